From an optimization exercise on the open Yosys and OpenROAD flow, aimed at small area, a short achievable clock period and few clock cycles; shortcuts taken in it are not production practice. The RTL was checked by simulation tests, not by an equivalence proof against the original design. Order is by start time. A run may have started before the one above it ended, and the first run may already hold edits. The series may have gaps, and a smaller design here may also do less where the tests do not look. Power figures rest on the tool's default switching activity, not on a simulated workload.

### design/flow/config.mk
export PLATFORM = sky130hd
export DESIGN_NAME = qr_rs_encoder
export DESIGN_NICKNAME = qr_rs_encoder
export VERILOG_FILES = /design/flow/design.v
export SDC_FILE = /design/flow/constraint.sdc
export NUM_CORES = 4
export LEC_CHECK = 0
export CAP_MARGIN = 20
export CORE_MARGIN = 2
export CORE_UTILIZATION = 40
export PLACE_DENSITY = 0.6
export SLEW_MARGIN = 20
export SYNTH_MEMORY_MAX_BITS = 16384
### design/flow/constraint.sdc
create_clock -name core_clock -period 6.5 [get_ports {clk}]
set_input_delay 1.3000 -clock core_clock [delete_from_list [all_inputs] [get_ports {clk}]]
set_output_delay 1.3000 -clock core_clock [all_outputs]
set_load 0.01 [all_outputs]
### design/flow/design.v
module qr_rs_blocktable (
    input  wire [5:0] version,
    input  wire [1:0] ecl,
    output reg  [3:0] ecode,
    output reg  [6:0] n1,
    output reg  [6:0] k1,
    output reg  [6:0] n2
);
  always @(*) begin
    case ({version, ecl})
      {6'd1, 2'd0}: begin ecode = 4'd0; n1 = 7'd1; k1 = 7'd19; n2 = 7'd0; end
      {6'd1, 2'd1}: begin ecode = 4'd1; n1 = 7'd1; k1 = 7'd16; n2 = 7'd0; end
      {6'd1, 2'd2}: begin ecode = 4'd2; n1 = 7'd1; k1 = 7'd13; n2 = 7'd0; end
      {6'd1, 2'd3}: begin ecode = 4'd5; n1 = 7'd1; k1 = 7'd9; n2 = 7'd0; end
      {6'd2, 2'd0}: begin ecode = 4'd1; n1 = 7'd1; k1 = 7'd34; n2 = 7'd0; end
      {6'd2, 2'd1}: begin ecode = 4'd4; n1 = 7'd1; k1 = 7'd28; n2 = 7'd0; end
      {6'd2, 2'd2}: begin ecode = 4'd8; n1 = 7'd1; k1 = 7'd22; n2 = 7'd0; end
      {6'd2, 2'd3}: begin ecode = 4'd11; n1 = 7'd1; k1 = 7'd16; n2 = 7'd0; end
      {6'd3, 2'd0}: begin ecode = 4'd3; n1 = 7'd1; k1 = 7'd55; n2 = 7'd0; end
      {6'd3, 2'd1}: begin ecode = 4'd10; n1 = 7'd1; k1 = 7'd44; n2 = 7'd0; end
      {6'd3, 2'd2}: begin ecode = 4'd6; n1 = 7'd2; k1 = 7'd17; n2 = 7'd0; end
      {6'd3, 2'd3}: begin ecode = 4'd8; n1 = 7'd2; k1 = 7'd13; n2 = 7'd0; end
      {6'd4, 2'd0}: begin ecode = 4'd7; n1 = 7'd1; k1 = 7'd80; n2 = 7'd0; end
      {6'd4, 2'd1}: begin ecode = 4'd6; n1 = 7'd2; k1 = 7'd32; n2 = 7'd0; end
      {6'd4, 2'd2}: begin ecode = 4'd10; n1 = 7'd2; k1 = 7'd24; n2 = 7'd0; end
      {6'd4, 2'd3}: begin ecode = 4'd4; n1 = 7'd4; k1 = 7'd9; n2 = 7'd0; end
      {6'd5, 2'd0}: begin ecode = 4'd10; n1 = 7'd1; k1 = 7'd108; n2 = 7'd0; end
      {6'd5, 2'd1}: begin ecode = 4'd9; n1 = 7'd2; k1 = 7'd43; n2 = 7'd0; end
      {6'd5, 2'd2}: begin ecode = 4'd6; n1 = 7'd2; k1 = 7'd15; n2 = 7'd2; end
      {6'd5, 2'd3}: begin ecode = 4'd8; n1 = 7'd2; k1 = 7'd11; n2 = 7'd2; end
      {6'd6, 2'd0}: begin ecode = 4'd6; n1 = 7'd2; k1 = 7'd68; n2 = 7'd0; end
      {6'd6, 2'd1}: begin ecode = 4'd4; n1 = 7'd4; k1 = 7'd27; n2 = 7'd0; end
      {6'd6, 2'd2}: begin ecode = 4'd9; n1 = 7'd4; k1 = 7'd19; n2 = 7'd0; end
      {6'd6, 2'd3}: begin ecode = 4'd11; n1 = 7'd4; k1 = 7'd15; n2 = 7'd0; end
      {6'd7, 2'd0}: begin ecode = 4'd7; n1 = 7'd2; k1 = 7'd78; n2 = 7'd0; end
      {6'd7, 2'd1}: begin ecode = 4'd6; n1 = 7'd4; k1 = 7'd31; n2 = 7'd0; end
      {6'd7, 2'd2}: begin ecode = 4'd6; n1 = 7'd2; k1 = 7'd14; n2 = 7'd4; end
      {6'd7, 2'd3}: begin ecode = 4'd10; n1 = 7'd4; k1 = 7'd13; n2 = 7'd1; end
      {6'd8, 2'd0}: begin ecode = 4'd9; n1 = 7'd2; k1 = 7'd97; n2 = 7'd0; end
      {6'd8, 2'd1}: begin ecode = 4'd8; n1 = 7'd2; k1 = 7'd38; n2 = 7'd2; end
      {6'd8, 2'd2}: begin ecode = 4'd8; n1 = 7'd4; k1 = 7'd18; n2 = 7'd2; end
      {6'd8, 2'd3}: begin ecode = 4'd10; n1 = 7'd4; k1 = 7'd14; n2 = 7'd2; end
      {6'd9, 2'd0}: begin ecode = 4'd12; n1 = 7'd2; k1 = 7'd116; n2 = 7'd0; end
      {6'd9, 2'd1}: begin ecode = 4'd8; n1 = 7'd3; k1 = 7'd36; n2 = 7'd2; end
      {6'd9, 2'd2}: begin ecode = 4'd7; n1 = 7'd4; k1 = 7'd16; n2 = 7'd4; end
      {6'd9, 2'd3}: begin ecode = 4'd9; n1 = 7'd4; k1 = 7'd12; n2 = 7'd4; end
      {6'd10, 2'd0}: begin ecode = 4'd6; n1 = 7'd2; k1 = 7'd68; n2 = 7'd2; end
      {6'd10, 2'd1}: begin ecode = 4'd10; n1 = 7'd4; k1 = 7'd43; n2 = 7'd1; end
      {6'd10, 2'd2}: begin ecode = 4'd9; n1 = 7'd6; k1 = 7'd19; n2 = 7'd2; end
      {6'd10, 2'd3}: begin ecode = 4'd11; n1 = 7'd6; k1 = 7'd15; n2 = 7'd2; end
      {6'd11, 2'd0}: begin ecode = 4'd7; n1 = 7'd4; k1 = 7'd81; n2 = 7'd0; end
      {6'd11, 2'd1}: begin ecode = 4'd12; n1 = 7'd1; k1 = 7'd50; n2 = 7'd4; end
      {6'd11, 2'd2}: begin ecode = 4'd11; n1 = 7'd4; k1 = 7'd22; n2 = 7'd4; end
      {6'd11, 2'd3}: begin ecode = 4'd9; n1 = 7'd3; k1 = 7'd12; n2 = 7'd8; end
      {6'd12, 2'd0}: begin ecode = 4'd9; n1 = 7'd2; k1 = 7'd92; n2 = 7'd2; end
      {6'd12, 2'd1}: begin ecode = 4'd8; n1 = 7'd6; k1 = 7'd36; n2 = 7'd2; end
      {6'd12, 2'd2}: begin ecode = 4'd10; n1 = 7'd4; k1 = 7'd20; n2 = 7'd6; end
      {6'd12, 2'd3}: begin ecode = 4'd11; n1 = 7'd7; k1 = 7'd14; n2 = 7'd4; end
      {6'd13, 2'd0}: begin ecode = 4'd10; n1 = 7'd4; k1 = 7'd107; n2 = 7'd0; end
      {6'd13, 2'd1}: begin ecode = 4'd8; n1 = 7'd8; k1 = 7'd37; n2 = 7'd1; end
      {6'd13, 2'd2}: begin ecode = 4'd9; n1 = 7'd8; k1 = 7'd20; n2 = 7'd4; end
      {6'd13, 2'd3}: begin ecode = 4'd8; n1 = 7'd12; k1 = 7'd11; n2 = 7'd4; end
      {6'd14, 2'd0}: begin ecode = 4'd12; n1 = 7'd3; k1 = 7'd115; n2 = 7'd1; end
      {6'd14, 2'd1}: begin ecode = 4'd9; n1 = 7'd4; k1 = 7'd40; n2 = 7'd5; end
      {6'd14, 2'd2}: begin ecode = 4'd7; n1 = 7'd11; k1 = 7'd16; n2 = 7'd5; end
      {6'd14, 2'd3}: begin ecode = 4'd9; n1 = 7'd11; k1 = 7'd12; n2 = 7'd5; end
      {6'd15, 2'd0}: begin ecode = 4'd8; n1 = 7'd5; k1 = 7'd87; n2 = 7'd1; end
      {6'd15, 2'd1}: begin ecode = 4'd9; n1 = 7'd5; k1 = 7'd41; n2 = 7'd5; end
      {6'd15, 2'd2}: begin ecode = 4'd12; n1 = 7'd5; k1 = 7'd24; n2 = 7'd7; end
      {6'd15, 2'd3}: begin ecode = 4'd9; n1 = 7'd11; k1 = 7'd12; n2 = 7'd7; end
      {6'd16, 2'd0}: begin ecode = 4'd9; n1 = 7'd5; k1 = 7'd98; n2 = 7'd1; end
      {6'd16, 2'd1}: begin ecode = 4'd11; n1 = 7'd7; k1 = 7'd45; n2 = 7'd3; end
      {6'd16, 2'd2}: begin ecode = 4'd9; n1 = 7'd15; k1 = 7'd19; n2 = 7'd2; end
      {6'd16, 2'd3}: begin ecode = 4'd12; n1 = 7'd3; k1 = 7'd15; n2 = 7'd13; end
      {6'd17, 2'd0}: begin ecode = 4'd11; n1 = 7'd1; k1 = 7'd107; n2 = 7'd5; end
      {6'd17, 2'd1}: begin ecode = 4'd11; n1 = 7'd10; k1 = 7'd46; n2 = 7'd1; end
      {6'd17, 2'd2}: begin ecode = 4'd11; n1 = 7'd1; k1 = 7'd22; n2 = 7'd15; end
      {6'd17, 2'd3}: begin ecode = 4'd11; n1 = 7'd2; k1 = 7'd14; n2 = 7'd17; end
      {6'd18, 2'd0}: begin ecode = 4'd12; n1 = 7'd5; k1 = 7'd120; n2 = 7'd1; end
      {6'd18, 2'd1}: begin ecode = 4'd10; n1 = 7'd9; k1 = 7'd43; n2 = 7'd4; end
      {6'd18, 2'd2}: begin ecode = 4'd11; n1 = 7'd17; k1 = 7'd22; n2 = 7'd1; end
      {6'd18, 2'd3}: begin ecode = 4'd11; n1 = 7'd2; k1 = 7'd14; n2 = 7'd19; end
      {6'd19, 2'd0}: begin ecode = 4'd11; n1 = 7'd3; k1 = 7'd113; n2 = 7'd4; end
      {6'd19, 2'd1}: begin ecode = 4'd10; n1 = 7'd3; k1 = 7'd44; n2 = 7'd11; end
      {6'd19, 2'd2}: begin ecode = 4'd10; n1 = 7'd17; k1 = 7'd21; n2 = 7'd4; end
      {6'd19, 2'd3}: begin ecode = 4'd10; n1 = 7'd9; k1 = 7'd13; n2 = 7'd16; end
      {6'd20, 2'd0}: begin ecode = 4'd11; n1 = 7'd3; k1 = 7'd107; n2 = 7'd5; end
      {6'd20, 2'd1}: begin ecode = 4'd10; n1 = 7'd3; k1 = 7'd41; n2 = 7'd13; end
      {6'd20, 2'd2}: begin ecode = 4'd12; n1 = 7'd15; k1 = 7'd24; n2 = 7'd5; end
      {6'd20, 2'd3}: begin ecode = 4'd11; n1 = 7'd15; k1 = 7'd15; n2 = 7'd10; end
      {6'd21, 2'd0}: begin ecode = 4'd11; n1 = 7'd4; k1 = 7'd116; n2 = 7'd4; end
      {6'd21, 2'd1}: begin ecode = 4'd10; n1 = 7'd17; k1 = 7'd42; n2 = 7'd0; end
      {6'd21, 2'd2}: begin ecode = 4'd11; n1 = 7'd17; k1 = 7'd22; n2 = 7'd6; end
      {6'd21, 2'd3}: begin ecode = 4'd12; n1 = 7'd19; k1 = 7'd16; n2 = 7'd6; end
      {6'd22, 2'd0}: begin ecode = 4'd11; n1 = 7'd2; k1 = 7'd111; n2 = 7'd7; end
      {6'd22, 2'd1}: begin ecode = 4'd11; n1 = 7'd17; k1 = 7'd46; n2 = 7'd0; end
      {6'd22, 2'd2}: begin ecode = 4'd12; n1 = 7'd7; k1 = 7'd24; n2 = 7'd16; end
      {6'd22, 2'd3}: begin ecode = 4'd9; n1 = 7'd34; k1 = 7'd13; n2 = 7'd0; end
      {6'd23, 2'd0}: begin ecode = 4'd12; n1 = 7'd4; k1 = 7'd121; n2 = 7'd5; end
      {6'd23, 2'd1}: begin ecode = 4'd11; n1 = 7'd4; k1 = 7'd47; n2 = 7'd14; end
      {6'd23, 2'd2}: begin ecode = 4'd12; n1 = 7'd11; k1 = 7'd24; n2 = 7'd14; end
      {6'd23, 2'd3}: begin ecode = 4'd12; n1 = 7'd16; k1 = 7'd15; n2 = 7'd14; end
      {6'd24, 2'd0}: begin ecode = 4'd12; n1 = 7'd6; k1 = 7'd117; n2 = 7'd4; end
      {6'd24, 2'd1}: begin ecode = 4'd11; n1 = 7'd6; k1 = 7'd45; n2 = 7'd14; end
      {6'd24, 2'd2}: begin ecode = 4'd12; n1 = 7'd11; k1 = 7'd24; n2 = 7'd16; end
      {6'd24, 2'd3}: begin ecode = 4'd12; n1 = 7'd30; k1 = 7'd16; n2 = 7'd2; end
      {6'd25, 2'd0}: begin ecode = 4'd10; n1 = 7'd8; k1 = 7'd106; n2 = 7'd4; end
      {6'd25, 2'd1}: begin ecode = 4'd11; n1 = 7'd8; k1 = 7'd47; n2 = 7'd13; end
      {6'd25, 2'd2}: begin ecode = 4'd12; n1 = 7'd7; k1 = 7'd24; n2 = 7'd22; end
      {6'd25, 2'd3}: begin ecode = 4'd12; n1 = 7'd22; k1 = 7'd15; n2 = 7'd13; end
      {6'd26, 2'd0}: begin ecode = 4'd11; n1 = 7'd10; k1 = 7'd114; n2 = 7'd2; end
      {6'd26, 2'd1}: begin ecode = 4'd11; n1 = 7'd19; k1 = 7'd46; n2 = 7'd4; end
      {6'd26, 2'd2}: begin ecode = 4'd11; n1 = 7'd28; k1 = 7'd22; n2 = 7'd6; end
      {6'd26, 2'd3}: begin ecode = 4'd12; n1 = 7'd33; k1 = 7'd16; n2 = 7'd4; end
      {6'd27, 2'd0}: begin ecode = 4'd12; n1 = 7'd8; k1 = 7'd122; n2 = 7'd4; end
      {6'd27, 2'd1}: begin ecode = 4'd11; n1 = 7'd22; k1 = 7'd45; n2 = 7'd3; end
      {6'd27, 2'd2}: begin ecode = 4'd12; n1 = 7'd8; k1 = 7'd23; n2 = 7'd26; end
      {6'd27, 2'd3}: begin ecode = 4'd12; n1 = 7'd12; k1 = 7'd15; n2 = 7'd28; end
      {6'd28, 2'd0}: begin ecode = 4'd12; n1 = 7'd3; k1 = 7'd117; n2 = 7'd10; end
      {6'd28, 2'd1}: begin ecode = 4'd11; n1 = 7'd3; k1 = 7'd45; n2 = 7'd23; end
      {6'd28, 2'd2}: begin ecode = 4'd12; n1 = 7'd4; k1 = 7'd24; n2 = 7'd31; end
      {6'd28, 2'd3}: begin ecode = 4'd12; n1 = 7'd11; k1 = 7'd15; n2 = 7'd31; end
      {6'd29, 2'd0}: begin ecode = 4'd12; n1 = 7'd7; k1 = 7'd116; n2 = 7'd7; end
      {6'd29, 2'd1}: begin ecode = 4'd11; n1 = 7'd21; k1 = 7'd45; n2 = 7'd7; end
      {6'd29, 2'd2}: begin ecode = 4'd12; n1 = 7'd1; k1 = 7'd23; n2 = 7'd37; end
      {6'd29, 2'd3}: begin ecode = 4'd12; n1 = 7'd19; k1 = 7'd15; n2 = 7'd26; end
      {6'd30, 2'd0}: begin ecode = 4'd12; n1 = 7'd5; k1 = 7'd115; n2 = 7'd10; end
      {6'd30, 2'd1}: begin ecode = 4'd11; n1 = 7'd19; k1 = 7'd47; n2 = 7'd10; end
      {6'd30, 2'd2}: begin ecode = 4'd12; n1 = 7'd15; k1 = 7'd24; n2 = 7'd25; end
      {6'd30, 2'd3}: begin ecode = 4'd12; n1 = 7'd23; k1 = 7'd15; n2 = 7'd25; end
      {6'd31, 2'd0}: begin ecode = 4'd12; n1 = 7'd13; k1 = 7'd115; n2 = 7'd3; end
      {6'd31, 2'd1}: begin ecode = 4'd11; n1 = 7'd2; k1 = 7'd46; n2 = 7'd29; end
      {6'd31, 2'd2}: begin ecode = 4'd12; n1 = 7'd42; k1 = 7'd24; n2 = 7'd1; end
      {6'd31, 2'd3}: begin ecode = 4'd12; n1 = 7'd23; k1 = 7'd15; n2 = 7'd28; end
      {6'd32, 2'd0}: begin ecode = 4'd12; n1 = 7'd17; k1 = 7'd115; n2 = 7'd0; end
      {6'd32, 2'd1}: begin ecode = 4'd11; n1 = 7'd10; k1 = 7'd46; n2 = 7'd23; end
      {6'd32, 2'd2}: begin ecode = 4'd12; n1 = 7'd10; k1 = 7'd24; n2 = 7'd35; end
      {6'd32, 2'd3}: begin ecode = 4'd12; n1 = 7'd19; k1 = 7'd15; n2 = 7'd35; end
      {6'd33, 2'd0}: begin ecode = 4'd12; n1 = 7'd17; k1 = 7'd115; n2 = 7'd1; end
      {6'd33, 2'd1}: begin ecode = 4'd11; n1 = 7'd14; k1 = 7'd46; n2 = 7'd21; end
      {6'd33, 2'd2}: begin ecode = 4'd12; n1 = 7'd29; k1 = 7'd24; n2 = 7'd19; end
      {6'd33, 2'd3}: begin ecode = 4'd12; n1 = 7'd11; k1 = 7'd15; n2 = 7'd46; end
      {6'd34, 2'd0}: begin ecode = 4'd12; n1 = 7'd13; k1 = 7'd115; n2 = 7'd6; end
      {6'd34, 2'd1}: begin ecode = 4'd11; n1 = 7'd14; k1 = 7'd46; n2 = 7'd23; end
      {6'd34, 2'd2}: begin ecode = 4'd12; n1 = 7'd44; k1 = 7'd24; n2 = 7'd7; end
      {6'd34, 2'd3}: begin ecode = 4'd12; n1 = 7'd59; k1 = 7'd16; n2 = 7'd1; end
      {6'd35, 2'd0}: begin ecode = 4'd12; n1 = 7'd12; k1 = 7'd121; n2 = 7'd7; end
      {6'd35, 2'd1}: begin ecode = 4'd11; n1 = 7'd12; k1 = 7'd47; n2 = 7'd26; end
      {6'd35, 2'd2}: begin ecode = 4'd12; n1 = 7'd39; k1 = 7'd24; n2 = 7'd14; end
      {6'd35, 2'd3}: begin ecode = 4'd12; n1 = 7'd22; k1 = 7'd15; n2 = 7'd41; end
      {6'd36, 2'd0}: begin ecode = 4'd12; n1 = 7'd6; k1 = 7'd121; n2 = 7'd14; end
      {6'd36, 2'd1}: begin ecode = 4'd11; n1 = 7'd6; k1 = 7'd47; n2 = 7'd34; end
      {6'd36, 2'd2}: begin ecode = 4'd12; n1 = 7'd46; k1 = 7'd24; n2 = 7'd10; end
      {6'd36, 2'd3}: begin ecode = 4'd12; n1 = 7'd2; k1 = 7'd15; n2 = 7'd64; end
      {6'd37, 2'd0}: begin ecode = 4'd12; n1 = 7'd17; k1 = 7'd122; n2 = 7'd4; end
      {6'd37, 2'd1}: begin ecode = 4'd11; n1 = 7'd29; k1 = 7'd46; n2 = 7'd14; end
      {6'd37, 2'd2}: begin ecode = 4'd12; n1 = 7'd49; k1 = 7'd24; n2 = 7'd10; end
      {6'd37, 2'd3}: begin ecode = 4'd12; n1 = 7'd24; k1 = 7'd15; n2 = 7'd46; end
      {6'd38, 2'd0}: begin ecode = 4'd12; n1 = 7'd4; k1 = 7'd122; n2 = 7'd18; end
      {6'd38, 2'd1}: begin ecode = 4'd11; n1 = 7'd13; k1 = 7'd46; n2 = 7'd32; end
      {6'd38, 2'd2}: begin ecode = 4'd12; n1 = 7'd48; k1 = 7'd24; n2 = 7'd14; end
      {6'd38, 2'd3}: begin ecode = 4'd12; n1 = 7'd42; k1 = 7'd15; n2 = 7'd32; end
      {6'd39, 2'd0}: begin ecode = 4'd12; n1 = 7'd20; k1 = 7'd117; n2 = 7'd4; end
      {6'd39, 2'd1}: begin ecode = 4'd11; n1 = 7'd40; k1 = 7'd47; n2 = 7'd7; end
      {6'd39, 2'd2}: begin ecode = 4'd12; n1 = 7'd43; k1 = 7'd24; n2 = 7'd22; end
      {6'd39, 2'd3}: begin ecode = 4'd12; n1 = 7'd10; k1 = 7'd15; n2 = 7'd67; end
      {6'd40, 2'd0}: begin ecode = 4'd12; n1 = 7'd19; k1 = 7'd118; n2 = 7'd6; end
      {6'd40, 2'd1}: begin ecode = 4'd11; n1 = 7'd18; k1 = 7'd47; n2 = 7'd31; end
      {6'd40, 2'd2}: begin ecode = 4'd12; n1 = 7'd34; k1 = 7'd24; n2 = 7'd34; end
      {6'd40, 2'd3}: begin ecode = 4'd12; n1 = 7'd20; k1 = 7'd15; n2 = 7'd61; end
      default: begin ecode = 4'd0; n1 = 7'd0; k1 = 7'd0; n2 = 7'd0; end
    endcase
  end
endmodule
module qr_rs_genpoly (
    input  wire [3:0]   ecode,
    output reg  [239:0] coef
);
  always @(*) begin
    case (ecode)
      4'd0: coef = 240'h000000000000000000000000000000000000000000000075440ba49a7a7f;  
      4'd1: coef = 240'h0000000000000000000000000000000000000000c19d715f5ec76f9fc2d8;  
      4'd2: coef = 240'h00000000000000000000000000000000007884532b2e0d3411b111e34989;  
      4'd3: coef = 240'h0000000000000000000000000000001a862097848b69690a4a70a36fc41d;  
      4'd4: coef = 240'h00000000000000000000000000003b243262e52941a3081ed144bd680d3b;  
      4'd5: coef = 240'h000000000000000000000000004f637d3555868f29f953c5167778534277;  
      4'd6: coef = 240'h00000000000000000000000092d943204bad5249dcf0d7c7af9571b7fbef;  
      4'd7: coef = 240'h00000000000000000000aea57979c6e416bb24459670dc06636f05f0b998;  
      4'd8: coef = 240'h0000000000000000f5911ae6da56fd437b1d891c2845bd13f4b6b083b359;  
      4'd9: coef = 240'h0000000000007590d97ff7ed01ce2b3d488249e5967366d8edb246a9767a;  
      4'd10: coef = 240'h000000005e2b4d92904644872ae975d1289118ce384d98c7628804b733f6;  
      4'd11: coef = 240'h0000c53a4ab0937964b57fe9777538f70ca72964ae6796d0fb120d1c09fc;  
      4'd12: coef = 240'h96826a0bc3d84ae42e121948f6b5338ad916b1674605624bc0c3494df6d4;  
      default: coef = 240'h0;
    endcase
  end
endmodule
module qr_rs_encoder (
    input  wire       clk,
    input  wire       rst,           
    input  wire       start,
    input  wire [5:0] cfg_version,
    input  wire [1:0] cfg_ecl,
    output wire       idle,
    output reg        cfg_err,
    input  wire       in_valid,
    input  wire [7:0] in_data,
    output wire       in_ready,
    output wire       out_valid,
    output wire [7:0] out_data,
    output wire       out_last_blk,
    output wire       out_last,
    input  wire       out_ready
);
  localparam S_IDLE  = 2'd0;
  localparam S_SETUP = 2'd1;
  localparam S_DATA  = 2'd2;
  localparam S_OUT   = 2'd3;
  function [7:0] gfmul;
    input [7:0] a;
    input [7:0] b;
    integer i;
    reg [8:0] r;
    begin
      r = 9'd0;
      for (i = 7; i >= 0; i = i - 1) begin
        r = {r[7:0], 1'b0};
        if (r[8]) r = r ^ 9'h11D;
        if (b[i]) r = r ^ {1'b0, a};
      end
      gfmul = r[7:0];
    end
  endfunction
  reg [1:0] state;
  reg [5:0] ver_q;
  reg [1:0] ecl_q;
  reg [4:0] e_len;
  reg [6:0] n1_q;
  reg [6:0] k1_q;
  reg [6:0] nblk;
  reg [6:0] blk;        
  reg [6:0] cnt;        
  reg [7:0] gcoef [0:29];    
  reg [7:0] rem   [0:29];    
  wire [3:0]   t_ecode;
  wire [6:0]   t_n1, t_k1, t_n2;
  wire [239:0] t_coef;
  qr_rs_blocktable u_table (
      .version(ver_q), .ecl(ecl_q),
      .ecode(t_ecode), .n1(t_n1), .k1(t_k1), .n2(t_n2)
  );
  qr_rs_genpoly u_genpoly (.ecode(t_ecode), .coef(t_coef));
  reg [4:0] t_e;
  always @(*) begin
    case (t_ecode)
      4'd0:    t_e = 5'd7;
      4'd1:    t_e = 5'd10;
      4'd2:    t_e = 5'd13;
      4'd3:    t_e = 5'd15;
      4'd4:    t_e = 5'd16;
      4'd5:    t_e = 5'd17;
      4'd6:    t_e = 5'd18;
      4'd7:    t_e = 5'd20;
      4'd8:    t_e = 5'd22;
      4'd9:    t_e = 5'd24;
      4'd10:   t_e = 5'd26;
      4'd11:   t_e = 5'd28;
      default: t_e = 5'd30;
    endcase
  end
  wire cfg_ok = (cfg_version >= 6'd1) && (cfg_version <= 6'd40);
  wire [6:0] k_len = (blk < n1_q) ? k1_q : k1_q + 7'd1;
  wire [7:0] fb = in_data ^ rem[0];
  wire take = (state == S_DATA) && in_valid;
  wire give = (state == S_OUT) && out_ready;
  wire blk_end = (cnt == {2'b00, e_len} - 7'd1);
  assign idle         = (state == S_IDLE);
  assign in_ready     = (state == S_DATA);
  assign out_valid    = (state == S_OUT);
  assign out_data     = rem[0];
  assign out_last_blk = out_valid && blk_end;
  assign out_last     = out_valid && blk_end && (blk == nblk - 7'd1);
  integer j;
  always @(posedge clk) begin
    if (rst) begin
      state   <= S_IDLE;
      cfg_err <= 1'b0;
    end else begin
      case (state)
        S_IDLE: begin
          if (start) begin
            cfg_err <= !cfg_ok;
            if (cfg_ok) begin
              ver_q <= cfg_version;
              ecl_q <= cfg_ecl;
              state <= S_SETUP;
            end
          end
        end
        S_SETUP: begin
          e_len <= t_e;
          n1_q  <= t_n1;
          k1_q  <= t_k1;
          nblk  <= t_n1 + t_n2;
          blk   <= 7'd0;
          cnt   <= 7'd0;
          for (j = 0; j < 30; j = j + 1) begin
            gcoef[j] <= t_coef[8*j +: 8];
            rem[j]   <= 8'd0;
          end
          state <= S_DATA;
        end
        S_DATA: begin
          if (take) begin
            for (j = 0; j < 29; j = j + 1)
              rem[j] <= rem[j+1] ^ gfmul(gcoef[j], fb);
            rem[29] <= gfmul(gcoef[29], fb);
            if (cnt == k_len - 7'd1) begin
              cnt   <= 7'd0;
              state <= S_OUT;
            end else begin
              cnt <= cnt + 7'd1;
            end
          end
        end
        S_OUT: begin
          if (give) begin
            for (j = 0; j < 29; j = j + 1)
              rem[j] <= rem[j+1];
            rem[29] <= 8'd0;
            if (blk_end) begin
              cnt <= 7'd0;
              if (blk == nblk - 7'd1) begin
                state <= S_IDLE;
              end else begin
                blk   <= blk + 7'd1;
                state <= S_DATA;
              end
            end else begin
              cnt <= cnt + 7'd1;
            end
          end
        end
      endcase
    end
  end
endmodule
### design/flow/run.sh
#!/bin/bash
# synth_recipe.tcl (not shown) runs the flow's synth.tcl, then flattens the netlist and writes it again
# the make line also repeats each setting of config.mk as NAME=value (left out here)
make -C /OpenROAD-flow-scripts/flow DESIGN_CONFIG=/design/flow/config.mk WORK_HOME=/design/flow/orfs CLKGATE_MAP_FILE= SYNTH_SCRIPT=/design/flow/synth_recipe.tcl finish
==> metrics.md, run 1 <==
| Metric | Value |
|---|---|
| Design area | 54600 sq um |
| IR drop worst, VDD | 207 uV |
| Total gr overflow | 0 |
| CTS tree | built |
| Sequential area share after synthesis | 27.9% |
| Cell count after synthesis | 6361 |
| Async set-or-reset flop fraction in the synthesized netlist | 0% |
| Largest net degree at the start of global routing | 117 |
| Final slew viol count | 0 |
| Kind of critical path | input pin to flip-flop |
| Initial Util | 40.3% |
| Post-CTS resize count | 0 |
| Final period util | 81.3% |
| DIE HEIGHT | 360 um |
| CP Launch Type | input pin |
| Yosys warns | 5 |
| Proportion of layout cells with a drive suffix above 1 | 6.04% |
| Area delta synth->final | 8.02% |
| Max_cap viols | 0 |
| Initial antenna violation count | 2 |
| Die area | 129000 sq um |
| Main combinational cell family by area after synthesis | XOR/XNOR gates |
| Worst-path fanout max | 16 |
| RSZ-0062 raised after global routing | false |
| Relative slew slack | 30.8% |
| Final Worst Setup Slack | 1220 ps |
| GR Util met2 | 43.1% |
| Avg Synthesized Cell Area | 7.95 sq um |
| Required time of the critical path | 7040 ps |
| Post-CTS Hold Fix Bufs | 0 |
| WP data arrival | 5830 ps |
| Final Core Density | 43.5% |
| GR Layer Usage met1 | 35.8% |
| DR pass1 iterations | 6 |
| Number of setup buffers added after CTS | 0 |
| DR DRC count | 0 |
| Status | timing/DRC/antenna clean |
| Adder-cell share of the synthesized area | 1.81% |
| Latest clock arrival within the worst-skew pair | 700 ps |
| Post-route ant nets | 0 |
| Post-synthesis mux area share | 0.765% |
| HPWL Detailed | 124000 um |
| Die width | 360 um |
| # rows | 130 |
| Fin crit period | 5280 ps |
| Clock Skews | 42.0 ps |
| Aggregate routed wire length | 178000 um |
| Worst path cell trace | clkdlybuf4s50_1, nor3b_1, buf_4, o2111a_1, nor2b_4, mux2i_1, buf_12, inv_1, ha_1, inv_1, ha_1, nor2_1, a211oi_1, a311oi_1, a311oi_1, a31o_2, a32o_1 |
| H-tree levels | 2 |
| GRT Total Usage | 26.7% |
| Worst hold path type | flip-flop to flip-flop |
| I/O pins | 35 |
| Netlist cell types | 75 |
| Hold_ws | 399 ps |
| CP max stage delay | 490 ps |
| Worst setup EP type | flip-flop |
| M3 GR Usage | 3.30% |
| Fin. Hold Viols | 0 |
| Count leader, synth | nand2_1 |
| Fmax achieved | 0.189 GHz |
| Slowest CP cell | nor3b_1 |
| Synth cell count leaders | 1429 x nand2_1, 1416 x xnor2_1, 534 x o21ai_0, 451 x edfxtp_1, 379 x xor2_1 |
| Post-synthesis compound-gate area fraction | 14.0% |
| Drt initial violations | 5201 |
| Sink Count | 478 |
| CTS Buf Count | 57 |
| Vias in the first global route | 41800 |
| Dpl cells | 7685 |
| Most used DFF post-synth | edfxtp_1 |
| Post-synthesis xor/xnor area fraction | 33.1% |
| Clock buffer depth | 3 |
| Worst Tran Pin Value | 1030 ps |
| IO buf count | 34 |
| CORE AREA | 126000 sq um |
| Share of the synthesized area in the top cell type | 26.8% |
| Total power | 15.5 mW |
| Synth area leaders | edfxtp_1 27%, xnor2_1 25%, nand2_1 11% |
| Post-synth EDFFs | 451 |
| Net count after synthesis | 6452 |
| First-pass GRT wire length | 269000 um |
| Area of the multi-input gates | 34200 sq um |
| Reg area | 14100 sq um |
| Post-Layout Cell Count | 7793 |
| Mapped Area | 50600 sq um |
| DP Worst Slack | 630 ps |
| Clk slew on worst S/H paths | 60 ps |
| GPL Wtd Cong | 1.01 |
| Yosys reg bits | 478 |
| N_diodes | 0 |
| Clock Tree Root | clkbuf_16 |
| Global route hottest layer | met2 |
| Leak | 18.9 nW |
| Simple-Gate Fraction of Synth Area | 17.4% |
| Avg Vias per Cell | 5.72 |
| Setup Total Neg Slack | 0 ps |
| Fill cells | 12500 |
| Largest area contributor in the synthesized netlist | edfxtp_1 |
| Nets@finish | 6185 |
| Drt wl/cell | 22.9 um |
| Power Density | 284 nW/um^2 |
| Area of placed instances | 52600 sq um |
| Final setup viols | 0 |
| Vias | 44600 |
flip-flops by register name, summed over array words and instances (netlist names):
| register | count |
|---|---|
| blk | 7 |
| cfg_err | 1 |
| cnt | 7 |
| e_len | 5 |
| ecl_q | 2 |
| gcoef | 164 |
| k1_q | 7 |
| n1_q | 6 |
| nblk | 7 |
| rem | 240 |
| state | 2 |
| t_ecode | 4 |
| t_k1 | 7 |
| t_n1 | 6 |
| t_n2 | 7 |
| ver_q | 6 |
cells in the final DEF (no fill, tap or decap), drive strengths merged, types with 71 or more instances in the layout:
master  instances
a22oi          77
a21oi         339
or3           229
xor2          384
clkbuf         71
nor2          262
nand2        1431
xnor2        1449
buf           186
edfxtp        451
o21ai         536
power by group:
group	switching (mW)	internal [mW]	total [mW]	leakage (nW)
Clock	1.48	2.05	3.54	0.980
Combinational	4.61	3.57	8.18	13.5
Sequential	0.180	3.60	3.78	4.42
Total	6.28	9.22	15.5	18.9
worst paths after layout:
kind,startpoint,end,slack [ps],cells past startpoint
hold reg to reg,t_k1[3],k1_q[3],400,0
setup reg to reg,state[0],t_k1[1],1720,16
hold / removal,t_k1[3],k1_q[3],400,0
setup / recovery,start,t_k1[1],1220,17
area by class of cell:
cell class / count / area share (%)
multi-input combinational: 5274 / 62.5
inverter: 63 / 0.447
clock buffer: 71 / 2.90
clock inverter: 37 / 0.795
tap: 1650 / 3.78
timing repair buffer: 220 / 3.73
sequential: 478 / 25.8
critical path: cells and delay by family:
| family | cells | cell delay [ps] |
|---|---|---|
| buffers and inverters | 5 | 1280 |
| adders and majority gates | 2 | 740 |
| AOI/OAI and AO/OA | 6 | 1430 |
| muxes | 1 | 160 |
| and+or+nand+nor | 3 | 920 |
logic make-up after synthesis:
| family | after synthesis |
|---|---|
| AOI/OAI and AO/OA | 1223 |
| buffers and inverters | 609 |
| muxes | 37 |
| and+or+nand+nor | 2095 |
| xor gates and xnor gates | 1849 |
| DFF | 478 |
| adders and majority gates | 70 |
routing by layer:
layer / share of wire, % / wire [um] / up-vias
met5: 0.0039 / 7 / -
met2: 46 / 81700 / 2065
met3: 7.7 / 13700 / 422
met4: 4.9 / 8730 / 2
met1: 42 / 74300 / 21500
li1: - / - / 20600
Testbench counts, summed over its fixed seeds: cycles 95,512.
==> inputs of run 2 (changes only) <==
==> design/flow/design.v (replaced) <==
module qr_rs_blocktable (
    input  wire [5:0] version,
    input  wire [1:0] ecl,
    output wire [3:0] ecode,
    output wire [6:0] n1,
    output wire [6:0] k1,
    output wire [6:0] nblk
);
  localparam [6399:0] TAB = 6400'hc283e8e223112c92f6384fb19c143e6e2b3106d42f5f853a98c543e563030fac6ae5b813d16c303e363130eeceae57847d15c043e162e30e2c32f5181bc94c2c3dfe2730d6c62f4d833c93c7641e62c30cec72e4b837993c163dce1d30c2c72e47847992c263db60a30b6c52e43847991c2e3d9e2a30aec12e3f837990c2e3d860f30a2c9af3b81798fc263d6e012e9acaad3981fa0ec163d5604308ec1ad3580fa8dc183d46082e8acb2d33823d0cc42412d9c2c8ac9ae2f62b90cc2c3d1e073076c42f2b42350cc3c41060b306ec32d2981ba8ac203cf60b3066c22f25813c89944351607305ec8ae2360b789c2640cd912c5e88aa23613a08b1e3cce0f305281a92160f588a1234cd112a5681ac1d60f887b0438ad912c4a84ab1b817c06b04389d812c42c52e17607586c063c848f2646c3ad15217106916309605303242a915016b8691630838b204242281380f9848182c84882832042513413584b0e385d04282a03241120ae04906305d842c2300b20ae12884b0c3c44862622822b0ac0a204908304384202201a40b80ba02a08383404241a01260920b082a08342b021c19821f08e0a702b083c24842611021b08c0a2028042c23021e12412b054076014082425023009812004e06801804341302220a80ac02605b81b02400c012c05009c022051015022409011a044090020049810000000000000000000000000;
  wire [24:0] w = TAB[{version, ecl} * 25 +: 25];
  assign ecode = w[24:21];
  assign n1    = w[20:14];
  assign k1    = w[13:7];
  assign nblk  = w[6:0];
endmodule
module qr_rs_genpoly (
    input  wire [3:0]   ecode,
    output wire [239:0] coef
);
  localparam [3839:0] TAB = 3840'h96826a0bc3d84ae42e121948f6b5338ad916b1674605624bc0c3494df6d40000c53a4ab0937964b57fe9777538f70ca72964ae6796d0fb120d1c09fc000000005e2b4d92904644872ae975d1289118ce384d98c7628804b733f60000000000007590d97ff7ed01ce2b3d488249e5967366d8edb246a9767a0000000000000000f5911ae6da56fd437b1d891c2845bd13f4b6b083b35900000000000000000000aea57979c6e416bb24459670dc06636f05f0b99800000000000000000000000092d943204bad5249dcf0d7c7af9571b7fbef000000000000000000000000004f637d3555868f29f953c516777853427700000000000000000000000000003b243262e52941a3081ed144bd680d3b0000000000000000000000000000001a862097848b69690a4a70a36fc41d00000000000000000000000000000000007884532b2e0d3411b111e349890000000000000000000000000000000000000000c19d715f5ec76f9fc2d8000000000000000000000000000000000000000000000075440ba49a7a7f;
  assign coef = TAB[ecode * 240 +: 240];
endmodule
module qr_rs_encoder (
    input  wire       clk,
    input  wire       rst,           
    input  wire       start,
    input  wire [5:0] cfg_version,
    input  wire [1:0] cfg_ecl,
    output wire       idle,
    output reg        cfg_err,
    input  wire       in_valid,
    input  wire [7:0] in_data,
    output wire       in_ready,
    output reg        out_valid,
    output wire [7:0] out_data,
    output reg        out_last_blk,
    output reg        out_last,
    input  wire       out_ready
);
  localparam S_IDLE  = 2'd0;
  localparam S_SETUP = 2'd1;
  localparam S_RUN   = 2'd2;
  function [7:0] xtime;
    input [7:0] a;
    begin
      xtime = {a[6:0], 1'b0} ^ (a[7] ? 8'h1D : 8'h00);
    end
  endfunction
  reg [1:0] state;
  reg [5:0] ver_q;
  reg [1:0] ecl_q;
  reg [3:0] ecode_q;
  reg [4:0] e_len;
  reg [6:0] n1_q;
  reg [6:0] k1_q;
  reg [6:0] nblk;
  reg [6:0] in_blk;      
  reg [6:0] in_cnt;      
  reg       in_done;     
  reg       ib_valid;
  reg [7:0] ib_data;
  reg       ib_last;     
  reg       ib_lastcmd;  
  reg [7:0] rem [0:29];
  reg [7:0] ob  [0:29];
  reg [4:0] ocnt;        
  reg       ob_lastcmd;
  wire [3:0]   t_ecode;
  wire [6:0]   t_n1, t_k1, t_nblk;
  wire [239:0] gcoef;
  qr_rs_blocktable u_table (
      .version(ver_q), .ecl(ecl_q),
      .ecode(t_ecode), .n1(t_n1), .k1(t_k1), .nblk(t_nblk)
  );
  qr_rs_genpoly u_genpoly (.ecode(ecode_q), .coef(gcoef));
  reg [4:0] t_e;
  always @(*) begin
    case (t_ecode)
      4'd0:    t_e = 5'd7;
      4'd1:    t_e = 5'd10;
      4'd2:    t_e = 5'd13;
      4'd3:    t_e = 5'd15;
      4'd4:    t_e = 5'd16;
      4'd5:    t_e = 5'd17;
      4'd6:    t_e = 5'd18;
      4'd7:    t_e = 5'd20;
      4'd8:    t_e = 5'd22;
      4'd9:    t_e = 5'd24;
      4'd10:   t_e = 5'd26;
      4'd11:   t_e = 5'd28;
      default: t_e = 5'd30;
    endcase
  end
  wire cfg_ok = (cfg_version >= 6'd1) && (cfg_version <= 6'd40);
  wire [6:0] k_len = (in_blk < n1_q) ? k1_q : k1_q + 7'd1;
  wire       in_blk_end = (state == S_RUN) && (in_cnt == k_len - 7'd1);
  wire       in_cmd_end = in_blk_end && (in_blk == nblk - 7'd1);
  wire give     = out_valid && out_ready;
  wire out_done = give && out_last_blk;
  wire ob_free  = !out_valid || out_done;
  wire consume  = ib_valid && (!ib_last || ob_free);
  wire load     = consume && ib_last;
  wire consume0 = ib_valid && (!ib_last || !out_valid);
  assign in_ready = (state == S_RUN || state == S_SETUP) && !in_done && (!ib_valid || consume0);
  wire   take     = in_valid && in_ready;
  assign idle     = (state == S_IDLE);
  assign out_data = ob[0];
  wire [7:0] fb = ib_data ^ rem[0];
  reg  [7:0] fx [0:7];
  integer i, j;
  always @(*) begin
    fx[0] = fb;
    for (i = 1; i < 8; i = i + 1)
      fx[i] = xtime(fx[i-1]);
  end
  reg [7:0] nrem [0:29];
  always @(*) begin
    for (j = 0; j < 30; j = j + 1) begin
      nrem[j] = (j < 29) ? rem[(j < 29) ? j + 1 : 0] : 8'd0;
      for (i = 0; i < 8; i = i + 1)
        if (gcoef[8*j + i]) nrem[j] = nrem[j] ^ fx[i];
    end
  end
  always @(posedge clk) begin
    if (rst) begin
      state        <= S_IDLE;
      cfg_err      <= 1'b0;
      ib_valid     <= 1'b0;
      out_valid    <= 1'b0;
      out_last_blk <= 1'b0;
      out_last     <= 1'b0;
      in_done      <= 1'b0;
    end else begin
      case (state)
        S_IDLE: begin
          if (start) begin
            cfg_err <= !cfg_ok;
            if (cfg_ok) begin
              ver_q   <= cfg_version;
              ecl_q   <= cfg_ecl;
              in_blk  <= 7'd0;
              in_cnt  <= 7'd0;
              in_done <= 1'b0;
              state   <= S_SETUP;
            end
          end
        end
        S_SETUP: begin
          ecode_q <= t_ecode;
          e_len   <= t_e;
          n1_q    <= t_n1;
          k1_q    <= t_k1;
          nblk    <= t_nblk;
          state   <= S_RUN;
        end
        default: begin
          if (out_done && out_last)
            state <= S_IDLE;
        end
      endcase
      if (take) begin
        ib_valid   <= 1'b1;
        ib_data    <= in_data;
        ib_last    <= in_blk_end;
        ib_lastcmd <= in_cmd_end;
        if (in_blk_end) begin
          in_cnt <= 7'd0;
          in_blk <= in_blk + 7'd1;
        end else begin
          in_cnt <= in_cnt + 7'd1;
        end
        if (in_cmd_end)
          in_done <= 1'b1;
      end else if (consume) begin
        ib_valid <= 1'b0;
      end
      if (load) begin
        out_valid    <= 1'b1;
        out_last_blk <= 1'b0;
        out_last     <= 1'b0;
        ocnt         <= e_len - 5'd1;
        ob_lastcmd   <= ib_lastcmd;
      end else if (give) begin
        out_valid    <= !out_last_blk;
        out_last_blk <= (ocnt == 5'd1);
        out_last     <= (ocnt == 5'd1) && ob_lastcmd;
        ocnt         <= ocnt - 5'd1;
      end
    end
  end
  always @(posedge clk) begin
    for (j = 0; j < 30; j = j + 1) begin
      if (state == S_SETUP)
        rem[j] <= 8'd0;
      else if (consume)
        rem[j] <= ib_last ? 8'd0 : nrem[j];
      if (load)
        ob[j] <= nrem[j];
      else if (give)
        ob[j] <= (j < 29) ? ob[(j < 29) ? j + 1 : 0] : 8'd0;
    end
  end
endmodule
==> metrics.md, run 2 <==
| Metric | Value |
|---|---|
| Status | timing/DRC/antenna clean |
| Worst path cell trace | inv_1, ha_1, buf_4, nand3b_1, nor2_1, xnor2_1, xnor2_1, xnor2_1, xnor2_1, xnor2_1, o21ai_0 |
| Area of placed instances | 54000 sq um (+2.7%) |
| Relative slew slack | 16.0% (-15 points) |
| Fin. Hold Viols | 0 (unchanged) |
| Initial Util | 40.3% (about the same) |
| Final slew viol count | 0 (unchanged) |
| Avg Synthesized Cell Area | 7.66 sq um (-3.6%) |
| Post-synthesis mux area share | 1.74% (+0.97 points) |
| Post-route ant nets | 0 (unchanged) |
| Most frequent CP cell | xnor2_1 |
| GRT Total Usage | 33.6% (+6.9 points) |
| Fmax achieved | 0.216 GHz (+14%) |
| Kind of critical path | flip-flop to flip-flop |
| Internal | 15.3 mW (+66%) |
| Power Density | 559 nW/um^2 (+97%) |
| Post-CTS Hold Fix Bufs | 0 (unchanged) |
| Psw | 16.1 mW (+160%) |
| IO buf count | 34 (unchanged) |
| Post-CTS resize count | 0 (unchanged) |
| Synth area leaders | xnor2_1 21%, edfxtp_1 18%, dfxtp_1 9.7% |
| Worst Tran Pin Value | 1250 ps (+216 ps) |
| DR pass1 iterations | 8 (+2) |
| Combinational power share | 72.6% (+20 points) |
| Drt initial violations | 7147 (+37%) |
| Sequential area share after synthesis | 27.6% (-0.24 points) |
| Post-synthesis compound-gate area fraction | 16.0% (+2.0 points) |
| Post-synthesis xor/xnor area fraction | 28.7% (-4.4 points) |
| Cell count after synthesis | 6703 (+5.4%) |
| GPL Wtd Cong | 1.04 (+2.6%) |
| Sw Ratio | 51.3% (+11 points) |
| Worst R2R End | ob[23][5] |
| Final period util | 71.3% (-10 points) |
| Clock Tree Root | clkbuf_16 |
| # rows | 131 (+0.77%) |
| R2R Path Start | ecode_q[0] |
| Clk slew on worst S/H paths | 70 ps (about the same) |
| Most common cell after layout, fill and taps aside | xnor2_1 |
| Worst-path fanout max | 21 (+5) |
| Vias | 49900 (+12%) |
| Main combinational cell family by area after synthesis | XOR/XNOR gates |
| Cell family with most CP delay | simple AND/OR/NAND/NOR gates |
| Worst path depth | 11 (-6) |
| Sink Count | 555 (+16%) |
| Clk network pwr share | 12.4% (-10 points) |
| Design area | 56200 sq um (+3.0%) |
| CP max stage delay | 760 ps (+270 ps) |
| CP Launch Type | flip-flop |
| H-tree levels | 3 (+1) |
| Clock Skews | 37.6 ps (-4.44 ps) |
| Max_cap viols | 0 (unchanged) |
| Drt wl/cell | 27.6 um (+20%) |
| I/O pins | 35 (unchanged) |
| Yosys reg bits | 555 (+16%) |
| Yosys warns | 5 (unchanged) |
| CORE AREA | 128000 sq um (+1.6%) |
| Fill cells | 12900 (+2.7%) |
| Initial antenna violation count | 7 (+5) |
| Final Core Density | 44.1% (+0.62 points) |
| Die area | 131000 sq um (+1.6%) |
| Area delta synth->final | 9.52% |
| Share of the synthesized area in the top cell type | 21.2% (-5.6 points) |
| Required time of the critical path | 6930 ps (-110 ps) |
| Count leader, synth | xnor2_1 |
| IR drop worst, VDD | 722 uV (+250%) |
| Worst setup EP type | flip-flop |
| Aggregate routed wire length | 227000 um (+27%) |
| Clock buffer depth | 3 (unchanged) |
| Mapped Area | 51400 sq um (+1.6%) |
| DIE HEIGHT | 362 um (+0.78%) |
| Proportion of layout cells with a drive suffix above 1 | 7.12% (+1.1 points) |
| Most used DFF post-synth | edfxtp_1 |
| Slowest CP cell | ha_1 |
| Worst hold path type | flip-flop to flip-flop |
| Simple-Gate Fraction of Synth Area | 19.8% (+2.4 points) |
| CTS tree | built |
| Buf/Inv on CP | 2 (-3) |
| Critical path capture point | ob[23][5] |
| Net count after synthesis | 6796 (+5.3%) |
| Die width | 362 um (+0.78%) |
| Async set-or-reset flop fraction in the synthesized netlist | 0% (unchanged) |
| Largest area contributor in the synthesized netlist | xnor2_1 |
| CTS Buf Count | 68 (+19%) |
| Fin crit period | 4640 ps (-648 ps) |
| WP data arrival | 5070 ps (-760 ps) |
| Most frequent cells in the layout | 1230 x xnor2_1, 1122 x nand2_1, 995 x nor2_1 |
| Avg Vias per Cell | 6.07 (+6.0%) |
| Latest clock arrival within the worst-skew pair | 710 ps (about the same) |
| Number of setup buffers added after CTS | 0 (unchanged) |
| DR DRC count | 0 (unchanged) |
| Synth cell count leaders | 1243 x xnor2_1, 1126 x nand2_1, 999 x nor2_1, 507 x o21ai_0, 366 x clkbuf_1 |
| Setup Total Neg Slack | 0 ps (unchanged) |
| Netlist cell types | 87 (+16%) |
| HPWL Detailed | 152000 um (+23%) |
| Largest regs | ob: 240 flops, rem: 240 flops, ib_data: 8 flops |
| RSZ-0062 raised after global routing | false |
| Share of power burned in registers | 15.0% (-9.4 points) |
| R2r setup slk | 1860 ps (+140 ps) |
| Nets@finish | 6599 (+6.7%) |
| Worst r2r path cells | 11 (-5) |
| Leak | 20.3 nW (+7.6%) |
| Post-synth EDFFs | 307 (-32%) |
| Vias in the first global route | 46600 (+12%) |
| Total gr overflow | 0 (unchanged) |
| Largest net degree at the start of global routing | 175 (+50%) |
| First-pass GRT wire length | 328000 um (+22%) |
| Final setup viols | 0 (unchanged) |
| Crit. Startpoint | ecode_q[0] |
| Adder-cell share of the synthesized area | 1.80% (-0.0085 points) |
==> run 2: cell types whose count changed after synthesis, moves of 58 or more <==
cell | previous run | this run
nand2_1 | 1429 | 1126
xor2_1 | 379 | 321
nor2_1 | 261 | 999
xnor2_1 | 1416 | 1243
edfxtp_1 | 451 | 307
or3_1 | 229 | 11
a2bb2oi_1 | 4 | 99
dfxtp_1 | 27 | 248
a21oi_1 | 339 | 268
==> run 2: power by group through the flow <==
stage | logic [mW] | registers (mW) | clock network [mW]
floorplan | 18.1 | 4.63 | 0
global placement | 21.7 | 4.77 | 0
detailed placement | 21.9 | 4.78 | 0
CTS | 22.0 | 4.71 | 3.94
global route | 23.7 | 4.77 | 4.07
finish | 22.8 | 4.72 | 3.89
==> run 2: cell families (layout without fill, tap and decap cells) <==
logic type / Yosys count / count (layout)
multiplexers: 73 / 73
flip-flops: 555 / 555
adder cells (fa/ha/maj): 72 / 72
other: 0 / 1
XOR/XNOR: 1615 / 1615
AO/OA/AOI/OAI: 1324 / 1324
buffers and inverters: 568 / 427
AND/OR/NAND/NOR: 2496 / 2496
==> run 2: final cells by class <==
class	instances	area, sq um	share of cell area (%)
Sequential cell	555	14200	25.2
Antenna cell	1	2.50	0.00445
Tap cell	1662	2080	3.70
Clock inverter	32	320	0.570
Timing Repair Buffer	247	2130	3.79
Multi-Input combinational cell	5580	35500	63.0
Inverter	54	203	0.360
Clock buffer	94	1870	3.33
==> run 2: per-stage QoR <==
stage,instances,setup WS [ps],total power [mW],hold slack (ps)
4_1_cts,8223,1960,30.7,429
3_3_place_gp,8095,2080,26.5,418
2_1_floorplan,6703,534,22.8,400
6_report,8225,1860,31.4,433
5_1_grt,8224,1730,32.5,438
3_5_place_dp,8097,2000,26.7,415
==> run 2: worst min path at each step <==
stage               cells after the start       start         end
floorplan                               0  ib_lastcmd  ob_lastcmd
global placement                        0  ib_lastcmd  ob_lastcmd
detailed placement                      0  ib_lastcmd  ob_lastcmd
CTS                                     0  ib_lastcmd  ob_lastcmd
global route                            0  ib_lastcmd  ob_lastcmd
finish                                  0  ib_lastcmd  ob_lastcmd
==> run 2: per-layer routing <==
layer  vias up  routed length [um]  global-route usage [%]  share of wire (%)
li1      22000                   -                       -                  -
met1     23900               92900                    46.1                 41
met2      3302               94900                    49.5                 42
met3       701               28400                    9.18                 13
met4        14               10500                    13.9                4.6
met5         -                 110                       0              0.048
Testbench counts for the RTL of run 2, summed over its fixed seeds: cycles 65,258.
==> inputs of run 3 (changes only) <==
--- a/design/flow/design.v
+++ b/design/flow/design.v
@@ -15,9 +15,81 @@
 endmodule
 module qr_rs_genpoly (
-    input  wire [3:0]   ecode,
-    output wire [239:0] coef
+    input  wire [12:0]  esel,      
+    output wire [809:0] coef
 );
-  localparam [3839:0] TAB = 3840'h96826a0bc3d84ae42e121948f6b5338ad916b1674605624bc0c3494df6d40000c53a4ab0937964b57fe9777538f70ca72964ae6796d0fb120d1c09fc000000005e2b4d92904644872ae975d1289118ce384d98c7628804b733f60000000000007590d97ff7ed01ce2b3d488249e5967366d8edb246a9767a0000000000000000f5911ae6da56fd437b1d891c2845bd13f4b6b083b35900000000000000000000aea57979c6e416bb24459670dc06636f05f0b99800000000000000000000000092d943204bad5249dcf0d7c7af9571b7fbef000000000000000000000000004f637d3555868f29f953c516777853427700000000000000000000000000003b243262e52941a3081ed144bd680d3b0000000000000000000000000000001a862097848b69690a4a70a36fc41d00000000000000000000000000000000007884532b2e0d3411b111e349890000000000000000000000000000000000000000c19d715f5ec76f9fc2d8000000000000000000000000000000000000000000000075440ba49a7a7f;
-  assign coef = TAB[ecode * 240 +: 240];
+  localparam [12959:0] TAB = 12960'h18c2bae87856d8d8078579bcd8036168c2d0f5d5d1ab62bbb0a18d43db015bb6bb43bb31a87b06c31aba1ebb5dabbb06c0ac6bb00050de61eaed74001e63001da1e6c3b457aecd801db5d0f0d76185b45770ad80f6c2d185005a18db01ae6eba1ebb575b19b000000000000030a35a1b1b61ae1ab62bb76d83b58cc6003b5e76815da2ed76aeec1b1aed707b0af3bb6146af3c2eba87b01abb75d760f5d98d9b003cf375d768aed176c2e6ed01e6c3b58c2baebb70ac679b6360edaed0f5cc6635d8561e0f66f37761add8000000000000000000000000001dad86c07abb76d80d73776bb001e776cd8af5d9bd76b8001e636175cedbb07b0af379e175d5d1ab1856ed76d0d8d9b635da861ed750e87b01aec06b9baed7400001ab603c35d80d400d8d8576baf3ae8adb02b1ad743d7600000000000000000000000000000000000000001e785d73ceed9b7987abad8d76b9dbaebb6b9b1aed86c0001ed750c3d5dbb50ebb68d83618c1e15b60016863001e635630aebac66c5a35d6876d0f5d5dd73635cf3d85d857aecd802edae630d46ad8a1bcc000000000000000000000000000000000000000000000000000002d1ae76d0d8d9ba1dd9b035a1eb98dae6350de74363616ec2ba1b1ad0f379b1b361ec2ec1b1761587856ed768783c006c5d8575d76d0db01e76d0dda2bbb6c1dbaecdb628600bb5a06a1e000000000000000000000000000000000000000000000000000000000000000000030b9bb4078016876bced0ed79da361856c6c28635ae8003ced15bb46b9b158783c00630aebaf3b43cde6f3000d6bac6d761761b079dd800edaeda287b0b40aeed5dae800000000000000000000000000000000000000000000000000000000000000000000000000000000002ed76003cc3d5d15d0d8d85635db0b68aeec056f379eb83c00b4319e6f3005a287b0b45a000001ab606a2bb43cf36c6a1b61e6f3ae8ade6d8d80adb0350000000000000000000000000000000000000000000000000000000000000000000000000000000000000000351a8035d85d85775c3576dd9e776a1b635d76c2ec1da1ecdd75db766c0ae861e0f6146b43ae8003d76c28d6bb43b450c3c1ecdbcd8d76c28d40000000000000000000000000000000000000000000000000000000000000000000000000000000000000000000000bb0035c35cd8aed19b1a8786bb0003cc6b9baebb75d43ae8aebbaed70af36f315e16ba35636bb5c006c5d856350f6c35cc6635d801ae0000000000000000000000000000000000000000000000000000000000000000000000000000000000000000000000000000050eecd8d75db0b85635daed9bae8aeec1e006c28785d76c30baed80ac56001ab62baf3b43cc575dd76c1e7761ae1686c6cd878000000000000000000000000000000000000000000000000000000000000000000000000000000000000000000000000000000000000000000576876815dd83d430f0783d5dbb07b602bd73198d5d633cdb0ed6c31800ed6c3b5b035d73cc01686361760d80000000000000000000000000000000000000000000000000000000000000000000000000000000000000000000000000000000000000000000000000000000000000001ada03d5dd857686d879d76d0d876b61b0001ab6360f3bb36360c6003630b43d757400000000000000000000000000000000000000000000000000000000000000000000000000000000000000000000000000000000000000000000000000000000000000000000000000000000000f3c2ebb5dae0066f3600d76c2d0d8aee6db14379b635dae;
+  integer e;
+  reg [809:0] c;
+  always @(*) begin
+    c = 810'd0;
+    for (e = 0; e < 13; e = e + 1)
+      if (esel[e]) c = c | TAB[e * 810 +: 810];
+  end
+  assign coef = c;
+endmodule
+module qr_rs_to_tower (input wire [7:0] s, output wire [7:0] t);
+  assign t[0] = s[0] ^ s[2] ^ s[4] ^ s[6];
+  assign t[1] = s[2] ^ s[3] ^ s[4] ^ s[7];
+  assign t[2] = s[2] ^ s[4] ^ s[5];
+  assign t[3] = s[3] ^ s[5] ^ s[6] ^ s[7];
+  assign t[4] = s[4] ^ s[7];
+  assign t[5] = s[2] ^ s[6];
+  assign t[6] = s[1] ^ s[2] ^ s[3] ^ s[4] ^ s[6];
+  assign t[7] = s[5];
+endmodule
+module qr_rs_from_tower (input wire [7:0] t, output wire [7:0] s);
+  assign s[0] = t[0] ^ t[1] ^ t[3] ^ t[7];
+  assign s[1] = t[1] ^ t[2] ^ t[4] ^ t[5] ^ t[6] ^ t[7];
+  assign s[2] = t[1] ^ t[2] ^ t[3] ^ t[5];
+  assign s[3] = t[2] ^ t[3] ^ t[4] ^ t[5];
+  assign s[4] = t[1] ^ t[3] ^ t[5] ^ t[7];
+  assign s[5] = t[7];
+  assign s[6] = t[1] ^ t[2] ^ t[3];
+  assign s[7] = t[1] ^ t[3] ^ t[4] ^ t[5] ^ t[7];
+endmodule
+module qr_rs_dyn (input wire [7:0] a, output wire [26:0] d);
+  assign d[0] = a[7];
+  assign d[1] = a[6];
+  assign d[2] = a[6] ^ a[7];
+  assign d[3] = a[5];
+  assign d[4] = a[4];
+  assign d[5] = a[4] ^ a[5];
+  assign d[6] = a[5] ^ a[7];
+  assign d[7] = a[4] ^ a[6];
+  assign d[8] = a[4] ^ a[5] ^ a[6] ^ a[7];
+  assign d[9] = a[3];
+  assign d[10] = a[2];
+  assign d[11] = a[2] ^ a[3];
+  assign d[12] = a[1];
+  assign d[13] = a[0];
+  assign d[14] = a[0] ^ a[1];
+  assign d[15] = a[1] ^ a[3];
+  assign d[16] = a[0] ^ a[2];
+  assign d[17] = a[0] ^ a[1] ^ a[2] ^ a[3];
+  assign d[18] = a[3] ^ a[7];
+  assign d[19] = a[2] ^ a[6];
+  assign d[20] = a[2] ^ a[3] ^ a[6] ^ a[7];
+  assign d[21] = a[1] ^ a[5];
+  assign d[22] = a[0] ^ a[4];
+  assign d[23] = a[0] ^ a[1] ^ a[4] ^ a[5];
+  assign d[24] = a[1] ^ a[3] ^ a[5] ^ a[7];
+  assign d[25] = a[0] ^ a[2] ^ a[4] ^ a[6];
+  assign d[26] = a[0] ^ a[1] ^ a[2] ^ a[3] ^ a[4] ^ a[5] ^ a[6] ^ a[7];
+endmodule
+module qr_rs_tmul (input wire [26:0] d, input wire [26:0] s, output wire [7:0] p);
+  wire [26:0] t = d & s;
+  wire [17:0] c4;    
+  genvar i;
+  generate for (i = 0; i < 9; i = i + 1) begin : g4
+    assign c4[2*i+1] = t[3*i+2] ^ t[3*i+1];
+    assign c4[2*i]   = t[3*i+1] ^ t[3*i];
+  end endgenerate
+  wire [11:0] c16;   
+  generate for (i = 0; i < 3; i = i + 1) begin : g16
+    assign c16[4*i+3 -: 2] = c4[6*i+5 -: 2] ^ c4[6*i+3 -: 2];
+    assign c16[4*i+1 -: 2] = c4[6*i+3 -: 2] ^ c4[6*i+1 -: 2];
+  end endgenerate
+  assign p[7:4] = c16[11:8] ^ c16[7:4];
+  assign p[3:0] = c16[7:4] ^ c16[3:0];
 endmodule
 module qr_rs_encoder (
@@ -41,20 +113,15 @@
   localparam S_SETUP = 2'd1;
   localparam S_RUN   = 2'd2;
-  function [7:0] xtime;
-    input [7:0] a;
-    begin
-      xtime = {a[6:0], 1'b0} ^ (a[7] ? 8'h1D : 8'h00);
-    end
-  endfunction
   reg [1:0] state;
   reg [5:0] ver_q;
   reg [1:0] ecl_q;
-  reg [3:0] ecode_q;
+  reg [12:0] esel_q;     
   reg [4:0] e_len;
-  reg [6:0] n1_q;
-  reg [6:0] k1_q;
-  reg [6:0] nblk;
-  reg [6:0] in_blk;      
-  reg [6:0] in_cnt;      
+  reg [6:0] k1m1;        
+  reg [6:0] in_rem;      
+  reg [6:0] sh_left;     
+  reg [6:0] blk_left;    
+  reg       blk_end_f;   
+  reg       last_blk_f;  
   reg       in_done;     
   reg       ib_valid;
@@ -68,10 +135,10 @@
   wire [3:0]   t_ecode;
   wire [6:0]   t_n1, t_k1, t_nblk;
-  wire [239:0] gcoef;
+  wire [809:0] gcoef;
   qr_rs_blocktable u_table (
       .version(ver_q), .ecl(ecl_q),
       .ecode(t_ecode), .n1(t_n1), .k1(t_k1), .nblk(t_nblk)
   );
-  qr_rs_genpoly u_genpoly (.ecode(ecode_q), .coef(gcoef));
+  qr_rs_genpoly u_genpoly (.esel(esel_q), .coef(gcoef));
   reg [4:0] t_e;
   always @(*) begin
@@ -93,7 +160,6 @@
   end
   wire cfg_ok = (cfg_version >= 6'd1) && (cfg_version <= 6'd40);
-  wire [6:0] k_len = (in_blk < n1_q) ? k1_q : k1_q + 7'd1;
-  wire       in_blk_end = (state == S_RUN) && (in_cnt == k_len - 7'd1);
-  wire       in_cmd_end = in_blk_end && (in_blk == nblk - 7'd1);
+  wire       in_blk_end = blk_end_f;
+  wire       in_cmd_end = blk_end_f && last_blk_f;
   wire give     = out_valid && out_ready;
   wire out_done = give && out_last_blk;
@@ -105,20 +171,21 @@
   wire   take     = in_valid && in_ready;
   assign idle     = (state == S_IDLE);
-  assign out_data = ob[0];
-  wire [7:0] fb = ib_data ^ rem[0];
-  reg  [7:0] fx [0:7];
-  integer i, j;
-  always @(*) begin
-    fx[0] = fb;
-    for (i = 1; i < 8; i = i + 1)
-      fx[i] = xtime(fx[i-1]);
-  end
+  wire [7:0] in_t;
+  qr_rs_to_tower   u_to   (.s(in_data), .t(in_t));
+  qr_rs_from_tower u_from (.t(ob[0]), .s(out_data));
+  wire [7:0]  fb = ib_data ^ rem[0];
+  wire [26:0] fdyn;
+  qr_rs_dyn u_dyn (.a(fb), .d(fdyn));
+  wire [7:0] prod [0:29];
+  genvar gj;
+  generate for (gj = 0; gj < 30; gj = gj + 1) begin : g_mul
+    qr_rs_tmul u_mul (.d(fdyn), .s(gcoef[27*gj +: 27]), .p(prod[gj]));
+  end endgenerate
+  integer j;
   reg [7:0] nrem [0:29];
   always @(*) begin
-    for (j = 0; j < 30; j = j + 1) begin
-      nrem[j] = (j < 29) ? rem[(j < 29) ? j + 1 : 0] : 8'd0;
-      for (i = 0; i < 8; i = i + 1)
-        if (gcoef[8*j + i]) nrem[j] = nrem[j] ^ fx[i];
-    end
+    for (j = 0; j < 29; j = j + 1)
+      nrem[j] = rem[j+1] ^ prod[j];
+    nrem[29] = prod[29];
   end
   always @(posedge clk) begin
@@ -139,7 +206,7 @@
               ver_q   <= cfg_version;
               ecl_q   <= cfg_ecl;
-              in_blk  <= 7'd0;
-              in_cnt  <= 7'd0;
-              in_done <= 1'b0;
+              in_done    <= 1'b0;
+              blk_end_f  <= 1'b0;
+              last_blk_f <= 1'b0;
               state   <= S_SETUP;
             end
@@ -147,9 +214,11 @@
         end
         S_SETUP: begin
-          ecode_q <= t_ecode;
+          esel_q  <= 13'd1 << t_ecode;
           e_len   <= t_e;
-          n1_q    <= t_n1;
-          k1_q    <= t_k1;
-          nblk    <= t_nblk;
+          k1m1       <= t_k1 - 7'd1;
+          in_rem     <= take ? t_k1 - 7'd2 : t_k1 - 7'd1;
+          sh_left    <= t_n1 - 7'd1;
+          blk_left   <= t_nblk - 7'd1;
+          last_blk_f <= (t_nblk == 7'd1);
           state   <= S_RUN;
         end
@@ -161,12 +230,18 @@
       if (take) begin
         ib_valid   <= 1'b1;
-        ib_data    <= in_data;
+        ib_data    <= in_t;
         ib_last    <= in_blk_end;
         ib_lastcmd <= in_cmd_end;
-        if (in_blk_end) begin
-          in_cnt <= 7'd0;
-          in_blk <= in_blk + 7'd1;
-        end else begin
-          in_cnt <= in_cnt + 7'd1;
+        if (state == S_RUN) begin
+          if (blk_end_f) begin
+            in_rem     <= (sh_left != 7'd0) ? k1m1 : k1m1 + 7'd1;
+            sh_left    <= (sh_left != 7'd0) ? sh_left - 7'd1 : 7'd0;
+            blk_left   <= blk_left - 7'd1;
+            blk_end_f  <= 1'b0;
+            last_blk_f <= (blk_left == 7'd1);
+          end else begin
+            in_rem    <= in_rem - 7'd1;
+            blk_end_f <= (in_rem == 7'd1);
+          end
         end
         if (in_cmd_end)
==> metrics.md, run 3 <==
| Metric | Value |
|---|---|
| Status | timing/DRC/antenna clean |
| IO buf count | 34 (unchanged) |
| Yosys reg bits | 560 (+0.90%) |
| Aggregate routed wire length | 236000 um (+4.1%) |
| Worst hold path type | flip-flop to flip-flop |
| Largest net degree at the start of global routing | 148 (-15%) |
| Fin crit period | 4860 ps (+221 ps) |
| Most frequent cells in the layout | 905 x xnor2_1, 608 x nand2_1, 411 x nor2_1 |
| Yosys warns | 8 (+3) |
| HPWL Detailed | 163000 um (+7.4%) |
| Synth area leaders | edfxtp_1 21%, xnor2_1 18%, dfxtp_1 11% |
| Initial antenna violation count | 11 (+4) |
| Post-Layout Cell Count | 6784 (-18%) |
| WP data arrival | 5360 ps (+290 ps) |
| Area delta synth->final | 11.0% |
| Post-route ant nets | 0 (unchanged) |
| Mapped Area | 45400 sq um (-12%) |
| Latest clock arrival within the worst-skew pair | 740 ps (+30 ps) |
| R2R Path Start | ib_data[6] |
| Total gr overflow | 0 (unchanged) |
| Net count after synthesis | 5428 (-20%) |
| Netlist cell types | 88 (+1.1%) |
| Fin. Hold Viols | 0 (unchanged) |
| Dpl cells | 6666 (-18%) |
| Async set-or-reset flop fraction in the synthesized netlist | 0% (unchanged) |
| Final period util | 74.7% (+3.4 points) |
| Cell count after synthesis | 5368 (-20%) |
| Die area | 116000 sq um (-11%) |
| GPL Wtd Cong | 1.09 (+5.2%) |
| Most used DFF post-synth | edfxtp_1 |
| CTS Buf Count | 61 (-10%) |
| DR DRC count | 0 (unchanged) |
| Largest regs | ob: 240 flops, rem: 240 flops, esel_q: 13 flops |
| Sequential area share after synthesis | 31.6% (+3.9 points) |
| Drt wl/cell | 34.8 um (+26%) |
| Drt initial violations | 6673 (-6.6%) |
| Die width | 341 um (-5.9%) |
| I/O pins | 35 (unchanged) |
| CORE AREA | 112000 sq um (-12%) |
| Final Core Density | 44.8% (+0.70 points) |
| CTS tree | built |
| Worst-path fanout max | 40 (+90%) |
| Number of setup buffers added after CTS | 0 (unchanged) |
| Clk slew on worst S/H paths | 60 ps (about the same) |
| Relative slew slack | 12.7% (-3.3 points) |
| DR pass1 iterations | 9 (+1) |
| H-tree levels | 2 (-1) |
| Setup Total Neg Slack | 0 ps (unchanged) |
| Final slew viol count | 0 (unchanged) |
| Post-CTS Hold Fix Bufs | 0 (unchanged) |
| Clock Tree Root | clkbuf_16 |
| Most common cell after layout, fill and taps aside | xnor2_1 |
| CP Launch Type | flip-flop |
| GRT Total Usage | 39.4% (+5.8 points) |
| Max_cap viols | 0 (unchanged) |
| Count leader, synth | xnor2_1 |
| Worst Tran Pin Value | 1300 ps (+47.9 ps) |
| Proportion of layout cells with a drive suffix above 1 | 11.2% (+4.1 points) |
| Fmax achieved | 0.206 GHz (-4.5%) |
| Share of the synthesized area in the top cell type | 20.6% (-0.57 points) |
| Initial Util | 40.4% (+0.098 points) |
| Crit. Startpoint | ib_data[6] |
| First-pass GRT wire length | 329000 um (+0.18%) |
| Post-CTS resize count | 0 (unchanged) |
| Largest area contributor in the synthesized netlist | edfxtp_1 |
| Vias in the first global route | 42300 (-9.3%) |
| Hold_ws | 423 ps (-10.7 ps) |
| Required time of the critical path | 7000 ps (+70 ps) |
| Worst setup EP type | flip-flop |
| Sink Count | 560 (+0.90%) |
| # rows | 123 (-6.1%) |
| Avg Synthesized Cell Area | 8.46 sq um (+10%) |
| Nets@finish | 5290 (-20%) |
| Vias | 44200 (-11%) |
| DIE HEIGHT | 341 um (-5.9%) |
| RSZ-0062 raised after global routing | false |
| Avg Vias per Cell | 6.51 (+7.3%) |
| Synth cell count leaders | 919 x xnor2_1, 610 x nand2_1, 429 x nor2_1, 354 x a21oi_1, 332 x clkbuf_1 |
| Final setup viols | 0 (unchanged) |
| Hold Crit Start | ib_lastcmd |
| Post-synth EDFFs | 312 (+1.6%) |
| Kind of critical path | flip-flop to flip-flop |
| Clock Skews | 52.9 ps (+15.3 ps) |
| Clock buffer depth | 3 (unchanged) |
| Fill cells | 11100 (-14%) |
-- run 3: path summary, 6_finish.rpt --
kind / end / slack (ps) / depth (start not counted)
worst max register to register: ob[2][7] / 1640 / 10
worst max-delay path: ob[2][7] / 1640 / 10
worst min register to register: ob_lastcmd / 420 / 0
worst min-delay path: ob_lastcmd / 420 / 0
-- run 3: logic make-up (layout without fill, tap and decap cells) --
| logic type | count (synthesis) | after routing | synth area share (%) |
|---|---|---|---|
| buf+inv | 506 | 421 | 4.37 |
| simple gates | 1527 | 1527 | 15.0 |
| flops | 560 | 560 | 31.6 |
| mux | 160 | 160 | 4.07 |
| fa+ha+maj | 39 | 39 | 1.07 |
| xor+xnor | 1217 | 1217 | 24.8 |
| compound gates | 1359 | 1359 | 19.1 |
| other cells | 0 | 1 | 0 |
-- run 3: layout make-up --
cell class              instances  area [sq um]  share of cell area [%]
flip-flops and latches        560         14300                    28.4
multi-input cells            4302         29700                    59.0
well taps                    1500          1880                    3.72
clock inverters                38           438                   0.869
inverters                      53           199                   0.395
diodes                          1          2.50                 0.00496
clock buffers                  78          1670                    3.31
repair buffers                252          2150                    4.26
-- run 3: per-stage QoR --
stage | worst slack, ps | instance area [sq um]
after floorplan | 1030 | 45400
after global placement | 1700 | 48200
after detailed placement | 1720 | 48300
after CTS | 1660 | 50400
after global routing | 1800 | 50400
final | 1640 | 50400
-- run 3: metal layers --
metal	wire, um	GRT usage, %	vias to the layer above
met1	92700	50.9	21400
li1	-	-	18600
met5	209	0.817	-
met3	27200	11.3	918
met4	18400	24.8	14
met2	97700	57.5	3241
-- run 3: worst max-delay path, stage by stage (launching register included) --
cell and delay (ps):
edfxtp_1 520, xnor2_4 210, buf_4 720, xnor2_2 230
xnor2_4 290, buf_4 310, xnor2_1 970, o21ai_0 420
xnor2_1 350, xnor3_1 280, o21ai_0 240
Testbench counts for the RTL of run 3, summed over its fixed seeds: cycles 65,258.
Power of run 3 is left out: the tool's default activity adds up to more than one toggle a clock period on the data nets, which glitch-free logic cannot reach.
==> inputs of run 4 (changes only) <==
--- a/design/flow/design.v
+++ b/design/flow/design.v
@@ -1,16 +1,14 @@
 module qr_rs_blocktable (
-    input  wire [5:0] version,
-    input  wire [1:0] ecl,
-    output wire [3:0] ecode,
-    output wire [6:0] n1,
-    output wire [6:0] k1,
-    output wire [6:0] nblk
+    input  wire [5:0]  version,
+    input  wire [1:0]  ecl,
+    output wire [12:0] esel,
+    output wire [4:0]  em1,
+    output wire [6:0]  k1m1,
+    output wire [6:0]  n1m1,
+    output wire [6:0]  nbm1,
+    output wire        nb1
 );
-  localparam [6399:0] TAB = 6400'hc283e8e223112c92f6384fb19c143e6e2b3106d42f5f853a98c543e563030fac6ae5b813d16c303e363130eeceae57847d15c043e162e30e2c32f5181bc94c2c3dfe2730d6c62f4d833c93c7641e62c30cec72e4b837993c163dce1d30c2c72e47847992c263db60a30b6c52e43847991c2e3d9e2a30aec12e3f837990c2e3d860f30a2c9af3b81798fc263d6e012e9acaad3981fa0ec163d5604308ec1ad3580fa8dc183d46082e8acb2d33823d0cc42412d9c2c8ac9ae2f62b90cc2c3d1e073076c42f2b42350cc3c41060b306ec32d2981ba8ac203cf60b3066c22f25813c89944351607305ec8ae2360b789c2640cd912c5e88aa23613a08b1e3cce0f305281a92160f588a1234cd112a5681ac1d60f887b0438ad912c4a84ab1b817c06b04389d812c42c52e17607586c063c848f2646c3ad15217106916309605303242a915016b8691630838b204242281380f9848182c84882832042513413584b0e385d04282a03241120ae04906305d842c2300b20ae12884b0c3c44862622822b0ac0a204908304384202201a40b80ba02a08383404241a01260920b082a08342b021c19821f08e0a702b083c24842611021b08c0a2028042c23021e12412b054076014082425023009812004e06801804341302220a80ac02605b81b02400c012c05009c022051015022409011a044090020049810000000000000000000000000;
-  wire [24:0] w = TAB[{version, ecl} * 25 +: 25];
-  assign ecode = w[24:21];
-  assign n1    = w[20:14];
-  assign k1    = w[13:7];
-  assign nblk  = w[6:0];
+  localparam [10239:0] TAB = 10240'h80074713a080074ba1864006d7116080077a9230800747099880074baa804006d7275c80077a132e800747299280074baf7a4006d68c5880077c832a800747178a80074bb0744006d69c5480077c9028800747018280074bad6e4006d7054e80077c0526800747157c80074ba6684006d70b4a80077c0b24800747ba7680074bab644006d68d488007790c248007470a7080074b9c5e4006d68d448007791022800747126a80074b89584006d689408007791020800747166480074ba9544006d6813c8007790c1e800747165e80074b8e4e4006d71238800779041c800747125880074b004a4006d61436800779861a8007470a5280074b83444006d6023280077a02188007470b4e80074b07424006d6153080077c8716800747a0484006ca9b424006d6922c4006f88916800747154480074b86384006d7072820067487168007479d3e80074b8a344006d6052680077a05128007470f3a80074b8a304006d7032280077c03101005c6214280074b862c4006d690204006f7011080074792304006ca902c20065490204006f9830e4006c70e3080074b8e26200654021e4006f5020e200646083020064a1028200655821a4006f8020c4006c681284006ca9022200655081880077b840a4006c681244006ca801e4006d689144006f5000a800747021e1005c90e204006d606121005f0840a1005c58a2280074b84161005d4041208056b040a1005c58a1e0404c78a1e1005d3831080077902060805450b1e1005c98716080552071020067503064006c686142006498312080551850e1005ed81061005c582144006ca830e80075880080404e803064006c7050e1005c9050e200655030802046181061005c5830e0404c7830e08055182088007798102200646830a080548830a08055281061005f001022006460308020446810a02044f03060404e681024006c703061005c903060083cd03060204618102080545010602044701061005d5010220067580010083c4030620064b810202044f81020404e7800108054601020204480102200655800100439b00014006c7800108054a80010083cd8001001250800101040400010023060001001247800100098900010000000000000000000000000000000000000000;
+  assign {esel, em1, k1m1, n1m1, nbm1, nb1} = TAB[{version, ecl} * 40 +: 40];
 endmodule
 module qr_rs_genpoly (
@@ -105,5 +103,5 @@
     output wire       in_ready,
     output reg        out_valid,
-    output wire [7:0] out_data,
+    output reg  [7:0] out_data,
     output reg        out_last_blk,
     output reg        out_last,
@@ -116,62 +114,49 @@
   reg [5:0] ver_q;
   reg [1:0] ecl_q;
-  reg [12:0] esel_q;     
-  reg [4:0] e_len;
-  reg [6:0] k1m1;        
-  reg [6:0] in_rem;      
-  reg [6:0] sh_left;     
-  reg [6:0] blk_left;    
-  reg       blk_end_f;   
-  reg       last_blk_f;  
-  reg       in_done;     
+  reg [12:0] esel_q;      
+  reg [4:0]  em1_q;       
+  reg [6:0]  k1m1_q;      
+  reg [6:0] in_cnt;       
+  reg [6:0] klim;         
+  reg [6:0] sh_left;      
+  reg [6:0] blk_left;     
+  reg       blk_end_f;    
+  reg       last_blk_f;   
+  reg       in_done;      
   reg       ib_valid;
   reg [7:0] ib_data;
-  reg       ib_last;     
-  reg       ib_lastcmd;  
+  reg       ib_last;      
+  reg       ib_lastcmd;   
   reg [7:0] rem [0:29];
   reg [7:0] ob  [0:29];
-  reg [4:0] ocnt;        
-  reg       ob_lastcmd;
-  wire [3:0]   t_ecode;
-  wire [6:0]   t_n1, t_k1, t_nblk;
+  reg [4:0] ob_n;         
+  reg       ob_has;       
+  reg       ob_one;       
+  reg       ob_lastcmd;   
+  reg       sk_valid;
+  reg [7:0] sk_data;
+  reg       sk_last_blk;
+  reg       sk_last;
+  wire [12:0]  t_esel;
+  wire [4:0]   t_em1;
+  wire [6:0]   t_k1m1, t_n1m1, t_nbm1;
+  wire         t_nb1;
   wire [809:0] gcoef;
   qr_rs_blocktable u_table (
       .version(ver_q), .ecl(ecl_q),
-      .ecode(t_ecode), .n1(t_n1), .k1(t_k1), .nblk(t_nblk)
+      .esel(t_esel), .em1(t_em1), .k1m1(t_k1m1), .n1m1(t_n1m1), .nbm1(t_nbm1), .nb1(t_nb1)
   );
   qr_rs_genpoly u_genpoly (.esel(esel_q), .coef(gcoef));
-  reg [4:0] t_e;
-  always @(*) begin
-    case (t_ecode)
-      4'd0:    t_e = 5'd7;
-      4'd1:    t_e = 5'd10;
-      4'd2:    t_e = 5'd13;
-      4'd3:    t_e = 5'd15;
-      4'd4:    t_e = 5'd16;
-      4'd5:    t_e = 5'd17;
-      4'd6:    t_e = 5'd18;
-      4'd7:    t_e = 5'd20;
-      4'd8:    t_e = 5'd22;
-      4'd9:    t_e = 5'd24;
-      4'd10:   t_e = 5'd26;
-      4'd11:   t_e = 5'd28;
-      default: t_e = 5'd30;
-    endcase
-  end
   wire cfg_ok = (cfg_version >= 6'd1) && (cfg_version <= 6'd40);
-  wire       in_blk_end = blk_end_f;
-  wire       in_cmd_end = blk_end_f && last_blk_f;
-  wire give     = out_valid && out_ready;
-  wire out_done = give && out_last_blk;
-  wire ob_free  = !out_valid || out_done;
-  wire consume  = ib_valid && (!ib_last || ob_free);
-  wire load     = consume && ib_last;
-  wire consume0 = ib_valid && (!ib_last || !out_valid);
-  assign in_ready = (state == S_RUN || state == S_SETUP) && !in_done && (!ib_valid || consume0);
+  wire pop     = ob_has && !sk_valid;
+  wire ob_free = !ob_has || (pop && ob_one);
+  wire consume = ib_valid && (!ib_last || ob_free);
+  wire load    = consume && ib_last;
+  assign in_ready = (state == S_RUN || state == S_SETUP) && !in_done && (!ib_valid || consume);
   wire   take     = in_valid && in_ready;
-  assign idle     = (state == S_IDLE);
-  wire [7:0] in_t;
+  assign idle = (state == S_IDLE);
+  wire [7:0] in_t, ob0_s;
   qr_rs_to_tower   u_to   (.s(in_data), .t(in_t));
-  qr_rs_from_tower u_from (.t(ob[0]), .s(out_data));
+  qr_rs_from_tower u_from (.t(ob[0]), .s(ob0_s));
   wire [7:0]  fb = ib_data ^ rem[0];
   wire [26:0] fdyn;
@@ -189,13 +174,17 @@
     nrem[29] = prod[29];
   end
+  wire give = out_valid && out_ready;
   always @(posedge clk) begin
     if (rst) begin
-      state        <= S_IDLE;
-      cfg_err      <= 1'b0;
-      ib_valid     <= 1'b0;
+      state     <= S_IDLE;
+      cfg_err   <= 1'b0;
+      ib_valid  <= 1'b0;
+      in_done   <= 1'b0;
+      ob_has    <= 1'b0;
+      ob_one    <= 1'b0;
+      sk_valid  <= 1'b0;
       out_valid    <= 1'b0;
       out_last_blk <= 1'b0;
       out_last     <= 1'b0;
-      in_done      <= 1'b0;
     end else begin
       case (state)
@@ -204,25 +193,26 @@
             cfg_err <= !cfg_ok;
             if (cfg_ok) begin
-              ver_q   <= cfg_version;
-              ecl_q   <= cfg_ecl;
+              ver_q      <= cfg_version;
+              ecl_q      <= cfg_ecl;
               in_done    <= 1'b0;
+              in_cnt     <= 7'd0;
               blk_end_f  <= 1'b0;
               last_blk_f <= 1'b0;
-              state   <= S_SETUP;
+              state      <= S_SETUP;
             end
           end
         end
         S_SETUP: begin
-          esel_q  <= 13'd1 << t_ecode;
-          e_len   <= t_e;
-          k1m1       <= t_k1 - 7'd1;
-          in_rem     <= take ? t_k1 - 7'd2 : t_k1 - 7'd1;
-          sh_left    <= t_n1 - 7'd1;
-          blk_left   <= t_nblk - 7'd1;
-          last_blk_f <= (t_nblk == 7'd1);
-          state   <= S_RUN;
+          esel_q     <= t_esel;
+          em1_q      <= t_em1;
+          k1m1_q     <= t_k1m1;
+          klim       <= t_k1m1;
+          sh_left    <= t_n1m1;
+          blk_left   <= t_nbm1;
+          last_blk_f <= t_nb1;
+          state      <= S_RUN;
         end
         default: begin
-          if (out_done && out_last)
+          if (give && out_last)
             state <= S_IDLE;
         end
@@ -231,19 +221,18 @@
         ib_valid   <= 1'b1;
         ib_data    <= in_t;
-        ib_last    <= in_blk_end;
-        ib_lastcmd <= in_cmd_end;
-        if (state == S_RUN) begin
-          if (blk_end_f) begin
-            in_rem     <= (sh_left != 7'd0) ? k1m1 : k1m1 + 7'd1;
-            sh_left    <= (sh_left != 7'd0) ? sh_left - 7'd1 : 7'd0;
-            blk_left   <= blk_left - 7'd1;
-            blk_end_f  <= 1'b0;
-            last_blk_f <= (blk_left == 7'd1);
-          end else begin
-            in_rem    <= in_rem - 7'd1;
-            blk_end_f <= (in_rem == 7'd1);
-          end
-        end
-        if (in_cmd_end)
+        ib_last    <= blk_end_f;
+        ib_lastcmd <= blk_end_f && last_blk_f;
+        if (blk_end_f) begin
+          in_cnt     <= 7'd0;
+          klim       <= (sh_left != 7'd0) ? k1m1_q : k1m1_q + 7'd1;
+          sh_left    <= (sh_left != 7'd0) ? sh_left - 7'd1 : 7'd0;
+          blk_left   <= blk_left - 7'd1;
+          blk_end_f  <= 1'b0;
+          last_blk_f <= (blk_left == 7'd1);
+        end else begin
+          in_cnt    <= in_cnt + 7'd1;
+          blk_end_f <= (state == S_RUN) && (in_cnt + 7'd1 == klim);
+        end
+        if (blk_end_f && last_blk_f)
           in_done <= 1'b1;
       end else if (consume) begin
@@ -251,14 +240,30 @@
       end
       if (load) begin
-        out_valid    <= 1'b1;
-        out_last_blk <= 1'b0;
-        out_last     <= 1'b0;
-        ocnt         <= e_len - 5'd1;
-        ob_lastcmd   <= ib_lastcmd;
-      end else if (give) begin
-        out_valid    <= !out_last_blk;
-        out_last_blk <= (ocnt == 5'd1);
-        out_last     <= (ocnt == 5'd1) && ob_lastcmd;
-        ocnt         <= ocnt - 5'd1;
+        ob_n       <= em1_q;
+        ob_has     <= 1'b1;
+        ob_one     <= 1'b0;
+        ob_lastcmd <= ib_lastcmd;
+      end else if (pop) begin
+        ob_n   <= ob_n - 5'd1;
+        ob_has <= !ob_one;
+        ob_one <= (ob_n == 5'd1);
+      end
+      if (!out_valid || out_ready) begin
+        out_valid <= sk_valid || pop;
+        if (sk_valid) begin
+          out_data     <= sk_data;
+          out_last_blk <= sk_last_blk;
+          out_last     <= sk_last;
+        end else begin
+          out_data     <= ob0_s;
+          out_last_blk <= ob_one;
+          out_last     <= ob_one && ob_lastcmd;
+        end
+        sk_valid <= 1'b0;
+      end else if (pop) begin
+        sk_valid    <= 1'b1;
+        sk_data     <= ob0_s;
+        sk_last_blk <= ob_one;
+        sk_last     <= ob_one && ob_lastcmd;
       end
     end
@@ -272,5 +277,5 @@
       if (load)
         ob[j] <= nrem[j];
-      else if (give)
+      else if (pop)
         ob[j] <= (j < 29) ? ob[(j < 29) ? j + 1 : 0] : 8'd0;
     end
==> metrics.md, run 4 <==
| Metric | Value |
|---|---|
| Status | timing/DRC/antenna clean |
| Sink Count | 588 (+5.0%) |
| Largest area contributor in the synthesized netlist | edfxtp_1 |
| M3 GR Usage | 13.1% (+1.8 points) |
| Clk slew on worst S/H paths | 60 ps (about the same) |
| Most frequent cells in the layout | 852 x xnor2_1, 706 x nand2_1, 572 x o21ai_0 |
| Drt wl/cell | 31.7 um (-9.0%) |
| Mapped Area | 45500 sq um (+0.21%) |
| H-tree levels | 3 (+1) |
| Vias in the first global route | 42600 (+0.76%) |
| Relative slew slack | 11.1% (-1.6 points) |
| Area of placed instances | 48100 sq um (-0.43%) |
| DIE HEIGHT | 341 um (+0.11%) |
| Setup Total Neg Slack | 0 ps (unchanged) |
| Global route hottest layer | met2 |
| Buf/Inv on CP | 2 (unchanged) |
| Max_cap viols | 0 (unchanged) |
| Final slew viol count | 0 (unchanged) |
| GR Layer Usage met1 | 45.6% (-5.3 points) |
| Post-CTS Hold Fix Bufs | 0 (unchanged) |
| Number of setup buffers added after CTS | 0 (unchanged) |
| Async set-or-reset flop fraction in the synthesized netlist | 0% (unchanged) |
| Vias | 44800 (+1.5%) |
| RSZ-0062 raised after global routing | false |
| Most used DFF post-synth | edfxtp_1 |
| Netlist cell types | 83 (-5.7%) |
| # rows | 123 (unchanged) |
| Yosys reg bits | 588 (+5.0%) |
| Sequential area share after synthesis | 33.3% (+1.7 points) |
| Synth area leaders | edfxtp_1 22%, xnor2_1 17%, dfxtp_1 11% |
| GR Util met2 | 53.9% (-3.7 points) |
| Die area | 116000 sq um (+0.21%) |
| Most common cell after layout, fill and taps aside | xnor2_1 |
| Post-CTS resize count | 0 (unchanged) |
| Fill cells | 11300 (+2.3%) |
| Drt initial violations | 7337 (+10%) |
| Avg Vias per Cell | 6.42 (-1.3%) |
| Fin. Hold Viols | 0 (unchanged) |
| First-pass GRT wire length | 313000 um (-4.7%) |
| CORE AREA | 113000 sq um (+0.14%) |
| Post-synthesis mux area share | 1.04% (-3.0 points) |
| Cell count after synthesis | 5587 (+4.1%) |
| Avg Synthesized Cell Area | 8.15 sq um (-3.7%) |
| Post-synthesis xor/xnor area fraction | 24.6% (-0.28 points) |
| GRT Total Usage | 36.9% (-2.5 points) |
| Clock Skews | 32.6 ps (-20.3 ps) |
| CP Launch Type | flip-flop |
| Clock Tree Root | clkbuf_16 |
| Proportion of layout cells with a drive suffix above 1 | 8.00% (-3.2 points) |
| Nets@finish | 5463 (+3.3%) |
| Count leader, synth | xnor2_1 |
| HPWL Detailed | 151000 um (-7.6%) |
| Fin crit period | 4680 ps (-175 ps) |
| Required time of the critical path | 6880 ps (-120 ps) |
| Slowest CP cell | xnor2_4 |
| Latest clock arrival within the worst-skew pair | 680 ps (-60 ps) |
| GPL Wtd Cong | 1.11 (+1.6%) |
| DR DRC count | 0 (unchanged) |
| Net count after synthesis | 5631 (+3.7%) |
| Worst path cell trace | xnor2_4, buf_4, xnor2_2, buf_4, nand2_1, xnor2_1, xnor2_2, xnor2_1, xor2_1, o21ai_0 |
| Main combinational cell family by area after synthesis | XOR/XNOR gates |
| Post-synth EDFFs | 337 (+8.0%) |
| IO buf count | 34 (unchanged) |
| DR pass1 iterations | 13 (+4) |
| Post-synthesis compound-gate area fraction | 19.6% (+0.46 points) |
| Total gr overflow | 0 (unchanged) |
| Initial antenna violation count | 12 (+1) |
| Area delta synth->final | 10.7% |
| Final setup viols | 0 (unchanged) |
| Synth cell count leaders | 874 x xnor2_1, 711 x nand2_1, 572 x o21ai_0, 521 x nor2_1, 365 x a21oi_1 |
| Clock buffer depth | 3 (unchanged) |
| Worst hold path type | flip-flop to flip-flop |
| Post-route ant nets | 0 (unchanged) |
| Die width | 341 um (+0.11%) |
| Cell family with most CP delay | XOR/XNOR gates |
| Final period util | 72.0% (-2.7 points) |
| Aggregate routed wire length | 221000 um (-6.4%) |
| Simple-Gate Fraction of Synth Area | 16.7% (+1.8 points) |
| CP max stage delay | 750 ps (-220 ps) |
| Yosys warns | 8 (unchanged) |
| Worst-path fanout max | 31 (-23%) |
| I/O pins | 35 (unchanged) |
| Largest net degree at the start of global routing | 198 (+34%) |
| Worst setup EP type | flip-flop |
| WP data arrival | 5070 ps (-290 ps) |
| CTS Buf Count | 68 (+11%) |
| Design area | 50400 sq um (about the same) |
| Fmax achieved | 0.214 GHz (+3.7%) |
| Initial Util | 40.4% (about the same) |
| CTS tree | built |
| Largest regs | ob: 240 flops, rem: 240 flops, esel_q: 13 flops |
| Adder-cell share of the synthesized area | 0.665% (-0.41 points) |
| Worst Tran Pin Value | 1320 ps (+24.9 ps) |
| Share of the synthesized area in the top cell type | 22.2% (+1.6 points) |
| Kind of critical path | flip-flop to flip-flop |
-- run 4: changes by cell type in the layout (fill, tap and decap cells not counted), sizes merged, moves of 64 or more --
cell / change
a22o: -113
a22oi: -64
mux2: -110
nand2: +101
nor2: +90
o21ai: +286
-- run 4: final timing paths --
kind,slack [ps],from,to,cells past startpoint
min,440,ib_lastcmd,ob_lastcmd,0
min reg2reg,440,ib_lastcmd,ob_lastcmd,0
max,1820,ib_data[6],ob[4][3],10
max reg2reg,1820,ib_data[6],ob[4][3],10
-- run 4: cells by family after synthesis --
logic type,count (synthesis)
compound gates,1516
xor+xnor,1195
fa+ha+maj,23
buf+inv,488
flops,588
mux,41
simple gates,1736
-- run 4: area by class of cell --
class | count | area, sq um | area share (%)
multi-input cells | 4511 | 29200 | 57.9
flip-flops and latches | 588 | 15100 | 30.1
clock buffers | 97 | 1940 | 3.86
well taps | 1500 | 1880 | 3.73
repair buffers | 218 | 1820 | 3.62
clock inverters | 27 | 282 | 0.559
inverters | 32 | 121 | 0.241
diodes | 5 | 12.5 | 0.0248
-- run 4: through the flow --
step | utilization, % | instances | hold WS [ps] | worst slack [ps]
after detailed placement | 42.7 | 6846 | 407 | 2030
after global placement | 42.6 | 6846 | 403 | 2000
after CTS | 44.6 | 6970 | 439 | 2020
final | 44.7 | 6978 | 441 | 1820
after floorplan | - | 5587 | 400 | 1440
after global routing | 44.7 | 6973 | 455 | 1780
-- run 4: routing by layer --
layer  wire [um]  vias up
met1       83600    21300
met5          63        -
met4       19200       12
met2       91100     3335
met3       27200     1109
li1            -    19100
-- run 4: worst reg2reg max path: cells and delay by family, from the launching register on --
kind,cells,cell delay (ps)
AOI/OAI and AO/OA,1,100
xor gates and xnor gates,6,2520
buffers and inverters,2,1140
DFF,1,500
and+or+nand+nor,1,160
Testbench counts for the RTL of run 4, summed over its fixed seeds: cycles 65,338.
Power of run 4 is not shown: the default activity estimate is doubtful for this run.
==> inputs of run 5 (changes only) <==
--- a/design/flow/design.v
+++ b/design/flow/design.v
@@ -75,6 +75,6 @@
   assign d[26] = a[0] ^ a[1] ^ a[2] ^ a[3] ^ a[4] ^ a[5] ^ a[6] ^ a[7];
 endmodule
-module qr_rs_tmul (input wire [26:0] d, input wire [26:0] s, output wire [7:0] p);
-  wire [26:0] t = d & s;
+module qr_rs_tmul (input wire [26:0] d, input wire [26:0] s, output wire [7:0] p, output wire [26:0] t);
+  assign t = d & s;
   wire [17:0] c4;    
   genvar i;
@@ -91,4 +91,62 @@
   assign p[3:0] = c16[7:4] ^ c16[3:0];
 endmodule
+module qr_rs_dyn_std (input wire [7:0] s, output wire [26:0] d);
+  assign d[0] = s[5];
+  assign d[1] = s[1] ^ s[2] ^ s[3] ^ s[4] ^ s[6];
+  assign d[2] = s[1] ^ s[2] ^ s[3] ^ s[4] ^ s[5] ^ s[6];
+  assign d[3] = s[2] ^ s[6];
+  assign d[4] = s[4] ^ s[7];
+  assign d[5] = s[2] ^ s[4] ^ s[6] ^ s[7];
+  assign d[6] = s[2] ^ s[5] ^ s[6];
+  assign d[7] = s[1] ^ s[2] ^ s[3] ^ s[6] ^ s[7];
+  assign d[8] = s[1] ^ s[3] ^ s[5] ^ s[7];
+  assign d[9] = s[3] ^ s[5] ^ s[6] ^ s[7];
+  assign d[10] = s[2] ^ s[4] ^ s[5];
+  assign d[11] = s[2] ^ s[3] ^ s[4] ^ s[6] ^ s[7];
+  assign d[12] = s[2] ^ s[3] ^ s[4] ^ s[7];
+  assign d[13] = s[0] ^ s[2] ^ s[4] ^ s[6];
+  assign d[14] = s[0] ^ s[3] ^ s[6] ^ s[7];
+  assign d[15] = s[2] ^ s[4] ^ s[5] ^ s[6];
+  assign d[16] = s[0] ^ s[5] ^ s[6];
+  assign d[17] = s[0] ^ s[2] ^ s[4];
+  assign d[18] = s[3] ^ s[6] ^ s[7];
+  assign d[19] = s[1] ^ s[3] ^ s[5] ^ s[6];
+  assign d[20] = s[1] ^ s[5] ^ s[7];
+  assign d[21] = s[3] ^ s[4] ^ s[6] ^ s[7];
+  assign d[22] = s[0] ^ s[2] ^ s[6] ^ s[7];
+  assign d[23] = s[0] ^ s[2] ^ s[3] ^ s[4];
+  assign d[24] = s[4];
+  assign d[25] = s[0] ^ s[1] ^ s[2] ^ s[3] ^ s[5] ^ s[7];
+  assign d[26] = s[0] ^ s[1] ^ s[2] ^ s[3] ^ s[4] ^ s[5] ^ s[7];
+endmodule
+module qr_rs_dyn_prod (input wire [26:0] t, output wire [26:0] d);
+  assign d[0] = t[13] ^ t[14] ^ t[16] ^ t[17] ^ t[22] ^ t[23] ^ t[25] ^ t[26];
+  assign d[1] = t[12] ^ t[13] ^ t[15] ^ t[16] ^ t[21] ^ t[22] ^ t[24] ^ t[25];
+  assign d[2] = t[12] ^ t[14] ^ t[15] ^ t[17] ^ t[21] ^ t[23] ^ t[24] ^ t[26];
+  assign d[3] = t[10] ^ t[11] ^ t[13] ^ t[14] ^ t[19] ^ t[20] ^ t[22] ^ t[23];
+  assign d[4] = t[9] ^ t[10] ^ t[12] ^ t[13] ^ t[18] ^ t[19] ^ t[21] ^ t[22];
+  assign d[5] = t[9] ^ t[11] ^ t[12] ^ t[14] ^ t[18] ^ t[20] ^ t[21] ^ t[23];
+  assign d[6] = t[10] ^ t[11] ^ t[16] ^ t[17] ^ t[19] ^ t[20] ^ t[25] ^ t[26];
+  assign d[7] = t[9] ^ t[10] ^ t[15] ^ t[16] ^ t[18] ^ t[19] ^ t[24] ^ t[25];
+  assign d[8] = t[9] ^ t[11] ^ t[15] ^ t[17] ^ t[18] ^ t[20] ^ t[24] ^ t[26];
+  assign d[9] = t[4] ^ t[5] ^ t[7] ^ t[8] ^ t[13] ^ t[14] ^ t[16] ^ t[17];
+  assign d[10] = t[3] ^ t[4] ^ t[6] ^ t[7] ^ t[12] ^ t[13] ^ t[15] ^ t[16];
+  assign d[11] = t[3] ^ t[5] ^ t[6] ^ t[8] ^ t[12] ^ t[14] ^ t[15] ^ t[17];
+  assign d[12] = t[1] ^ t[2] ^ t[4] ^ t[5] ^ t[10] ^ t[11] ^ t[13] ^ t[14];
+  assign d[13] = t[0] ^ t[1] ^ t[3] ^ t[4] ^ t[9] ^ t[10] ^ t[12] ^ t[13];
+  assign d[14] = t[0] ^ t[2] ^ t[3] ^ t[5] ^ t[9] ^ t[11] ^ t[12] ^ t[14];
+  assign d[15] = t[1] ^ t[2] ^ t[7] ^ t[8] ^ t[10] ^ t[11] ^ t[16] ^ t[17];
+  assign d[16] = t[0] ^ t[1] ^ t[6] ^ t[7] ^ t[9] ^ t[10] ^ t[15] ^ t[16];
+  assign d[17] = t[0] ^ t[2] ^ t[6] ^ t[8] ^ t[9] ^ t[11] ^ t[15] ^ t[17];
+  assign d[18] = t[4] ^ t[5] ^ t[7] ^ t[8] ^ t[22] ^ t[23] ^ t[25] ^ t[26];
+  assign d[19] = t[3] ^ t[4] ^ t[6] ^ t[7] ^ t[21] ^ t[22] ^ t[24] ^ t[25];
+  assign d[20] = t[3] ^ t[5] ^ t[6] ^ t[8] ^ t[21] ^ t[23] ^ t[24] ^ t[26];
+  assign d[21] = t[1] ^ t[2] ^ t[4] ^ t[5] ^ t[19] ^ t[20] ^ t[22] ^ t[23];
+  assign d[22] = t[0] ^ t[1] ^ t[3] ^ t[4] ^ t[18] ^ t[19] ^ t[21] ^ t[22];
+  assign d[23] = t[0] ^ t[2] ^ t[3] ^ t[5] ^ t[18] ^ t[20] ^ t[21] ^ t[23];
+  assign d[24] = t[1] ^ t[2] ^ t[7] ^ t[8] ^ t[19] ^ t[20] ^ t[25] ^ t[26];
+  assign d[25] = t[0] ^ t[1] ^ t[6] ^ t[7] ^ t[18] ^ t[19] ^ t[24] ^ t[25];
+  assign d[26] = t[0] ^ t[2] ^ t[6] ^ t[8] ^ t[18] ^ t[20] ^ t[24] ^ t[26];
+endmodule
 module qr_rs_encoder (
     input  wire       clk,
@@ -124,9 +182,10 @@
   reg       last_blk_f;   
   reg       in_done;      
-  reg       ib_valid;
-  reg [7:0] ib_data;
+  reg        ib_valid;
+  reg [26:0] ib_dyn;      
   reg       ib_last;      
   reg       ib_lastcmd;   
-  reg [7:0] rem [0:29];
+  reg [7:0]  rem [1:29];  
+  reg [26:0] r0d;         
   reg [7:0] ob  [0:29];
   reg [4:0] ob_n;         
@@ -156,15 +215,18 @@
   wire   take     = in_valid && in_ready;
   assign idle = (state == S_IDLE);
-  wire [7:0] in_t, ob0_s;
-  qr_rs_to_tower   u_to   (.s(in_data), .t(in_t));
+  wire [26:0] in_dyn;
+  wire [7:0]  ob0_s;
+  qr_rs_dyn_std    u_in   (.s(in_data), .d(in_dyn));
   qr_rs_from_tower u_from (.t(ob[0]), .s(ob0_s));
-  wire [7:0]  fb = ib_data ^ rem[0];
-  wire [26:0] fdyn;
-  qr_rs_dyn u_dyn (.a(fb), .d(fdyn));
-  wire [7:0] prod [0:29];
+  wire [26:0] fdyn = ib_dyn ^ r0d;
+  wire [7:0]  prod [0:29];
+  wire [26:0] leaf [0:29];
   genvar gj;
   generate for (gj = 0; gj < 30; gj = gj + 1) begin : g_mul
-    qr_rs_tmul u_mul (.d(fdyn), .s(gcoef[27*gj +: 27]), .p(prod[gj]));
+    qr_rs_tmul u_mul (.d(fdyn), .s(gcoef[27*gj +: 27]), .p(prod[gj]), .t(leaf[gj]));
   end endgenerate
+  wire [26:0] r1d, p0d;
+  qr_rs_dyn      u_r1d (.a(rem[1]), .d(r1d));
+  qr_rs_dyn_prod u_p0d (.t(leaf[0]), .d(p0d));
   integer j;
   reg [7:0] nrem [0:29];
@@ -220,5 +282,5 @@
       if (take) begin
         ib_valid   <= 1'b1;
-        ib_data    <= in_t;
+        ib_dyn     <= in_dyn;
         ib_last    <= blk_end_f;
         ib_lastcmd <= blk_end_f && last_blk_f;
@@ -270,9 +332,15 @@
   end
   always @(posedge clk) begin
-    for (j = 0; j < 30; j = j + 1) begin
+    if (state == S_SETUP)
+      r0d <= 27'd0;
+    else if (consume)
+      r0d <= ib_last ? 27'd0 : (r1d ^ p0d);
+    for (j = 1; j < 30; j = j + 1) begin
       if (state == S_SETUP)
         rem[j] <= 8'd0;
       else if (consume)
         rem[j] <= ib_last ? 8'd0 : nrem[j];
+    end
+    for (j = 0; j < 30; j = j + 1) begin
       if (load)
         ob[j] <= nrem[j];
--- a/design/flow/config.mk
+++ b/design/flow/config.mk
@@ -10,4 +10,5 @@
 export CORE_UTILIZATION = 40
 export PLACE_DENSITY = 0.6
+export SETUP_SLACK_MARGIN = 3.5
 export SLEW_MARGIN = 20
 export SYNTH_MEMORY_MAX_BITS = 16384
==> metrics.md, run 5 <==
| Metric | Value |
|---|---|
| GPL Wtd Cong | 1.12 (+0.91%) |
| CTS Buf Count | 74 (+8.8%) |
| Final period util | 48.1% (-24 points) |
| Area of the multi-input gates | 31500 sq um (+8.0%) |
| Worst Tran Pin Value | 1070 ps (-250 ps) |
| Worst setup EP type | flip-flop |
| Most used DFF post-synth | edfxtp_1 |
| Final slew viol count | 0 (unchanged) |
| Largest area contributor in the synthesized netlist | edfxtp_1 |
| First-pass GRT wire length | 326000 um (+4.2%) |
| Worst hold path type | flip-flop to flip-flop |
| Total gr overflow | 0 (unchanged) |
| HPWL Detailed | 158000 um (+4.3%) |
| CP Launch Type | flip-flop |
| Net count after synthesis | 5385 (-4.4%) |
| Fmax achieved | 0.320 GHz (+50%) |
| Nets@finish | 5394 (-1.3%) |
| CORE AREA | 118000 sq um (+5.0%) |
| Sink Count | 626 (+6.5%) |
| Worst-path fanout max | 5 (-84%) |
| Fin. Hold Viols | 0 (unchanged) |
| Post-route ant nets | 0 (unchanged) |
| Mapped Area | 47700 sq um (+4.8%) |
| Relative slew slack | 28.5% (+17 points) |
| Setup Total Neg Slack | 0 ps (unchanged) |
| CTS tree | built |
| Post-synth EDFFs | 356 (+5.6%) |
| Die area | 122000 sq um (+4.7%) |
| Reg area | 16100 sq um (+6.3%) |
| Buf/Inv on CP | 2 (unchanged) |
| # rows | 126 (+2.4%) |
| DR pass1 iterations | 10 (-3) |
| Final Core Density | 47.1% (+2.4 points) |
| Most frequent CP cell | xnor2_1 |
| H-tree levels | 3 (unchanged) |
| Clock Tree Root | clkbuf_16 |
| Area delta synth->final | 16.8% |
| Clk slew on worst S/H paths | 70 ps (about the same) |
| Max_cap viols | 0 (unchanged) |
| Die width | 349 um (+2.3%) |
| CP max stage delay | 510 ps (-240 ps) |
| Largest net degree at the start of global routing | 140 (-29%) |
| Initial antenna violation count | 15 (+3) |
| Drt initial violations | 8005 (+9.1%) |
| Avg Vias per Cell | 6.53 (+1.7%) |
| Netlist cell types | 96 (+16%) |
| Status | timing/DRC/antenna clean |
| Async set-or-reset flop fraction in the synthesized netlist | 0% (unchanged) |
| I/O pins | 35 (unchanged) |
| Synth area leaders | edfxtp_1 22%, xnor2_1 17%, dfxtp_1 11% |
| Fin crit period | 3130 ps (-1550 ps) |
| Required time of the critical path | 6910 ps (+30 ps) |
| Vias | 45400 (+1.2%) |
| Cell count after synthesis | 5335 (-4.5%) |
| Drt wl/cell | 34.0 um (+7.3%) |
| Fill cells | 11300 (-0.56%) |
| Yosys reg bits | 626 (+6.5%) |
| GRT Total Usage | 37.5% (+0.63 points) |
| Proportion of layout cells with a drive suffix above 1 | 16.0% (+8.0 points) |
| Hold_ws | 428 ps (-13.1 ps) |
| Count leader, synth | xnor2_1 |
| Largest regs | ob: 240 flops, rem: 232 flops |
| Initial Util | 40.3% (-0.061 points) |
| Sequential area share after synthesis | 33.7% (+0.47 points) |
| DIE HEIGHT | 349 um (+2.3%) |
| Clock buffer depth | 3 (unchanged) |
| Final setup viols | 0 (unchanged) |
| DR DRC count | 0 (unchanged) |
| Synth cell count leaders | 899 x xnor2_1, 561 x nand2_1, 505 x nor2_1, 398 x o21ai_0, 360 x a21oi_1 |
| Max FFs per register | 240 |
| Avg Synthesized Cell Area | 8.94 sq um (+9.8%) |
| Yosys warns | 8 (unchanged) |
| Vias in the first global route | 41900 (-1.5%) |
| RSZ-0062 raised after global routing | true |
| Worst path cell trace | buf_4, buf_4, nor2_4, a41oi_1, xnor2_1, xnor2_1, xnor2_1, o21ai_1 |
| Most common cell after layout, fill and taps aside | xnor2_1 |
| Latest clock arrival within the worst-skew pair | 690 ps (about the same) |
| Cell family with most CP delay | XOR/XNOR gates |
| Clock Skews | 28.3 ps (-4.31 ps) |
| WP data arrival | 3540 ps (-1530 ps) |
| IO buf count | 34 (unchanged) |
| Slowest CP cell | xnor2_1 |
| Share of the synthesized area in the top cell type | 22.4% (+0.18 points) |
| Aggregate routed wire length | 236000 um (+6.7%) |
| Largest Register | ob |
| Most frequent cells in the layout | 834 x xnor2_1, 555 x nand2_1, 467 x nor2_1 |
| Kind of critical path | flip-flop to flip-flop |
==> run 5: path summary, 6_finish.rpt <==
check	start	endpoint	slack, ps	cells after the start
worst max-delay path	esel_q[1]	ob[0][0]	3370	8
worst min-delay path	ib_lastcmd	ob_lastcmd	430	0
worst min register to register	ib_lastcmd	ob_lastcmd	430	0
worst max register to register	esel_q[1]	ob[0][0]	3370	8
==> run 5: final cells by class <==
cell class / count / share of cell area (%)
clock buffers: 107 / 3.73
clock inverters: 29 / 0.768
inverters: 41 / 0.317
well taps: 1536 / 3.45
diodes: 2 / 0.00899
flip-flops and latches: 626 / 28.9
multi-input cells: 4239 / 56.5
repair buffers: 362 / 6.29
==> run 5: per-stage QoR <==
| step | setup WS, ps | instance area [sq um] | cells |
|---|---|---|---|
| 6_report | 3370 | 55700 | 6942 |
| 5_1_grt | 3370 | 55700 | 6941 |
| 4_1_cts | 3340 | 54000 | 6869 |
| 3_5_place_dp | 2720 | 49900 | 6643 |
| 3_3_place_gp | 2680 | 49800 | 6641 |
| 2_1_floorplan | 3500 | 47700 | 5335 |
==> run 5: cells by family after synthesis <==
family / Yosys count / synth area share, %
AO/OA/AOI/OAI: 1458 / 19.0
XOR/XNOR: 1283 / 27.4
adder cells (fa/ha/maj): 29 / 0.808
buffers and inverters: 476 / 4.59
flip-flops: 626 / 33.7
multiplexers: 36 / 0.897
AND/OR/NAND/NOR: 1427 / 13.6
==> run 5: timing repair <==
item | 4_1_cts | 5_1_grt
setup buffers | 82 | 66
resized for setup | 179 | 188
hold buffers | 0 | 0
pin swaps | 36 | 40
gates cloned | 8 | 5
endpoints found under the setup margin | 681 | 404
==> run 5: metal layers <==
layer	vias up	track usage [%]	routed length [um]
met1	21800	48.3	90700
met3	1038	17.2	35300
met2	3692	51.4	92200
met5	-	2.04	624
li1	18800	-	-
met4	30	20.9	17400
Testbench counts for the RTL of run 5, summed over its fixed seeds: cycles 65,338.
Power of run 5 is not shown: the default activity estimate is doubtful for this run.
==> inputs of run 6 (changes only) <==
--- a/design/flow/design.v
+++ b/design/flow/design.v
@@ -208,10 +208,14 @@
   qr_rs_genpoly u_genpoly (.esel(esel_q), .coef(gcoef));
   wire cfg_ok = (cfg_version >= 6'd1) && (cfg_version <= 6'd40);
-  wire pop     = ob_has && !sk_valid;
-  wire ob_free = !ob_has || (pop && ob_one);
-  wire consume = ib_valid && (!ib_last || ob_free);
-  wire load    = consume && ib_last;
+  reg pop, consume, load, setup;
   assign in_ready = (state == S_RUN || state == S_SETUP) && !in_done && (!ib_valid || consume);
   wire   take     = in_valid && in_ready;
+  wire ib_valid_n = take || (ib_valid && !consume);
+  wire ib_last_n  = take ? blk_end_f : ib_last;
+  wire ob_has_n   = load || (ob_has && !(pop && ob_one));
+  wire ob_one_n   = !load && (pop ? (ob_n == 5'd1) : ob_one);
+  wire sk_valid_n = out_valid && !out_ready && (sk_valid || pop);
+  wire pop_n      = ob_has_n && !sk_valid_n;
+  wire consume_n  = ib_valid_n && (!ib_last_n || !ob_has_n || (pop_n && ob_one_n));
   assign idle = (state == S_IDLE);
   wire [26:0] in_dyn;
@@ -249,5 +253,13 @@
       out_last_blk <= 1'b0;
       out_last     <= 1'b0;
+      pop          <= 1'b0;
+      consume      <= 1'b0;
+      load         <= 1'b0;
+      setup        <= 1'b0;
     end else begin
+      pop     <= pop_n;
+      consume <= consume_n;
+      load    <= consume_n && ib_last_n;
+      setup   <= (state == S_IDLE) && start && cfg_ok;
       case (state)
         S_IDLE: begin
@@ -332,10 +344,10 @@
   end
   always @(posedge clk) begin
-    if (state == S_SETUP)
+    if (setup)
       r0d <= 27'd0;
     else if (consume)
       r0d <= ib_last ? 27'd0 : (r1d ^ p0d);
     for (j = 1; j < 30; j = j + 1) begin
-      if (state == S_SETUP)
+      if (setup)
         rem[j] <= 8'd0;
       else if (consume)
==> metrics.md, run 6 <==
| Metric | Value |
|---|---|
| Slowest CP cell | a222oi_1 |
| Netlist cell types | 89 (-7.3%) |
| Fin crit period | 3160 ps (+27.3 ps) |
| Most used DFF post-synth | edfxtp_1 |
| CTS Buf Count | 78 (+5.4%) |
| Largest net degree at the start of global routing | 152 (+8.6%) |
| GRT Total Usage | 35.8% (-1.8 points) |
| Area delta synth->final | 21.1% |
| Vias in the first global route | 42300 (+0.83%) |
| First-pass GRT wire length | 313000 um (-4.3%) |
| Post-synthesis mux area share | 4.86% (+4.0 points) |
| IO buf count | 34 (unchanged) |
| Synth area leaders | edfxtp_1 23%, xnor2_1 17%, dfxtp_1 12% |
| Post-synthesis xor/xnor area fraction | 27.4% (about the same) |
| Yosys reg bits | 630 (+0.64%) |
| Die width | 347 um (-0.78%) |
| Clock Tree Root | clkbuf_16 |
| Relative slew slack | 20.2% (-8.3 points) |
| Drt wl/cell | 33.2 um (-2.4%) |
| Net count after synthesis | 5090 (-5.5%) |
| Initial antenna violation count | 12 (-3) |
| HPWL Detailed | 146000 um (-7.3%) |
| Proportion of layout cells with a drive suffix above 1 | 21.8% (+5.8 points) |
| Clk slew on worst S/H paths | 60 ps (about the same) |
| Die area | 120000 sq um (-1.6%) |
| DR DRC count | 0 (unchanged) |
| Post-synthesis compound-gate area fraction | 17.5% (-1.4 points) |
| Worst hold path depth | 0 (unchanged) |
| Final period util | 48.6% (+0.42 points) |
| Fill cells | 10900 (-2.9%) |
| Area of placed instances | 49500 sq um (-0.75%) |
| Vias | 44100 (-2.8%) |
| Simple-Gate Fraction of Synth Area | 11.1% (-2.5 points) |
| Largest area contributor in the synthesized netlist | edfxtp_1 |
| Kind of critical path | flip-flop to flip-flop |
| Avg Vias per Cell | 6.53 (about the same) |
| Worst Tran Pin Value | 1200 ps (+125 ps) |
| Buf/Inv on CP | 1 (-1) |
| Largest Register | ob |
| Clock Skews | 46.8 ps (+18.5 ps) |
| Aggregate routed wire length | 224000 um (-5.1%) |
| CP Launch Type | flip-flop |
| Mapped Area | 46900 sq um (-1.6%) |
| Status | timing/DRC/antenna clean |
| H-tree levels | 3 (unchanged) |
| Hold_ws | 439 ps (+11.1 ps) |
| Main combinational cell family by area after synthesis | XOR/XNOR gates |
| Total gr overflow | 0 (unchanged) |
| Count leader, synth | xnor2_1 |
| WP data arrival | 3620 ps (+80 ps) |
| Worst path depth | 8 (unchanged) |
| Worst path cell trace | buf_6, nor2_2, nand2_1, o21ai_0, a222oi_1, xnor2_2, xnor2_1, mux2_2 |
| DIE HEIGHT | 347 um (-0.78%) |
| Sink Count | 630 (+0.64%) |
| Final slew viol count | 0 (unchanged) |
| Max FFs per register | 240 (unchanged) |
| Avg Synthesized Cell Area | 9.31 sq um (+4.2%) |
| DR pass1 iterations | 9 (-1) |
| Leak | 20.5 nW |
| Power Density | 584 nW/um^2 |
| Worst setup EP type | flip-flop |
| Max_cap viols | 0 (unchanged) |
| Largest regs | ob: 240 flops, rem: 232 flops |
| Final setup viols | 0 (unchanged) |
| Latest clock arrival within the worst-skew pair | 730 ps (+40 ps) |
| Worst-path fanout max | 23 (+18) |
| Met2 wire length | 92000 um (-0.14%) |
| Post-route ant nets | 0 (unchanged) |
| IR drop worst, VDD | 312 uV |
| CP max stage delay | 850 ps (+340 ps) |
| Most common cell after layout, fill and taps aside | xnor2_1 |
| Adder-cell share of the synthesized area | 0.794% (-0.014 points) |
| Post-synth EDFFs | 356 (unchanged) |
| Async set-or-reset flop fraction in the synthesized netlist | 0% (unchanged) |
| Share of the synthesized area in the top cell type | 22.8% (+0.36 points) |
| Worst hold path type | flip-flop to flip-flop |
| CORE AREA | 116000 sq um (-1.6%) |
| Met3 WL post-DR | 29400 um (-17%) |
| Sequential area share after synthesis | 34.5% (+0.71 points) |
| CTS tree | built |
| Nets@finish | 5200 (-3.6%) |
| Fmax achieved | 0.317 GHz (-0.87%) |
| Fin. Hold Viols | 0 (unchanged) |
| Drt initial violations | 6691 (-16%) |
| Clock buffer depth | 3 (unchanged) |
| Cell count after synthesis | 5041 (-5.5%) |
| Most frequent cells in the layout | 805 x xnor2_1, 476 x nor2_1, 426 x a21oi_1 |
| Worst r2r path cells | 8 (unchanged) |
| Synth cell count leaders | 922 x xnor2_1, 539 x nor2_1, 441 x a21oi_1, 356 x edfxtp_1, 278 x clkbuf_1 |
| I/O pins | 35 (unchanged) |
| Setup Total Neg Slack | 0 ps (unchanged) |
| Met1 WL | 85400 um (-5.8%) |
| GPL Wtd Cong | 1.08 (-3.4%) |
| # rows | 125 (-0.79%) |
| Highest Signal Layer | met5 |
| Initial Util | 40.3% (about the same) |
| Design area | 56900 sq um (+2.1%) |
| Cell family with most CP delay | compound AO/OA/AOI/OAI gates |
| Yosys warns | 8 (unchanged) |
| RSZ-0062 raised after global routing | true |
| Required time of the critical path | 6970 ps (+60 ps) |
run 6: changes by cell type after synthesis, moves of 29 or more:
| cell | delta |
|---|---|
| nand2_1 | -317 |
| a22oi_1 | +83 |
| a2bb2oi_1 | -98 |
| clkbuf_1 | +49 |
| a21oi_1 | +81 |
| mux2_2 | +164 |
| xnor2_2 | -32 |
| a22o_1 | +67 |
| buf_4 | -29 |
| o21ai_1 | -94 |
| nor2_1 | +34 |
| o21ai_0 | -193 |
| buf_2 | -45 |
run 6: power by group:
part | internal (mW) | leakage (nW) | switching, mW
Combinational | 10.2 | 13.7 | 12.6
Sequential | 5.20 | 5.52 | 0.695
Clock | 2.63 | 1.27 | 1.90
Total | 18.0 | 20.5 | 15.2
run 6: final timing paths:
| path | start | to | slack, ps |
|---|---|---|---|
| setup / recovery | esel_q[12] | ob[13][5] | 3340 |
| hold / removal | ib_lastcmd | ob_lastcmd | 440 |
| setup reg to reg | esel_q[12] | ob[13][5] | 3340 |
| hold reg to reg | ib_lastcmd | ob_lastcmd | 440 |
run 6: layer usage:
layer / global-route usage, % / vias to the layer above
li1: - / 18200
met1: 45.8 / 21300
met2: 52.1 / 3467
met3: 11.9 / 1073
met4: 21.4 / 10
met5: 0.680 / -
run 6: area by class of cell:
cell class	instances	area (sq um)	share of cell area, %
clock inverter	43	497	0.873
timing repair buffer	430	4140	7.27
antenna	7	17.5	0.0308
multi-input combinational	3971	31800	55.9
clock buffer	101	2140	3.76
sequential	630	16200	28.5
tap	1524	1910	3.35
inverter	40	186	0.328
run 6: repair_timing:
action | CTS | global route
cloned | 9 | 6
setup buffers | 117 | 86
gates resized for setup | 288 | 231
endpoints found under the setup margin | 521 | 239
hold buffers | 0 | 0
pin swaps | 58 | 82
run 6: logic make-up (layout without fill, tap and decap cells):
kind of cell,count (synthesis),in the layout
buf+inv,444,614
mux,202,202
simple gates,1151,1155
fa+ha+maj,28,28
compound gates,1295,1295
xor+xnor,1291,1291
flops,630,630
other cells,0,7
run 6: through the flow:
step / cells / total power, mW / util (%) / setup slack, ps
after floorplan: 5041 / 21.3 / - / 3440
after global placement: 6374 / 26.6 / 42.5 / 2250
after detailed placement: 6377 / 26.7 / 42.5 / 2220
after CTS: 6647 / 32.0 / 47.1 / 3310
after global routing: 6739 / 34.7 / 48.9 / 3410
final: 6746 / 33.2 / 48.9 / 3340
Testbench counts for the RTL of run 6, summed over its fixed seeds: cycles 65,338.
==> inputs of run 7 (changes only) <==
==> design/flow/design.v (replaced) <==
module qr_rs_blocktable (
    input  wire [5:0]  version,
    input  wire [1:0]  ecl,
    output wire [12:0] esel,
    output wire [4:0]  em1,
    output wire [6:0]  k1m1,
    output wire [6:0]  n1m1,
    output wire [6:0]  nbm1,
    output wire        nb1
);
  localparam [10239:0] TAB = 10240'h80074713a080074ba1864006d7116080077a9230800747099880074baa804006d7275c80077a132e800747299280074baf7a4006d68c5880077c832a800747178a80074bb0744006d69c5480077c9028800747018280074bad6e4006d7054e80077c0526800747157c80074ba6684006d70b4a80077c0b24800747ba7680074bab644006d68d488007790c248007470a7080074b9c5e4006d68d448007791022800747126a80074b89584006d689408007791020800747166480074ba9544006d6813c8007790c1e800747165e80074b8e4e4006d71238800779041c800747125880074b004a4006d61436800779861a8007470a5280074b83444006d6023280077a02188007470b4e80074b07424006d6153080077c8716800747a0484006ca9b424006d6922c4006f88916800747154480074b86384006d7072820067487168007479d3e80074b8a344006d6052680077a05128007470f3a80074b8a304006d7032280077c03101005c6214280074b862c4006d690204006f7011080074792304006ca902c20065490204006f9830e4006c70e3080074b8e26200654021e4006f5020e200646083020064a1028200655821a4006f8020c4006c681284006ca9022200655081880077b840a4006c681244006ca801e4006d689144006f5000a800747021e1005c90e204006d606121005f0840a1005c58a2280074b84161005d4041208056b040a1005c58a1e0404c78a1e1005d3831080077902060805450b1e1005c98716080552071020067503064006c686142006498312080551850e1005ed81061005c582144006ca830e80075880080404e803064006c7050e1005c9050e200655030802046181061005c5830e0404c7830e08055182088007798102200646830a080548830a08055281061005f001022006460308020446810a02044f03060404e681024006c703061005c903060083cd03060204618102080545010602044701061005d5010220067580010083c4030620064b810202044f81020404e7800108054601020204480102200655800100439b00014006c7800108054a80010083cd8001001250800101040400010023060001001247800100098900010000000000000000000000000000000000000000;
  assign {esel, em1, k1m1, n1m1, nbm1, nb1} = TAB[{version, ecl} * 40 +: 40];
endmodule
module qr_rs_genpoly (
    input  wire [12:0]  esel,
    input  wire [7:0]   f,
    output wire [239:0] p
);
  wire [255:1] fm;    
  assign fm[1] = f[0];
  assign fm[2] = f[1];
  assign fm[3] = f[0] ^ f[1];
  assign fm[4] = f[2];
  assign fm[5] = f[0] ^ f[2];
  assign fm[6] = f[1] ^ f[2];
  assign fm[7] = f[0] ^ f[1] ^ f[2];
  assign fm[8] = f[3];
  assign fm[9] = f[0] ^ f[3];
  assign fm[10] = f[1] ^ f[3];
  assign fm[11] = f[0] ^ f[1] ^ f[3];
  assign fm[12] = f[2] ^ f[3];
  assign fm[13] = f[0] ^ f[2] ^ f[3];
  assign fm[14] = f[1] ^ f[2] ^ f[3];
  assign fm[15] = f[0] ^ f[1] ^ f[2] ^ f[3];
  assign fm[16] = f[4];
  assign fm[17] = f[0] ^ f[4];
  assign fm[18] = f[1] ^ f[4];
  assign fm[19] = f[0] ^ f[1] ^ f[4];
  assign fm[20] = f[2] ^ f[4];
  assign fm[21] = f[0] ^ f[2] ^ f[4];
  assign fm[22] = f[1] ^ f[2] ^ f[4];
  assign fm[23] = f[0] ^ f[1] ^ f[2] ^ f[4];
  assign fm[24] = f[3] ^ f[4];
  assign fm[25] = f[0] ^ f[3] ^ f[4];
  assign fm[26] = f[1] ^ f[3] ^ f[4];
  assign fm[27] = f[0] ^ f[1] ^ f[3] ^ f[4];
  assign fm[28] = f[2] ^ f[3] ^ f[4];
  assign fm[29] = f[0] ^ f[2] ^ f[3] ^ f[4];
  assign fm[30] = f[1] ^ f[2] ^ f[3] ^ f[4];
  assign fm[31] = f[0] ^ f[1] ^ f[2] ^ f[3] ^ f[4];
  assign fm[32] = f[5];
  assign fm[33] = f[0] ^ f[5];
  assign fm[34] = f[1] ^ f[5];
  assign fm[35] = f[0] ^ f[1] ^ f[5];
  assign fm[36] = f[2] ^ f[5];
  assign fm[37] = f[0] ^ f[2] ^ f[5];
  assign fm[38] = f[1] ^ f[2] ^ f[5];
  assign fm[39] = f[0] ^ f[1] ^ f[2] ^ f[5];
  assign fm[40] = f[3] ^ f[5];
  assign fm[41] = f[0] ^ f[3] ^ f[5];
  assign fm[42] = f[1] ^ f[3] ^ f[5];
  assign fm[43] = f[0] ^ f[1] ^ f[3] ^ f[5];
  assign fm[44] = f[2] ^ f[3] ^ f[5];
  assign fm[45] = f[0] ^ f[2] ^ f[3] ^ f[5];
  assign fm[46] = f[1] ^ f[2] ^ f[3] ^ f[5];
  assign fm[47] = f[0] ^ f[1] ^ f[2] ^ f[3] ^ f[5];
  assign fm[48] = f[4] ^ f[5];
  assign fm[49] = f[0] ^ f[4] ^ f[5];
  assign fm[50] = f[1] ^ f[4] ^ f[5];
  assign fm[51] = f[0] ^ f[1] ^ f[4] ^ f[5];
  assign fm[52] = f[2] ^ f[4] ^ f[5];
  assign fm[53] = f[0] ^ f[2] ^ f[4] ^ f[5];
  assign fm[54] = f[1] ^ f[2] ^ f[4] ^ f[5];
  assign fm[55] = f[0] ^ f[1] ^ f[2] ^ f[4] ^ f[5];
  assign fm[56] = f[3] ^ f[4] ^ f[5];
  assign fm[57] = f[0] ^ f[3] ^ f[4] ^ f[5];
  assign fm[58] = f[1] ^ f[3] ^ f[4] ^ f[5];
  assign fm[59] = f[0] ^ f[1] ^ f[3] ^ f[4] ^ f[5];
  assign fm[60] = f[2] ^ f[3] ^ f[4] ^ f[5];
  assign fm[61] = f[0] ^ f[2] ^ f[3] ^ f[4] ^ f[5];
  assign fm[62] = f[1] ^ f[2] ^ f[3] ^ f[4] ^ f[5];
  assign fm[63] = f[0] ^ f[1] ^ f[2] ^ f[3] ^ f[4] ^ f[5];
  assign fm[64] = f[6];
  assign fm[65] = f[0] ^ f[6];
  assign fm[66] = f[1] ^ f[6];
  assign fm[67] = f[0] ^ f[1] ^ f[6];
  assign fm[68] = f[2] ^ f[6];
  assign fm[69] = f[0] ^ f[2] ^ f[6];
  assign fm[70] = f[1] ^ f[2] ^ f[6];
  assign fm[71] = f[0] ^ f[1] ^ f[2] ^ f[6];
  assign fm[72] = f[3] ^ f[6];
  assign fm[73] = f[0] ^ f[3] ^ f[6];
  assign fm[74] = f[1] ^ f[3] ^ f[6];
  assign fm[75] = f[0] ^ f[1] ^ f[3] ^ f[6];
  assign fm[76] = f[2] ^ f[3] ^ f[6];
  assign fm[77] = f[0] ^ f[2] ^ f[3] ^ f[6];
  assign fm[78] = f[1] ^ f[2] ^ f[3] ^ f[6];
  assign fm[79] = f[0] ^ f[1] ^ f[2] ^ f[3] ^ f[6];
  assign fm[80] = f[4] ^ f[6];
  assign fm[81] = f[0] ^ f[4] ^ f[6];
  assign fm[82] = f[1] ^ f[4] ^ f[6];
  assign fm[83] = f[0] ^ f[1] ^ f[4] ^ f[6];
  assign fm[84] = f[2] ^ f[4] ^ f[6];
  assign fm[85] = f[0] ^ f[2] ^ f[4] ^ f[6];
  assign fm[86] = f[1] ^ f[2] ^ f[4] ^ f[6];
  assign fm[87] = f[0] ^ f[1] ^ f[2] ^ f[4] ^ f[6];
  assign fm[88] = f[3] ^ f[4] ^ f[6];
  assign fm[89] = f[0] ^ f[3] ^ f[4] ^ f[6];
  assign fm[90] = f[1] ^ f[3] ^ f[4] ^ f[6];
  assign fm[91] = f[0] ^ f[1] ^ f[3] ^ f[4] ^ f[6];
  assign fm[92] = f[2] ^ f[3] ^ f[4] ^ f[6];
  assign fm[93] = f[0] ^ f[2] ^ f[3] ^ f[4] ^ f[6];
  assign fm[94] = f[1] ^ f[2] ^ f[3] ^ f[4] ^ f[6];
  assign fm[95] = f[0] ^ f[1] ^ f[2] ^ f[3] ^ f[4] ^ f[6];
  assign fm[96] = f[5] ^ f[6];
  assign fm[97] = f[0] ^ f[5] ^ f[6];
  assign fm[98] = f[1] ^ f[5] ^ f[6];
  assign fm[99] = f[0] ^ f[1] ^ f[5] ^ f[6];
  assign fm[100] = f[2] ^ f[5] ^ f[6];
  assign fm[101] = f[0] ^ f[2] ^ f[5] ^ f[6];
  assign fm[102] = f[1] ^ f[2] ^ f[5] ^ f[6];
  assign fm[103] = f[0] ^ f[1] ^ f[2] ^ f[5] ^ f[6];
  assign fm[104] = f[3] ^ f[5] ^ f[6];
  assign fm[105] = f[0] ^ f[3] ^ f[5] ^ f[6];
  assign fm[106] = f[1] ^ f[3] ^ f[5] ^ f[6];
  assign fm[107] = f[0] ^ f[1] ^ f[3] ^ f[5] ^ f[6];
  assign fm[108] = f[2] ^ f[3] ^ f[5] ^ f[6];
  assign fm[109] = f[0] ^ f[2] ^ f[3] ^ f[5] ^ f[6];
  assign fm[110] = f[1] ^ f[2] ^ f[3] ^ f[5] ^ f[6];
  assign fm[111] = f[0] ^ f[1] ^ f[2] ^ f[3] ^ f[5] ^ f[6];
  assign fm[112] = f[4] ^ f[5] ^ f[6];
  assign fm[113] = f[0] ^ f[4] ^ f[5] ^ f[6];
  assign fm[114] = f[1] ^ f[4] ^ f[5] ^ f[6];
  assign fm[115] = f[0] ^ f[1] ^ f[4] ^ f[5] ^ f[6];
  assign fm[116] = f[2] ^ f[4] ^ f[5] ^ f[6];
  assign fm[117] = f[0] ^ f[2] ^ f[4] ^ f[5] ^ f[6];
  assign fm[118] = f[1] ^ f[2] ^ f[4] ^ f[5] ^ f[6];
  assign fm[119] = f[0] ^ f[1] ^ f[2] ^ f[4] ^ f[5] ^ f[6];
  assign fm[120] = f[3] ^ f[4] ^ f[5] ^ f[6];
  assign fm[121] = f[0] ^ f[3] ^ f[4] ^ f[5] ^ f[6];
  assign fm[122] = f[1] ^ f[3] ^ f[4] ^ f[5] ^ f[6];
  assign fm[123] = f[0] ^ f[1] ^ f[3] ^ f[4] ^ f[5] ^ f[6];
  assign fm[124] = f[2] ^ f[3] ^ f[4] ^ f[5] ^ f[6];
  assign fm[125] = f[0] ^ f[2] ^ f[3] ^ f[4] ^ f[5] ^ f[6];
  assign fm[126] = f[1] ^ f[2] ^ f[3] ^ f[4] ^ f[5] ^ f[6];
  assign fm[127] = f[0] ^ f[1] ^ f[2] ^ f[3] ^ f[4] ^ f[5] ^ f[6];
  assign fm[128] = f[7];
  assign fm[129] = f[0] ^ f[7];
  assign fm[130] = f[1] ^ f[7];
  assign fm[131] = f[0] ^ f[1] ^ f[7];
  assign fm[132] = f[2] ^ f[7];
  assign fm[133] = f[0] ^ f[2] ^ f[7];
  assign fm[134] = f[1] ^ f[2] ^ f[7];
  assign fm[135] = f[0] ^ f[1] ^ f[2] ^ f[7];
  assign fm[136] = f[3] ^ f[7];
  assign fm[137] = f[0] ^ f[3] ^ f[7];
  assign fm[138] = f[1] ^ f[3] ^ f[7];
  assign fm[139] = f[0] ^ f[1] ^ f[3] ^ f[7];
  assign fm[140] = f[2] ^ f[3] ^ f[7];
  assign fm[141] = f[0] ^ f[2] ^ f[3] ^ f[7];
  assign fm[142] = f[1] ^ f[2] ^ f[3] ^ f[7];
  assign fm[143] = f[0] ^ f[1] ^ f[2] ^ f[3] ^ f[7];
  assign fm[144] = f[4] ^ f[7];
  assign fm[145] = f[0] ^ f[4] ^ f[7];
  assign fm[146] = f[1] ^ f[4] ^ f[7];
  assign fm[147] = f[0] ^ f[1] ^ f[4] ^ f[7];
  assign fm[148] = f[2] ^ f[4] ^ f[7];
  assign fm[149] = f[0] ^ f[2] ^ f[4] ^ f[7];
  assign fm[150] = f[1] ^ f[2] ^ f[4] ^ f[7];
  assign fm[151] = f[0] ^ f[1] ^ f[2] ^ f[4] ^ f[7];
  assign fm[152] = f[3] ^ f[4] ^ f[7];
  assign fm[153] = f[0] ^ f[3] ^ f[4] ^ f[7];
  assign fm[154] = f[1] ^ f[3] ^ f[4] ^ f[7];
  assign fm[155] = f[0] ^ f[1] ^ f[3] ^ f[4] ^ f[7];
  assign fm[156] = f[2] ^ f[3] ^ f[4] ^ f[7];
  assign fm[157] = f[0] ^ f[2] ^ f[3] ^ f[4] ^ f[7];
  assign fm[158] = f[1] ^ f[2] ^ f[3] ^ f[4] ^ f[7];
  assign fm[159] = f[0] ^ f[1] ^ f[2] ^ f[3] ^ f[4] ^ f[7];
  assign fm[160] = f[5] ^ f[7];
  assign fm[161] = f[0] ^ f[5] ^ f[7];
  assign fm[162] = f[1] ^ f[5] ^ f[7];
  assign fm[163] = f[0] ^ f[1] ^ f[5] ^ f[7];
  assign fm[164] = f[2] ^ f[5] ^ f[7];
  assign fm[165] = f[0] ^ f[2] ^ f[5] ^ f[7];
  assign fm[166] = f[1] ^ f[2] ^ f[5] ^ f[7];
  assign fm[167] = f[0] ^ f[1] ^ f[2] ^ f[5] ^ f[7];
  assign fm[168] = f[3] ^ f[5] ^ f[7];
  assign fm[169] = f[0] ^ f[3] ^ f[5] ^ f[7];
  assign fm[170] = f[1] ^ f[3] ^ f[5] ^ f[7];
  assign fm[171] = f[0] ^ f[1] ^ f[3] ^ f[5] ^ f[7];
  assign fm[172] = f[2] ^ f[3] ^ f[5] ^ f[7];
  assign fm[173] = f[0] ^ f[2] ^ f[3] ^ f[5] ^ f[7];
  assign fm[174] = f[1] ^ f[2] ^ f[3] ^ f[5] ^ f[7];
  assign fm[175] = f[0] ^ f[1] ^ f[2] ^ f[3] ^ f[5] ^ f[7];
  assign fm[176] = f[4] ^ f[5] ^ f[7];
  assign fm[177] = f[0] ^ f[4] ^ f[5] ^ f[7];
  assign fm[178] = f[1] ^ f[4] ^ f[5] ^ f[7];
  assign fm[179] = f[0] ^ f[1] ^ f[4] ^ f[5] ^ f[7];
  assign fm[180] = f[2] ^ f[4] ^ f[5] ^ f[7];
  assign fm[181] = f[0] ^ f[2] ^ f[4] ^ f[5] ^ f[7];
  assign fm[182] = f[1] ^ f[2] ^ f[4] ^ f[5] ^ f[7];
  assign fm[183] = f[0] ^ f[1] ^ f[2] ^ f[4] ^ f[5] ^ f[7];
  assign fm[184] = f[3] ^ f[4] ^ f[5] ^ f[7];
  assign fm[185] = f[0] ^ f[3] ^ f[4] ^ f[5] ^ f[7];
  assign fm[186] = f[1] ^ f[3] ^ f[4] ^ f[5] ^ f[7];
  assign fm[187] = f[0] ^ f[1] ^ f[3] ^ f[4] ^ f[5] ^ f[7];
  assign fm[188] = f[2] ^ f[3] ^ f[4] ^ f[5] ^ f[7];
  assign fm[189] = f[0] ^ f[2] ^ f[3] ^ f[4] ^ f[5] ^ f[7];
  assign fm[190] = f[1] ^ f[2] ^ f[3] ^ f[4] ^ f[5] ^ f[7];
  assign fm[191] = f[0] ^ f[1] ^ f[2] ^ f[3] ^ f[4] ^ f[5] ^ f[7];
  assign fm[192] = f[6] ^ f[7];
  assign fm[193] = f[0] ^ f[6] ^ f[7];
  assign fm[194] = f[1] ^ f[6] ^ f[7];
  assign fm[195] = f[0] ^ f[1] ^ f[6] ^ f[7];
  assign fm[196] = f[2] ^ f[6] ^ f[7];
  assign fm[197] = f[0] ^ f[2] ^ f[6] ^ f[7];
  assign fm[198] = f[1] ^ f[2] ^ f[6] ^ f[7];
  assign fm[199] = f[0] ^ f[1] ^ f[2] ^ f[6] ^ f[7];
  assign fm[200] = f[3] ^ f[6] ^ f[7];
  assign fm[201] = f[0] ^ f[3] ^ f[6] ^ f[7];
  assign fm[202] = f[1] ^ f[3] ^ f[6] ^ f[7];
  assign fm[203] = f[0] ^ f[1] ^ f[3] ^ f[6] ^ f[7];
  assign fm[204] = f[2] ^ f[3] ^ f[6] ^ f[7];
  assign fm[205] = f[0] ^ f[2] ^ f[3] ^ f[6] ^ f[7];
  assign fm[206] = f[1] ^ f[2] ^ f[3] ^ f[6] ^ f[7];
  assign fm[207] = f[0] ^ f[1] ^ f[2] ^ f[3] ^ f[6] ^ f[7];
  assign fm[208] = f[4] ^ f[6] ^ f[7];
  assign fm[209] = f[0] ^ f[4] ^ f[6] ^ f[7];
  assign fm[210] = f[1] ^ f[4] ^ f[6] ^ f[7];
  assign fm[211] = f[0] ^ f[1] ^ f[4] ^ f[6] ^ f[7];
  assign fm[212] = f[2] ^ f[4] ^ f[6] ^ f[7];
  assign fm[213] = f[0] ^ f[2] ^ f[4] ^ f[6] ^ f[7];
  assign fm[214] = f[1] ^ f[2] ^ f[4] ^ f[6] ^ f[7];
  assign fm[215] = f[0] ^ f[1] ^ f[2] ^ f[4] ^ f[6] ^ f[7];
  assign fm[216] = f[3] ^ f[4] ^ f[6] ^ f[7];
  assign fm[217] = f[0] ^ f[3] ^ f[4] ^ f[6] ^ f[7];
  assign fm[218] = f[1] ^ f[3] ^ f[4] ^ f[6] ^ f[7];
  assign fm[219] = f[0] ^ f[1] ^ f[3] ^ f[4] ^ f[6] ^ f[7];
  assign fm[220] = f[2] ^ f[3] ^ f[4] ^ f[6] ^ f[7];
  assign fm[221] = f[0] ^ f[2] ^ f[3] ^ f[4] ^ f[6] ^ f[7];
  assign fm[222] = f[1] ^ f[2] ^ f[3] ^ f[4] ^ f[6] ^ f[7];
  assign fm[223] = f[0] ^ f[1] ^ f[2] ^ f[3] ^ f[4] ^ f[6] ^ f[7];
  assign fm[224] = f[5] ^ f[6] ^ f[7];
  assign fm[225] = f[0] ^ f[5] ^ f[6] ^ f[7];
  assign fm[226] = f[1] ^ f[5] ^ f[6] ^ f[7];
  assign fm[227] = f[0] ^ f[1] ^ f[5] ^ f[6] ^ f[7];
  assign fm[228] = f[2] ^ f[5] ^ f[6] ^ f[7];
  assign fm[229] = f[0] ^ f[2] ^ f[5] ^ f[6] ^ f[7];
  assign fm[230] = f[1] ^ f[2] ^ f[5] ^ f[6] ^ f[7];
  assign fm[231] = f[0] ^ f[1] ^ f[2] ^ f[5] ^ f[6] ^ f[7];
  assign fm[232] = f[3] ^ f[5] ^ f[6] ^ f[7];
  assign fm[233] = f[0] ^ f[3] ^ f[5] ^ f[6] ^ f[7];
  assign fm[234] = f[1] ^ f[3] ^ f[5] ^ f[6] ^ f[7];
  assign fm[235] = f[0] ^ f[1] ^ f[3] ^ f[5] ^ f[6] ^ f[7];
  assign fm[236] = f[2] ^ f[3] ^ f[5] ^ f[6] ^ f[7];
  assign fm[237] = f[0] ^ f[2] ^ f[3] ^ f[5] ^ f[6] ^ f[7];
  assign fm[238] = f[1] ^ f[2] ^ f[3] ^ f[5] ^ f[6] ^ f[7];
  assign fm[239] = f[0] ^ f[1] ^ f[2] ^ f[3] ^ f[5] ^ f[6] ^ f[7];
  assign fm[240] = f[4] ^ f[5] ^ f[6] ^ f[7];
  assign fm[241] = f[0] ^ f[4] ^ f[5] ^ f[6] ^ f[7];
  assign fm[242] = f[1] ^ f[4] ^ f[5] ^ f[6] ^ f[7];
  assign fm[243] = f[0] ^ f[1] ^ f[4] ^ f[5] ^ f[6] ^ f[7];
  assign fm[244] = f[2] ^ f[4] ^ f[5] ^ f[6] ^ f[7];
  assign fm[245] = f[0] ^ f[2] ^ f[4] ^ f[5] ^ f[6] ^ f[7];
  assign fm[246] = f[1] ^ f[2] ^ f[4] ^ f[5] ^ f[6] ^ f[7];
  assign fm[247] = f[0] ^ f[1] ^ f[2] ^ f[4] ^ f[5] ^ f[6] ^ f[7];
  assign fm[248] = f[3] ^ f[4] ^ f[5] ^ f[6] ^ f[7];
  assign fm[249] = f[0] ^ f[3] ^ f[4] ^ f[5] ^ f[6] ^ f[7];
  assign fm[250] = f[1] ^ f[3] ^ f[4] ^ f[5] ^ f[6] ^ f[7];
  assign fm[251] = f[0] ^ f[1] ^ f[3] ^ f[4] ^ f[5] ^ f[6] ^ f[7];
  assign fm[252] = f[2] ^ f[3] ^ f[4] ^ f[5] ^ f[6] ^ f[7];
  assign fm[253] = f[0] ^ f[2] ^ f[3] ^ f[4] ^ f[5] ^ f[6] ^ f[7];
  assign fm[254] = f[1] ^ f[2] ^ f[3] ^ f[4] ^ f[5] ^ f[6] ^ f[7];
  assign fm[255] = f[0] ^ f[1] ^ f[2] ^ f[3] ^ f[4] ^ f[5] ^ f[6] ^ f[7];
  assign p[0] = (fm[22] & (esel[1])) | (fm[57] & (esel[4])) | (fm[79] & (esel[6])) | (fm[113] & (esel[3])) | (fm[118] & (esel[12])) | (fm[126] & (esel[10])) | (fm[157] & (esel[5])) | (fm[189] & (esel[0])) | (fm[195] & (esel[2])) | (fm[210] & (esel[7])) | (fm[222] & (esel[11])) | (fm[245] & (esel[8])) | (fm[252] & (esel[9]));
  assign p[1] = (fm[44] & (esel[1])) | (fm[59] & (esel[5])) | (fm[115] & (esel[4])) | (fm[123] & (esel[0])) | (fm[134] & (esel[2])) | (fm[159] & (esel[6])) | (fm[164] & (esel[7])) | (fm[188] & (esel[11])) | (fm[226] & (esel[3])) | (fm[234] & (esel[8])) | (fm[236] & (esel[12])) | (fm[249] & (esel[9])) | (fm[253] & (esel[10]));
  assign p[2] = (fm[14] & (esel[9])) | (fm[32] & (esel[8])) | (fm[75] & (esel[0])) | (fm[78] & (esel[1])) | (fm[113] & (esel[6])) | (fm[133] & (esel[10])) | (fm[154] & (esel[7])) | (fm[167] & (esel[11])) | (fm[175] & (esel[12])) | (fm[181] & (esel[3])) | (fm[206] & (esel[2])) | (fm[222] & (esel[4])) | (fm[235] & (esel[5]));
  assign p[3] = (fm[27] & (esel[3])) | (fm[40] & (esel[12])) | (fm[43] & (esel[0])) | (fm[74] & (esel[5])) | (fm[95] & (esel[2])) | (fm[116] & (esel[10])) | (fm[133] & (esel[4])) | (fm[139] & (esel[1])) | (fm[145] & (esel[11])) | (fm[173] & (esel[6])) | (fm[181] & (esel[8])) | (fm[225] & (esel[9])) | (fm[231] & (esel[7]));
  assign p[4] = (fm[1] & (esel[1])) | (fm[9] & (esel[5])) | (fm[20] & (esel[6])) | (fm[29] & (esel[7])) | (fm[39] & (esel[12])) | (fm[51] & (esel[4])) | (fm[63] & (esel[9])) | (fm[71] & (esel[3])) | (fm[124] & (esel[2])) | (fm[151] & (esel[10])) | (fm[159] & (esel[8])) | (fm[235] & (esel[0])) | (fm[253] & (esel[11]));
  assign p[5] = (fm[2] & (esel[1])) | (fm[19] & (esel[5])) | (fm[41] & (esel[6])) | (fm[47] & (esel[10])) | (fm[58] & (esel[7])) | (fm[62] & (esel[8])) | (fm[78] & (esel[12])) | (fm[103] & (esel[4])) | (fm[127] & (esel[9])) | (fm[142] & (esel[3])) | (fm[215] & (esel[0])) | (fm[248] & (esel[2])) | (fm[251] & (esel[11]));
  assign p[6] = (fm[5] & (esel[1])) | (fm[28] & (esel[3])) | (fm[39] & (esel[5])) | (fm[83] & (esel[6])) | (fm[95] & (esel[10])) | (fm[116] & (esel[7])) | (fm[125] & (esel[8])) | (fm[157] & (esel[12])) | (fm[175] & (esel[0])) | (fm[206] & (esel[4])) | (fm[240] & (esel[2])) | (fm[247] & (esel[11])) | (fm[255] & (esel[9]));
  assign p[7] = (fm[11] & (esel[1])) | (fm[56] & (esel[3])) | (fm[59] & (esel[12])) | (fm[78] & (esel[5])) | (fm[94] & (esel[0])) | (fm[156] & (esel[4])) | (fm[167] & (esel[6])) | (fm[191] & (esel[10])) | (fm[225] & (esel[2])) | (fm[233] & (esel[7])) | (fm[239] & (esel[11])) | (fm[250] & (esel[8])) | (fm[254] & (esel[9]));
  assign p[8] = (fm[25] & (esel[10])) | (fm[31] & (esel[6])) | (fm[33] & (esel[11])) | (fm[68] & (esel[5])) | (fm[91] & (esel[7])) | (fm[97] & (esel[4])) | (fm[102] & (esel[3])) | (fm[126] & (esel[12])) | (fm[156] & (esel[9])) | (fm[166] & (esel[1])) | (fm[229] & (esel[2])) | (fm[251] & (esel[8])) | (fm[252] & (esel[0]));
  assign p[9] = (fm[51] & (esel[10])) | (fm[57] & (esel[9])) | (fm[63] & (esel[6])) | (fm[66] & (esel[11])) | (fm[77] & (esel[1])) | (fm[137] & (esel[5])) | (fm[182] & (esel[7])) | (fm[194] & (esel[4])) | (fm[202] & (esel[2])) | (fm[204] & (esel[3])) | (fm[247] & (esel[8])) | (fm[249] & (esel[0])) | (fm[253] & (esel[12]));
  assign p[10] = (fm[14] & (esel[0])) | (fm[20] & (esel[8])) | (fm[54] & (esel[7])) | (fm[60] & (esel[1])) | (fm[86] & (esel[5])) | (fm[96] & (esel[6])) | (fm[112] & (esel[2])) | (fm[126] & (esel[10])) | (fm[133] & (esel[12])) | (fm[164] & (esel[11])) | (fm[229] & (esel[4])) | (fm[239] & (esel[9])) | (fm[255] & (esel[3]));
  assign p[11] = (fm[5] & (esel[2])) | (fm[55] & (esel[7])) | (fm[66] & (esel[9])) | (fm[105] & (esel[11])) | (fm[116] & (esel[12])) | (fm[152] & (esel[3])) | (fm[171] & (esel[4])) | (fm[210] & (esel[8])) | (fm[222] & (esel[1])) | (fm[223] & (esel[6])) | (fm[225] & (esel[0])) | (fm[228] & (esel[10])) | (fm[232] & (esel[5]));
  assign p[12] = (fm[25] & (esel[9])) | (fm[26] & (esel[1])) | (fm[53] & (esel[7])) | (fm[54] & (esel[4])) | (fm[63] & (esel[0])) | (fm[86] & (esel[3])) | (fm[95] & (esel[8])) | (fm[148] & (esel[5])) | (fm[151] & (esel[12])) | (fm[161] & (esel[6])) | (fm[209] & (esel[10])) | (fm[238] & (esel[2])) | (fm[242] & (esel[11]));
  assign p[13] = (fm[40] & (esel[5])) | (fm[47] & (esel[12])) | (fm[51] & (esel[9])) | (fm[52] & (esel[1])) | (fm[67] & (esel[6])) | (fm[107] & (esel[7])) | (fm[108] & (esel[4])) | (fm[127] & (esel[0])) | (fm[163] & (esel[10])) | (fm[172] & (esel[3])) | (fm[191] & (esel[8])) | (fm[220] & (esel[2])) | (fm[228] & (esel[11]));
  assign p[14] = (fm[70] & (esel[10])) | (fm[81] & (esel[5])) | (fm[89] & (esel[3])) | (fm[95] & (esel[12])) | (fm[103] & (esel[9])) | (fm[105] & (esel[1])) | (fm[126] & (esel[8])) | (fm[135] & (esel[6])) | (fm[185] & (esel[2])) | (fm[200] & (esel[11])) | (fm[214] & (esel[7])) | (fm[216] & (esel[4])) | (fm[255] & (esel[0]));
  assign p[15] = (fm[15] & (esel[6])) | (fm[114] & (esel[2])) | (fm[140] & (esel[10])) | (fm[144] & (esel[11])) | (fm[162] & (esel[5])) | (fm[173] & (esel[7])) | (fm[176] & (esel[4])) | (fm[179] & (esel[3])) | (fm[191] & (esel[12])) | (fm[206] & (esel[9])) | (fm[211] & (esel[1])) | (fm[253] & (esel[8])) | (fm[254] & (esel[0]));
  assign p[16] = (fm[19] & (esel[1])) | (fm[47] & (esel[2])) | (fm[75] & (esel[9])) | (fm[82] & (esel[0])) | (fm[85] & (esel[5])) | (fm[99] & (esel[8])) | (fm[108] & (esel[4])) | (fm[112] & (esel[11])) | (fm[165] & (esel[12])) | (fm[173] & (esel[3])) | (fm[187] & (esel[6] | esel[10])) | (fm[190] & (esel[7]));
  assign p[17] = (fm[39] & (esel[1])) | (fm[74] & (esel[12])) | (fm[91] & (esel[3])) | (fm[95] & (esel[2])) | (fm[119] & (esel[6] | esel[10])) | (fm[124] & (esel[7])) | (fm[150] & (esel[9])) | (fm[165] & (esel[0])) | (fm[171] & (esel[5])) | (fm[199] & (esel[8])) | (fm[216] & (esel[4])) | (fm[224] & (esel[11]));
  assign p[18] = (fm[2] & (esel[5])) | (fm[24] & (esel[0])) | (fm[27] & (esel[3])) | (fm[49] & (esel[12])) | (fm[70] & (esel[7])) | (fm[85] & (esel[6] | esel[10])) | (fm[93] & (esel[1])) | (fm[102] & (esel[9])) | (fm[144] & (esel[2])) | (fm[177] & (esel[11])) | (fm[220] & (esel[4])) | (fm[236] & (esel[8]));
  assign p[19] = (fm[14] & (esel[2])) | (fm[16] & (esel[6] | esel[10])) | (fm[19] & (esel[11])) | (fm[50] & (esel[7])) | (fm[80] & (esel[5])) | (fm[99] & (esel[0])) | (fm[135] & (esel[9])) | (fm[155] & (esel[3])) | (fm[169] & (esel[1])) | (fm[186] & (esel[8])) | (fm[199] & (esel[12])) | (fm[213] & (esel[4]));
  assign p[20] = (fm[22] & (esel[8])) | (fm[42] & (esel[12])) | (fm[50] & (esel[2])) | (fm[65] & (esel[1])) | (fm[68] & (esel[9])) | (fm[87] & (esel[11])) | (fm[149] & (esel[0])) | (fm[154] & (esel[3])) | (fm[155] & (esel[6] | esel[10])) | (fm[198] & (esel[4])) | (fm[219] & (esel[7])) | (fm[245] & (esel[5]));
  assign p[21] = (fm[42] & (esel[0])) | (fm[44] & (esel[8])) | (fm[53] & (esel[3])) | (fm[55] & (esel[6] | esel[10])) | (fm[84] & (esel[12])) | (fm[101] & (esel[2])) | (fm[130] & (esel[1])) | (fm[137] & (esel[9])) | (fm[141] & (esel[4])) | (fm[174] & (esel[11])) | (fm[183] & (esel[7])) | (fm[234] & (esel[5]));
  assign p[22] = (fm[4] & (esel[1])) | (fm[18] & (esel[9])) | (fm[27] & (esel[4])) | (fm[84] & (esel[0])) | (fm[88] & (esel[8])) | (fm[92] & (esel[11])) | (fm[107] & (esel[3])) | (fm[110] & (esel[6] | esel[10])) | (fm[111] & (esel[7])) | (fm[169] & (esel[12])) | (fm[203] & (esel[2])) | (fm[213] & (esel[5]));
  assign p[23] = (fm[9] & (esel[1])) | (fm[37] & (esel[9])) | (fm[54] & (esel[4])) | (fm[82] & (esel[12])) | (fm[151] & (esel[2])) | (fm[169] & (esel[0])) | (fm[170] & (esel[5])) | (fm[177] & (esel[8])) | (fm[184] & (esel[11])) | (fm[214] & (esel[3])) | (fm[221] & (esel[6] | esel[10])) | (fm[223] & (esel[7]));
  assign p[24] = (fm[4] & (esel[9])) | (fm[17] & (esel[2])) | (fm[27] & (esel[4])) | (fm[42] & (esel[0])) | (fm[64] & (esel[10])) | (fm[65] & (esel[7])) | (fm[93] & (esel[6])) | (fm[97] & (esel[11])) | (fm[122] & (esel[8])) | (fm[124] & (esel[5])) | (fm[173] & (esel[1])) | (fm[229] & (esel[12])) | (fm[235] & (esel[3]));
  assign p[25] = (fm[9] & (esel[9])) | (fm[34] & (esel[2])) | (fm[54] & (esel[4])) | (fm[84] & (esel[0])) | (fm[91] & (esel[1])) | (fm[128] & (esel[10])) | (fm[130] & (esel[7])) | (fm[186] & (esel[6])) | (fm[194] & (esel[11])) | (fm[202] & (esel[12])) | (fm[215] & (esel[3])) | (fm[244] & (esel[8])) | (fm[248] & (esel[5]));
  assign p[26] = (fm[23] & (esel[9])) | (fm[27] & (esel[1])) | (fm[40] & (esel[6])) | (fm[65] & (esel[10])) | (fm[68] & (esel[3])) | (fm[69] & (esel[7])) | (fm[84] & (esel[2])) | (fm[112] & (esel[12])) | (fm[119] & (esel[4])) | (fm[131] & (esel[0])) | (fm[140] & (esel[5])) | (fm[146] & (esel[8])) | (fm[229] & (esel[11]));
  assign p[27] = (fm[5] & (esel[12])) | (fm[12] & (esel[6])) | (fm[42] & (esel[9])) | (fm[44] & (esel[0])) | (fm[94] & (esel[8])) | (fm[98] & (esel[3])) | (fm[101] & (esel[5])) | (fm[155] & (esel[1])) | (fm[171] & (esel[11])) | (fm[184] & (esel[2])) | (fm[194] & (esel[10])) | (fm[202] & (esel[7])) | (fm[245] & (esel[4]));
  assign p[28] = (fm[46] & (esel[3])) | (fm[54] & (esel[11])) | (fm[69] & (esel[6])) | (fm[80] & (esel[9])) | (fm[97] & (esel[2])) | (fm[114] & (esel[0])) | (fm[154] & (esel[1])) | (fm[183] & (esel[5])) | (fm[196] & (esel[10])) | (fm[199] & (esel[8])) | (fm[212] & (esel[7])) | (fm[238] & (esel[12])) | (fm[241] & (esel[4]));
  assign p[29] = (fm[53] & (esel[1])) | (fm[93] & (esel[3])) | (fm[108] & (esel[11])) | (fm[111] & (esel[5])) | (fm[136] & (esel[10])) | (fm[139] & (esel[6])) | (fm[143] & (esel[8])) | (fm[160] & (esel[9])) | (fm[168] & (esel[7])) | (fm[194] & (esel[2])) | (fm[220] & (esel[12])) | (fm[227] & (esel[4])) | (fm[229] & (esel[0]));
  assign p[30] = (fm[16] & (esel[10])) | (fm[23] & (esel[6])) | (fm[30] & (esel[8])) | (fm[65] & (esel[9])) | (fm[80] & (esel[7])) | (fm[107] & (esel[1])) | (fm[132] & (esel[2])) | (fm[185] & (esel[12])) | (fm[186] & (esel[3])) | (fm[198] & (esel[4])) | (fm[202] & (esel[0])) | (fm[216] & (esel[11])) | (fm[223] & (esel[5]));
  assign p[31] = (fm[8] & (esel[2])) | (fm[32] & (esel[10])) | (fm[46] & (esel[6])) | (fm[61] & (esel[8])) | (fm[114] & (esel[12])) | (fm[117] & (esel[3])) | (fm[130] & (esel[9])) | (fm[141] & (esel[4])) | (fm[149] & (esel[0])) | (fm[160] & (esel[7])) | (fm[176] & (esel[11])) | (fm[190] & (esel[5])) | (fm[214] & (esel[1]));
  assign p[32] = (fm[92] & (esel[3])) | (fm[123] & (esel[2])) | (fm[132] & (esel[4])) | (fm[144] & (esel[11])) | (fm[157] & (esel[5])) | (fm[161] & (esel[0])) | (fm[167] & (esel[12])) | (fm[173] & (esel[7])) | (fm[179] & (esel[6])) | (fm[186] & (esel[8])) | (fm[194] & (esel[10])) | (fm[231] & (esel[1])) | (fm[250] & (esel[9]));
  assign p[33] = (fm[8] & (esel[4])) | (fm[33] & (esel[11])) | (fm[59] & (esel[5])) | (fm[67] & (esel[0])) | (fm[79] & (esel[12])) | (fm[91] & (esel[7])) | (fm[102] & (esel[6])) | (fm[117] & (esel[8])) | (fm[132] & (esel[10])) | (fm[184] & (esel[3])) | (fm[207] & (esel[1])) | (fm[245] & (esel[9])) | (fm[246] & (esel[2]));
  assign p[34] = (fm[16] & (esel[9])) | (fm[27] & (esel[7])) | (fm[38] & (esel[0])) | (fm[44] & (esel[3])) | (fm[56] & (esel[12])) | (fm[81] & (esel[8])) | (fm[121] & (esel[1])) | (fm[127] & (esel[6])) | (fm[149] & (esel[4])) | (fm[150] & (esel[2])) | (fm[202] & (esel[10])) | (fm[210] & (esel[11])) | (fm[235] & (esel[5]));
  assign p[35] = (fm[4] & (esel[3])) | (fm[20] & (esel[1])) | (fm[24] & (esel[8])) | (fm[52] & (esel[11])) | (fm[74] & (esel[5])) | (fm[76] & (esel[6])) | (fm[86] & (esel[2])) | (fm[87] & (esel[10])) | (fm[155] & (esel[7])) | (fm[174] & (esel[4])) | (fm[214] & (esel[12])) | (fm[218] & (esel[9])) | (fm[237] & (esel[0]));
  assign p[36] = (fm[9] & (esel[5])) | (fm[10] & (esel[12])) | (fm[43] & (esel[6])) | (fm[79] & (esel[9])) | (fm[85] & (esel[3])) | (fm[108] & (esel[10])) | (fm[122] & (esel[0])) | (fm[139] & (esel[8])) | (fm[154] & (esel[7])) | (fm[206] & (esel[1])) | (fm[215] & (esel[2])) | (fm[216] & (esel[4])) | (fm[249] & (esel[11]));
  assign p[37] = (fm[19] & (esel[5])) | (fm[20] & (esel[12])) | (fm[23] & (esel[8])) | (fm[53] & (esel[7])) | (fm[86] & (esel[6])) | (fm[156] & (esel[1])) | (fm[159] & (esel[9])) | (fm[171] & (esel[3])) | (fm[175] & (esel[2])) | (fm[176] & (esel[4])) | (fm[216] & (esel[10])) | (fm[242] & (esel[11])) | (fm[244] & (esel[0]));
  assign p[38] = (fm[39] & (esel[5])) | (fm[41] & (esel[12])) | (fm[46] & (esel[8])) | (fm[57] & (esel[1])) | (fm[62] & (esel[9])) | (fm[87] & (esel[3])) | (fm[94] & (esel[2])) | (fm[97] & (esel[4])) | (fm[107] & (esel[7])) | (fm[172] & (esel[6])) | (fm[176] & (esel[10])) | (fm[228] & (esel[11])) | (fm[232] & (esel[0]));
  assign p[39] = (fm[78] & (esel[5])) | (fm[83] & (esel[12])) | (fm[89] & (esel[6])) | (fm[93] & (esel[8])) | (fm[97] & (esel[10])) | (fm[115] & (esel[1])) | (fm[125] & (esel[9])) | (fm[174] & (esel[3])) | (fm[189] & (esel[2])) | (fm[194] & (esel[4])) | (fm[200] & (esel[11])) | (fm[208] & (esel[0])) | (fm[214] & (esel[7]));
  assign p[40] = (fm[17] & (esel[2])) | (fm[31] & (esel[11])) | (fm[38] & (esel[12])) | (fm[52] & (esel[1])) | (fm[55] & (esel[4])) | (fm[100] & (esel[3])) | (fm[132] & (esel[0])) | (fm[139] & (esel[6])) | (fm[204] & (esel[10])) | (fm[205] & (esel[7])) | (fm[207] & (esel[9])) | (fm[208] & (esel[5])) | (fm[254] & (esel[8]));
  assign p[41] = (fm[8] & (esel[0])) | (fm[23] & (esel[6])) | (fm[34] & (esel[2])) | (fm[63] & (esel[11])) | (fm[76] & (esel[12])) | (fm[105] & (esel[1])) | (fm[110] & (esel[4])) | (fm[153] & (esel[10])) | (fm[155] & (esel[7])) | (fm[158] & (esel[9])) | (fm[161] & (esel[5])) | (fm[201] & (esel[3])) | (fm[252] & (esel[8]));
  assign p[42] = (fm[7] & (esel[8])) | (fm[84] & (esel[2])) | (fm[96] & (esel[11])) | (fm[147] & (esel[5])) | (fm[149] & (esel[0])) | (fm[165] & (esel[6])) | (fm[190] & (esel[12])) | (fm[231] & (esel[1])) | (fm[234] & (esel[4])) | (fm[243] & (esel[9])) | (fm[246] & (esel[3])) | (fm[250] & (esel[7])) | (fm[254] & (esel[10]));
  assign p[43] = (fm[41] & (esel[9])) | (fm[48] & (esel[10])) | (fm[56] & (esel[7])) | (fm[90] & (esel[12])) | (fm[137] & (esel[3])) | (fm[174] & (esel[0])) | (fm[184] & (esel[2])) | (fm[193] & (esel[6])) | (fm[223] & (esel[11])) | (fm[226] & (esel[4])) | (fm[240] & (esel[8])) | (fm[246] & (esel[5])) | (fm[251] & (esel[1]));
  assign p[44] = (fm[8] & (esel[6])) | (fm[31] & (esel[8])) | (fm[61] & (esel[5])) | (fm[97] & (esel[2])) | (fm[118] & (esel[3])) | (fm[146] & (esel[12])) | (fm[156] & (esel[9])) | (fm[161] & (esel[11])) | (fm[172] & (esel[10])) | (fm[188] & (esel[7])) | (fm[195] & (esel[1])) | (fm[216] & (esel[0])) | (fm[243] & (esel[4]));
  assign p[45] = (fm[17] & (esel[6])) | (fm[36] & (esel[12])) | (fm[57] & (esel[9])) | (fm[63] & (esel[8])) | (fm[67] & (esel[11])) | (fm[89] & (esel[10])) | (fm[121] & (esel[7])) | (fm[122] & (esel[5])) | (fm[134] & (esel[1])) | (fm[176] & (esel[0])) | (fm[194] & (esel[2])) | (fm[230] & (esel[4])) | (fm[236] & (esel[3]));
  assign p[46] = (fm[13] & (esel[1])) | (fm[34] & (esel[6])) | (fm[73] & (esel[12])) | (fm[97] & (esel[0])) | (fm[115] & (esel[9])) | (fm[127] & (esel[8])) | (fm[132] & (esel[2])) | (fm[135] & (esel[11])) | (fm[179] & (esel[10])) | (fm[205] & (esel[4])) | (fm[217] & (esel[3])) | (fm[243] & (esel[7])) | (fm[244] & (esel[5]));
  assign p[47] = (fm[8] & (esel[2])) | (fm[15] & (esel[11])) | (fm[26] & (esel[1])) | (fm[69] & (esel[6])) | (fm[102] & (esel[10])) | (fm[147] & (esel[12])) | (fm[155] & (esel[4])) | (fm[178] & (esel[3])) | (fm[194] & (esel[0])) | (fm[230] & (esel[7])) | (fm[231] & (esel[9])) | (fm[232] & (esel[5])) | (fm[255] & (esel[8]));
  assign p[48] = (fm[22] & (esel[9])) | (fm[29] & (esel[0])) | (fm[53] & (esel[1])) | (fm[54] & (esel[11])) | (fm[101] & (esel[12])) | (fm[103] & (esel[5])) | (fm[145] & (esel[8])) | (fm[160] & (esel[3])) | (fm[192] & (esel[7])) | (fm[216] & (esel[2])) | (fm[231] & (esel[6] | esel[10])) | (fm[240] & (esel[4]));
  assign p[49] = (fm[35] & (esel[8])) | (fm[44] & (esel[9])) | (fm[58] & (esel[0])) | (fm[65] & (esel[3])) | (fm[107] & (esel[1])) | (fm[108] & (esel[11])) | (fm[129] & (esel[7])) | (fm[176] & (esel[2])) | (fm[203] & (esel[12])) | (fm[206] & (esel[5])) | (fm[207] & (esel[6] | esel[10])) | (fm[225] & (esel[4]));
  assign p[50] = (fm[34] & (esel[3])) | (fm[51] & (esel[4])) | (fm[78] & (esel[9])) | (fm[105] & (esel[0])) | (fm[121] & (esel[6] | esel[10])) | (fm[185] & (esel[2])) | (fm[195] & (esel[7])) | (fm[214] & (esel[8])) | (fm[227] & (esel[1])) | (fm[238] & (esel[11])) | (fm[242] & (esel[12])) | (fm[251] & (esel[5]));
  assign p[51] = (fm[20] & (esel[6] | esel[10])) | (fm[60] & (esel[8])) | (fm[70] & (esel[7])) | (fm[129] & (esel[12])) | (fm[139] & (esel[9])) | (fm[144] & (esel[5])) | (fm[151] & (esel[4])) | (fm[170] & (esel[2])) | (fm[206] & (esel[0])) | (fm[229] & (esel[3])) | (fm[234] & (esel[11])) | (fm[243] & (esel[1]));
  assign p[52] = (fm[1] & (esel[9])) | (fm[70] & (esel[5])) | (fm[76] & (esel[7])) | (fm[102] & (esel[12])) | (fm[106] & (esel[3])) | (fm[129] & (esel[0])) | (fm[141] & (esel[2])) | (fm[206] & (esel[6] | esel[10])) | (fm[211] & (esel[1])) | (fm[223] & (esel[4])) | (fm[227] & (esel[11])) | (fm[233] & (esel[8]));
  assign p[53] = (fm[2] & (esel[9])) | (fm[3] & (esel[0])) | (fm[27] & (esel[2])) | (fm[140] & (esel[5])) | (fm[152] & (esel[7])) | (fm[156] & (esel[6] | esel[10])) | (fm[166] & (esel[1])) | (fm[190] & (esel[4])) | (fm[198] & (esel[11])) | (fm[204] & (esel[12])) | (fm[210] & (esel[8])) | (fm[212] & (esel[3]));
  assign p[54] = (fm[5] & (esel[9])) | (fm[7] & (esel[0])) | (fm[25] & (esel[5])) | (fm[48] & (esel[7])) | (fm[54] & (esel[2])) | (fm[57] & (esel[6] | esel[10])) | (fm[77] & (esel[1])) | (fm[124] & (esel[4])) | (fm[141] & (esel[11])) | (fm[153] & (esel[12])) | (fm[164] & (esel[8])) | (fm[168] & (esel[3]));
  assign p[55] = (fm[11] & (esel[9])) | (fm[14] & (esel[0])) | (fm[27] & (esel[11])) | (fm[50] & (esel[12])) | (fm[51] & (esel[5])) | (fm[72] & (esel[8])) | (fm[80] & (esel[3])) | (fm[96] & (esel[7])) | (fm[108] & (esel[2])) | (fm[115] & (esel[6] | esel[10])) | (fm[154] & (esel[1])) | (fm[248] & (esel[4]));
  assign p[56] = (fm[27] & (esel[8])) | (fm[32] & (esel[4])) | (fm[50] & (esel[11])) | (fm[85] & (esel[5])) | (fm[86] & (esel[7])) | (fm[93] & (esel[1])) | (fm[97] & (esel[2])) | (fm[109] & (esel[3])) | (fm[140] & (esel[9])) | (fm[204] & (esel[12])) | (fm[210] & (esel[10])) | (fm[247] & (esel[6]));
  assign p[57] = (fm[25] & (esel[9])) | (fm[54] & (esel[8])) | (fm[64] & (esel[4])) | (fm[101] & (esel[11])) | (fm[153] & (esel[12])) | (fm[164] & (esel[10])) | (fm[171] & (esel[5])) | (fm[172] & (esel[7])) | (fm[186] & (esel[1])) | (fm[194] & (esel[2])) | (fm[218] & (esel[3])) | (fm[239] & (esel[6]));
  assign p[58] = (fm[2] & (esel[5])) | (fm[15] & (esel[7])) | (fm[40] & (esel[1])) | (fm[41] & (esel[6])) | (fm[119] & (esel[8])) | (fm[154] & (esel[10])) | (fm[160] & (esel[4])) | (fm[191] & (esel[9])) | (fm[216] & (esel[3])) | (fm[229] & (esel[2])) | (fm[249] & (esel[11])) | (fm[254] & (esel[12]));
  assign p[59] = (fm[12] & (esel[1])) | (fm[48] & (esel[12])) | (fm[73] & (esel[7])) | (fm[80] & (esel[5])) | (fm[97] & (esel[4])) | (fm[164] & (esel[6])) | (fm[171] & (esel[2])) | (fm[192] & (esel[11])) | (fm[221] & (esel[3])) | (fm[231] & (esel[10])) | (fm[242] & (esel[9])) | (fm[245] & (esel[8]));
  assign p[60] = (fm[29] & (esel[10])) | (fm[54] & (esel[2])) | (fm[69] & (esel[1])) | (fm[104] & (esel[9])) | (fm[172] & (esel[12])) | (fm[179] & (esel[11])) | (fm[191] & (esel[6])) | (fm[197] & (esel[7])) | (fm[214] & (esel[3])) | (fm[226] & (esel[4])) | (fm[241] & (esel[8])) | (fm[245] & (esel[5]));
  assign p[61] = (fm[58] & (esel[10])) | (fm[89] & (esel[12])) | (fm[102] & (esel[11])) | (fm[108] & (esel[2])) | (fm[126] & (esel[6])) | (fm[138] & (esel[7])) | (fm[139] & (esel[1])) | (fm[173] & (esel[3])) | (fm[196] & (esel[4])) | (fm[209] & (esel[9])) | (fm[227] & (esel[8])) | (fm[234] & (esel[5]));
  assign p[62] = (fm[21] & (esel[7])) | (fm[23] & (esel[1])) | (fm[91] & (esel[3])) | (fm[116] & (esel[10])) | (fm[136] & (esel[4])) | (fm[163] & (esel[9])) | (fm[179] & (esel[12])) | (fm[198] & (esel[8])) | (fm[204] & (esel[11])) | (fm[213] & (esel[5])) | (fm[216] & (esel[2])) | (fm[253] & (esel[6]));
  assign p[63] = (fm[16] & (esel[4])) | (fm[43] & (esel[7])) | (fm[46] & (esel[1])) | (fm[70] & (esel[9])) | (fm[102] & (esel[12])) | (fm[141] & (esel[8])) | (fm[153] & (esel[11])) | (fm[170] & (esel[5])) | (fm[176] & (esel[2])) | (fm[182] & (esel[3])) | (fm[233] & (esel[10])) | (fm[251] & (esel[6]));
  assign p[64] = (fm[65] & (esel[12])) | (fm[92] & (esel[7])) | (fm[104] & (esel[2])) | (fm[109] & (esel[3])) | (fm[133] & (esel[8])) | (fm[141] & (esel[11])) | (fm[147] & (esel[1])) | (fm[159] & (esel[5])) | (fm[165] & (esel[10])) | (fm[190] & (esel[6])) | (fm[221] & (esel[9])) | (fm[235] & (esel[4]));
  assign p[65] = (fm[10] & (esel[8])) | (fm[27] & (esel[11])) | (fm[38] & (esel[1])) | (fm[62] & (esel[5])) | (fm[74] & (esel[10])) | (fm[124] & (esel[6])) | (fm[130] & (esel[12])) | (fm[184] & (esel[7])) | (fm[187] & (esel[9])) | (fm[209] & (esel[2])) | (fm[215] & (esel[4])) | (fm[218] & (esel[3]));
  assign p[66] = (fm[44] & (esel[7])) | (fm[49] & (esel[10])) | (fm[68] & (esel[4])) | (fm[69] & (esel[12])) | (fm[70] & (esel[6])) | (fm[145] & (esel[8])) | (fm[170] & (esel[9])) | (fm[187] & (esel[11])) | (fm[203] & (esel[2])) | (fm[216] & (esel[3])) | (fm[223] & (esel[1])) | (fm[226] & (esel[5]));
  assign p[67] = (fm[4] & (esel[7])) | (fm[45] & (esel[1])) | (fm[50] & (esel[6])) | (fm[91] & (esel[5])) | (fm[98] & (esel[4])) | (fm[136] & (esel[9])) | (fm[166] & (esel[8])) | (fm[199] & (esel[10])) | (fm[202] & (esel[12])) | (fm[221] & (esel[3])) | (fm[250] & (esel[11])) | (fm[255] & (esel[2]));
  assign p[68] = (fm[41] & (esel[5])) | (fm[42] & (esel[10])) | (fm[46] & (esel[4])) | (fm[85] & (esel[7])) | (fm[120] & (esel[11])) | (fm[150] & (esel[2])) | (fm[200] & (esel[8])) | (fm[201] & (esel[1])) | (fm[205] & (esel[9])) | (fm[212] & (esel[12])) | (fm[214] & (esel[3])) | (fm[219] & (esel[6]));
  assign p[69] = (fm[45] & (esel[2])) | (fm[83] & (esel[5])) | (fm[84] & (esel[10])) | (fm[93] & (esel[4])) | (fm[144] & (esel[8])) | (fm[146] & (esel[1])) | (fm[155] & (esel[9])) | (fm[168] & (esel[12])) | (fm[171] & (esel[7])) | (fm[173] & (esel[3])) | (fm[183] & (esel[6])) | (fm[241] & (esel[11]));
  assign p[70] = (fm[33] & (esel[8])) | (fm[36] & (esel[1])) | (fm[55] & (esel[9])) | (fm[80] & (esel[12])) | (fm[87] & (esel[7])) | (fm[90] & (esel[2])) | (fm[91] & (esel[3])) | (fm[111] & (esel[6])) | (fm[167] & (esel[5])) | (fm[169] & (esel[10])) | (fm[186] & (esel[4])) | (fm[227] & (esel[11]));
  assign p[71] = (fm[66] & (esel[8])) | (fm[73] & (esel[1])) | (fm[79] & (esel[5])) | (fm[82] & (esel[10])) | (fm[110] & (esel[9])) | (fm[117] & (esel[4])) | (fm[160] & (esel[12])) | (fm[174] & (esel[7])) | (fm[180] & (esel[2])) | (fm[182] & (esel[3])) | (fm[198] & (esel[11])) | (fm[223] & (esel[6]));
  assign p[72] = (fm[4] & (esel[12])) | (fm[39] & (esel[1])) | (fm[41] & (esel[2])) | (fm[50] & (esel[7] | esel[9])) | (fm[67] & (esel[3])) | (fm[86] & (esel[6])) | (fm[138] & (esel[11])) | (fm[168] & (esel[8])) | (fm[169] & (esel[5])) | (fm[184] & (esel[10])) | (fm[197] & (esel[4]));
  assign p[73] = (fm[9] & (esel[12])) | (fm[21] & (esel[11])) | (fm[78] & (esel[1])) | (fm[80] & (esel[8])) | (fm[82] & (esel[5])) | (fm[83] & (esel[2])) | (fm[101] & (esel[7] | esel[9])) | (fm[112] & (esel[10])) | (fm[135] & (esel[3])) | (fm[138] & (esel[4])) | (fm[172] & (esel[6]));
  assign p[74] = (fm[8] & (esel[8])) | (fm[12] & (esel[5])) | (fm[15] & (esel[6])) | (fm[23] & (esel[12])) | (fm[76] & (esel[3])) | (fm[88] & (esel[10])) | (fm[142] & (esel[2])) | (fm[161] & (esel[11])) | (fm[186] & (esel[1])) | (fm[208] & (esel[4])) | (fm[249] & (esel[7] | esel[9]));
  assign p[75] = (fm[9] & (esel[10])) | (fm[42] & (esel[12])) | (fm[53] & (esel[2])) | (fm[73] & (esel[6])) | (fm[82] & (esel[1])) | (fm[100] & (esel[4])) | (fm[177] & (esel[5])) | (fm[185] & (esel[8])) | (fm[192] & (esel[7] | esel[9])) | (fm[201] & (esel[11])) | (fm[219] & (esel[3]));
  assign p[76] = (fm[12] & (esel[4])) | (fm[24] & (esel[11])) | (fm[66] & (esel[2])) | (fm[80] & (esel[12])) | (fm[130] & (esel[1])) | (fm[171] & (esel[10])) | (fm[179] & (esel[7] | esel[9])) | (fm[197] & (esel[6])) | (fm[202] & (esel[5])) | (fm[218] & (esel[8])) | (fm[244] & (esel[3]));
  assign p[77] = (fm[4] & (esel[1])) | (fm[24] & (esel[4])) | (fm[49] & (esel[11])) | (fm[87] & (esel[10])) | (fm[102] & (esel[7] | esel[9])) | (fm[133] & (esel[2])) | (fm[138] & (esel[6])) | (fm[149] & (esel[5])) | (fm[160] & (esel[12])) | (fm[181] & (esel[8])) | (fm[232] & (esel[3]));
  assign p[78] = (fm[9] & (esel[1])) | (fm[10] & (esel[2])) | (fm[21] & (esel[6])) | (fm[42] & (esel[5])) | (fm[49] & (esel[4])) | (fm[65] & (esel[12])) | (fm[98] & (esel[11])) | (fm[106] & (esel[8])) | (fm[174] & (esel[10])) | (fm[204] & (esel[7] | esel[9])) | (fm[208] & (esel[3]));
  assign p[79] = (fm[19] & (esel[1])) | (fm[20] & (esel[2])) | (fm[43] & (esel[6])) | (fm[84] & (esel[5])) | (fm[92] & (esel[10])) | (fm[98] & (esel[4])) | (fm[130] & (esel[12])) | (fm[153] & (esel[7] | esel[9])) | (fm[161] & (esel[3])) | (fm[197] & (esel[11])) | (fm[212] & (esel[8]));
  assign p[80] = (fm[3] & (esel[5])) | (fm[12] & (esel[11])) | (fm[85] & (esel[2])) | (fm[112] & (esel[8])) | (fm[133] & (esel[7])) | (fm[141] & (esel[12])) | (fm[162] & (esel[3])) | (fm[169] & (esel[4])) | (fm[198] & (esel[10])) | (fm[229] & (esel[6])) | (fm[239] & (esel[9]));
  assign p[81] = (fm[7] & (esel[5])) | (fm[10] & (esel[7])) | (fm[24] & (esel[11])) | (fm[27] & (esel[12])) | (fm[68] & (esel[3])) | (fm[82] & (esel[4])) | (fm[141] & (esel[10])) | (fm[171] & (esel[2])) | (fm[202] & (esel[6])) | (fm[222] & (esel[9])) | (fm[224] & (esel[8]));
  assign p[82] = (fm[2] & (esel[2])) | (fm[12] & (esel[4])) | (fm[13] & (esel[5])) | (fm[43] & (esel[3])) | (fm[61] & (esel[11])) | (fm[83] & (esel[9])) | (fm[112] & (esel[6])) | (fm[145] & (esel[7])) | (fm[177] & (esel[8])) | (fm[187] & (esel[12])) | (fm[221] & (esel[10]));
  assign p[83] = (fm[5] & (esel[6])) | (fm[19] & (esel[8])) | (fm[25] & (esel[5])) | (fm[72] & (esel[9])) | (fm[80] & (esel[2])) | (fm[118] & (esel[11])) | (fm[125] & (esel[10])) | (fm[166] & (esel[7])) | (fm[177] & (esel[4])) | (fm[244] & (esel[3])) | (fm[250] & (esel[12]));
  assign p[84] = (fm[48] & (esel[5])) | (fm[60] & (esel[10])) | (fm[74] & (esel[3])) | (fm[87] & (esel[8])) | (fm[120] & (esel[12])) | (fm[126] & (esel[9])) | (fm[200] & (esel[7])) | (fm[202] & (esel[4])) | (fm[224] & (esel[11])) | (fm[238] & (esel[6])) | (fm[245] & (esel[2]));
  assign p[85] = (fm[96] & (esel[5])) | (fm[120] & (esel[10])) | (fm[144] & (esel[7])) | (fm[148] & (esel[3])) | (fm[149] & (esel[4])) | (fm[174] & (esel[8])) | (fm[193] & (esel[11])) | (fm[220] & (esel[6])) | (fm[234] & (esel[2])) | (fm[241] & (esel[12])) | (fm[253] & (esel[9]));
  assign p[86] = (fm[33] & (esel[7])) | (fm[40] & (esel[3])) | (fm[42] & (esel[4])) | (fm[92] & (esel[8])) | (fm[131] & (esel[11])) | (fm[185] & (esel[6])) | (fm[192] & (esel[5])) | (fm[213] & (esel[2])) | (fm[227] & (esel[12])) | (fm[241] & (esel[10])) | (fm[251] & (esel[9]));
  assign p[87] = (fm[6] & (esel[11])) | (fm[66] & (esel[7])) | (fm[81] & (esel[3])) | (fm[84] & (esel[4])) | (fm[114] & (esel[6])) | (fm[129] & (esel[5])) | (fm[170] & (esel[2])) | (fm[184] & (esel[8])) | (fm[198] & (esel[12])) | (fm[227] & (esel[10])) | (fm[247] & (esel[9]));
  assign p[88] = (fm[34] & (esel[5])) | (fm[48] & (esel[10])) | (fm[51] & (esel[3])) | (fm[84] & (esel[6])) | (fm[123] & (esel[12])) | (fm[162] & (esel[2])) | (fm[169] & (esel[11])) | (fm[195] & (esel[8])) | (fm[200] & (esel[7])) | (fm[229] & (esel[9])) | (fm[239] & (esel[4]));
  assign p[89] = (fm[68] & (esel[2])) | (fm[69] & (esel[5])) | (fm[82] & (esel[11])) | (fm[96] & (esel[10])) | (fm[103] & (esel[3])) | (fm[134] & (esel[8])) | (fm[144] & (esel[7])) | (fm[169] & (esel[6])) | (fm[202] & (esel[9])) | (fm[222] & (esel[4])) | (fm[246] & (esel[12]));
  assign p[90] = (fm[6] & (esel[6])) | (fm[12] & (esel[11])) | (fm[43] & (esel[2])) | (fm[83] & (esel[4])) | (fm[112] & (esel[9])) | (fm[150] & (esel[12])) | (fm[169] & (esel[5])) | (fm[206] & (esel[8])) | (fm[233] & (esel[7])) | (fm[240] & (esel[10])) | (fm[253] & (esel[3]));
  assign p[91] = (fm[5] & (esel[9])) | (fm[26] & (esel[7])) | (fm[72] & (esel[4])) | (fm[86] & (esel[12])) | (fm[88] & (esel[6])) | (fm[95] & (esel[8])) | (fm[112] & (esel[5])) | (fm[177] & (esel[11])) | (fm[200] & (esel[3])) | (fm[209] & (esel[10])) | (fm[244] & (esel[2]));
  assign p[92] = (fm[74] & (esel[2])) | (fm[124] & (esel[8])) | (fm[126] & (esel[4])) | (fm[147] & (esel[10])) | (fm[163] & (esel[3])) | (fm[194] & (esel[5])) | (fm[202] & (esel[11])) | (fm[215] & (esel[12])) | (fm[229] & (esel[6])) | (fm[238] & (esel[9])) | (fm[252] & (esel[7]));
  assign p[93] = (fm[38] & (esel[10])) | (fm[70] & (esel[3])) | (fm[132] & (esel[5])) | (fm[148] & (esel[2])) | (fm[149] & (esel[11])) | (fm[175] & (esel[12])) | (fm[202] & (esel[6])) | (fm[220] & (esel[9])) | (fm[248] & (esel[8])) | (fm[249] & (esel[7])) | (fm[253] & (esel[4]));
  assign p[94] = (fm[8] & (esel[5])) | (fm[40] & (esel[2])) | (fm[42] & (esel[11])) | (fm[76] & (esel[10])) | (fm[94] & (esel[12])) | (fm[140] & (esel[3])) | (fm[149] & (esel[6])) | (fm[185] & (esel[9])) | (fm[240] & (esel[8])) | (fm[242] & (esel[7])) | (fm[251] & (esel[4]));
  assign p[95] = (fm[17] & (esel[5])) | (fm[25] & (esel[3])) | (fm[42] & (esel[6])) | (fm[81] & (esel[2])) | (fm[84] & (esel[11])) | (fm[114] & (esel[9])) | (fm[152] & (esel[10])) | (fm[189] & (esel[12])) | (fm[225] & (esel[8])) | (fm[228] & (esel[7])) | (fm[247] & (esel[4]));
  assign p[96] = (fm[11] & (esel[6])) | (fm[98] & (esel[9])) | (fm[113] & (esel[8])) | (fm[124] & (esel[2])) | (fm[136] & (esel[3])) | (fm[149] & (esel[5])) | (fm[171] & (esel[11])) | (fm[204] & (esel[4])) | (fm[208] & (esel[12])) | (fm[219] & (esel[7])) | (fm[243] & (esel[10]));
  assign p[97] = (fm[16] & (esel[3])) | (fm[22] & (esel[6])) | (fm[42] & (esel[5])) | (fm[87] & (esel[11])) | (fm[153] & (esel[4])) | (fm[161] & (esel[12])) | (fm[183] & (esel[7])) | (fm[197] & (esel[9])) | (fm[226] & (esel[8])) | (fm[230] & (esel[10])) | (fm[248] & (esel[2]));
  assign p[98] = (fm[5] & (esel[11])) | (fm[39] & (esel[6])) | (fm[62] & (esel[10])) | (fm[140] & (esel[2])) | (fm[147] & (esel[12])) | (fm[168] & (esel[3])) | (fm[180] & (esel[7])) | (fm[181] & (esel[8])) | (fm[193] & (esel[5])) | (fm[232] & (esel[9])) | (fm[254] & (esel[4]));
  assign p[99] = (fm[22] & (esel[5])) | (fm[27] & (esel[8])) | (fm[48] & (esel[4])) | (fm[69] & (esel[6])) | (fm[101] & (esel[2])) | (fm[142] & (esel[10])) | (fm[160] & (esel[11])) | (fm[178] & (esel[9])) | (fm[179] & (esel[7])) | (fm[216] & (esel[3])) | (fm[246] & (esel[12]));
  assign p[100] = (fm[6] & (esel[9])) | (fm[56] & (esel[3])) | (fm[61] & (esel[12])) | (fm[71] & (esel[8])) | (fm[128] & (esel[6])) | (fm[172] & (esel[4])) | (fm[183] & (esel[2])) | (fm[185] & (esel[5])) | (fm[189] & (esel[7])) | (fm[234] & (esel[11])) | (fm[239] & (esel[10]));
  assign p[101] = (fm[1] & (esel[6])) | (fm[12] & (esel[9])) | (fm[89] & (esel[4])) | (fm[111] & (esel[2])) | (fm[113] & (esel[3])) | (fm[114] & (esel[5])) | (fm[122] & (esel[12])) | (fm[123] & (esel[7])) | (fm[142] & (esel[8])) | (fm[213] & (esel[11])) | (fm[222] & (esel[10]));
  assign p[102] = (fm[2] & (esel[6])) | (fm[24] & (esel[9])) | (fm[28] & (esel[8])) | (fm[170] & (esel[11])) | (fm[179] & (esel[4])) | (fm[188] & (esel[10])) | (fm[223] & (esel[2])) | (fm[226] & (esel[3])) | (fm[229] & (esel[5])) | (fm[244] & (esel[12])) | (fm[246] & (esel[7]));
  assign p[103] = (fm[5] & (esel[6])) | (fm[49] & (esel[9])) | (fm[56] & (esel[8])) | (fm[85] & (esel[11])) | (fm[102] & (esel[4])) | (fm[121] & (esel[10])) | (fm[190] & (esel[2])) | (fm[196] & (esel[3])) | (fm[202] & (esel[5])) | (fm[232] & (esel[12])) | (fm[237] & (esel[7]));
  assign p[104] = (fm[23] & (esel[12])) | (fm[24] & (esel[4])) | (fm[34] & (esel[3])) | (fm[96] & (esel[11])) | (fm[101] & (esel[6])) | (fm[168] & (esel[10])) | (fm[208] & (esel[7])) | (fm[217] & (esel[5])) | (fm[228] & (esel[9])) | (fm[253] & (esel[8]));
  assign p[105] = (fm[46] & (esel[12])) | (fm[49] & (esel[4])) | (fm[69] & (esel[3])) | (fm[80] & (esel[10])) | (fm[161] & (esel[7])) | (fm[178] & (esel[5])) | (fm[192] & (esel[11])) | (fm[200] & (esel[9])) | (fm[203] & (esel[6])) | (fm[251] & (esel[8]));
  assign p[106] = (fm[8] & (esel[10])) | (fm[10] & (esel[8])) | (fm[74] & (esel[12])) | (fm[116] & (esel[9])) | (fm[122] & (esel[4])) | (fm[147] & (esel[7])) | (fm[169] & (esel[3])) | (fm[189] & (esel[5])) | (fm[225] & (esel[11])) | (fm[242] & (esel[6]));
  assign p[107] = (fm[13] & (esel[9])) | (fm[112] & (esel[3])) | (fm[129] & (esel[6])) | (fm[131] & (esel[12])) | (fm[162] & (esel[5])) | (fm[163] & (esel[11])) | (fm[185] & (esel[10])) | (fm[233] & (esel[8])) | (fm[236] & (esel[4])) | (fm[246] & (esel[7]));
  assign p[108] = (fm[17] & (esel[12])) | (fm[38] & (esel[11])) | (fm[47] & (esel[8])) | (fm[61] & (esel[7])) | (fm[102] & (esel[6])) | (fm[157] & (esel[5])) | (fm[193] & (esel[4])) | (fm[194] & (esel[3])) | (fm[218] & (esel[10])) | (fm[254] & (esel[9]));
  assign p[109] = (fm[34] & (esel[12])) | (fm[59] & (esel[5])) | (fm[76] & (esel[11])) | (fm[95] & (esel[8])) | (fm[122] & (esel[7])) | (fm[131] & (esel[4])) | (fm[132] & (esel[3])) | (fm[181] & (esel[10])) | (fm[204] & (esel[6])) | (fm[252] & (esel[9]));
  assign p[110] = (fm[6] & (esel[4])) | (fm[8] & (esel[3])) | (fm[69] & (esel[12])) | (fm[106] & (esel[10])) | (fm[118] & (esel[5])) | (fm[152] & (esel[11])) | (fm[153] & (esel[6])) | (fm[191] & (esel[8])) | (fm[244] & (esel[7])) | (fm[249] & (esel[9]));
  assign p[111] = (fm[12] & (esel[4])) | (fm[17] & (esel[3])) | (fm[48] & (esel[11])) | (fm[50] & (esel[6])) | (fm[126] & (esel[8])) | (fm[139] & (esel[12])) | (fm[212] & (esel[10])) | (fm[232] & (esel[7])) | (fm[236] & (esel[5])) | (fm[242] & (esel[9]));
  assign p[112] = (fm[55] & (esel[10])) | (fm[61] & (esel[5])) | (fm[66] & (esel[12])) | (fm[69] & (esel[8])) | (fm[127] & (esel[11])) | (fm[136] & (esel[6])) | (fm[176] & (esel[3])) | (fm[200] & (esel[4])) | (fm[238] & (esel[7])) | (fm[249] & (esel[9]));
  assign p[113] = (fm[16] & (esel[6])) | (fm[97] & (esel[3])) | (fm[110] & (esel[10])) | (fm[122] & (esel[5])) | (fm[133] & (esel[12])) | (fm[139] & (esel[8])) | (fm[144] & (esel[4])) | (fm[220] & (esel[7])) | (fm[242] & (esel[9])) | (fm[255] & (esel[11]));
  assign p[114] = (fm[29] & (esel[9])) | (fm[72] & (esel[12])) | (fm[82] & (esel[8])) | (fm[87] & (esel[7])) | (fm[114] & (esel[3])) | (fm[129] & (esel[11])) | (fm[168] & (esel[6])) | (fm[201] & (esel[5])) | (fm[233] & (esel[4])) | (fm[234] & (esel[10]));
  assign p[115] = (fm[26] & (esel[4])) | (fm[64] & (esel[7])) | (fm[85] & (esel[3])) | (fm[124] & (esel[11])) | (fm[175] & (esel[5])) | (fm[195] & (esel[9])) | (fm[211] & (esel[12])) | (fm[216] & (esel[6])) | (fm[224] & (esel[8])) | (fm[226] & (esel[10]));
  assign p[116] = (fm[27] & (esel[3])) | (fm[56] & (esel[6])) | (fm[99] & (esel[5])) | (fm[110] & (esel[7])) | (fm[127] & (esel[9])) | (fm[132] & (esel[8])) | (fm[135] & (esel[11])) | (fm[228] & (esel[12])) | (fm[243] & (esel[10])) | (fm[252] & (esel[4]));
  assign p[117] = (fm[8] & (esel[8])) | (fm[15] & (esel[11])) | (fm[54] & (esel[3])) | (fm[113] & (esel[6])) | (fm[199] & (esel[5])) | (fm[200] & (esel[12])) | (fm[221] & (esel[7])) | (fm[230] & (esel[10])) | (fm[249] & (esel[4])) | (fm[255] & (esel[9]));
  assign p[118] = (fm[17] & (esel[8])) | (fm[31] & (esel[11])) | (fm[108] & (esel[3])) | (fm[143] & (esel[5])) | (fm[144] & (esel[12])) | (fm[187] & (esel[7])) | (fm[205] & (esel[10])) | (fm[226] & (esel[6])) | (fm[242] & (esel[4])) | (fm[254] & (esel[9]));
  assign p[119] = (fm[30] & (esel[5])) | (fm[33] & (esel[12])) | (fm[34] & (esel[8])) | (fm[63] & (esel[11])) | (fm[119] & (esel[7])) | (fm[155] & (esel[10])) | (fm[196] & (esel[6])) | (fm[216] & (esel[3])) | (fm[228] & (esel[4])) | (fm[252] & (esel[9]));
  assign p[120] = (fm[25] & (esel[12])) | (fm[29] & (esel[10])) | (fm[41] & (esel[9])) | (fm[57] & (esel[4])) | (fm[69] & (esel[6])) | (fm[184] & (esel[11])) | (fm[205] & (esel[5])) | (fm[223] & (esel[8])) | (fm[230] & (esel[7]));
  assign p[121] = (fm[51] & (esel[12])) | (fm[58] & (esel[10])) | (fm[83] & (esel[9])) | (fm[112] & (esel[11])) | (fm[115] & (esel[4])) | (fm[139] & (esel[6])) | (fm[155] & (esel[5])) | (fm[190] & (esel[8])) | (fm[205] & (esel[7]));
  assign p[122] = (fm[82] & (esel[6])) | (fm[88] & (esel[11])) | (fm[105] & (esel[10])) | (fm[125] & (esel[7])) | (fm[126] & (esel[12])) | (fm[142] & (esel[9])) | (fm[163] & (esel[8])) | (fm[222] & (esel[4])) | (fm[250] & (esel[5]));
  assign p[123] = (fm[9] & (esel[11])) | (fm[28] & (esel[7])) | (fm[53] & (esel[9])) | (fm[56] & (esel[5])) | (fm[133] & (esel[4])) | (fm[153] & (esel[8])) | (fm[206] & (esel[10])) | (fm[224] & (esel[6])) | (fm[228] & (esel[12]));
  assign p[124] = (fm[51] & (esel[4])) | (fm[66] & (esel[9])) | (fm[129] & (esel[10])) | (fm[132] & (esel[6])) | (fm[171] & (esel[11])) | (fm[188] & (esel[5])) | (fm[209] & (esel[12])) | (fm[222] & (esel[7])) | (fm[237] & (esel[8]));
  assign p[125] = (fm[3] & (esel[10])) | (fm[8] & (esel[6])) | (fm[87] & (esel[11])) | (fm[103] & (esel[4])) | (fm[121] & (esel[5])) | (fm[133] & (esel[9])) | (fm[163] & (esel[12])) | (fm[188] & (esel[7])) | (fm[219] & (esel[8]));
  assign p[126] = (fm[7] & (esel[10])) | (fm[10] & (esel[9])) | (fm[17] & (esel[6])) | (fm[70] & (esel[12])) | (fm[121] & (esel[7])) | (fm[174] & (esel[11])) | (fm[183] & (esel[8])) | (fm[206] & (esel[4])) | (fm[243] & (esel[5]));
  assign p[127] = (fm[14] & (esel[10])) | (fm[20] & (esel[9])) | (fm[34] & (esel[6])) | (fm[92] & (esel[11])) | (fm[111] & (esel[8])) | (fm[140] & (esel[12])) | (fm[156] & (esel[4])) | (fm[230] & (esel[5])) | (fm[243] & (esel[7]));
  assign p[128] = (fm[20] & (esel[8])) | (fm[23] & (esel[6])) | (fm[29] & (esel[11])) | (fm[37] & (esel[5])) | (fm[59] & (esel[12])) | (fm[125] & (esel[7])) | (fm[143] & (esel[10])) | (fm[198] & (esel[9]));
  assign p[129] = (fm[30] & (esel[10])) | (fm[41] & (esel[8])) | (fm[46] & (esel[6])) | (fm[58] & (esel[11])) | (fm[75] & (esel[5])) | (fm[118] & (esel[12])) | (fm[141] & (esel[9])) | (fm[250] & (esel[7]));
  assign p[130] = (fm[71] & (esel[8])) | (fm[74] & (esel[6])) | (fm[105] & (esel[11])) | (fm[136] & (esel[7])) | (fm[178] & (esel[10])) | (fm[179] & (esel[5])) | (fm[215] & (esel[12])) | (fm[221] & (esel[9]));
  assign p[131] = (fm[67] & (esel[5])) | (fm[109] & (esel[7])) | (fm[125] & (esel[9])) | (fm[131] & (esel[6])) | (fm[148] & (esel[12])) | (fm[154] & (esel[8])) | (fm[206] & (esel[11])) | (fm[235] & (esel[10]));
  assign p[132] = (fm[17] & (esel[6])) | (fm[19] & (esel[12])) | (fm[33] & (esel[8])) | (fm[60] & (esel[9])) | (fm[88] & (esel[10])) | (fm[129] & (esel[11])) | (fm[162] & (esel[5])) | (fm[167] & (esel[7]));
  assign p[133] = (fm[3] & (esel[11])) | (fm[34] & (esel[6])) | (fm[39] & (esel[12])) | (fm[66] & (esel[8])) | (fm[68] & (esel[5])) | (fm[79] & (esel[7])) | (fm[120] & (esel[9])) | (fm[177] & (esel[10]));
  assign p[134] = (fm[7] & (esel[11])) | (fm[69] & (esel[6])) | (fm[78] & (esel[12])) | (fm[99] & (esel[10])) | (fm[133] & (esel[8])) | (fm[137] & (esel[5])) | (fm[159] & (esel[7])) | (fm[241] & (esel[9]));
  assign p[135] = (fm[10] & (esel[8])) | (fm[14] & (esel[11])) | (fm[18] & (esel[5])) | (fm[62] & (esel[7])) | (fm[139] & (esel[6])) | (fm[157] & (esel[12])) | (fm[199] & (esel[10])) | (fm[227] & (esel[9]));
  assign p[136] = (fm[1] & (esel[9])) | (fm[40] & (esel[10])) | (fm[114] & (esel[6])) | (fm[125] & (esel[7])) | (fm[126] & (esel[12])) | (fm[150] & (esel[8])) | (fm[157] & (esel[11]));
  assign p[137] = (fm[2] & (esel[9])) | (fm[45] & (esel[8])) | (fm[59] & (esel[11])) | (fm[81] & (esel[10])) | (fm[229] & (esel[6])) | (fm[250] & (esel[7])) | (fm[253] & (esel[12]));
  assign p[138] = (fm[4] & (esel[9])) | (fm[133] & (esel[12])) | (fm[136] & (esel[7])) | (fm[138] & (esel[10])) | (fm[184] & (esel[6])) | (fm[204] & (esel[8])) | (fm[235] & (esel[11]));
  assign p[139] = (fm[2] & (esel[6])) | (fm[8] & (esel[9])) | (fm[15] & (esel[8])) | (fm[61] & (esel[10])) | (fm[74] & (esel[11])) | (fm[109] & (esel[7])) | (fm[116] & (esel[12]));
  assign p[140] = (fm[9] & (esel[11])) | (fm[16] & (esel[9])) | (fm[82] & (esel[10])) | (fm[119] & (esel[6])) | (fm[137] & (esel[8])) | (fm[151] & (esel[12])) | (fm[167] & (esel[7]));
  assign p[141] = (fm[18] & (esel[8])) | (fm[19] & (esel[11])) | (fm[32] & (esel[9])) | (fm[47] & (esel[12])) | (fm[79] & (esel[7])) | (fm[165] & (esel[10])) | (fm[238] & (esel[6]));
  assign p[142] = (fm[37] & (esel[8])) | (fm[39] & (esel[11])) | (fm[64] & (esel[9])) | (fm[74] & (esel[10])) | (fm[95] & (esel[12])) | (fm[159] & (esel[7])) | (fm[220] & (esel[6]));
  assign p[143] = (fm[62] & (esel[7])) | (fm[75] & (esel[8])) | (fm[78] & (esel[11])) | (fm[128] & (esel[9])) | (fm[148] & (esel[10])) | (fm[185] & (esel[6])) | (fm[191] & (esel[12]));
  assign p[144] = (fm[35] & (esel[10])) | (fm[43] & (esel[7])) | (fm[110] & (esel[8])) | (fm[143] & (esel[11])) | (fm[207] & (esel[9])) | (fm[228] & (esel[12]));
  assign p[145] = (fm[30] & (esel[11])) | (fm[71] & (esel[10])) | (fm[86] & (esel[7])) | (fm[158] & (esel[9])) | (fm[200] & (esel[12])) | (fm[221] & (esel[8]));
  assign p[146] = (fm[116] & (esel[12])) | (fm[135] & (esel[7])) | (fm[173] & (esel[10])) | (fm[178] & (esel[11])) | (fm[213] & (esel[8])) | (fm[243] & (esel[9]));
  assign p[147] = (fm[13] & (esel[12])) | (fm[36] & (esel[7])) | (fm[41] & (esel[9])) | (fm[120] & (esel[10])) | (fm[196] & (esel[8])) | (fm[235] & (esel[11]));
  assign p[148] = (fm[88] & (esel[11])) | (fm[98] & (esel[7])) | (fm[156] & (esel[9])) | (fm[210] & (esel[10])) | (fm[230] & (esel[8])) | (fm[254] & (esel[12]));
  assign p[149] = (fm[57] & (esel[9])) | (fm[164] & (esel[10])) | (fm[177] & (esel[11])) | (fm[197] & (esel[7])) | (fm[205] & (esel[8])) | (fm[252] & (esel[12]));
  assign p[150] = (fm[72] & (esel[10])) | (fm[99] & (esel[11])) | (fm[115] & (esel[9])) | (fm[138] & (esel[7])) | (fm[155] & (esel[8])) | (fm[249] & (esel[12]));
  assign p[151] = (fm[21] & (esel[7])) | (fm[55] & (esel[8])) | (fm[145] & (esel[10])) | (fm[199] & (esel[11])) | (fm[231] & (esel[9])) | (fm[242] & (esel[12]));
  assign p[152] = (fm[49] & (esel[12])) | (fm[127] & (esel[9])) | (fm[132] & (esel[10])) | (fm[138] & (esel[7])) | (fm[176] & (esel[8])) | (fm[189] & (esel[11]));
  assign p[153] = (fm[8] & (esel[10])) | (fm[21] & (esel[7])) | (fm[97] & (esel[8])) | (fm[98] & (esel[12])) | (fm[123] & (esel[11])) | (fm[255] & (esel[9]));
  assign p[154] = (fm[75] & (esel[11])) | (fm[114] & (esel[8])) | (fm[129] & (esel[9])) | (fm[149] & (esel[10])) | (fm[161] & (esel[7])) | (fm[244] & (esel[12]));
  assign p[155] = (fm[43] & (esel[11])) | (fm[85] & (esel[8])) | (fm[124] & (esel[9])) | (fm[174] & (esel[10])) | (fm[201] & (esel[7])) | (fm[217] & (esel[12]));
  assign p[156] = (fm[24] & (esel[7])) | (fm[27] & (esel[8])) | (fm[131] & (esel[12])) | (fm[135] & (esel[9])) | (fm[216] & (esel[10])) | (fm[235] & (esel[11]));
  assign p[157] = (fm[6] & (esel[12])) | (fm[15] & (esel[9])) | (fm[49] & (esel[7])) | (fm[54] & (esel[8])) | (fm[176] & (esel[10])) | (fm[215] & (esel[11]));
  assign p[158] = (fm[12] & (esel[12])) | (fm[31] & (esel[9])) | (fm[97] & (esel[10])) | (fm[98] & (esel[7])) | (fm[108] & (esel[8])) | (fm[175] & (esel[11]));
  assign p[159] = (fm[24] & (esel[12])) | (fm[63] & (esel[9])) | (fm[94] & (esel[11])) | (fm[194] & (esel[10])) | (fm[197] & (esel[7])) | (fm[216] & (esel[8]));
  assign p[160] = (fm[4] & (esel[10])) | (fm[59] & (esel[11])) | (fm[144] & (esel[12])) | (fm[189] & (esel[9])) | (fm[243] & (esel[8]));
  assign p[161] = (fm[9] & (esel[10])) | (fm[33] & (esel[12])) | (fm[118] & (esel[11])) | (fm[123] & (esel[9])) | (fm[230] & (esel[8]));
  assign p[162] = (fm[23] & (esel[10])) | (fm[62] & (esel[8])) | (fm[75] & (esel[9])) | (fm[210] & (esel[12])) | (fm[215] & (esel[11]));
  assign p[163] = (fm[42] & (esel[10])) | (fm[43] & (esel[9])) | (fm[52] & (esel[12])) | (fm[142] & (esel[8])) | (fm[148] & (esel[11]));
  assign p[164] = (fm[19] & (esel[11])) | (fm[80] & (esel[10])) | (fm[235] & (esel[9])) | (fm[239] & (esel[8])) | (fm[249] & (esel[12]));
  assign p[165] = (fm[39] & (esel[11])) | (fm[160] & (esel[10])) | (fm[215] & (esel[9])) | (fm[222] & (esel[8])) | (fm[242] & (esel[12]));
  assign p[166] = (fm[65] & (esel[10])) | (fm[78] & (esel[11])) | (fm[175] & (esel[9])) | (fm[188] & (esel[8])) | (fm[228] & (esel[12]));
  assign p[167] = (fm[94] & (esel[9])) | (fm[121] & (esel[8])) | (fm[130] & (esel[10])) | (fm[157] & (esel[11])) | (fm[200] & (esel[12]));
  assign p[168] = (fm[12] & (esel[11])) | (fm[23] & (esel[9])) | (fm[104] & (esel[12])) | (fm[242] & (esel[10])) | (fm[255] & (esel[8]));
  assign p[169] = (fm[24] & (esel[11])) | (fm[46] & (esel[9])) | (fm[209] & (esel[12])) | (fm[228] & (esel[10])) | (fm[254] & (esel[8]));
  assign p[170] = (fm[3] & (esel[8])) | (fm[58] & (esel[10])) | (fm[61] & (esel[11])) | (fm[74] & (esel[9])) | (fm[203] & (esel[12]));
  assign p[171] = (fm[118] & (esel[11])) | (fm[131] & (esel[9])) | (fm[134] & (esel[10])) | (fm[248] & (esel[8])) | (fm[255] & (esel[12]));
  assign p[172] = (fm[15] & (esel[8])) | (fm[17] & (esel[9])) | (fm[150] & (esel[12])) | (fm[224] & (esel[11])) | (fm[255] & (esel[10]));
  assign p[173] = (fm[31] & (esel[8])) | (fm[34] & (esel[9])) | (fm[45] & (esel[12])) | (fm[193] & (esel[11])) | (fm[254] & (esel[10]));
  assign p[174] = (fm[63] & (esel[8])) | (fm[69] & (esel[9])) | (fm[90] & (esel[12])) | (fm[131] & (esel[11])) | (fm[252] & (esel[10]));
  assign p[175] = (fm[6] & (esel[11])) | (fm[127] & (esel[8])) | (fm[139] & (esel[9])) | (fm[180] & (esel[12])) | (fm[249] & (esel[10]));
  assign p[176] = (fm[114] & (esel[10])) | (fm[125] & (esel[11])) | (fm[238] & (esel[12])) | (fm[242] & (esel[9]));
  assign p[177] = (fm[220] & (esel[12])) | (fm[228] & (esel[9])) | (fm[229] & (esel[10])) | (fm[250] & (esel[11]));
  assign p[178] = (fm[58] & (esel[9])) | (fm[87] & (esel[12])) | (fm[136] & (esel[11])) | (fm[184] & (esel[10]));
  assign p[179] = (fm[2] & (esel[10])) | (fm[64] & (esel[12])) | (fm[109] & (esel[11])) | (fm[134] & (esel[9]));
  assign p[180] = (fm[110] & (esel[12])) | (fm[119] & (esel[10])) | (fm[167] & (esel[11])) | (fm[255] & (esel[9]));
  assign p[181] = (fm[79] & (esel[11])) | (fm[221] & (esel[12])) | (fm[238] & (esel[10])) | (fm[254] & (esel[9]));
  assign p[182] = (fm[159] & (esel[11])) | (fm[187] & (esel[12])) | (fm[220] & (esel[10])) | (fm[252] & (esel[9]));
  assign p[183] = (fm[62] & (esel[11])) | (fm[119] & (esel[12])) | (fm[185] & (esel[10])) | (fm[249] & (esel[9]));
  assign p[184] = (fm[29] & (esel[9])) | (fm[100] & (esel[12])) | (fm[115] & (esel[11])) | (fm[165] & (esel[10]));
  assign p[185] = (fm[58] & (esel[9])) | (fm[74] & (esel[10])) | (fm[201] & (esel[12])) | (fm[231] & (esel[11]));
  assign p[186] = (fm[49] & (esel[10])) | (fm[105] & (esel[9])) | (fm[188] & (esel[11])) | (fm[246] & (esel[12]));
  assign p[187] = (fm[10] & (esel[11])) | (fm[137] & (esel[12])) | (fm[199] & (esel[10])) | (fm[206] & (esel[9]));
  assign p[188] = (fm[42] & (esel[10])) | (fm[103] & (esel[11])) | (fm[118] & (esel[12])) | (fm[129] & (esel[9]));
  assign p[189] = (fm[3] & (esel[9])) | (fm[84] & (esel[10])) | (fm[206] & (esel[11])) | (fm[236] & (esel[12]));
  assign p[190] = (fm[7] & (esel[9])) | (fm[156] & (esel[11])) | (fm[169] & (esel[10])) | (fm[217] & (esel[12]));
  assign p[191] = (fm[14] & (esel[9])) | (fm[57] & (esel[11])) | (fm[82] & (esel[10])) | (fm[178] & (esel[12]));
  assign p[192] = (fm[22] & (esel[12])) | (fm[41] & (esel[10])) | (fm[122] & (esel[11]));
  assign p[193] = (fm[44] & (esel[12])) | (fm[83] & (esel[10])) | (fm[244] & (esel[11]));
  assign p[194] = (fm[78] & (esel[12])) | (fm[142] & (esel[10])) | (fm[146] & (esel[11]));
  assign p[195] = (fm[53] & (esel[10])) | (fm[94] & (esel[11])) | (fm[139] & (esel[12]));
  assign p[196] = (fm[1] & (esel[12])) | (fm[66] & (esel[10])) | (fm[199] & (esel[11]));
  assign p[197] = (fm[2] & (esel[12])) | (fm[133] & (esel[10])) | (fm[143] & (esel[11]));
  assign p[198] = (fm[5] & (esel[12])) | (fm[10] & (esel[10])) | (fm[30] & (esel[11]));
  assign p[199] = (fm[11] & (esel[12])) | (fm[20] & (esel[10])) | (fm[61] & (esel[11]));
  assign p[200] = (fm[52] & (esel[10])) | (fm[100] & (esel[11])) | (fm[167] & (esel[12]));
  assign p[201] = (fm[79] & (esel[12])) | (fm[105] & (esel[10])) | (fm[201] & (esel[11]));
  assign p[202] = (fm[56] & (esel[12])) | (fm[231] & (esel[10])) | (fm[246] & (esel[11]));
  assign p[203] = (fm[137] & (esel[11])) | (fm[214] & (esel[12])) | (fm[251] & (esel[10]));
  assign p[204] = (fm[10] & (esel[12])) | (fm[118] & (esel[11])) | (fm[195] & (esel[10]));
  assign p[205] = (fm[20] & (esel[12])) | (fm[134] & (esel[10])) | (fm[236] & (esel[11]));
  assign p[206] = (fm[13] & (esel[10])) | (fm[41] & (esel[12])) | (fm[217] & (esel[11]));
  assign p[207] = (fm[26] & (esel[10])) | (fm[83] & (esel[12])) | (fm[178] & (esel[11]));
  assign p[208] = (fm[56] & (esel[11])) | (fm[161] & (esel[12]));
  assign p[209] = (fm[67] & (esel[12])) | (fm[113] & (esel[11]));
  assign p[210] = (fm[38] & (esel[12])) | (fm[218] & (esel[11]));
  assign p[211] = (fm[141] & (esel[11])) | (fm[237] & (esel[12]));
  assign p[212] = (fm[35] & (esel[11])) | (fm[122] & (esel[12]));
  assign p[213] = (fm[71] & (esel[11])) | (fm[244] & (esel[12]));
  assign p[214] = (fm[142] & (esel[11])) | (fm[232] & (esel[12]));
  assign p[215] = (fm[28] & (esel[11])) | (fm[208] & (esel[12]));
  assign p[216] = (fm[103] & (esel[11])) | (fm[236] & (esel[12]));
  assign p[217] = (fm[206] & (esel[11])) | (fm[217] & (esel[12]));
  assign p[218] = (fm[94] & (esel[12])) | (fm[251] & (esel[11]));
  assign p[219] = (fm[81] & (esel[12])) | (fm[144] & (esel[11]));
  assign p[220] = (fm[70] & (esel[11])) | (fm[78] & (esel[12]));
  assign p[221] = (fm[140] & (esel[11])) | (fm[157] & (esel[12]));
  assign p[222] = (fm[25] & (esel[11])) | (fm[59] & (esel[12]));
  assign p[223] = (fm[51] & (esel[11])) | (fm[118] & (esel[12]));
  assign p[224] = (fm[98] & (esel[12]));
  assign p[225] = (fm[197] & (esel[12]));
  assign p[226] = (fm[232] & (esel[12]));
  assign p[227] = (fm[178] & (esel[12]));
  assign p[228] = (fm[6] & (esel[12]));
  assign p[229] = (fm[12] & (esel[12]));
  assign p[230] = (fm[24] & (esel[12]));
  assign p[231] = (fm[49] & (esel[12]));
  assign p[232] = (fm[50] & (esel[12]));
  assign p[233] = (fm[101] & (esel[12]));
  assign p[234] = (fm[249] & (esel[12]));
  assign p[235] = (fm[192] & (esel[12]));
  assign p[236] = (fm[179] & (esel[12]));
  assign p[237] = (fm[102] & (esel[12]));
  assign p[238] = (fm[204] & (esel[12]));
  assign p[239] = (fm[153] & (esel[12]));
endmodule
module qr_rs_encoder (
    input  wire       clk,
    input  wire       rst,           
    input  wire       start,
    input  wire [5:0] cfg_version,
    input  wire [1:0] cfg_ecl,
    output wire       idle,
    output reg        cfg_err,
    input  wire       in_valid,
    input  wire [7:0] in_data,
    output wire       in_ready,
    output reg        out_valid,
    output reg  [7:0] out_data,
    output reg        out_last_blk,
    output reg        out_last,
    input  wire       out_ready
);
  localparam S_IDLE  = 2'd0;
  localparam S_SETUP = 2'd1;    
  localparam S_LOAD  = 2'd3;    
  localparam S_RUN   = 2'd2;
  reg [1:0] state;
  reg [5:0] ver_q;
  reg [1:0] ecl_q;
  reg [12:0] esel_q;      
  reg [4:0]  em1_q;       
  reg [6:0]  k1m1_q;      
  reg [6:0]  n1m1_q;      
  reg [6:0]  nbm1_q;      
  reg        nb1_q;       
  reg [6:0] in_cnt;       
  reg [6:0] klim;         
  reg [6:0] sh_left;      
  reg [6:0] blk_left;     
  reg       blk_end_f;    
  reg       last_blk_f;   
  reg       in_done;      
  reg       ib_valid;
  reg [7:0] ib_data;
  reg [7:0] fb;           
  reg       ib_last;      
  reg       ib_lastcmd;   
  reg [7:0] rem [0:29];
  reg [7:0] ob  [0:29];
  reg [4:0] ob_n;         
  reg       ob_has;       
  reg       ob_one;       
  reg       ob_lastcmd;   
  reg       sk_valid;
  reg [7:0] sk_data;
  reg       sk_last_blk;
  reg       sk_last;
  wire [12:0]  t_esel;
  wire [4:0]   t_em1;
  wire [6:0]   t_k1m1, t_n1m1, t_nbm1;
  wire         t_nb1;
  qr_rs_blocktable u_table (
      .version(ver_q), .ecl(ecl_q),
      .esel(t_esel), .em1(t_em1), .k1m1(t_k1m1), .n1m1(t_n1m1), .nbm1(t_nbm1), .nb1(t_nb1)
  );
  wire cfg_ok = (cfg_version >= 6'd1) && (cfg_version <= 6'd40);
  reg pop, consume, load, setup;
  assign in_ready = (state != S_IDLE) && !in_done && (!ib_valid || consume);
  wire   take     = in_valid && in_ready;
  wire ib_valid_n = take || (ib_valid && !consume);
  wire ib_last_n  = take ? blk_end_f : ib_last;
  wire ob_has_n   = load || (ob_has && !(pop && ob_one));
  wire ob_one_n   = !load && (pop ? (ob_n == 5'd1) : ob_one);
  wire sk_valid_n = out_valid && !out_ready && (sk_valid || pop);
  wire pop_n      = ob_has_n && !sk_valid_n;
  wire consume_n  = ib_valid_n && (!ib_last_n || !ob_has_n || (pop_n && ob_one_n));
  assign idle = (state == S_IDLE);
  wire [239:0] prod;
  qr_rs_genpoly u_genpoly (.esel(esel_q), .f(fb), .p(prod));
  integer j;
  reg [7:0] nrem [0:29];
  always @(*) begin
    for (j = 0; j < 29; j = j + 1)
      nrem[j] = rem[j+1] ^ prod[8*j +: 8];
    nrem[29] = prod[239:232];
  end
  wire give = out_valid && out_ready;
  always @(posedge clk) begin
    if (rst) begin
      state     <= S_IDLE;
      cfg_err   <= 1'b0;
      ib_valid  <= 1'b0;
      in_done   <= 1'b0;
      ob_has    <= 1'b0;
      ob_one    <= 1'b0;
      sk_valid  <= 1'b0;
      out_valid    <= 1'b0;
      out_last_blk <= 1'b0;
      out_last     <= 1'b0;
      pop          <= 1'b0;
      consume      <= 1'b0;
      load         <= 1'b0;
      setup        <= 1'b0;
    end else begin
      pop     <= pop_n;
      consume <= consume_n;
      load    <= consume_n && ib_last_n;
      setup   <= (state == S_IDLE) && start && cfg_ok;
      case (state)
        S_IDLE: begin
          if (start) begin
            cfg_err <= !cfg_ok;
            if (cfg_ok) begin
              ver_q      <= cfg_version;
              ecl_q      <= cfg_ecl;
              in_done    <= 1'b0;
              in_cnt     <= 7'd0;
              blk_end_f  <= 1'b0;
              last_blk_f <= 1'b0;
              state      <= S_SETUP;
            end
          end
        end
        S_SETUP: begin
          esel_q     <= t_esel;
          em1_q      <= t_em1;
          k1m1_q     <= t_k1m1;
          n1m1_q     <= t_n1m1;
          nbm1_q     <= t_nbm1;
          nb1_q      <= t_nb1;
          state      <= S_LOAD;
        end
        S_LOAD: begin
          klim       <= k1m1_q;
          sh_left    <= n1m1_q;
          blk_left   <= nbm1_q;
          last_blk_f <= nb1_q;
          state      <= S_RUN;
        end
        default: begin
          if (give && out_last)
            state <= S_IDLE;
        end
      endcase
      if (take) begin
        ib_valid   <= 1'b1;
        ib_data    <= in_data;
        ib_last    <= blk_end_f;
        ib_lastcmd <= blk_end_f && last_blk_f;
        if (blk_end_f) begin
          in_cnt     <= 7'd0;
          klim       <= (sh_left != 7'd0) ? k1m1_q : k1m1_q + 7'd1;
          sh_left    <= (sh_left != 7'd0) ? sh_left - 7'd1 : 7'd0;
          blk_left   <= blk_left - 7'd1;
          blk_end_f  <= 1'b0;
          last_blk_f <= (blk_left == 7'd1);
        end else begin
          in_cnt    <= in_cnt + 7'd1;
          blk_end_f <= (state == S_RUN) && (in_cnt + 7'd1 == klim);
        end
        if (blk_end_f && last_blk_f)
          in_done <= 1'b1;
      end else if (consume) begin
        ib_valid <= 1'b0;
      end
      if (load) begin
        ob_n       <= em1_q;
        ob_has     <= 1'b1;
        ob_one     <= 1'b0;
        ob_lastcmd <= ib_lastcmd;
      end else if (pop) begin
        ob_n   <= ob_n - 5'd1;
        ob_has <= !ob_one;
        ob_one <= (ob_n == 5'd1);
      end
      if (!out_valid || out_ready) begin
        out_valid <= sk_valid || pop;
        if (sk_valid) begin
          out_data     <= sk_data;
          out_last_blk <= sk_last_blk;
          out_last     <= sk_last;
        end else begin
          out_data     <= ob[0];
          out_last_blk <= ob_one;
          out_last     <= ob_one && ob_lastcmd;
        end
        sk_valid <= 1'b0;
      end else if (pop) begin
        sk_valid    <= 1'b1;
        sk_data     <= ob[0];
        sk_last_blk <= ob_one;
        sk_last     <= ob_one && ob_lastcmd;
      end
    end
  end
  always @(posedge clk) begin
    if (consume && !ib_last)
      fb <= (take ? in_data : ib_data) ^ rem[1] ^ prod[7:0];
    else if (consume || setup)
      fb <= take ? in_data : ib_data;
    else
      fb <= (take ? in_data : ib_data) ^ rem[0];
    for (j = 0; j < 30; j = j + 1) begin
      if (setup)
        rem[j] <= 8'd0;
      else if (consume)
        rem[j] <= ib_last ? 8'd0 : nrem[j];
    end
    for (j = 0; j < 30; j = j + 1) begin
      if (load)
        ob[j] <= nrem[j];
      else if (pop)
        ob[j] <= (j < 29) ? ob[(j < 29) ? j + 1 : 0] : 8'd0;
    end
  end
endmodule
==> metrics.md, run 7 <==
| Metric | Value |
|---|---|
| Largest net degree at the start of global routing | 160 |
| Clock buffer depth | 3 (unchanged) |
| Die width | 335 um (-3.5%) |
| Cell count after synthesis | 4620 (-8.4%) |
| Post-synth EDFFs | 351 (-1.4%) |
| GRT Total Usage | 61.8% |
| Largest area contributor in the synthesized netlist | edfxtp_1 |
| Initial Util | 40.2% (-0.13 points) |
| Failed at | global routing |
| Avg Synthesized Cell Area | 9.46 sq um (+1.6%) |
| Status | aborted with a tool error |
| I/O pins | 35 (unchanged) |
| Share of the synthesized area in the top cell type | 24.1% (+1.3 points) |
| DIE HEIGHT | 335 um (-3.5%) |
| CTS Buf Count | 70 (-10%) |
| Sink Count | 614 (-2.5%) |
| Netlist cell types | 87 (-2.2%) |
| Total gr overflow | 1 |
| HPWL Detailed | 217000 um (+49%) |
| Async set-or-reset flop fraction in the synthesized netlist | 0% (unchanged) |
| Yosys warns | 4 (-4) |
| Synth area leaders | edfxtp_1 24%, dfxtp_1 12%, mux2_2 5.9% |
| GPL Wtd Cong | 1.23 (+14%) |
| Error | [ERROR GRT-0232] Routing congestion too high. Check the congestion heatmap in the GUI. |
| Yosys reg bits | 614 (-2.5%) |
| Most used DFF post-synth | edfxtp_1 |
| Post-CTS Hold Fix Bufs | 0 (unchanged) |
| H-tree levels | 3 (unchanged) |
| # rows | 121 (-3.2%) |
| Sequential area share after synthesis | 36.2% (+1.7 points) |
| Synth cell count leaders | 494 x nand2_1, 372 x clkbuf_1, 351 x edfxtp_1, 286 x xnor2_1, 263 x dfxtp_1 |
| Clock Tree Root | clkbuf_16 |
| Net count after synthesis | 4676 (-8.1%) |
| Count leader, synth | nand2_1 |
| IO buf count | 34 (unchanged) |
| Mapped Area | 43700 sq um (-6.9%) |
==> run 7: cell count changes after synthesis, moves of 68 or more <==
cell / previous run / this run
xnor2_1: 922 / 286
a31oi_1: 164 / 58
a221oi_1: 11 / 109
xor2_1: 252 / 143
a222oi_1: 2 / 171
nand2_1: 244 / 494
clkbuf_1: 278 / 372
nand3_1: 56 / 151
nand4_1: 2 / 100
a22o_1: 79 / 224
a21oi_1: 441 / 210
a22oi_1: 110 / 231
nor2_1: 539 / 184
xnor3_1: 103 / 35
==> run 7: stage by stage <==
step           hold WS (ps)  utilization, %  cell area [sq um]  worst slack, ps  instances
3_3_place_gp            411            43.2              47000             1490       5877
3_5_place_dp            429            43.3              47100             1560       5880
2_1_floorplan           400               -              43700             3450       4620
4_1_cts                 443            57.2              62100             3120       6699
==> run 7: repair_timing <==
item	in CTS
resized for setup	1263
setup buffers	677
setup endpoints to repair	561
gates cloned	14
pin swaps	475
==> run 7: layer usage <==
metal / track usage [%] / GRT overflow
met1: 67.9 / 0
met2: 72.8 / 1
met3: 48.0 / 0
met4: 50.7 / 0
met5: 36.5 / 0
==> run 7: how the worst max path moves through the flow <==
stage	from	end	slack, ps	depth (start not counted)
CTS	fb[4]	ob[17][7]	3120	11
detailed placement	fb[4]	fb[0]	1560	8
global placement	fb[4]	fb[0]	1490	8
floorplan	load	ob_n[0]	3450	4
==> run 7: cells by family after synthesis <==
group,share of synthesized area (%)
compound gates,24.8
simple gates,13.4
flops,36.2
buf+inv,5.20
xor+xnor,13.1
mux,6.37
fa+ha+maj,1.00
Testbench counts for the RTL of run 7, summed over its fixed seeds: cycles 65,338.
==> inputs of run 8 (changes only) <==
==> design/flow/design.v (replaced) <==
module qr_rs_blocktable (
    input  wire [5:0]  version,
    input  wire [1:0]  ecl,
    output wire [12:0] esel,
    output wire [4:0]  em1,
    output wire [6:0]  k1m1,
    output wire [6:0]  n1m1,
    output wire [6:0]  nbm1,
    output wire        nb1
);
  localparam [10239:0] TAB = 10240'h80074713a080074ba1864006d7116080077a9230800747099880074baa804006d7275c80077a132e800747299280074baf7a4006d68c5880077c832a800747178a80074bb0744006d69c5480077c9028800747018280074bad6e4006d7054e80077c0526800747157c80074ba6684006d70b4a80077c0b24800747ba7680074bab644006d68d488007790c248007470a7080074b9c5e4006d68d448007791022800747126a80074b89584006d689408007791020800747166480074ba9544006d6813c8007790c1e800747165e80074b8e4e4006d71238800779041c800747125880074b004a4006d61436800779861a8007470a5280074b83444006d6023280077a02188007470b4e80074b07424006d6153080077c8716800747a0484006ca9b424006d6922c4006f88916800747154480074b86384006d7072820067487168007479d3e80074b8a344006d6052680077a05128007470f3a80074b8a304006d7032280077c03101005c6214280074b862c4006d690204006f7011080074792304006ca902c20065490204006f9830e4006c70e3080074b8e26200654021e4006f5020e200646083020064a1028200655821a4006f8020c4006c681284006ca9022200655081880077b840a4006c681244006ca801e4006d689144006f5000a800747021e1005c90e204006d606121005f0840a1005c58a2280074b84161005d4041208056b040a1005c58a1e0404c78a1e1005d3831080077902060805450b1e1005c98716080552071020067503064006c686142006498312080551850e1005ed81061005c582144006ca830e80075880080404e803064006c7050e1005c9050e200655030802046181061005c5830e0404c7830e08055182088007798102200646830a080548830a08055281061005f001022006460308020446810a02044f03060404e681024006c703061005c903060083cd03060204618102080545010602044701061005d5010220067580010083c4030620064b810202044f81020404e7800108054601020204480102200655800100439b00014006c7800108054a80010083cd8001001250800101040400010023060001001247800100098900010000000000000000000000000000000000000000;
  assign {esel, em1, k1m1, n1m1, nbm1, nb1} = TAB[{version, ecl} * 40 +: 40];
endmodule
module qr_rs_genpoly (
    input  wire [12:0]  esel,      
    output wire [809:0] coef
);
  localparam [12959:0] TAB = 12960'h18c2bae87856d8d8078579bcd8036168c2d0f5d5d1ab62bbb0a18d43db015bb6bb43bb31a87b06c31aba1ebb5dabbb06c0ac6bb00050de61eaed74001e63001da1e6c3b457aecd801db5d0f0d76185b45770ad80f6c2d185005a18db01ae6eba1ebb575b19b000000000000030a35a1b1b61ae1ab62bb76d83b58cc6003b5e76815da2ed76aeec1b1aed707b0af3bb6146af3c2eba87b01abb75d760f5d98d9b003cf375d768aed176c2e6ed01e6c3b58c2baebb70ac679b6360edaed0f5cc6635d8561e0f66f37761add8000000000000000000000000001dad86c07abb76d80d73776bb001e776cd8af5d9bd76b8001e636175cedbb07b0af379e175d5d1ab1856ed76d0d8d9b635da861ed750e87b01aec06b9baed7400001ab603c35d80d400d8d8576baf3ae8adb02b1ad743d7600000000000000000000000000000000000000001e785d73ceed9b7987abad8d76b9dbaebb6b9b1aed86c0001ed750c3d5dbb50ebb68d83618c1e15b60016863001e635630aebac66c5a35d6876d0f5d5dd73635cf3d85d857aecd802edae630d46ad8a1bcc000000000000000000000000000000000000000000000000000002d1ae76d0d8d9ba1dd9b035a1eb98dae6350de74363616ec2ba1b1ad0f379b1b361ec2ec1b1761587856ed768783c006c5d8575d76d0db01e76d0dda2bbb6c1dbaecdb628600bb5a06a1e000000000000000000000000000000000000000000000000000000000000000000030b9bb4078016876bced0ed79da361856c6c28635ae8003ced15bb46b9b158783c00630aebaf3b43cde6f3000d6bac6d761761b079dd800edaeda287b0b40aeed5dae800000000000000000000000000000000000000000000000000000000000000000000000000000000002ed76003cc3d5d15d0d8d85635db0b68aeec056f379eb83c00b4319e6f3005a287b0b45a000001ab606a2bb43cf36c6a1b61e6f3ae8ade6d8d80adb0350000000000000000000000000000000000000000000000000000000000000000000000000000000000000000351a8035d85d85775c3576dd9e776a1b635d76c2ec1da1ecdd75db766c0ae861e0f6146b43ae8003d76c28d6bb43b450c3c1ecdbcd8d76c28d40000000000000000000000000000000000000000000000000000000000000000000000000000000000000000000000bb0035c35cd8aed19b1a8786bb0003cc6b9baebb75d43ae8aebbaed70af36f315e16ba35636bb5c006c5d856350f6c35cc6635d801ae0000000000000000000000000000000000000000000000000000000000000000000000000000000000000000000000000000050eecd8d75db0b85635daed9bae8aeec1e006c28785d76c30baed80ac56001ab62baf3b43cc575dd76c1e7761ae1686c6cd878000000000000000000000000000000000000000000000000000000000000000000000000000000000000000000000000000000000000000000576876815dd83d430f0783d5dbb07b602bd73198d5d633cdb0ed6c31800ed6c3b5b035d73cc01686361760d80000000000000000000000000000000000000000000000000000000000000000000000000000000000000000000000000000000000000000000000000000000000000001ada03d5dd857686d879d76d0d876b61b0001ab6360f3bb36360c6003630b43d757400000000000000000000000000000000000000000000000000000000000000000000000000000000000000000000000000000000000000000000000000000000000000000000000000000000000f3c2ebb5dae0066f3600d76c2d0d8aee6db14379b635dae;
  integer e;
  reg [809:0] c;
  always @(*) begin
    c = 810'd0;
    for (e = 0; e < 13; e = e + 1)
      if (esel[e]) c = c | TAB[e * 810 +: 810];
  end
  assign coef = c;
endmodule
module qr_rs_to_tower (input wire [7:0] s, output wire [7:0] t);
  assign t[0] = s[0] ^ s[2] ^ s[4] ^ s[6];
  assign t[1] = s[2] ^ s[3] ^ s[4] ^ s[7];
  assign t[2] = s[2] ^ s[4] ^ s[5];
  assign t[3] = s[3] ^ s[5] ^ s[6] ^ s[7];
  assign t[4] = s[4] ^ s[7];
  assign t[5] = s[2] ^ s[6];
  assign t[6] = s[1] ^ s[2] ^ s[3] ^ s[4] ^ s[6];
  assign t[7] = s[5];
endmodule
module qr_rs_from_tower (input wire [7:0] t, output wire [7:0] s);
  assign s[0] = t[0] ^ t[1] ^ t[3] ^ t[7];
  assign s[1] = t[1] ^ t[2] ^ t[4] ^ t[5] ^ t[6] ^ t[7];
  assign s[2] = t[1] ^ t[2] ^ t[3] ^ t[5];
  assign s[3] = t[2] ^ t[3] ^ t[4] ^ t[5];
  assign s[4] = t[1] ^ t[3] ^ t[5] ^ t[7];
  assign s[5] = t[7];
  assign s[6] = t[1] ^ t[2] ^ t[3];
  assign s[7] = t[1] ^ t[3] ^ t[4] ^ t[5] ^ t[7];
endmodule
module qr_rs_dyn (input wire [7:0] a, output wire [26:0] d);
  assign d[0] = a[7];
  assign d[1] = a[6];
  assign d[2] = a[6] ^ a[7];
  assign d[3] = a[5];
  assign d[4] = a[4];
  assign d[5] = a[4] ^ a[5];
  assign d[6] = a[5] ^ a[7];
  assign d[7] = a[4] ^ a[6];
  assign d[8] = a[4] ^ a[5] ^ a[6] ^ a[7];
  assign d[9] = a[3];
  assign d[10] = a[2];
  assign d[11] = a[2] ^ a[3];
  assign d[12] = a[1];
  assign d[13] = a[0];
  assign d[14] = a[0] ^ a[1];
  assign d[15] = a[1] ^ a[3];
  assign d[16] = a[0] ^ a[2];
  assign d[17] = a[0] ^ a[1] ^ a[2] ^ a[3];
  assign d[18] = a[3] ^ a[7];
  assign d[19] = a[2] ^ a[6];
  assign d[20] = a[2] ^ a[3] ^ a[6] ^ a[7];
  assign d[21] = a[1] ^ a[5];
  assign d[22] = a[0] ^ a[4];
  assign d[23] = a[0] ^ a[1] ^ a[4] ^ a[5];
  assign d[24] = a[1] ^ a[3] ^ a[5] ^ a[7];
  assign d[25] = a[0] ^ a[2] ^ a[4] ^ a[6];
  assign d[26] = a[0] ^ a[1] ^ a[2] ^ a[3] ^ a[4] ^ a[5] ^ a[6] ^ a[7];
endmodule
module qr_rs_tmul (input wire [26:0] d, input wire [26:0] s, output wire [7:0] p, output wire [26:0] t);
  assign t = d & s;
  wire [17:0] c4;    
  genvar i;
  generate for (i = 0; i < 9; i = i + 1) begin : g4
    assign c4[2*i+1] = t[3*i+2] ^ t[3*i+1];
    assign c4[2*i]   = t[3*i+1] ^ t[3*i];
  end endgenerate
  wire [11:0] c16;   
  generate for (i = 0; i < 3; i = i + 1) begin : g16
    assign c16[4*i+3 -: 2] = c4[6*i+5 -: 2] ^ c4[6*i+3 -: 2];
    assign c16[4*i+1 -: 2] = c4[6*i+3 -: 2] ^ c4[6*i+1 -: 2];
  end endgenerate
  assign p[7:4] = c16[11:8] ^ c16[7:4];
  assign p[3:0] = c16[7:4] ^ c16[3:0];
endmodule
module qr_rs_dyn_std (input wire [7:0] s, output wire [26:0] d);
  assign d[0] = s[5];
  assign d[1] = s[1] ^ s[2] ^ s[3] ^ s[4] ^ s[6];
  assign d[2] = s[1] ^ s[2] ^ s[3] ^ s[4] ^ s[5] ^ s[6];
  assign d[3] = s[2] ^ s[6];
  assign d[4] = s[4] ^ s[7];
  assign d[5] = s[2] ^ s[4] ^ s[6] ^ s[7];
  assign d[6] = s[2] ^ s[5] ^ s[6];
  assign d[7] = s[1] ^ s[2] ^ s[3] ^ s[6] ^ s[7];
  assign d[8] = s[1] ^ s[3] ^ s[5] ^ s[7];
  assign d[9] = s[3] ^ s[5] ^ s[6] ^ s[7];
  assign d[10] = s[2] ^ s[4] ^ s[5];
  assign d[11] = s[2] ^ s[3] ^ s[4] ^ s[6] ^ s[7];
  assign d[12] = s[2] ^ s[3] ^ s[4] ^ s[7];
  assign d[13] = s[0] ^ s[2] ^ s[4] ^ s[6];
  assign d[14] = s[0] ^ s[3] ^ s[6] ^ s[7];
  assign d[15] = s[2] ^ s[4] ^ s[5] ^ s[6];
  assign d[16] = s[0] ^ s[5] ^ s[6];
  assign d[17] = s[0] ^ s[2] ^ s[4];
  assign d[18] = s[3] ^ s[6] ^ s[7];
  assign d[19] = s[1] ^ s[3] ^ s[5] ^ s[6];
  assign d[20] = s[1] ^ s[5] ^ s[7];
  assign d[21] = s[3] ^ s[4] ^ s[6] ^ s[7];
  assign d[22] = s[0] ^ s[2] ^ s[6] ^ s[7];
  assign d[23] = s[0] ^ s[2] ^ s[3] ^ s[4];
  assign d[24] = s[4];
  assign d[25] = s[0] ^ s[1] ^ s[2] ^ s[3] ^ s[5] ^ s[7];
  assign d[26] = s[0] ^ s[1] ^ s[2] ^ s[3] ^ s[4] ^ s[5] ^ s[7];
endmodule
module qr_rs_dyn_prod (input wire [26:0] t, output wire [26:0] d);
  assign d[0] = t[13] ^ t[14] ^ t[16] ^ t[17] ^ t[22] ^ t[23] ^ t[25] ^ t[26];
  assign d[1] = t[12] ^ t[13] ^ t[15] ^ t[16] ^ t[21] ^ t[22] ^ t[24] ^ t[25];
  assign d[2] = t[12] ^ t[14] ^ t[15] ^ t[17] ^ t[21] ^ t[23] ^ t[24] ^ t[26];
  assign d[3] = t[10] ^ t[11] ^ t[13] ^ t[14] ^ t[19] ^ t[20] ^ t[22] ^ t[23];
  assign d[4] = t[9] ^ t[10] ^ t[12] ^ t[13] ^ t[18] ^ t[19] ^ t[21] ^ t[22];
  assign d[5] = t[9] ^ t[11] ^ t[12] ^ t[14] ^ t[18] ^ t[20] ^ t[21] ^ t[23];
  assign d[6] = t[10] ^ t[11] ^ t[16] ^ t[17] ^ t[19] ^ t[20] ^ t[25] ^ t[26];
  assign d[7] = t[9] ^ t[10] ^ t[15] ^ t[16] ^ t[18] ^ t[19] ^ t[24] ^ t[25];
  assign d[8] = t[9] ^ t[11] ^ t[15] ^ t[17] ^ t[18] ^ t[20] ^ t[24] ^ t[26];
  assign d[9] = t[4] ^ t[5] ^ t[7] ^ t[8] ^ t[13] ^ t[14] ^ t[16] ^ t[17];
  assign d[10] = t[3] ^ t[4] ^ t[6] ^ t[7] ^ t[12] ^ t[13] ^ t[15] ^ t[16];
  assign d[11] = t[3] ^ t[5] ^ t[6] ^ t[8] ^ t[12] ^ t[14] ^ t[15] ^ t[17];
  assign d[12] = t[1] ^ t[2] ^ t[4] ^ t[5] ^ t[10] ^ t[11] ^ t[13] ^ t[14];
  assign d[13] = t[0] ^ t[1] ^ t[3] ^ t[4] ^ t[9] ^ t[10] ^ t[12] ^ t[13];
  assign d[14] = t[0] ^ t[2] ^ t[3] ^ t[5] ^ t[9] ^ t[11] ^ t[12] ^ t[14];
  assign d[15] = t[1] ^ t[2] ^ t[7] ^ t[8] ^ t[10] ^ t[11] ^ t[16] ^ t[17];
  assign d[16] = t[0] ^ t[1] ^ t[6] ^ t[7] ^ t[9] ^ t[10] ^ t[15] ^ t[16];
  assign d[17] = t[0] ^ t[2] ^ t[6] ^ t[8] ^ t[9] ^ t[11] ^ t[15] ^ t[17];
  assign d[18] = t[4] ^ t[5] ^ t[7] ^ t[8] ^ t[22] ^ t[23] ^ t[25] ^ t[26];
  assign d[19] = t[3] ^ t[4] ^ t[6] ^ t[7] ^ t[21] ^ t[22] ^ t[24] ^ t[25];
  assign d[20] = t[3] ^ t[5] ^ t[6] ^ t[8] ^ t[21] ^ t[23] ^ t[24] ^ t[26];
  assign d[21] = t[1] ^ t[2] ^ t[4] ^ t[5] ^ t[19] ^ t[20] ^ t[22] ^ t[23];
  assign d[22] = t[0] ^ t[1] ^ t[3] ^ t[4] ^ t[18] ^ t[19] ^ t[21] ^ t[22];
  assign d[23] = t[0] ^ t[2] ^ t[3] ^ t[5] ^ t[18] ^ t[20] ^ t[21] ^ t[23];
  assign d[24] = t[1] ^ t[2] ^ t[7] ^ t[8] ^ t[19] ^ t[20] ^ t[25] ^ t[26];
  assign d[25] = t[0] ^ t[1] ^ t[6] ^ t[7] ^ t[18] ^ t[19] ^ t[24] ^ t[25];
  assign d[26] = t[0] ^ t[2] ^ t[6] ^ t[8] ^ t[18] ^ t[20] ^ t[24] ^ t[26];
endmodule
module qr_rs_encoder (
    input  wire       clk,
    input  wire       rst,           
    input  wire       start,
    input  wire [5:0] cfg_version,
    input  wire [1:0] cfg_ecl,
    output wire       idle,
    output reg        cfg_err,
    input  wire       in_valid,
    input  wire [7:0] in_data,
    output wire       in_ready,
    output reg        out_valid,
    output reg  [7:0] out_data,
    output reg        out_last_blk,
    output reg        out_last,
    input  wire       out_ready
);
  localparam S_IDLE  = 2'd0;
  localparam S_SETUP = 2'd1;    
  localparam S_LOAD  = 2'd3;    
  localparam S_RUN   = 2'd2;
  reg [1:0] state;
  reg [5:0] ver_q;
  reg [1:0] ecl_q;
  reg [12:0] esel_q;      
  reg [12:0] eseln_q;     
  reg [4:0]  em1_q;       
  reg [6:0]  k1m1_q;      
  reg [6:0]  n1m1_q;      
  reg [6:0]  nbm1_q;      
  reg        nb1_q;       
  reg [6:0] in_cnt;       
  reg [6:0] klim;         
  reg [6:0] sh_left;      
  reg [6:0] blk_left;     
  reg       blk_end_f;    
  reg       last_blk_f;   
  reg       in_done;      
  reg       ib_valid;
  reg [26:0] ib_dyn;      
  reg [26:0] fd;          
  reg [26:0] fdn;         
  reg       ib_last;      
  reg       ib_lastcmd;   
  reg [7:0] rem [0:29];
  reg [7:0] ob  [0:29];
  reg [4:0] ob_n;         
  reg       ob_has;       
  reg       ob_one;       
  reg       ob_lastcmd;   
  reg       sk_valid;
  reg [7:0] sk_data;
  reg       sk_last_blk;
  reg       sk_last;
  wire [12:0]  t_esel;
  wire [4:0]   t_em1;
  wire [6:0]   t_k1m1, t_n1m1, t_nbm1;
  wire         t_nb1;
  qr_rs_blocktable u_table (
      .version(ver_q), .ecl(ecl_q),
      .esel(t_esel), .em1(t_em1), .k1m1(t_k1m1), .n1m1(t_n1m1), .nbm1(t_nbm1), .nb1(t_nb1)
  );
  wire cfg_ok = (cfg_version >= 6'd1) && (cfg_version <= 6'd40);
  reg pop, consume, load, setup;
  assign in_ready = (state != S_IDLE) && !in_done && (!ib_valid || consume);
  wire   take     = in_valid && in_ready;
  wire ib_valid_n = take || (ib_valid && !consume);
  wire ib_last_n  = take ? blk_end_f : ib_last;
  wire ob_has_n   = load || (ob_has && !(pop && ob_one));
  wire ob_one_n   = !load && (pop ? (ob_n == 5'd1) : ob_one);
  wire sk_valid_n = out_valid && !out_ready && (sk_valid || pop);
  wire pop_n      = ob_has_n && !sk_valid_n;
  wire consume_n  = ib_valid_n && (!ib_last_n || !ob_has_n || (pop_n && ob_one_n));
  assign idle = (state == S_IDLE);
  wire [809:0] gcoef, gcoef_lo, gcoef_hi;
  qr_rs_genpoly u_gen_lo (.esel(esel_q), .coef(gcoef_lo));
  qr_rs_genpoly u_gen_hi (.esel(~eseln_q), .coef(gcoef_hi));
  assign gcoef = {gcoef_hi[809:405], gcoef_lo[404:0]};
  wire [7:0]  prod [0:29];
  wire [26:0] leaf [0:29];
  genvar gj;
  generate for (gj = 0; gj < 30; gj = gj + 1) begin : g_mul
    qr_rs_tmul u_mul (.d(gj < 15 ? fd : ~fdn), .s(gcoef[27*gj +: 27]), .p(prod[gj]), .t(leaf[gj]));
  end endgenerate
  wire [26:0] in_dyn, r0d, r1d, p0d;
  qr_rs_dyn_std  u_in  (.s(in_data), .d(in_dyn));
  qr_rs_dyn      u_r0d (.a(rem[0]), .d(r0d));
  qr_rs_dyn      u_r1d (.a(rem[1]), .d(r1d));
  qr_rs_dyn_prod u_p0d (.t(leaf[0]), .d(p0d));
  wire [26:0] ib_dyn_n = take ? in_dyn : ib_dyn;
  wire [7:0] ob0_s;
  qr_rs_from_tower u_from (.t(ob[0]), .s(ob0_s));
  integer j;
  reg [7:0] nrem [0:29];
  always @(*) begin
    for (j = 0; j < 29; j = j + 1)
      nrem[j] = rem[j+1] ^ prod[j];
    nrem[29] = prod[29];
  end
  wire give = out_valid && out_ready;
  always @(posedge clk) begin
    if (rst) begin
      state     <= S_IDLE;
      cfg_err   <= 1'b0;
      ib_valid  <= 1'b0;
      in_done   <= 1'b0;
      ob_has    <= 1'b0;
      ob_one    <= 1'b0;
      sk_valid  <= 1'b0;
      out_valid    <= 1'b0;
      out_last_blk <= 1'b0;
      out_last     <= 1'b0;
      pop          <= 1'b0;
      consume      <= 1'b0;
      load         <= 1'b0;
      setup        <= 1'b0;
    end else begin
      pop     <= pop_n;
      consume <= consume_n;
      load    <= consume_n && ib_last_n;
      setup   <= (state == S_IDLE) && start && cfg_ok;
      case (state)
        S_IDLE: begin
          if (start) begin
            cfg_err <= !cfg_ok;
            if (cfg_ok) begin
              ver_q      <= cfg_version;
              ecl_q      <= cfg_ecl;
              in_done    <= 1'b0;
              in_cnt     <= 7'd0;
              blk_end_f  <= 1'b0;
              last_blk_f <= 1'b0;
              state      <= S_SETUP;
            end
          end
        end
        S_SETUP: begin
          esel_q     <= t_esel;
          eseln_q    <= ~t_esel;
          em1_q      <= t_em1;
          k1m1_q     <= t_k1m1;
          n1m1_q     <= t_n1m1;
          nbm1_q     <= t_nbm1;
          nb1_q      <= t_nb1;
          state      <= S_LOAD;
        end
        S_LOAD: begin
          klim       <= k1m1_q;
          sh_left    <= n1m1_q;
          blk_left   <= nbm1_q;
          last_blk_f <= nb1_q;
          state      <= S_RUN;
        end
        default: begin
          if (give && out_last)
            state <= S_IDLE;
        end
      endcase
      if (take) begin
        ib_valid   <= 1'b1;
        ib_dyn     <= in_dyn;
        ib_last    <= blk_end_f;
        ib_lastcmd <= blk_end_f && last_blk_f;
        if (blk_end_f) begin
          in_cnt     <= 7'd0;
          klim       <= (sh_left != 7'd0) ? k1m1_q : k1m1_q + 7'd1;
          sh_left    <= (sh_left != 7'd0) ? sh_left - 7'd1 : 7'd0;
          blk_left   <= blk_left - 7'd1;
          blk_end_f  <= 1'b0;
          last_blk_f <= (blk_left == 7'd1);
        end else begin
          in_cnt    <= in_cnt + 7'd1;
          blk_end_f <= (state == S_RUN) && (in_cnt + 7'd1 == klim);
        end
        if (blk_end_f && last_blk_f)
          in_done <= 1'b1;
      end else if (consume) begin
        ib_valid <= 1'b0;
      end
      if (load) begin
        ob_n       <= em1_q;
        ob_has     <= 1'b1;
        ob_one     <= 1'b0;
        ob_lastcmd <= ib_lastcmd;
      end else if (pop) begin
        ob_n   <= ob_n - 5'd1;
        ob_has <= !ob_one;
        ob_one <= (ob_n == 5'd1);
      end
      if (!out_valid || out_ready) begin
        out_valid <= sk_valid || pop;
        if (sk_valid) begin
          out_data     <= sk_data;
          out_last_blk <= sk_last_blk;
          out_last     <= sk_last;
        end else begin
          out_data     <= ob0_s;
          out_last_blk <= ob_one;
          out_last     <= ob_one && ob_lastcmd;
        end
        sk_valid <= 1'b0;
      end else if (pop) begin
        sk_valid    <= 1'b1;
        sk_data     <= ob0_s;
        sk_last_blk <= ob_one;
        sk_last     <= ob_one && ob_lastcmd;
      end
    end
  end
  always @(posedge clk) begin
    if (consume && !ib_last)
      fd <= (ib_dyn_n ^ r1d) ^ p0d;
    else if (consume || setup)
      fd <= ib_dyn_n;
    else
      fd <= ib_dyn_n ^ r0d;
    if (consume && !ib_last)
      fdn <= ~((ib_dyn_n ^ r1d) ^ p0d);
    else if (consume || setup)
      fdn <= ~ib_dyn_n;
    else
      fdn <= ~(ib_dyn_n ^ r0d);
    for (j = 0; j < 30; j = j + 1) begin
      if (setup)
        rem[j] <= 8'd0;
      else if (consume)
        rem[j] <= ib_last ? 8'd0 : nrem[j];
    end
    for (j = 0; j < 30; j = j + 1) begin
      if (load)
        ob[j] <= nrem[j];
      else if (pop)
        ob[j] <= (j < 29) ? ob[(j < 29) ? j + 1 : 0] : 8'd0;
    end
  end
endmodule
--- a/design/flow/config.mk
+++ b/design/flow/config.mk
@@ -13,2 +13,3 @@
 export SLEW_MARGIN = 20
 export SYNTH_MEMORY_MAX_BITS = 16384
+export TNS_END_PERCENT = 10
==> metrics.md, run 8 <==
| Metric | Value |
|---|---|
| Drt wl/cell | 28.6 um |
| Highest Signal Layer | met5 |
| Proportion of layout cells with a drive suffix above 1 | 17.4% |
| Slowest CP cell | edfxtp_1 |
| Area of placed instances | 50000 sq um (+6.2%) |
| Post-synthesis xor/xnor area fraction | 25.3% (+12 points) |
| Drt initial violations | 6189 |
| CORE AREA | 120000 sq um |
| Clock Skews | 40.3 ps |
| Final period util | 49.3% |
| Netlist cell types | 82 (-5.7%) |
| Adder-cell share of the synthesized area | 0.905% (-0.097 points) |
| Buf/Inv on CP | 3 |
| Yosys warns | 8 (+4) |
| Clk slew on worst S/H paths | 60 ps |
| Nets@finish | 5388 |
| Aggregate routed wire length | 201000 um |
| Area delta synth->final | 16.6% |
| Setup Total Neg Slack | 0 ps |
| Clock Tree Root | clkbuf_16 |
| Largest area contributor in the synthesized netlist | edfxtp_1 |
| Kind of critical path | flip-flop to flip-flop |
| Final setup viols | 0 |
| Max_cap viols | 0 |
| DIE HEIGHT | 352 um (+5.2%) |
| Sink Count | 688 (+12%) |
| # rows | 127 (+5.0%) |
| Share of the synthesized area in the top cell type | 23.5% (-0.60 points) |
| DR DRC count | 0 |
| First-pass GRT wire length | 290000 um |
| CP max stage delay | 530 ps |
| Post-route ant nets | 0 |
| Clock buffer depth | 3 (unchanged) |
| Reg area | 17600 sq um |
| Post-synthesis compound-gate area fraction | 17.9% (-6.8 points) |
| Die width | 352 um (+5.2%) |
| CP Launch Type | flip-flop |
| Post-synthesis mux area share | 4.13% (-2.2 points) |
| Latest clock arrival within the worst-skew pair | 710 ps |
| HPWL Detailed | 134000 um (-38%) |
| Synth cell count leaders | 1023 x xnor2_1, 492 x nor2_1, 456 x o21ai_0, 411 x nand2_1, 387 x clkbuf_1 |
| Worst hold path type | flip-flop to flip-flop |
| Required time of the critical path | 6950 ps |
| WP data arrival | 3650 ps |
| Sequential area share after synthesis | 36.3% (+0.14 points) |
| Largest regs | ob: 240 flops, rem: 240 flops |
| DR pass1 iterations | 13 |
| Worst path cell trace | buf_6, buf_6, nor2_2, nand2b_2, o31ai_1, xor2_1, buf_4, xnor2_1, xnor2_2, mux2_2 |
| Final slew viol count | 0 |
| Most used DFF post-synth | edfxtp_1 |
| Mapped Area | 48400 sq um (+11%) |
| Relative slew slack | 13.0% |
| Fin. Hold Viols | 0 |
| CTS Buf Count | 79 (+13%) |
| Met3 WL post-DR | 21500 um |
| Initial Util | 40.3% (+0.13 points) |
| Avg Synthesized Cell Area | 8.91 sq um (-5.9%) |
| CTS tree | built |
| H-tree levels | 3 (unchanged) |
| Most common cell after layout, fill and taps aside | xnor2_1 |
| Worst-path fanout max | 21 |
| Synth area leaders | edfxtp_1 24%, xnor2_1 19%, dfxtp_1 13% |
| Avg Vias per Cell | 6.11 |
| Fill cells | 11500 |
| Fin crit period | 3200 ps |
| Yosys reg bits | 688 (+12%) |
| Main combinational cell family by area after synthesis | XOR/XNOR gates |
| GRT Total Usage | 31.7% |
| RSZ-0062 raised after global routing | true |
| Fmax achieved | 0.312 GHz |
| Met1 WL | 81200 um |
| Worst Tran Pin Value | 1300 ps |
| Area of the multi-input gates | 31300 sq um |
| Status | timing/DRC/antenna clean |
| Total gr overflow | 0 |
| IO buf count | 34 (unchanged) |
| Most frequent CP cell | buf_6 |
| Cell family with most CP delay | simple AND/OR/NAND/NOR gates |
| Largest net degree at the start of global routing | 166 |
| Cell count after synthesis | 5434 (+18%) |
| Met2 wire length | 85200 um |
| Count leader, synth | xnor2_1 |
| I/O pins | 35 (unchanged) |
| Simple-Gate Fraction of Synth Area | 11.4% (-2.0 points) |
| Vias in the first global route | 41300 |
| Initial antenna violation count | 8 |
| Most frequent cells in the layout | 969 x xnor2_1, 466 x nor2_1, 411 x o21ai_0 |
| Post-synth EDFFs | 379 (+8.0%) |
| Die area | 124000 sq um |
| Vias | 42800 |
| Design area | 56400 sq um |
| Async set-or-reset flop fraction in the synthesized netlist | 0% (unchanged) |
| Hold_ws | 421 ps |
| GPL Wtd Cong | 1.06 (-14%) |
| Net count after synthesis | 5490 (+17%) |
| Worst setup EP type | flip-flop |
[run 8: kinds of logic after synthesis]
kind of cell               count (synthesis)
AOI/OAI and AO/OA                       1369
xor gates and xnor gates                1392
adders and majority gates                 35
buffers and inverters                    525
DFF                                      688
muxes                                    173
and+or+nand+nor                         1252
[run 8: final timing paths]
check	start	endpoint	slack, ps	cells past startpoint
min	ib_lastcmd	ob_lastcmd	420	0
max	esel_q[10]	ob[2][0]	3300	10
min reg2reg	ib_lastcmd	ob_lastcmd	420	0
max reg2reg	esel_q[10]	ob[2][0]	3300	10
[run 8: final cells by class]
class	count	share of cell area, %
Sequential cell	688	31.2
Clock buffer	110	3.93
Timing Repair Buffer	268	4.41
Multi-Input combinational cell	4222	55.4
Inverter	73	0.532
Clock inverter	38	0.956
Tap cell	1612	3.58
Antenna cell	2	0.00887
[run 8: repair_timing]
action / in CTS / in global routing
cloned: 5 / 0
gates resized for setup: 322 / 217
endpoints found under the setup margin: 561 / 448
pin swaps: 55 / 46
hold buffers: 0 / 0
setup buffers: 76 / 39
[run 8: through the flow]
| stage | cells | utilization [%] | setup WS [ps] |
|---|---|---|---|
| after floorplan | 5434 | - | 3390 |
| after global placement | 6743 | 41.7 | 2090 |
| after detailed placement | 6743 | 41.7 | 2100 |
| after CTS | 6972 | 45.8 | 3320 |
| after global routing | 7011 | 47.0 | 3270 |
| final | 7013 | 47.0 | 3300 |
[run 8: layer usage]
layer | vias to the layer above | global-route usage [%]
met1 | 20600 | 41.7
met4 | 12 | 15.8
met5 | - | 0
li1 | 18600 | -
met3 | 844 | 9.07
met2 | 2768 | 47.5
Testbench counts for the RTL of run 8, summed over its fixed seeds: cycles 65,338.
Power of run 8 is not shown: the default activity estimate is doubtful for this run.
==> inputs of run 9 (changes only) <==
==> design/flow/design.v: back to that of run 5 <==
==> metrics.md, run 9 <==
| Metric | Value |
|---|---|
| Netlist cell types | 96 (+17%) |
| Count leader, synth | xnor2_1 |
| First-pass GRT wire length | 322000 um (+11%) |
| Worst hold path type | flip-flop to flip-flop |
| Aggregate routed wire length | 231000 um (+15%) |
| Die area | 122000 sq um (-1.4%) |
| Largest net degree at the start of global routing | 134 (-19%) |
| Net count after synthesis | 5385 (-1.9%) |
| Sink Count | 626 (-9.0%) |
| Initial antenna violation count | 16 (+8) |
| Cell count after synthesis | 5335 (-1.8%) |
| Avg Synthesized Cell Area | 8.94 sq um (+0.38%) |
| Largest Register | ob |
| Mapped Area | 47700 sq um (-1.4%) |
| Vias in the first global route | 42200 (+2.4%) |
| Fmax achieved | 0.300 GHz (-4.1%) |
| Share of the synthesized area in the top cell type | 22.4% (-1.1 points) |
| Kind of critical path | flip-flop to flip-flop |
| Sequential area share after synthesis | 33.7% (-2.6 points) |
| Avg Vias per Cell | 6.50 (+6.4%) |
| Initial Util | 40.3% (about the same) |
| Max FFs per register | 240 |
| DIE HEIGHT | 349 um (-0.72%) |
| Final period util | 51.4% (+2.1 points) |
| Largest regs | ob: 240 flops, rem: 232 flops |
| DR pass1 iterations | 8 (-5) |
| Design area | 54100 sq um (-4.1%) |
| Area delta synth->final | 13.4% |
| CP Launch Type | flip-flop |
| Proportion of layout cells with a drive suffix above 1 | 13.0% (-4.5 points) |
| Largest area contributor in the synthesized netlist | edfxtp_1 |
| Final Core Density | 45.7% (-1.3 points) |
| H-tree levels | 3 (unchanged) |
| Most frequent cells in the layout | 863 x xnor2_1, 556 x nand2_1, 478 x nor2_1 |
| Met2 wire length | 91600 um (+7.5%) |
| GPL Wtd Cong | 1.10 (+3.5%) |
| Synth area leaders | edfxtp_1 22%, xnor2_1 17%, dfxtp_1 11% |
| Most common cell after layout, fill and taps aside | xnor2_1 |
| Worst setup EP type | flip-flop |
| Max_cap viols | 0 (unchanged) |
| Die width | 349 um (-0.72%) |
| RSZ-0062 raised after global routing | true |
| Highest Signal Layer | met5 |
| Async set-or-reset flop fraction in the synthesized netlist | 0% (unchanged) |
| Clk slew on worst S/H paths | 60 ps (about the same) |
| Fin. Hold Viols | 0 (unchanged) |
| Yosys reg bits | 626 (-9.0%) |
| Clock Tree Root | clkbuf_16 |
| Required time of the critical path | 6900 ps (-50 ps) |
| Fin crit period | 3340 ps (+137 ps) |
| Clock Skews | 42.1 ps (+1.73 ps) |
| Area of placed instances | 49800 sq um (-0.47%) |
| Worst-path fanout max | 42 (+100%) |
| Most used DFF post-synth | edfxtp_1 |
| WP data arrival | 3740 ps (+90 ps) |
| Drt initial violations | 7986 (+29%) |
| GRT Total Usage | 36.9% (+5.1 points) |
| CTS tree | built |
| Synth cell count leaders | 899 x xnor2_1, 561 x nand2_1, 505 x nor2_1, 398 x o21ai_0, 360 x a21oi_1 |
| Post-route ant nets | 0 (unchanged) |
| Final slew viol count | 0 (unchanged) |
| Final setup viols | 0 (unchanged) |
| CORE AREA | 118000 sq um (-1.4%) |
| Met3 WL post-DR | 33100 um (+54%) |
| Status | timing/DRC/antenna clean |
| Latest clock arrival within the worst-skew pair | 700 ps (about the same) |
| I/O pins | 35 (unchanged) |
| CTS Buf Count | 75 (-5.1%) |
| Post-synth EDFFs | 356 (-6.1%) |
| Worst Tran Pin Value | 1230 ps (-72.8 ps) |
| Vias | 44700 (+4.3%) |
| Total gr overflow | 0 (unchanged) |
| # rows | 126 (-0.79%) |
| IO buf count | 34 (unchanged) |
| Clock buffer depth | 3 (unchanged) |
| Relative slew slack | 17.7% (+4.7 points) |
| DR DRC count | 0 (unchanged) |
| Yosys warns | 8 (unchanged) |
| Drt wl/cell | 33.7 um (+18%) |
| Nets@finish | 5322 (-1.2%) |
| Setup Total Neg Slack | 0 ps (unchanged) |
| HPWL Detailed | 154000 um (+15%) |
| Met1 WL | 91000 um (+12%) |
run 9: changes by cell type after synthesis, sizes merged, moves of 39 or more:
cell,delta
clkbuf,-158
nand2,+150
buf,+141
mux2,-139
a22o,-138
xor2,-131
a31oi,+129
xnor3,+104
a2bb2oi,+101
xnor2,-85
o31ai,-69
nor3,+58
or2,-47
dfxtp,-39
run 9: final timing paths:
path	start	endpoint	slack, ps	cells past startpoint
min	ib_lastcmd	ob_lastcmd	430	0
max	esel_q[4]	ob[11][0]	3160	8
max reg2reg	esel_q[4]	ob[11][0]	3160	8
min reg2reg	ib_lastcmd	ob_lastcmd	430	0
run 9: per-layer routing:
metal	GRT usage [%]	vias to the layer above
li1	-	18600
met2	50.9	3463
met1	48.3	21600
met4	19.7	20
met5	0.549	-
met3	15.7	983
run 9: what timing repair did:
item / in CTS / in global routing
setup buffers: 54 / 20
endpoints found under the setup margin: 695 / 624
pin swaps: 21 / 10
hold buffers: 0 / 0
cloned: 6 / 3
hold endpoints to repair: 0 / 0
gates resized for setup: 126 / 72
run 9: critical path: stages, from the launching register on:
cell	delay [ps]
edfxtp_1	460
buf_8	260
nor3_1	930
a21oi_1	430
xor2_1	270
xnor2_1	210
xnor2_1	160
xnor2_1	160
o21ai_0	120
run 9: per-stage QoR:
stage                     cells  setup slack (ps)  hold slack [ps]
after floorplan            5335              3190              400
after global placement     6648              2580              404
after detailed placement   6648              2570              405
after CTS                  6847              3280              426
after global routing       6871              3220              447
final                      6874              3160              429
run 9: cell type report:
class	instances	area [sq um]
Sequential cell	626	16100
Clock buffer	101	2040
Timing Repair Buffer	289	2730
Antenna cell	4	10.0
Fill cell	11600	64200
Tap cell	1536	1920
Multi-Input combinational cell	4239	30600
Inverter	41	166
Clock inverter	38	488
run 9: cell families after synthesis:
kind of cell             after synthesis  share of synthesized area, %
AO/OA/AOI/OAI                       1458                          19.0
XOR/XNOR                            1283                          27.4
adder cells (fa/ha/maj)               29                         0.808
buffers and inverters                476                          4.59
flip-flops                           626                          33.7
multiplexers                          36                         0.897
AND/OR/NAND/NOR                     1427                          13.6
Testbench counts for the RTL of run 9, summed over its fixed seeds: cycles 65,338.
Power of run 9 is not shown: the default activity estimate is doubtful for this run.
==> inputs of run 10 (changes only) <==
--- a/design/flow/design.v
+++ b/design/flow/design.v
@@ -167,5 +167,6 @@
 );
   localparam S_IDLE  = 2'd0;
-  localparam S_SETUP = 2'd1;
+  localparam S_SETUP = 2'd1;    
+  localparam S_LOAD  = 2'd3;    
   localparam S_RUN   = 2'd2;
   reg [1:0] state;
@@ -175,4 +176,7 @@
   reg [4:0]  em1_q;       
   reg [6:0]  k1m1_q;      
+  reg [6:0]  n1m1_q;      
+  reg [6:0]  nbm1_q;      
+  reg        nb1_q;       
   reg [6:0] in_cnt;       
   reg [6:0] klim;         
@@ -182,10 +186,10 @@
   reg       last_blk_f;   
   reg       in_done;      
-  reg        ib_valid;
-  reg [26:0] ib_dyn;      
+  reg       ib_valid;
+  reg [7:0]  ib_data;     
+  reg [26:0] fd;          
   reg       ib_last;      
   reg       ib_lastcmd;   
-  reg [7:0]  rem [1:29];  
-  reg [26:0] r0d;         
+  reg [7:0] rem [0:29];
   reg [7:0] ob  [0:29];
   reg [4:0] ob_n;         
@@ -201,32 +205,35 @@
   wire [6:0]   t_k1m1, t_n1m1, t_nbm1;
   wire         t_nb1;
-  wire [809:0] gcoef;
   qr_rs_blocktable u_table (
       .version(ver_q), .ecl(ecl_q),
       .esel(t_esel), .em1(t_em1), .k1m1(t_k1m1), .n1m1(t_n1m1), .nbm1(t_nbm1), .nb1(t_nb1)
   );
-  qr_rs_genpoly u_genpoly (.esel(esel_q), .coef(gcoef));
   wire cfg_ok = (cfg_version >= 6'd1) && (cfg_version <= 6'd40);
-  wire pop     = ob_has && !sk_valid;
-  wire ob_free = !ob_has || (pop && ob_one);
-  wire consume = ib_valid && (!ib_last || ob_free);
-  wire load    = consume && ib_last;
-  assign in_ready = (state == S_RUN || state == S_SETUP) && !in_done && (!ib_valid || consume);
+  reg pop, consume, load, setup;
+  assign in_ready = (state != S_IDLE) && !in_done && (!ib_valid || consume);
   wire   take     = in_valid && in_ready;
+  wire ib_valid_n = take || (ib_valid && !consume);
+  wire ib_last_n  = take ? blk_end_f : ib_last;
+  wire ob_has_n   = load || (ob_has && !(pop && ob_one));
+  wire ob_one_n   = !load && (pop ? (ob_n == 5'd1) : ob_one);
+  wire sk_valid_n = out_valid && !out_ready && (sk_valid || pop);
+  wire pop_n      = ob_has_n && !sk_valid_n;
+  wire consume_n  = ib_valid_n && (!ib_last_n || !ob_has_n || (pop_n && ob_one_n));
   assign idle = (state == S_IDLE);
-  wire [26:0] in_dyn;
-  wire [7:0]  ob0_s;
-  qr_rs_dyn_std    u_in   (.s(in_data), .d(in_dyn));
-  qr_rs_from_tower u_from (.t(ob[0]), .s(ob0_s));
-  wire [26:0] fdyn = ib_dyn ^ r0d;
+  wire [809:0] gcoef;
+  qr_rs_genpoly u_genpoly (.esel(esel_q), .coef(gcoef));
   wire [7:0]  prod [0:29];
   wire [26:0] leaf [0:29];
   genvar gj;
   generate for (gj = 0; gj < 30; gj = gj + 1) begin : g_mul
-    qr_rs_tmul u_mul (.d(fdyn), .s(gcoef[27*gj +: 27]), .p(prod[gj]), .t(leaf[gj]));
+    qr_rs_tmul u_mul (.d(fd), .s(gcoef[27*gj +: 27]), .p(prod[gj]), .t(leaf[gj]));
   end endgenerate
-  wire [26:0] r1d, p0d;
+  wire [26:0] ib_dyn_n, r0d, r1d, p0d;
+  qr_rs_dyn_std  u_in  (.s(take ? in_data : ib_data), .d(ib_dyn_n));
+  qr_rs_dyn      u_r0d (.a(rem[0]), .d(r0d));
   qr_rs_dyn      u_r1d (.a(rem[1]), .d(r1d));
   qr_rs_dyn_prod u_p0d (.t(leaf[0]), .d(p0d));
+  wire [7:0] ob0_s;
+  qr_rs_from_tower u_from (.t(ob[0]), .s(ob0_s));
   integer j;
   reg [7:0] nrem [0:29];
@@ -249,5 +256,13 @@
       out_last_blk <= 1'b0;
       out_last     <= 1'b0;
+      pop          <= 1'b0;
+      consume      <= 1'b0;
+      load         <= 1'b0;
+      setup        <= 1'b0;
     end else begin
+      pop     <= pop_n;
+      consume <= consume_n;
+      load    <= consume_n && ib_last_n;
+      setup   <= (state == S_IDLE) && start && cfg_ok;
       case (state)
         S_IDLE: begin
@@ -269,8 +284,14 @@
           em1_q      <= t_em1;
           k1m1_q     <= t_k1m1;
-          klim       <= t_k1m1;
-          sh_left    <= t_n1m1;
-          blk_left   <= t_nbm1;
-          last_blk_f <= t_nb1;
+          n1m1_q     <= t_n1m1;
+          nbm1_q     <= t_nbm1;
+          nb1_q      <= t_nb1;
+          state      <= S_LOAD;
+        end
+        S_LOAD: begin
+          klim       <= k1m1_q;
+          sh_left    <= n1m1_q;
+          blk_left   <= nbm1_q;
+          last_blk_f <= nb1_q;
           state      <= S_RUN;
         end
@@ -282,5 +303,5 @@
       if (take) begin
         ib_valid   <= 1'b1;
-        ib_dyn     <= in_dyn;
+        ib_data    <= in_data;
         ib_last    <= blk_end_f;
         ib_lastcmd <= blk_end_f && last_blk_f;
@@ -332,10 +353,12 @@
   end
   always @(posedge clk) begin
-    if (state == S_SETUP)
-      r0d <= 27'd0;
-    else if (consume)
-      r0d <= ib_last ? 27'd0 : (r1d ^ p0d);
-    for (j = 1; j < 30; j = j + 1) begin
-      if (state == S_SETUP)
+    if (consume && !ib_last)
+      fd <= (ib_dyn_n ^ r1d) ^ p0d;
+    else if (consume || setup)
+      fd <= ib_dyn_n;
+    else
+      fd <= ib_dyn_n ^ r0d;
+    for (j = 0; j < 30; j = j + 1) begin
+      if (setup)
         rem[j] <= 8'd0;
       else if (consume)
--- a/design/flow/config.mk
+++ b/design/flow/config.mk
@@ -13,3 +13,2 @@
 export SLEW_MARGIN = 20
 export SYNTH_MEMORY_MAX_BITS = 16384
-export TNS_END_PERCENT = 10
==> metrics.md, run 10 <==
| Metric | Value |
|---|---|
| Avg Synthesized Cell Area | 8.88 sq um (-0.66%) |
| # rows | 124 (-1.6%) |
| Latest clock arrival within the worst-skew pair | 710 ps (about the same) |
| Yosys warns | 8 (unchanged) |
| RSZ-0062 raised after global routing | true |
| GPL Wtd Cong | 1.09 (-1.1%) |
| Aggregate routed wire length | 209000 um (-9.6%) |
| Fmax achieved | 0.313 GHz (+4.6%) |
| Vias in the first global route | 40900 (-3.1%) |
| Buf/Inv on CP | 2 (+1) |
| Area of the multi-input gates | 32300 sq um (+5.5%) |
| Slowest CP cell | edfxtp_1 |
| Synth cell count leaders | 943 x xnor2_1, 559 x nand2_1, 493 x o21ai_0, 441 x xor2_1, 360 x clkbuf_1 |
| Kind of critical path | flip-flop to flip-flop |
| WP data arrival | 3600 ps (-140 ps) |
| Required time of the critical path | 6910 ps (about the same) |
| Clock buffer depth | 3 (unchanged) |
| Post-synth EDFFs | 351 (-1.4%) |
| Post-CTS Hold Fix Bufs | 0 (unchanged) |
| Clk slew on worst S/H paths | 60 ps (about the same) |
| Worst-path fanout max | 7 (-83%) |
| Sink Count | 633 (+1.1%) |
| Worst setup EP type | flip-flop |
| Clock Skews | 63.6 ps (+21.5 ps) |
| DR pass1 iterations | 10 (+2) |
| Final slew viol count | 0 (unchanged) |
| Worst hold path type | flip-flop to flip-flop |
| Final period util | 49.1% (-2.3 points) |
| CP Launch Type | flip-flop |
| Mapped Area | 46400 sq um (-2.8%) |
| Post-route ant nets | 0 (unchanged) |
| Largest area contributor in the synthesized netlist | edfxtp_1 |
| CP max stage delay | 500 ps (-430 ps) |
| Relative slew slack | 14.6% (-3.1 points) |
| Worst path cell trace | buf_8, buf_2, nor2_2, nand2_1, o21ai_4, xor2_2, xnor2_1, xnor2_1, xnor2_1, mux2_2 |
| Final setup viols | 0 (unchanged) |
| Proportion of layout cells with a drive suffix above 1 | 22.7% (+9.7 points) |
| Most frequent CP cell | xnor2_1 |
| Status | timing/DRC/antenna clean |
| Cell family with most CP delay | XOR/XNOR gates |
| Initial antenna violation count | 7 (-9) |
| CORE AREA | 115000 sq um (-3.0%) |
| Share of the synthesized area in the top cell type | 22.7% (+0.31 points) |
| Total gr overflow | 0 (unchanged) |
| CTS tree | built |
| CTS Buf Count | 73 (-2.7%) |
| Die area | 119000 sq um (-2.7%) |
| Most used DFF post-synth | edfxtp_1 |
| GRT Total Usage | 33.7% (-3.2 points) |
| Die width | 345 um (-1.4%) |
| Fin crit period | 3190 ps (-147 ps) |
| Area delta synth->final | 22.2% |
| Async set-or-reset flop fraction in the synthesized netlist | 0% (unchanged) |
| DIE HEIGHT | 345 um (-1.4%) |
| H-tree levels | 3 (unchanged) |
| Count leader, synth | xnor2_1 |
| Clock Tree Root | clkbuf_16 |
| DR DRC count | 0 (unchanged) |
| Initial Util | 40.4% (+0.11 points) |
| Cell count after synthesis | 5222 (-2.1%) |
| Most common cell after layout, fill and taps aside | xnor2_1 |
| I/O pins | 35 (unchanged) |
| Most frequent cells in the layout | 837 x xnor2_1, 524 x nand2_1, 373 x o21ai_0 |
| Fill cells | 10700 (-7.9%) |
| Nets@finish | 5271 (-0.96%) |
| Avg Vias per Cell | 6.34 (-2.5%) |
| Yosys reg bits | 633 (+1.1%) |
| Net count after synthesis | 5278 (-2.0%) |
| HPWL Detailed | 133000 um (-14%) |
| Sequential area share after synthesis | 34.9% (+1.2 points) |
| Largest regs | ob: 240 flops, rem: 240 flops, fd: 27 flops |
| Worst Tran Pin Value | 1280 ps (+50.8 ps) |
| Largest net degree at the start of global routing | 184 (+37%) |
| Netlist cell types | 79 (-18%) |
| Drt wl/cell | 30.8 um (-8.5%) |
| Reg area | 16200 sq um (+0.75%) |
| Fin. Hold Viols | 0 (unchanged) |
| First-pass GRT wire length | 291000 um (-9.5%) |
| Max_cap viols | 0 (unchanged) |
| Drt initial violations | 6203 (-22%) |
| Synth area leaders | edfxtp_1 23%, xnor2_1 18%, dfxtp_1 12% |
| Setup Total Neg Slack | 0 ps (unchanged) |
| IO buf count | 34 (unchanged) |
| Vias | 43000 (-3.7%) |
run 10: cell count changes after synthesis, sizes merged, moves of 69 or more:
cell	previous run	this run
nor2	527	279
xor2	237	444
a31oi	167	22
mux2	14	158
a22o	12	155
clkbuf	229	360
buf	206	80
a21oi	373	260
xnor3	105	1
a2bb2oi	102	1
nor3	108	39
run 10: layout make-up:
class,count,share of cell area (%)
Antenna cell,5,0.0221
Inverter,35,0.265
Clock buffer,95,3.57
Multi-Input combinational cell,4115,57.0
Timing Repair Buffer,357,6.42
Sequential cell,633,28.6
Tap cell,1512,3.34
Clock inverter,39,0.781
run 10: cell families after synthesis:
kind of cell               Yosys count  share of synthesized area [%]
adders and majority gates           35                          0.944
and+or+nand+nor                   1203                           11.5
muxes                              183                           4.46
DFF                                633                           34.9
buffers and inverters              475                           3.92
AOI/OAI and AO/OA                 1304                           17.9
xor gates and xnor gates          1389                           26.3
run 10: final timing paths:
path                                 start         end  slack [ps]  cells past startpoint
worst max register to register   esel_q[8]   ob[13][0]        3310                     10
worst max-delay path             esel_q[8]   ob[13][0]        3310                     10
worst min-delay path            ib_lastcmd  ob_lastcmd         420                      0
worst min register to register  ib_lastcmd  ob_lastcmd         420                      0
run 10: metal layers:
layer  track usage, %  wire, um  vias up
met5                0       121        -
met4             22.6     17500        6
met3             10.3     25100     1074
met2             51.3     89200     3160
met1             41.0     77100    20700
li1                 -         -    18100
run 10: per-stage QoR:
step                      setup WS, ps  hold slack (ps)  utilization, %  cell area, sq um  instances
after global placement            2450              405            41.6             47700       6418
after floorplan                   3440              400               -             46400       5222
after detailed placement          2400              409            41.6             47700       6419
after global routing              3280              439            49.4             56700       6787
final                             3310              425            49.4             56700       6791
after CTS                         3350              422            46.5             53400       6659
run 10: what timing repair did:
item,CTS,global route
resized for setup,483,410
setup buffers,99,118
endpoints found under the setup margin,520,271
gates cloned,7,9
pin swaps,65,148
Testbench counts for the RTL of run 10, summed over its fixed seeds: cycles 65,338.
Power of run 10 is not shown: the default activity estimate is doubtful for this run.
==> inputs of run 11 (changes only) <==
--- a/design/flow/design.v
+++ b/design/flow/design.v
@@ -174,4 +174,5 @@
   reg [1:0] ecl_q;
   reg [12:0] esel_q;      
+  reg [12:0] eseln_q;     
   reg [4:0]  em1_q;       
   reg [6:0]  k1m1_q;      
@@ -189,4 +190,5 @@
   reg [7:0]  ib_data;     
   reg [26:0] fd;          
+  reg [26:0] fdn;         
   reg       ib_last;      
   reg       ib_lastcmd;   
@@ -221,11 +223,13 @@
   wire consume_n  = ib_valid_n && (!ib_last_n || !ob_has_n || (pop_n && ob_one_n));
   assign idle = (state == S_IDLE);
-  wire [809:0] gcoef;
-  qr_rs_genpoly u_genpoly (.esel(esel_q), .coef(gcoef));
+  wire [809:0] gcoef, gcoef_lo, gcoef_hi;
+  qr_rs_genpoly u_gen_lo (.esel(esel_q), .coef(gcoef_lo));
+  qr_rs_genpoly u_gen_hi (.esel(~eseln_q), .coef(gcoef_hi));
+  assign gcoef = {gcoef_hi[809:405], gcoef_lo[404:0]};
   wire [7:0]  prod [0:29];
   wire [26:0] leaf [0:29];
   genvar gj;
   generate for (gj = 0; gj < 30; gj = gj + 1) begin : g_mul
-    qr_rs_tmul u_mul (.d(fd), .s(gcoef[27*gj +: 27]), .p(prod[gj]), .t(leaf[gj]));
+    qr_rs_tmul u_mul (.d(gj < 15 ? fd : ~fdn), .s(gcoef[27*gj +: 27]), .p(prod[gj]), .t(leaf[gj]));
   end endgenerate
   wire [26:0] ib_dyn_n, r0d, r1d, p0d;
@@ -282,4 +286,5 @@
         S_SETUP: begin
           esel_q     <= t_esel;
+          eseln_q    <= ~t_esel;
           em1_q      <= t_em1;
           k1m1_q     <= t_k1m1;
@@ -359,4 +364,10 @@
     else
       fd <= ib_dyn_n ^ r0d;
+    if (consume && !ib_last)
+      fdn <= ~((ib_dyn_n ^ r1d) ^ p0d);
+    else if (consume || setup)
+      fdn <= ~ib_dyn_n;
+    else
+      fdn <= ~(ib_dyn_n ^ r0d);
     for (j = 0; j < 30; j = j + 1) begin
       if (setup)
==> metrics.md, run 11 <==
| Metric | Value |
|---|---|
| Status | timing/DRC/antenna clean |
| Relative slew slack | 10.9% (-3.7 points) |
| Fin crit period | 3350 ps (+161 ps) |
| Die width | 350 um (+1.5%) |
| Post-synthesis compound-gate area fraction | 18.2% (+0.25 points) |
| Clk slew on worst S/H paths | 60 ps (about the same) |
| Avg Vias per Cell | 6.17 (-2.7%) |
| Nets@finish | 5384 (+2.1%) |
| I/O pins | 35 (unchanged) |
| IO buf count | 34 (unchanged) |
| Initial Util | 40.4% (-0.053 points) |
| Largest area contributor in the synthesized netlist | edfxtp_1 |
| Post-synthesis mux area share | 4.16% (-0.30 points) |
| Worst hold path type | flip-flop to flip-flop |
| Async set-or-reset flop fraction in the synthesized netlist | 0% (unchanged) |
| CORE AREA | 118000 sq um (+3.3%) |
| Mapped Area | 47800 sq um (+3.1%) |
| H-tree levels | 3 (unchanged) |
| Post-CTS Hold Fix Bufs | 0 (unchanged) |
| Net count after synthesis | 5408 (+2.5%) |
| CTS Buf Count | 77 (+5.5%) |
| Max_cap viols | 0 (unchanged) |
| Most frequent cells in the layout | 921 x xnor2_1, 460 x nor2_1, 404 x o21ai_0 |
| GPL Wtd Cong | 1.09 (about the same) |
| DR DRC count | 0 (unchanged) |
| Worst Tran Pin Value | 1340 ps (+54.0 ps) |
| Yosys reg bits | 669 (+5.7%) |
| Drt wl/cell | 28.5 um (-7.5%) |
| Final setup viols | 0 (unchanged) |
| DIE HEIGHT | 350 um (+1.5%) |
| Final period util | 51.6% (+2.5 points) |
| Initial antenna violation count | 10 (+3) |
| Proportion of layout cells with a drive suffix above 1 | 20.7% (-1.9 points) |
| Fin. Hold Viols | 0 (unchanged) |
| Setup Total Neg Slack | 0 ps (unchanged) |
| Slowest CP cell | or4_4 |
| Vias | 43200 (+0.32%) |
| Clock buffer depth | 3 (unchanged) |
| Netlist cell types | 87 (+10%) |
| Post-route ant nets | 0 (unchanged) |
| Most common cell after layout, fill and taps aside | xnor2_1 |
| HPWL Detailed | 126000 um (-4.9%) |
| First-pass GRT wire length | 282000 um (-3.2%) |
| Worst path cell trace | buf_6, buf_12, or4_4, o31ai_4, xor2_2, xnor2_2, buf_4, xor2_2, xnor2_2, mux2_2 |
| Area delta synth->final | 20.8% |
| Latest clock arrival within the worst-skew pair | 730 ps (+20 ps) |
| Largest net degree at the start of global routing | 180 (-2.2%) |
| Fmax achieved | 0.298 GHz (-4.8%) |
| Hold EP | ob_lastcmd |
| Adder-cell share of the synthesized area | 0.916% (-0.029 points) |
| Die area | 122000 sq um (+3.1%) |
| DR pass1 iterations | 13 (+3) |
| R2r setup slk | 3150 ps (-160 ps) |
| Post-synthesis xor/xnor area fraction | 25.9% (-0.45 points) |
| Clock Skews | 52.8 ps (-10.7 ps) |
| Clock Tree Root | clkbuf_16 |
| Aggregate routed wire length | 199000 um (-4.6%) |
| CTS tree | built |
| Worst hold path depth | 0 (unchanged) |
| Most used DFF post-synth | edfxtp_1 |
| Drt initial violations | 6267 (+1.0%) |
| Kind of critical path | flip-flop to flip-flop |
| R2R Path Start | esel_q[10] |
| GRT Total Usage | 31.1% (-2.6 points) |
| Worst setup EP type | flip-flop |
| Synth cell count leaders | 1011 x xnor2_1, 494 x nor2_1, 486 x o21ai_0, 396 x nand2_1, 393 x xor2_1 |
| Cell count after synthesis | 5352 (+2.5%) |
| # rows | 126 (+1.6%) |
| Post-synth EDFFs | 360 (+2.6%) |
| Synth area leaders | edfxtp_1 23%, xnor2_1 19%, dfxtp_1 13% |
| Avg Synthesized Cell Area | 8.94 sq um (+0.62%) |
| Final slew viol count | 0 (unchanged) |
| WP data arrival | 3780 ps (+180 ps) |
| Share of the synthesized area in the top cell type | 22.6% (-0.12 points) |
| Sequential area share after synthesis | 35.5% (+0.64 points) |
| Worst R2R End | ob[0][5] |
| Yosys warns | 8 (unchanged) |
| Total gr overflow | 0 (unchanged) |
| Largest regs | ob: 240 flops, rem: 240 flops |
| Worst r2r path cells | 10 (unchanged) |
| Hold Crit Start | ib_lastcmd |
| RSZ-0062 raised after global routing | true |
| Main combinational cell family by area after synthesis | XOR/XNOR gates |
| Count leader, synth | xnor2_1 |
| Vias in the first global route | 41500 (+1.4%) |
| CP Launch Type | flip-flop |
| Required time of the critical path | 6930 ps (+20 ps) |
| CP max stage delay | 610 ps (+110 ps) |
| Sink Count | 669 (+5.7%) |
| Worst-path fanout max | 7 (unchanged) |
| Simple-Gate Fraction of Synth Area | 11.4% (-0.16 points) |
run 11: critical path: cells and delay by family, from the launching register on:
family	cells	cell delay, ps
AO/OA/AOI/OAI	1	430
flip-flops	1	390
multiplexers	1	300
buffers and inverters	3	500
XOR/XNOR	4	820
AND/OR/NAND/NOR	1	610
run 11: how the worst max path moves through the flow:
stage | from | end | slack (ps) | depth (start not counted)
floorplan | load | ob_n[0] | 3510 | 3
global placement | in_valid | sh_left[2] | 2270 | 6
detailed placement | in_valid | sh_left[3] | 2300 | 6
CTS | state[0] | in_ready | 3250 | 5
global route | esel_q[10] | ob[0][5] | 3160 | 10
finish | esel_q[10] | ob[0][5] | 3150 | 10
run 11: metal layers:
metal	routed length [um]	vias to the layer above	track usage (%)
met4	15300	10	18.2
met5	84	-	0
li1	-	18500	-
met2	84900	2924	46.9
met1	76200	20600	39.0
met3	22800	1083	10.0
run 11: cell families after synthesis:
kind of cell | Yosys count
DFF | 669
adders and majority gates | 35
xor gates and xnor gates | 1409
buffers and inverters | 489
and+or+nand+nor | 1234
AOI/OAI and AO/OA | 1340
muxes | 176
run 11: final cells by class:
| type | instances | area, sq um |
|---|---|---|
| Clock buffer | 110 | 2220 |
| Inverter | 47 | 200 |
| Fill cell | 11000 | 60600 |
| Timing Repair Buffer | 338 | 3500 |
| Multi-Input combinational cell | 4195 | 32300 |
| Sequential cell | 669 | 17000 |
| Antenna cell | 7 | 17.5 |
| Clock inverter | 34 | 526 |
| Tap cell | 1600 | 2000 |
run 11: what timing repair did:
| item | 4_1_cts | 5_1_grt |
|---|---|---|
| setup endpoints to repair | 485 | 295 |
| pin swaps | 92 | 152 |
| setup buffers | 80 | 92 |
| resized for setup | 385 | 375 |
| cloned | 17 | 5 |
run 11: metrics by stage:
stage	hold WS, ps	cells	area [sq um]	utilization [%]	worst slack (ps)
floorplan	400	5352	47900	-	3510
global placement	408	6655	49400	41.7	2270
detailed placement	412	6655	49400	41.7	2300
CTS	426	6896	54900	46.4	3250
global route	433	6994	57800	48.8	3160
finish	426	7000	57800	48.8	3150
Testbench counts for the RTL of run 11, summed over its fixed seeds: cycles 65,338.
Power of run 11 is not shown: the default activity estimate is doubtful for this run.
==> inputs of run 12 (changes only) <==
--- a/design/flow/design.v
+++ b/design/flow/design.v
@@ -160,13 +160,12 @@
     input  wire [7:0] in_data,
     output wire       in_ready,
-    output reg        out_valid,
-    output reg  [7:0] out_data,
-    output reg        out_last_blk,
-    output reg        out_last,
+    output wire       out_valid,
+    output wire [7:0] out_data,
+    output wire       out_last_blk,
+    output wire       out_last,
     input  wire       out_ready
 );
   localparam S_IDLE  = 2'd0;
-  localparam S_SETUP = 2'd1;    
-  localparam S_LOAD  = 2'd3;    
+  localparam S_SETUP = 2'd1;
   localparam S_RUN   = 2'd2;
   reg [1:0] state;
@@ -174,10 +173,6 @@
   reg [1:0] ecl_q;
   reg [12:0] esel_q;      
-  reg [12:0] eseln_q;     
   reg [4:0]  em1_q;       
   reg [6:0]  k1m1_q;      
-  reg [6:0]  n1m1_q;      
-  reg [6:0]  nbm1_q;      
-  reg        nb1_q;       
   reg [6:0] in_cnt;       
   reg [6:0] klim;         
@@ -187,11 +182,10 @@
   reg       last_blk_f;   
   reg       in_done;      
-  reg       ib_valid;
-  reg [7:0]  ib_data;     
-  reg [26:0] fd;          
-  reg [26:0] fdn;         
+  reg        ib_valid;
+  reg [26:0] ib_dyn;      
   reg       ib_last;      
   reg       ib_lastcmd;   
-  reg [7:0] rem [0:29];
+  reg [7:0]  rem [1:29];  
+  reg [26:0] r0d;         
   reg [7:0] ob  [0:29];
   reg [4:0] ob_n;         
@@ -199,45 +193,39 @@
   reg       ob_one;       
   reg       ob_lastcmd;   
-  reg       sk_valid;
-  reg [7:0] sk_data;
-  reg       sk_last_blk;
-  reg       sk_last;
   wire [12:0]  t_esel;
   wire [4:0]   t_em1;
   wire [6:0]   t_k1m1, t_n1m1, t_nbm1;
   wire         t_nb1;
+  wire [809:0] gcoef;
   qr_rs_blocktable u_table (
       .version(ver_q), .ecl(ecl_q),
       .esel(t_esel), .em1(t_em1), .k1m1(t_k1m1), .n1m1(t_n1m1), .nbm1(t_nbm1), .nb1(t_nb1)
   );
+  qr_rs_genpoly u_genpoly (.esel(esel_q), .coef(gcoef));
   wire cfg_ok = (cfg_version >= 6'd1) && (cfg_version <= 6'd40);
-  reg pop, consume, load, setup;
-  assign in_ready = (state != S_IDLE) && !in_done && (!ib_valid || consume);
+  assign out_valid    = ob_has;
+  assign out_last_blk = ob_one;
+  assign out_last     = ob_one && ob_lastcmd;
+  wire   pop          = ob_has && out_ready;
+  wire   ob_free      = !ob_has || (pop && ob_one);
+  wire consume = ib_valid && (!ib_last || ob_free);
+  wire load    = consume && ib_last;
+  wire   consume0 = ib_valid && (!ib_last || !ob_has);
+  assign in_ready = (state == S_RUN || state == S_SETUP) && !in_done && (!ib_valid || consume0);
   wire   take     = in_valid && in_ready;
-  wire ib_valid_n = take || (ib_valid && !consume);
-  wire ib_last_n  = take ? blk_end_f : ib_last;
-  wire ob_has_n   = load || (ob_has && !(pop && ob_one));
-  wire ob_one_n   = !load && (pop ? (ob_n == 5'd1) : ob_one);
-  wire sk_valid_n = out_valid && !out_ready && (sk_valid || pop);
-  wire pop_n      = ob_has_n && !sk_valid_n;
-  wire consume_n  = ib_valid_n && (!ib_last_n || !ob_has_n || (pop_n && ob_one_n));
   assign idle = (state == S_IDLE);
-  wire [809:0] gcoef, gcoef_lo, gcoef_hi;
-  qr_rs_genpoly u_gen_lo (.esel(esel_q), .coef(gcoef_lo));
-  qr_rs_genpoly u_gen_hi (.esel(~eseln_q), .coef(gcoef_hi));
-  assign gcoef = {gcoef_hi[809:405], gcoef_lo[404:0]};
+  wire [26:0] in_dyn;
+  qr_rs_dyn_std    u_in   (.s(in_data), .d(in_dyn));
+  qr_rs_from_tower u_from (.t(ob[0]), .s(out_data));
+  wire [26:0] fdyn = ib_dyn ^ r0d;
   wire [7:0]  prod [0:29];
   wire [26:0] leaf [0:29];
   genvar gj;
   generate for (gj = 0; gj < 30; gj = gj + 1) begin : g_mul
-    qr_rs_tmul u_mul (.d(gj < 15 ? fd : ~fdn), .s(gcoef[27*gj +: 27]), .p(prod[gj]), .t(leaf[gj]));
+    qr_rs_tmul u_mul (.d(fdyn), .s(gcoef[27*gj +: 27]), .p(prod[gj]), .t(leaf[gj]));
   end endgenerate
-  wire [26:0] ib_dyn_n, r0d, r1d, p0d;
-  qr_rs_dyn_std  u_in  (.s(take ? in_data : ib_data), .d(ib_dyn_n));
-  qr_rs_dyn      u_r0d (.a(rem[0]), .d(r0d));
+  wire [26:0] r1d, p0d;
   qr_rs_dyn      u_r1d (.a(rem[1]), .d(r1d));
   qr_rs_dyn_prod u_p0d (.t(leaf[0]), .d(p0d));
-  wire [7:0] ob0_s;
-  qr_rs_from_tower u_from (.t(ob[0]), .s(ob0_s));
   integer j;
   reg [7:0] nrem [0:29];
@@ -256,17 +244,5 @@
       ob_has    <= 1'b0;
       ob_one    <= 1'b0;
-      sk_valid  <= 1'b0;
-      out_valid    <= 1'b0;
-      out_last_blk <= 1'b0;
-      out_last     <= 1'b0;
-      pop          <= 1'b0;
-      consume      <= 1'b0;
-      load         <= 1'b0;
-      setup        <= 1'b0;
     end else begin
-      pop     <= pop_n;
-      consume <= consume_n;
-      load    <= consume_n && ib_last_n;
-      setup   <= (state == S_IDLE) && start && cfg_ok;
       case (state)
         S_IDLE: begin
@@ -286,17 +262,10 @@
         S_SETUP: begin
           esel_q     <= t_esel;
-          eseln_q    <= ~t_esel;
           em1_q      <= t_em1;
           k1m1_q     <= t_k1m1;
-          n1m1_q     <= t_n1m1;
-          nbm1_q     <= t_nbm1;
-          nb1_q      <= t_nb1;
-          state      <= S_LOAD;
-        end
-        S_LOAD: begin
-          klim       <= k1m1_q;
-          sh_left    <= n1m1_q;
-          blk_left   <= nbm1_q;
-          last_blk_f <= nb1_q;
+          klim       <= t_k1m1;
+          sh_left    <= t_n1m1;
+          blk_left   <= t_nbm1;
+          last_blk_f <= t_nb1;
           state      <= S_RUN;
         end
@@ -308,5 +277,5 @@
       if (take) begin
         ib_valid   <= 1'b1;
-        ib_data    <= in_data;
+        ib_dyn     <= in_dyn;
         ib_last    <= blk_end_f;
         ib_lastcmd <= blk_end_f && last_blk_f;
@@ -337,39 +306,13 @@
         ob_one <= (ob_n == 5'd1);
       end
-      if (!out_valid || out_ready) begin
-        out_valid <= sk_valid || pop;
-        if (sk_valid) begin
-          out_data     <= sk_data;
-          out_last_blk <= sk_last_blk;
-          out_last     <= sk_last;
-        end else begin
-          out_data     <= ob0_s;
-          out_last_blk <= ob_one;
-          out_last     <= ob_one && ob_lastcmd;
-        end
-        sk_valid <= 1'b0;
-      end else if (pop) begin
-        sk_valid    <= 1'b1;
-        sk_data     <= ob0_s;
-        sk_last_blk <= ob_one;
-        sk_last     <= ob_one && ob_lastcmd;
-      end
     end
   end
   always @(posedge clk) begin
-    if (consume && !ib_last)
-      fd <= (ib_dyn_n ^ r1d) ^ p0d;
-    else if (consume || setup)
-      fd <= ib_dyn_n;
-    else
-      fd <= ib_dyn_n ^ r0d;
-    if (consume && !ib_last)
-      fdn <= ~((ib_dyn_n ^ r1d) ^ p0d);
-    else if (consume || setup)
-      fdn <= ~ib_dyn_n;
-    else
-      fdn <= ~(ib_dyn_n ^ r0d);
-    for (j = 0; j < 30; j = j + 1) begin
-      if (setup)
+    if (state == S_SETUP)
+      r0d <= 27'd0;
+    else if (consume)
+      r0d <= ib_last ? 27'd0 : (r1d ^ p0d);
+    for (j = 1; j < 30; j = j + 1) begin
+      if (state == S_SETUP)
         rem[j] <= 8'd0;
       else if (consume)
--- a/design/flow/config.mk
+++ b/design/flow/config.mk
@@ -10,5 +10,5 @@
 export CORE_UTILIZATION = 40
 export PLACE_DENSITY = 0.6
-export SETUP_SLACK_MARGIN = 3.5
+export SETUP_SLACK_MARGIN = 4.0
 export SLEW_MARGIN = 20
 export SYNTH_MEMORY_MAX_BITS = 16384
==> metrics.md, run 12 <==
| Metric | Value |
|---|---|
| Yosys warns | 8 (unchanged) |
| Yosys reg bits | 604 (-9.7%) |
| Post-synthesis mux area share | 2.24% (-1.9 points) |
| Netlist cell types | 93 (+6.9%) |
| Adder-cell share of the synthesized area | 0.822% (-0.094 points) |
| Share of the synthesized area in the top cell type | 21.6% (-0.96 points) |
| Synth cell count leaders | 914 x xnor2_1, 626 x nand2_1, 471 x nor2_1, 381 x a21oi_1, 338 x edfxtp_1 |
| HPWL Detailed | 140000 um (+11%) |
| I/O pins | 35 (unchanged) |
| Mapped Area | 46900 sq um (-2.0%) |
| Avg Synthesized Cell Area | 8.94 sq um (about the same) |
| Main combinational cell family by area after synthesis | XOR/XNOR gates |
| GPL Wtd Cong | 1.08 (-0.47%) |
| # rows | 125 (-0.79%) |
| Cell count after synthesis | 5245 (-2.0%) |
| Sequential area share after synthesis | 33.0% (-2.5 points) |
| Sink Count | 604 (-9.7%) |
| Most used DFF post-synth | edfxtp_1 |
| Initial Util | 40.3% (-0.047 points) |
| Largest net degree at the start of global routing | 78 |
| Synth area leaders | edfxtp_1 22%, xnor2_1 17%, dfxtp_1 11% |
| Die width | 346 um (-0.98%) |
| Status | aborted with a tool error |
| Total gr overflow | 133 |
| Largest area contributor in the synthesized netlist | edfxtp_1 |
| Net count after synthesis | 5295 (-2.1%) |
| Count leader, synth | xnor2_1 |
| Error | [ERROR GRT-0232] Routing congestion too high. Check the congestion heatmap in the GUI. |
| DIE HEIGHT | 346 um (-0.98%) |
| DP Worst Slack | 2280 ps (-12.8 ps) |
| GRT Total Usage | 74.0% |
| CTS Buf Count | 70 (-9.1%) |
| Async set-or-reset flop fraction in the synthesized netlist | 0% (unchanged) |
| H-tree levels | 3 (unchanged) |
| Post-CTS Hold Fix Bufs | 0 (unchanged) |
| Post-synthesis xor/xnor area fraction | 27.5% (+1.6 points) |
| Post-synthesis compound-gate area fraction | 17.8% (-0.37 points) |
| Clock Tree Root | clkbuf_16 |
| Simple-Gate Fraction of Synth Area | 14.2% (+2.8 points) |
| Post-synth EDFFs | 338 (-6.1%) |
| Clock buffer depth | 3 (unchanged) |
| Failed at | global routing |
| IO buf count | 34 (unchanged) |
run 12: cell count changes after synthesis, sizes merged, moves of 110 or more:
cell / delta
buf: +112
o21ai: -239
clkbuf: -131
a21oi: +112
xnor3: +110
a31oi: +119
xor2: -163
nand2: +230
run 12: stage by stage:
step                      area, sq um  std cells  hold slack (ps)
after detailed placement        49300       6541              428
after CTS                       73500       7645              431
after floorplan                 47500       5245              400
after global placement          49200       6538              405
run 12: how the worst min path moves through the flow:
stage                from    endpoint  depth (start not counted)
2_1_floorplan  ib_lastcmd  ob_lastcmd                          0
3_3_place_gp   ib_lastcmd  ob_lastcmd                          0
3_5_place_dp   ib_lastcmd  ob_lastcmd                          0
4_1_cts        ib_lastcmd  ob_lastcmd                          0
run 12: what timing repair did:
action	in CTS
pin swaps	1070
setup buffers	896
gates resized for setup	2371
cloned	79
setup endpoints to repair	890
run 12: kinds of logic after synthesis:
group,count (synthesis)
simple gates,1474
compound gates,1303
xor+xnor,1274
flops,604
buf+inv,466
mux,95
fa+ha+maj,29
run 12: layer usage:
layer	GRT usage, %	overflow
met2	82.8	39
met1	72.9	28
met4	68.2	41
met3	69.7	24
met5	57.8	1
Testbench counts for the RTL of run 12, summed over its fixed seeds: cycles 65,258.
==> inputs of run 13 (changes only) <==
--- a/design/flow/design.v
+++ b/design/flow/design.v
@@ -160,12 +160,13 @@
     input  wire [7:0] in_data,
     output wire       in_ready,
-    output wire       out_valid,
-    output wire [7:0] out_data,
-    output wire       out_last_blk,
-    output wire       out_last,
+    output reg        out_valid,
+    output reg  [7:0] out_data,
+    output reg        out_last_blk,
+    output reg        out_last,
     input  wire       out_ready
 );
   localparam S_IDLE  = 2'd0;
-  localparam S_SETUP = 2'd1;
+  localparam S_SETUP = 2'd1;    
+  localparam S_LOAD  = 2'd3;    
   localparam S_RUN   = 2'd2;
   reg [1:0] state;
@@ -175,4 +176,7 @@
   reg [4:0]  em1_q;       
   reg [6:0]  k1m1_q;      
+  reg [6:0]  n1m1_q;      
+  reg [6:0]  nbm1_q;      
+  reg        nb1_q;       
   reg [6:0] in_cnt;       
   reg [6:0] klim;         
@@ -204,18 +208,17 @@
   qr_rs_genpoly u_genpoly (.esel(esel_q), .coef(gcoef));
   wire cfg_ok = (cfg_version >= 6'd1) && (cfg_version <= 6'd40);
-  assign out_valid    = ob_has;
-  assign out_last_blk = ob_one;
-  assign out_last     = ob_one && ob_lastcmd;
-  wire   pop          = ob_has && out_ready;
+  wire   give         = out_valid && out_ready;
+  wire   pop          = ob_has && (!out_valid || out_ready);
   wire   ob_free      = !ob_has || (pop && ob_one);
   wire consume = ib_valid && (!ib_last || ob_free);
   wire load    = consume && ib_last;
   wire   consume0 = ib_valid && (!ib_last || !ob_has);
-  assign in_ready = (state == S_RUN || state == S_SETUP) && !in_done && (!ib_valid || consume0);
+  assign in_ready = (state != S_IDLE) && !in_done && (!ib_valid || consume0);
   wire   take     = in_valid && in_ready;
   assign idle = (state == S_IDLE);
   wire [26:0] in_dyn;
   qr_rs_dyn_std    u_in   (.s(in_data), .d(in_dyn));
-  qr_rs_from_tower u_from (.t(ob[0]), .s(out_data));
+  wire [7:0] ob0_s;
+  qr_rs_from_tower u_from (.t(ob[0]), .s(ob0_s));
   wire [26:0] fdyn = ib_dyn ^ r0d;
   wire [7:0]  prod [0:29];
@@ -235,5 +238,4 @@
     nrem[29] = prod[29];
   end
-  wire give = out_valid && out_ready;
   always @(posedge clk) begin
     if (rst) begin
@@ -242,4 +244,7 @@
       ib_valid  <= 1'b0;
       in_done   <= 1'b0;
+      out_valid    <= 1'b0;
+      out_last_blk <= 1'b0;
+      out_last     <= 1'b0;
       ob_has    <= 1'b0;
       ob_one    <= 1'b0;
@@ -264,8 +269,14 @@
           em1_q      <= t_em1;
           k1m1_q     <= t_k1m1;
-          klim       <= t_k1m1;
-          sh_left    <= t_n1m1;
-          blk_left   <= t_nbm1;
-          last_blk_f <= t_nb1;
+          n1m1_q     <= t_n1m1;
+          nbm1_q     <= t_nbm1;
+          nb1_q      <= t_nb1;
+          state      <= S_LOAD;
+        end
+        S_LOAD: begin
+          klim       <= k1m1_q;
+          sh_left    <= n1m1_q;
+          blk_left   <= nbm1_q;
+          last_blk_f <= nb1_q;
           state      <= S_RUN;
         end
@@ -306,4 +317,10 @@
         ob_one <= (ob_n == 5'd1);
       end
+      if (!out_valid || out_ready) begin
+        out_valid    <= pop;
+        out_data     <= ob0_s;
+        out_last_blk <= ob_one;
+        out_last     <= ob_one && ob_lastcmd;
+      end
     end
   end
--- a/design/flow/config.mk
+++ b/design/flow/config.mk
@@ -10,5 +10,5 @@
 export CORE_UTILIZATION = 40
 export PLACE_DENSITY = 0.6
-export SETUP_SLACK_MARGIN = 4.0
+export SETUP_SLACK_MARGIN = 3.5
 export SLEW_MARGIN = 20
 export SYNTH_MEMORY_MAX_BITS = 16384
==> metrics.md, run 13 <==
| Metric | Value |
|---|---|
| Status | timing/DRC/antenna clean |
| Netlist cell types | 92 (-1.1%) |
| Nets@finish | 5373 |
| Final slew viol count | 0 |
| Aggregate routed wire length | 233000 um |
| Largest Register | ob |
| CTS Buf Count | 74 (+5.7%) |
| Worst r2r path cells | 7 |
| Synth area leaders | edfxtp_1 23%, xnor2_1 17%, dfxtp_1 11% |
| WP data arrival | 3580 ps |
| Worst-path fanout max | 15 |
| Post-route ant nets | 0 |
| Most common cell after layout, fill and taps aside | xnor2_1 |
| Required time of the critical path | 6910 ps |
| Worst Tran Pin Value | 1300 ps |
| Area delta synth->final | 21.1% |
| Avg Vias per Cell | 6.53 |
| Net count after synthesis | 5298 (+0.057%) |
| Share of the synthesized area in the top cell type | 23.0% (+1.3 points) |
| Setup Total Neg Slack | 0 ps |
| Die area | 120000 sq um |
| Reg area | 16200 sq um |
| DIE HEIGHT | 347 um (+0.21%) |
| Final setup viols | 0 |
| GRT Total Usage | 37.5% |
| Largest regs | ob: 240 flops, rem: 232 flops |
| Yosys warns | 8 (unchanged) |
| Cell count after synthesis | 5242 (-0.057%) |
| GPL Wtd Cong | 1.12 (+2.9%) |
| Largest net degree at the start of global routing | 113 |
| Largest area contributor in the synthesized netlist | edfxtp_1 |
| Area of the multi-input gates | 32100 sq um |
| H-tree levels | 3 (unchanged) |
| Fmax achieved | 0.316 GHz |
| Clock Skews | 43.5 ps |
| Worst hold path depth | 0 |
| Initial antenna violation count | 12 |
| I/O pins | 35 (unchanged) |
| Post-synth EDFFs | 360 (+6.5%) |
| CORE AREA | 117000 sq um |
| Drt wl/cell | 33.8 um |
| Clk slew on worst S/H paths | 70 ps |
| Die width | 347 um (+0.21%) |
| Relative slew slack | 13.2% |
| Mapped Area | 47100 sq um (+0.42%) |
| Fin crit period | 3170 ps |
| Latest clock arrival within the worst-skew pair | 710 ps |
| Total gr overflow | 0 |
| First-pass GRT wire length | 324000 um |
| Final period util | 48.7% |
| CP Launch Type | flip-flop |
| Worst setup EP type | flip-flop |
| Vias in the first global route | 42700 |
| RSZ-0062 raised after global routing | true |
| Post-CTS Hold Fix Bufs | 0 (unchanged) |
| CTS tree | built |
| Clock buffer depth | 3 (unchanged) |
| DR DRC count | 0 |
| Sink Count | 629 (+4.1%) |
| IO buf count | 34 (unchanged) |
| Vias | 45100 |
| Yosys reg bits | 629 (+4.1%) |
| Drt initial violations | 7343 |
| Fin. Hold Viols | 0 |
| Avg Synthesized Cell Area | 8.98 sq um (+0.48%) |
| Proportion of layout cells with a drive suffix above 1 | 19.9% |
| Max_cap viols | 0 |
| Worst hold path type | flip-flop to flip-flop |
| Synth cell count leaders | 937 x xnor2_1, 606 x nand2_1, 485 x nor2_1, 429 x a21oi_1, 360 x edfxtp_1 |
| Fill cells | 10900 |
| Clock Tree Root | clkbuf_16 |
| Max FFs per register | 240 |
| Sequential area share after synthesis | 34.4% (+1.4 points) |
| Count leader, synth | xnor2_1 |
| # rows | 125 (unchanged) |
| Most used DFF post-synth | edfxtp_1 |
| HPWL Detailed | 152000 um (+8.0%) |
| Kind of critical path | flip-flop to flip-flop |
| Initial Util | 40.4% (+0.062 points) |
| Most frequent cells in the layout | 786 x xnor2_1, 596 x nand2_1, 438 x nor2_1 |
| Async set-or-reset flop fraction in the synthesized netlist | 0% (unchanged) |
| DR pass1 iterations | 8 |
[run 13: cell types whose count changed after synthesis, sizes merged, moves of 14 or more]
cell	change
a21oi	+41
a22o	+21
a311oi	-14
and2	-18
edfxtp	+22
mux2	+16
nand2	-20
nand3	+17
o211ai	-16
o21a	-18
o21ai	-24
xnor2	+18
[run 13: repair_timing]
action,4_1_cts,5_1_grt
cloned,13,3
endpoints found under the setup margin,702,302
pin swaps,37,81
setup buffers,101,78
endpoints found under the hold margin,0,0
resized for setup,266,255
[run 13: cell type report]
| cell class | instances | share of cell area, % |
|---|---|---|
| antenna | 7 | 0.0307 |
| clock buffer | 98 | 3.64 |
| clock inverter | 39 | 0.849 |
| inverter | 35 | 0.276 |
| multi-input combinational | 4171 | 56.3 |
| sequential | 629 | 28.4 |
| tap | 1524 | 3.34 |
| timing repair buffer | 406 | 7.17 |
[run 13: metal layers]
layer  up-vias  global-route usage (%)  wire length, um
li1      18600                       -                -
met1     21700                    45.0            83900
met3      1196                    14.1            30900
met4        12                    27.9            22000
met5         -                   0.960              230
met2      3633                    54.4            96200
[run 13: kinds of logic after synthesis]
| logic type | after synthesis | share of synthesized area (%) |
|---|---|---|
| compound gates | 1301 | 17.4 |
| xor+xnor | 1278 | 27.0 |
| fa+ha+maj | 35 | 0.930 |
| buf+inv | 448 | 4.08 |
| flops | 629 | 34.4 |
| mux | 111 | 2.70 |
| simple gates | 1440 | 13.5 |
[run 13: final timing paths]
check              from         end  slack (ps)
min reg2reg  ib_lastcmd  ob_lastcmd         420
min          ib_lastcmd  ob_lastcmd         420
max reg2reg   esel_q[1]    ob[6][6]        3330
max           esel_q[1]    ob[6][6]        3330
[run 13: worst max-delay path, cell delays in order (launching register included)]
cell	delay, ps
edfxtp_1	550
buf_4	300
nor4_1	590
a21oi_1	440
xor2_1	390
xnor2_1	140
xnor2_1	160
mux2_2	310
[run 13: through the flow]
stage                     area [sq um]  setup slack (ps)  std cells  utilization, %  hold slack, ps
after floorplan                  47200              3180       5242               -             400
after global placement           49700              2060       6570            42.6             415
after detailed placement         49700              1990       6570            42.7             406
after CTS                        54800              3330       6821            47.0             419
after global routing             57000              3360       6902            48.9             444
final                            57000              3330       6909            48.9             418
Testbench counts for the RTL of run 13, summed over its fixed seeds: cycles 65,338.
Power of run 13 is not shown: the default activity estimate is doubtful for this run.
==> inputs of run 14 (changes only) <==
--- a/design/flow/config.mk
+++ b/design/flow/config.mk
@@ -8,6 +8,6 @@
 export CAP_MARGIN = 20
 export CORE_MARGIN = 2
-export CORE_UTILIZATION = 40
-export PLACE_DENSITY = 0.6
+export CORE_UTILIZATION = 45
+export PLACE_DENSITY = 0.65
 export SETUP_SLACK_MARGIN = 3.5
 export SLEW_MARGIN = 20
==> metrics.md, run 14 <==
| Metric | Value |
|---|---|
| Most common cell after layout, fill and taps aside | xnor2_1 |
| Avg Synthesized Cell Area | 8.98 sq um (unchanged) |
| Worst-path fanout max | 8 (-7) |
| CP Launch Type | flip-flop |
| CTS tree | built |
| Fin crit period | 3180 ps (+15.5 ps) |
| Proportion of layout cells with a drive suffix above 1 | 18.1% (-1.9 points) |
| Initial Util | 45.4% (+5.0 points) |
| Share of the synthesized area in the top cell type | 23.0% (unchanged) |
| R2r setup slk | 3320 ps (-20 ps) |
| Nets@finish | 5339 (-0.63%) |
| Largest net degree at the start of global routing | 148 (+31%) |
| Kind of critical path | flip-flop to flip-flop |
| Latest clock arrival within the worst-skew pair | 680 ps (-30 ps) |
| Drt initial violations | 8305 (+13%) |
| CTS Buf Count | 74 (unchanged) |
| DIE HEIGHT | 327 um (-5.7%) |
| WP data arrival | 3590 ps (about the same) |
| Dpl cells | 6397 (-2.6%) |
| Drt wl/cell | 32.5 um (-3.7%) |
| IO buf count | 34 (unchanged) |
| DR DRC count | 0 (unchanged) |
| Reg area | 16200 sq um (unchanged) |
| Async set-or-reset flop fraction in the synthesized netlist | 0% (unchanged) |
| Post-synth EDFFs | 360 (unchanged) |
| Largest Register | ob |
| Yosys warns | 8 (unchanged) |
| Sink Count | 629 (unchanged) |
| Post-route ant nets | 0 (unchanged) |
| Post-Layout Cell Count | 6728 (-2.6%) |
| Count leader, synth | xnor2_1 |
| Sequential area share after synthesis | 34.4% (unchanged) |
| Area delta synth->final | 19.0% |
| First-pass GRT wire length | 307000 um (-5.2%) |
| Area of the multi-input gates | 31700 sq um (-1.1%) |
| Netlist cell types | 92 (unchanged) |
| GPL Wtd Cong | 1.11 (-0.35%) |
| Most frequent cells in the layout | 823 x xnor2_1, 598 x nand2_1, 436 x nor2_1 |
| Clock Tree Root | clkbuf_16 |
| # rows | 118 (-5.6%) |
| Largest regs | ob: 240 flops, rem: 232 flops |
| GRT Total Usage | 39.5% (+2.0 points) |
| Post-CTS Hold Fix Bufs | 0 (unchanged) |
| H-tree levels | 3 (unchanged) |
| Clock buffer depth | 3 (unchanged) |
| Worst setup EP type | flip-flop |
| Clk slew on worst S/H paths | 60 ps (about the same) |
| Largest area contributor in the synthesized netlist | edfxtp_1 |
| Initial antenna violation count | 6 (-6) |
| Vias in the first global route | 42100 (-1.4%) |
| Relative slew slack | 25.2% (+12 points) |
| Net count after synthesis | 5298 (unchanged) |
| Mapped Area | 47100 sq um (unchanged) |
| Yosys reg bits | 629 (unchanged) |
| Synth cell count leaders | 937 x xnor2_1, 606 x nand2_1, 485 x nor2_1, 429 x a21oi_1, 360 x edfxtp_1 |
| Synth area leaders | edfxtp_1 23%, xnor2_1 17%, dfxtp_1 11% |
| Final slew viol count | 0 (unchanged) |
| Worst hold path type | flip-flop to flip-flop |
| Avg Vias per Cell | 6.62 (+1.4%) |
| HPWL Detailed | 142000 um (-6.5%) |
| Fin. Hold Viols | 0 (unchanged) |
| RSZ-0062 raised after global routing | true |
| Cell count after synthesis | 5242 (unchanged) |
| Status | timing/DRC/antenna clean |
| Final setup viols | 0 (unchanged) |
| Required time of the critical path | 6910 ps (about the same) |
| Die width | 327 um (-5.7%) |
| Die area | 107000 sq um (-11%) |
| Max_cap viols | 0 (unchanged) |
| Most used DFF post-synth | edfxtp_1 |
| Total gr overflow | 0 (unchanged) |
| Final period util | 48.9% (+0.24 points) |
| Fill cells | 9314 (-15%) |
| Worst Tran Pin Value | 1120 ps (-178 ps) |
| Fmax achieved | 0.314 GHz (-0.49%) |
| Max FFs per register | 240 (unchanged) |
| Aggregate routed wire length | 219000 um (-6.2%) |
| Vias | 44600 (-1.2%) |
| DR pass1 iterations | 10 (+2) |
| Clock Skews | 30.0 ps (-13.6 ps) |
| I/O pins | 35 (unchanged) |
| CORE AREA | 104000 sq um (-11%) |
| Setup Total Neg Slack | 0 ps (unchanged) |
[run 14: cell counts after synthesis]
Identical to the previous run, type by type.
[run 14: logic make-up after synthesis]
| family | after synthesis | share of synthesized area (%) |
|---|---|---|
| buffers and inverters | 448 | 4.08 |
| muxes | 111 | 2.70 |
| AOI/OAI and AO/OA | 1301 | 17.4 |
| DFF | 629 | 34.4 |
| xor gates and xnor gates | 1278 | 27.0 |
| and+or+nand+nor | 1440 | 13.5 |
| adders and majority gates | 35 | 0.930 |
[run 14: worst paths after layout]
kind / startpoint / to / depth (start not counted)
setup / recovery: esel_q[11] / ob[4][7] / 12
hold / removal: ib_lastcmd / ob_lastcmd / 0
setup reg to reg: esel_q[11] / ob[4][7] / 12
hold reg to reg: ib_lastcmd / ob_lastcmd / 0
[run 14: what timing repair did]
action / 4_1_cts / 5_1_grt
gates cloned: 6 / 10
pin swaps: 32 / 66
gates resized for setup: 226 / 263
setup buffers: 81 / 92
setup endpoints to repair: 671 / 450
[run 14: worst max-delay path: stages, from the launching register on]
cell	delay (ps)
edfxtp_1	410
buf_4	190
buf_4	140
buf_6	170
buf_4	160
nor4_4	330
buf_4	180
buf_6	190
a31oi_2	230
xnor2_1	230
xnor2_1	270
xnor2_1	140
mux2_2	280
[run 14: layout make-up]
| type | instances | share of cell area, % |
|---|---|---|
| clock inverters | 30 | 0.616 |
| well taps | 1380 | 3.08 |
| repair buffers | 371 | 6.60 |
| flip-flops and latches | 629 | 28.9 |
| clock buffers | 107 | 3.84 |
| inverters | 35 | 0.292 |
| repair inverters | 1 | 0.00893 |
| diodes | 4 | 0.0179 |
| multi-input cells | 4171 | 56.6 |
[run 14: routing by layer]
metal	vias up	track usage (%)	wire, um
met5	-	0.887	89
met4	6	25.4	19200
met3	1188	15.1	29800
met2	3673	57.2	89900
met1	21200	48.8	79800
li1	18500	-	-
[run 14: per-stage QoR]
step	setup WS [ps]	cell area, sq um	utilization (%)	hold slack [ps]
2_1_floorplan	3180	47200	-	400
3_3_place_gp	2360	49100	47.4	404
3_5_place_dp	2290	49200	47.5	444
4_1_cts	3390	53700	51.8	443
5_1_grt	3310	56000	54.1	468
6_report	3320	56000	54.1	436
Power of run 14 is not shown: the default activity estimate is doubtful for this run.
==> inputs of run 15 (changes only) <==
==> design/flow/design.v: back to that of run 5 <==
==> metrics.md, run 15 <==
| Metric | Value |
|---|---|
| Status | timing/DRC/antenna clean |
| Buf/Inv on CP | 2 (-4) |
| Netlist cell types | 96 (+4.3%) |
| Drt initial violations | 8206 (-1.2%) |
| Vias in the first global route | 43000 (+2.1%) |
| Largest net degree at the start of global routing | 207 (+40%) |
| Most frequent cells in the layout | 831 x xnor2_1, 554 x nand2_1, 461 x nor2_1 |
| Largest area contributor in the synthesized netlist | edfxtp_1 |
| Clk slew on worst S/H paths | 60 ps (about the same) |
| Mapped Area | 47700 sq um (+1.3%) |
| Relative slew slack | 21.2% (-4.0 points) |
| # rows | 119 (+0.85%) |
| CTS tree | built |
| CP Launch Type | flip-flop |
| Clock Skews | 34.5 ps (+4.50 ps) |
| HPWL Detailed | 151000 um (+6.8%) |
| DIE HEIGHT | 330 um (+0.64%) |
| Critical path capture point | rem[7][1] |
| Net count after synthesis | 5385 (+1.6%) |
| WP data arrival | 3710 ps (+120 ps) |
| Post-synth EDFFs | 356 (-1.1%) |
| Worst path depth | 9 (-3) |
| Sink Count | 626 (-0.48%) |
| Die area | 109000 sq um (+1.3%) |
| H-tree levels | 3 (unchanged) |
| Max FFs per register | 240 (unchanged) |
| Proportion of layout cells with a drive suffix above 1 | 16.5% (-1.6 points) |
| Vias | 46500 (+4.4%) |
| Final Core Density | 53.0% (-1.1 points) |
| Clock Tree Root | clkbuf_16 |
| Required time of the critical path | 7040 ps (+130 ps) |
| Worst path cell trace | clkbuf_16, nor2_4, buf_12, nand2_1, o21ai_0, xnor3_1, xnor2_1, a2bb2oi_1, nor2_1 |
| Final setup viols | 0 (unchanged) |
| R2r setup slk | 3330 ps (about the same) |
| GPL Wtd Cong | 1.15 (+3.7%) |
| Worst setup EP type | flip-flop |
| Area delta synth->final | 16.9% |
| Most used DFF post-synth | edfxtp_1 |
| Largest Register | ob |
| Crit. Startpoint | esel_q[5] |
| GRT Total Usage | 41.1% (+1.6 points) |
| Kind of critical path | flip-flop to flip-flop |
| Count leader, synth | xnor2_1 |
| Nets@finish | 5416 (+1.4%) |
| M3 GR Usage | 19.2% (+4.1 points) |
| Sequential area share after synthesis | 33.7% (-0.65 points) |
| Drt wl/cell | 34.4 um (+5.9%) |
| CTS Buf Count | 74 (unchanged) |
| Cell count after synthesis | 5335 (+1.8%) |
| CP max stage delay | 910 ps (+500 ps) |
| Total gr overflow | 0 (unchanged) |
| Aggregate routed wire length | 235000 um (+7.4%) |
| Worst Tran Pin Value | 1180 ps (+55.6 ps) |
| DR pass1 iterations | 12 (+2) |
| Die width | 330 um (+0.64%) |
| Setup Total Neg Slack | 0 ps (unchanged) |
| Initial antenna violation count | 8 (+2) |
| Final slew viol count | 0 (unchanged) |
| I/O pins | 35 (unchanged) |
| Share of the synthesized area in the top cell type | 22.4% (-0.55 points) |
| Worst r2r path cells | 9 (-3) |
| Worst-path fanout max | 23 (+15) |
| Fin. Hold Viols | 0 (unchanged) |
| IO buf count | 34 (unchanged) |
| Max_cap viols | 0 (unchanged) |
| Worst R2R End | rem[7][1] |
| Worst hold path type | flip-flop to flip-flop |
| CORE AREA | 105000 sq um (+1.6%) |
| Async set-or-reset flop fraction in the synthesized netlist | 0% (unchanged) |
| R2R Path Start | esel_q[5] |
| Fmax achieved | 0.316 GHz (+0.35%) |
| DR DRC count | 0 (unchanged) |
| Yosys reg bits | 626 (-0.48%) |
| Synth cell count leaders | 899 x xnor2_1, 561 x nand2_1, 505 x nor2_1, 398 x o21ai_0, 360 x a21oi_1 |
| Cell family with most CP delay | compound AO/OA/AOI/OAI gates |
| Avg Synthesized Cell Area | 8.94 sq um (-0.47%) |
| Largest regs | ob: 240 flops, rem: 232 flops |
| Global route hottest layer | met2 |
| Post-route ant nets | 0 (unchanged) |
| RSZ-0062 raised after global routing | true |
| Most common cell after layout, fill and taps aside | xnor2_1 |
| Latest clock arrival within the worst-skew pair | 700 ps (+20 ps) |
| Slowest CP cell | o21ai_0 |
| Post-CTS Hold Fix Bufs | 0 (unchanged) |
| Yosys warns | 8 (unchanged) |
| Fin crit period | 3170 ps (-11.0 ps) |
| GR Util met2 | 56.1% (-1.1 points) |
| Initial Util | 45.3% (-0.12 points) |
| Synth area leaders | edfxtp_1 22%, xnor2_1 17%, dfxtp_1 11% |
| Final period util | 48.8% (-0.17 points) |
| Clock buffer depth | 3 (unchanged) |
| GR Layer Usage met1 | 52.6% (+3.7 points) |
| Avg Vias per Cell | 6.82 (+2.9%) |
| Hold_ws | 442 ps (+5.22 ps) |
| First-pass GRT wire length | 319000 um (+3.9%) |
[run 15: worst min-delay path by stage]
| stage | startpoint | to | cells past startpoint |
|---|---|---|---|
| 6_report | ib_lastcmd | ob_lastcmd | 0 |
| 5_1_grt | ib_lastcmd | ob_lastcmd | 0 |
| 4_1_cts | ib_lastcmd | ob_lastcmd | 0 |
| 3_5_place_dp | ib_lastcmd | ob_lastcmd | 0 |
| 3_3_place_gp | ib_lastcmd | ob_lastcmd | 0 |
| 2_1_floorplan | ib_lastcmd | ob_lastcmd | 0 |
[run 15: metrics by stage]
| step | setup slack, ps | std cells | area (sq um) |
|---|---|---|---|
| 6_report | 3330 | 6824 | 55700 |
| 5_1_grt | 3310 | 6818 | 55700 |
| 4_1_cts | 3250 | 6730 | 54100 |
| 3_5_place_dp | 2530 | 6492 | 49600 |
| 3_3_place_gp | 2560 | 6488 | 49500 |
| 2_1_floorplan | 3500 | 5335 | 47700 |
[run 15: kinds of logic after synthesis]
| logic type | after synthesis | share of synthesized area, % |
|---|---|---|
| DFF | 626 | 33.7 |
| adders and majority gates | 29 | 0.808 |
| AOI/OAI and AO/OA | 1458 | 19.0 |
| xor gates and xnor gates | 1283 | 27.4 |
| buffers and inverters | 476 | 4.59 |
| muxes | 36 | 0.897 |
| and+or+nand+nor | 1427 | 13.6 |
[run 15: repair_timing]
| item | in CTS | in global routing |
|---|---|---|
| resized for setup | 175 | 166 |
| setup endpoints to repair | 684 | 432 |
| cloned | 8 | 9 |
| pin swaps | 39 | 56 |
| setup buffers | 93 | 79 |
[run 15: area by class of cell]
| type | instances | area, sq um |
|---|---|---|
| Tap cell | 1391 | 1740 |
| Timing Repair Buffer | 385 | 3780 |
| Clock inverter | 44 | 618 |
| Clock buffer | 93 | 2040 |
| Sequential cell | 626 | 16100 |
| Multi-Input combinational cell | 4238 | 31300 |
| Antenna cell | 6 | 15.0 |
| Inverter | 41 | 170 |
| Fill cell | 9680 | 49500 |
[run 15: layer usage]
metal  vias to the layer above  part of all wire (%)
li1                      18800                     -
met1                     22400                    38
met5                         -                  0.46
met2                      4048                    39
met4                        42                   7.6
met3                      1259                    15
Testbench counts for the RTL of run 15, summed over its fixed seeds: cycles 65,338.
Power of run 15 is not shown: the default activity estimate is doubtful for this run.
==> inputs of run 16 (changes only) <==
==> design/flow/design.v: back to that of run 13 <==
--- a/design/flow/config.mk
+++ b/design/flow/config.mk
@@ -8,6 +8,6 @@
 export CAP_MARGIN = 20
 export CORE_MARGIN = 2
-export CORE_UTILIZATION = 45
-export PLACE_DENSITY = 0.65
+export CORE_UTILIZATION = 50
+export PLACE_DENSITY = 0.7
 export SETUP_SLACK_MARGIN = 3.5
 export SLEW_MARGIN = 20
==> metrics.md, run 16 <==
| Metric | Value |
|---|---|
| Worst r2r path cells | 7 (-2) |
| DR pass1 iterations | 13 (+1) |
| HPWL Detailed | 140000 um (-7.7%) |
| Max_cap viols | 0 (unchanged) |
| Hold EP | ob_lastcmd |
| Avg Vias per Cell | 6.82 (+0.10%) |
| Drt wl/cell | 32.9 um (-4.3%) |
| Clock buffer depth | 3 (unchanged) |
| Drt initial violations | 7929 (-3.4%) |
| Post-route ant nets | 0 (unchanged) |
| Proportion of layout cells with a drive suffix above 1 | 18.5% (+2.0 points) |
| Largest Register | ob |
| Dpl cells | 6272 (-3.4%) |
| # rows | 112 (-5.9%) |
| Setup Total Neg Slack | 0 ps (unchanged) |
| Share of the synthesized area in the top cell type | 23.0% (+0.55 points) |
| Status | timing/DRC/antenna clean |
| Slowest CP cell | xnor2_1 |
| Clk slew on worst S/H paths | 60 ps (about the same) |
| Aggregate routed wire length | 219000 um (-6.9%) |
| Nets@finish | 5379 (-0.68%) |
| Final slew viol count | 0 (unchanged) |
| Latest clock arrival within the worst-skew pair | 700 ps (about the same) |
| Buf/Inv on CP | 1 (-1) |
| Worst path cell trace | xnor2_2, buf_6, xnor2_1, a21oi_1, xnor2_1, xnor2_1, o21ai_0 |
| DR DRC count | 0 (unchanged) |
| Worst hold path type | flip-flop to flip-flop |
| Largest area contributor in the synthesized netlist | edfxtp_1 |
| Post-synth EDFFs | 360 (+1.1%) |
| Die area | 96600 sq um (-11%) |
| Sequential area share after synthesis | 34.4% (+0.65 points) |
| Fill cells | 8102 (-16%) |
| I/O pins | 35 (unchanged) |
| Total gr overflow | 0 (unchanged) |
| Clock Tree Root | clkbuf_16 |
| Most frequent cells in the layout | 839 x xnor2_1, 594 x nand2_1, 440 x nor2_1 |
| Post-synthesis mux area share | 2.70% (+1.8 points) |
| Worst R2R End | ob[1][2] |
| Vias | 45300 (-2.6%) |
| Clock Skews | 24.3 ps (-10.2 ps) |
| Post-Layout Cell Count | 6642 (-2.7%) |
| Worst-path fanout max | 30 (+30%) |
| Most common cell after layout, fill and taps aside | xnor2_1 |
| Kind of critical path | flip-flop to flip-flop |
| CP Launch Type | flip-flop |
| Avg Synthesized Cell Area | 8.98 sq um (+0.47%) |
| First-pass GRT wire length | 308000 um (-3.5%) |
| Adder-cell share of the synthesized area | 0.930% (+0.12 points) |
| Post-synthesis xor/xnor area fraction | 27.0% (-0.41 points) |
| GPL Wtd Cong | 1.08 (-6.7%) |
| Worst setup EP type | flip-flop |
| WP data arrival | 3680 ps (-30 ps) |
| Main combinational cell family by area after synthesis | XOR/XNOR gates |
| Cell count after synthesis | 5242 (-1.7%) |
| CP max stage delay | 980 ps (+70 ps) |
| Initial antenna violation count | 15 (+7) |
| Initial Util | 50.5% (+5.1 points) |
| GRT Total Usage | 43.6% (+2.5 points) |
| H-tree levels | 3 (unchanged) |
| Yosys reg bits | 629 (+0.48%) |
| Synth cell count leaders | 937 x xnor2_1, 606 x nand2_1, 485 x nor2_1, 429 x a21oi_1, 360 x edfxtp_1 |
| RSZ-0062 raised after global routing | true |
| Relative slew slack | 20.7% (-0.51 points) |
| Final setup viols | 0 (unchanged) |
| Area delta synth->final | 18.9% |
| CORE AREA | 93300 sq um (-11%) |
| Most used DFF post-synth | edfxtp_1 |
| Synth area leaders | edfxtp_1 23%, xnor2_1 17%, dfxtp_1 11% |
| Largest net degree at the start of global routing | 195 (-5.8%) |
| IO buf count | 34 (unchanged) |
| Max FFs per register | 240 (unchanged) |
| Worst Tran Pin Value | 1180 ps (+3.08 ps) |
| DIE HEIGHT | 311 um (-5.7%) |
| Final period util | 50.5% (+1.7 points) |
| Design area | 56000 sq um (+0.44%) |
| Hold Crit Start | ib_lastcmd |
| Yosys warns | 8 (unchanged) |
| Netlist cell types | 92 (-4.2%) |
| Vias in the first global route | 43400 (+1.1%) |
| Post-synthesis compound-gate area fraction | 17.4% (-1.5 points) |
| Largest regs | ob: 240 flops, rem: 232 flops |
| Count leader, synth | xnor2_1 |
| Fin crit period | 3280 ps (+110 ps) |
| Most frequent CP cell | xnor2_1 |
| Cell family with most CP delay | XOR/XNOR gates |
| R2R Path Start | ib_dyn[3] |
| Die width | 311 um (-5.7%) |
| Net count after synthesis | 5298 (-1.6%) |
| Required time of the critical path | 6900 ps (-140 ps) |
| Async set-or-reset flop fraction in the synthesized netlist | 0% (unchanged) |
| Fmax achieved | 0.305 GHz (-3.3%) |
| R2r setup slk | 3220 ps (-110 ps) |
| Mapped Area | 47100 sq um (-1.3%) |
| Worst hold path depth | 0 (unchanged) |
| CTS Buf Count | 72 (-2.7%) |
| CTS tree | built |
| Fin. Hold Viols | 0 (unchanged) |
| Area of placed instances | 49000 sq um (-1.1%) |
| Simple-Gate Fraction of Synth Area | 13.5% (-0.15 points) |
| Sink Count | 629 (+0.48%) |
## run 16: cell count changes after synthesis, sizes merged, moves of 17 or more
| cell | delta |
|---|---|
| o21ai | -262 |
| a22oi | +93 |
| a22o | +88 |
| a2bb2oi | -86 |
| mux2 | +73 |
| a21oi | +58 |
| nand2 | +45 |
| buf | -35 |
| nor2 | -34 |
| nand3 | +17 |
## run 16: final cells by class
class                      count  area, sq um  share of cell area, %
clock inverter                33          325                  0.581
inverter                      35          158                  0.282
antenna                        5         12.5                 0.0223
sequential                   629        16200                   28.9
timing repair buffer         412         4110                   7.34
clock buffer                 101         2030                   3.63
timing repair inverter         2         10.0                 0.0179
tap                         1254         1570                   2.80
multi-input combinational   4171        31600                   56.4
## run 16: cell families (layout without fill, tap and decap cells)
logic type / Yosys count / count (layout)
other: 0 / 5
AOI/OAI and AO/OA: 1301 / 1301
DFF: 629 / 629
adders and majority gates: 35 / 35
buffers and inverters: 448 / 583
muxes: 111 / 111
and+or+nand+nor: 1440 / 1446
xor gates and xnor gates: 1278 / 1278
## run 16: worst max-delay path by stage
stage | from | endpoint | slack, ps | cells after the start
2_1_floorplan | out_ready | ob[0][0] | 3180 | 7
3_3_place_gp | cfg_version[2] | ver_q[4] | 1960 | 6
3_5_place_dp | cfg_version[2] | ver_q[4] | 1890 | 6
4_1_cts | esel_q[9] | ob[3][7] | 3410 | 8
5_1_grt | ib_dyn[3] | ob[1][2] | 3250 | 7
6_report | ib_dyn[3] | ob[1][2] | 3220 | 7
## run 16: metal layers
metal / global-route usage, % / part of all wire (%)
met5: 0 / 0.049
met4: 29.9 / 9.3
met3: 18.4 / 15
met2: 62.1 / 40
met1: 53.3 / 36
## run 16: what timing repair did
item,in CTS,in global routing
pin swaps,47,35
gates resized for setup,241,207
setup endpoints to repair,671,441
setup buffers,142,69
hold endpoints to repair,0,0
gates cloned,8,11
hold buffers,0,0
## run 16: worst reg2reg max path, stage by stage (launching register included)
cell	delay [ps]
edfxtp_1	500
xnor2_2	180
buf_6	250
xnor2_1	1010
a21oi_1	310
xnor2_1	450
xnor2_1	200
o21ai_0	110
## run 16: metrics by stage
step | setup slack, ps | util (%) | hold slack [ps]
floorplan | 3180 | - | 400
global placement | 1960 | 52.5 | 406
detailed placement | 1890 | 52.5 | 406
CTS | 3410 | 57.9 | 415
global route | 3250 | 60.0 | 418
finish | 3220 | 60.0 | 416
Testbench counts for the RTL of run 16, summed over its fixed seeds: cycles 65,338.
Power of run 16 is not shown: the default activity estimate is doubtful for this run.
==> inputs of run 17 (changes only) <==
--- a/design/flow/design.v
+++ b/design/flow/design.v
@@ -197,4 +197,8 @@
   reg       ob_one;       
   reg       ob_lastcmd;   
+  reg       sk_valid;
+  reg [7:0] sk_data;
+  reg       sk_last_blk;
+  reg       sk_last;
   wire [12:0]  t_esel;
   wire [4:0]   t_em1;
@@ -208,16 +212,14 @@
   qr_rs_genpoly u_genpoly (.esel(esel_q), .coef(gcoef));
   wire cfg_ok = (cfg_version >= 6'd1) && (cfg_version <= 6'd40);
-  wire   give         = out_valid && out_ready;
-  wire   pop          = ob_has && (!out_valid || out_ready);
-  wire   ob_free      = !ob_has || (pop && ob_one);
+  wire pop     = ob_has && !sk_valid;
+  wire ob_free = !ob_has || (pop && ob_one);
   wire consume = ib_valid && (!ib_last || ob_free);
   wire load    = consume && ib_last;
-  wire   consume0 = ib_valid && (!ib_last || !ob_has);
-  assign in_ready = (state != S_IDLE) && !in_done && (!ib_valid || consume0);
+  assign in_ready = (state != S_IDLE) && !in_done && (!ib_valid || consume);
   wire   take     = in_valid && in_ready;
   assign idle = (state == S_IDLE);
   wire [26:0] in_dyn;
+  wire [7:0]  ob0_s;
   qr_rs_dyn_std    u_in   (.s(in_data), .d(in_dyn));
-  wire [7:0] ob0_s;
   qr_rs_from_tower u_from (.t(ob[0]), .s(ob0_s));
   wire [26:0] fdyn = ib_dyn ^ r0d;
@@ -238,4 +240,5 @@
     nrem[29] = prod[29];
   end
+  wire give = out_valid && out_ready;
   always @(posedge clk) begin
     if (rst) begin
@@ -244,9 +247,10 @@
       ib_valid  <= 1'b0;
       in_done   <= 1'b0;
+      ob_has    <= 1'b0;
+      ob_one    <= 1'b0;
+      sk_valid  <= 1'b0;
       out_valid    <= 1'b0;
       out_last_blk <= 1'b0;
       out_last     <= 1'b0;
-      ob_has    <= 1'b0;
-      ob_one    <= 1'b0;
     end else begin
       case (state)
@@ -318,8 +322,20 @@
       end
       if (!out_valid || out_ready) begin
-        out_valid    <= pop;
-        out_data     <= ob0_s;
-        out_last_blk <= ob_one;
-        out_last     <= ob_one && ob_lastcmd;
+        out_valid <= sk_valid || pop;
+        if (sk_valid) begin
+          out_data     <= sk_data;
+          out_last_blk <= sk_last_blk;
+          out_last     <= sk_last;
+        end else begin
+          out_data     <= ob0_s;
+          out_last_blk <= ob_one;
+          out_last     <= ob_one && ob_lastcmd;
+        end
+        sk_valid <= 1'b0;
+      end else if (pop) begin
+        sk_valid    <= 1'b1;
+        sk_data     <= ob0_s;
+        sk_last_blk <= ob_one;
+        sk_last     <= ob_one && ob_lastcmd;
       end
     end
--- a/design/flow/config.mk
+++ b/design/flow/config.mk
@@ -8,6 +8,6 @@
 export CAP_MARGIN = 20
 export CORE_MARGIN = 2
-export CORE_UTILIZATION = 50
-export PLACE_DENSITY = 0.7
+export CORE_UTILIZATION = 40
+export PLACE_DENSITY = 0.6
 export SETUP_SLACK_MARGIN = 3.5
 export SLEW_MARGIN = 20
==> metrics.md, run 17 <==
| Metric | Value |
|---|---|
| Status | timing/DRC/antenna clean |
| Final slew viol count | 0 (unchanged) |
| Final Core Density | 47.6% (-12 points) |
| Yosys reg bits | 640 (+1.7%) |
| Kind of critical path | flip-flop to flip-flop |
| Clock Tree Root | clkbuf_16 |
| Largest net degree at the start of global routing | 165 (-15%) |
| IO buf count | 34 (unchanged) |
| DIE HEIGHT | 348 um (+12%) |
| Drt initial violations | 8004 (+0.95%) |
| Final setup viols | 0 (unchanged) |
| Worst setup EP type | flip-flop |
| Clk slew on worst S/H paths | 60 ps (about the same) |
| Setup Total Neg Slack | 0 ps (unchanged) |
| Relative slew slack | 22.1% (+1.4 points) |
| Latest clock arrival within the worst-skew pair | 740 ps (+40 ps) |
| Largest Register | ob |
| Net count after synthesis | 5405 (+2.0%) |
| R2R Path Start | esel_q[10] |
| Total gr overflow | 0 (unchanged) |
| Drt wl/cell | 34.1 um (+3.6%) |
| Most common cell after layout, fill and taps aside | xnor2_1 |
| Initial antenna violation count | 9 (-6) |
| Largest area contributor in the synthesized netlist | edfxtp_1 |
| Die width | 348 um (+12%) |
| Initial Util | 40.3% (-10 points) |
| Die area | 121000 sq um (+26%) |
| Vias | 45800 (+1.1%) |
| GRT Total Usage | 38.1% (-5.5 points) |
| Sequential area share after synthesis | 34.8% (+0.43 points) |
| GPL Wtd Cong | 1.14 (+5.6%) |
| Proportion of layout cells with a drive suffix above 1 | 16.1% (-2.4 points) |
| Synth cell count leaders | 918 x xnor2_1, 571 x nand2_1, 538 x nor2_1, 469 x o21ai_0, 389 x a21oi_1 |
| Netlist cell types | 93 (+1.1%) |
| Most used DFF post-synth | edfxtp_1 |
| Post-synth EDFFs | 370 (+2.8%) |
| R2r setup slk | 3320 ps (+90 ps) |
| Post-route ant nets | 0 (unchanged) |
| I/O pins | 35 (unchanged) |
| DR pass1 iterations | 14 (+1) |
| First-pass GRT wire length | 331000 um (+7.4%) |
| Avg Vias per Cell | 6.56 (-3.9%) |
| Worst Tran Pin Value | 1170 ps (-12.6 ps) |
| Final period util | 49.0% (-1.5 points) |
| Area delta synth->final | 18.2% |
| CORE AREA | 118000 sq um (+26%) |
| Worst-path fanout max | 11 (-63%) |
| Avg Synthesized Cell Area | 8.87 sq um (-1.3%) |
| Vias in the first global route | 43000 (-1.1%) |
| Worst r2r path cells | 8 (+1) |
| Hold_ws | 428 ps (+11.7 ps) |
| CTS Buf Count | 78 (+8.3%) |
| Async set-or-reset flop fraction in the synthesized netlist | 0% (unchanged) |
| Aggregate routed wire length | 238000 um (+9.0%) |
| H-tree levels | 3 (unchanged) |
| Required time of the critical path | 6950 ps (+50 ps) |
| Worst hold path type | flip-flop to flip-flop |
| CP Launch Type | flip-flop |
| Crit. Startpoint | esel_q[10] |
| Worst R2R End | ob[15][5] |
| Share of the synthesized area in the top cell type | 23.4% (+0.47 points) |
| Count leader, synth | xnor2_1 |
| RSZ-0062 raised after global routing | true |
| Nets@finish | 5433 (+1.0%) |
| Clock buffer depth | 3 (unchanged) |
| Critical path capture point | ob[15][5] |
| DR DRC count | 0 (unchanged) |
| Most frequent cells in the layout | 821 x xnor2_1, 564 x nand2_1, 488 x nor2_1 |
| Mapped Area | 47400 sq um (+0.72%) |
| Fmax achieved | 0.314 GHz (+3.0%) |
| Yosys warns | 8 (unchanged) |
| Fin crit period | 3180 ps (-94.8 ps) |
| Fin. Hold Viols | 0 (unchanged) |
| Largest regs | ob: 240 flops, rem: 232 flops |
| Synth area leaders | edfxtp_1 23%, xnor2_1 17%, dfxtp_1 11% |
| HPWL Detailed | 156000 um (+11%) |
| # rows | 126 (+13%) |
| WP data arrival | 3630 ps (-50 ps) |
| Sink Count | 640 (+1.7%) |
| Max_cap viols | 0 (unchanged) |
| Max FFs per register | 240 (unchanged) |
| CTS tree | built |
| Cell count after synthesis | 5349 (+2.0%) |
| Clock Skews | 51.2 ps (+26.9 ps) |
-- run 17: cell types whose count changed after synthesis, sizes merged, moves of 41 or more --
cell,before,now
o21ai,249,499
a22o,100,13
a22oi,120,36
a2bb2oi,16,98
mux2,87,13
nor2,493,549
a21oi,431,390
-- run 17: repair_timing --
action,4_1_cts,5_1_grt
hold buffers,0,0
resized for setup,213,201
setup buffers,76,60
cloned,10,6
setup endpoints to repair,663,457
pin swaps,34,43
-- run 17: routing by layer --
layer | vias to the layer above | wire length [um] | GRT usage [%]
li1 | 18800 | - | -
met1 | 22100 | 89300 | 48.0
met2 | 3739 | 95600 | 54.4
met3 | 1165 | 33200 | 15.1
met4 | 18 | 19800 | 23.0
met5 | - | 524 | 1.28
-- run 17: worst min path at each step --
stage / startpoint / end / slack (ps) / cells past startpoint
global placement: ib_lastcmd / ob_lastcmd / 410 / 0
CTS: ib_lastcmd / ob_lastcmd / 420 / 0
floorplan: ib_lastcmd / ob_lastcmd / 400 / 0
detailed placement: ib_lastcmd / ob_lastcmd / 410 / 0
global route: ib_lastcmd / ob_lastcmd / 450 / 0
finish: ib_lastcmd / ob_lastcmd / 430 / 0
-- run 17: layout make-up --
class	instances	area [sq um]
clock buffer	90	2040
tap	1536	1920
fill	11200	61700
clock inverter	56	724
sequential	640	16500
timing repair buffer	365	3500
inverter	40	179
antenna	6	15.0
multi-input combinational	4252	31200
-- run 17: stage by stage --
step / instance area [sq um] / instances / setup WS [ps]
after detailed placement: 49800 / 6681 / 2340
after global placement: 49800 / 6681 / 2400
final: 56100 / 6985 / 3320
after floorplan: 47500 / 5349 / 3480
after CTS: 54400 / 6913 / 3280
after global routing: 56100 / 6982 / 3270
-- run 17: worst max-delay path, cell delays in order (launching register included) --
cell and delay, ps:
edfxtp_1 530, buf_4 280, nor3_1 200, buf_4 370, a21oi_1 240, xnor2_2 300, xnor3_1 290, xnor2_2 200
o21ai_1 480
-- run 17: logic make-up (layout without fill, tap and decap cells) --
family | count (synthesis) | after routing | synth area share, %
XOR/XNOR | 1277 | 1277 | 27.0
adder cells (fa/ha/maj) | 35 | 35 | 0.923
AO/OA/AOI/OAI | 1441 | 1441 | 18.6
flip-flops | 640 | 640 | 34.8
AND/OR/NAND/NOR | 1451 | 1460 | 13.4
multiplexers | 39 | 39 | 0.963
other | 0 | 6 | 0
buffers and inverters | 466 | 551 | 4.26
Testbench counts for the RTL of run 17, summed over its fixed seeds: cycles 65,338.
Power of run 17 is not shown: the default activity estimate is doubtful for this run.
==> inputs of run 18 (changes only) <==
--- a/design/flow/config.mk
+++ b/design/flow/config.mk
@@ -8,6 +8,6 @@
 export CAP_MARGIN = 20
 export CORE_MARGIN = 2
-export CORE_UTILIZATION = 40
-export PLACE_DENSITY = 0.6
+export CORE_UTILIZATION = 45
+export PLACE_DENSITY = 0.65
 export SETUP_SLACK_MARGIN = 3.5
 export SLEW_MARGIN = 20
==> metrics.md, run 18 <==
| Metric | Value |
|---|---|
| Status | timing/DRC/antenna clean |
| Post-synthesis mux area share | 0.963% (unchanged) |
| Worst-path fanout max | 30 (+19) |
| Required time of the critical path | 6940 ps (about the same) |
| Relative slew slack | 27.2% (+5.1 points) |
| Initial Util | 45.2% (+4.9 points) |
| DR DRC count | 0 (unchanged) |
| CORE AREA | 105000 sq um (-11%) |
| Fin. Hold Viols | 0 (unchanged) |
| Largest area contributor in the synthesized netlist | edfxtp_1 |
| GPL Wtd Cong | 1.13 (-0.12%) |
| Area of the multi-input gates | 31300 sq um (+0.28%) |
| Max_cap viols | 0 (unchanged) |
| Main combinational cell family by area after synthesis | XOR/XNOR gates |
| Drt wl/cell | 33.4 um (-2.2%) |
| Async set-or-reset flop fraction in the synthesized netlist | 0% (unchanged) |
| # rows | 119 (-5.6%) |
| Post-synthesis compound-gate area fraction | 18.6% (unchanged) |
| RSZ-0062 raised after global routing | true |
| Simple-Gate Fraction of Synth Area | 13.4% (unchanged) |
| Largest net degree at the start of global routing | 130 (-21%) |
| Worst Tran Pin Value | 1090 ps (-80.7 ps) |
| Final setup viols | 0 (unchanged) |
| Nets@finish | 5450 (+0.31%) |
| Final period util | 48.8% (-0.21 points) |
| Post-Layout Cell Count | 6855 (-1.9%) |
| CTS tree | built |
| Synth cell count leaders | 918 x xnor2_1, 571 x nand2_1, 538 x nor2_1, 469 x o21ai_0, 389 x a21oi_1 |
| Latest clock arrival within the worst-skew pair | 730 ps (about the same) |
| Drt initial violations | 8264 (+3.2%) |
| Fmax achieved | 0.315 GHz (+0.44%) |
| Kind of critical path | flip-flop to flip-flop |
| Yosys warns | 8 (unchanged) |
| Area delta synth->final | 17.7% |
| Net count after synthesis | 5405 (unchanged) |
| Proportion of layout cells with a drive suffix above 1 | 15.8% (-0.34 points) |
| Die area | 108000 sq um (-11%) |
| Final slew viol count | 0 (unchanged) |
| Post-synth EDFFs | 370 (unchanged) |
| Avg Synthesized Cell Area | 8.87 sq um (unchanged) |
| Max FFs per register | 240 (unchanged) |
| Clock Skews | 49.3 ps (-1.96 ps) |
| Setup Total Neg Slack | 0 ps (unchanged) |
| Avg Vias per Cell | 6.76 (+3.1%) |
| DR pass1 iterations | 14 (unchanged) |
| Largest Register | ob |
| Vias in the first global route | 43400 (+1.1%) |
| Vias | 46300 (+1.1%) |
| GRT Total Usage | 41.2% (+3.1 points) |
| IO buf count | 34 (unchanged) |
| Netlist cell types | 93 (unchanged) |
| Post-synthesis xor/xnor area fraction | 27.0% (unchanged) |
| Total gr overflow | 0 (unchanged) |
| Adder-cell share of the synthesized area | 0.923% (unchanged) |
| Largest regs | ob: 240 flops, rem: 232 flops |
| Final Core Density | 53.2% (+5.6 points) |
| Worst hold path type | flip-flop to flip-flop |
| First-pass GRT wire length | 319000 um (-3.7%) |
| Most common cell after layout, fill and taps aside | xnor2_1 |
| Cell count after synthesis | 5349 (unchanged) |
| Most used DFF post-synth | edfxtp_1 |
| HPWL Detailed | 151000 um (-3.1%) |
| Clock Tree Root | clkbuf_16 |
| Sink Count | 640 (unchanged) |
| Hold_ws | 424 ps (-3.62 ps) |
| Fill cells | 9723 (-14%) |
| Clock buffer depth | 3 (unchanged) |
| Dpl cells | 6523 (-2.4%) |
| Most frequent cells in the layout | 834 x xnor2_1, 564 x nand2_1, 493 x nor2_1 |
| Synth area leaders | edfxtp_1 23%, xnor2_1 17%, dfxtp_1 11% |
| Reg area | 16500 sq um (unchanged) |
| Worst setup EP type | flip-flop |
| Share of the synthesized area in the top cell type | 23.4% (unchanged) |
| Mapped Area | 47400 sq um (unchanged) |
| Clk slew on worst S/H paths | 60 ps (about the same) |
| Count leader, synth | xnor2_1 |
| CTS Buf Count | 73 (-6.4%) |
| H-tree levels | 3 (unchanged) |
| WP data arrival | 3610 ps (-20 ps) |
| DIE HEIGHT | 329 um (-5.7%) |
| I/O pins | 35 (unchanged) |
| Post-route ant nets | 0 (unchanged) |
| Sequential area share after synthesis | 34.8% (unchanged) |
| Yosys reg bits | 640 (unchanged) |
| Aggregate routed wire length | 229000 um (-4.0%) |
| Fin crit period | 3170 ps (-13.9 ps) |
| Die width | 329 um (-5.7%) |
| Initial antenna violation count | 13 (+4) |
| CP Launch Type | flip-flop |
[run 18: metal layers]
| layer | share of wire, % | vias up | global-route usage (%) | routed length (um) |
|---|---|---|---|---|
| met2 | 40 | 4043 | 58.0 | 91300 |
| met1 | 36 | 22100 | 50.6 | 82600 |
| met5 | 0.20 | - | 1.60 | 455 |
| met3 | 15 | 1350 | 17.8 | 33600 |
| met4 | 9.1 | 20 | 27.9 | 20900 |
| li1 | - | 18900 | - | - |
[run 18: what timing repair did]
action | 4_1_cts | 5_1_grt
setup buffers | 106 | 67
pin swaps | 29 | 42
hold buffers | 0 | 0
setup endpoints to repair | 765 | 324
gates cloned | 13 | 1
resized for setup | 211 | 204
[run 18: per-stage QoR]
step                cell area (sq um)  worst slack [ps]
floorplan                       47500              3480
global placement                49500              2540
detailed placement              49500              2520
CTS                             54100              3310
global route                    55800              3320
finish                          55800              3330
[run 18: area by class of cell]
type	count	area share [%]
sequential	640	29.6
tap	1391	3.12
clock buffer	101	3.66
multi-input combinational	4252	56.0
inverter	40	0.343
clock inverter	34	0.755
timing repair inverter	1	0.00897
antenna	10	0.0448
timing repair buffer	386	6.48
[run 18: cell families after synthesis]
logic type / after synthesis
fa+ha+maj: 35
mux: 39
simple gates: 1451
buf+inv: 466
xor+xnor: 1277
flops: 640
compound gates: 1441
[run 18: path summary, 6_finish.rpt]
path | startpoint | end | slack, ps | depth (start not counted)
min | ib_lastcmd | ob_lastcmd | 420 | 0
max reg2reg | r0d[7] | ob[10][2] | 3330 | 8
min reg2reg | ib_lastcmd | ob_lastcmd | 420 | 0
max | r0d[7] | ob[10][2] | 3330 | 8
[run 18: worst max-delay path: stages, from the launching register on]
cell     delay, ps
dfxtp_1        510
xnor2_2        130
buf_6          280
xnor2_1        810
o21ai_1        430
xor2_1         260
xnor2_1        210
xnor2_1        150
o21ai_0         90
Power of run 18 is not shown: the default activity estimate is doubtful for this run.

==> port drivers added, routing unchanged <==
Ports are ideal in the flow. The routed layouts listed here were re-timed in OpenROAD. Step 1 assumes that a clkbuf_16 drives the clock port and a buf_2 every other input. Step 2, shift: input delay + t, output delay - t, t = (earliest + latest rising clock arrival at the registers) / 2. This alone moves slack from input paths to output paths. a / b / c = no drivers / after step 1 / after step 2; a / b = the first two.
run | t, ns | slack for setup (ns) | pins driven straight from the clock port
run 1 | 0.747 | 1.216 / 1.258 / 0.511 | 1
run 2 | 0.770 | 1.864 / 1.864 / 1.864 | 1
run 3 | 0.778 | 1.643 / 1.643 / 1.643 | 1
run 4 | 0.740 | 1.817 / 1.817 / 1.817 | 1
run 5 | 0.751 | 3.370 / 3.327 / 2.898 | 1
run 6 | 0.793 | 3.343 / 3.343 / 2.886 | 1
run 8 | 0.772 | 3.299 / 3.299 / 2.703 | 1
run 9 | 0.747 | 3.162 / 3.162 / 2.829 | 1
run 10 | 0.745 | 3.309 / 3.309 / 2.901 | 1
run 11 | 0.766 | 3.148 / 3.148 / 2.813 | 1
run 13 | 0.772 | 3.335 / 3.335 / 2.815 | 1
run 14 | 0.736 | 3.319 / 3.319 / 2.811 | 1
run 15 | 0.746 | 3.330 / 3.298 / 2.892 | 1
run 16 | 0.762 | 3.221 / 3.221 / 2.643 | 1
run 17 | 0.787 | 3.315 / 3.249 / 2.795 | 1
run 18 | 0.779 | 3.329 / 3.293 / 2.838 | 1
After both steps every run listed still meets setup and hold. For run 1, which loses most, drivers alone change the setup slack by +0.042 ns; drivers and shift together by -0.705 ns.
